Source: an optimization exercise on an open RTL-to-GDS flow (aim: small area, a short achievable clock period and few clock cycles). Production flows keep margins and buffers that such runs may drop.
Where RTL was checked, it was by simulation tests only, not by an equivalence proof against the original.
Runs are listed by start time; runs that overlapped did not see each other's results, and the first one shown may already differ from the original design.
Not every run is shown, and edits may drop behaviour that the tests do not exercise.
The RTL of runs 7 to 12, 19, 28, 30, 33 and 41 was laid out without a check of its function.
Power and IR drop assume default switching activity.

[design/flow/config.mk]
export PLATFORM = sky130hd
export DESIGN_NAME = scc_core
export DESIGN_NICKNAME = scc_core
export VERILOG_FILES = /design/flow/design.v
export SDC_FILE = /design/flow/constraint.sdc
export NUM_CORES = 4
export LEC_CHECK = 0
export CAP_MARGIN = 20
export CORE_AREA = 5 5 225 225
export DIE_AREA = 0 0 230 230
export SLEW_MARGIN = 20
[design/flow/constraint.sdc]
create_clock -name core_clock -period 10.0 [get_ports {clk}]
set_input_delay 2.0000 -clock core_clock [delete_from_list [all_inputs] [get_ports {clk}]]
set_output_delay 2.0000 -clock core_clock [all_outputs]
set_load 0.01 [all_outputs]
[design/flow/design.v]
module scc_core (
    input  wire        clk,
    input  wire        rst,
    input  wire        cmd_valid,
    output wire        cmd_ready,
    input  wire [63:0] cmd_word,
    output wire        rsp_valid,
    input  wire        rsp_ready,
    output wire [63:0] rsp_word,
    output wire        prim_valid,
    output wire [3:0]  prim_kind,
    output wire [15:0] prim_addr,
    output wire [31:0] prim_arg,
    input  wire        prim_ack,
    input  wire        prim_fail,
    input  wire [7:0]  prim_rdata,
    output wire [1:0]  st_pst,
    output wire        st_strm,
    output wire        st_inited,
    output wire [2:0]  st_gpio_lvl,
    output wire [2:0]  st_gpio_dir,
    output wire        st_clk_en,
    output wire [31:0] st_clk_hz,
    output wire [3:0]  st_rail_en
);
    localparam [15:0] A_EXP_LO   = 16'h1000;
    localparam [15:0] A_EXP_HI   = 16'h1001;
    localparam [15:0] A_FL_LO    = 16'h1002;
    localparam [15:0] A_FL_HI    = 16'h1003;
    localparam [15:0] A_GAIN     = 16'h1004;
    localparam [15:0] A_ID0      = 16'h2000;
    localparam [15:0] A_ID1      = 16'h2001;
    localparam [7:0]  ID0_EXPECT = 8'hA5;
    localparam [7:0]  ID1_EXPECT = 8'h5A;
    localparam [31:0] MCLK_HZ    = 32'd24000000;
    localparam        NMODE      = 4;
    localparam        NBAND      = 54;
    localparam [3:0] P_BUSWRITE  = 4'd0;
    localparam [3:0] P_BUSREAD   = 4'd1;
    localparam [3:0] P_GPIODIR   = 4'd2;
    localparam [3:0] P_GPIOWRITE = 4'd3;
    localparam [3:0] P_CLKFREQ   = 4'd4;
    localparam [3:0] P_CLKEN     = 4'd5;
    localparam [3:0] P_RAILEN    = 4'd6;
    localparam [3:0] P_SLEEP     = 4'd7;
    localparam [3:0] P_SCOPEACQ  = 4'd8;
    localparam [3:0] P_SCOPEREL  = 4'd9;
    localparam [1:0] PST_OFF = 2'd0, PST_STANDBY = 2'd1, PST_ON = 2'd2, PST_UNDEF = 2'd3;
    localparam [7:0] S_OK          = 8'h00;
    localparam [7:0] S_INIT_NF     = 8'h10;
    localparam [7:0] S_INIT_BUS    = 8'h11;
    localparam [7:0] S_POWER_PRIM  = 8'h20;
    localparam [7:0] S_POWER_UNDEF = 8'h21;
    localparam [7:0] S_MODE_UNSUP  = 8'h30;
    localparam [7:0] S_MODE_BUS    = 8'h31;
    localparam [7:0] S_STREAM_BUS  = 8'h40;
    localparam [7:0] S_STREAM_NOM  = 8'h41;
    localparam [7:0] S_STREAM_UND  = 8'h42;
    localparam [7:0] S_CTRL_BUS    = 8'h50;
    localparam [7:0] S_CTRL_NOM    = 8'h51;
    localparam [7:0] S_NOT_INIT    = 8'hE0;
    localparam [7:0] S_ILLEGAL     = 8'hF0;
    localparam [3:0] C_INIT = 4'd1, C_PWR = 4'd2, C_SELMODE = 4'd3, C_STREAM = 4'd4,
                     C_SETEXP = 4'd5, C_SETGAIN = 4'd6, C_SETEXPGAIN = 4'd7;
    function [31:0] mode_field(input [1:0] i, input [3:0] k);
        begin
            mode_field = 32'd0;
            case (i)
                2'd0: case (k)
                    4'd0: mode_field = 32'd2592;  4'd1: mode_field = 32'd1944;
                    4'd2: mode_field = 32'd0;     4'd3: mode_field = 32'd0;
                    4'd4: mode_field = 32'd4000;  4'd5: mode_field = 32'd4037;
                    4'd6: mode_field = 32'd278000000; 4'd7: mode_field = 32'd0;
                    4'd8: mode_field = 32'd1;     4'd9: mode_field = 32'd1;
                    4'd10: mode_field = 32'd4033; 4'd11: mode_field = 32'd16;
                    4'd12: mode_field = 32'd159;  default: mode_field = 32'd0;
                endcase
                2'd1: case (k)
                    4'd0: mode_field = 32'd1920;  4'd1: mode_field = 32'd1080;
                    4'd2: mode_field = 32'd336;   4'd3: mode_field = 32'd432;
                    4'd4: mode_field = 32'd3560;  4'd5: mode_field = 32'd2607;
                    4'd6: mode_field = 32'd278000000; 4'd7: mode_field = 32'd0;
                    4'd8: mode_field = 32'd1;     4'd9: mode_field = 32'd1;
                    4'd10: mode_field = 32'd2603; 4'd11: mode_field = 32'd16;
                    4'd12: mode_field = 32'd159;  default: mode_field = 32'd0;
                endcase
                2'd2: case (k)
                    4'd0: mode_field = 32'd1280;  4'd1: mode_field = 32'd960;
                    4'd2: mode_field = 32'd0;     4'd3: mode_field = 32'd0;
                    4'd4: mode_field = 32'd3000;  4'd5: mode_field = 32'd2000;
                    4'd6: mode_field = 32'd278000000; 4'd7: mode_field = 32'd0;
                    4'd8: mode_field = 32'd2;     4'd9: mode_field = 32'd1;
                    4'd10: mode_field = 32'd1996; 4'd11: mode_field = 32'd16;
                    4'd12: mode_field = 32'd159;  default: mode_field = 32'd0;
                endcase
                default: case (k)
                    4'd0: mode_field = 32'd1280;  4'd1: mode_field = 32'd720;
                    4'd2: mode_field = 32'd0;     4'd3: mode_field = 32'd0;
                    4'd4: mode_field = 32'd3000;  4'd5: mode_field = 32'd1500;
                    4'd6: mode_field = 32'd278000000; 4'd7: mode_field = 32'd0;
                    4'd8: mode_field = 32'd2;     4'd9: mode_field = 32'd1;
                    4'd10: mode_field = 32'd1496; 4'd11: mode_field = 32'd16;
                    4'd12: mode_field = 32'd159;  default: mode_field = 32'd0;
                endcase
            endcase
        end
    endfunction
    function [7:0] prog_len(input [1:0] i);
        begin
            case (i)
                2'd0: prog_len = 8'd4;
                2'd1: prog_len = 8'd4;
                2'd2: prog_len = 8'd3;
                default: prog_len = 8'd2;
            endcase
        end
    endfunction
    function [23:0] prog_entry(input [1:0] i, input [7:0] k);
        begin
            prog_entry = 24'd0;
            if (k == 8'd0)      prog_entry = {16'h3000, 8'h01};    
            else if (k == 8'd1) prog_entry = {16'h3100, 8'h02};    
            else begin
                case (i)
                    2'd0: if (k == 8'd2) prog_entry = {16'h3200, 8'h0F};
                          else           prog_entry = {16'h3300, 8'h55};    
                    2'd1: if (k == 8'd2) prog_entry = {16'h3200, 8'h07};
                          else           prog_entry = {16'h3201, 8'h80};
                    2'd2: prog_entry = {16'h3200, 8'h03};
                    default: prog_entry = 24'd0;
                endcase
            end
        end
    endfunction
    function [33:0] band_rom(input [5:0] k);
        begin
            case (k)
            6'd0:    band_rom = {13'd160, 13'd167, 8'd2};
            6'd1:    band_rom = {13'd167, 13'd177, 8'd8};
            6'd2:    band_rom = {13'd177, 13'd188, 8'd10};
            6'd3:    band_rom = {13'd188, 13'd203, 8'd12};
            6'd4:    band_rom = {13'd203, 13'd213, 8'd14};
            6'd5:    band_rom = {13'd213, 13'd219, 8'd19};
            6'd6:    band_rom = {13'd219, 13'd229, 8'd24};
            6'd7:    band_rom = {13'd229, 13'd237, 8'd27};
            6'd8:    band_rom = {13'd237, 13'd248, 8'd33};
            6'd9:    band_rom = {13'd248, 13'd257, 8'd38};
            6'd10:    band_rom = {13'd257, 13'd269, 8'd42};
            6'd11:    band_rom = {13'd269, 13'd277, 8'd46};
            6'd12:    band_rom = {13'd277, 13'd291, 8'd49};
            6'd13:    band_rom = {13'd291, 13'd303, 8'd52};
            6'd14:    band_rom = {13'd303, 13'd311, 8'd54};
            6'd15:    band_rom = {13'd311, 13'd323, 8'd56};
            6'd16:    band_rom = {13'd323, 13'd333, 8'd61};
            6'd17:    band_rom = {13'd333, 13'd353, 8'd66};
            6'd18:    band_rom = {13'd353, 13'd365, 8'd70};
            6'd19:    band_rom = {13'd365, 13'd382, 8'd74};
            6'd20:    band_rom = {13'd382, 13'd402, 8'd76};
            6'd21:    band_rom = {13'd402, 13'd415, 8'd80};
            6'd22:    band_rom = {13'd415, 13'd432, 8'd83};
            6'd23:    band_rom = {13'd432, 13'd446, 8'd86};
            6'd24:    band_rom = {13'd446, 13'd461, 8'd89};
            6'd25:    band_rom = {13'd461, 13'd483, 8'd94};
            6'd26:    band_rom = {13'd483, 13'd498, 8'd97};
            6'd27:    band_rom = {13'd498, 13'd513, 8'd100};
            6'd28:    band_rom = {13'd513, 13'd544, 8'd106};
            6'd29:    band_rom = {13'd544, 13'd574, 8'd109};
            6'd30:    band_rom = {13'd574, 13'd611, 8'd115};
            6'd31:    band_rom = {13'd611, 13'd643, 8'd118};
            6'd32:    band_rom = {13'd643, 13'd672, 8'd124};
            6'd33:    band_rom = {13'd672, 13'd702, 8'd130};
            6'd34:    band_rom = {13'd702, 13'd738, 8'd136};
            6'd35:    band_rom = {13'd738, 13'd766, 8'd142};
            6'd36:    band_rom = {13'd766, 13'd803, 8'd147};
            6'd37:    band_rom = {13'd803, 13'd832, 8'd149};
            6'd38:    band_rom = {13'd832, 13'd877, 8'd154};
            6'd39:    band_rom = {13'd877, 13'd927, 8'd160};
            6'd40:    band_rom = {13'd927, 13'd977, 8'd162};
            6'd41:    band_rom = {13'd977, 13'd1027, 8'd168};
            6'd42:    band_rom = {13'd1027, 13'd1069, 8'd172};
            6'd43:    band_rom = {13'd1069, 13'd1119, 8'd178};
            6'd44:    band_rom = {13'd1119, 13'd1170, 8'd180};
            6'd45:    band_rom = {13'd1170, 13'd1214, 8'd184};
            6'd46:    band_rom = {13'd1214, 13'd1262, 8'd188};
            6'd47:    band_rom = {13'd1262, 13'd1312, 8'd193};
            6'd48:    band_rom = {13'd1312, 13'd1363, 8'd195};
            6'd49:    band_rom = {13'd1363, 13'd1408, 8'd199};
            6'd50:    band_rom = {13'd1408, 13'd1456, 8'd228};
            6'd51:    band_rom = {13'd1456, 13'd1504, 8'd228};
            6'd52:    band_rom = {13'd1504, 13'd1601, 8'd229};
            6'd53:    band_rom = {13'd1601, 13'd1696, 8'd234};
            default:  band_rom = 34'd0;
            endcase
        end
    endfunction
    function [51:0] pwr_step(input [2:0] t, input [7:0] k);
        begin
            pwr_step = {P_SCOPEREL, 16'd0, 32'd0};
            case (t)
                3'd1: case (k)       
                    8'd0: pwr_step = {P_SCOPEACQ,  16'd0, 32'd0};
                    8'd1: pwr_step = {P_GPIOWRITE, 16'd1, 32'd0};
                    8'd2: pwr_step = {P_CLKEN,     16'd0, 32'd0};
                    default: pwr_step = {P_SCOPEREL, 16'd0, 32'd0};
                endcase
                3'd2: case (k)       
                    8'd0: pwr_step = {P_SCOPEACQ,  16'd0, 32'd0};
                    8'd1: pwr_step = {P_CLKFREQ,   16'd0, MCLK_HZ};
                    8'd2: pwr_step = {P_CLKEN,     16'd0, 32'd1};
                    8'd3: pwr_step = {P_SLEEP,     16'd0, 32'd20000};
                    8'd4: pwr_step = {P_SCOPEREL,  16'd0, 32'd0};
                    default: pwr_step = {P_GPIOWRITE, 16'd1, 32'd1};
                endcase
                3'd3: case (k)       
                    8'd0:  pwr_step = {P_SCOPEACQ,  16'd0, 32'd0};
                    8'd1:  pwr_step = {P_GPIODIR,   16'd0, 32'd1};
                    8'd2:  pwr_step = {P_GPIODIR,   16'd1, 32'd1};
                    8'd3:  pwr_step = {P_GPIOWRITE, 16'd0, 32'd0};
                    8'd4:  pwr_step = {P_GPIOWRITE, 16'd1, 32'd0};
                    8'd5:  pwr_step = {P_SLEEP,     16'd0, 32'd1000};
                    8'd6:  pwr_step = {P_CLKFREQ,   16'd0, MCLK_HZ};
                    8'd7:  pwr_step = {P_CLKEN,     16'd0, 32'd1};
                    8'd8:  pwr_step = {P_SLEEP,     16'd0, 32'd10000};
                    8'd9:  pwr_step = {P_GPIOWRITE, 16'd2, 32'd1};
                    8'd10: pwr_step = {P_RAILEN,    16'd0, 32'd1};
                    8'd11: pwr_step = {P_RAILEN,    16'd1, 32'd1};
                    8'd12: pwr_step = {P_RAILEN,    16'd2, 32'd1};
                    8'd13: pwr_step = {P_RAILEN,    16'd3, 32'd1};
                    8'd14: pwr_step = {P_SLEEP,     16'd0, 32'd10000};
                    8'd15: pwr_step = {P_GPIOWRITE, 16'd0, 32'd1};
                    8'd16: pwr_step = {P_GPIOWRITE, 16'd1, 32'd1};
                    8'd17: pwr_step = {P_SLEEP,     16'd0, 32'd30000};
                    default: pwr_step = {P_SCOPEREL, 16'd0, 32'd0};
                endcase
                default: case (k)    
                    8'd0:  pwr_step = {P_SCOPEACQ,  16'd0, 32'd0};
                    8'd1:  pwr_step = {P_CLKEN,     16'd0, 32'd0};
                    8'd2:  pwr_step = {P_GPIOWRITE, 16'd2, 32'd0};
                    8'd3:  pwr_step = {P_RAILEN,    16'd3, 32'd0};
                    8'd4:  pwr_step = {P_RAILEN,    16'd2, 32'd0};
                    8'd5:  pwr_step = {P_RAILEN,    16'd1, 32'd0};
                    8'd6:  pwr_step = {P_RAILEN,    16'd0, 32'd0};
                    8'd7:  pwr_step = {P_SLEEP,     16'd0, 32'd10000};
                    8'd8:  pwr_step = {P_GPIOWRITE, 16'd0, 32'd0};
                    8'd9:  pwr_step = {P_GPIOWRITE, 16'd1, 32'd0};
                    8'd10: pwr_step = {P_GPIODIR,   16'd0, 32'd0};
                    8'd11: pwr_step = {P_GPIODIR,   16'd1, 32'd0};
                    default: pwr_step = {P_SCOPEREL, 16'd0, 32'd0};
                endcase
            endcase
        end
    endfunction
    function [7:0] pwr_len(input [2:0] t);
        begin
            case (t)
                3'd1: pwr_len = 8'd4;
                3'd2: pwr_len = 8'd6;
                3'd3: pwr_len = 8'd19;
                default: pwr_len = 8'd13;
            endcase
        end
    endfunction
    localparam [2:0] Q_IDLE = 3'd0, Q_DECODE = 3'd1, Q_RUN = 3'd2, Q_ABORT = 3'd3, Q_RESP = 3'd4;
    reg [2:0]  q;
    reg [63:0] cur;
    reg [15:0] upc;
    reg [7:0]  seq_len;
    reg [63:0] rsp_r;
    reg        inited;
    reg        strm;
    reg        scope;
    reg [1:0]  pst;
    reg        mode_valid;
    reg [7:0]  mode_idx;
    reg [15:0] vts;
    reg [19:0] exp_r;
    reg [8:0]  gain_r;
    reg [2:0]  gpio_lvl;
    reg [2:0]  gpio_dir;
    reg        clk_en;
    reg [31:0] clk_hz;
    reg [3:0]  rail_en;
    reg [3:0]  cls;
    reg [1:0]  sel_mode;      
    reg [15:0] shutter_r;
    reg [16:0] frame_r;
    reg [8:0]  gclamp_r;
    reg        code_ok_r;
    reg [7:0]  code_r;
    wire [7:0]  op  = cur[63:56];
    wire [27:0] opa = cur[55:28];
    wire [27:0] opb = cur[27:0];
    wire [2:0]  tgt = opb[2:0];
    wire [3:0]  gsel = opb[3:0];
    reg legal;
    always @(*) begin
        case (op)
            8'h01, 8'h08, 8'h09: legal = (opa == 28'd0) && (opb == 28'd0);
            8'h02: legal = (opa == 28'd0) && (opb[27:3] == 25'd0) && (tgt <= 3'd4);
            8'h03: legal = 1'b1;
            8'h04: legal = (opa == 28'd0) && (opb[27:1] == 27'd0);
            8'h05: legal = (opb == 28'd0);
            8'h06: legal = (opa == 28'd0);
            8'h07: legal = 1'b1;
            8'h0A: legal = (opa == 28'd0) && (opb[27:4] == 24'd0) && (gsel <= 4'd13);
            default: legal = 1'b0;
        endcase
    end
    wire gated = (op == 8'h03) || (op == 8'h04) || (op == 8'h05) || (op == 8'h06) || (op == 8'h07);
    reg pwr_legal;
    always @(*) begin
        case (tgt)
            3'd1: pwr_legal = (pst == PST_ON);
            3'd2: pwr_legal = (pst == PST_STANDBY);
            3'd3: pwr_legal = (pst == PST_OFF);
            3'd4: pwr_legal = (pst != PST_OFF);
            default: pwr_legal = 1'b0;
        endcase
    end
    reg        look_ok;
    reg [1:0]  look_idx;
    integer    mi;
    always @(*) begin
        look_ok  = 1'b0;
        look_idx = 2'd0;
        for (mi = NMODE - 1; mi >= 0; mi = mi - 1) begin
            if (mode_field(mi[1:0], 4'd0) == {4'd0, opa} && mode_field(mi[1:0], 4'd1) == {4'd0, opb}) begin
                look_ok  = 1'b1;
                look_idx = mi[1:0];
            end
        end
    end
    wire [19:0] exp_clamped = (opa > 28'hFFFFF) ? 20'hFFFFF : opa[19:0];
    wire [15:0] shutter     = exp_clamped[19:4];
    wire [16:0] shutter_p4  = {1'b0, shutter} + 17'd4;
    wire [16:0] frame_len   = (shutter_p4 > {1'b0, vts}) ? shutter_p4 : {1'b0, vts};
    wire [8:0]  gain_hi      = (op == 8'h07) ? 9'd159 : 9'd511;
    wire [8:0]  gain_clamped = (opb < 28'd16) ? 9'd16 :
                               (opb > {19'd0, gain_hi}) ? gain_hi : opb[8:0];
    wire [12:0] gain_x10     = gain_clamped * 13'd10;
    reg        code_ok;
    reg [7:0]  code;
    reg [33:0] band;
    integer    k;
    always @(*) begin
        code_ok = 1'b0;
        code    = 8'd0;
        band    = 34'd0;
        if (gain_clamped == 9'd16) begin
            code_ok = 1'b1;
            code    = 8'h01;
        end else begin
            for (k = 0; k < NBAND; k = k + 1) begin
                band = band_rom(k[5:0]);
                if (!code_ok && band[33:21] < gain_x10 && gain_x10 <= band[20:8]) begin
                    code_ok = 1'b1;
                    code    = band[7:0];
                end
            end
        end
    end
    reg [3:0]  p_kind;
    reg [15:0] p_addr;
    reg [31:0] p_arg;
    reg [51:0] p_pwr;
    reg [23:0] p_prog;
    always @(*) begin
        p_kind = P_BUSWRITE;
        p_addr = 16'd0;
        p_arg  = 32'd0;
        p_pwr  = pwr_step(tgt, upc[7:0]);
        p_prog = prog_entry(sel_mode, upc[7:0]);
        if (q == Q_ABORT) begin
            p_kind = P_SCOPEREL;
            p_arg  = 32'd1;
        end else begin
            case (cls)
                C_INIT: begin
                    p_kind = P_BUSREAD;
                    p_addr = (upc == 16'd0) ? A_ID0 : A_ID1;
                end
                C_PWR: begin
                    p_kind = p_pwr[51:48];
                    p_addr = p_pwr[47:32];
                    p_arg  = p_pwr[31:0];
                end
                C_SELMODE, C_STREAM: begin
                    p_addr = p_prog[23:8];
                    p_arg  = {24'd0, p_prog[7:0]};
                end
                C_SETEXP, C_SETGAIN, C_SETEXPGAIN: begin
                    if (cls == C_SETGAIN || upc == 16'd4) begin
                        p_addr = A_GAIN;
                        p_arg  = {24'd0, code_r};
                    end else begin
                        case (upc[1:0])
                            2'd0: begin p_addr = A_EXP_LO; p_arg = {24'd0, shutter_r[7:0]};  end
                            2'd1: begin p_addr = A_EXP_HI; p_arg = {24'd0, shutter_r[15:8]}; end
                            2'd2: begin p_addr = A_FL_LO;  p_arg = {24'd0, frame_r[7:0]};    end
                            default: begin p_addr = A_FL_HI; p_arg = {24'd0, frame_r[15:8]}; end
                        endcase
                    end
                end
                default: ;
            endcase
        end
    end
    wire [31:0] sel_vts = mode_field(sel_mode, 4'd5);
    wire p_fallible = (p_kind != P_SLEEP) && (p_kind != P_SCOPEACQ) && (p_kind != P_SCOPEREL);
    wire last_step  = (upc == {8'd0, seq_len} - 16'd1);
    wire [7:0] id_expect = (upc == 16'd0) ? ID0_EXPECT : ID1_EXPECT;
    always @(posedge clk) begin
        if (rst) begin
            q          <= Q_IDLE;
            upc        <= 16'd0;
            inited     <= 1'b0;
            strm       <= 1'b0;
            scope      <= 1'b0;
            pst        <= PST_OFF;
            mode_valid <= 1'b0;
            mode_idx   <= 8'd0;
            vts        <= 16'd0;
            exp_r      <= 20'd0;
            gain_r     <= 9'd0;
            gpio_lvl   <= 3'd0;
            gpio_dir   <= 3'd0;
            clk_en     <= 1'b0;
            clk_hz     <= 32'd0;
            rail_en    <= 4'd0;
        end else begin
            case (q)
                Q_IDLE: begin
                    if (cmd_valid) begin
                        cur <= cmd_word;
                        upc <= 16'd0;
                        q   <= Q_DECODE;
                    end
                end
                Q_DECODE: begin
                    cls       <= op[3:0];
                    shutter_r <= shutter;
                    frame_r   <= frame_len;
                    gclamp_r  <= gain_clamped;
                    code_ok_r <= code_ok;
                    code_r    <= code;
                    rsp_r     <= {S_OK, 56'd0};
                    q         <= Q_RESP;
                    if (!legal) begin
                        rsp_r <= {S_ILLEGAL, 56'd0};
                    end else if (gated && !inited) begin
                        rsp_r <= {S_NOT_INIT, 56'd0};
                    end else begin
                        case (op)
                            8'h01: begin
                                seq_len <= 8'd2;
                                q       <= Q_RUN;
                            end
                            8'h02: begin
                                if (!pwr_legal) rsp_r <= {S_POWER_UNDEF, 56'd0};
                                else begin
                                    seq_len <= pwr_len(tgt);
                                    q       <= Q_RUN;
                                end
                            end
                            8'h03: begin
                                if (!look_ok) rsp_r <= {S_MODE_UNSUP, 56'd0};
                                else begin
                                    sel_mode <= look_idx;
                                    seq_len  <= prog_len(look_idx);
                                    q        <= Q_RUN;
                                end
                            end
                            8'h04: begin
                                if (!opb[0]) strm <= 1'b0;
                                else if (strm) ;
                                else if (pst != PST_ON) rsp_r <= {S_STREAM_UND, 56'd0};
                                else if (!mode_valid) rsp_r <= {S_STREAM_NOM, 56'd0};
                                else begin
                                    sel_mode <= mode_idx[1:0];
                                    seq_len  <= prog_len(mode_idx[1:0]);
                                    q        <= Q_RUN;
                                end
                            end
                            8'h05: begin
                                if (!mode_valid) rsp_r <= {S_CTRL_NOM, 56'd0};
                                else begin
                                    seq_len <= 8'd4;
                                    q       <= Q_RUN;
                                end
                            end
                            8'h06: begin
                                if (code_ok) begin
                                    seq_len <= 8'd1;
                                    q       <= Q_RUN;
                                end else begin
                                    gain_r <= gain_clamped;
                                end
                            end
                            8'h07: begin
                                if (!mode_valid) rsp_r <= {S_CTRL_NOM, 56'd0};
                                else begin
                                    seq_len <= code_ok ? 8'd5 : 8'd4;
                                    q       <= Q_RUN;
                                end
                            end
                            8'h08: rsp_r <= {S_OK, 24'd0, 12'd0, exp_r};
                            8'h09: rsp_r <= {S_OK, 24'd0, 23'd0, gain_r};
                            default: begin    
                                if (!mode_valid) rsp_r <= {S_OK, 56'd0};
                                else if (gsel == 4'd13) rsp_r <= {S_OK, 1'b1, 23'd0, 24'd0, mode_idx};
                                else rsp_r <= {S_OK, 1'b1, 23'd0, mode_field(mode_idx[1:0], gsel)};
                            end
                        endcase
                    end
                end
                Q_RUN: begin
                    if (prim_ack) begin
                        if (p_fallible && prim_fail) begin
                            case (cls)
                                C_INIT: begin
                                    inited <= 1'b0;
                                    rsp_r  <= {S_INIT_BUS, 8'd0, upc, 32'd0};
                                end
                                C_PWR:     rsp_r <= {S_POWER_PRIM, 8'd0, upc, 32'd0};
                                C_SELMODE: rsp_r <= {S_MODE_BUS, 8'd0, upc, 32'd0};
                                C_STREAM:  rsp_r <= {S_STREAM_BUS, 8'd0, upc, 32'd0};
                                default:   rsp_r <= {S_CTRL_BUS, 8'd0, upc, 32'd0};
                            endcase
                            if (cls == C_PWR) begin
                                pst  <= PST_UNDEF;
                                strm <= 1'b0;
                            end
                            upc <= 16'd0;
                            q   <= (cls == C_PWR && scope) ? Q_ABORT : Q_RESP;
                        end else begin
                            case (p_kind)
                                P_GPIODIR:   gpio_dir[p_addr[1:0]] <= p_arg[0];
                                P_GPIOWRITE: gpio_lvl[p_addr[1:0]] <= p_arg[0];
                                P_CLKFREQ:   clk_hz <= p_arg;
                                P_CLKEN:     clk_en <= p_arg[0];
                                P_RAILEN:    rail_en[p_addr[1:0]] <= p_arg[0];
                                P_SCOPEACQ:  scope <= 1'b1;
                                P_SCOPEREL:  scope <= 1'b0;
                                default: ;
                            endcase
                            if ((cls == C_SETEXP || cls == C_SETEXPGAIN) && upc == 16'd3)
                                exp_r <= {4'd0, shutter_r};
                            if (cls == C_INIT && prim_rdata != id_expect) begin
                                inited <= 1'b0;
                                rsp_r  <= {S_INIT_NF, 8'd0, upc, 24'd0, prim_rdata};
                                upc    <= 16'd0;
                                q      <= Q_RESP;
                            end else if (last_step) begin
                                case (cls)
                                    C_INIT: begin
                                        mode_valid <= 1'b0;
                                        mode_idx   <= 8'd0;
                                        vts        <= 16'd0;
                                        exp_r      <= 20'd0;
                                        gain_r     <= 9'd0;
                                        strm       <= 1'b0;
                                        inited     <= 1'b1;
                                    end
                                    C_PWR: begin
                                        case (tgt)
                                            3'd1: begin pst <= PST_STANDBY; strm <= 1'b0; end
                                            3'd2: pst <= PST_ON;
                                            3'd3: pst <= PST_ON;
                                            default: begin pst <= PST_OFF; strm <= 1'b0; end
                                        endcase
                                    end
                                    C_SELMODE, C_STREAM: begin
                                        mode_idx   <= {6'd0, sel_mode};
                                        mode_valid <= 1'b1;
                                        vts        <= sel_vts[15:0];
                                        if (cls == C_STREAM) strm <= 1'b1;
                                    end
                                    C_SETGAIN, C_SETEXPGAIN: gain_r <= gclamp_r;
                                    default: ;
                                endcase
                                if (cls == C_SETEXPGAIN && !code_ok_r)
                                    gain_r <= gclamp_r;
                                rsp_r <= {S_OK, 56'd0};
                                upc   <= 16'd0;
                                q     <= Q_RESP;
                            end else begin
                                upc <= upc + 16'd1;
                            end
                        end
                    end
                end
                Q_ABORT: begin
                    if (prim_ack) begin
                        scope <= 1'b0;
                        q     <= Q_RESP;
                    end
                end
                default: begin    
                    if (rsp_ready)
                        q <= Q_IDLE;
                end
            endcase
        end
    end
    assign cmd_ready   = (q == Q_IDLE);
    assign rsp_valid   = (q == Q_RESP);
    assign rsp_word    = rsp_r;
    assign prim_valid  = (q == Q_RUN) || (q == Q_ABORT);
    assign prim_kind   = p_kind;
    assign prim_addr   = p_addr;
    assign prim_arg    = p_arg;
    assign st_pst      = pst;
    assign st_strm     = strm;
    assign st_inited   = inited;
    assign st_gpio_lvl = gpio_lvl;
    assign st_gpio_dir = gpio_dir;
    assign st_clk_en   = clk_en;
    assign st_clk_hz   = clk_hz;
    assign st_rail_en  = rail_en;
endmodule
[design/flow/run.sh]
#!/bin/bash
# synth_recipe.tcl (not shown) runs the flow's synth.tcl, then flattens the netlist and writes it again
# the make line also repeats each setting of config.mk as NAME=value (left out here)
make -C /OpenROAD-flow-scripts/flow DESIGN_CONFIG=/design/flow/config.mk WORK_HOME=/design/flow/orfs CLKGATE_MAP_FILE= SYNTH_SCRIPT=/design/flow/synth_recipe.tcl finish
==> summary.txt, run 1 <==
status -> complete, no violations
Initial DRC Count -> 1631
share of layout cells above drive strength 1 -> 7.94%
CTS Sinks -> 316
Crit. End Element -> register
VDD IR-drop max -> 0.126 mV
Yosys reg bits -> 316
gate count of the mapped netlist -> 1960
R2R setup slack -> 1.09 ns
DP Cell Count -> 2691
total power -> 0.00370 W
kind of critical path -> register to register
vias -> 16.0k
first-pass GRT wire length -> 93.5 mm
Rel. slew slack -> 30.9%
Setup Viol. Count Final -> 0
Mean Syn Cell Area -> 9.18 µm²
Hold EP -> clk_hz[11]$_SDFFE_PP0P_
routability cong. -> 0.954
core area -> 47800 µm²
post-route insts no fill -> 2756
final setup TNS -> 0 ns
pwr/cell area -> 172 nW/µm²
Detail Route Antenna Nets -> 0
drc violations -> 0
Post-Syn Area -> 18000 µm²
Post-CTS Setup Bufs -> 0
CP arrival -> 9.40 ns
Worst R2R Path Depth -> 23
I/O pin total -> 244
post-synthesis cell type count -> 99
die area -> 52900 µm²
Seq/Total Area, Yosys -> 44.5%
initial antenna violation count -> 0
Layout Skew -> 0.0267 ns
Cell Area, Placed -> 20400 µm²
Worst Max-Slew Pin Slew -> 1.03 ns
Initial DRT Pass Iterations -> 7
startpoint types -> register
CTS H-Tree Depth -> 2
GRT overflow -> 0
RSZ-0062 raised after global routing -> false
HPWL Detailed -> 48.2 mm
final hold violation count -> 0
Clock transition at path regs -> 0.06 ns
Starting Density -> 37.6%
Post-synth EDFFs -> 168
CTS buffer count -> 36
Final Critical Period -> 8.91 ns
PortBufs -> 194
DR vias/cell -> 5.80
launching point of the worst reg2reg path -> cur[61]$_DFFE_PP_
row count -> 80
min-delay worst type -> register to register
vias in the first global route -> 15.2k
finished layout cell area -> 21500 µm²
predominant post-synthesis flop cell -> edfxtp_1
FFs w/ async S/R, synth -> 0%
f_max -> 0.112 GHz
Syn. warnings -> 1
Syn-to-layout area delta -> 19.4%
pin count of the biggest net entering global routing -> 75
HP Start -> clk_hz[11]$_SDFFE_PP0P_
DRT Wirelength -> 62.2 mm
worst slack on hold paths -> 0.461 ns
CTS Hold Buffers Added -> 0
Worst EP required -> 10.50 ns
Final Max Slew Viols -> 0
leakage power -> 7.69 nW
post-CTS sizing -> 0
Tot GR Track Use -> 22.5%
Min-Delay Path Depth -> 1
clk root buf -> clkbuf_16
clock buffer depth -> 3
r2r endpoint -> gain_r[5]$_SDFFE_PP0P_
die extent in x -> 230 µm
Final period util -> 89.1%
wire per inst -> 22.6 µm
Die Height -> 230 µm
critical path peak fanout -> 11
Inserted Diodes -> 0
clock latency on the worst-skew pair -> 0.56 ns
Max Cap Viol -> 0
CTS tree -> done
final net count -> 2250
## layout by cell type (no fill, tap or decap), drive strengths merged, types with 21 or more instances in the layout
| cell | n |
|---|---|
| clkbuf | 48 |
| buf | 39 |
| nand4 | 25 |
| o211ai | 21 |
| nor2 | 216 |
| dfxtp | 148 |
| conb | 49 |
| inv | 61 |
| edfxtp | 168 |
| nand2 | 215 |
| a22oi | 25 |
| clkdlybuf4s50 | 193 |
| or2 | 23 |
| nand3 | 64 |
| nor3 | 53 |
| a21oi | 115 |
| mux2i | 38 |
| o21ai | 102 |
| nand2b | 21 |
| ha | 57 |
| nor4 | 29 |
| and2 | 36 |
| xnor2 | 22 |
## cell type report
type | count | area [µm²]
clock buffer | 48 | 1010
clock inverter | 17 | 121
fill | 4682 | 26400
inverter | 62 | 233
multi-input combinational | 1466 | 9130
sequential | 316 | 8010
tap | 615 | 769
timing repair buffer | 232 | 2220
## per-layer routing
layer / share of wire, % / global-route usage, % / wire length (µm) / up-vias
met2: 45 / 35.4 / 27800 / 773
met1: 43 / 31.3 / 26900 / 7636
li1: - / - / - / 7449
met3: 8.3 / 4.45 / 5130 / 126
met4: 3.7 / 7.68 / 2300 / 0
met5: 0 / 0 / 0 / -
## cells by family (layout without fill, tap and decap cells)
kind of cell             count (synthesis)  after routing  synth area share [%]
AND/OR/NAND/NOR                        797            797                  22.1
AO/OA/AOI/OAI                          469            469                  17.9
flip-flops                             316            316                  44.5
buffers and inverters                  226            359                  6.11
adder cells (fa/ha/maj)                 59             59                  4.13
multiplexers                            57             57                  3.55
XOR/XNOR                                35             35                  1.70
other                                    1             49                0.0208
## critical path, stage by stage (launching register included)
cell       delay, ns
edfxtp_1        0.38
or4_1           0.63
nor2_1          0.36
nand3_1         0.26
inv_1           0.22
ha_1            0.17
nand4_1         0.08
or4_4           0.54
a2111oi_2       0.97
nand2_1         0.34
ha_1            0.43
fa_1            0.58
a211o_1         0.34
and2_1          0.20
nor2_1          0.69
nor2_1          0.21
nand4_1         0.24
a21oi_1         0.12
a311o_1         0.34
a211o_1         0.30
nor4b_4         0.57
inv_2           0.11
nor4_4          0.54
a221o_1         0.24
## per-stage QoR
step	worst slack [ns]	utilization [%]
finish	1.09	44.9
global route	0.623	44.9
CTS	1.22	44.9
detailed placement	1.24	42.5
global placement	1.39	42.5
floorplan	2.04	-
## where the power goes
| part | switching [W] | leakage [nW] | internal (W) |
|---|---|---|---|
| Clock | 0.000530 | 0.562 | 0.000737 |
| Combinational | 0.000499 | 4.45 | 0.000287 |
| Sequential | 0.0000933 | 2.68 | 0.00155 |
## how the worst max path moves through the flow
stage	from	to	slack [ns]	cells past startpoint
2_1_floorplan	cur[61]$_DFFE_PP_	seq_len[0]$_SDFFCE_PN0P_	2.04	24
6_report	cur[61]$_DFFE_PP_	gain_r[5]$_SDFFE_PP0P_	1.09	23
5_1_grt	cur[61]$_DFFE_PP_	gain_r[5]$_SDFFE_PP0P_	0.62	22
3_5_place_dp	cur[61]$_DFFE_PP_	gain_r[5]$_SDFFE_PP0P_	1.24	22
3_3_place_gp	cur[61]$_DFFE_PP_	gain_r[6]$_SDFFE_PP0P_	1.39	23
4_1_cts	cur[61]$_DFFE_PP_	gain_r[5]$_SDFFE_PP0P_	1.22	22
## Yosys cell counts, types with 8 or more instances
cell type	instances	area share [%]
a32o_1	8	0.45
ha_1	57	4.0
nand4_1	25	0.87
or3_1	10	0.35
or2_2	17	0.59
and2_1	36	1.3
nor2_1	214	4.5
o21ai_0	95	2.6
and3_1	20	0.70
a222oi_1	15	0.83
a221o_1	10	0.56
o21a_1	16	0.67
edfxtp_1	168	28
o31ai_1	9	0.38
inv_1	59	1.2
nor2b_1	19	0.66
o211ai_1	21	0.88
a22o_1	9	0.44
a21oi_1	115	3.2
a211oi_1	17	0.71
a31oi_1	17	0.59
nand3b_1	17	0.71
buf_4	64	2.7
nor3_1	50	1.4
clkbuf_1	92	1.9
nor3b_1	11	0.46
dfxtp_1	148	16
a22oi_1	25	1.0
mux2i_1	38	2.1
mux2_2	15	0.94
xnor2_1	22	1.1
nand2b_1	21	0.73
or4_1	11	0.46
nand3_1	64	1.8
a21o_1	10	0.42
nor4_1	26	0.90
nand2_1	214	4.5
xor2_1	13	0.63
Testbench counts, summed over its fixed seeds: cycles 25,737.
==> run 2: changes to the inputs <==
==> design/flow/design.v (replaced) <==
module scc_core (
    input  wire        clk,
    input  wire        rst,
    input  wire        cmd_valid,
    output wire        cmd_ready,
    input  wire [63:0] cmd_word,
    output wire        rsp_valid,
    input  wire        rsp_ready,
    output wire [63:0] rsp_word,
    output wire        prim_valid,
    output wire [3:0]  prim_kind,
    output wire [15:0] prim_addr,
    output wire [31:0] prim_arg,
    input  wire        prim_ack,
    input  wire        prim_fail,
    input  wire [7:0]  prim_rdata,
    output wire [1:0]  st_pst,
    output wire        st_strm,
    output wire        st_inited,
    output wire [2:0]  st_gpio_lvl,
    output wire [2:0]  st_gpio_dir,
    output wire        st_clk_en,
    output wire [31:0] st_clk_hz,
    output wire [3:0]  st_rail_en
);
    localparam [31:0] MCLK_HZ = 32'd24000000;
    localparam [3:0] P_BUSWRITE  = 4'd0;
    localparam [3:0] P_BUSREAD   = 4'd1;
    localparam [3:0] P_GPIODIR   = 4'd2;
    localparam [3:0] P_GPIOWRITE = 4'd3;
    localparam [3:0] P_CLKFREQ   = 4'd4;
    localparam [3:0] P_CLKEN     = 4'd5;
    localparam [3:0] P_RAILEN    = 4'd6;
    localparam [3:0] P_SLEEP     = 4'd7;
    localparam [3:0] P_SCOPEACQ  = 4'd8;
    localparam [3:0] P_SCOPEREL  = 4'd9;
    localparam [3:0] C_INIT = 4'd0, C_STBYON = 4'd1, C_STBYOFF = 4'd2, C_PON = 4'd3,
                     C_POFF = 4'd4, C_SEL = 4'd5, C_STRM = 4'd6, C_EXP = 4'd7,
                     C_EXPG = 4'd8, C_GAIN = 4'd9;
    localparam [3:0] R_OK = 4'd0, R_EXP = 4'd1, R_GAIN = 4'd2, R_MODE = 4'd3,
                     R_F0 = 4'd4, R_E0 = 4'd5, R_21 = 4'd6, R_30 = 4'd7,
                     R_41 = 4'd8, R_42 = 4'd9, R_51 = 4'd10, R_FAIL = 4'd11,
                     R_10 = 4'd12;
    reg        run_q;       
    reg        rsp_q;       
    reg        abt_q;       
    reg [4:0]  upc;         
    reg [3:0]  cls;         
    reg [15:0] t;           
    reg [8:0]  gt;          
    reg [3:0]  rk;          
    reg        inited;
    reg        strm;
    reg [1:0]  pst;
    reg        mode_valid;
    reg [1:0]  mode_idx;
    reg [15:0] exp_r;
    reg [8:0]  gain_r;
    reg [2:0]  gpio_lvl;
    reg [2:0]  gpio_dir;
    reg        clk_en;
    reg        clk_hz_on;   
    reg [3:0]  rail_en;
    wire idle = ~(run_q | rsp_q);
    function [31:0] mode_field(input [1:0] i, input [3:0] k);
        begin
            mode_field = 32'd0;
            case (k)
                4'd0: case (i) 2'd0: mode_field = 32'd2592; 2'd1: mode_field = 32'd1920;
                               default: mode_field = 32'd1280; endcase
                4'd1: case (i) 2'd0: mode_field = 32'd1944; 2'd1: mode_field = 32'd1080;
                               2'd2: mode_field = 32'd960; default: mode_field = 32'd720; endcase
                4'd2: mode_field = (i == 2'd1) ? 32'd336 : 32'd0;
                4'd3: mode_field = (i == 2'd1) ? 32'd432 : 32'd0;
                4'd4: case (i) 2'd0: mode_field = 32'd4000; 2'd1: mode_field = 32'd3560;
                               default: mode_field = 32'd3000; endcase
                4'd5: case (i) 2'd0: mode_field = 32'd4037; 2'd1: mode_field = 32'd2607;
                               2'd2: mode_field = 32'd2000; default: mode_field = 32'd1500; endcase
                4'd6: mode_field = 32'd278000000;
                4'd7: mode_field = 32'd0;
                4'd8: mode_field = i[1] ? 32'd2 : 32'd1;
                4'd9: mode_field = 32'd1;
                4'd10: case (i) 2'd0: mode_field = 32'd4033; 2'd1: mode_field = 32'd2603;
                                2'd2: mode_field = 32'd1996; default: mode_field = 32'd1496; endcase
                4'd11: mode_field = 32'd16;
                4'd12: mode_field = 32'd159;
                4'd13: mode_field = {30'd0, i};
                default: mode_field = 32'd0;
            endcase
        end
    endfunction
    reg [7:0] gcode;
    always @(*) begin
        case (gt[7:0])
                8'd17: gcode = 8'd8;
                8'd18: gcode = 8'd10;
                8'd19: gcode = 8'd12;
                8'd20: gcode = 8'd12;
                8'd21: gcode = 8'd14;
                8'd22: gcode = 8'd24;
                8'd23: gcode = 8'd27;
                8'd24: gcode = 8'd33;
                8'd25: gcode = 8'd38;
                8'd26: gcode = 8'd42;
                8'd27: gcode = 8'd46;
                8'd28: gcode = 8'd49;
                8'd29: gcode = 8'd49;
                8'd30: gcode = 8'd52;
                8'd31: gcode = 8'd54;
                8'd32: gcode = 8'd56;
                8'd33: gcode = 8'd61;
                8'd34: gcode = 8'd66;
                8'd35: gcode = 8'd66;
                8'd36: gcode = 8'd70;
                8'd37: gcode = 8'd74;
                8'd38: gcode = 8'd74;
                8'd39: gcode = 8'd76;
                8'd40: gcode = 8'd76;
                8'd41: gcode = 8'd80;
                8'd42: gcode = 8'd83;
                8'd43: gcode = 8'd83;
                8'd44: gcode = 8'd86;
                8'd45: gcode = 8'd89;
                8'd46: gcode = 8'd89;
                8'd47: gcode = 8'd94;
                8'd48: gcode = 8'd94;
                8'd49: gcode = 8'd97;
                8'd50: gcode = 8'd100;
                8'd51: gcode = 8'd100;
                8'd52: gcode = 8'd106;
                8'd53: gcode = 8'd106;
                8'd54: gcode = 8'd106;
                8'd55: gcode = 8'd109;
                8'd56: gcode = 8'd109;
                8'd57: gcode = 8'd109;
                8'd58: gcode = 8'd115;
                8'd59: gcode = 8'd115;
                8'd60: gcode = 8'd115;
                8'd61: gcode = 8'd115;
                8'd62: gcode = 8'd118;
                8'd63: gcode = 8'd118;
                8'd64: gcode = 8'd118;
                8'd65: gcode = 8'd124;
                8'd66: gcode = 8'd124;
                8'd67: gcode = 8'd124;
                8'd68: gcode = 8'd130;
                8'd69: gcode = 8'd130;
                8'd70: gcode = 8'd130;
                8'd71: gcode = 8'd136;
                8'd72: gcode = 8'd136;
                8'd73: gcode = 8'd136;
                8'd74: gcode = 8'd142;
                8'd75: gcode = 8'd142;
                8'd76: gcode = 8'd142;
                8'd77: gcode = 8'd147;
                8'd78: gcode = 8'd147;
                8'd79: gcode = 8'd147;
                8'd80: gcode = 8'd147;
                8'd81: gcode = 8'd149;
                8'd82: gcode = 8'd149;
                8'd83: gcode = 8'd149;
                8'd84: gcode = 8'd154;
                8'd85: gcode = 8'd154;
                8'd86: gcode = 8'd154;
                8'd87: gcode = 8'd154;
                8'd88: gcode = 8'd160;
                8'd89: gcode = 8'd160;
                8'd90: gcode = 8'd160;
                8'd91: gcode = 8'd160;
                8'd92: gcode = 8'd160;
                8'd93: gcode = 8'd162;
                8'd94: gcode = 8'd162;
                8'd95: gcode = 8'd162;
                8'd96: gcode = 8'd162;
                8'd97: gcode = 8'd162;
                8'd98: gcode = 8'd168;
                8'd99: gcode = 8'd168;
                8'd100: gcode = 8'd168;
                8'd101: gcode = 8'd168;
                8'd102: gcode = 8'd168;
                8'd103: gcode = 8'd172;
                8'd104: gcode = 8'd172;
                8'd105: gcode = 8'd172;
                8'd106: gcode = 8'd172;
                8'd107: gcode = 8'd178;
                8'd108: gcode = 8'd178;
                8'd109: gcode = 8'd178;
                8'd110: gcode = 8'd178;
                8'd111: gcode = 8'd178;
                8'd112: gcode = 8'd180;
                8'd113: gcode = 8'd180;
                8'd114: gcode = 8'd180;
                8'd115: gcode = 8'd180;
                8'd116: gcode = 8'd180;
                8'd117: gcode = 8'd180;
                8'd118: gcode = 8'd184;
                8'd119: gcode = 8'd184;
                8'd120: gcode = 8'd184;
                8'd121: gcode = 8'd184;
                8'd122: gcode = 8'd188;
                8'd123: gcode = 8'd188;
                8'd124: gcode = 8'd188;
                8'd125: gcode = 8'd188;
                8'd126: gcode = 8'd188;
                8'd127: gcode = 8'd193;
                8'd128: gcode = 8'd193;
                8'd129: gcode = 8'd193;
                8'd130: gcode = 8'd193;
                8'd131: gcode = 8'd193;
                8'd132: gcode = 8'd195;
                8'd133: gcode = 8'd195;
                8'd134: gcode = 8'd195;
                8'd135: gcode = 8'd195;
                8'd136: gcode = 8'd195;
                8'd137: gcode = 8'd199;
                8'd138: gcode = 8'd199;
                8'd139: gcode = 8'd199;
                8'd140: gcode = 8'd199;
                8'd141: gcode = 8'd228;
                8'd142: gcode = 8'd228;
                8'd143: gcode = 8'd228;
                8'd144: gcode = 8'd228;
                8'd145: gcode = 8'd228;
                8'd146: gcode = 8'd228;
                8'd147: gcode = 8'd228;
                8'd148: gcode = 8'd228;
                8'd149: gcode = 8'd228;
                8'd150: gcode = 8'd228;
                8'd151: gcode = 8'd229;
                8'd152: gcode = 8'd229;
                8'd153: gcode = 8'd229;
                8'd154: gcode = 8'd229;
                8'd155: gcode = 8'd229;
                8'd156: gcode = 8'd229;
                8'd157: gcode = 8'd229;
                8'd158: gcode = 8'd229;
                8'd159: gcode = 8'd229;
                8'd160: gcode = 8'd229;
                8'd161: gcode = 8'd234;
                8'd162: gcode = 8'd234;
                8'd163: gcode = 8'd234;
                8'd164: gcode = 8'd234;
                8'd165: gcode = 8'd234;
                8'd166: gcode = 8'd234;
                8'd167: gcode = 8'd234;
                8'd168: gcode = 8'd234;
                8'd169: gcode = 8'd234;
            default: gcode = 8'h01;    
        endcase
    end
    wire [7:0]  op = cmd_word[63:56];
    wire [27:0] ca = cmd_word[55:28];
    wire [27:0] cb = cmd_word[27:0];
    wire [2:0]  tg = cb[2:0];
    wire a_zero  = (ca == 28'd0);
    wire b_zero  = (cb == 28'd0);
    wire b_hi0_3 = (cb[27:3] == 25'd0);
    wire b_hi0_4 = (cb[27:4] == 24'd0);
    wire b_hi0_1 = (cb[27:1] == 27'd0);
    reg legal;
    always @(*) begin
        case (op)
            8'h01, 8'h08, 8'h09: legal = a_zero & b_zero;
            8'h02: legal = a_zero & b_hi0_3 & (tg <= 3'd4);
            8'h03, 8'h07: legal = 1'b1;
            8'h04: legal = a_zero & b_hi0_1;
            8'h05: legal = b_zero;
            8'h06: legal = a_zero;
            8'h0A: legal = a_zero & b_hi0_4 & (cb[3:0] <= 4'd13);
            default: legal = 1'b0;
        endcase
    end
    reg pwr_legal;
    always @(*) begin
        case (tg)
            3'd1: pwr_legal = (pst == 2'd2);
            3'd2: pwr_legal = (pst == 2'd1);
            3'd3: pwr_legal = (pst == 2'd0);
            3'd4: pwr_legal = (pst != 2'd0);
            default: pwr_legal = 1'b0;
        endcase
    end
    wire a_2592 = (ca == 28'd2592);
    wire a_1920 = (ca == 28'd1920);
    wire a_1280 = (ca == 28'd1280);
    wire b_1944 = (cb == 28'd1944);
    wire b_1080 = (cb == 28'd1080);
    wire b_960  = (cb == 28'd960);
    wire b_720  = (cb == 28'd720);
    wire m0 = a_2592 & b_1944;
    wire m1 = a_1920 & b_1080;
    wire m2 = a_1280 & b_960;
    wire m3 = a_1280 & b_720;
    wire look_ok = m0 | m1 | m2 | m3;
    wire [1:0] look_idx = m0 ? 2'd0 : m1 ? 2'd1 : m2 ? 2'd2 : 2'd3;
    wire [15:0] shutter = ca[19:4] | {16{|ca[27:20]}};
    wire b_lt16   = (cb[27:4] == 24'd0);
    wire b_gt511  = (cb[27:9] != 19'd0);
    wire b_gt159  = (cb[27:8] != 20'd0) || (cb[7:0] > 8'd159);
    wire b_le169  = (cb[27:8] == 20'd0) && (cb[7:0] <= 8'd169);
    wire [8:0] g_set  = b_lt16 ? 9'd16 : b_gt511 ? 9'd511 : cb[8:0];
    wire [8:0] g_setx = b_lt16 ? 9'd16 : b_gt159 ? 9'd159 : cb[8:0];
    wire [15:0] vts_cur = mode_field(mode_idx, 4'd5);
    wire [16:0] s_p4    = {1'b0, t} + 17'd4;
    wire [15:0] frame   = (s_p4 > {1'b0, vts_cur}) ? s_p4[15:0] : vts_cur;
    reg [3:0]  p_kind;
    reg [15:0] p_addr;
    reg [31:0] p_arg;
    reg        last;
    always @(*) begin
        p_kind = P_SCOPEREL;
        p_addr = 16'd0;
        p_arg  = 32'd0;
        last   = 1'b0;
        case (cls)
            C_INIT: begin
                p_kind = P_BUSREAD;
                p_addr = upc[0] ? 16'h2001 : 16'h2000;
                last   = upc[0];
            end
            C_STBYON: begin
                last = (upc == 5'd3);
                case (upc[1:0])
                    2'd0: p_kind = P_SCOPEACQ;
                    2'd1: begin p_kind = P_GPIOWRITE; p_addr = 16'd1; end
                    2'd2: p_kind = P_CLKEN;
                    default: p_kind = P_SCOPEREL;
                endcase
            end
            C_STBYOFF: begin
                last = (upc == 5'd5);
                case (upc[2:0])
                    3'd0: p_kind = P_SCOPEACQ;
                    3'd1: begin p_kind = P_CLKFREQ; p_arg = MCLK_HZ; end
                    3'd2: begin p_kind = P_CLKEN;   p_arg = 32'd1; end
                    3'd3: begin p_kind = P_SLEEP;   p_arg = 32'd20000; end
                    3'd4: p_kind = P_SCOPEREL;
                    default: begin p_kind = P_GPIOWRITE; p_addr = 16'd1; p_arg = 32'd1; end
                endcase
            end
            C_PON: begin
                last = (upc == 5'd18);
                case (upc)
                    5'd0:  p_kind = P_SCOPEACQ;
                    5'd1:  begin p_kind = P_GPIODIR;   p_addr = 16'd0; p_arg = 32'd1; end
                    5'd2:  begin p_kind = P_GPIODIR;   p_addr = 16'd1; p_arg = 32'd1; end
                    5'd3:  begin p_kind = P_GPIOWRITE; p_addr = 16'd0; end
                    5'd4:  begin p_kind = P_GPIOWRITE; p_addr = 16'd1; end
                    5'd5:  begin p_kind = P_SLEEP;     p_arg = 32'd1000; end
                    5'd6:  begin p_kind = P_CLKFREQ;   p_arg = MCLK_HZ; end
                    5'd7:  begin p_kind = P_CLKEN;     p_arg = 32'd1; end
                    5'd8:  begin p_kind = P_SLEEP;     p_arg = 32'd10000; end
                    5'd9:  begin p_kind = P_GPIOWRITE; p_addr = 16'd2; p_arg = 32'd1; end
                    5'd10: begin p_kind = P_RAILEN;    p_addr = 16'd0; p_arg = 32'd1; end
                    5'd11: begin p_kind = P_RAILEN;    p_addr = 16'd1; p_arg = 32'd1; end
                    5'd12: begin p_kind = P_RAILEN;    p_addr = 16'd2; p_arg = 32'd1; end
                    5'd13: begin p_kind = P_RAILEN;    p_addr = 16'd3; p_arg = 32'd1; end
                    5'd14: begin p_kind = P_SLEEP;     p_arg = 32'd10000; end
                    5'd15: begin p_kind = P_GPIOWRITE; p_addr = 16'd0; p_arg = 32'd1; end
                    5'd16: begin p_kind = P_GPIOWRITE; p_addr = 16'd1; p_arg = 32'd1; end
                    5'd17: begin p_kind = P_SLEEP;     p_arg = 32'd30000; end
                    default: p_kind = P_SCOPEREL;
                endcase
            end
            C_POFF: begin
                last = (upc == 5'd12);
                case (upc[3:0])
                    4'd0:  p_kind = P_SCOPEACQ;
                    4'd1:  p_kind = P_CLKEN;
                    4'd2:  begin p_kind = P_GPIOWRITE; p_addr = 16'd2; end
                    4'd3:  begin p_kind = P_RAILEN;    p_addr = 16'd3; end
                    4'd4:  begin p_kind = P_RAILEN;    p_addr = 16'd2; end
                    4'd5:  begin p_kind = P_RAILEN;    p_addr = 16'd1; end
                    4'd6:  begin p_kind = P_RAILEN;    p_addr = 16'd0; end
                    4'd7:  begin p_kind = P_SLEEP;     p_arg = 32'd10000; end
                    4'd8:  begin p_kind = P_GPIOWRITE; p_addr = 16'd0; end
                    4'd9:  begin p_kind = P_GPIOWRITE; p_addr = 16'd1; end
                    4'd10: begin p_kind = P_GPIODIR;   p_addr = 16'd0; end
                    4'd11: begin p_kind = P_GPIODIR;   p_addr = 16'd1; end
                    default: p_kind = P_SCOPEREL;
                endcase
            end
            C_SEL, C_STRM: begin
                p_kind = P_BUSWRITE;
                case (t[1:0])
                    2'd0, 2'd1: last = (upc == 5'd3);
                    2'd2:       last = (upc == 5'd2);
                    default:    last = (upc == 5'd1);
                endcase
                case (upc[1:0])
                    2'd0: begin p_addr = 16'h3000; p_arg = 32'h01; end
                    2'd1: begin p_addr = 16'h3100; p_arg = 32'h02; end
                    2'd2: begin
                        p_addr = 16'h3200;
                        case (t[1:0])
                            2'd0: p_arg = 32'h0F;
                            2'd1: p_arg = 32'h07;
                            default: p_arg = 32'h03;
                        endcase
                    end
                    default: begin
                        if (t[0]) begin p_addr = 16'h3201; p_arg = 32'h80; end
                        else      begin p_addr = 16'h3300; p_arg = 32'h55; end
                    end
                endcase
            end
            default: begin   
                p_kind = P_BUSWRITE;
                last = (cls == C_GAIN) || (cls == C_EXP ? (upc == 5'd3) : (upc == 5'd4));
                if (cls == C_GAIN || upc[2]) begin
                    p_addr = 16'h1004; p_arg = {24'd0, gcode};
                end else begin
                    case (upc[1:0])
                        2'd0: begin p_addr = 16'h1000; p_arg = {24'd0, t[7:0]}; end
                        2'd1: begin p_addr = 16'h1001; p_arg = {24'd0, t[15:8]}; end
                        2'd2: begin p_addr = 16'h1002; p_arg = {24'd0, frame[7:0]}; end
                        default: begin p_addr = 16'h1003; p_arg = {24'd0, frame[15:8]}; end
                    endcase
                end
            end
        endcase
        if (abt_q) begin
            p_kind = P_SCOPEREL;
            p_addr = 16'd0;
            p_arg  = 32'd1;
        end
    end
    wire fallible = (p_kind != P_SLEEP) && (p_kind != P_SCOPEACQ) && (p_kind != P_SCOPEREL);
    wire is_pwr   = (cls == C_STBYON) || (cls == C_STBYOFF) || (cls == C_PON) || (cls == C_POFF);
    wire scope_held = is_pwr && !(cls == C_STBYOFF && upc == 5'd5);
    wire id_ok = (prim_rdata == (upc[0] ? 8'h5A : 8'hA5));
    always @(posedge clk) begin
        if (idle) begin
            t  <= (op == 8'h03) ? {14'd0, look_idx} :
                  (op == 8'h04) ? {14'd0, mode_idx} :
                  (op == 8'h0A) ? {12'd0, cb[3:0]} : shutter;
            gt <= (op == 8'h07) ? g_setx : g_set;
        end else if (run_q && cls == C_INIT) begin
            gt <= {1'b0, prim_rdata};
        end
        if (rst) begin
            run_q      <= 1'b0;
            rsp_q      <= 1'b0;
            abt_q      <= 1'b0;
            inited     <= 1'b0;
            strm       <= 1'b0;
            pst        <= 2'd0;
            mode_valid <= 1'b0;
            mode_idx   <= 2'd0;
            exp_r      <= 16'd0;
            gain_r     <= 9'd0;
            gpio_lvl   <= 3'd0;
            gpio_dir   <= 3'd0;
            clk_en     <= 1'b0;
            clk_hz_on  <= 1'b0;
            rail_en    <= 4'd0;
        end else if (idle) begin
            upc <= 5'd0;
            rk  <= R_OK;
            if (cmd_valid) begin
                rsp_q <= 1'b1;
                if (!legal) begin
                    rk <= R_F0;
                end else if (op >= 8'h03 && op <= 8'h07 && !inited) begin
                    rk <= R_E0;
                end else begin
                    case (op)
                        8'h01: begin cls <= C_INIT; rsp_q <= 1'b0; run_q <= 1'b1; end
                        8'h02: begin
                            if (!pwr_legal) rk <= R_21;
                            else begin
                                cls   <= {1'b0, tg};
                                rsp_q <= 1'b0;
                                run_q <= 1'b1;
                            end
                        end
                        8'h03: begin
                            if (!look_ok) rk <= R_30;
                            else begin cls <= C_SEL; rsp_q <= 1'b0; run_q <= 1'b1; end
                        end
                        8'h04: begin
                            if (!cb[0]) strm <= 1'b0;
                            else if (strm) ;
                            else if (pst != 2'd2) rk <= R_42;
                            else if (!mode_valid) rk <= R_41;
                            else begin cls <= C_STRM; rsp_q <= 1'b0; run_q <= 1'b1; end
                        end
                        8'h05: begin
                            if (!mode_valid) rk <= R_51;
                            else begin cls <= C_EXP; rsp_q <= 1'b0; run_q <= 1'b1; end
                        end
                        8'h06: begin
                            if (b_le169) begin cls <= C_GAIN; rsp_q <= 1'b0; run_q <= 1'b1; end
                            else gain_r <= g_set;
                        end
                        8'h07: begin
                            if (!mode_valid) rk <= R_51;
                            else begin cls <= C_EXPG; rsp_q <= 1'b0; run_q <= 1'b1; end
                        end
                        8'h08: rk <= R_EXP;
                        8'h09: rk <= R_GAIN;
                        default: rk <= R_MODE;
                    endcase
                end
            end
        end else if (run_q) begin
            if (prim_ack) begin
                if (abt_q) begin
                    abt_q <= 1'b0;
                    run_q <= 1'b0;
                    rsp_q <= 1'b1;
                end else if (fallible && prim_fail) begin
                    rk <= R_FAIL;
                    if (cls == C_INIT) inited <= 1'b0;
                    if (is_pwr) begin
                        pst  <= 2'd3;
                        strm <= 1'b0;
                    end
                    if (scope_held) abt_q <= 1'b1;
                    else begin
                        run_q <= 1'b0;
                        rsp_q <= 1'b1;
                    end
                end else begin
                    case (p_kind)
                        P_GPIODIR:   gpio_dir[p_addr[1:0]] <= p_arg[0];
                        P_GPIOWRITE: gpio_lvl[p_addr[1:0]] <= p_arg[0];
                        P_CLKFREQ:   clk_hz_on <= 1'b1;
                        P_CLKEN:     clk_en <= p_arg[0];
                        P_RAILEN:    rail_en[p_addr[1:0]] <= p_arg[0];
                        default: ;
                    endcase
                    if ((cls == C_EXP || cls == C_EXPG) && upc == 5'd3)
                        exp_r <= t;
                    if (cls == C_INIT && !id_ok) begin
                        inited <= 1'b0;
                        rk     <= R_10;
                        run_q  <= 1'b0;
                        rsp_q  <= 1'b1;
                    end else if (last) begin
                        run_q <= 1'b0;
                        rsp_q <= 1'b1;
                        case (cls)
                            C_INIT: begin
                                mode_valid <= 1'b0;
                                mode_idx   <= 2'd0;
                                exp_r      <= 16'd0;
                                gain_r     <= 9'd0;
                                strm       <= 1'b0;
                                inited     <= 1'b1;
                            end
                            C_STBYON: begin pst <= 2'd1; strm <= 1'b0; end
                            C_STBYOFF, C_PON: pst <= 2'd2;
                            C_POFF: begin pst <= 2'd0; strm <= 1'b0; end
                            C_SEL, C_STRM: begin
                                mode_idx   <= t[1:0];
                                mode_valid <= 1'b1;
                                if (cls == C_STRM) strm <= 1'b1;
                            end
                            C_EXPG, C_GAIN: gain_r <= gt;
                            default: ;
                        endcase
                    end else begin
                        upc <= upc + 5'd1;
                    end
                end
            end
        end else begin
            if (rsp_ready) rsp_q <= 1'b0;
        end
    end
    reg [7:0]  r_st;
    reg        r_v;
    reg [15:0] r_step;
    reg [31:0] r_data;
    always @(*) begin
        r_st   = 8'h00;
        r_v    = 1'b0;
        r_step = 16'd0;
        r_data = 32'd0;
        case (rk)
            R_EXP:  r_data = {16'd0, exp_r};
            R_GAIN: r_data = {23'd0, gain_r};
            R_MODE: begin
                r_v    = mode_valid;
                r_data = mode_valid ? mode_field(mode_idx, t[3:0]) : 32'd0;
            end
            R_F0: r_st = 8'hF0;
            R_E0: r_st = 8'hE0;
            R_21: r_st = 8'h21;
            R_30: r_st = 8'h30;
            R_41: r_st = 8'h41;
            R_42: r_st = 8'h42;
            R_51: r_st = 8'h51;
            R_FAIL: begin
                r_step = {11'd0, upc};
                case (cls)
                    C_INIT: r_st = 8'h11;
                    C_SEL:  r_st = 8'h31;
                    C_STRM: r_st = 8'h40;
                    C_EXP, C_EXPG, C_GAIN: r_st = 8'h50;
                    default: r_st = 8'h20;
                endcase
            end
            R_10: begin
                r_st   = 8'h10;
                r_step = {11'd0, upc};
                r_data = {24'd0, gt[7:0]};
            end
            default: ;
        endcase
    end
    assign cmd_ready   = idle;
    assign rsp_valid   = rsp_q;
    assign rsp_word    = {r_st, r_v, 7'd0, r_step, r_data};
    assign prim_valid  = run_q;
    assign prim_kind   = p_kind;
    assign prim_addr   = p_addr;
    assign prim_arg    = p_arg;
    assign st_pst      = pst;
    assign st_strm     = strm;
    assign st_inited   = inited;
    assign st_gpio_lvl = gpio_lvl;
    assign st_gpio_dir = gpio_dir;
    assign st_clk_en   = clk_en;
    assign st_clk_hz   = clk_hz_on ? MCLK_HZ : 32'd0;
    assign st_rail_en  = rail_en;
endmodule
==> run 2 against run 1 <==
Global-route usage decreased by 6.5 points. Hold slack improved by 0.035 ns. Still clean on timing, DRC and antenna. Routed wire length decreased by 27%. Non-clock buffer count decreased by 46. Via count decreased by 26%. Clock skew decreased by 0.013 ns. Largest power group is now combinational logic. Largest cell class unchanged. Register-to-register slack improved by 3.7 ns.
==> summary.txt, run 2 <==
startpoint types -> register
CP arrival -> 5.80 ns
Seq/Total Area, Yosys -> 24.5%
Cell Area, Placed -> 12700 µm²
Crit. End Element -> primary output
Comb pwr share -> 35.9%
CTS Sinks -> 116
top post-synthesis cells by area -> dfxtp_1 14%, edfxtp_1 10%, buf_4 6.7%, ha_1 5.5%, nor2_1 5.0%
worst slack on hold paths -> 0.496 ns
predominant post-synthesis flop cell -> dfxtp_1
Worst EP required -> 8.00 ns
Min-Delay Path Depth -> 1
final setup TNS -> 0 ns
Die Height -> 230 µm
fillers -> 5203
CTS H-Tree Depth -> 4
gate count of the mapped netlist -> 1445
clk root buf -> clkbuf_16
Clock transition at path regs -> 0.06 ns
Post-Syn Area -> 11000 µm²
Setup Viol. Count Final -> 0
Yosys reg bits -> 116
DRT Wirelength -> 45.1 mm
routability cong. -> 0.917
clock buffer depth -> 2
critical path peak fanout -> 20
min-delay worst type -> register to register
R2R setup slack -> 4.80 ns
post-synthesis cell type count -> 95
Post-CTS Setup Bufs -> 0
Synth top area share -> 14.2%
commonest cells after routing, fill and taps aside -> 169 x clkdlybuf4s50_1, 147 x nor2_1, 140 x nand2_1, 106 x a21oi_1, 81 x o21ai_0
share of layout cells above drive strength 1 -> 6.36%
GRT overflow -> 0
core area -> 47800 µm²
launching point of the worst reg2reg path -> upc[1]$_SDFFCE_PP0N_
CTS tree -> done
die area -> 52900 µm²
FFs w/ async S/R, synth -> 0%
row count -> 80
Clock power frac -> 33.6%
Layout Skew -> 0.0138 ns
finished layout cell area -> 13300 µm²
pwr/cell area -> 145 nW/µm²
final net count -> 1655
Worst Max-Slew Pin Slew -> 1.05 ns
CTS Hold Buffers Added -> 0
drc violations -> 0
kind of critical path -> register to primary output
leakage power -> 4.84 nW
Yosys top cell by area -> dfxtp_1
Final period util -> 78.0%
top-count cell post-synth -> nor2_1
RSZ-0062 raised after global routing -> false
Int Pwr -> 0.00121 W
PortBufs -> 169
final hold violation count -> 0
worst path cell trace -> clkinv_1 -> nand2_1 -> inv_1 -> ha_1 -> a21o_1 -> a21o_1 -> a21oi_1 -> a31oi_1 -> nand3b_1 -> o31a_1 -> o21ai_0 -> a221oi_1 -> nor4_1 -> clkdlybuf4s50_1
Starting Density -> 23.0%
Tot GR Track Use -> 16.0%
Hold EP -> gpio_dir[2]$_SDFFE_PP0P_
most common cell after layout, fill and taps aside -> clkdlybuf4s50_1
clock latency on the worst-skew pair -> 0.43 ns
I/O pin total -> 244
Syn. warnings -> 1
CTS buffer count -> 17
vias in the first global route -> 10.8k
Inserted Diodes -> 0
vias -> 11.8k
Final Critical Period -> 7.80 ns
wire per inst -> 20.9 µm
Initial DRC Count -> 1164
Worst R2R Path Depth -> 13
Syn-to-layout area delta -> 21.1%
Max Cap Viol -> 0
Detail Route Antenna Nets -> 0
die extent in x -> 230 µm
sequential fraction of design power -> 30.5%
Final Max Slew Viols -> 0
first-pass GRT wire length -> 67.3 mm
HP Start -> gpio_dir[2]$_SDFFE_PP0P_
Net Switching -> 0.000716 W
Sw Ratio -> 37.1%
post-route insts no fill -> 2157
initial antenna violation count -> 0
DP Cell Count -> 2125
pin count of the biggest net entering global routing -> 40
VDD IR-drop max -> 0.118 mV
HPWL Detailed -> 34.9 mm
f_max -> 0.128 GHz
Slowest-stage cell, CP -> dfxtp_1
post-CTS sizing -> 0
status -> complete, no violations
crit-path most repeated cell -> a21o_1
Initial DRT Pass Iterations -> 6
Synth top cells by count -> 147 x nor2_1, 140 x nand2_1, 106 x a21oi_1, 98 x buf_4, 81 x o21ai_0
DR vias/cell -> 5.45
CP max stage delay -> 0.75 ns
Post-synth EDFFs -> 38
Rel. slew slack -> 29.7%
Mean Syn Cell Area -> 7.62 µm²
==> run 2: changes by cell type after synthesis, moves of 21 or more <==
| cell | change |
|---|---|
| and2_1 | -30 |
| nand3_1 | -21 |
| nor2_1 | -67 |
| edfxtp_1 | -130 |
| clkbuf_1 | -21 |
| buf_4 | +34 |
| nand2_1 | -74 |
| dfxtp_1 | -70 |
==> run 2: how the worst max path moves through the flow <==
stage                     slack [ns]           to  cells past startpoint                      from
after floorplan                 4.55  prim_arg[6]                     15  mode_idx[1]$_SDFFE_PP0P_
after global placement          2.95  prim_arg[1]                     14  mode_idx[1]$_SDFFE_PP0P_
after detailed placement        2.76  prim_arg[1]                     14  mode_idx[1]$_SDFFE_PP0P_
after CTS                       2.28  prim_arg[1]                     14  mode_idx[1]$_SDFFE_PP0P_
after global routing            1.88  prim_arg[1]                     14  mode_idx[1]$_SDFFE_PP0P_
final                           2.20  prim_arg[1]                     14  mode_idx[1]$_SDFFE_PP0P_
==> run 2: logic make-up after synthesis <==
logic type,share of synthesized area (%)
AND/OR/NAND/NOR,24.7
adder cells (fa/ha/maj),5.45
AO/OA/AOI/OAI,29.2
flip-flops,24.5
other,0.0340
buffers and inverters,12.1
XOR/XNOR,1.43
multiplexers,2.52
==> run 2: stage by stage <==
stage | utilization [%] | power [W] | worst slack, ns
global route | 27.9 | 0.00201 | 1.88
global placement | 26.6 | 0.00127 | 2.95
detailed placement | 26.6 | 0.00127 | 2.76
floorplan | - | 0.00103 | 4.55
CTS | 27.9 | 0.00192 | 2.28
finish | 27.9 | 0.00193 | 2.20
==> run 2: cell type report <==
| type | instances | area, µm² | area share, % |
|---|---|---|---|
| Tap cell | 615 | 769 | 5.77 |
| Multi-Input combinational cell | 1162 | 7280 | 54.5 |
| Clock buffer | 21 | 440 | 3.30 |
| Clock inverter | 11 | 160 | 1.20 |
| Timing Repair Buffer | 186 | 1820 | 13.6 |
| Inverter | 46 | 173 | 1.29 |
| Sequential cell | 116 | 2700 | 20.3 |
==> run 2: power by group through the flow <==
| stage | clock network [W] | registers [W] | logic [W] |
|---|---|---|---|
| after floorplan | 0 | 0.000569 | 0.000462 |
| after global routing | 0.000673 | 0.000592 | 0.000743 |
| final | 0.000647 | 0.000588 | 0.000693 |
| after detailed placement | 0 | 0.000596 | 0.000674 |
| after CTS | 0.000653 | 0.000586 | 0.000678 |
| after global placement | 0 | 0.000595 | 0.000672 |
==> run 2: layer usage <==
layer / wire length, µm / GRT usage, % / up-vias / part of all wire [%]
met5: 0 / 0 / - / 0
met2: 20800 / 25.8 / 600 / 46
met3: 3570 / 2.47 / 59 / 7.9
met4: 1120 / 4.89 / 0 / 2.5
met1: 19600 / 22.2 / 5720 / 43
li1: - / - / 5385 / -
==> run 2: critical path: cells and delay by family (launching register included) <==
family          cells  cell delay [ns]
buf+inv             3             1.35
compound gates      7             1.34
fa+ha+maj           1             0.36
flops               1             0.75
simple gates        3             1.56
Testbench counts for the RTL of run 2, summed over its fixed seeds: cycles 21,737.
==> run 3: too many edits to list; what changed since run 2 <==
design/flow/design.v: 628 -> 644 lines; modules unchanged: 0
  scc_core: edited, 628 -> 644 lines, shown in part
==> module scc_core, changes in run 3, first 49 of 1037 lines <==
@@ -37,10 +37,7 @@
     localparam [3:0] C_INIT = 4'd0, C_STBYON = 4'd1, C_STBYOFF = 4'd2, C_PON = 4'd3,
                      C_POFF = 4'd4, C_SEL = 4'd5, C_STRM = 4'd6, C_EXP = 4'd7,
                      C_EXPG = 4'd8, C_GAIN = 4'd9;
-    localparam [3:0] R_OK = 4'd0, R_EXP = 4'd1, R_GAIN = 4'd2, R_MODE = 4'd3,
-                     R_F0 = 4'd4, R_E0 = 4'd5, R_21 = 4'd6, R_30 = 4'd7,
-                     R_41 = 4'd8, R_42 = 4'd9, R_51 = 4'd10, R_FAIL = 4'd11,
-                     R_10 = 4'd12;
+    reg        idle_q;      
     reg        run_q;       
     reg        rsp_q;       
     reg        abt_q;       
@@ -48,7 +45,14 @@
     reg [3:0]  cls;         
     reg [15:0] t;           
     reg [8:0]  gt;          
-    reg [3:0]  rk;          
+    reg [7:0]  cr;          
+    reg [3:0]  pk;          
+    reg [15:0] pa;
+    reg [31:0] pg;
+    reg [7:0]  rs;          
+    reg        rv;          
+    reg        rshow;       
+    reg        rpclk;       
     reg        inited;
     reg        strm;
     reg [1:0]  pst;
@@ -61,384 +65,477 @@
     reg        clk_en;
     reg        clk_hz_on;   
     reg [3:0]  rail_en;
-    wire idle = ~(run_q | rsp_q);
-    function [31:0] mode_field(input [1:0] i, input [3:0] k);
+    function automatic ge16(input [15:0] x, input [15:0] c);
+        integer i;
+        reg r;
         begin
-            mode_field = 32'd0;
+            r = 1'b1;
+            for (i = 0; i < 16; i = i + 1)
+                r = c[i] ? (x[i] & r) : (x[i] | r);
+            ge16 = r;
+        end
+    endfunction
+    function automatic [15:0] mode_field16(input [1:0] i, input [3:0] k);
+        begin
+            mode_field16 = 16'd0;
             case (k)
==> run 3 against run 2 <==
Routed wire length increased by 7.6%. Via count increased by 1.0%. Sequential power increased by 4.4%. First-iteration DRC count decreased by 4.5%. Largest power group is now the clock network. Highest routed layer unchanged.
==> summary.txt, run 3 <==
fraction of the mapped netlist area in compound gates -> 26.5%
die area -> 52900 µm²
routability cong. -> 0.963
Syn. warnings -> 1
Tot GR Track Use -> 17.5%
Layout Skew -> 0.0128 ns
Detail Route Antenna Nets -> 0
leakage power -> 5.03 nW
Synth top area share -> 19.1%
Min-Delay Path Depth -> 2
CTS H-Tree Depth -> 4
clk root buf -> clkbuf_16
Worst R2R Path Depth -> 9
CTS tree -> done
Final Worst Setup Slack -> 3.56 ns
PortBufs -> 169
Post-synth EDFFs -> 73
clock buffer depth -> 2
Initial DRC Count -> 1112
Post-Syn Area -> 11500 µm²
Yosys top cell by area -> edfxtp_1
DR vias/cell -> 5.46
predominant post-synthesis flop cell -> edfxtp_1
CTS Sinks -> 126
Starting Density -> 24.0%
core area -> 47800 µm²
HPWL Detailed -> 37.4 mm
post-synthesis mux area share -> 4.37%
share of layout cells above drive strength 1 -> 5.96%
top-count cell post-synth -> nor2_1
Crit. End Element -> register
multi-input logic area -> 7240 µm²
Post-CTS Setup Bufs -> 0
Final Critical Period -> 6.44 ns
Clock transition at path regs -> 0.06 ns
wire per inst -> 22.3 µm
Setup Viol. Count Final -> 0
critical path peak fanout -> 14
row count -> 80
CTS Hold Buffers Added -> 0
vias -> 11.9k
Max Cap Viol -> 0
RSZ-0062 raised after global routing -> false
final net count -> 1668
Synth top cells by count -> 151 x nor2_1, 122 x nand2_1, 116 x a21oi_1, 96 x buf_4, 78 x o21ai_0
Mean Syn Cell Area -> 7.87 µm²
most common cell after layout, fill and taps aside -> clkdlybuf4s50_1
Worst Max-Slew Pin Slew -> 1.08 ns
Final Max Slew Viols -> 0
CTS buffer count -> 17
post-synthesis cell type count -> 97
final setup TNS -> 0 ns
FF+latch area -> 3250 µm²
FFs w/ async S/R, synth -> 0%
Rel. slew slack -> 27.8%
vias in the first global route -> 11.4k
first-pass GRT wire length -> 72.6 mm
min-delay worst type -> register to register
biggest regs -> exp_r (16), pg (16), t (16)
I/O pin total -> 244
Final period util -> 64.4%
Die Height -> 230 µm
post-CTS sizing -> 0
Inserted Diodes -> 0
gate count of the mapped netlist -> 1459
largest family of logic cells by synthesized area -> compound AO/OA/AOI/OAI gates
kind of critical path -> input port to register
simple-gate share of the synthesized area -> 23.9%
fillers -> 5131
post-place setup slack -> 3.27 ns
pin count of the biggest net entering global routing -> 58
CP arrival -> 6.76 ns
top post-synthesis cells by area -> edfxtp_1 19%, dfxtp_1 9.2%, buf_4 6.3%, a21oi_1 5.1%, nor2_1 4.9%
adder-cell share of the synthesized area -> 4.57%
Seq/Total Area, Yosys -> 28.3%
final hold violation count -> 0
GRT overflow -> 0
commonest cells after routing, fill and taps aside -> 169 x clkdlybuf4s50_1, 151 x nor2_1, 122 x nand2_1, 116 x a21oi_1, 77 x o21ai_0
drc violations -> 0
f_max -> 0.155 GHz
DRT Wirelength -> 48.6 mm
die extent in x -> 230 µm
Initial DRT Pass Iterations -> 5
xor/xnor share of the synthesized area -> 1.07%
status -> complete, no violations
startpoint types -> input port
pwr/cell area -> 113 nW/µm²
Worst EP required -> 10.32 ns
clock latency on the worst-skew pair -> 0.45 ns
Syn-to-layout area delta -> 21.0%
Yosys reg bits -> 126
initial antenna violation count -> 0
VDD IR-drop max -> 0.107 mV
run 3: cell count changes in the layout (fill, tap and decap cells not counted), sizes merged, moves of 8 or more:
cell    before  now
a211oi      27   16
a21oi      108  117
a222oi       8    0
a22oi       31   19
a32o         9    1
and2         6   20
dfxtp       78   53
edfxtp      38   73
mux2i       21   40
nand2      141  123
nand2b      12   35
nor2b       17   27
o21a        22   11
run 3: layout make-up:
type                       count  area share, %
multi-input combinational   1168           52.1
sequential                   126           23.4
timing repair buffer         187           13.1
tap                          615           5.54
clock buffer                  20           3.30
inverter                      48           1.31
clock inverter                12           1.18
run 3: worst max-delay path: stages:
cell             delay [ns]
clkdlybuf4s50_1        0.74
or4_1                  0.82
o32a_1                 0.27
a211oi_2               0.89
inv_2                  0.32
ha_1                   0.39
and3_1                 0.18
a2111oi_0              0.39
o31ai_1                0.21
a311oi_2               0.36
a21o_1                 0.17
run 3: routing by layer:
layer / GRT usage, % / routed length (µm) / vias to the layer above
met1: 22.8 / 20200 / 5781
li1: - / - / 5444
met3: 4.03 / 3940 / 83
met2: 29.0 / 23100 / 576
met4: 5.57 / 1380 / 0
met5: 0 / 0 / -
run 3: worst paths after layout:
path | end | slack, ns | start
setup / recovery | pg[0]$_DFFE_PP_ | 3.56 | cmd_word[8]
hold / removal | rail_en[3]$_SDFFE_PP0P_ | 0.46 | rail_en[3]$_SDFFE_PP0P_
setup reg to reg | pg[5]$_DFFE_PP_ | 5.61 | upc[1]$_SDFFE_PP0P_
hold reg to reg | rail_en[3]$_SDFFE_PP0P_ | 0.46 | rail_en[3]$_SDFFE_PP0P_
run 3: stage by stage:
| stage | power, W | area, µm² | instances | hold WS, ns | utilization [%] |
|---|---|---|---|---|---|
| 3_5_place_dp | 0.000904 | 13300 | 2144 | 0.451 | 27.7 |
| 5_1_grt | 0.00163 | 13900 | 2176 | 0.481 | 29.0 |
| 3_3_place_gp | 0.000901 | 13300 | 2144 | 0.456 | 27.7 |
| 6_report | 0.00157 | 13900 | 2176 | 0.456 | 29.0 |
| 4_1_cts | 0.00158 | 13900 | 2176 | 0.459 | 29.0 |
| 2_1_floorplan | 0.000780 | 11800 | 1532 | 0.449 | - |
run 3: cell families after synthesis:
group                      count (synthesis)
AOI/OAI and AO/OA                        446
xor gates and xnor gates                  14
adders and majority gates                 42
buffers and inverters                    238
DFF                                      126
muxes                                     49
other                                      1
and+or+nand+nor                          543
run 3: power breakdown:
part           leakage [nW]  internal, W  switching [W]
Combinational          3.59     0.000119       0.000164
Clock                 0.307     0.000429       0.000247
Sequential             1.13     0.000577      0.0000369
Total                  5.03      0.00112       0.000448
Testbench counts for the RTL of run 3, summed over its fixed seeds: cycles 21,737.
==> run 4: changes to the inputs <==
--- a/design/flow/config.mk
+++ b/design/flow/config.mk
@@ -6,6 +6,7 @@
 export NUM_CORES = 4
 export LEC_CHECK = 0
 export CAP_MARGIN = 20
-export CORE_AREA = 5 5 225 225
-export DIE_AREA = 0 0 230 230
+export CORE_MARGIN = 2
+export CORE_UTILIZATION = 40
+export SETUP_SLACK_MARGIN = 5
 export SLEW_MARGIN = 20
==> run 4 against run 3 <==
Worst setup slack improved by 1.5 ns. Critical path type unchanged. Synthesized area unchanged. Still clean. Clock-buffer cell count decreased by 1. Maximum frequency increased by 30%. Sequential share of layout area decreased by 0.90 points. Total power decreased by 1.5%.
==> summary.txt, run 4 <==
status -> complete, no violations
launching point of the worst reg2reg path -> upc[1]$_SDFFE_PP0P_
Final Worst Setup Slack -> 5.03 ns
first-pass GRT wire length -> 68.5 mm
Inserted Diodes -> 0
DP Cell Count -> 1916
HP Start -> rail_en[3]$_SDFFE_PP0P_
Mean Syn Cell Area -> 7.87 µm²
top cell family by delay on the critical path -> simple AND/OR/NAND/NOR gates
Post-Syn Area -> 11500 µm²
Yosys top cell by area -> edfxtp_1
gate count of the mapped netlist -> 1459
CP arrival -> 5.11 ns
Slowest-stage cell, CP -> or4_4
Final Max Slew Viols -> 0
Setup crit start -> cmd_word[8]
final core occ -> 50.8%
I/O pin total -> 244
post-synthesis cell type count -> 97
Crit. End Element -> register
Starting Density -> 40.4%
post-route insts no fill -> 1989
Worst EP required -> 10.14 ns
HPWL Detailed -> 33.6 mm
CP max stage delay -> 0.69 ns
predominant post-synthesis flop cell -> edfxtp_1
startpoint types -> input port
r2r endpoint -> pg[5]$_DFFE_PP_
die extent in x -> 173 µm
Worst R2R Path Depth -> 9
top-count cell post-synth -> nor2_1
Max Cap Viol -> 0
Synth top area share -> 19.1%
fillers -> 2764
clk root buf -> clkbuf_16
VDD IR-drop max -> 0.111 mV
final setup TNS -> 0 ns
Setup Viol. Count Final -> 0
Initial DRC Count -> 1341
Worst Max-Slew Pin Slew -> 1.10 ns
RSZ-0062 raised after global routing -> true
Final period util -> 49.7%
CTS H-Tree Depth -> 4
DR vias/cell -> 6.12
Initial DRT Pass Iterations -> 6
Cell Area, Placed -> 13000 µm²
critical path peak fanout -> 14
initial antenna violation count -> 1
Clock transition at path regs -> 0.06 ns
CP endpoint -> pg[3]$_DFFE_PP_
Synth top cells by count -> 151 x nor2_1, 122 x nand2_1, 116 x a21oi_1, 96 x buf_4, 78 x o21ai_0
GRT overflow -> 0
wire per inst -> 22.8 µm
Post-synth EDFFs -> 73
Final Critical Period -> 4.97 ns
FFs w/ async S/R, synth -> 0%
worst path cell trace -> dlygate4sd2_1 -> or4_4 -> nor2_4 -> nand3_4 -> o21a_4 -> inv_4 -> ha_4 -> buf_4 -> mux2i_1 -> nor4_1 -> o211ai_1 -> a31oi_1 -> o22ai_1
final hold violation count -> 0
f_max -> 0.201 GHz
Layout Skew -> 0.0132 ns
CTS Sinks -> 126
most common cell after layout, fill and taps aside -> clkdlybuf4s50_1
vias -> 12.2k
Yosys reg bits -> 126
Rel. slew slack -> 26.5%
routability cong. -> 0.972
CTS buffer count -> 17
CTS tree -> done
clock buffer depth -> 2
vias in the first global route -> 11.4k
leakage power -> 5.31 nW
row count -> 62
Critical Path Stages -> 13
pin count of the biggest net entering global routing -> 50
Die Height -> 173 µm
Syn-to-layout area delta -> 25.8%
top post-synthesis cells by area -> edfxtp_1 19%, dfxtp_1 9.2%, buf_4 6.3%, a21oi_1 5.1%, nor2_1 4.9%
Seq/Total Area, Yosys -> 28.3%
Tot GR Track Use -> 29.2%
Detail Route Antenna Nets -> 0
core area -> 28500 µm²
R2R setup slack -> 5.55 ns
Syn. warnings -> 1
commonest cells after routing, fill and taps aside -> 160 x clkdlybuf4s50_1, 147 x nor2_1, 120 x nand2_1, 110 x a21oi_1, 74 x conb_1
kind of critical path -> input port to register
clock latency on the worst-skew pair -> 0.43 ns
min-delay worst type -> register to register
drc violations -> 0
finished layout cell area -> 14400 µm²
DRT Wirelength -> 45.4 mm
die area -> 30100 µm²
share of layout cells above drive strength 1 -> 12.5%
post-place setup slack -> 3.55 ns
pwr/cell area -> 107 nW/µm²
final net count -> 1712
CP Buf/Inv Count -> 3
biggest regs -> exp_r (16), pg (16), t (16)
PortBufs -> 169
-- run 4: cell type report --
| type | count | area, µm² | share of cell area (%) |
|---|---|---|---|
| inverters | 48 | 203 | 1.40 |
| clock buffers | 19 | 454 | 3.14 |
| well taps | 384 | 480 | 3.33 |
| repair inverters | 1 | 7.51 | 0.0520 |
| repair buffers | 229 | 2180 | 15.1 |
| flip-flops and latches | 126 | 3250 | 22.5 |
| clock inverters | 13 | 153 | 1.06 |
| multi-input cells | 1169 | 7720 | 53.4 |
-- run 4: where the power goes --
part / total (W) / leakage (nW) / internal [W] / switching (W)
logic: 0.000281 / 3.89 / 0.000120 / 0.000161
clock network: 0.000654 / 0.297 / 0.000388 / 0.000266
registers: 0.000613 / 1.13 / 0.000576 / 0.0000370
-- run 4: worst min-delay path, delay by kind of cell, from the launching register on --
| family | cells | cell delay [ns] |
|---|---|---|
| compound gates | 1 | 0.05 |
| simple gates | 1 | 0.05 |
| flops | 1 | 0.31 |
-- run 4: stage by stage --
| step | hold WS (ns) | total power (W) |
|---|---|---|
| after floorplan | 0.449 | 0.000781 |
| after global placement | 0.461 | 0.000895 |
| after detailed placement | 0.461 | 0.000895 |
| after CTS | 0.470 | 0.00154 |
| after global routing | 0.494 | 0.00159 |
| final | 0.470 | 0.00155 |
-- run 4: logic make-up (layout without fill, tap and decap cells) --
family / Yosys count / in the layout / share of synthesized area (%)
and+or+nand+nor: 543 / 543 / 23.9
adders and majority gates: 42 / 42 / 4.57
buffers and inverters: 238 / 310 / 11.2
other: 1 / 74 / 0.0326
DFF: 126 / 126 / 28.3
muxes: 49 / 49 / 4.37
xor gates and xnor gates: 14 / 14 / 1.07
AOI/OAI and AO/OA: 446 / 447 / 26.5
-- run 4: worst min path at each step --
stage / end / slack, ns / depth (start not counted)
after floorplan: gain_r[4]$_SDFFE_PP0P_ / 0.45 / 2
after global placement: rail_en[3]$_SDFFE_PP0P_ / 0.46 / 2
after detailed placement: rail_en[3]$_SDFFE_PP0P_ / 0.46 / 2
after CTS: rail_en[3]$_SDFFE_PP0P_ / 0.47 / 2
after global routing: rail_en[3]$_SDFFE_PP0P_ / 0.49 / 2
final: rail_en[3]$_SDFFE_PP0P_ / 0.47 / 2
-- run 4: layer usage --
layer	track usage (%)	vias up	wire length [µm]
li1	-	5539	-
met1	38.7	5797	18600
met2	46.3	717	20600
met3	5.42	116	4050
met4	13.5	2	2080
met5	0	-	13
-- run 4: timing repair --
| action | CTS | global route |
|---|---|---|
| endpoints found under the setup margin | 29 | 27 |
| hold buffers | 0 | 0 |
| gates resized for setup | 63 | 60 |
| pin swaps | 15 | 26 |
| cloned | 2 | 1 |
| setup buffers | 22 | 16 |
==> run 5: changes to the inputs <==
==> design/flow/flow/run.sh (new file) <==
#!/bin/bash
set -euo pipefail
export SETUP_SLACK_MARGIN=7
bash standard.sh > flow_make.log 2>&1
==> design/flow/standard.sh (new file) <==
#!/bin/bash
# synth_recipe.tcl (not shown) runs the flow's synth.tcl, then flattens the netlist and writes it again
# the make line also repeats each setting of config.mk as NAME=value (left out here)
make -C /OpenROAD-flow-scripts/flow DESIGN_CONFIG=/design/flow/config.mk WORK_HOME=/design/flow/orfs CLKGATE_MAP_FILE= SYNTH_SCRIPT=/design/flow/synth_recipe.tcl "${@:-finish}"
--- a/design/flow/config.mk
+++ b/design/flow/config.mk
@@ -8,5 +8,4 @@
 export CAP_MARGIN = 20
 export CORE_MARGIN = 2
 export CORE_UTILIZATION = 40
-export SETUP_SLACK_MARGIN = 5
 export SLEW_MARGIN = 20
removed: design/flow/run.sh
==> run 5 against run 4 <==
Flip-flop and latch count unchanged. Critical path depth increased by 1. Hold slack improved by 0.0092 ns. Cell area increased by 26%. Sequential power decreased by 2%. Maximum frequency increased by 3.4%. Highest routed layer is now met4. Clock skew increased by 0.0031 ns. Via count increased by 14%. Largest cell class unchanged. Utilization increased by 13 points. Routed wire length increased by 20%. First-iteration DRC count increased by 46%. Still clean.
==> summary.txt, run 5 <==
Crit. End Element -> register
Syn-to-layout area delta -> 58.9%
Slowest-stage cell, CP -> or4_4
initial antenna violation count -> 0
leakage power -> 7.25 nW
WL met2 -> 24.9 mm
wire per inst -> 24.6 µm
clk root buf -> clkbuf_16
worst path cell trace -> buf_6 -> or4_4 -> or4_4 -> a211oi_4 -> buf_12 -> buf_6 -> ha_4 -> buf_6 -> clkinv_8 -> nor4_4 -> nor3_2 -> o21ai_2 -> nand3_1 -> a22o_1
CP arrival -> 4.99 ns
Inserted Diodes -> 0
FFs w/ async S/R, synth -> 0%
Layout Skew -> 0.0163 ns
kind of critical path -> input port to register
die extent in x -> 173 µm
final net count -> 1939
CP Buf/Inv Count -> 5
Mean Syn Cell Area -> 7.87 µm²
vias -> 13.9k
CTS Sinks -> 126
DR vias/cell -> 6.28
Worst Max-Slew Pin Slew -> 1.00 ns
CP max stage delay -> 0.58 ns
Yosys top cell by area -> edfxtp_1
Syn. warnings -> 1
row count -> 62
startpoint types -> input port
share of layout cells above drive strength 1 -> 42.3%
clock latency on the worst-skew pair -> 0.44 ns
Worst EP required -> 10.18 ns
DRT Wirelength -> 54.5 mm
Setup Viol. Count Final -> 0
predominant post-synthesis flop cell -> edfxtp_1
Top Metal Used -> met4
Seq/Total Area, Yosys -> 28.3%
die area -> 30100 µm²
commonest cells after routing, fill and taps aside -> 171 x buf_4, 116 x buf_6, 112 x nor2_1, 103 x nand2_1, 94 x a21oi_1
GRT overflow -> 0
HPWL Detailed -> 34.5 mm
gate count of the mapped netlist -> 1459
Synth top cells by count -> 151 x nor2_1, 122 x nand2_1, 116 x a21oi_1, 96 x buf_4, 78 x o21ai_0
f_max -> 0.208 GHz
Final period util -> 48.0%
PortBufs -> 169
top cell family by delay on the critical path -> simple AND/OR/NAND/NOR gates
largest family of logic cells by synthesized area -> compound AO/OA/AOI/OAI gates
Synth top area share -> 19.1%
CTS Hold Buffers Added -> 0
routability cong. -> 0.950
I/O pin total -> 244
Clock transition at path regs -> 0.06 ns
Final Max Slew Viols -> 0
crit-path most repeated cell -> buf_6
xor/xnor share of the synthesized area -> 1.07%
biggest regs -> exp_r (16), pg (16), t (16)
Initial DRT Pass Iterations -> 7
worst slack on hold paths -> 0.479 ns
post-synthesis cell type count -> 97
Post-Syn Area -> 11500 µm²
CTS H-Tree Depth -> 4
critical path peak fanout -> 7
Detail Route Antenna Nets -> 0
top-count cell post-synth -> nor2_1
simple-gate share of the synthesized area -> 23.9%
Max Cap Viol -> 0
adder-cell share of the synthesized area -> 4.57%
pwr/cell area -> 88.0 nW/µm²
WL met3 -> 5.62 mm
pin count of the biggest net entering global routing -> 45
Tot GR Track Use -> 34.3%
status -> complete, no violations
total power -> 0.00161 W
first-pass GRT wire length -> 79.6 mm
VDD IR-drop max -> 0.108 mV
min-delay worst type -> register to register
drc violations -> 0
core area -> 28500 µm²
CTS tree -> done
CTS buffer count -> 17
top post-synthesis cells by area -> edfxtp_1 19%, dfxtp_1 9.2%, buf_4 6.3%, a21oi_1 5.1%, nor2_1 4.9%
wl on met1 -> 21.2 mm
Die Height -> 173 µm
RSZ-0062 raised after global routing -> true
clock buffer depth -> 2
Final Critical Period -> 4.80 ns
fraction of the mapped netlist area in compound gates -> 26.5%
post-synthesis mux area share -> 4.37%
final setup TNS -> 0 ns
vias in the first global route -> 12.6k
Initial DRC Count -> 1956
Rel. slew slack -> 33.2%
most common cell after layout, fill and taps aside -> buf_4
Starting Density -> 40.4%
final hold violation count -> 0
Yosys reg bits -> 126
final core occ -> 64.1%
Post-synth EDFFs -> 73
==> run 5: cell types whose count changed in the layout (fill, tap and decap cells not counted), sizes merged, moves of 3 or more <==
cell,previous run,this run
clkdlybuf4s15,1,6
dlygate4sd2,4,15
clkdlybuf4s50,160,26
buf,60,386
clkbuf,19,32
nand2,123,126
bufbuf,0,6
==> run 5: final timing paths <==
| path | start | to | slack, ns | depth (start not counted) |
|---|---|---|---|---|
| worst min register to register | rail_en[3]$_SDFFE_PP0P_ | rail_en[3]$_SDFFE_PP0P_ | 0.48 | 2 |
| worst min-delay path | rail_en[3]$_SDFFE_PP0P_ | rail_en[3]$_SDFFE_PP0P_ | 0.48 | 2 |
| worst max-delay path | cmd_word[24] | pg[6]$_DFFE_PP_ | 5.20 | 14 |
| worst max register to register | t[2]$_DFFE_PP_ | pg[6]$_DFFE_PP_ | 6.15 | 15 |
==> run 5: routing by layer <==
metal | track usage, % | vias up
met3 | 7.06 | 207
met2 | 54.4 | 995
li1 | - | 6005
met5 | 0 | -
met4 | 14.3 | 0
met1 | 45.5 | 6702
==> run 5: layout make-up <==
type | count | area, µm²
fillers | 2405 | 10200
multi-input cells | 1174 | 9330
repair buffers | 452 | 4330
flip-flops and latches | 126 | 3310
clock buffers | 23 | 489
well taps | 384 | 480
inverters | 48 | 262
clock inverters | 9 | 57.6
==> run 5: per-stage QoR <==
| step | instances | area (µm²) | setup slack (ns) |
|---|---|---|---|
| after CTS | 2145 | 16900 | 5.29 |
| after global placement | 1909 | 13400 | 3.58 |
| after floorplan | 1532 | 12400 | 5.01 |
| after global routing | 2216 | 18300 | 5.16 |
| final | 2216 | 18300 | 5.20 |
| after detailed placement | 1909 | 13400 | 3.57 |
==> run 5: power by group <==
| group | leakage, nW | internal (W) | switching (W) |
|---|---|---|---|
| logic | 5.83 | 0.000178 | 0.000227 |
| clock network | 0.273 | 0.000345 | 0.000258 |
| registers | 1.15 | 0.000573 | 0.0000257 |
==> run 5: kinds of logic after synthesis <==
kind of cell,Yosys count
AO/OA/AOI/OAI,446
XOR/XNOR,14
adder cells (fa/ha/maj),42
buffers and inverters,238
flip-flops,126
multiplexers,49
other,1
AND/OR/NAND/NOR,543
==> run 5: timing repair <==
action / 4_1_cts / 5_1_grt
endpoints found under the setup margin: 267 / 219
cloned: 15 / 2
resized for setup: 814 / 240
pin swaps: 116 / 116
setup buffers: 189 / 69
endpoints found under the hold margin: 0 / 0
==> run 5: worst reg2reg max path: stages (launching register included) <==
cell,delay (ns)
edfxtp_1,0.56
ha_1,0.31
ha_1,0.19
ha_1,0.18
ha_1,0.18
ha_1,0.19
ha_1,0.19
ha_1,0.18
ha_1,0.18
ha_1,0.18
ha_1,0.18
ha_1,0.18
ha_1,0.27
a31oi_1,0.12
o21ai_0,0.20
a22o_1,0.32
==> run 6: changes to the inputs <==
==> design/flow/flow/run.sh (replaced) <==
#!/bin/bash
set -euo pipefail
export SETUP_SLACK_MARGIN=7
export BUFFER_PORTS_ARGS="-buffer_cell sky130_fd_sc_hd__buf_2"
bash standard.sh > flow_make.log 2>&1
==> run 6 against run 5 <==
Global-route usage down 2.5 points. Sequential power decreased by 1%. Synthesized cell count stayed put. First-iteration DRC count down 21%. Sequential share of layout area rose by 1.8 points. Utilization decreased by 6.0 points. Synthesized area unchanged. Critical path type unchanged. Register-to-register slack gained 0.14 ns. Cell count decreased by 3.5%. Combinational power decreased by 12%.
==> summary.txt, run 6 <==
Syn. warnings -> 1
vias in the first global route -> 12.0k
clock buffer depth -> 2
Detail Route Antenna Nets -> 0
routability cong. -> 0.943
CTS Sinks -> 126
Worst Max-Slew Pin Slew -> 1.05 ns
fillers -> 2462
pwr/cell area -> 95.1 nW/µm²
vias -> 13.3k
Yosys reg bits -> 126
Syn-to-layout area delta -> 43.9%
Synth top area share -> 19.1%
final net count -> 1862
clock latency on the worst-skew pair -> 0.44 ns
first-pass GRT wire length -> 74.3 mm
Initial DRC Count -> 1548
share of layout cells above drive strength 1 -> 39.8%
biggest regs -> exp_r (16), pg (16), t (16)
Layout Skew -> 0.0182 ns
HPWL Detailed -> 33.6 mm
gate count of the mapped netlist -> 1459
total power -> 0.00157 W
most common cell after layout, fill and taps aside -> buf_4
wire per inst -> 24.1 µm
Final Max Slew Viols -> 0
finished layout cell area -> 16500 µm²
post-place setup slack -> 4.16 ns
final setup TNS -> 0 ns
initial antenna violation count -> 0
Final period util -> 47.3%
Inserted Diodes -> 0
Seq/Total Area, Yosys -> 28.3%
PortBufs -> 169
top-count cell post-synth -> nor2_1
CTS Hold Buffers Added -> 0
leakage power -> 6.53 nW
Final Critical Period -> 4.73 ns
Max Cap Viol -> 0
CP arrival -> 4.91 ns
Crit. End Element -> register
row count -> 62
final hold violation count -> 0
DR vias/cell -> 6.22
core area -> 28500 µm²
Setup Viol. Count Final -> 0
VDD IR-drop max -> 0.120 mV
Worst EP required -> 10.18 ns
status -> complete, no violations
Starting Density -> 40.4%
top post-synthesis cells by area -> edfxtp_1 19%, dfxtp_1 9.2%, buf_4 6.3%, a21oi_1 5.1%, nor2_1 4.9%
CTS buffer count -> 17
min-delay worst type -> register to register
Rel. slew slack -> 30.1%
commonest cells after routing, fill and taps aside -> 154 x buf_4, 151 x buf_2, 115 x nor2_1, 106 x nand2_1, 99 x a21oi_1
Post-synth EDFFs -> 73
predominant post-synthesis flop cell -> edfxtp_1
Initial DRT Pass Iterations -> 6
f_max -> 0.211 GHz
critical path peak fanout -> 10
startpoint types -> input port
DRT Wirelength -> 51.5 mm
CTS H-Tree Depth -> 4
Post-Syn Area -> 11500 µm²
drc violations -> 0
GRT overflow -> 0
Cell Area, Placed -> 12500 µm²
post-synthesis cell type count -> 97
I/O pin total -> 244
FFs w/ async S/R, synth -> 0%
kind of critical path -> input port to register
RSZ-0062 raised after global routing -> true
pin count of the biggest net entering global routing -> 45
Mean Syn Cell Area -> 7.87 µm²
die area -> 30100 µm²
Tot GR Track Use -> 31.8%
clk root buf -> clkbuf_16
Synth top cells by count -> 151 x nor2_1, 122 x nand2_1, 116 x a21oi_1, 96 x buf_4, 78 x o21ai_0
Final Worst Setup Slack -> 5.27 ns
Die Height -> 173 µm
CTS tree -> done
Clock transition at path regs -> 0.06 ns
Yosys top cell by area -> edfxtp_1
die extent in x -> 173 µm
==> run 6: cell counts after synthesis <==
Identical to the previous run, type by type.
==> run 6: layer usage <==
metal  track usage, %  up-vias  share of wire, %
met4             13.8        0               4.7
met2             50.9      860                46
met5                0        -                 0
li1                 -     5858                 -
met1             42.3     6418                41
met3             5.15      173               8.9
==> run 6: cell families after synthesis <==
logic type / Yosys count / synth area share [%]
other: 1 / 0.0326
and+or+nand+nor: 543 / 23.9
buffers and inverters: 238 / 11.2
muxes: 49 / 4.37
xor gates and xnor gates: 14 / 1.07
DFF: 126 / 28.3
adders and majority gates: 42 / 4.57
AOI/OAI and AO/OA: 446 / 26.5
==> run 6: worst max-delay path, stage by stage <==
cell and delay [ns]:
buf_2 0.18, o21a_2 0.29, o211ai_1 0.47, nand3_4 0.20
o21a_4 0.29, buf_4 0.14, ha_4 0.23, a2111oi_4 0.37
a2111oi_4 0.10, o31ai_4 0.29, a311oi_2 0.17, a21o_1 0.18
==> run 6: timing repair <==
action                                  in CTS  in global routing
setup buffers                              105                 85
gates resized for setup                    240                153
endpoints found under the setup margin     221                211
pin swaps                                   57                 70
cloned                                       8                  2
==> run 6: power by group <==
group	switching, W	internal (W)
Clock	0.000283	0.000345
Combinational	0.000218	0.000136
Sequential	0.0000174	0.000573
==> run 6: through the flow <==
step                util [%]  std cells  hold WS [ns]
floorplan                  -       1532         0.449
global placement        44.0       1907         0.444
detailed placement      44.0       1907         0.446
CTS                     53.1       2052         0.455
global route            58.1       2139         0.502
finish                  58.1       2139         0.454
==> run 6: cell type report <==
class / instances / area [µm²] / share of cell area [%]
Multi-Input combinational cell: 1172 / 9030 / 54.6
Sequential cell: 126 / 3290 / 19.9
Timing Repair Buffer: 375 / 2890 / 17.5
Tap cell: 384 / 480 / 2.91
Clock buffer: 18 / 450 / 2.72
Inverter: 48 / 243 / 1.47
Clock inverter: 14 / 134 / 0.810
Timing Repair inverter: 2 / 20.0 / 0.121
==> run 6: worst paths after layout <==
| path | from | end | slack (ns) | depth (start not counted) |
|---|---|---|---|---|
| worst max-delay path | cmd_word[6] | pg[0]$_DFFE_PP_ | 5.27 | 12 |
| worst max register to register | t[3]$_DFFE_PP_ | pg[6]$_DFFE_PP_ | 6.29 | 15 |
| worst min-delay path | rail_en[3]$_SDFFE_PP0P_ | rail_en[3]$_SDFFE_PP0P_ | 0.45 | 2 |
| worst min register to register | rail_en[3]$_SDFFE_PP0P_ | rail_en[3]$_SDFFE_PP0P_ | 0.45 | 2 |
==> run 7: changes to the inputs <==
--- a/design/flow/design.v
+++ b/design/flow/design.v
@@ -53,6 +53,7 @@
     reg        rv;          
     reg        rshow;       
     reg        rpclk;       
+    reg        gpend;       
     reg        inited;
     reg        strm;
     reg [1:0]  pst;
@@ -405,7 +406,7 @@
     wire [8:0] g_set  = b_lt16 ? 9'd16 : ~b_hi0_9 ? 9'd511 : cb[8:0];
     wire [8:0] g_setx = b_lt16 ? 9'd16 : b_gt159 ? 9'd159 : {1'b0, cb[7:0]};
     wire [8:0] g_in   = op07 ? g_setx : g_set;
-    wire [7:0] code_in = gcode_rom(g_in[7:0]);
+    wire [7:0] code_in = (op07 & b_gt159) ? 8'd229 : gcode_rom(cb[7:0]);
     wire str_on_run = cb[0] & ~strm & (pst == 2'd2) & mode_valid;
     wire go_run = ok & (op01 | (op02 & pwr_legal) | (op03 & look_ok) | (op04 & str_on_run)
                         | ((op05 | op07) & mode_valid) | (op06 & b_le169));
@@ -509,6 +510,7 @@
             rv    <= legal & op0a & mode_valid;
             rshow <= legal & (op08 | op09 | (op0a & mode_valid));
             rpclk <= legal & op0a & mode_valid & (cb[3:0] == 4'd6);
+            gpend <= ok & op06 & ~b_le169;
             t     <= op08 ? exp_r :
                      op09 ? {7'd0, gain_r} :
                      op0a ? mode_field16(mode_idx, cb[3:0]) :
@@ -557,7 +559,6 @@
                 run_q  <= go_run;
                 rsp_q  <= ~go_run;
                 if (ok && op04 && !cb[0]) strm <= 1'b0;
-                if (ok && op06 && !b_le169) gain_r <= g_set;
             end
         end else if (run_q) begin
             if (prim_ack) begin
@@ -618,6 +619,7 @@
                 end
             end
         end else if (rsp_q) begin
+            if (gpend) gain_r <= gt;
             if (rsp_ready) begin
                 rsp_q  <= 1'b0;
                 idle_q <= 1'b1;
==> design/flow/run.sh (new file) <==
#!/bin/bash
# synth_recipe.tcl (not shown) runs the flow's synth.tcl, then flattens the netlist and writes it again
# the make line also repeats each setting of config.mk as NAME=value (left out here)
make -C /OpenROAD-flow-scripts/flow DESIGN_CONFIG=/design/flow/config.mk WORK_HOME=/design/flow/orfs CLKGATE_MAP_FILE= SYNTH_SCRIPT=/design/flow/synth_recipe.tcl finish
--- a/design/flow/config.mk
+++ b/design/flow/config.mk
@@ -8,4 +8,5 @@
 export CAP_MARGIN = 20
 export CORE_MARGIN = 2
 export CORE_UTILIZATION = 40
+export SETUP_SLACK_MARGIN = 5
 export SLEW_MARGIN = 20
removed: design/flow/flow/run.sh
removed: design/flow/standard.sh
==> run 7 against run 6 <==
Synthesized area down 4.0%. Cell count down 14%. Worst setup slack worse by 0.078 ns. Sequential power up 5.4%. Combinational power down 12%. Critical path depth down 1. Register-to-register slack worse by 0.07 ns. Hold slack better by 0.038 ns. Sequential share of layout area up 5.1 points. Total power about the same. Clock-buffer cell count up 1. Flip-flop and latch count up 1. Largest cell class unchanged.
==> summary.txt, run 7 <==
Cell Area, Placed -> 12400 µm²
Crit. End Element -> register
Max Cap Viol -> 0
predominant post-synthesis flop cell -> edfxtp_1
FF+latch area -> 3280 µm²
final core occ -> 48.6%
Syn. warnings -> 1
Synth top area share -> 20.1%
Mean Syn Cell Area -> 7.94 µm²
Detail Route Antenna Nets -> 0
Worst EP required -> 10.17 ns
CTS tree -> done
Seq/Total Area, Yosys -> 29.8%
gate count of the mapped netlist -> 1389
Yosys reg bits -> 127
Final Critical Period -> 4.81 ns
Yosys top cell by area -> edfxtp_1
Initial DRT Pass Iterations -> 6
core area -> 27000 µm²
Starting Density -> 40.8%
post-synthesis cell type count -> 96
PortBufs -> 169
final setup TNS -> 0 ns
CTS Sinks -> 127
launching point of the worst reg2reg path -> upc[0]$_SDFFE_PP0P_
Post-Syn Area -> 11000 µm²
top-count cell post-synth -> nor2_1
Critical Path Stages -> 11
drc violations -> 0
commonest cells after routing, fill and taps aside -> 167 x clkdlybuf4s50_1, 133 x nor2_1, 128 x nand2_1, 114 x a21oi_1, 80 x o21ai_0
kind of critical path -> input port to register
share of layout cells above drive strength 1 -> 6.75%
final hold violation count -> 0
pwr/cell area -> 120 nW/µm²
HPWL Detailed -> 28.5 mm
Rel. slew slack -> 34.5%
Tot GR Track Use -> 25.7%
Final period util -> 48.1%
clock latency on the worst-skew pair -> 0.43 ns
top post-synthesis cells by area -> edfxtp_1 20%, dfxtp_1 9.6%, buf_4 6.5%, a21oi_1 5.2%, ha_1 4.8%
worst path cell trace -> clkdlybuf4s50_1 -> buf_4 -> clkinvlp_4 -> buf_12 -> ha_1 -> nand2_1 -> a21oi_1 -> a211o_1 -> a31oi_1 -> o41ai_1 -> a211o_1
Die Height -> 170 µm
post-place setup slack -> 4.17 ns
critical path peak fanout -> 49
final net count -> 1604
biggest regs -> exp_r (16), pg (16), t (16)
clk root buf -> clkbuf_16
row count -> 60
status -> complete, no violations
fillers -> 2612
routability cong. -> 0.928
clock buffer depth -> 2
worst slack on hold paths -> 0.492 ns
min-delay worst type -> register to register
Slowest-stage cell, CP -> clkdlybuf4s50_1
FFs w/ async S/R, synth -> 0%
CP endpoint -> pg[3]$_DFFE_PP_
CTS H-Tree Depth -> 4
finished layout cell area -> 13100 µm²
pin count of the biggest net entering global routing -> 70
RSZ-0062 raised after global routing -> false
VDD IR-drop max -> 0.115 mV
Synth top cells by count -> 134 x nor2_1, 128 x nand2_1, 114 x a21oi_1, 95 x buf_4, 82 x o21ai_0
most common cell after layout, fill and taps aside -> clkdlybuf4s50_1
Syn-to-layout area delta -> 19.1%
Layout Skew -> 0.0103 ns
top cell family by delay on the critical path -> buffers and inverters
CP Buf/Inv Count -> 4
initial antenna violation count -> 0
DR vias/cell -> 6.10
Worst R2R Path Depth -> 10
wire per inst -> 21.1 µm
Setup crit start -> cmd_word[2]
crit-path most repeated cell -> a211o_1
CP max stage delay -> 0.45 ns
GRT overflow -> 0
Setup Viol. Count Final -> 0
DRT Wirelength -> 38.7 mm
Worst Max-Slew Pin Slew -> 0.973 ns
Final Max Slew Viols -> 0
Clock transition at path regs -> 0.06 ns
CTS buffer count -> 17
die area -> 28900 µm²
R2R setup slack -> 6.22 ns
startpoint types -> input port
leakage power -> 4.57 nW
Final Worst Setup Slack -> 5.19 ns
HP Start -> gt[2]$_DFFE_PP_
first-pass GRT wire length -> 57.6 mm
multi-input logic area -> 6830 µm²
Initial DRC Count -> 1198
CP arrival -> 4.98 ns
Inserted Diodes -> 0
f_max -> 0.208 GHz
vias in the first global route -> 9897
Post-synth EDFFs -> 74
die extent in x -> 170 µm
I/O pin total -> 244
r2r endpoint -> exp_r[11]$_SDFFE_PP0P_
vias -> 11.2k
## run 7: layout make-up
cell class | instances | share of cell area [%]
clock buffer | 19 | 3.30
sequential | 127 | 25.0
clock inverter | 13 | 1.25
tap | 341 | 3.25
timing repair buffer | 191 | 14.2
inverter | 30 | 0.915
multi-input combinational | 1117 | 52.0
## run 7: how the worst min path moves through the flow
stage	depth (start not counted)	to	slack (ns)
floorplan	2	exp_r[0]$_SDFFE_PP0P_	0.46
global placement	2	rail_en[3]$_SDFFE_PP0P_	0.47
detailed placement	2	exp_r[0]$_SDFFE_PP0P_	0.48
CTS	2	exp_r[0]$_SDFFE_PP0P_	0.50
global route	2	gain_r[5]$_SDFFE_PP0P_	0.52
finish	2	gain_r[2]$_SDFFE_PP0P_	0.49
## run 7: cell families after synthesis
group / count (synthesis) / share of synthesized area (%)
AND/OR/NAND/NOR: 532 / 25.2
buffers and inverters: 218 / 10.9
flip-flops: 127 / 29.8
XOR/XNOR: 7 / 0.556
adder cells (fa/ha/maj): 43 / 4.86
multiplexers: 26 / 2.41
AO/OA/AOI/OAI: 435 / 26.2
other: 1 / 0.0340
## run 7: power breakdown
| group | switching, W | internal (W) |
|---|---|---|
| Sequential | 0.0000359 | 0.000587 |
| Clock | 0.000245 | 0.000392 |
| Combinational | 0.000181 | 0.000132 |
## run 7: tightest hold or removal path, stage by stage (launching register included)
cell and delay, ns:
edfxtp_1 0.32, nand2_1 0.04, a31oi_1 0.11
## run 7: stage by stage
step | std cells | total power [W]
after CTS | 1834 | 0.00157
after global placement | 1799 | 0.000935
final | 1838 | 0.00157
after floorplan | 1462 | 0.000819
after global routing | 1838 | 0.00163
after detailed placement | 1800 | 0.000937
## run 7: metal layers
| metal | GRT usage (%) | up-vias | part of all wire, % |
|---|---|---|---|
| li1 | - | 5226 | - |
| met3 | 4.47 | 65 | 8.0 |
| met5 | 0 | - | 0 |
| met2 | 40.7 | 592 | 46 |
| met4 | 8.18 | 0 | 2.6 |
| met1 | 35.6 | 5335 | 43 |
## run 7: what timing repair did
action / in CTS / in global routing
endpoints found under the setup margin: 12 / 6
gates cloned: 0 / 0
hold buffers: 0 / 0
setup buffers: 2 / 4
gates resized for setup: 6 / 3
==> run 8: changes to the inputs <==
==> design/flow/flow/run.sh (new file) <==
#!/bin/bash
# Own layout flow: the standard ORFS flow (standard.sh, all steps), with the port
# buffers made of a plain buffer cell. Timing constraints are unchanged.
set -euo pipefail
export BUFFER_PORTS_ARGS="-buffer_cell sky130_fd_sc_hd__buf_1"
bash standard.sh > flow_make.log 2>&1
==> design/flow/standard.sh (new file) <==
#!/bin/bash
# synth_recipe.tcl (not shown) runs the flow's synth.tcl, then flattens the netlist and writes it again
# the make line also repeats each setting of config.mk as NAME=value (left out here)
make -C /OpenROAD-flow-scripts/flow DESIGN_CONFIG=/design/flow/config.mk WORK_HOME=/design/flow/orfs CLKGATE_MAP_FILE= SYNTH_SCRIPT=/design/flow/synth_recipe.tcl "${@:-finish}"
--- a/design/flow/config.mk
+++ b/design/flow/config.mk
@@ -7,6 +7,6 @@
 export LEC_CHECK = 0
 export CAP_MARGIN = 20
 export CORE_MARGIN = 2
-export CORE_UTILIZATION = 40
+export CORE_UTILIZATION = 55
 export SETUP_SLACK_MARGIN = 5
 export SLEW_MARGIN = 20
removed: design/flow/run.sh
==> run 8 against run 7 <==
Utilization up 12 points. Maximum frequency up 3.1%. Worst setup slack better by 0.15 ns. Hold slack about the same. Non-clock buffer count down 6. Combinational power down 16%. First-iteration DRC count up 8.3%. Flip-flop and latch count unchanged. Largest cell class unchanged.
==> summary.txt, run 8 <==
Initial DRC Count -> 1297
Worst Max-Slew Pin Slew -> 1.09 ns
kind of critical path -> input port to register
routability cong. -> 0.963
Starting Density -> 56.3%
Syn-to-layout area delta -> 7.72%
I/O pin total -> 244
Clock transition at path regs -> 0.07 ns
DRT Wirelength -> 37.7 mm
commonest cells after routing, fill and taps aside -> 167 x buf_1, 134 x nor2_1, 128 x nand2_1, 114 x a21oi_1, 80 x o21ai_0
post-synthesis cell type count -> 96
CP arrival -> 4.85 ns
top post-synthesis cells by area -> edfxtp_1 20%, dfxtp_1 9.6%, buf_4 6.5%, a21oi_1 5.2%, ha_1 4.8%
leakage power -> 4.13 nW
f_max -> 0.214 GHz
Post-Syn Area -> 11000 µm²
clock buffer depth -> 2
die extent in x -> 146 µm
Yosys reg bits -> 127
top-count cell post-synth -> nor2_1
Max Cap Viol -> 0
pwr/cell area -> 126 nW/µm²
Worst EP required -> 10.18 ns
most common cell after layout, fill and taps aside -> buf_1
GRT overflow -> 0
VDD IR-drop max -> 0.113 mV
CTS H-Tree Depth -> 4
Yosys top cell by area -> edfxtp_1
biggest regs -> exp_r (16), pg (16), t (16)
startpoint types -> input port
CTS Sinks -> 127
Cell Area, Placed -> 11300 µm²
total power -> 0.00150 W
FFs w/ async S/R, synth -> 0%
predominant post-synthesis flop cell -> edfxtp_1
core area -> 19600 µm²
Int Pwr -> 0.00100 W
vias -> 11.3k
status -> complete, no violations
final hold violation count -> 0
Final Max Slew Viols -> 0
critical path peak fanout -> 12
share of layout cells above drive strength 1 -> 6.37%
clock latency on the worst-skew pair -> 0.43 ns
fillers -> 1840
wire per inst -> 21.5 µm
die area -> 21200 µm²
Synth top area share -> 20.1%
drc violations -> 0
Post-synth EDFFs -> 74
clk root buf -> clkbuf_16
Net Switching -> 0.000497 W
Synth top cells by count -> 134 x nor2_1, 128 x nand2_1, 114 x a21oi_1, 95 x buf_4, 82 x o21ai_0
Syn. warnings -> 1
Final Critical Period -> 4.67 ns
Comb pwr share -> 17.6%
first-pass GRT wire length -> 57.6 mm
final net count -> 1598
RSZ-0062 raised after global routing -> false
CTS tree -> done
PortBufs -> 169
HPWL Detailed -> 27.5 mm
Tot GR Track Use -> 34.1%
Sw Ratio -> 33.2%
vias in the first global route -> 9961
DR vias/cell -> 6.46
gate count of the mapped netlist -> 1389
Rel. slew slack -> 27.1%
row count -> 51
DP Cell Count -> 1723
CTS buffer count -> 17
Final period util -> 46.7%
post-route insts no fill -> 1756
Inserted Diodes -> 0
sequential fraction of design power -> 41.7%
finished layout cell area -> 11900 µm²
initial antenna violation count -> 0
pin count of the biggest net entering global routing -> 70
min-delay worst type -> register to register
Mean Syn Cell Area -> 7.94 µm²
Die Height -> 146 µm
Clock power frac -> 40.8%
Detail Route Antenna Nets -> 0
Setup Viol. Count Final -> 0
Crit. End Element -> register
Seq/Total Area, Yosys -> 29.8%
final setup TNS -> 0 ns
Initial DRT Pass Iterations -> 6
Layout Skew -> 0.0117 ns
## run 8: through the flow
stage	setup slack, ns	hold slack (ns)	util, %
2_1_floorplan	5.32	0.460	-
3_3_place_gp	4.27	0.467	57.6
3_5_place_dp	4.18	0.482	57.6
4_1_cts	5.15	0.499	60.6
5_1_grt	5.11	0.520	60.6
6_report	5.33	0.492	60.6
## run 8: path summary, 6_finish.rpt
kind / start / slack (ns) / depth (start not counted) / endpoint
hold reg to reg: clk_en$_SDFFE_PP0P_ / 0.49 / 2 / clk_en$_SDFFE_PP0P_
setup / recovery: cmd_word[1] / 5.33 / 12 / rs[5]$_DFFE_PP_
setup reg to reg: upc[0]$_SDFFE_PP0P_ / 5.33 / 9 / pg[7]$_DFFE_PP_
hold / removal: clk_en$_SDFFE_PP0P_ / 0.49 / 2 / clk_en$_SDFFE_PP0P_
## run 8: timing repair
item,in CTS,in global routing
setup endpoints to repair,13,3
hold buffers,0,0
setup buffers,0,1
resized for setup,2,2
## run 8: metal layers
layer,up-vias,wire (µm),track usage [%]
met4,0,1440,13.4
met1,5397,15900,47.1
li1,5204,-,-
met2,658,17000,53.1
met5,-,0,0
met3,88,3460,6.43
## run 8: cells by family after synthesis
group / count (synthesis) / share of synthesized area, %
flops: 127 / 29.8
mux: 26 / 2.41
xor+xnor: 7 / 0.556
fa+ha+maj: 43 / 4.86
other cells: 1 / 0.0340
compound gates: 435 / 26.2
simple gates: 532 / 25.2
buf+inv: 218 / 10.9
## run 8: critical path: stages
cell and delay (ns):
buf_1 0.22, inv_2 0.21, ha_4 0.25, inv_1 0.19, ha_1 0.27, or3b_2 0.44
a2111oi_0 0.39, o211ai_1 0.15, nand3_2 0.17, o211a_1 0.25, nand3_1 0.09, a22o_1 0.23
## run 8: power groups by stage
| stage | registers [W] | clock network [W] | logic, W |
|---|---|---|---|
| floorplan | 0.000623 | 0 | 0.000196 |
| global placement | 0.000634 | 0 | 0.000253 |
| detailed placement | 0.000634 | 0 | 0.000254 |
| CTS | 0.000623 | 0.000612 | 0.000256 |
| global route | 0.000627 | 0.000633 | 0.000287 |
| finish | 0.000624 | 0.000611 | 0.000263 |
## run 8: final cells by class
class | count | area [µm²] | share of cell area [%]
Inverter | 30 | 113 | 0.948
Multi-Input combinational cell | 1117 | 6830 | 57.5
Tap cell | 265 | 332 | 2.79
Clock inverter | 15 | 140 | 1.18
Sequential cell | 127 | 3280 | 27.6
Timing Repair Buffer | 185 | 757 | 6.37
Clock buffer | 17 | 425 | 3.58
==> run 9: changes to the inputs <==
==> design/flow/flow/run.sh (replaced) <==
#!/bin/bash
# Own layout flow: the standard ORFS flow (standard.sh, all steps), with the port
# buffers made of a plain buffer cell. Timing constraints are unchanged.
set -euo pipefail
export SETUP_SLACK_MARGIN=6
export BUFFER_PORTS_ARGS="-buffer_cell sky130_fd_sc_hd__buf_1"
bash standard.sh > flow_make.log 2>&1
--- a/design/flow/config.mk
+++ b/design/flow/config.mk
@@ -8,5 +8,4 @@
 export CAP_MARGIN = 20
 export CORE_MARGIN = 2
 export CORE_UTILIZATION = 55
-export SETUP_SLACK_MARGIN = 5
 export SLEW_MARGIN = 20
==> run 9 against run 8 <==
Critical endpoint is now pg[2]$_DFFE_PP_. Sequential power barely moved. Clock power rose by 5.6%. Largest cell class unchanged. Largest power group is now the clock network. Utilization rose by 3.2 points.
==> summary.txt, run 9 <==
Seq/Total Area, Yosys -> 29.8%
Post-Syn Area -> 11000 µm²
Starting Density -> 56.3%
Worst EP required -> 10.30 ns
Final Critical Period -> 4.03 ns
clock buffer depth -> 2
CTS Sinks -> 127
top-count cell post-synth -> nor2_1
Mean Syn Cell Area -> 7.94 µm²
commonest cells after routing, fill and taps aside -> 161 x buf_1, 128 x nand2_1, 126 x nor2_1, 113 x a21oi_1, 78 x o21ai_0
Sw Ratio -> 32.1%
Yosys top cell by area -> edfxtp_1
Initial DRC Count -> 1593
Syn. warnings -> 1
core area -> 19600 µm²
die extent in x -> 146 µm
Initial DRT Pass Iterations -> 9
Min-Delay Path Depth -> 2
xor/xnor share of the synthesized area -> 0.556%
total power -> 0.00156 W
row count -> 51
Comb pwr share -> 18.4%
pwr/cell area -> 124 nW/µm²
clk root buf -> clkbuf_16
I/O pin total -> 244
CTS H-Tree Depth -> 4
Worst R2R Path Depth -> 16
FFs w/ async S/R, synth -> 0%
CP max stage delay -> 0.68 ns
predominant post-synthesis flop cell -> edfxtp_1
Setup crit start -> cmd_word[2]
Max Cap Viol -> 0
Setup Viol. Count Final -> 0
first-pass GRT wire length -> 58.7 mm
Worst Max-Slew Pin Slew -> 1.13 ns
pin count of the biggest net entering global routing -> 70
routability cong. -> 1.01
clock latency on the worst-skew pair -> 0.43 ns
adder-cell share of the synthesized area -> 4.86%
f_max -> 0.248 GHz
drc violations -> 0
top post-synthesis cells by area -> edfxtp_1 20%, dfxtp_1 9.6%, buf_4 6.5%, a21oi_1 5.2%, ha_1 4.8%
share of layout cells above drive strength 1 -> 11.3%
CP arrival -> 4.32 ns
CTS Hold Buffers Added -> 0
die area -> 21200 µm²
CTS tree -> done
Tot GR Track Use -> 34.9%
final hold violation count -> 0
vias -> 11.8k
Slowest-stage cell, CP -> or4b_2
fraction of the mapped netlist area in compound gates -> 26.2%
worst path cell trace -> clkbuf_2 -> buf_12 -> clkinvlp_4 -> buf_4 -> or3_1 -> a31oi_1 -> a211oi_1 -> or4b_2 -> nand3_1 -> a32o_1
Inserted Diodes -> 0
min-delay worst type -> register to register
Final Max Slew Viols -> 0
simple-gate share of the synthesized area -> 25.2%
final core occ -> 63.9%
Clock transition at path regs -> 0.06 ns
Post-synth EDFFs -> 74
VDD IR-drop max -> 0.109 mV
startpoint types -> input port
Synth top area share -> 20.1%
biggest regs -> exp_r (16), pg (16), t (16)
post-synthesis mux area share -> 2.41%
r2r endpoint -> pg[7]$_DFFE_PP_
final net count -> 1631
DR vias/cell -> 6.58
Synth top cells by count -> 134 x nor2_1, 128 x nand2_1, 114 x a21oi_1, 95 x buf_4, 82 x o21ai_0
Die Height -> 146 µm
Yosys reg bits -> 127
RSZ-0062 raised after global routing -> true
gate count of the mapped netlist -> 1389
largest family of logic cells by synthesized area -> compound AO/OA/AOI/OAI gates
leakage power -> 4.36 nW
R2R setup slack -> 6.25 ns
worst slack on hold paths -> 0.483 ns
kind of critical path -> input port to register
launching point of the worst reg2reg path -> t[2]$_DFFE_PP_
CTS buffer count -> 17
Crit. End Element -> register
DRT Wirelength -> 39.3 mm
Layout Skew -> 0.0134 ns
Clock power frac -> 41.5%
Syn-to-layout area delta -> 13.5%
GRT overflow -> 0
post-synthesis cell type count -> 96
final setup TNS -> 0 ns
Net Switching -> 0.000500 W
sequential fraction of design power -> 40.1%
Int Pwr -> 0.00106 W
Final period util -> 40.3%
initial antenna violation count -> 0
Detail Route Antenna Nets -> 0
HPWL Detailed -> 28.0 mm
PortBufs -> 169
Rel. slew slack -> 24.2%
status -> complete, no violations
most common cell after layout, fill and taps aside -> buf_1
wire per inst -> 22.0 µm
critical path peak fanout -> 13
vias in the first global route -> 10.2k
CP endpoint -> pg[2]$_DFFE_PP_
[run 9: how the worst min path moves through the flow]
stage,end,slack (ns),start
after floorplan,exp_r[0]$_SDFFE_PP0P_,0.46,exp_r[0]$_SDFFE_PP0P_
after detailed placement,rail_en[3]$_SDFFE_PP0P_,0.47,rail_en[3]$_SDFFE_PP0P_
after global routing,rail_en[3]$_SDFFE_PP0P_,0.50,rail_en[3]$_SDFFE_PP0P_
after CTS,rail_en[3]$_SDFFE_PP0P_,0.49,rail_en[3]$_SDFFE_PP0P_
after global placement,rail_en[3]$_SDFFE_PP0P_,0.47,rail_en[3]$_SDFFE_PP0P_
final,rail_en[3]$_SDFFE_PP0P_,0.48,rail_en[3]$_SDFFE_PP0P_
[run 9: what timing repair did]
item	in CTS	in global routing
hold endpoints to repair	0	0
pin swaps	1	10
endpoints found under the setup margin	100	81
setup buffers	11	19
resized for setup	28	37
gates cloned	0	3
[run 9: power by group through the flow]
stage	logic, W	registers [W]	clock network (W)
3_5_place_dp	0.000260	0.000633	0
6_report	0.000287	0.000624	0.000645
3_3_place_gp	0.000259	0.000632	0
4_1_cts	0.000267	0.000622	0.000646
5_1_grt	0.000309	0.000626	0.000664
2_1_floorplan	0.000199	0.000622	0
[run 9: final cells by class]
cell class                      instances  area, µm²
Fill cell                            1773       7080
Multi-Input combinational cell       1117       7030
Sequential cell                       127       3280
Timing Repair Buffer                  218       1120
Clock buffer                           20        500
Tap cell                              265        332
Inverter                               30        135
Clock inverter                         12        105
[run 9: per-layer routing]
| metal | GRT usage [%] | vias up | wire [µm] |
|---|---|---|---|
| met5 | 0 | - | 0 |
| met4 | 13.0 | 0 | 1660 |
| met3 | 7.65 | 148 | 4110 |
| met2 | 55.9 | 817 | 18100 |
| met1 | 46.6 | 5535 | 15500 |
| li1 | - | 5280 | - |
[run 9: per-stage QoR]
stage	instances	setup WS [ns]	area, µm²
2_1_floorplan	1462	5.76	11400
3_3_place_gp	1724	5.07	11400
3_5_place_dp	1724	5.02	11400
4_1_cts	1767	6.00	12200
5_1_grt	1789	5.87	12500
6_report	1789	5.97	12500
[run 9: critical path, delay by kind of cell]
| kind | cells | cell delay, ns |
|---|---|---|
| AO/OA/AOI/OAI | 3 | 0.43 |
| buffers and inverters | 4 | 0.69 |
| AND/OR/NAND/NOR | 3 | 1.20 |
[run 9: logic make-up (layout without fill, tap and decap cells)]
family,Yosys count,after routing
other cells,1,74
compound gates,435,435
fa+ha+maj,43,43
mux,26,26
flops,127,127
simple gates,532,532
buf+inv,218,280
xor+xnor,7,7
==> run 10: changes to the inputs <==
==> design/flow/flow/run.sh (replaced) <==
#!/bin/bash
# Own layout flow: the standard ORFS flow (standard.sh, all steps), with the port
# buffers made of a plain buffer cell. Timing constraints are unchanged.
set -euo pipefail
export SETUP_SLACK_MARGIN=7
export BUFFER_PORTS_ARGS="-buffer_cell sky130_fd_sc_hd__buf_1"
bash standard.sh > flow_make.log 2>&1
==> run 10 against run 9 <==
Total power increased by 8.7%. Routed wire length grew 23%. Clock power decreased by 3.9%. Flip-flop and latch count did not move. First-iteration DRC count grew 23%. Sequential share of layout area shrank 5.4 points. Sequential power down 2%. Maximum frequency up 1.1%. Combinational power increased by about 60%. Die area did not move. Hold slack improved by 0.014 ns. Utilization grew 17 points. Largest cell class unchanged.
==> summary.txt, run 10 <==
routability cong. -> 0.979
CP max stage delay -> 0.52 ns
wl on met1 -> 16.9 mm
RSZ-0062 raised after global routing -> true
pin count of the biggest net entering global routing -> 41
die extent in x -> 146 µm
Max Cap Viol -> 0
Die Height -> 146 µm
Layout Skew -> 0.0152 ns
Crit. End Element -> register
Final Worst Setup Slack -> 6.02 ns
die area -> 21200 µm²
CP arrival -> 4.27 ns
Sw Ratio -> 33.4%
critical path peak fanout -> 4
Inserted Diodes -> 0
Comb pwr share -> 27.1%
Initial DRC Count -> 1963
vias in the first global route -> 11.4k
CTS Hold Buffers Added -> 0
clock latency on the worst-skew pair -> 0.43 ns
post-place setup slack -> 4.73 ns
clk root buf -> clkbuf_16
Rel. slew slack -> 17.8%
VDD IR-drop max -> 0.120 mV
top-count cell post-synth -> nor2_1
Clock transition at path regs -> 0.06 ns
Setup Viol. Count Final -> 0
core area -> 19600 µm²
post-synthesis cell type count -> 96
Syn. warnings -> 1
Post-Syn Area -> 11000 µm²
Clock power frac -> 36.6%
gate count of the mapped netlist -> 1389
commonest cells after routing, fill and taps aside -> 142 x buf_4, 122 x buf_1, 117 x nor2_1, 109 x nand2_1, 88 x a21oi_1
WL met2 -> 21.9 mm
HPWL Detailed -> 28.5 mm
final core occ -> 81.2%
final setup TNS -> 0 ns
fillers -> 1278
Final Critical Period -> 3.98 ns
Worst EP required -> 10.29 ns
Synth top cells by count -> 134 x nor2_1, 128 x nand2_1, 114 x a21oi_1, 95 x buf_4, 82 x o21ai_0
Seq/Total Area, Yosys -> 29.8%
kind of critical path -> input port to register
worst path cell trace -> buf_12 -> clkinvlp_4 -> ha_4 -> inv_8 -> buf_4 -> buf_6 -> buf_8 -> or3_1 -> a31oi_1 -> a211oi_1 -> or4b_4 -> nand3_2 -> a32o_1
leakage power -> 5.87 nW
I/O pin total -> 244
multi-input logic area -> 8450 µm²
final hold violation count -> 0
row count -> 51
f_max -> 0.251 GHz
Detail Route Antenna Nets -> 0
WL met3 -> 6.39 mm
FFs w/ async S/R, synth -> 0%
CTS buffer count -> 17
biggest regs -> exp_r (16), pg (16), t (16)
status -> complete, no violations
CTS H-Tree Depth -> 4
Initial DRT Pass Iterations -> 7
CTS Sinks -> 127
clock buffer depth -> 2
Top Metal Used -> met4
most common cell after layout, fill and taps aside -> buf_4
CP Buf/Inv Count -> 6
startpoint types -> input port
Yosys top cell by area -> edfxtp_1
Syn-to-layout area delta -> 44.3%
Tot GR Track Use -> 40.8%
FF+latch area -> 3310 µm²
Net Switching -> 0.000565 W
pwr/cell area -> 106 nW/µm²
wire per inst -> 24.6 µm
Post-synth EDFFs -> 74
first-pass GRT wire length -> 67.7 mm
min-delay worst type -> register to register
predominant post-synthesis flop cell -> edfxtp_1
Yosys reg bits -> 127
Final period util -> 39.8%
Mean Syn Cell Area -> 7.94 µm²
CTS tree -> done
Final Max Slew Viols -> 0
GRT overflow -> 0
Int Pwr -> 0.00113 W
drc violations -> 0
sequential fraction of design power -> 36.3%
Starting Density -> 56.3%
Synth top area share -> 20.1%
PortBufs -> 169
DR vias/cell -> 6.81
vias -> 13.4k
share of layout cells above drive strength 1 -> 33.4%
final net count -> 1807
initial antenna violation count -> 1
Worst Max-Slew Pin Slew -> 1.23 ns
Slowest-stage cell, CP -> or4b_4
DRT Wirelength -> 48.4 mm
top cell family by delay on the critical path -> simple AND/OR/NAND/NOR gates
top post-synthesis cells by area -> edfxtp_1 20%, dfxtp_1 9.6%, buf_4 6.5%, a21oi_1 5.2%, ha_1 4.8%
run 10: logic make-up (layout without fill, tap and decap cells):
group                    count (synthesis)  after routing  synth area share [%]
AND/OR/NAND/NOR                        532            533                  25.2
AO/OA/AOI/OAI                          435            438                  26.2
buffers and inverters                  218            452                  10.9
flip-flops                             127            127                  29.8
adder cells (fa/ha/maj)                 43             43                  4.86
multiplexers                            26             26                  2.41
XOR/XNOR                                 7              7                 0.556
other                                    1             74                0.0340
run 10: cell type report:
type	count	area share (%)
repair inverters	1	0.0315
repair buffers	389	19.5
clock inverters	12	0.598
clock buffers	20	3.01
inverters	30	0.873
multi-input cells	1121	53.1
flip-flops and latches	127	20.8
well taps	265	2.08
run 10: path summary, 6_finish.rpt:
kind                            cells after the start                     from                      end  slack (ns)
worst min-delay path                                2  rail_en[2]$_SDFFE_PP0P_  rail_en[2]$_SDFFE_PP0P_        0.50
worst max-delay path                               13              cmd_word[1]          pg[2]$_DFFE_PP_        6.02
worst min register to register                      2  rail_en[2]$_SDFFE_PP0P_  rail_en[2]$_SDFFE_PP0P_        0.50
worst max register to register                     16           t[3]$_DFFE_PP_          pg[7]$_DFFE_PP_        6.41
run 10: power by group through the flow:
| stage | Combinational (W) | Sequential [W] | Clock (W) |
|---|---|---|---|
| finish | 0.000458 | 0.000614 | 0.000620 |
| global route | 0.000477 | 0.000614 | 0.000646 |
| CTS | 0.000386 | 0.000611 | 0.000617 |
| detailed placement | 0.000270 | 0.000634 | 0 |
| global placement | 0.000269 | 0.000634 | 0 |
| floorplan | 0.000210 | 0.000623 | 0 |
run 10: metrics by stage:
step	instances	area, µm²	hold WS, ns	total power [W]
4_1_cts	1897	14600	0.499	0.00161
3_5_place_dp	1724	11700	0.480	0.000904
2_1_floorplan	1462	11800	0.471	0.000833
5_1_grt	1965	15900	0.527	0.00174
3_3_place_gp	1724	11700	0.474	0.000903
6_report	1965	15900	0.496	0.00169
run 10: what timing repair did:
action | 4_1_cts | 5_1_grt
setup endpoints to repair | 227 | 214
gates resized for setup | 258 | 163
setup buffers | 131 | 65
pin swaps | 78 | 90
hold endpoints to repair | 0 | 0
cloned | 10 | 3
run 10: worst min-delay path, cell delays in order, from the launching register on:
cell     delay [ns]
dfxtp_1        0.33
a22oi_1        0.06
nor2_1         0.07
run 10: routing by layer:
metal | GRT usage (%) | vias up
li1 | - | 5660
met1 | 51.4 | 6259
met2 | 64.9 | 1194
met3 | 10.6 | 277
met4 | 20.2 | 0
met5 | 0 | -
==> run 11: changes to the inputs <==
==> design/flow/flow/run.sh (replaced) <==
#!/bin/bash
set -euo pipefail
export SETUP_SLACK_MARGIN=6
export BUFFER_PORTS_ARGS="-buffer_cell sky130_fd_sc_hd__buf_1"
export DONT_USE_CELLS="sky130_fd_sc_hd__ha_1 sky130_fd_sc_hd__ha_2 sky130_fd_sc_hd__ha_4 sky130_fd_sc_hd__fa_1 sky130_fd_sc_hd__fa_2 sky130_fd_sc_hd__fa_4"
bash standard.sh > flow_make.log 2>&1
==> run 11 against run 10 <==
Largest power group unchanged. Still clean. Combinational power is 37% lower. Via count decreased by 12%. Synthesized area unchanged. Flip-flop and latch count is the same. Register-to-register slack got worse by 0.16 ns. Highest routed layer unchanged. Clock-buffer cell count is the same.
==> summary.txt, run 11 <==
status -> complete, no violations
total power -> 0.00156 W
CTS Hold Buffers Added -> 0
die extent in x -> 146 µm
RSZ-0062 raised after global routing -> true
clock buffer depth -> 2
startpoint types -> input port
Syn-to-layout area delta -> 13.5%
die area -> 21200 µm²
vias -> 11.8k
r2r endpoint -> pg[7]$_DFFE_PP_
top post-synthesis cells by area -> edfxtp_1 20%, dfxtp_1 9.6%, buf_4 6.5%, a21oi_1 5.2%, ha_1 4.8%
Setup crit start -> cmd_word[2]
final core occ -> 63.9%
Crit. End Element -> register
FFs w/ async S/R, synth -> 0%
final hold violation count -> 0
CP arrival -> 4.32 ns
pwr/cell area -> 124 nW/µm²
PortBufs -> 169
Final Critical Period -> 4.03 ns
WL met3 -> 4.11 mm
biggest regs -> exp_r (16), pg (16), t (16)
Initial DRT Pass Iterations -> 9
leakage power -> 4.36 nW
CTS H-Tree Depth -> 4
Syn. warnings -> 1
Tot GR Track Use -> 34.9%
Post-synth EDFFs -> 74
Worst EP required -> 10.30 ns
pin count of the biggest net entering global routing -> 70
predominant post-synthesis flop cell -> edfxtp_1
CP endpoint -> pg[2]$_DFFE_PP_
commonest cells after routing, fill and taps aside -> 161 x buf_1, 128 x nand2_1, 126 x nor2_1, 113 x a21oi_1, 78 x o21ai_0
Detail Route Antenna Nets -> 0
post-synthesis cell type count -> 96
post-route insts no fill -> 1789
Rel. slew slack -> 24.2%
most common cell after layout, fill and taps aside -> buf_1
Yosys reg bits -> 127
Synth top cells by count -> 134 x nor2_1, 128 x nand2_1, 114 x a21oi_1, 95 x buf_4, 82 x o21ai_0
Seq/Total Area, Yosys -> 29.8%
DRT Wirelength -> 39.3 mm
Final period util -> 40.3%
Mean Syn Cell Area -> 7.94 µm²
Top Metal Used -> met4
final setup TNS -> 0 ns
core area -> 19600 µm²
GRT overflow -> 0
CTS Sinks -> 127
Worst R2R Path Depth -> 16
initial antenna violation count -> 0
Setup Viol. Count Final -> 0
DR vias/cell -> 6.58
Post-Syn Area -> 11000 µm²
CTS tree -> done
Clock transition at path regs -> 0.06 ns
routability cong. -> 1.01
WL met2 -> 18.1 mm
launching point of the worst reg2reg path -> t[2]$_DFFE_PP_
Die Height -> 146 µm
R2R setup slack -> 6.25 ns
clk root buf -> clkbuf_16
Synth top area share -> 20.1%
Initial DRC Count -> 1593
wl on met1 -> 15.5 mm
critical path peak fanout -> 13
clock latency on the worst-skew pair -> 0.43 ns
I/O pin total -> 244
CTS buffer count -> 17
vias in the first global route -> 10.2k
Inserted Diodes -> 0
DP Cell Count -> 1724
row count -> 51
first-pass GRT wire length -> 58.7 mm
min-delay worst type -> register to register
worst slack on hold paths -> 0.483 ns
Yosys top cell by area -> edfxtp_1
Worst Max-Slew Pin Slew -> 1.13 ns
kind of critical path -> input port to register
Max Cap Viol -> 0
f_max -> 0.248 GHz
share of layout cells above drive strength 1 -> 11.3%
Final Max Slew Viols -> 0
drc violations -> 0
gate count of the mapped netlist -> 1389
wire per inst -> 22.0 µm
HPWL Detailed -> 28.0 mm
Layout Skew -> 0.0134 ns
top-count cell post-synth -> nor2_1
VDD IR-drop max -> 0.109 mV
final net count -> 1631
Starting Density -> 56.3%
-- run 11: cell counts after synthesis --
Identical to the previous run, type by type.
-- run 11: logic make-up after synthesis --
logic type / count (synthesis) / share of synthesized area [%]
buffers and inverters: 218 / 10.9
XOR/XNOR: 7 / 0.556
other: 1 / 0.0340
adder cells (fa/ha/maj): 43 / 4.86
AND/OR/NAND/NOR: 532 / 25.2
multiplexers: 26 / 2.41
AO/OA/AOI/OAI: 435 / 26.2
flip-flops: 127 / 29.8
-- run 11: per-stage QoR --
stage | setup WS, ns | instance area (µm²)
6_report | 5.97 | 12500
5_1_grt | 5.87 | 12500
4_1_cts | 6.00 | 12200
3_5_place_dp | 5.02 | 11400
3_3_place_gp | 5.07 | 11400
2_1_floorplan | 5.76 | 11400
-- run 11: power by group --
group	total, W	internal [W]	switching, W	leakage, nW
Combinational	0.000287	0.0000983	0.000188	2.91
Clock	0.000645	0.000371	0.000274	0.303
Sequential	0.000624	0.000587	0.0000369	1.14
Total	0.00156	0.00106	0.000500	4.36
-- run 11: routing by layer --
metal | vias up | GRT usage [%]
li1 | 5280 | -
met5 | - | 0
met3 | 148 | 7.65
met2 | 817 | 55.9
met4 | 0 | 13.0
met1 | 5535 | 46.6
-- run 11: worst min-delay path by stage --
stage | startpoint | end | slack, ns | depth (start not counted)
global placement | rail_en[3]$_SDFFE_PP0P_ | rail_en[3]$_SDFFE_PP0P_ | 0.47 | 2
finish | rail_en[3]$_SDFFE_PP0P_ | rail_en[3]$_SDFFE_PP0P_ | 0.48 | 2
detailed placement | rail_en[3]$_SDFFE_PP0P_ | rail_en[3]$_SDFFE_PP0P_ | 0.47 | 2
global route | rail_en[3]$_SDFFE_PP0P_ | rail_en[3]$_SDFFE_PP0P_ | 0.50 | 2
CTS | rail_en[3]$_SDFFE_PP0P_ | rail_en[3]$_SDFFE_PP0P_ | 0.49 | 2
floorplan | exp_r[0]$_SDFFE_PP0P_ | exp_r[0]$_SDFFE_PP0P_ | 0.46 | 2
-- run 11: worst max-delay path, stage by stage --
cell	delay, ns
clkbuf_2	0.20
buf_12	0.18
clkinvlp_4	0.13
buf_4	0.18
or3_1	0.38
a31oi_1	0.19
a211oi_1	0.08
or4b_2	0.68
nand3_1	0.14
a32o_1	0.16
-- run 11: layout make-up --
cell class | instances | area [µm²]
sequential | 127 | 3280
tap | 265 | 332
inverter | 30 | 135
timing repair buffer | 218 | 1120
multi-input combinational | 1117 | 7030
fill | 1773 | 7080
clock inverter | 12 | 105
clock buffer | 20 | 500
-- run 11: timing repair --
action | 4_1_cts | 5_1_grt
pin swaps | 1 | 10
resized for setup | 28 | 37
setup endpoints to repair | 100 | 81
setup buffers | 11 | 19
gates cloned | 0 | 3
==> run 12: changes to the inputs <==
==> design/flow/flow/run.sh (replaced) <==
#!/bin/bash
set -euo pipefail
export SETUP_SLACK_MARGIN=6.5
export BUFFER_PORTS_ARGS="-buffer_cell sky130_fd_sc_hd__buf_1"
export DONT_USE_CELLS="sky130_fd_sc_hd__ha_1 sky130_fd_sc_hd__ha_2 sky130_fd_sc_hd__ha_4 sky130_fd_sc_hd__fa_1 sky130_fd_sc_hd__fa_2 sky130_fd_sc_hd__fa_4"
bash standard.sh > flow_make.log 2>&1
==> run 12 against run 11 <==
Global-route usage grew 2.7 points. Critical endpoint unchanged. Register-to-register slack gained 0.24 ns. Hold slack gained 0.016 ns. Critical path depth grew 3.
==> summary.txt, run 12 <==
R2R setup slack -> 6.49 ns
gate count of the mapped netlist -> 1389
commonest cells after routing, fill and taps aside -> 157 x buf_1, 124 x nor2_1, 115 x nand2_1, 102 x a21oi_1, 92 x buf_4
Clock power frac -> 38.2%
Syn-to-layout area delta -> 29.1%
Syn. warnings -> 1
Yosys top cell by area -> edfxtp_1
Tot GR Track Use -> 37.6%
Seq/Total Area, Yosys -> 29.8%
Die Height -> 146 µm
Max Cap Viol -> 0
Detail Route Antenna Nets -> 0
most common cell after layout, fill and taps aside -> buf_1
Setup Viol. Count Final -> 0
Inserted Diodes -> 0
VDD IR-drop max -> 0.116 mV
Final Max Slew Viols -> 0
Setup crit start -> cmd_word[1]
Starting Density -> 56.3%
met1 GRT Util -> 47.9%
Worst Max-Slew Pin Slew -> 1.18 ns
fillers -> 1545
Layout Skew -> 0.0139 ns
Crit. End Element -> register
finished layout cell area -> 14200 µm²
post-synthesis cell type count -> 96
final hold violation count -> 0
met2 GRT Util -> 60.1%
pwr/cell area -> 112 nW/µm²
Final period util -> 38.8%
RSZ-0062 raised after global routing -> true
top post-synthesis cells by area -> edfxtp_1 20%, dfxtp_1 9.6%, buf_4 6.5%, a21oi_1 5.2%, ha_1 4.8%
Yosys reg bits -> 127
CTS H-Tree Depth -> 4
Synth top area share -> 20.1%
Post-synth EDFFs -> 74
clk root buf -> clkbuf_16
CTS tree -> done
first-pass GRT wire length -> 63.2 mm
Hold EP -> rail_en[2]$_SDFFE_PP0P_
final net count -> 1714
CP arrival -> 4.18 ns
I/O pin total -> 244
min-delay worst type -> register to register
Sw Ratio -> 34.1%
Initial DRC Count -> 1790
Post-Syn Area -> 11000 µm²
kind of critical path -> input port to register
DR vias/cell -> 6.71
Worst EP required -> 10.30 ns
final setup TNS -> 0 ns
initial antenna violation count -> 0
Min-Delay Path Depth -> 2
sequential fraction of design power -> 39.4%
predominant post-synthesis flop cell -> edfxtp_1
CTS Sinks -> 127
wire per inst -> 23.4 µm
Int Pwr -> 0.00105 W
busiest grt layer -> met2
HPWL Detailed -> 27.9 mm
leakage power -> 5.01 nW
row count -> 51
Final Critical Period -> 3.88 ns
launching point of the worst reg2reg path -> t[3]$_DFFE_PP_
Net Switching -> 0.000543 W
top-count cell post-synth -> nor2_1
critical path peak fanout -> 4
Rel. slew slack -> 21.4%
DP Cell Count -> 1726
PortBufs -> 169
core area -> 19600 µm²
Cell Area, Placed -> 11600 µm²
die extent in x -> 146 µm
die area -> 21200 µm²
biggest regs -> exp_r (16), pg (16), t (16)
HP Start -> rail_en[2]$_SDFFE_PP0P_
GR met3 Demand/Resource -> 8.62%
Comb pwr share -> 22.5%
final core occ -> 72.7%
clock buffer depth -> 2
clock latency on the worst-skew pair -> 0.44 ns
Initial DRT Pass Iterations -> 6
pin count of the biggest net entering global routing -> 67
Synth top cells by count -> 134 x nor2_1, 128 x nand2_1, 114 x a21oi_1, 95 x buf_4, 82 x o21ai_0
CTS buffer count -> 17
post-route insts no fill -> 1872
Mean Syn Cell Area -> 7.94 µm²
Clock transition at path regs -> 0.07 ns
status -> complete, no violations
routability cong. -> 0.968
GRT overflow -> 0
Worst R2R Path Depth -> 16
FFs w/ async S/R, synth -> 0%
vias in the first global route -> 11.1k
f_max -> 0.258 GHz
total power -> 0.00159 W
startpoint types -> input port
r2r endpoint -> pg[7]$_DFFE_PP_
vias -> 12.6k
DRT Wirelength -> 43.7 mm
drc violations -> 0
share of layout cells above drive strength 1 -> 22.7%
run 12: kinds of logic after synthesis:
kind of cell	Yosys count	share of synthesized area (%)
adders and majority gates	43	4.86
and+or+nand+nor	532	25.2
DFF	127	29.8
muxes	26	2.41
AOI/OAI and AO/OA	435	26.2
other	1	0.0340
xor gates and xnor gates	7	0.556
buffers and inverters	218	10.9
run 12: what timing repair did:
action | 4_1_cts | 5_1_grt
hold buffers | 0 | 0
cloned | 6 | 4
setup buffers | 56 | 48
resized for setup | 119 | 128
pin swaps | 37 | 62
endpoints found under the setup margin | 142 | 110
run 12: worst max path at each step:
stage	to	slack (ns)	cells past startpoint
finish	pg[2]$_DFFE_PP_	6.12	13
global route	strm$_SDFFE_PP0P_	6.03	12
CTS	strm$_SDFFE_PP0P_	6.13	12
detailed placement	pg[2]$_DFFE_PP_	5.00	10
global placement	pg[1]$_DFFE_PP_	5.03	11
floorplan	rs[5]$_DFFE_PP_	5.76	12
run 12: stage by stage:
step,hold WS (ns),worst slack (ns)
after floorplan,0.460,5.76
after detailed placement,0.486,5.00
final,0.498,6.12
after global placement,0.476,5.03
after global routing,0.532,6.03
after CTS,0.502,6.13
run 12: per-layer routing:
metal | vias up | wire length, µm
met4 | 0 | 2760
met2 | 1037 | 19600
li1 | 5448 | -
met3 | 227 | 5200
met5 | - | 0
met1 | 5850 | 16100
run 12: power groups by stage:
stage,clock network (W),registers [W],logic (W)
finish,0.000607,0.000626,0.000357
global route,0.000626,0.000629,0.000378
CTS,0.000607,0.000623,0.000304
detailed placement,0,0.000635,0.000263
global placement,0,0.000634,0.000263
floorplan,0,0.000622,0.000206
run 12: critical path: stages:
cell,delay [ns]
buf_12,0.08
clkinvlp_4,0.10
ha_4,0.21
inv_6,0.07
buf_4,0.11
buf_4,0.12
ha_4,0.15
nor2_1,0.06
a211oi_1,0.31
a311oi_1,0.10
or4b_4,0.58
nand3_2,0.11
a32o_1,0.17
run 12: cell type report:
| class | instances | area (µm²) | area share, % |
|---|---|---|---|
| multi-input cells | 1122 | 7980 | 56.0 |
| flip-flops and latches | 127 | 3280 | 23.1 |
| repair buffers | 296 | 1960 | 13.8 |
| clock buffers | 18 | 429 | 3.01 |
| well taps | 265 | 332 | 2.33 |
| inverters | 30 | 136 | 0.958 |
| clock inverters | 14 | 116 | 0.817 |
==> run 13: changes to the inputs <==
--- a/design/flow/design.v
+++ b/design/flow/design.v
@@ -35,8 +35,8 @@
     localparam [3:0] P_SCOPEACQ  = 4'd8;
     localparam [3:0] P_SCOPEREL  = 4'd9;
     localparam [3:0] C_INIT = 4'd0, C_STBYON = 4'd1, C_STBYOFF = 4'd2, C_PON = 4'd3,
-                     C_POFF = 4'd4, C_SEL = 4'd5, C_STRM = 4'd6, C_EXP = 4'd7,
-                     C_EXPG = 4'd8, C_GAIN = 4'd9;
+                     C_POFF = 4'd4, C_EXP = 4'd5, C_EXPG = 4'd6, C_GAIN = 4'd7,
+                     C_SEL = 4'd8, C_STRM = 4'd12;
     reg        idle_q;      
     reg        run_q;       
     reg        rsp_q;       
@@ -45,17 +45,22 @@
     reg [3:0]  cls;         
     reg [15:0] t;           
     reg [8:0]  gt;          
+    reg        glo;         
+    reg        ghi;         
     reg [7:0]  cr;          
+    reg        gsel;        
     reg [3:0]  pk;          
     reg [15:0] pa;
     reg [31:0] pg;
     reg [7:0]  rs;          
     reg        rv;          
-    reg        rshow;       
+    reg        rshow_lo;    
+    reg        rshow_hi;    
     reg        rpclk;       
     reg        gpend;       
     reg        inited;
     reg        strm;
+    reg        soff;        
     reg [1:0]  pst;
     reg        mode_valid;
     reg [1:0]  mode_idx;
@@ -264,7 +269,7 @@
         end
     endfunction
     function automatic [51:0] prim_at(input [3:0] c, input [4:0] k, input [1:0] pm,
-                                      input [15:0] s, input [15:0] f, input [7:0] code);
+                                      input [15:0] s, input [15:0] f);
         reg [3:0]  pk_;
         reg [15:0] pa_;
         reg [31:0] pg_;
@@ -327,7 +332,8 @@
                     4'd11: begin pk_ = P_GPIODIR;   pa_ = 16'd1; end
                     default: pk_ = P_SCOPEREL;
                 endcase
-                C_SEL, C_STRM: begin
+                C_SEL, C_SEL + 4'd1, C_SEL + 4'd2, C_SEL + 4'd3,
+                C_STRM, C_STRM + 4'd1, C_STRM + 4'd2, C_STRM + 4'd3: begin
                     pk_ = P_BUSWRITE;
                     case (k[1:0])
                         2'd0: begin pa_ = 16'h3000; pg_ = 32'h01; end
@@ -349,7 +355,7 @@
                 default: begin   
                     pk_ = P_BUSWRITE;
                     if (c == C_GAIN || k[2]) begin
-                        pa_ = 16'h1004; pg_ = {24'd0, code};
+                        pa_ = 16'h1004;    
                     end else begin
                         case (k[1:0])
                             2'd0: begin pa_ = 16'h1000; pg_ = {24'd0, s[7:0]}; end
@@ -400,12 +406,8 @@
     wire look_ok = m0 | m1 | m2 | m3;
     wire [1:0] look_idx = {m2 | m3, m1 | m3};
     wire [15:0] shutter = ca[19:4] | {16{~(ca[27:20] == 8'd0)}};
-    wire b_lt16  = b_hi0_4;
     wire b_gt159 = ~b_hi0_8 | ge16({8'd0, cb[7:0]}, 16'd160);
     wire b_le169 = b_hi0_8 & ~ge16({8'd0, cb[7:0]}, 16'd170);
-    wire [8:0] g_set  = b_lt16 ? 9'd16 : ~b_hi0_9 ? 9'd511 : cb[8:0];
-    wire [8:0] g_setx = b_lt16 ? 9'd16 : b_gt159 ? 9'd159 : {1'b0, cb[7:0]};
-    wire [8:0] g_in   = op07 ? g_setx : g_set;
     wire [7:0] code_in = (op07 & b_gt159) ? 8'd229 : gcode_rom(cb[7:0]);
     wire str_on_run = cb[0] & ~strm & (pst == 2'd2) & mode_valid;
     wire go_run = ok & (op01 | (op02 & pwr_legal) | (op03 & look_ok) | (op04 & str_on_run)
@@ -434,15 +436,18 @@
             pk_in = P_BUSREAD; pa_in = 16'h2000;
         end else if (op02) begin
             pk_in = P_SCOPEACQ; cls_in = {1'b0, tg};
-        end else if (op03 | op04) begin
-            pa_in = 16'h3000; pg_in = 32'h01; cls_in = op03 ? C_SEL : C_STRM;
+        end else if (op03) begin
+            pa_in = 16'h3000; pg_in = 32'h01; cls_in = {2'b10, look_idx};
+        end else if (op04) begin
+            pa_in = 16'h3000; pg_in = 32'h01; cls_in = {2'b11, mode_idx};
         end else if (op06) begin
-            pa_in = 16'h1004; pg_in = {24'd0, code_in}; cls_in = C_GAIN;
+            pa_in = 16'h1004; cls_in = C_GAIN;    
         end else begin
             pa_in = 16'h1000; pg_in = {24'd0, shutter[7:0]}; cls_in = op05 ? C_EXP : C_EXPG;
         end
     end
-    wire [1:0]  pm = t[1:0];
+    wire        is_prog = cls[3];
+    wire [1:0]  pm = cls[1:0];
     reg s_ge;    
     reg [15:0] vts_cur;
     always @(*) begin
@@ -464,19 +469,21 @@
         end
     end
     wire [15:0] frame = s_ge ? {s_inc, t[1:0]} : vts_cur;
+    wire [8:0] g_cl = glo ? 9'd16 : ghi ? ((cls == C_EXPG) ? 9'd159 : 9'd511) : gt;
     wire [4:0] upc_n = {upc[4] ^ (&upc[3:0]), upc[3] ^ (&upc[2:0]), upc[2] ^ (&upc[1:0]),
                         upc[1] ^ upc[0], ~upc[0]};
-    wire [51:0] nxt = prim_at(cls, upc_n, pm, t, frame, cr);
+    wire [51:0] nxt = prim_at(cls, upc_n, pm, t, frame);
+    wire nxt_gsel = (cls == C_EXPG) && (upc[1:0] == 2'd3);
     reg last;
     always @(*) begin
-        case (cls)
+        if (is_prog)
+            last = pm[1] ? (pm[0] ? (upc[1:0] == 2'd1) : (upc[1:0] == 2'd2)) : (upc[1:0] == 2'd3);
+        else case (cls)
             C_INIT:    last = upc[0];
             C_STBYON:  last = (upc[1:0] == 2'd3);
             C_STBYOFF: last = (upc[2:0] == 3'd5);
             C_PON:     last = (upc == 5'd18);
             C_POFF:    last = (upc[3:0] == 4'd12);
-            C_SEL, C_STRM: last = (pm[1] ? (pm[0] ? (upc[1:0] == 2'd1) : (upc[1:0] == 2'd2))
-                                         : (upc[1:0] == 2'd3));
             C_EXP:     last = (upc[1:0] == 2'd3);
             C_EXPG:    last = upc[2];
             default:   last = 1'b1;    
@@ -487,10 +494,9 @@
     wire scope_held = is_pwr && !(cls == C_STBYOFF && upc[2:0] == 3'd5);
     reg [7:0] st_fail;
     always @(*) begin
-        case (cls)
+        if (is_prog) st_fail = cls[2] ? 8'h40 : 8'h31;
+        else case (cls)
             C_INIT:  st_fail = 8'h11;
-            C_SEL:   st_fail = 8'h31;
-            C_STRM:  st_fail = 8'h40;
             C_EXP, C_EXPG, C_GAIN: st_fail = 8'h50;
             default: st_fail = 8'h20;
         endcase
@@ -499,41 +505,46 @@
     wire fail  = fallible & prim_fail;
     always @(posedge clk) begin
         if (idle_q) begin
-            cls   <= cls_in;
-            upc   <= 5'd0;
-            pk    <= pk_in;
-            pa    <= pa_in;
-            pg    <= pg_in;
-            gt    <= g_in;
-            cr    <= code_in;
-            rs    <= st_in;
-            rv    <= legal & op0a & mode_valid;
-            rshow <= legal & (op08 | op09 | (op0a & mode_valid));
-            rpclk <= legal & op0a & mode_valid & (cb[3:0] == 4'd6);
-            gpend <= ok & op06 & ~b_le169;
-            t     <= op08 ? exp_r :
-                     op09 ? {7'd0, gain_r} :
-                     op0a ? mode_field16(mode_idx, cb[3:0]) :
-                     op03 ? {14'd0, look_idx} :
-                     op04 ? {14'd0, mode_idx} : shutter;
-        end else if (run_q && prim_ack) begin
-            if (abt_q) ;
-            else if (fail) begin
-                rs <= st_fail;
-                if (scope_held) begin
-                    pk <= P_SCOPEREL;
-                    pa <= 16'd0;
-                    pg <= 32'd1;
+            cls      <= cls_in;
+            upc      <= 5'd0;
+            pk       <= pk_in;
+            pa       <= pa_in;
+            pg       <= pg_in;
+            gt       <= cb[8:0];
+            glo      <= b_hi0_4;
+            ghi      <= op07 ? b_gt159 : ~b_hi0_9;
+            cr       <= code_in;
+            gsel     <= op06;
+            rs       <= st_in;
+            rv       <= legal & op0a & mode_valid;
+            rshow_lo <= legal & (op08 | op09 | (op0a & mode_valid));
+            rshow_hi <= legal & (op08 | op09 | (op0a & mode_valid));
+            rpclk    <= legal & op0a & mode_valid & (cb[3:0] == 4'd6);
+            gpend    <= ok & op06 & ~b_le169;
+            t        <= op08 ? exp_r :
+                        op09 ? {7'd0, gain_r} :
+                        op0a ? mode_field16(mode_idx, cb[3:0]) : shutter;
+        end else if (run_q) begin
+            if (cls == C_INIT) t[7:0] <= prim_rdata;
+            if (prim_ack) begin
+                if (abt_q) ;
+                else if (fail) begin
+                    rs <= st_fail;
+                    if (scope_held) begin
+                        pk <= P_SCOPEREL;
+                        pa <= 16'd0;
+                        pg <= 32'd1;
+                    end
+                end else if (cls == C_INIT && !id_ok) begin
+                    rs       <= 8'h10;
+                    rshow_lo <= 1'b1;
+                end else if (last) begin
+                    upc <= 5'd0;
+                end else begin
+                    upc  <= upc_n;
+                    gsel <= nxt_gsel;
+                    {pk, pa, pg} <= nxt;
                 end
-            end else if (cls == C_INIT && !id_ok) begin
-                rs    <= 8'h10;
-                rshow <= 1'b1;
-                t     <= {8'd0, prim_rdata};
-            end else if (last) begin
-                upc <= 5'd0;
-            end else begin
-                upc <= upc_n;
-                {pk, pa, pg} <= nxt;
             end
         end
         if (rst) begin
@@ -541,6 +552,7 @@
             run_q      <= 1'b0;
             rsp_q      <= 1'b0;
             abt_q      <= 1'b0;
+            soff       <= 1'b0;
             inited     <= 1'b0;
             strm       <= 1'b0;
             pst        <= 2'd0;
@@ -554,11 +566,11 @@
             clk_hz_on  <= 1'b0;
             rail_en    <= 4'd0;
         end else if (idle_q) begin
+            soff <= cmd_valid & ok & op04 & ~cb[0];
             if (cmd_valid) begin
                 idle_q <= 1'b0;
                 run_q  <= go_run;
                 rsp_q  <= ~go_run;
-                if (ok && op04 && !cb[0]) strm <= 1'b0;
             end
         end else if (run_q) begin
             if (prim_ack) begin
@@ -595,7 +607,11 @@
                     end else if (last) begin
                         run_q <= 1'b0;
                         rsp_q <= 1'b1;
-                        case (cls)
+                        if (is_prog) begin
+                            mode_idx   <= pm;
+                            mode_valid <= 1'b1;
+                            if (cls[2]) strm <= 1'b1;
+                        end else case (cls)
                             C_INIT: begin
                                 mode_valid <= 1'b0;
                                 mode_idx   <= 2'd0;
@@ -607,19 +623,16 @@
                             C_STBYON: begin pst <= 2'd1; strm <= 1'b0; end
                             C_STBYOFF, C_PON: pst <= 2'd2;
                             C_POFF: begin pst <= 2'd0; strm <= 1'b0; end
-                            C_SEL, C_STRM: begin
-                                mode_idx   <= pm;
-                                mode_valid <= 1'b1;
-                                if (cls == C_STRM) strm <= 1'b1;
-                            end
-                            C_EXPG, C_GAIN: gain_r <= gt;
+                            C_EXPG, C_GAIN: gain_r <= g_cl;
                             default: ;
                         endcase
                     end
                 end
             end
         end else if (rsp_q) begin
-            if (gpend) gain_r <= gt;
+            soff <= 1'b0;
+            if (soff) strm <= 1'b0;
+            if (gpend) gain_r <= g_cl;
             if (rsp_ready) begin
                 rsp_q  <= 1'b0;
                 idle_q <= 1'b1;
@@ -630,13 +643,13 @@
     assign rsp_valid   = rsp_q;
     assign rsp_word    = {rs, rv, 7'd0, 11'd0, upc,
                           3'd0, rpclk, 4'd0, rpclk, 2'd0, rpclk, 3'd0, rpclk,
-                          t & {16{rshow}}};
+                          t[15:8] & {8{rshow_hi}}, t[7:0] & {8{rshow_lo}}};
     assign prim_valid  = run_q;
     assign prim_kind   = pk;
     assign prim_addr   = pa;
-    assign prim_arg    = pg;
+    assign prim_arg    = {pg[31:8], pg[7:0] | (cr & {8{gsel}})};
     assign st_pst      = pst;
-    assign st_strm     = strm;
+    assign st_strm     = strm & ~soff;
     assign st_inited   = inited;
     assign st_gpio_lvl = gpio_lvl;
     assign st_gpio_dir = gpio_dir;
==> design/flow/flow/run.sh (replaced) <==
#!/bin/bash

set -euo pipefail
export SETUP_SLACK_MARGIN=6
export BUFFER_PORTS_ARGS="-buffer_cell sky130_fd_sc_hd__buf_1"
bash standard.sh > flow_make.log 2>&1
==> run 13 against run 12 <==
Utilization decreased by 9.9 points. Non-clock buffer count decreased by 92. Total power decreased by 3.5%. Clock-buffer cell count increased by 1. Cell area decreased by 14%. Highest routed layer unchanged.
==> summary.txt, run 13 <==
status -> complete, no violations
Clock transition at path regs -> 0.06 ns
Rel. slew slack -> 30.8%
clk root buf -> clkbuf_16
Min-Delay Path Depth -> 2
commonest cells after routing, fill and taps aside -> 162 x buf_1, 132 x nor2_1, 124 x nand2_1, 91 x o21ai_0, 89 x a21oi_1
wl on met1 -> 14.9 mm
WL met2 -> 17.1 mm
CP Buf/Inv Count -> 4
final net count -> 1592
Top Metal Used -> met4
Max Cap Viol -> 0
Post-Syn Area -> 11000 µm²
core area -> 19500 µm²
worst path cell trace -> buf_4 -> clkinvlp_4 -> buf_4 -> ha_4 -> inv_6 -> ha_4 -> or3b_4 -> o31ai_1 -> a32o_2 -> a31oi_4 -> a211oi_4 -> o31ai_2 -> a221oi_2
WL met3 -> 3.21 mm
Tot GR Track Use -> 32.7%
Slowest-stage cell, CP -> a211oi_4
Synth top area share -> 21.3%
Hold EP -> rail_en[3]$_SDFFE_PP0P_
Mean Syn Cell Area -> 8.08 µm²
Worst EP required -> 10.34 ns
pin count of the biggest net entering global routing -> 72
first-pass GRT wire length -> 55.1 mm
CTS buffer count -> 17
launching point of the worst reg2reg path -> t[3]$_DFFE_PP_
top cell family by delay on the critical path -> compound AO/OA/AOI/OAI gates
Sw Ratio -> 31.0%
predominant post-synthesis flop cell -> edfxtp_1
Layout Skew -> 0.0133 ns
GRT overflow -> 0
Setup Viol. Count Final -> 0
Worst Max-Slew Pin Slew -> 1.03 ns
vias -> 11.0k
CTS H-Tree Depth -> 4
Yosys top cell by area -> edfxtp_1
Final Worst Setup Slack -> 5.98 ns
post-place setup slack -> 4.81 ns
final core occ -> 62.8%
Initial DRC Count -> 1135
vias in the first global route -> 9686
clock latency on the worst-skew pair -> 0.43 ns
Yosys reg bits -> 132
share of layout cells above drive strength 1 -> 9.51%
FFs w/ async S/R, synth -> 0%
PortBufs -> 169
Final Max Slew Viols -> 0
top-count cell post-synth -> nor2_1
RSZ-0062 raised after global routing -> true
Post-synth EDFFs -> 78
CP arrival -> 4.36 ns
startpoint types -> input port
Worst R2R Path Depth -> 16
pwr/cell area -> 125 nW/µm²
Final period util -> 40.2%
Crit. End Element -> register
Net Switching -> 0.000475 W
Syn. warnings -> 1
drc violations -> 0
routability cong. -> 0.954
I/O pin total -> 244
critical path peak fanout -> 7
VDD IR-drop max -> 0.0967 mV
CTS Sinks -> 132
min-delay worst type -> register to register
CP max stage delay -> 0.40 ns
CTS tree -> done
clock buffer depth -> 2
Syn-to-layout area delta -> 11.3%
die extent in x -> 146 µm
sequential fraction of design power -> 40.9%
Die Height -> 146 µm
top post-synthesis cells by area -> edfxtp_1 21%, dfxtp_1 9.8%, buf_4 7.0%, ha_1 5.1%, nor2_1 4.6%
HPWL Detailed -> 26.1 mm
DR vias/cell -> 6.30
Int Pwr -> 0.00106 W
gate count of the mapped netlist -> 1363
most common cell after layout, fill and taps aside -> buf_1
Final Critical Period -> 4.02 ns
Starting Density -> 56.4%
Seq/Total Area, Yosys -> 31.1%
final setup TNS -> 0 ns
DRT Wirelength -> 36.3 mm
Synth top cells by count -> 134 x nor2_1, 125 x nand2_1, 102 x buf_4, 93 x o21ai_0, 90 x a21oi_1
leakage power -> 4.25 nW
post-synthesis cell type count -> 89
row count -> 51
Inserted Diodes -> 0
initial antenna violation count -> 0
die area -> 21200 µm²
final hold violation count -> 0
R2R setup slack -> 6.16 ns
Comb pwr share -> 17.4%
HP Start -> rail_en[3]$_SDFFE_PP0P_
r2r endpoint -> pg[7]$_DFFE_PP_
Initial DRT Pass Iterations -> 6
biggest regs -> exp_r (16), pg (16), t (16)
f_max -> 0.249 GHz
wire per inst -> 20.8 µm
kind of critical path -> input port to register
Detail Route Antenna Nets -> 0
Clock power frac -> 41.7%
-- run 13: worst max-delay path by stage --
stage                     start                  to  cells past startpoint
finish              cmd_word[0]  run_q$_SDFFE_PP0N_                     13
detailed placement  cmd_word[1]  run_q$_SDFFE_PP0N_                     10
global route        cmd_word[0]  run_q$_SDFFE_PP0N_                     13
global placement    cmd_word[1]  run_q$_SDFFE_PP0N_                     10
floorplan           cmd_word[1]     rs[5]$_DFFE_PP_                     12
CTS                 cmd_word[1]  run_q$_SDFFE_PP0N_                      9
-- run 13: cells by family (layout without fill, tap and decap cells) --
| family | Yosys count | in the layout | synth area share [%] |
|---|---|---|---|
| AO/OA/AOI/OAI | 399 | 400 | 23.9 |
| XOR/XNOR | 9 | 9 | 0.716 |
| adder cells (fa/ha/maj) | 46 | 46 | 5.20 |
| buffers and inverters | 230 | 275 | 11.5 |
| flip-flops | 132 | 132 | 31.1 |
| multiplexers | 43 | 43 | 3.96 |
| other | 1 | 74 | 0.0340 |
| AND/OR/NAND/NOR | 503 | 503 | 23.6 |
-- run 13: power groups by stage --
stage / clock [W] / combinational, W / sequential (W)
final: 0.000640 / 0.000267 / 0.000627
after global routing: 0.000663 / 0.000290 / 0.000629
after CTS: 0.000639 / 0.000257 / 0.000627
after detailed placement: 0 / 0.000247 / 0.000638
after global placement: 0 / 0.000246 / 0.000639
after floorplan: 0 / 0.000188 / 0.000635
-- run 13: area by class of cell --
| class | instances | area [µm²] |
|---|---|---|
| Clock buffer | 19 | 454 |
| Clock inverter | 13 | 136 |
| Fill cell | 1811 | 7260 |
| Inverter | 39 | 163 |
| Multi-Input combinational cell | 1075 | 6790 |
| Sequential cell | 132 | 3430 |
| Tap cell | 265 | 332 |
| Timing Repair Buffer | 204 | 961 |
-- run 13: through the flow --
stage / hold WS (ns) / instance area [µm²] / std cells / total power (W)
after floorplan: 0.446 / 11400 / 1436 / 0.000823
after global placement: 0.447 / 11300 / 1698 / 0.000884
after detailed placement: 0.453 / 11300 / 1698 / 0.000885
after CTS: 0.462 / 12100 / 1739 / 0.00152
after global routing: 0.493 / 12300 / 1747 / 0.00158
final: 0.462 / 12300 / 1747 / 0.00153
-- run 13: worst min-delay path, cell delays in order, from the launching register on --
cell	delay, ns
dfxtp_1	0.31
nand2_1	0.05
a21oi_1	0.05
-- run 13: what timing repair did --
| item | in CTS | in global routing |
|---|---|---|
| pin swaps | 2 | 7 |
| gates cloned | 1 | 0 |
| setup endpoints to repair | 88 | 46 |
| setup buffers | 8 | 8 |
| hold buffers | 0 | 0 |
| resized for setup | 17 | 28 |
-- run 13: layer usage --
layer | up-vias | global-route usage (%)
met3 | 67 | 5.27
met2 | 622 | 52.9
met1 | 5254 | 44.2
li1 | 5063 | -
met4 | 0 | 12.2
met5 | - | 0
Testbench counts for the RTL of run 13, summed over its fixed seeds: cycles 21,737.
==> run 14: changes to the inputs <==
==> design/flow/flow/run.sh (replaced) <==
#!/bin/bash
set -euo pipefail
export SETUP_SLACK_MARGIN=6
export BUFFER_PORTS_ARGS="-buffer_cell sky130_fd_sc_hd__buf_1"
echo 'export DONT_USE_CELLS += sky130_fd_sc_hd__ha_1 sky130_fd_sc_hd__ha_2 sky130_fd_sc_hd__ha_4 sky130_fd_sc_hd__fa_1 sky130_fd_sc_hd__fa_2 sky130_fd_sc_hd__fa_4' >> config.mk
bash standard.sh > flow_make.log 2>&1
--- a/design/flow/config.mk
+++ b/design/flow/config.mk
@@ -9,3 +9,4 @@
 export CORE_MARGIN = 2
 export CORE_UTILIZATION = 55
 export SLEW_MARGIN = 20
+export DONT_USE_CELLS += sky130_fd_sc_hd__ha_1 sky130_fd_sc_hd__ha_2 sky130_fd_sc_hd__ha_4 sky130_fd_sc_hd__fa_1 sky130_fd_sc_hd__fa_2 sky130_fd_sc_hd__fa_4
==> run 14 against run 13 <==
Still clean. Global-route usage grew 2.9 points. Critical path depth fell by 5. Maximum frequency grew 0.89%. Flip-flop and latch count did not move. Synthesized cell count up 3.5%. Die area decreased by 0.49%. Critical path type unchanged.
==> summary.txt, run 14 <==
Rel. slew slack -> 26.6%
Syn-to-layout area delta -> 10.3%
gate count of the mapped netlist -> 1411
Final Critical Period -> 3.98 ns
Slowest-stage cell, CP -> clkdlybuf4s18_2
Post-synth EDFFs -> 78
post-synthesis cell type count -> 89
wl on met1 -> 15.1 mm
final setup TNS -> 0 ns
CTS H-Tree Depth -> 4
Top Metal Used -> met4
HPWL Detailed -> 28.6 mm
Yosys reg bits -> 132
WL met2 -> 17.9 mm
final hold violation count -> 0
most common cell after layout, fill and taps aside -> buf_1
DR vias/cell -> 6.47
commonest cells after routing, fill and taps aside -> 164 x buf_1, 153 x nor2_1, 120 x o21ai_0, 116 x nand2_1, 89 x a21oi_1
core area -> 19500 µm²
status -> complete, no violations
Final period util -> 39.8%
Layout Skew -> 0.0191 ns
share of layout cells above drive strength 1 -> 8.66%
Min-Delay Path Depth -> 2
I/O pin total -> 244
die extent in x -> 145 µm
Final Max Slew Viols -> 0
clock latency on the worst-skew pair -> 0.44 ns
worst slack on hold paths -> 0.454 ns
final net count -> 1566
first-pass GRT wire length -> 58.9 mm
vias in the first global route -> 9961
leakage power -> 4.06 nW
Post-Syn Area -> 11000 µm²
clock buffer depth -> 2
Detail Route Antenna Nets -> 0
worst path cell trace -> clkdlybuf4s18_2 -> nor2b_2 -> o2111ai_1 -> a211oi_2 -> a21oi_1 -> a21oi_2 -> o21bai_1 -> nor4b_2
fillers -> 1871
Clock transition at path regs -> 0.06 ns
startpoint types -> input port
pwr/cell area -> 128 nW/µm²
Yosys top cell by area -> edfxtp_1
xor/xnor share of the synthesized area -> 1.52%
wire per inst -> 22.2 µm
simple-gate share of the synthesized area -> 25.9%
post-route insts no fill -> 1767
R2R setup slack -> 6.28 ns
Tot GR Track Use -> 35.6%
fraction of the mapped netlist area in compound gates -> 26.4%
drc violations -> 0
post-synthesis mux area share -> 2.75%
CTS tree -> done
DRT Wirelength -> 39.2 mm
predominant post-synthesis flop cell -> edfxtp_1
largest family of logic cells by synthesized area -> compound AO/OA/AOI/OAI gates
GRT overflow -> 0
min-delay worst type -> register to register
die area -> 21100 µm²
top cell family by delay on the critical path -> compound AO/OA/AOI/OAI gates
Starting Density -> 56.1%
Synth top cells by count -> 158 x nor2_1, 122 x o21ai_0, 117 x nand2_1, 103 x buf_4, 91 x clkbuf_1
Worst R2R Path Depth -> 6
Die Height -> 145 µm
CP max stage delay -> 0.45 ns
initial antenna violation count -> 1
CP Buf/Inv Count -> 1
adder-cell share of the synthesized area -> 0.183%
row count -> 51
DP Cell Count -> 1722
Worst Max-Slew Pin Slew -> 1.09 ns
CP arrival -> 4.17 ns
critical path peak fanout -> 22
VDD IR-drop max -> 0.108 mV
f_max -> 0.251 GHz
CTS Sinks -> 132
WL met3 -> 3.79 mm
clk root buf -> clkbuf_16
Syn. warnings -> 1
Synth top area share -> 21.4%
top-count cell post-synth -> nor2_1
Seq/Total Area, Yosys -> 31.2%
Initial DRC Count -> 1308
vias -> 11.4k
biggest regs -> exp_r (16), pg (16), t (16)
FFs w/ async S/R, synth -> 0%
Critical Path Stages -> 8
Setup Viol. Count Final -> 0
routability cong. -> 1.05
Worst EP required -> 10.19 ns
Max Cap Viol -> 0
kind of critical path -> input port to register
CTS buffer count -> 17
pin count of the biggest net entering global routing -> 73
Crit. End Element -> register
PortBufs -> 169
RSZ-0062 raised after global routing -> true
top post-synthesis cells by area -> edfxtp_1 21%, dfxtp_1 9.9%, buf_4 7.1%, o21ai_0 5.6%, nor2_1 5.4%
Initial DRT Pass Iterations -> 6
Mean Syn Cell Area -> 7.77 µm²
[run 14: cell types whose count changed after synthesis, sizes merged, moves of 12 or more]
cell,delta
nor2,+23
a31oi,-12
clkbuf,+20
ha,-45
o22ai,+12
inv,-17
o21ai,+31
nor3,+13
[run 14: metal layers]
layer	vias up	GRT usage, %
met5	-	0
met4	0	19.6
met3	142	6.67
met2	743	56.0
met1	5346	46.4
li1	5208	-
[run 14: worst paths after layout]
check | startpoint | end
hold / removal | gpio_lvl[0]$_SDFFE_PP0P_ | gpio_lvl[0]$_SDFFE_PP0P_
setup / recovery | cmd_word[57] | rs[1]$_SDFFCE_PP0P_
setup reg to reg | idle_q$_SDFF_PP1_ | pg[7]$_DFFE_PP_
hold reg to reg | gpio_lvl[0]$_SDFFE_PP0P_ | gpio_lvl[0]$_SDFFE_PP0P_
[run 14: repair_timing]
action | 4_1_cts | 5_1_grt
gates resized for setup | 21 | 27
hold buffers | 0 | 0
pin swaps | 6 | 5
hold endpoints to repair | 0 | 0
cloned | 1 | 0
setup buffers | 7 | 4
endpoints found under the setup margin | 65 | 23
[run 14: cells by family after synthesis]
family                     after synthesis
DFF                                    132
muxes                                   30
other                                    1
adders and majority gates                2
AOI/OAI and AO/OA                      436
xor gates and xnor gates                19
buffers and inverters                  240
and+or+nand+nor                        551
[run 14: metrics by stage]
stage	power, W	instance area, µm²	setup WS [ns]	util, %
after floorplan	0.000838	11300	5.94	-
after global placement	0.000901	11200	4.91	57.3
after detailed placement	0.000902	11200	5.02	57.3
after CTS	0.00154	11900	5.91	61.2
after global routing	0.00159	12100	5.92	61.9
final	0.00154	12100	6.02	61.9
[run 14: worst min-delay path: cells and delay by family (launching register included)]
family	cells	cell delay, ns
AND/OR/NAND/NOR	1	0.05
flip-flops	1	0.31
AO/OA/AOI/OAI	1	0.05
[run 14: layout make-up]
type / instances / area [µm²] / area share [%]
multi-input combinational: 1113 / 6730 / 55.6
sequential: 132 / 3420 / 28.3
timing repair buffer: 200 / 913 / 7.55
clock buffer: 19 / 475 / 3.93
tap: 265 / 332 / 2.74
clock inverter: 13 / 124 / 1.02
inverter: 24 / 95.1 / 0.786
antenna: 1 / 2.50 / 0.0207
[run 14: power by group]
part | total, W | internal, W | switching (W)
sequential | 0.000636 | 0.000607 | 0.0000281
clock | 0.000638 | 0.000359 | 0.000279
combinational | 0.000270 | 0.0000841 | 0.000186
total | 0.00154 | 0.00105 | 0.000493
==> run 15: changes to the inputs <==
--- a/design/flow/config.mk
+++ b/design/flow/config.mk
@@ -7,6 +7,6 @@
 export LEC_CHECK = 0
 export CAP_MARGIN = 20
 export CORE_MARGIN = 2
-export CORE_UTILIZATION = 55
+export CORE_UTILIZATION = 70
 export SLEW_MARGIN = 20
 export DONT_USE_CELLS += sky130_fd_sc_hd__ha_1 sky130_fd_sc_hd__ha_2 sky130_fd_sc_hd__ha_4 sky130_fd_sc_hd__fa_1 sky130_fd_sc_hd__fa_2 sky130_fd_sc_hd__fa_4
==> run 15 against run 14 <==
Still clean on timing, DRC and antenna. Synthesized area unchanged. Cell count shrank 2.8%. Critical path depth is the same. Maximum frequency shrank 3.2%. Sequential share of layout area up 0.061 points. Via count grew 9.4%.
==> summary.txt, run 15 <==
status -> complete, no violations
met2 GRT Util -> 75.0%
kind of critical path -> input port to register
Starting Density -> 71.8%
post-synthesis cell type count -> 89
RSZ-0062 raised after global routing -> true
Syn. warnings -> 1
CTS buffer count -> 17
most common cell after layout, fill and taps aside -> buf_1
core area -> 15300 µm²
PortBufs -> 169
Yosys reg bits -> 132
Final period util -> 41.1%
top cell family by delay on the critical path -> simple AND/OR/NAND/NOR gates
Worst EP required -> 10.15 ns
Setup crit start -> cmd_word[61]
HPWL Detailed -> 29.0 mm
Setup Viol. Count Final -> 0
Syn-to-layout area delta -> 10.1%
DR vias/cell -> 7.29
wire per inst -> 24.7 µm
FFs w/ async S/R, synth -> 0%
busiest grt layer -> met2
post-synthesis mux area share -> 2.75%
predominant post-synthesis flop cell -> edfxtp_1
Initial DRT Pass Iterations -> 9
routability cong. -> 1.08
Worst Max-Slew Pin Slew -> 1.07 ns
clk root buf -> clkbuf_16
fraction of the mapped netlist area in compound gates -> 26.4%
Synth top cells by count -> 158 x nor2_1, 122 x o21ai_0, 117 x nand2_1, 103 x buf_4, 91 x clkbuf_1
xor/xnor share of the synthesized area -> 1.52%
met1 GRT Util -> 58.4%
first-pass GRT wire length -> 62.7 mm
Final Critical Period -> 4.11 ns
clock buffer depth -> 2
adder-cell share of the synthesized area -> 0.183%
Slowest-stage cell, CP -> or4_1
Rel. slew slack -> 28.8%
worst path cell trace -> buf_1 -> or4_1 -> nor2_1 -> nand2_1 -> nor2_1 -> and2_1 -> a211o_1 -> a21oi_1
final net count -> 1570
Mean Syn Cell Area -> 7.77 µm²
CTS tree -> done
CP arrival -> 4.26 ns
Layout Skew -> 0.0157 ns
pin count of the biggest net entering global routing -> 57
f_max -> 0.243 GHz
final setup TNS -> 0 ns
Yosys top cell by area -> edfxtp_1
Post-synth EDFFs -> 78
DRT Wirelength -> 42.4 mm
Post-Syn Area -> 11000 µm²
CTS H-Tree Depth -> 4
gate count of the mapped netlist -> 1411
vias -> 12.5k
I/O pin total -> 244
launching point of the worst reg2reg path -> cls[0]$_SDFFCE_PP0P_
CTS Hold Buffers Added -> 0
Die Height -> 129 µm
final hold violation count -> 0
CP max stage delay -> 0.64 ns
Initial DRC Count -> 2224
GR met3 Demand/Resource -> 19.6%
row count -> 45
commonest cells after routing, fill and taps aside -> 165 x buf_1, 152 x nor2_1, 120 x o21ai_0, 116 x nand2_1, 90 x a21oi_1
die extent in x -> 129 µm
largest family of logic cells by synthesized area -> compound AO/OA/AOI/OAI gates
crit-path most repeated cell -> nor2_1
vias in the first global route -> 10.9k
drc violations -> 0
Crit. End Element -> register
Clock transition at path regs -> 0.05 ns
Max Cap Viol -> 0
top post-synthesis cells by area -> edfxtp_1 21%, dfxtp_1 9.9%, buf_4 7.1%, o21ai_0 5.6%, nor2_1 5.4%
simple-gate share of the synthesized area -> 25.9%
biggest regs -> exp_r (16), pg (16), t (16)
pwr/cell area -> 129 nW/µm²
worst slack on hold paths -> 0.475 ns
initial antenna violation count -> 2
min-delay worst type -> register to register
VDD IR-drop max -> 0.123 mV
startpoint types -> input port
CTS Sinks -> 132
CP Buf/Inv Count -> 1
share of layout cells above drive strength 1 -> 8.70%
Detail Route Antenna Nets -> 0
leakage power -> 4.06 nW
GRT overflow -> 0
Seq/Total Area, Yosys -> 31.2%
critical path peak fanout -> 5
Final Max Slew Viols -> 0
top-count cell post-synth -> nor2_1
die area -> 16700 µm²
clock latency on the worst-skew pair -> 0.44 ns
Tot GR Track Use -> 49.6%
HP Start -> gpio_lvl[0]$_SDFFE_PP0P_
Synth top area share -> 21.4%
==> run 15: power breakdown <==
| group | switching (W) | leakage (nW) | internal, W | total [W] |
|---|---|---|---|---|
| registers | 0.0000300 | 1.19 | 0.000608 | 0.000638 |
| clock network | 0.000240 | 0.290 | 0.000390 | 0.000631 |
| logic | 0.000204 | 2.58 | 0.0000868 | 0.000291 |
==> run 15: kinds of logic after synthesis <==
kind of cell | Yosys count
other | 1
flip-flops | 132
adder cells (fa/ha/maj) | 2
AO/OA/AOI/OAI | 436
buffers and inverters | 240
AND/OR/NAND/NOR | 551
multiplexers | 30
XOR/XNOR | 19
==> run 15: worst reg2reg max path, delay by kind of cell, from the launching register on <==
| kind | cells | cell delay (ns) |
|---|---|---|
| compound gates | 3 | 1.30 |
| flops | 1 | 1.05 |
| simple gates | 3 | 0.97 |
| mux | 1 | 0.20 |
| buf+inv | 1 | 0.19 |
==> run 15: path summary, 6_finish.rpt <==
path	slack [ns]	depth (start not counted)	endpoint
min reg2reg	0.48	2	gpio_lvl[0]$_SDFFE_PP0P_
min	0.48	2	gpio_lvl[0]$_SDFFE_PP0P_
max	5.89	8	rs[4]$_DFFE_PP_
max reg2reg	6.16	8	gain_r[4]$_SDFFE_PP0P_
==> run 15: layout make-up <==
type / instances / area, µm²
inverters: 24 / 101
multi-input cells: 1113 / 6740
repair buffers: 204 / 941
clock buffers: 25 / 528
well taps: 211 / 264
flip-flops and latches: 132 / 3420
fillers: 1063 / 3190
clock inverters: 7 / 66.3
diodes: 1 / 2.50
==> run 15: repair_timing <==
item                       4_1_cts  5_1_grt
setup buffers                    4        7
resized for setup               16       32
setup endpoints to repair       65       78
pin swaps                        3        9
cloned                           1        0
==> run 15: per-stage QoR <==
step                      total power, W  area, µm²  cells  setup slack (ns)  utilization, %
after floorplan                 0.000838      11300   1484              5.94               -
after global placement          0.000900      11100   1672              4.99            73.0
after detailed placement        0.000906      11100   1672              5.03            73.1
after CTS                        0.00153      11900   1709              5.90            77.8
after global routing             0.00159      12100   1716              5.92            79.1
final                            0.00156      12100   1717              5.89            79.1
==> run 15: per-layer routing <==
layer  wire [µm]  up-vias
met5          27        -
met4        3830        4
met3        6530      371
met2       18200     1351
met1       13800     5590
li1            -     5199
==> run 16: changes to the inputs <==
--- a/design/flow/config.mk
+++ b/design/flow/config.mk
@@ -7,6 +7,7 @@
 export LEC_CHECK = 0
 export CAP_MARGIN = 20
 export CORE_MARGIN = 2
-export CORE_UTILIZATION = 70
+export CORE_UTILIZATION = 55
+export CTS_BUF_LIST = sky130_fd_sc_hd__clkbuf_4 sky130_fd_sc_hd__clkbuf_8
 export SLEW_MARGIN = 20
 export DONT_USE_CELLS += sky130_fd_sc_hd__ha_1 sky130_fd_sc_hd__ha_2 sky130_fd_sc_hd__ha_4 sky130_fd_sc_hd__fa_1 sky130_fd_sc_hd__fa_2 sky130_fd_sc_hd__fa_4
==> run 16 against run 15 <==
Still clean. Utilization fell by 18 points. Synthesized cell count did not move. Total power fell by 10%. Largest cell class unchanged. Largest power group unchanged.
==> summary.txt, run 16 <==
launching point of the worst reg2reg path -> idle_q$_SDFF_PP1_
predominant post-synthesis flop cell -> edfxtp_1
Yosys top cell by area -> edfxtp_1
Detail Route Antenna Nets -> 0
Clock transition at path regs -> 0.09 ns
Final Critical Period -> 3.95 ns
Syn-to-layout area delta -> 8.30%
Yosys reg bits -> 132
clock buffer depth -> 2
Mean Syn Cell Area -> 7.77 µm²
Max Cap Viol -> 0
Inserted Diodes -> 0
kind of critical path -> input port to register
Die Height -> 145 µm
top post-synthesis cells by area -> edfxtp_1 21%, dfxtp_1 9.9%, buf_4 7.1%, o21ai_0 5.6%, nor2_1 5.4%
final setup TNS -> 0 ns
Post-synth EDFFs -> 78
Worst Max-Slew Pin Slew -> 1.10 ns
final core occ -> 60.8%
Layout Skew -> 0.0335 ns
Worst R2R Path Depth -> 7
CTS tree -> done
Post-Syn Area -> 11000 µm²
Min-Delay Path Depth -> 2
CTS Sinks -> 132
Initial DRT Pass Iterations -> 9
biggest regs -> exp_r (16), pg (16), t (16)
final net count -> 1567
Final period util -> 39.5%
core area -> 19500 µm²
most common cell after layout, fill and taps aside -> buf_1
r2r endpoint -> pg[5]$_DFFE_PP_
gate count of the mapped netlist -> 1411
routability cong. -> 1.05
I/O pin total -> 244
min-delay worst type -> register to register
CTS buffer count -> 17
final hold violation count -> 0
Slowest-stage cell, CP -> buf_4
pwr/cell area -> 118 nW/µm²
DRT Wirelength -> 39.2 mm
Final Worst Setup Slack -> 6.05 ns
DR vias/cell -> 6.47
GRT overflow -> 0
critical path peak fanout -> 49
row count -> 51
CP max stage delay -> 0.46 ns
Initial DRC Count -> 1229
drc violations -> 0
Starting Density -> 56.1%
Syn. warnings -> 1
vias -> 11.4k
crit-path most repeated cell -> buf_4
CTS Hold Buffers Added -> 0
RSZ-0062 raised after global routing -> true
HP Start -> gpio_lvl[0]$_SDFFE_PP0P_
VDD IR-drop max -> 0.0855 mV
commonest cells after routing, fill and taps aside -> 164 x buf_1, 155 x nor2_1, 120 x o21ai_0, 116 x nand2_1, 89 x a21oi_1
Worst EP required -> 10.36 ns
f_max -> 0.253 GHz
die area -> 21100 µm²
Final Max Slew Viols -> 0
die extent in x -> 145 µm
startpoint types -> input port
post-synthesis cell type count -> 89
share of layout cells above drive strength 1 -> 8.39%
status -> complete, no violations
initial antenna violation count -> 1
Synth top cells by count -> 158 x nor2_1, 122 x o21ai_0, 117 x nand2_1, 103 x buf_4, 91 x clkbuf_1
clk root buf -> clkbuf_8
post-place setup slack -> 5.02 ns
CP arrival -> 4.31 ns
clock latency on the worst-skew pair -> 0.48 ns
Hold EP -> gpio_lvl[0]$_SDFFE_PP0P_
worst path cell trace -> clkbuf_2 -> buf_4 -> nor4b_1 -> nand4_1 -> nor2b_1 -> a32oi_1 -> o211ai_1 -> buf_4 -> nand3_1 -> a221o_1
CTS H-Tree Depth -> 4
HPWL Detailed -> 28.6 mm
PortBufs -> 169
R2R setup slack -> 6.32 ns
Synth top area share -> 21.4%
top-count cell post-synth -> nor2_1
wire per inst -> 22.2 µm
first-pass GRT wire length -> 59.1 mm
Crit. End Element -> register
leakage power -> 3.95 nW
Tot GR Track Use -> 35.7%
pin count of the biggest net entering global routing -> 73
FFs w/ async S/R, synth -> 0%
Rel. slew slack -> 26.5%
Seq/Total Area, Yosys -> 31.2%
Setup Viol. Count Final -> 0
vias in the first global route -> 9939
run 16: cell counts after synthesis:
No cell type changed its count.
run 16: worst max path at each step:
stage,start,to,slack (ns),depth (start not counted)
3_5_place_dp,cmd_word[2],rsp_q$_SDFFE_PP0P_,5.02,8
6_report,cmd_word[0],rsp_q$_SDFFE_PP0P_,6.05,10
3_3_place_gp,cmd_word[49],rs[1]$_SDFFCE_PP0P_,4.91,8
2_1_floorplan,prim_rdata[2],pa[0]$_SDFFCE_PP0P_,5.94,5
5_1_grt,cmd_word[49],rsp_q$_SDFFE_PP0P_,5.91,9
4_1_cts,cmd_word[0],rsp_q$_SDFFE_PP0P_,5.94,9
run 16: layout make-up:
type,instances,area (µm²)
inverter,24,101
sequential,132,3420
multi-input combinational,1113,6680
fill,1910,7660
clock inverter,15,184
tap,265,332
clock buffer,17,234
timing repair buffer,201,910
run 16: where the power goes:
group          switching (W)  total, W  internal (W)
Sequential         0.0000283  0.000635      0.000607
Combinational       0.000186  0.000270     0.0000841
Clock               0.000260  0.000493      0.000233
run 16: cells by family after synthesis:
group	share of synthesized area (%)
AOI/OAI and AO/OA	26.4
xor gates and xnor gates	1.52
adders and majority gates	0.183
buffers and inverters	11.9
DFF	31.2
muxes	2.75
other	0.0342
and+or+nand+nor	25.9
run 16: stage by stage:
stage	power [W]	instances	area, µm²	hold WS, ns
floorplan	0.000838	1484	11300	0.437
global placement	0.000901	1722	11200	0.441
detailed placement	0.000902	1722	11200	0.447
CTS	0.00139	1760	11700	0.459
global route	0.00145	1767	11900	0.484
finish	0.00140	1767	11900	0.457
run 16: layer usage:
metal	vias to the layer above	GRT usage [%]	wire (µm)
li1	5222	-	-
met3	143	6.48	3830
met5	-	0	0
met4	0	17.4	2210
met2	775	57.7	18000
met1	5285	46.2	15100
run 16: worst max-delay path, delay by kind of cell:
family,cells,cell delay (ns)
compound gates,3,0.64
simple gates,4,0.95
buf+inv,3,0.69
run 16: what timing repair did:
item | CTS | global route
pin swaps | 4 | 3
resized for setup | 16 | 23
cloned | 1 | 0
setup buffers | 5 | 7
endpoints found under the setup margin | 63 | 46
==> run 17: changes to the inputs <==
--- a/design/flow/config.mk
+++ b/design/flow/config.mk
@@ -8,6 +8,6 @@
 export CAP_MARGIN = 20
 export CORE_MARGIN = 2
 export CORE_UTILIZATION = 55
-export CTS_BUF_LIST = sky130_fd_sc_hd__clkbuf_4 sky130_fd_sc_hd__clkbuf_8
+export CTS_BUF_LIST = sky130_fd_sc_hd__clkbuf_8 sky130_fd_sc_hd__clkbuf_16
 export SLEW_MARGIN = 20
 export DONT_USE_CELLS += sky130_fd_sc_hd__ha_1 sky130_fd_sc_hd__ha_2 sky130_fd_sc_hd__ha_4 sky130_fd_sc_hd__fa_1 sky130_fd_sc_hd__fa_2 sky130_fd_sc_hd__fa_4
==> run 17 against run 16 <==
Clock power increased by 29%. Routed wire length is 0.12% lower. Maximum frequency down 0.77%. Largest cell class unchanged. Synthesized area did not move. Clock-buffer cell count rose by 2. Still clean.
==> summary.txt, run 17 <==
status -> complete, no violations
fraction of the mapped netlist area in compound gates -> 26.4%
share of layout cells above drive strength 1 -> 8.66%
Crit. End Element -> register
CTS Sinks -> 132
Syn-to-layout area delta -> 10.3%
Detail Route Antenna Nets -> 0
DRT Wirelength -> 39.2 mm
Initial DRC Count -> 1308
Die Height -> 145 µm
Initial DRT Pass Iterations -> 6
VDD IR-drop max -> 0.108 mV
clock buffer depth -> 2
Syn. warnings -> 1
RSZ-0062 raised after global routing -> true
Synth top area share -> 21.4%
Hold EP -> gpio_lvl[0]$_SDFFE_PP0P_
top-count cell post-synth -> nor2_1
CP arrival -> 4.17 ns
CTS H-Tree Depth -> 4
HP Start -> gpio_lvl[0]$_SDFFE_PP0P_
PortBufs -> 169
Starting Density -> 56.1%
GRT overflow -> 0
Worst R2R Path Depth -> 6
Tot GR Track Use -> 35.6%
kind of critical path -> input port to register
Mean Syn Cell Area -> 7.77 µm²
CTS buffer count -> 17
I/O pin total -> 244
startpoint types -> input port
total power -> 0.00154 W
R2R setup slack -> 6.28 ns
min-delay worst type -> register to register
CTS tree -> done
routability cong. -> 1.05
core area -> 19500 µm²
Rel. slew slack -> 26.6%
Max Cap Viol -> 0
drc violations -> 0
die area -> 21100 µm²
final setup TNS -> 0 ns
wire per inst -> 22.2 µm
adder-cell share of the synthesized area -> 0.183%
xor/xnor share of the synthesized area -> 1.52%
post-synthesis mux area share -> 2.75%
pwr/cell area -> 128 nW/µm²
Post-Syn Area -> 11000 µm²
predominant post-synthesis flop cell -> edfxtp_1
final hold violation count -> 0
Post-synth EDFFs -> 78
DR vias/cell -> 6.47
gate count of the mapped netlist -> 1411
biggest regs -> exp_r (16), pg (16), t (16)
Min-Delay Path Depth -> 2
launching point of the worst reg2reg path -> idle_q$_SDFF_PP1_
final net count -> 1566
leakage power -> 4.06 nW
r2r endpoint -> pg[7]$_DFFE_PP_
vias in the first global route -> 9961
first-pass GRT wire length -> 58.9 mm
largest family of logic cells by synthesized area -> compound AO/OA/AOI/OAI gates
Final Critical Period -> 3.98 ns
initial antenna violation count -> 1
Yosys reg bits -> 132
critical path peak fanout -> 22
commonest cells after routing, fill and taps aside -> 164 x buf_1, 153 x nor2_1, 120 x o21ai_0, 116 x nand2_1, 89 x a21oi_1
f_max -> 0.251 GHz
post-synthesis cell type count -> 89
HPWL Detailed -> 28.6 mm
Clock transition at path regs -> 0.06 ns
row count -> 51
pin count of the biggest net entering global routing -> 73
Final Max Slew Viols -> 0
Setup Viol. Count Final -> 0
CTS Hold Buffers Added -> 0
top post-synthesis cells by area -> edfxtp_1 21%, dfxtp_1 9.9%, buf_4 7.1%, o21ai_0 5.6%, nor2_1 5.4%
Worst EP required -> 10.19 ns
clk root buf -> clkbuf_16
die extent in x -> 145 µm
Layout Skew -> 0.0191 ns
Yosys top cell by area -> edfxtp_1
Seq/Total Area, Yosys -> 31.2%
simple-gate share of the synthesized area -> 25.9%
FFs w/ async S/R, synth -> 0%
most common cell after layout, fill and taps aside -> buf_1
Worst Max-Slew Pin Slew -> 1.09 ns
vias -> 11.4k
clock latency on the worst-skew pair -> 0.44 ns
Final period util -> 39.8%
Synth top cells by count -> 158 x nor2_1, 122 x o21ai_0, 117 x nand2_1, 103 x buf_4, 91 x clkbuf_1
run 17: worst max-delay path by stage:
| stage | startpoint | to | slack [ns] | cells after the start |
|---|---|---|---|---|
| floorplan | prim_rdata[2] | pa[0]$_SDFFCE_PP0P_ | 5.94 | 5 |
| global placement | cmd_word[49] | rs[1]$_SDFFCE_PP0P_ | 4.91 | 8 |
| detailed placement | cmd_word[2] | rsp_q$_SDFFE_PP0P_ | 5.02 | 8 |
| CTS | cmd_word[3] | rsp_q$_SDFFE_PP0P_ | 5.91 | 9 |
| global route | cmd_word[46] | rsp_q$_SDFFE_PP0P_ | 5.92 | 9 |
| finish | cmd_word[57] | rs[1]$_SDFFCE_PP0P_ | 6.02 | 8 |
run 17: cell families (layout without fill, tap and decap cells):
family,after synthesis,after routing
other cells,1,75
fa+ha+maj,2,2
buf+inv,240,256
simple gates,551,551
mux,30,30
xor+xnor,19,19
compound gates,436,437
flops,132,132
run 17: power by group:
part	internal [W]	switching [W]	total (W)
sequential	0.000607	0.0000281	0.000636
clock	0.000359	0.000279	0.000638
combinational	0.0000841	0.000186	0.000270
total	0.00105	0.000493	0.00154
run 17: per-stage QoR:
stage | cell area, µm² | hold WS, ns | util, % | std cells | setup WS, ns
after floorplan | 11300 | 0.437 | - | 1484 | 5.94
after global placement | 11200 | 0.441 | 57.3 | 1722 | 4.91
after detailed placement | 11200 | 0.447 | 57.3 | 1722 | 5.02
after CTS | 11900 | 0.456 | 61.2 | 1762 | 5.91
after global routing | 12100 | 0.481 | 61.9 | 1766 | 5.92
final | 12100 | 0.454 | 61.9 | 1767 | 6.02
run 17: area by class of cell:
| class | instances | area, µm² |
|---|---|---|
| diodes | 1 | 2.50 |
| multi-input cells | 1113 | 6730 |
| flip-flops and latches | 132 | 3420 |
| well taps | 265 | 332 |
| inverters | 24 | 95.1 |
| clock inverters | 13 | 124 |
| repair buffers | 200 | 913 |
| fillers | 1871 | 7430 |
| clock buffers | 19 | 475 |
run 17: what timing repair did:
action / 4_1_cts / 5_1_grt
gates resized for setup: 21 / 27
setup buffers: 7 / 4
cloned: 1 / 0
pin swaps: 6 / 5
setup endpoints to repair: 65 / 23
run 17: per-layer routing:
layer / up-vias / share of wire [%] / global-route usage (%)
li1: 5208 / - / -
met1: 5346 / 39 / 46.4
met2: 743 / 46 / 56.0
met3: 142 / 9.7 / 6.67
met4: 0 / 6.0 / 19.6
met5: - / 0 / 0
run 17: critical path, cell delays in order:
cell	delay, ns
clkdlybuf4s18_2	0.45
nor2b_2	0.39
o2111ai_1	0.20
a211oi_2	0.32
a21oi_1	0.10
a21oi_2	0.21
o21bai_1	0.13
nor4b_2	0.37
==> run 18: changes to the inputs <==
--- a/design/flow/config.mk
+++ b/design/flow/config.mk
@@ -7,7 +7,7 @@
 export LEC_CHECK = 0
 export CAP_MARGIN = 20
 export CORE_MARGIN = 2
-export CORE_UTILIZATION = 55
-export CTS_BUF_LIST = sky130_fd_sc_hd__clkbuf_8 sky130_fd_sc_hd__clkbuf_16
+export CORE_UTILIZATION = 45
+export CTS_BUF_LIST = sky130_fd_sc_hd__clkbuf_4 sky130_fd_sc_hd__clkbuf_8
 export SLEW_MARGIN = 20
 export DONT_USE_CELLS += sky130_fd_sc_hd__ha_1 sky130_fd_sc_hd__ha_2 sky130_fd_sc_hd__ha_4 sky130_fd_sc_hd__fa_1 sky130_fd_sc_hd__fa_2 sky130_fd_sc_hd__fa_4
==> run 18 against run 17 <==
Sequential power about the same. Synthesized cell count unchanged. Cell count increased by 3.5%. Still clean on timing, DRC and antenna. Combinational power barely moved. Global-route usage is 4.7 points lower. Utilization shrank 13 points. Largest cell class unchanged. Clock-buffer cell count decreased by 1. Total power fell by 12%. Highest routed layer unchanged. Critical path depth down 2. Clock power shrank 28%. Largest power group is now sequential cells. Sequential share of layout area rose by 0.51 points.
==> summary.txt, run 18 <==
CTS buffer count -> 17
Initial DRT Pass Iterations -> 8
Syn-to-layout area delta -> 8.40%
die area -> 25600 µm²
Post-Syn Area -> 11000 µm²
fraction of the mapped netlist area in compound gates -> 26.4%
row count -> 57
launching point of the worst reg2reg path -> cls[0]$_SDFFCE_PP0P_
Tot GR Track Use -> 30.9%
top post-synthesis cells by area -> edfxtp_1 21%, dfxtp_1 9.9%, buf_4 7.1%, o21ai_0 5.6%, nor2_1 5.4%
sequential fraction of design power -> 46.7%
Comb pwr share -> 19.8%
commonest cells after routing, fill and taps aside -> 166 x buf_1, 155 x nor2_1, 121 x o21ai_0, 116 x nand2_1, 89 x a21oi_1
pin count of the biggest net entering global routing -> 57
share of layout cells above drive strength 1 -> 7.97%
Setup Viol. Count Final -> 0
predominant post-synthesis flop cell -> edfxtp_1
Final Max Slew Viols -> 0
Final period util -> 40.5%
Starting Density -> 45.5%
R2R setup slack -> 6.48 ns
RSZ-0062 raised after global routing -> true
Synth top area share -> 21.4%
CTS H-Tree Depth -> 4
Detail Route Antenna Nets -> 0
Net Switching -> 0.000481 W
FFs w/ async S/R, synth -> 0%
Die Height -> 160 µm
fillers -> 2525
Clock power frac -> 33.5%
HP Start -> gpio_lvl[0]$_SDFFE_PP0P_
Worst Max-Slew Pin Slew -> 1.00 ns
Syn. warnings -> 1
min-delay worst type -> register to register
Worst EP required -> 10.16 ns
clock latency on the worst-skew pair -> 0.46 ns
routability cong. -> 1.03
critical path peak fanout -> 5
Post-synth EDFFs -> 78
kind of critical path -> input port to register
clock buffer depth -> 2
Mean Syn Cell Area -> 7.77 µm²
die extent in x -> 160 µm
CTS Hold Buffers Added -> 0
VDD IR-drop max -> 0.0578 mV
Layout Skew -> 0.0180 ns
most common cell after layout, fill and taps aside -> buf_1
adder-cell share of the synthesized area -> 0.183%
post-synthesis mux area share -> 2.75%
final net count -> 1570
Clock transition at path regs -> 0.09 ns
Cell Area, Placed -> 11300 µm²
finished layout cell area -> 11900 µm²
startpoint types -> input port
r2r endpoint -> gain_r[4]$_SDFFE_PP0P_
first-pass GRT wire length -> 61.6 mm
xor/xnor share of the synthesized area -> 1.52%
Max Cap Viol -> 0
CTS tree -> done
Rel. slew slack -> 33.2%
CP arrival -> 4.21 ns
biggest regs -> exp_r (16), pg (16), t (16)
Synth top cells by count -> 158 x nor2_1, 122 x o21ai_0, 117 x nand2_1, 103 x buf_4, 91 x clkbuf_1
PortBufs -> 169
HPWL Detailed -> 30.0 mm
top-count cell post-synth -> nor2_1
Final Critical Period -> 4.05 ns
Crit. End Element -> register
wire per inst -> 22.2 µm
DRT Wirelength -> 40.6 mm
f_max -> 0.247 GHz
Yosys top cell by area -> edfxtp_1
Inserted Diodes -> 0
status -> complete, no violations
DR vias/cell -> 6.22
Int Pwr -> 0.000882 W
vias in the first global route -> 10.2k
largest family of logic cells by synthesized area -> compound AO/OA/AOI/OAI gates
final hold violation count -> 0
vias -> 11.4k
I/O pin total -> 244
post-synthesis cell type count -> 89
Worst R2R Path Depth -> 9
clk root buf -> clkbuf_8
leakage power -> 3.95 nW
Seq/Total Area, Yosys -> 31.2%
drc violations -> 0
initial antenna violation count -> 0
GRT overflow -> 0
Yosys reg bits -> 132
CTS Sinks -> 132
Setup crit start -> cmd_word[61]
Sw Ratio -> 35.3%
CP endpoint -> pa[12]$_DFFE_PP_
Initial DRC Count -> 1441
core area -> 24100 µm²
final setup TNS -> 0 ns
gate count of the mapped netlist -> 1411
simple-gate share of the synthesized area -> 25.9%
pwr/cell area -> 115 nW/µm²
run 18: cell counts after synthesis:
Identical to the previous run, type by type.
run 18: layer usage:
metal | global-route usage [%] | up-vias | routed length, µm
met5 | 0 | - | 0
met1 | 40.1 | 5407 | 16400
li1 | - | 5216 | -
met4 | 11.8 | 0 | 1580
met3 | 5.51 | 104 | 3340
met2 | 51.3 | 645 | 19300
run 18: metrics by stage:
step	power [W]	setup slack [ns]	hold slack, ns	cells	utilization, %
after floorplan	0.000838	5.94	0.437	1484	-
after global placement	0.000906	4.79	0.445	1785	46.8
after detailed placement	0.000906	4.84	0.457	1785	46.8
after CTS	0.00136	6.01	0.472	1827	49.0
after global routing	0.00142	5.90	0.506	1829	49.3
final	0.00136	5.95	0.468	1829	49.3
run 18: area by class of cell:
type	count	area [µm²]	share of cell area, %
clock buffer	18	248	2.09
tap	324	405	3.41
timing repair buffer	204	925	7.78
sequential	132	3420	28.8
clock inverter	14	134	1.13
multi-input combinational	1113	6650	56.0
inverter	24	95.1	0.800
run 18: kinds of logic (layout without fill, tap and decap cells):
family	count (synthesis)	count (layout)
xor gates and xnor gates	19	19
muxes	30	30
adders and majority gates	2	2
buffers and inverters	240	260
AOI/OAI and AO/OA	436	437
DFF	132	132
and+or+nand+nor	551	551
other	1	74
run 18: worst min path at each step:
stage | to | slack (ns) | cells after the start
after detailed placement | gpio_lvl[0]$_SDFFE_PP0P_ | 0.46 | 2
after CTS | gpio_lvl[0]$_SDFFE_PP0P_ | 0.47 | 2
after global placement | gpio_lvl[0]$_SDFFE_PP0P_ | 0.44 | 2
after global routing | gpio_lvl[0]$_SDFFE_PP0P_ | 0.51 | 2
after floorplan | gain_r[6]$_SDFFE_PP0P_ | 0.44 | 2
final | gpio_lvl[0]$_SDFFE_PP0P_ | 0.47 | 2
run 18: critical path, stage by stage:
cell     delay (ns)
buf_1          0.11
or4_1          0.67
nor2_2         0.26
nand2_1        0.12
o21ai_0        0.79
o22ai_1        0.26
run 18: what timing repair did:
| item | CTS | global route |
|---|---|---|
| hold endpoints to repair | 0 | 0 |
| pin swaps | 5 | 4 |
| setup endpoints to repair | 26 | 52 |
| gates resized for setup | 13 | 14 |
| gates cloned | 0 | 1 |
| setup buffers | 10 | 1 |
run 18: power by group through the flow:
stage,registers [W],clock network [W],logic (W)
after floorplan,0.000635,0,0.000203
after CTS,0.000635,0.000462,0.000262
final,0.000636,0.000457,0.000270
after global placement,0.000647,0,0.000258
after global routing,0.000640,0.000486,0.000292
after detailed placement,0.000648,0,0.000258
==> run 19: changes to the inputs <==
--- a/design/flow/design.v
+++ b/design/flow/design.v
@@ -38,6 +38,8 @@
                      C_POFF = 4'd4, C_EXP = 4'd5, C_EXPG = 4'd6, C_GAIN = 4'd7,
                      C_SEL = 4'd8, C_STRM = 4'd12;
     reg        idle_q;      
+    reg        f1;          
+    reg        g1, g2, g3;  
     reg        run_q;       
     reg        rsp_q;       
     reg        abt_q;       
@@ -383,15 +385,20 @@
     wire b_hi0_4 = (cb[27:4] == 24'd0);
     wire b_hi0_8 = (cb[27:8] == 20'd0);
     wire b_hi0_9 = (cb[27:9] == 19'd0);
-    wire legal = ((op01 | op08 | op09) & a_zero & b_zero)
-               | (op02 & a_zero & b_hi0_3 & (~tg[2] | (tg[1:0] == 2'd0)))
-               | op03 | op07
-               | (op04 & a_zero & b_hi0_1)
-               | (op05 & b_zero)
-               | (op06 & a_zero)
-               | (op0a & a_zero & b_hi0_4 & ~(cb[3] & cb[2] & cb[1]));
-    wire gated = op03 | op04 | op05 | op06 | op07;
-    wire ok    = legal & (inited | ~gated);    
+    wire sel_ok  = ~(cb[3] & cb[2] & cb[1]);            
+    wire tg_ok   = ~tg[2] | (tg[1:0] == 2'd0);           
+    wire l01 = op01 & a_zero & b_zero;
+    wire l02 = op02 & a_zero & b_hi0_3 & tg_ok;
+    wire l03 = op03 & inited;
+    wire l04 = op04 & inited & a_zero & b_hi0_1;
+    wire l05 = op05 & inited & b_zero;
+    wire l06 = op06 & inited & a_zero;
+    wire l07 = op07 & inited;
+    wire l08 = (op08 | op09) & a_zero & b_zero;
+    wire l0a = op0a & a_zero & b_hi0_4 & sel_ok;
+    wire ok    = l01 | l02 | l03 | l04 | l05 | l06 | l07 | l08 | l0a;
+    wire legal = l01 | l02 | op03 | op07 | (op04 & a_zero & b_hi0_1) | (op05 & b_zero)
+               | (op06 & a_zero) | l08 | l0a;
     wire pwr_legal = (tg == 3'd1) ? (pst == 2'd2) :
                      (tg == 3'd2) ? (pst == 2'd1) :
                      (tg == 3'd3) ? (pst == 2'd0) :
@@ -409,20 +416,18 @@
     wire b_gt159 = ~b_hi0_8 | ge16({8'd0, cb[7:0]}, 16'd160);
     wire b_le169 = b_hi0_8 & ~ge16({8'd0, cb[7:0]}, 16'd170);
     wire [7:0] code_in = (op07 & b_gt159) ? 8'd229 : gcode_rom(cb[7:0]);
-    wire str_on_run = cb[0] & ~strm & (pst == 2'd2) & mode_valid;
-    wire go_run = ok & (op01 | (op02 & pwr_legal) | (op03 & look_ok) | (op04 & str_on_run)
-                        | ((op05 | op07) & mode_valid) | (op06 & b_le169));
-    reg [7:0] st_in;     
-    always @(*) begin
-        st_in = 8'h00;
-        if (!legal) st_in = 8'hF0;
-        else if (gated && !inited) st_in = 8'hE0;
-        else if (op02 && !pwr_legal) st_in = 8'h21;
-        else if (op03 && !look_ok) st_in = 8'h30;
-        else if (op04 && cb[0] && !strm && pst != 2'd2) st_in = 8'h42;
-        else if (op04 && cb[0] && !strm && !mode_valid) st_in = 8'h41;
-        else if ((op05 || op07) && !mode_valid) st_in = 8'h51;
-    end
+    wire son  = cb[0] & ~strm;              
+    wire pon  = (pst == 2'd2);
+    wire go1 = l01 | (l02 & pwr_legal);
+    wire go2 = (op03 & inited & (m0 | m1 | m2 | m3)) | (l04 & son & pon & mode_valid);
+    wire go3 = ((l05 | l07) & mode_valid) | (l06 & b_le169);
+    wire r21 = l02 & ~pwr_legal;
+    wire r30 = l03 & ~look_ok;
+    wire r42 = l04 & son & ~pon;
+    wire r41 = l04 & son & pon & ~mode_valid;
+    wire r51 = (l05 | l07) & ~mode_valid;
+    wire [7:0] st_in = {~ok, ~ok | r42 | r41 | r51, ~ok | r21 | r30, ~legal | r30 | r51,
+                        2'b00, r42, r21 | r41 | r51};
     reg [3:0]  pk_in;
     reg [15:0] pa_in;
     reg [31:0] pg_in;
@@ -501,6 +506,8 @@
             default: st_fail = 8'h20;
         endcase
     end
+    wire running    = run_q | g1 | g2 | g3;
+    wire responding = rsp_q | (f1 & ~(g1 | g2 | g3));
     wire id_ok = (prim_rdata == (upc[0] ? 8'h5A : 8'hA5));
     wire fail  = fallible & prim_fail;
     always @(posedge clk) begin
@@ -516,15 +523,15 @@
             cr       <= code_in;
             gsel     <= op06;
             rs       <= st_in;
-            rv       <= legal & op0a & mode_valid;
-            rshow_lo <= legal & (op08 | op09 | (op0a & mode_valid));
-            rshow_hi <= legal & (op08 | op09 | (op0a & mode_valid));
-            rpclk    <= legal & op0a & mode_valid & (cb[3:0] == 4'd6);
-            gpend    <= ok & op06 & ~b_le169;
+            rv       <= l0a & mode_valid;
+            rshow_lo <= l08 | (l0a & mode_valid);
+            rshow_hi <= l08 | (l0a & mode_valid);
+            rpclk    <= l0a & mode_valid & (cb[3:0] == 4'd6);
+            gpend    <= l06 & ~b_le169;
             t        <= op08 ? exp_r :
                         op09 ? {7'd0, gain_r} :
                         op0a ? mode_field16(mode_idx, cb[3:0]) : shutter;
-        end else if (run_q) begin
+        end else if (running) begin
             if (cls == C_INIT) t[7:0] <= prim_rdata;
             if (prim_ack) begin
                 if (abt_q) ;
@@ -549,6 +556,10 @@
         end
         if (rst) begin
             idle_q     <= 1'b1;
+            f1         <= 1'b0;
+            g1         <= 1'b0;
+            g2         <= 1'b0;
+            g3         <= 1'b0;
             run_q      <= 1'b0;
             rsp_q      <= 1'b0;
             abt_q      <= 1'b0;
@@ -566,13 +577,18 @@
             clk_hz_on  <= 1'b0;
             rail_en    <= 4'd0;
         end else if (idle_q) begin
-            soff <= cmd_valid & ok & op04 & ~cb[0];
-            if (cmd_valid) begin
-                idle_q <= 1'b0;
-                run_q  <= go_run;
-                rsp_q  <= ~go_run;
-            end
-        end else if (run_q) begin
+            f1   <= cmd_valid;
+            g1   <= cmd_valid & go1;
+            g2   <= cmd_valid & go2;
+            g3   <= cmd_valid & go3;
+            soff <= cmd_valid & l04 & ~cb[0];
+            if (cmd_valid) idle_q <= 1'b0;
+        end else if (running) begin
+            f1    <= 1'b0;
+            g1    <= 1'b0;
+            g2    <= 1'b0;
+            g3    <= 1'b0;
+            run_q <= 1'b1;
             if (prim_ack) begin
                 if (abt_q) begin
                     abt_q <= 1'b0;
@@ -629,22 +645,21 @@
                     end
                 end
             end
-        end else if (rsp_q) begin
-            soff <= 1'b0;
+        end else if (responding) begin
+            f1    <= 1'b0;
+            soff  <= 1'b0;
             if (soff) strm <= 1'b0;
             if (gpend) gain_r <= g_cl;
-            if (rsp_ready) begin
-                rsp_q  <= 1'b0;
-                idle_q <= 1'b1;
-            end
+            rsp_q  <= ~rsp_ready;
+            idle_q <= rsp_ready;
         end
     end
     assign cmd_ready   = idle_q;
-    assign rsp_valid   = rsp_q;
+    assign rsp_valid   = responding;
     assign rsp_word    = {rs, rv, 7'd0, 11'd0, upc,
                           3'd0, rpclk, 4'd0, rpclk, 2'd0, rpclk, 3'd0, rpclk,
                           t[15:8] & {8{rshow_hi}}, t[7:0] & {8{rshow_lo}}};
-    assign prim_valid  = run_q;
+    assign prim_valid  = running;
     assign prim_kind   = pk;
     assign prim_addr   = pa;
     assign prim_arg    = {pg[31:8], pg[7:0] | (cr & {8{gsel}})};
--- a/design/flow/config.mk
+++ b/design/flow/config.mk
@@ -7,7 +7,6 @@
 export LEC_CHECK = 0
 export CAP_MARGIN = 20
 export CORE_MARGIN = 2
-export CORE_UTILIZATION = 45
-export CTS_BUF_LIST = sky130_fd_sc_hd__clkbuf_4 sky130_fd_sc_hd__clkbuf_8
+export CORE_UTILIZATION = 55
 export SLEW_MARGIN = 20
 export DONT_USE_CELLS += sky130_fd_sc_hd__ha_1 sky130_fd_sc_hd__ha_2 sky130_fd_sc_hd__ha_4 sky130_fd_sc_hd__fa_1 sky130_fd_sc_hd__fa_2 sky130_fd_sc_hd__fa_4
==> run 19 against run 18 <==
Hold slack got worse by 0.010 ns. Non-clock buffer count rose by 4. Utilization is 13 points higher. Clock skew shrank 0.0054 ns. Cell area rose by 1.4%. Combinational power rose by 14%. Clock power increased by 33%. Synthesized cell count down 0.85%. Register-to-register slack improved by 0.13 ns. Largest cell class unchanged. Largest power group unchanged.
==> summary.txt, run 19 <==
status -> complete, no violations
FFs w/ async S/R, synth -> 0%
f_max -> 0.241 GHz
R2R setup slack -> 6.61 ns
pwr/cell area -> 132 nW/µm²
Initial DRT Pass Iterations -> 6
clock latency on the worst-skew pair -> 0.43 ns
clk root buf -> clkbuf_16
die extent in x -> 144 µm
Detail Route Antenna Nets -> 0
DR vias/cell -> 6.39
row count -> 51
Die Height -> 144 µm
WL met2 -> 16.9 mm
first-pass GRT wire length -> 57.1 mm
Mean Syn Cell Area -> 7.71 µm²
Synth top cells by count -> 145 x nor2_1, 120 x nand2_1, 114 x o21ai_0, 102 x buf_4, 93 x a21oi_1
Syn. warnings -> 1
Yosys reg bits -> 136
Top Metal Used -> met4
wire per inst -> 21.3 µm
predominant post-synthesis flop cell -> edfxtp_1
Int Pwr -> 0.00107 W
top-count cell post-synth -> nor2_1
final setup TNS -> 0 ns
Inserted Diodes -> 0
WL met3 -> 3.42 mm
CTS H-Tree Depth -> 4
top post-synthesis cells by area -> edfxtp_1 22%, dfxtp_1 11%, buf_4 7.1%, o21ai_0 5.3%, nor2_1 5.0%
die area -> 20800 µm²
critical path peak fanout -> 6
I/O pin total -> 244
Layout Skew -> 0.0126 ns
Synth top area share -> 21.7%
PortBufs -> 169
HPWL Detailed -> 27.1 mm
min-delay worst type -> register to register
core area -> 19300 µm²
biggest regs -> exp_r (16), pg (16), t (16)
Crit. End Element -> register
Final period util -> 41.5%
final net count -> 1570
commonest cells after routing, fill and taps aside -> 164 x buf_1, 137 x nor2_1, 119 x nand2_1, 111 x o21ai_0, 91 x a21oi_1
Syn-to-layout area delta -> 11.6%
share of layout cells above drive strength 1 -> 9.04%
routability cong. -> 1.01
FF+latch area -> 3510 µm²
CTS buffer count -> 17
VDD IR-drop max -> 0.123 mV
CTS tree -> done
vias -> 11.3k
final hold violation count -> 0
Worst EP required -> 10.17 ns
Initial DRC Count -> 1558
Tot GR Track Use -> 36.0%
clock buffer depth -> 2
multi-input logic area -> 6540 µm²
Sw Ratio -> 33.0%
GRT overflow -> 0
kind of critical path -> input port to register
drc violations -> 0
sequential fraction of design power -> 42.2%
Post-Syn Area -> 10800 µm²
Rel. slew slack -> 28.8%
CTS Sinks -> 136
DP Cell Count -> 1717
worst slack on hold paths -> 0.458 ns
Net Switching -> 0.000525 W
Final Max Slew Viols -> 0
Starting Density -> 55.8%
DRT Wirelength -> 37.7 mm
Max Cap Viol -> 0
pin count of the biggest net entering global routing -> 79
initial antenna violation count -> 0
most common cell after layout, fill and taps aside -> buf_1
CTS Hold Buffers Added -> 0
Final Critical Period -> 4.15 ns
leakage power -> 4.08 nW
Seq/Total Area, Yosys -> 32.5%
Yosys top cell by area -> edfxtp_1
RSZ-0062 raised after global routing -> true
fillers -> 1815
Clock power frac -> 38.4%
wl on met1 -> 15.3 mm
Post-synth EDFFs -> 78
vias in the first global route -> 9949
Comb pwr share -> 19.4%
Setup Viol. Count Final -> 0
CP arrival -> 4.32 ns
startpoint types -> input port
Worst Max-Slew Pin Slew -> 1.06 ns
post-synthesis cell type count -> 83
post-route insts no fill -> 1770
Clock transition at path regs -> 0.06 ns
gate count of the mapped netlist -> 1399
## run 19: cell types whose count changed after synthesis, moves of 9 or more
cell	before	now
a211oi_1	22	13
inv_1	20	31
o211ai_1	14	25
nor4_1	19	30
nor2_1	158	145
nand2b_1	38	26
## run 19: power by group through the flow
stage,logic [W],clock network [W],registers [W]
global placement,0.000286,0,0.000683
CTS,0.000294,0.000613,0.000671
detailed placement,0.000287,0,0.000683
finish,0.000309,0.000610,0.000671
global route,0.000333,0.000636,0.000676
floorplan,0.000223,0,0.000672
## run 19: routing by layer
| metal | vias up | global-route usage [%] |
|---|---|---|
| li1 | 5203 | - |
| met1 | 5263 | 49.6 |
| met2 | 728 | 54.1 |
| met3 | 125 | 5.56 |
| met4 | 0 | 19.8 |
| met5 | - | 0 |
## run 19: metrics by stage
stage / setup slack, ns / util (%) / area [µm²] / power, W
floorplan: 5.54 / - / 11200 / 0.000895
global placement: 4.92 / 57.3 / 11100 / 0.000968
detailed placement: 4.84 / 57.3 / 11100 / 0.000969
CTS: 5.81 / 61.0 / 11800 / 0.00158
global route: 5.76 / 62.3 / 12000 / 0.00165
finish: 5.85 / 62.3 / 12000 / 0.00159
## run 19: cells by family (layout without fill, tap and decap cells)
group | count (synthesis) | in the layout | synth area share (%)
compound gates | 431 | 432 | 26.1
xor+xnor | 17 | 17 | 1.38
mux | 31 | 31 | 2.92
buf+inv | 241 | 273 | 12.0
other cells | 1 | 74 | 0.0347
simple gates | 542 | 542 | 25.2
flops | 136 | 136 | 32.5
## run 19: what timing repair did
action | 4_1_cts | 5_1_grt
setup buffers | 4 | 16
endpoints found under the setup margin | 47 | 48
hold endpoints to repair | 0 | 0
gates resized for setup | 23 | 24
pin swaps | 2 | 11
cloned | 1 | 0
## run 19: area by class of cell
cell class,count,area share [%]
well taps,265,2.75
repair buffers,208,8.01
clock inverters,14,1.06
multi-input cells,1096,54.3
inverters,33,1.09
flip-flops and latches,136,29.1
clock buffers,18,3.65
## run 19: critical path, stage by stage
cell      delay [ns]
buf_1           0.08
or4_4           0.58
or4_4           0.45
o21ai_2         0.12
o21ai_1         0.07
a221o_1         0.40
o2111a_2        0.17
or4_1           0.46
## run 19: final timing paths
path / end / startpoint / cells past startpoint
setup reg to reg: pg[3]$_DFFE_PP_ / mode_idx[1]$_SDFFE_PP0P_ / 7
setup / recovery: rs[6]$_DFFE_PP_ / cmd_word[62] / 8
hold / removal: gain_r[2]$_SDFFE_PP0P_ / gain_r[2]$_SDFFE_PP0P_ / 2
hold reg to reg: gain_r[2]$_SDFFE_PP0P_ / gain_r[2]$_SDFFE_PP0P_ / 2
==> run 20: changes to the inputs <==
==> design/flow/design.v: back to that of run 13 <==
--- a/design/flow/config.mk
+++ b/design/flow/config.mk
@@ -8,5 +8,7 @@
 export CAP_MARGIN = 20
 export CORE_MARGIN = 2
 export CORE_UTILIZATION = 55
+export CTS_BUF_LIST = sky130_fd_sc_hd__clkbuf_4 sky130_fd_sc_hd__clkbuf_8
+export PLACE_DENSITY = 0.7
 export SLEW_MARGIN = 20
 export DONT_USE_CELLS += sky130_fd_sc_hd__ha_1 sky130_fd_sc_hd__ha_2 sky130_fd_sc_hd__ha_4 sky130_fd_sc_hd__fa_1 sky130_fd_sc_hd__fa_2 sky130_fd_sc_hd__fa_4
==> run 20 against run 19 <==
Critical path type unchanged. Maximum frequency increased by 3.6%. Register-to-register slack got worse by 0.17 ns. Non-clock buffer count down 8. Global-route usage is 1.2 points higher. Routed wire length up 7.1%. Largest cell class unchanged. Still clean on timing, DRC and antenna. Clock-buffer cell count down 1. Via count is 1.9% higher. Cell area decreased by 2.1%. Die area is 1.5% higher. Largest power group unchanged. Synthesized cell count grew 0.86%.
==> summary.txt, run 20 <==
share of layout cells above drive strength 1 -> 7.99%
post-synthesis mux area share -> 2.75%
adder-cell share of the synthesized area -> 0.183%
CTS buffer count -> 17
Clock transition at path regs -> 0.10 ns
Initial DRC Count -> 1486
critical path peak fanout -> 49
Synth top area share -> 21.4%
worst path cell trace -> clkbuf_2 -> buf_4 -> nor4_4 -> nand4b_1 -> nor4b_2 -> o32ai_1 -> nor3_2 -> buf_4 -> nand3_1 -> a221o_1
die area -> 21100 µm²
Starting Density -> 56.1%
min-delay worst type -> register to register
FFs w/ async S/R, synth -> 0%
Rel. slew slack -> 32.0%
f_max -> 0.250 GHz
Yosys top cell by area -> edfxtp_1
routability cong. -> 1.16
Final Critical Period -> 4.01 ns
status -> complete, no violations
CTS Sinks -> 132
VDD IR-drop max -> 0.0788 mV
Layout Skew -> 0.0182 ns
fraction of the mapped netlist area in compound gates -> 26.4%
post-place setup slack -> 5.12 ns
finished layout cell area -> 11800 µm²
final net count -> 1566
core area -> 19500 µm²
top post-synthesis cells by area -> edfxtp_1 21%, dfxtp_1 9.9%, buf_4 7.1%, o21ai_0 5.6%, nor2_1 5.4%
vias -> 11.5k
I/O pin total -> 244
clk root buf -> clkbuf_8
post-synthesis cell type count -> 89
Crit. End Element -> register
Final Worst Setup Slack -> 5.99 ns
DRT Wirelength -> 40.4 mm
top cell family by delay on the critical path -> simple AND/OR/NAND/NOR gates
vias in the first global route -> 10.1k
CP Buf/Inv Count -> 3
kind of critical path -> input port to register
predominant post-synthesis flop cell -> edfxtp_1
drc violations -> 0
gate count of the mapped netlist -> 1411
Detail Route Antenna Nets -> 0
startpoint types -> input port
Synth top cells by count -> 158 x nor2_1, 122 x o21ai_0, 117 x nand2_1, 103 x buf_4, 91 x clkbuf_1
wire per inst -> 22.9 µm
Initial DRT Pass Iterations -> 6
WL met3 -> 4.16 mm
WL met2 -> 18.0 mm
Top Metal Used -> met5
Die Height -> 145 µm
CTS tree -> done
Max Cap Viol -> 0
largest family of logic cells by synthesized area -> compound AO/OA/AOI/OAI gates
PortBufs -> 169
Yosys reg bits -> 132
die extent in x -> 145 µm
Slowest-stage cell, CP -> nor4b_2
commonest cells after routing, fill and taps aside -> 165 x buf_1, 155 x nor2_1, 121 x o21ai_0, 116 x nand2_1, 89 x a21oi_1
CP max stage delay -> 0.38 ns
Seq/Total Area, Yosys -> 31.2%
biggest regs -> exp_r (16), pg (16), t (16)
DP Cell Count -> 1726
initial antenna violation count -> 2
Syn. warnings -> 1
first-pass GRT wire length -> 61.4 mm
Final period util -> 40.1%
post-route insts no fill -> 1766
RSZ-0062 raised after global routing -> true
final setup TNS -> 0 ns
CP arrival -> 4.37 ns
Mean Syn Cell Area -> 7.77 µm²
Post-Syn Area -> 11000 µm²
pwr/cell area -> 118 nW/µm²
Syn-to-layout area delta -> 7.65%
Setup Viol. Count Final -> 0
wl on met1 -> 16.0 mm
CTS Hold Buffers Added -> 0
xor/xnor share of the synthesized area -> 1.52%
clock buffer depth -> 2
row count -> 51
most common cell after layout, fill and taps aside -> buf_1
DR vias/cell -> 6.53
final hold violation count -> 0
pin count of the biggest net entering global routing -> 57
Tot GR Track Use -> 37.1%
top-count cell post-synth -> nor2_1
CTS H-Tree Depth -> 4
Final Max Slew Viols -> 0
crit-path most repeated cell -> buf_4
clock latency on the worst-skew pair -> 0.48 ns
total power -> 0.00140 W
Post-synth EDFFs -> 78
HPWL Detailed -> 29.3 mm
Worst EP required -> 10.36 ns
simple-gate share of the synthesized area -> 25.9%
Inserted Diodes -> 0
leakage power -> 3.92 nW
GRT overflow -> 0
Cell Area, Placed -> 11200 µm²
Worst Max-Slew Pin Slew -> 1.01 ns
[run 20: stage by stage]
stage | utilization [%] | hold WS [ns]
5_1_grt | 60.4 | 0.501
3_3_place_gp | 57.4 | 0.445
4_1_cts | 60.0 | 0.474
3_5_place_dp | 57.4 | 0.460
6_report | 60.4 | 0.468
2_1_floorplan | - | 0.437
[run 20: path summary, 6_finish.rpt]
path	to	slack [ns]	cells past startpoint	from
worst max-delay path	rsp_q$_SDFFE_PP0P_	5.99	10	cmd_word[0]
worst min-delay path	gpio_lvl[0]$_SDFFE_PP0P_	0.47	2	gpio_lvl[0]$_SDFFE_PP0P_
worst max register to register	gain_r[5]$_SDFFE_PP0P_	6.44	9	cls[0]$_SDFFCE_PP0P_
worst min register to register	gpio_lvl[0]$_SDFFE_PP0P_	0.47	2	gpio_lvl[0]$_SDFFE_PP0P_
[run 20: cells by family after synthesis]
logic type / after synthesis
xor+xnor: 19
compound gates: 436
fa+ha+maj: 2
buf+inv: 240
other cells: 1
mux: 30
simple gates: 551
flops: 132
[run 20: layer usage]
metal	global-route usage [%]	up-vias
met4	17.4	4
met3	6.51	151
met2	57.8	834
li1	-	5207
met5	0	-
met1	50.3	5333
[run 20: worst register-to-register path, cell delays in order (launching register included)]
cell and delay (ns):
edfxtp_1 0.91, nor4bb_1 0.37, buf_4 0.23, nand4_1 0.21, a32oi_2 0.78, a31oi_1 0.26
a211oi_4 0.33, buf_12 0.19, o211ai_1 0.09, o21ai_0 0.11
[run 20: timing repair]
action                                  in CTS  in global routing
endpoints found under the setup margin      28                 39
setup buffers                                5                  2
gates cloned                                 1                  0
pin swaps                                    3                  2
resized for setup                            8                 15
[run 20: power by group]
part	total (W)	internal, W	switching [W]
sequential	0.000638	0.000607	0.0000316
clock	0.000484	0.000213	0.000271
combinational	0.000273	0.0000841	0.000189
[run 20: final cells by class]
class,count,area (µm²)
Fill cell,1832,7730
Sequential cell,132,3420
Multi-Input combinational cell,1113,6640
Timing Repair Buffer,200,891
Inverter,24,101
Clock buffer,17,234
Tap cell,265,332
Clock inverter,15,175
Testbench counts for the RTL of run 20, summed over its fixed seeds: cycles 21,737.
==> run 21: changes to the inputs <==
--- a/design/flow/config.mk
+++ b/design/flow/config.mk
@@ -7,8 +7,7 @@
 export LEC_CHECK = 0
 export CAP_MARGIN = 20
 export CORE_MARGIN = 2
-export CORE_UTILIZATION = 55
+export CORE_UTILIZATION = 50
 export CTS_BUF_LIST = sky130_fd_sc_hd__clkbuf_4 sky130_fd_sc_hd__clkbuf_8
-export PLACE_DENSITY = 0.7
 export SLEW_MARGIN = 20
 export DONT_USE_CELLS += sky130_fd_sc_hd__ha_1 sky130_fd_sc_hd__ha_2 sky130_fd_sc_hd__ha_4 sky130_fd_sc_hd__fa_1 sky130_fd_sc_hd__fa_2 sky130_fd_sc_hd__fa_4
==> run 21 against run 20 <==
Still clean on timing, DRC and antenna. Combinational power about the same. Hold slack improved by 0.0012 ns. Cell area increased by 0.31%. Die area is 9.7% higher. Flip-flop and latch count unchanged.
==> summary.txt, run 21 <==
launching point of the worst reg2reg path -> cls[0]$_SDFFCE_PP0P_
Max Cap Viol -> 0
Seq/Total Area, Yosys -> 31.2%
vias -> 11.5k
post-synthesis cell type count -> 89
Initial DRC Count -> 1285
min-delay worst type -> register to register
multi-input logic area -> 6670 µm²
Net Switching -> 0.000492 W
FFs w/ async S/R, synth -> 0%
Post-synth EDFFs -> 78
kind of critical path -> input port to register
fillers -> 2173
Synth top area share -> 21.4%
Detail Route Antenna Nets -> 0
drc violations -> 0
status -> complete, no violations
Tot GR Track Use -> 34.4%
Syn. warnings -> 1
routability cong. -> 1.04
Clock transition at path regs -> 0.10 ns
vias in the first global route -> 10.2k
f_max -> 0.247 GHz
top post-synthesis cells by area -> edfxtp_1 21%, dfxtp_1 9.9%, buf_4 7.1%, o21ai_0 5.6%, nor2_1 5.4%
Worst EP required -> 10.27 ns
CP arrival -> 4.32 ns
wire per inst -> 22.9 µm
Yosys top cell by area -> edfxtp_1
CTS Hold Buffers Added -> 0
Mean Syn Cell Area -> 7.77 µm²
Synth top cells by count -> 158 x nor2_1, 122 x o21ai_0, 117 x nand2_1, 103 x buf_4, 91 x clkbuf_1
Setup crit start -> cmd_word[58]
startpoint types -> input port
commonest cells after routing, fill and taps aside -> 167 x buf_1, 154 x nor2_1, 121 x o21ai_0, 116 x nand2_1, 90 x a21oi_1
first-pass GRT wire length -> 62.4 mm
biggest regs -> exp_r (16), pg (16), t (16)
pin count of the biggest net entering global routing -> 57
R2R setup slack -> 6.50 ns
Rel. slew slack -> 32.2%
Worst Max-Slew Pin Slew -> 1.01 ns
predominant post-synthesis flop cell -> edfxtp_1
Post-Syn Area -> 11000 µm²
DRT Wirelength -> 40.9 mm
Die Height -> 152 µm
die extent in x -> 152 µm
Final Max Slew Viols -> 0
Crit. End Element -> register
most common cell after layout, fill and taps aside -> buf_1
clk root buf -> clkbuf_8
final hold violation count -> 0
final core occ -> 54.6%
CTS Sinks -> 132
final net count -> 1568
worst path cell trace -> buf_1 -> clkinvlp_4 -> nor2_2 -> nand2_1 -> a21oi_1 -> nor2_2 -> nor4b_2
HPWL Detailed -> 29.4 mm
Inserted Diodes -> 0
critical path peak fanout -> 14
I/O pin total -> 244
FF+latch area -> 3420 µm²
final setup TNS -> 0 ns
VDD IR-drop max -> 0.0818 mV
HP Start -> gpio_lvl[0]$_SDFFE_PP0P_
initial antenna violation count -> 1
Comb pwr share -> 19.9%
clock latency on the worst-skew pair -> 0.49 ns
core area -> 21700 µm²
CTS tree -> done
CP max stage delay -> 0.52 ns
gate count of the mapped netlist -> 1411
die area -> 23100 µm²
top-count cell post-synth -> nor2_1
Final period util -> 40.5%
DR vias/cell -> 6.43
CTS buffer count -> 17
row count -> 54
clock buffer depth -> 2
RSZ-0062 raised after global routing -> true
GRT overflow -> 0
Slowest-stage cell, CP -> buf_1
pwr/cell area -> 116 nW/µm²
crit-path most repeated cell -> nor2_2
Final Critical Period -> 4.05 ns
Syn-to-layout area delta -> 7.98%
CTS H-Tree Depth -> 4
share of layout cells above drive strength 1 -> 8.05%
Yosys reg bits -> 132
Int Pwr -> 0.000881 W
Sw Ratio -> 35.8%
Clock power frac -> 33.7%
Initial DRT Pass Iterations -> 12
leakage power -> 3.93 nW
sequential fraction of design power -> 46.5%
PortBufs -> 169
Starting Density -> 50.5%
Setup Viol. Count Final -> 0
Layout Skew -> 0.0249 ns
## run 21: cell counts after synthesis
No cell type changed its count.
## run 21: path summary, 6_finish.rpt
check             cells past startpoint                       end
setup reg to reg                      9    gain_r[4]$_SDFFE_PP0P_
setup / recovery                      7       rs[1]$_SDFFCE_PP0P_
hold reg to reg                       2  gpio_lvl[0]$_SDFFE_PP0P_
hold / removal                        2  gpio_lvl[0]$_SDFFE_PP0P_
## run 21: what timing repair did
item / in CTS / in global routing
gates cloned: 1 / 0
setup buffers: 6 / 3
resized for setup: 12 / 16
pin swaps: 4 / 2
setup endpoints to repair: 34 / 44
## run 21: power groups by stage
stage          clock, W  combinational (W)  sequential [W]
6_report       0.000462           0.000273        0.000638
5_1_grt        0.000489           0.000293        0.000641
4_1_cts        0.000467           0.000265        0.000637
3_5_place_dp          0           0.000259        0.000649
3_3_place_gp          0           0.000259        0.000650
2_1_floorplan         0           0.000203        0.000635
## run 21: stage by stage
stage	power, W	std cells	hold WS, ns	area, µm²	setup slack, ns
floorplan	0.000838	1484	0.437	11300	5.94
global placement	0.000909	1741	0.441	11200	4.98
detailed placement	0.000909	1741	0.455	11200	4.99
CTS	0.00137	1780	0.469	11700	5.96
global route	0.00142	1783	0.511	11800	5.87
finish	0.00137	1783	0.470	11800	5.95
## run 21: cell type report
| type | count | area share [%] |
|---|---|---|
| inverter | 24 | 0.825 |
| multi-input combinational | 1113 | 56.3 |
| tap | 280 | 2.96 |
| timing repair buffer | 202 | 7.70 |
| clock buffer | 18 | 2.09 |
| clock inverter | 14 | 1.14 |
| sequential | 132 | 28.9 |
## run 21: kinds of logic after synthesis
| family | after synthesis | share of synthesized area [%] |
|---|---|---|
| flops | 132 | 31.2 |
| buf+inv | 240 | 11.9 |
| simple gates | 551 | 25.9 |
| compound gates | 436 | 26.4 |
| xor+xnor | 19 | 1.52 |
| fa+ha+maj | 2 | 0.183 |
| mux | 30 | 2.75 |
| other cells | 1 | 0.0342 |
## run 21: layer usage
metal	vias to the layer above	GRT usage, %	share of wire, %
met2	756	52.1	45
met1	5407	47.6	40
met3	113	5.88	9.9
met5	-	0	0
li1	5196	-	-
met4	0	17.0	5.1
## run 21: critical path, delay by kind of cell
kind            cells  cell delay [ns]
compound gates      1             0.31
buf+inv             2             0.93
simple gates        4             1.07
==> run 22: changes to the inputs <==
--- a/design/flow/design.v
+++ b/design/flow/design.v
@@ -51,7 +51,8 @@
     reg        gsel;        
     reg [3:0]  pk;          
     reg [15:0] pa;
-    reg [31:0] pg;
+    reg [7:0]  pg;          
+    reg [4:0]  pc;          
     reg [7:0]  rs;          
     reg        rv;          
     reg        rshow_lo;    
@@ -268,15 +269,26 @@
             endcase
         end
     endfunction
-    function automatic [51:0] prim_at(input [3:0] c, input [4:0] k, input [1:0] pm,
+    localparam [4:0] K_1000 = 5'b00001, K_10000 = 5'b00010, K_20000 = 5'b00100,
+                     K_30000 = 5'b01000, K_MCLK = 5'b10000;
+    function automatic [31:0] arg_of(input [4:0] f);
+        begin
+            arg_of = (f[0] ? 32'd1000 : 32'd0) | (f[1] ? 32'd10000 : 32'd0) |
+                     (f[2] ? 32'd20000 : 32'd0) | (f[3] ? 32'd30000 : 32'd0) |
+                     (f[4] ? MCLK_HZ : 32'd0);
+        end
+    endfunction
+    function automatic [32:0] prim_at(input [3:0] c, input [4:0] k, input [1:0] pm,
                                       input [15:0] s, input [15:0] f);
         reg [3:0]  pk_;
         reg [15:0] pa_;
-        reg [31:0] pg_;
+        reg [7:0]  pg_;
+        reg [4:0]  pc_;
         begin
             pk_ = P_SCOPEREL;
             pa_ = 16'd0;
-            pg_ = 32'd0;
+            pg_ = 8'd0;
+            pc_ = 5'd0;
             case (c)
                 C_INIT: begin
                     pk_ = P_BUSREAD;
@@ -290,31 +302,31 @@
                 endcase
                 C_STBYOFF: case (k[2:0])
                     3'd0: pk_ = P_SCOPEACQ;
-                    3'd1: begin pk_ = P_CLKFREQ; pg_ = MCLK_HZ; end
-                    3'd2: begin pk_ = P_CLKEN;   pg_ = 32'd1; end
-                    3'd3: begin pk_ = P_SLEEP;   pg_ = 32'd20000; end
+                    3'd1: begin pk_ = P_CLKFREQ; pc_ = K_MCLK; end
+                    3'd2: begin pk_ = P_CLKEN;   pg_ = 8'd1; end
+                    3'd3: begin pk_ = P_SLEEP;   pc_ = K_20000; pg_ = 8'h20; end
                     3'd4: pk_ = P_SCOPEREL;
-                    default: begin pk_ = P_GPIOWRITE; pa_ = 16'd1; pg_ = 32'd1; end
+                    default: begin pk_ = P_GPIOWRITE; pa_ = 16'd1; pg_ = 8'd1; end
                 endcase
                 C_PON: case (k)
                     5'd0:  pk_ = P_SCOPEACQ;
-                    5'd1:  begin pk_ = P_GPIODIR;   pa_ = 16'd0; pg_ = 32'd1; end
-                    5'd2:  begin pk_ = P_GPIODIR;   pa_ = 16'd1; pg_ = 32'd1; end
+                    5'd1:  begin pk_ = P_GPIODIR;   pa_ = 16'd0; pg_ = 8'd1; end
+                    5'd2:  begin pk_ = P_GPIODIR;   pa_ = 16'd1; pg_ = 8'd1; end
                     5'd3:  begin pk_ = P_GPIOWRITE; pa_ = 16'd0; end
                     5'd4:  begin pk_ = P_GPIOWRITE; pa_ = 16'd1; end
-                    5'd5:  begin pk_ = P_SLEEP;     pg_ = 32'd1000; end
-                    5'd6:  begin pk_ = P_CLKFREQ;   pg_ = MCLK_HZ; end
-                    5'd7:  begin pk_ = P_CLKEN;     pg_ = 32'd1; end
-                    5'd8:  begin pk_ = P_SLEEP;     pg_ = 32'd10000; end
-                    5'd9:  begin pk_ = P_GPIOWRITE; pa_ = 16'd2; pg_ = 32'd1; end
-                    5'd10: begin pk_ = P_RAILEN;    pa_ = 16'd0; pg_ = 32'd1; end
-                    5'd11: begin pk_ = P_RAILEN;    pa_ = 16'd1; pg_ = 32'd1; end
-                    5'd12: begin pk_ = P_RAILEN;    pa_ = 16'd2; pg_ = 32'd1; end
-                    5'd13: begin pk_ = P_RAILEN;    pa_ = 16'd3; pg_ = 32'd1; end
-                    5'd14: begin pk_ = P_SLEEP;     pg_ = 32'd10000; end
-                    5'd15: begin pk_ = P_GPIOWRITE; pa_ = 16'd0; pg_ = 32'd1; end
-                    5'd16: begin pk_ = P_GPIOWRITE; pa_ = 16'd1; pg_ = 32'd1; end
-                    5'd17: begin pk_ = P_SLEEP;     pg_ = 32'd30000; end
+                    5'd5:  begin pk_ = P_SLEEP;     pc_ = K_1000; pg_ = 8'hE8; end
+                    5'd6:  begin pk_ = P_CLKFREQ;   pc_ = K_MCLK; end
+                    5'd7:  begin pk_ = P_CLKEN;     pg_ = 8'd1; end
+                    5'd8:  begin pk_ = P_SLEEP;     pc_ = K_10000; pg_ = 8'h10; end
+                    5'd9:  begin pk_ = P_GPIOWRITE; pa_ = 16'd2; pg_ = 8'd1; end
+                    5'd10: begin pk_ = P_RAILEN;    pa_ = 16'd0; pg_ = 8'd1; end
+                    5'd11: begin pk_ = P_RAILEN;    pa_ = 16'd1; pg_ = 8'd1; end
+                    5'd12: begin pk_ = P_RAILEN;    pa_ = 16'd2; pg_ = 8'd1; end
+                    5'd13: begin pk_ = P_RAILEN;    pa_ = 16'd3; pg_ = 8'd1; end
+                    5'd14: begin pk_ = P_SLEEP;     pc_ = K_10000; pg_ = 8'h10; end
+                    5'd15: begin pk_ = P_GPIOWRITE; pa_ = 16'd0; pg_ = 8'd1; end
+                    5'd16: begin pk_ = P_GPIOWRITE; pa_ = 16'd1; pg_ = 8'd1; end
+                    5'd17: begin pk_ = P_SLEEP;     pc_ = K_30000; pg_ = 8'h30; end
                     default: pk_ = P_SCOPEREL;
                 endcase
                 C_POFF: case (k[3:0])
@@ -325,7 +337,7 @@
                     4'd4:  begin pk_ = P_RAILEN;    pa_ = 16'd2; end
                     4'd5:  begin pk_ = P_RAILEN;    pa_ = 16'd1; end
                     4'd6:  begin pk_ = P_RAILEN;    pa_ = 16'd0; end
-                    4'd7:  begin pk_ = P_SLEEP;     pg_ = 32'd10000; end
+                    4'd7:  begin pk_ = P_SLEEP;     pc_ = K_10000; pg_ = 8'h10; end
                     4'd8:  begin pk_ = P_GPIOWRITE; pa_ = 16'd0; end
                     4'd9:  begin pk_ = P_GPIOWRITE; pa_ = 16'd1; end
                     4'd10: begin pk_ = P_GPIODIR;   pa_ = 16'd0; end
@@ -336,19 +348,19 @@
                 C_STRM, C_STRM + 4'd1, C_STRM + 4'd2, C_STRM + 4'd3: begin
                     pk_ = P_BUSWRITE;
                     case (k[1:0])
-                        2'd0: begin pa_ = 16'h3000; pg_ = 32'h01; end
-                        2'd1: begin pa_ = 16'h3100; pg_ = 32'h02; end
+                        2'd0: begin pa_ = 16'h3000; pg_ = 8'h01; end
+                        2'd1: begin pa_ = 16'h3100; pg_ = 8'h02; end
                         2'd2: begin
                             pa_ = 16'h3200;
                             case (pm)
-                                2'd0: pg_ = 32'h0F;
-                                2'd1: pg_ = 32'h07;
-                                default: pg_ = 32'h03;
+                                2'd0: pg_ = 8'h0F;
+                                2'd1: pg_ = 8'h07;
+                                default: pg_ = 8'h03;
                             endcase
                         end
                         default: begin
-                            if (pm[0]) begin pa_ = 16'h3201; pg_ = 32'h80; end
-                            else       begin pa_ = 16'h3300; pg_ = 32'h55; end
+                            if (pm[0]) begin pa_ = 16'h3201; pg_ = 8'h80; end
+                            else       begin pa_ = 16'h3300; pg_ = 8'h55; end
                         end
                     endcase
                 end
@@ -358,15 +370,15 @@
                         pa_ = 16'h1004;    
                     end else begin
                         case (k[1:0])
-                            2'd0: begin pa_ = 16'h1000; pg_ = {24'd0, s[7:0]}; end
-                            2'd1: begin pa_ = 16'h1001; pg_ = {24'd0, s[15:8]}; end
-                            2'd2: begin pa_ = 16'h1002; pg_ = {24'd0, f[7:0]}; end
-                            default: begin pa_ = 16'h1003; pg_ = {24'd0, f[15:8]}; end
+                            2'd0: begin pa_ = 16'h1000; pg_ = s[7:0]; end
+                            2'd1: begin pa_ = 16'h1001; pg_ = s[15:8]; end
+                            2'd2: begin pa_ = 16'h1002; pg_ = f[7:0]; end
+                            default: begin pa_ = 16'h1003; pg_ = f[15:8]; end
                         endcase
                     end
                 end
             endcase
-            prim_at = {pk_, pa_, pg_};
+            prim_at = {pk_, pa_, pg_, pc_};
         end
     endfunction
     wire [7:0]  op = cmd_word[63:56];
@@ -425,25 +437,25 @@
     end
     reg [3:0]  pk_in;
     reg [15:0] pa_in;
-    reg [31:0] pg_in;
+    reg [7:0]  pg_in;
     reg [3:0]  cls_in;
     always @(*) begin
         pk_in  = P_BUSWRITE;
         pa_in  = 16'd0;
-        pg_in  = 32'd0;
+        pg_in  = 8'd0;
         cls_in = C_INIT;
         if (op01) begin
             pk_in = P_BUSREAD; pa_in = 16'h2000;
         end else if (op02) begin
             pk_in = P_SCOPEACQ; cls_in = {1'b0, tg};
         end else if (op03) begin
-            pa_in = 16'h3000; pg_in = 32'h01; cls_in = {2'b10, look_idx};
+            pa_in = 16'h3000; pg_in = 8'h01; cls_in = {2'b10, look_idx};
         end else if (op04) begin
-            pa_in = 16'h3000; pg_in = 32'h01; cls_in = {2'b11, mode_idx};
+            pa_in = 16'h3000; pg_in = 8'h01; cls_in = {2'b11, mode_idx};
         end else if (op06) begin
             pa_in = 16'h1004; cls_in = C_GAIN;    
         end else begin
-            pa_in = 16'h1000; pg_in = {24'd0, shutter[7:0]}; cls_in = op05 ? C_EXP : C_EXPG;
+            pa_in = 16'h1000; pg_in = shutter[7:0]; cls_in = op05 ? C_EXP : C_EXPG;
         end
     end
     wire        is_prog = cls[3];
@@ -472,7 +484,7 @@
     wire [8:0] g_cl = glo ? 9'd16 : ghi ? ((cls == C_EXPG) ? 9'd159 : 9'd511) : gt;
     wire [4:0] upc_n = {upc[4] ^ (&upc[3:0]), upc[3] ^ (&upc[2:0]), upc[2] ^ (&upc[1:0]),
                         upc[1] ^ upc[0], ~upc[0]};
-    wire [51:0] nxt = prim_at(cls, upc_n, pm, t, frame);
+    wire [32:0] nxt = prim_at(cls, upc_n, pm, t, frame);
     wire nxt_gsel = (cls == C_EXPG) && (upc[1:0] == 2'd3);
     reg last;
     always @(*) begin
@@ -510,6 +522,7 @@
             pk       <= pk_in;
             pa       <= pa_in;
             pg       <= pg_in;
+            pc       <= 5'd0;
             gt       <= cb[8:0];
             glo      <= b_hi0_4;
             ghi      <= op07 ? b_gt159 : ~b_hi0_9;
@@ -533,7 +546,8 @@
                     if (scope_held) begin
                         pk <= P_SCOPEREL;
                         pa <= 16'd0;
-                        pg <= 32'd1;
+                        pg <= 8'd1;
+                        pc <= 5'd0;
                     end
                 end else if (cls == C_INIT && !id_ok) begin
                     rs       <= 8'h10;
@@ -543,7 +557,7 @@
                 end else begin
                     upc  <= upc_n;
                     gsel <= nxt_gsel;
-                    {pk, pa, pg} <= nxt;
+                    {pk, pa, pg, pc} <= nxt;
                 end
             end
         end
@@ -647,7 +661,7 @@
     assign prim_valid  = run_q;
     assign prim_kind   = pk;
     assign prim_addr   = pa;
-    assign prim_arg    = {pg[31:8], pg[7:0] | (cr & {8{gsel}})};
+    assign prim_arg    = {arg_of(pc) >> 8, pg | (cr & {8{gsel}})};
     assign st_pst      = pst;
     assign st_strm     = strm & ~soff;
     assign st_inited   = inited;
==> design/flow/flow/run.sh (replaced) <==
#!/bin/bash
set -euo pipefail
export SETUP_SLACK_MARGIN=6.25
export BUFFER_PORTS_ARGS="-buffer_cell sky130_fd_sc_hd__buf_1"
echo 'export DONT_USE_CELLS += sky130_fd_sc_hd__ha_1 sky130_fd_sc_hd__ha_2 sky130_fd_sc_hd__ha_4 sky130_fd_sc_hd__fa_1 sky130_fd_sc_hd__fa_2 sky130_fd_sc_hd__fa_4' >> config.mk
bash standard.sh > flow_make.log 2>&1
--- a/design/flow/config.mk
+++ b/design/flow/config.mk
@@ -7,7 +7,7 @@
 export LEC_CHECK = 0
 export CAP_MARGIN = 20
 export CORE_MARGIN = 2
-export CORE_UTILIZATION = 50
+export CORE_UTILIZATION = 55
 export CTS_BUF_LIST = sky130_fd_sc_hd__clkbuf_4 sky130_fd_sc_hd__clkbuf_8
 export SLEW_MARGIN = 20
 export DONT_USE_CELLS += sky130_fd_sc_hd__ha_1 sky130_fd_sc_hd__ha_2 sky130_fd_sc_hd__ha_4 sky130_fd_sc_hd__fa_1 sky130_fd_sc_hd__fa_2 sky130_fd_sc_hd__fa_4
==> run 22 against run 21 <==
Via count rose by 0.39%. First-iteration DRC count is 14% higher. Sequential power is 4.1% lower. Hold slack got worse by 0.014 ns. Register-to-register slack improved by 0.03 ns. Maximum frequency grew 4.6%. Utilization up 10 points. Flip-flop and latch count decreased by 3. Clock power rose by 3%. Non-clock buffer count is 24 higher. Largest cell class unchanged. Highest routed layer unchanged.
==> summary.txt, run 22 <==
finished layout cell area -> 12000 µm²
met2 GRT Util -> 57.8%
Yosys top cell by area -> edfxtp_1
min-delay worst type -> register to register
Syn. warnings -> 1
final setup TNS -> 0 ns
DRT Wirelength -> 38.1 mm
vias in the first global route -> 10.2k
Worst R2R Path Depth -> 8
CTS buffer count -> 17
Tot GR Track Use -> 36.9%
initial antenna violation count -> 0
post-place setup slack -> 5.13 ns
pin count of the biggest net entering global routing -> 76
final hold violation count -> 0
top-count cell post-synth -> nand2_1
FFs w/ async S/R, synth -> 0%
CTS Sinks -> 129
Min-Delay Path Depth -> 2
Synth top cells by count -> 162 x nand2_1, 134 x nor2_1, 125 x a21oi_1, 102 x o21ai_0, 96 x buf_4
CTS H-Tree Depth -> 4
row count -> 50
DP Cell Count -> 1674
launching point of the worst reg2reg path -> cls[1]$_SDFFCE_PP0P_
predominant post-synthesis flop cell -> edfxtp_1
status -> complete, no violations
final net count -> 1575
Starting Density -> 55.6%
Post-synth EDFFs -> 70
kind of critical path -> input port to register
biggest regs -> exp_r (16), t (16)
Final period util -> 38.7%
commonest cells after routing, fill and taps aside -> 161 x buf_1, 158 x nand2_1, 128 x nor2_1, 125 x a21oi_1, 91 x o21ai_0
Post-Syn Area -> 10300 µm²
RSZ-0062 raised after global routing -> true
CTS tree -> done
die extent in x -> 141 µm
Final Critical Period -> 3.87 ns
Syn-to-layout area delta -> 16.5%
met1 GRT Util -> 49.4%
Die Height -> 141 µm
Detail Route Antenna Nets -> 0
Layout Skew -> 0.0200 ns
post-route insts no fill -> 1744
share of layout cells above drive strength 1 -> 13.1%
worst path cell trace -> buf_1 -> nand3b_1 -> nor4b_4 -> o31a_1 -> nand2_4 -> or4_4 -> a21oi_4 -> buf_12 -> mux2i_2 -> nor2_1
Seq/Total Area, Yosys -> 31.8%
vias -> 11.5k
post-synthesis cell type count -> 91
r2r endpoint -> pg[4]$_DFFE_PP_
leakage power -> 4.16 nW
GRT overflow -> 0
Slowest-stage cell, CP -> nor4b_4
total power -> 0.00136 W
core area -> 18600 µm²
Rel. slew slack -> 31.5%
wire per inst -> 21.9 µm
Synth top area share -> 20.4%
Setup Viol. Count Final -> 0
Initial DRC Count -> 1465
Worst Max-Slew Pin Slew -> 1.02 ns
PortBufs -> 169
critical path peak fanout -> 14
clock latency on the worst-skew pair -> 0.46 ns
clk root buf -> clkbuf_8
CP max stage delay -> 0.48 ns
CP endpoint -> gain_r[4]$_SDFFE_PP0P_
Final Worst Setup Slack -> 6.13 ns
HPWL Detailed -> 25.8 mm
first-pass GRT wire length -> 57.9 mm
I/O pin total -> 244
Mean Syn Cell Area -> 7.49 µm²
Clock transition at path regs -> 0.10 ns
die area -> 19900 µm²
startpoint types -> input port
Setup crit start -> prim_rdata[0]
clock buffer depth -> 2
R2R setup slack -> 6.53 ns
gate count of the mapped netlist -> 1378
DR vias/cell -> 6.60
Max Cap Viol -> 0
routability cong. -> 0.942
VDD IR-drop max -> 0.0959 mV
Inserted Diodes -> 0
Initial DRT Pass Iterations -> 6
GR met3 Demand/Resource -> 6.01%
Worst EP required -> 10.33 ns
Cell Area, Placed -> 10600 µm²
busiest grt layer -> met2
f_max -> 0.258 GHz
CP arrival -> 4.20 ns
Final Max Slew Viols -> 0
top post-synthesis cells by area -> edfxtp_1 20%, dfxtp_1 11%, buf_4 7.0%, a21oi_1 6.1%, nand2_1 5.9%
most common cell after layout, fill and taps aside -> buf_1
CTS Hold Buffers Added -> 0
Crit. End Element -> register
pwr/cell area -> 113 nW/µm²
drc violations -> 0
Yosys reg bits -> 129
==> run 22: kinds of logic (layout without fill, tap and decap cells) <==
group | Yosys count | after routing | share of synthesized area (%)
and+or+nand+nor | 562 | 562 | 26.8
AOI/OAI and AO/OA | 436 | 436 | 27.4
buffers and inverters | 227 | 286 | 11.9
DFF | 129 | 129 | 31.8
xor gates and xnor gates | 12 | 12 | 1.02
muxes | 9 | 9 | 0.872
adders and majority gates | 2 | 2 | 0.194
other | 1 | 74 | 0.0363
==> run 22: cell type report <==
type                       count  area, µm²
timing repair buffer         226       1380
inverter                      28        123
multi-input combinational   1095       6550
clock inverter                15        170
sequential                   129       3290
tap                          234        293
clock buffer                  17        234
fill                        1724       6550
==> run 22: worst min-delay path by stage <==
stage	endpoint	slack (ns)	from
2_1_floorplan	exp_r[8]$_SDFFE_PP0P_	0.43	exp_r[8]$_SDFFE_PP0P_
3_3_place_gp	exp_r[13]$_SDFFE_PP0P_	0.44	exp_r[13]$_SDFFE_PP0P_
3_5_place_dp	exp_r[11]$_SDFFE_PP0P_	0.45	exp_r[11]$_SDFFE_PP0P_
4_1_cts	exp_r[11]$_SDFFE_PP0P_	0.46	exp_r[11]$_SDFFE_PP0P_
5_1_grt	exp_r[3]$_SDFFE_PP0P_	0.47	exp_r[3]$_SDFFE_PP0P_
6_report	exp_r[11]$_SDFFE_PP0P_	0.46	exp_r[11]$_SDFFE_PP0P_
==> run 22: power by group <==
part	switching, W	leakage (nW)	internal [W]
Combinational	0.000184	2.82	0.0000949
Clock	0.000264	0.200	0.000210
Sequential	0.0000250	1.15	0.000587
==> run 22: through the flow <==
step | hold slack (ns) | util, %
finish | 0.456 | 64.8
global route | 0.474 | 64.8
CTS | 0.459 | 62.6
detailed placement | 0.445 | 57.1
global placement | 0.441 | 57.1
floorplan | 0.432 | -
==> run 22: per-layer routing <==
layer | part of all wire, % | routed length (µm)
met1 | 39 | 14800
met2 | 45 | 17100
met3 | 11 | 4050
met4 | 5.8 | 2220
met5 | 0 | 0
==> run 22: timing repair <==
item	CTS	global route
setup buffers	16	14
pin swaps	11	21
hold endpoints to repair	0	0
gates cloned	6	2
endpoints found under the setup margin	85	92
gates resized for setup	64	59
==> run 22: critical path: cells and delay by family <==
family	cells	cell delay (ns)
AO/OA/AOI/OAI	2	0.48
buffers and inverters	2	0.25
AND/OR/NAND/NOR	5	1.26
multiplexers	1	0.20
Testbench counts for the RTL of run 22, summed over its fixed seeds: cycles 21,737.
==> run 23: changes to the inputs <==
==> design/flow/flow/run.sh (replaced) <==
#!/bin/bash
set -euo pipefail
export SETUP_SLACK_MARGIN=6
export BUFFER_PORTS_ARGS="-buffer_cell sky130_fd_sc_hd__buf_1"
echo 'export DONT_USE_CELLS += sky130_fd_sc_hd__ha_1 sky130_fd_sc_hd__ha_2 sky130_fd_sc_hd__ha_4 sky130_fd_sc_hd__fa_1 sky130_fd_sc_hd__fa_2 sky130_fd_sc_hd__fa_4' >> config.mk
bash standard.sh > flow_make.log 2>&1
==> run 23 against run 22 <==
Synthesized cell count unchanged. Cell count down 0.75%. Total power down 2.7%. Utilization down 2.9 points. Flip-flop and latch count unchanged. Register-to-register slack better by 0.06 ns. Routed wire length down 3.6%. Critical path type unchanged.
==> summary.txt, run 23 <==
clock buffer depth -> 2
final core occ -> 61.9%
DRT Wirelength -> 36.8 mm
Inserted Diodes -> 0
Setup Viol. Count Final -> 0
Worst EP required -> 10.19 ns
Layout Skew -> 0.0172 ns
top-count cell post-synth -> nand2_1
Initial DRT Pass Iterations -> 9
CTS H-Tree Depth -> 4
gate count of the mapped netlist -> 1378
clk root buf -> clkbuf_8
Cell Area, Placed -> 10600 µm²
final net count -> 1562
GRT overflow -> 0
DR vias/cell -> 6.52
kind of critical path -> input port to register
Clock transition at path regs -> 0.09 ns
drc violations -> 0
share of layout cells above drive strength 1 -> 9.55%
leakage power -> 3.92 nW
Yosys reg bits -> 129
critical path peak fanout -> 6
CP max stage delay -> 0.57 ns
Synth top cells by count -> 162 x nand2_1, 134 x nor2_1, 125 x a21oi_1, 102 x o21ai_0, 96 x buf_4
fillers -> 1769
Worst Max-Slew Pin Slew -> 1.08 ns
Crit. End Element -> register
I/O pin total -> 244
row count -> 50
min-delay worst type -> register to register
Seq/Total Area, Yosys -> 31.8%
CP arrival -> 4.23 ns
Min-Delay Path Depth -> 2
initial antenna violation count -> 0
CTS tree -> done
top post-synthesis cells by area -> edfxtp_1 20%, dfxtp_1 11%, buf_4 7.0%, a21oi_1 6.1%, nand2_1 5.9%
most common cell after layout, fill and taps aside -> buf_1
Post-synth EDFFs -> 70
RSZ-0062 raised after global routing -> true
final setup TNS -> 0 ns
startpoint types -> input port
CTS Hold Buffers Added -> 0
Max Cap Viol -> 0
routability cong. -> 0.951
Slowest-stage cell, CP -> or4_4
pwr/cell area -> 116 nW/µm²
worst path cell trace -> buf_12 -> buf_12 -> or4_4 -> buf_4 -> buf_4 -> o21ai_0 -> a31oi_1 -> a21o_1 -> or2_1 -> o21ai_1 -> o41ai_1
R2R setup slack -> 6.59 ns
Syn. warnings -> 1
Worst R2R Path Depth -> 5
core area -> 18600 µm²
pin count of the biggest net entering global routing -> 82
vias -> 11.3k
Post-Syn Area -> 10300 µm²
predominant post-synthesis flop cell -> edfxtp_1
Rel. slew slack -> 27.3%
FFs w/ async S/R, synth -> 0%
CTS buffer count -> 17
Final Critical Period -> 4.04 ns
Yosys top cell by area -> edfxtp_1
Initial DRC Count -> 1384
first-pass GRT wire length -> 54.5 mm
finished layout cell area -> 11500 µm²
f_max -> 0.247 GHz
final hold violation count -> 0
Final Max Slew Viols -> 0
wire per inst -> 21.2 µm
Starting Density -> 55.6%
Syn-to-layout area delta -> 11.3%
post-synthesis cell type count -> 91
Synth top area share -> 20.4%
commonest cells after routing, fill and taps aside -> 161 x buf_1, 159 x nand2_1, 132 x nor2_1, 125 x a21oi_1, 101 x o21ai_0
VDD IR-drop max -> 0.0949 mV
Detail Route Antenna Nets -> 0
Die Height -> 141 µm
clock latency on the worst-skew pair -> 0.47 ns
die area -> 19900 µm²
die extent in x -> 141 µm
Mean Syn Cell Area -> 7.49 µm²
vias in the first global route -> 9674
biggest regs -> exp_r (16), t (16)
CTS Sinks -> 129
HPWL Detailed -> 25.7 mm
status -> complete, no violations
Tot GR Track Use -> 35.0%
Final period util -> 40.4%
PortBufs -> 169
run 23: cell counts after synthesis:
Identical to the previous run, type by type.
run 23: worst paths after layout:
check                     endpoint                  start
max                rs[6]$_DFFE_PP_            cmd_word[1]
min          exp_r[2]$_SDFFE_PP0P_  exp_r[2]$_SDFFE_PP0P_
max reg2reg        pg[6]$_DFFE_PP_   cls[1]$_SDFFCE_PP0P_
min reg2reg  exp_r[2]$_SDFFE_PP0P_  exp_r[2]$_SDFFE_PP0P_
run 23: final cells by class:
type                            count  area (µm²)  share of cell area, %
Inverter                           28         109                  0.947
Multi-Input combinational cell   1095        6240                   54.3
Clock buffer                       17         234                   2.04
Tap cell                          234         293                   2.55
Sequential cell                   129        3290                   28.6
Clock inverter                     15         149                   1.30
Timing Repair Buffer              213        1180                   10.3
run 23: logic make-up (layout without fill, tap and decap cells):
kind of cell / Yosys count / count (layout) / share of synthesized area, %
simple gates: 562 / 562 / 26.8
compound gates: 436 / 436 / 27.4
buf+inv: 227 / 273 / 11.9
flops: 129 / 129 / 31.8
xor+xnor: 12 / 12 / 1.02
mux: 9 / 9 / 0.872
fa+ha+maj: 2 / 2 / 0.194
other cells: 1 / 74 / 0.0363
run 23: power breakdown:
group	total, W	switching (W)	leakage [nW]	internal [W]
logic	0.000262	0.000177	2.59	0.0000847
registers	0.000610	0.0000232	1.15	0.000587
clock network	0.000456	0.000252	0.186	0.000204
total	0.00133	0.000452	3.92	0.000876
run 23: per-stage QoR:
stage               power [W]  worst slack [ns]  cells  hold slack [ns]
floorplan            0.000792              5.99   1451            0.432
global placement     0.000854              5.07   1677            0.439
detailed placement   0.000855              5.10   1677            0.444
CTS                   0.00130              6.01   1711            0.455
global route          0.00137              5.92   1731            0.472
finish                0.00133              5.96   1731            0.456
run 23: what timing repair did:
action,4_1_cts,5_1_grt
resized for setup,26,46
setup buffers,2,14
cloned,0,6
endpoints found under the setup margin,45,35
pin swaps,1,9
run 23: metal layers:
metal / routed length, µm / global-route usage [%] / vias up
met2: 16500 / 55.2 / 814
li1: - / - / 5147
met3: 3580 / 5.16 / 148
met5: 0 / 0 / -
met4: 2020 / 16.3 / 0
met1: 14600 / 47.6 / 5173
run 23: critical path: cells and delay by family:
family / cells / cell delay (ns)
AND/OR/NAND/NOR: 2 / 0.85
buffers and inverters: 4 / 0.53
AO/OA/AOI/OAI: 5 / 0.86
==> run 24: changes to the inputs <==
--- a/design/flow/design.v
+++ b/design/flow/design.v
@@ -416,7 +416,7 @@
     wire m2 = a_1280 & (cb == 28'd960);
     wire m3 = a_1280 & (cb == 28'd720);
     wire look_ok = m0 | m1 | m2 | m3;
-    wire [1:0] look_idx = {m2 | m3, m1 | m3};
+    wire [1:0] look_idx = {~ca[11] & ~ca[7], ca[7] | (~ca[11] & ~cb[8])};
     wire [15:0] shutter = ca[19:4] | {16{~(ca[27:20] == 8'd0)}};
     wire b_gt159 = ~b_hi0_8 | ge16({8'd0, cb[7:0]}, 16'd160);
     wire b_le169 = b_hi0_8 & ~ge16({8'd0, cb[7:0]}, 16'd170);
@@ -549,15 +549,19 @@
                         pg <= 8'd1;
                         pc <= 5'd0;
                     end
-                end else if (cls == C_INIT && !id_ok) begin
-                    rs       <= 8'h10;
-                    rshow_lo <= 1'b1;
-                end else if (last) begin
-                    upc <= 5'd0;
                 end else begin
-                    upc  <= upc_n;
-                    gsel <= nxt_gsel;
-                    {pk, pa, pg, pc} <= nxt;
+                    if (!last) begin
+                        gsel <= nxt_gsel;
+                        {pk, pa, pg, pc} <= nxt;
+                    end
+                    if (cls == C_INIT && !id_ok) begin
+                        rs       <= 8'h10;
+                        rshow_lo <= 1'b1;
+                    end else if (last) begin
+                        upc <= 5'd0;
+                    end else begin
+                        upc <= upc_n;
+                    end
                 end
             end
         end
==> run 24 against run 23 <==
Still clean. Register-to-register slack worse by 0.48 ns. Critical path depth shrank 3. Synthesized area is 1.4% higher. Critical path type unchanged. Largest cell class unchanged. Largest power group unchanged. Highest routed layer unchanged.
==> summary.txt, run 24 <==
Final Critical Period -> 4.02 ns
clock buffer depth -> 2
leakage power -> 4.08 nW
DRT Wirelength -> 40.1 mm
Starting Density -> 56.0%
Tot GR Track Use -> 37.5%
first-pass GRT wire length -> 58.5 mm
gate count of the mapped netlist -> 1379
Inserted Diodes -> 0
Syn-to-layout area delta -> 12.2%
Final Max Slew Viols -> 0
final setup TNS -> 0 ns
total power -> 0.00137 W
initial antenna violation count -> 0
clock latency on the worst-skew pair -> 0.46 ns
die area -> 20200 µm²
pwr/cell area -> 116 nW/µm²
Initial DRT Pass Iterations -> 6
FFs w/ async S/R, synth -> 0%
PortBufs -> 169
drc violations -> 0
vias in the first global route -> 10.1k
Syn. warnings -> 1
biggest regs -> exp_r (16), t (16)
Worst Max-Slew Pin Slew -> 0.995 ns
Clock transition at path regs -> 0.08 ns
CTS tree -> done
Post-synth EDFFs -> 70
fillers -> 1740
CP Buf/Inv Count -> 1
Post-Syn Area -> 10500 µm²
wire per inst -> 22.9 µm
DR vias/cell -> 6.71
top cell family by delay on the critical path -> compound AO/OA/AOI/OAI gates
VDD IR-drop max -> 0.0776 mV
CTS Sinks -> 129
Setup Viol. Count Final -> 0
CTS H-Tree Depth -> 4
RSZ-0062 raised after global routing -> true
Synth top cells by count -> 154 x nand2_1, 131 x nor2_1, 122 x a21oi_1, 122 x o21ai_0, 98 x buf_4
I/O pin total -> 244
CP max stage delay -> 0.52 ns
f_max -> 0.249 GHz
die extent in x -> 142 µm
Cell Area, Placed -> 10700 µm²
startpoint types -> input port
worst path cell trace -> buf_2 -> or4_1 -> or4_4 -> a2111oi_4 -> o211ai_1 -> a32oi_2 -> a2bb2oi_2 -> o41ai_1
finished layout cell area -> 11700 µm²
Seq/Total Area, Yosys -> 31.3%
Synth top area share -> 20.1%
pin count of the biggest net entering global routing -> 53
CTS buffer count -> 17
core area -> 18700 µm²
Detail Route Antenna Nets -> 0
HPWL Detailed -> 28.1 mm
kind of critical path -> input port to register
top post-synthesis cells by area -> edfxtp_1 20%, dfxtp_1 11%, buf_4 7.0%, a21oi_1 5.8%, o21ai_0 5.8%
Max Cap Viol -> 0
worst slack on hold paths -> 0.459 ns
Layout Skew -> 0.0196 ns
predominant post-synthesis flop cell -> edfxtp_1
Yosys reg bits -> 129
most common cell after layout, fill and taps aside -> buf_1
vias -> 11.7k
routability cong. -> 1.05
top-count cell post-synth -> nand2_1
Crit. End Element -> register
min-delay worst type -> register to register
clk root buf -> clkbuf_8
final net count -> 1581
commonest cells after routing, fill and taps aside -> 162 x buf_1, 154 x nand2_1, 128 x nor2_1, 120 x o21ai_0, 120 x a21oi_1
CP arrival -> 4.34 ns
Rel. slew slack -> 32.9%
Worst EP required -> 10.32 ns
Initial DRC Count -> 1488
share of layout cells above drive strength 1 -> 10.8%
final core occ -> 62.8%
final hold violation count -> 0
GRT overflow -> 0
Slowest-stage cell, CP -> or4_1
Die Height -> 142 µm
post-synthesis cell type count -> 100
status -> complete, no violations
Mean Syn Cell Area -> 7.60 µm²
critical path peak fanout -> 6
row count -> 50
Yosys top cell by area -> edfxtp_1
Final period util -> 40.2%
## run 24: cells by family (layout without fill, tap and decap cells)
family,count (synthesis),after routing,synth area share (%)
simple gates,542,542,25.8
mux,13,13,1.28
other cells,1,74,0.0358
xor+xnor,17,17,1.42
flops,129,129,31.3
buf+inv,225,289,12.1
compound gates,452,452,27.9
## run 24: path summary, 6_finish.rpt
check	start	to	slack [ns]	depth (start not counted)
hold / removal	gpio_dir[1]$_SDFFE_PP0P_	gpio_dir[1]$_SDFFE_PP0P_	0.46	2
setup reg to reg	cls[3]$_SDFFCE_PN0P_	pg[3]$_DFFE_PP_	6.11	8
setup / recovery	cmd_word[38]	rsp_q$_SDFFE_PP0P_	5.98	8
hold reg to reg	gpio_dir[1]$_SDFFE_PP0P_	gpio_dir[1]$_SDFFE_PP0P_	0.46	2
## run 24: metal layers
metal | vias up | part of all wire, % | track usage (%)
met2 | 917 | 44 | 57.7
met3 | 165 | 12 | 7.37
met1 | 5456 | 38 | 50.2
met4 | 0 | 6.1 | 19.5
met5 | - | 0 | 0
li1 | 5204 | - | -
## run 24: tightest hold or removal path, cell delays in order, from the launching register on
cell and delay (ns):
dfxtp_1 0.32, nand2_1 0.05, a21oi_1 0.05
## run 24: area by class of cell
type	count	area [µm²]	area share, %
tap	234	293	2.49
sequential	129	3290	28.0
timing repair buffer	228	1310	11.2
clock buffer	18	241	2.06
clock inverter	14	154	1.31
multi-input combinational	1098	6340	54.0
inverter	29	120	1.02
## run 24: power breakdown
| group | switching [W] | internal, W |
|---|---|---|
| combinational | 0.000185 | 0.0000928 |
| sequential | 0.0000336 | 0.000588 |
| clock | 0.000242 | 0.000227 |
| total | 0.000461 | 0.000908 |
## run 24: metrics by stage
stage / instances / worst slack [ns]
floorplan: 1452 / 5.97
global placement: 1685 / 5.28
detailed placement: 1685 / 5.25
CTS: 1719 / 5.95
global route: 1750 / 5.93
finish: 1750 / 5.98
## run 24: what timing repair did
| action | in CTS | in global routing |
|---|---|---|
| setup endpoints to repair | 27 | 47 |
| hold buffers | 0 | 0 |
| setup buffers | 2 | 23 |
| resized for setup | 17 | 44 |
| pin swaps | 6 | 7 |
| cloned | 0 | 7 |
| endpoints found under the hold margin | 0 | 0 |
Testbench counts for the RTL of run 24, summed over its fixed seeds: cycles 21,737.
==> run 25: changes to the inputs <==
--- a/design/flow/design.v
+++ b/design/flow/design.v
@@ -416,7 +416,7 @@
     wire m2 = a_1280 & (cb == 28'd960);
     wire m3 = a_1280 & (cb == 28'd720);
     wire look_ok = m0 | m1 | m2 | m3;
-    wire [1:0] look_idx = {~ca[11] & ~ca[7], ca[7] | (~ca[11] & ~cb[8])};
+    wire [1:0] look_idx = {m2 | m3, m1 | m3};
     wire [15:0] shutter = ca[19:4] | {16{~(ca[27:20] == 8'd0)}};
     wire b_gt159 = ~b_hi0_8 | ge16({8'd0, cb[7:0]}, 16'd160);
     wire b_le169 = b_hi0_8 & ~ge16({8'd0, cb[7:0]}, 16'd170);
@@ -549,19 +549,15 @@
                         pg <= 8'd1;
                         pc <= 5'd0;
                     end
+                end else if (cls == C_INIT && !id_ok) begin
+                    rs       <= 8'h10;
+                    rshow_lo <= 1'b1;
+                end else if (last) begin
+                    upc <= 5'd0;
                 end else begin
-                    if (!last) begin
-                        gsel <= nxt_gsel;
-                        {pk, pa, pg, pc} <= nxt;
-                    end
-                    if (cls == C_INIT && !id_ok) begin
-                        rs       <= 8'h10;
-                        rshow_lo <= 1'b1;
-                    end else if (last) begin
-                        upc <= 5'd0;
-                    end else begin
-                        upc <= upc_n;
-                    end
+                    upc  <= upc_n;
+                    gsel <= nxt_gsel;
+                    {pk, pa, pg, pc} <= nxt;
                 end
             end
         end
==> design/flow/flow/run.sh (replaced) <==
#!/bin/bash
set -euo pipefail
export SETUP_SLACK_MARGIN=6
export BUFFER_PORTS_ARGS="-buffer_cell sky130_fd_sc_hd__buf_1"
echo 'export DONT_USE_CELLS += sky130_fd_sc_hd__ha_1 sky130_fd_sc_hd__ha_2 sky130_fd_sc_hd__ha_4 sky130_fd_sc_hd__fa_1 sky130_fd_sc_hd__fa_2 sky130_fd_sc_hd__fa_4' >> config.mk
echo 'export SKIP_REPAIR_TIE_FANOUT = 1' >> config.mk
bash standard.sh > flow_make.log 2>&1
--- a/design/flow/config.mk
+++ b/design/flow/config.mk
@@ -11,3 +11,4 @@
 export CTS_BUF_LIST = sky130_fd_sc_hd__clkbuf_4 sky130_fd_sc_hd__clkbuf_8
 export SLEW_MARGIN = 20
 export DONT_USE_CELLS += sky130_fd_sc_hd__ha_1 sky130_fd_sc_hd__ha_2 sky130_fd_sc_hd__ha_4 sky130_fd_sc_hd__fa_1 sky130_fd_sc_hd__fa_2 sky130_fd_sc_hd__fa_4
+export SKIP_REPAIR_TIE_FANOUT = 1
==> run 25 against run 24 <==
Utilization shrank 3.1 points. Critical path type unchanged. Still clean on timing, DRC and antenna. Combinational power fell by 9.0%. Largest power group unchanged. Highest routed layer unchanged. Sequential share of layout area up 1.7 points. Die area fell by 1.4%. Clock-buffer cell count down 1. Critical path depth is 2 higher.
==> summary.txt, run 25 <==
status -> complete, no violations
R2R setup slack -> 6.48 ns
Detail Route Antenna Nets -> 0
VDD IR-drop max -> 0.0856 mV
startpoint types -> input port
Yosys reg bits -> 129
RSZ-0062 raised after global routing -> true
f_max -> 0.252 GHz
Synth top area share -> 20.4%
CP Buf/Inv Count -> 2
vias in the first global route -> 9845
Mean Syn Cell Area -> 7.49 µm²
Post-Syn Area -> 10300 µm²
Initial DRC Count -> 1299
DR vias/cell -> 6.70
final net count -> 1475
Rel. slew slack -> 26.2%
Slowest-stage cell, CP -> or4_4
die area -> 19900 µm²
top-count cell post-synth -> nand2_1
worst slack on hold paths -> 0.458 ns
clock buffer depth -> 2
GRT overflow -> 0
clk root buf -> clkbuf_8
predominant post-synthesis flop cell -> edfxtp_1
Worst EP required -> 10.33 ns
Syn-to-layout area delta -> 7.43%
commonest cells after routing, fill and taps aside -> 162 x buf_1, 160 x nand2_1, 131 x nor2_1, 125 x a21oi_1, 101 x o21ai_0
pin count of the biggest net entering global routing -> 75
min-delay worst type -> register to register
FFs w/ async S/R, synth -> 0%
CTS buffer count -> 17
critical path peak fanout -> 43
vias -> 11.0k
Tot GR Track Use -> 35.9%
core area -> 18600 µm²
total power -> 0.00135 W
kind of critical path -> input port to register
drc violations -> 0
Setup Viol. Count Final -> 0
Final Max Slew Viols -> 0
final setup TNS -> 0 ns
top post-synthesis cells by area -> edfxtp_1 20%, dfxtp_1 11%, buf_4 7.0%, a21oi_1 6.1%, nand2_1 5.9%
CTS tree -> done
HPWL Detailed -> 26.1 mm
gate count of the mapped netlist -> 1378
pwr/cell area -> 122 nW/µm²
first-pass GRT wire length -> 55.9 mm
Layout Skew -> 0.0167 ns
post-synthesis cell type count -> 91
CTS Sinks -> 129
Final period util -> 39.6%
Crit. End Element -> register
CTS Hold Buffers Added -> 0
Yosys top cell by area -> edfxtp_1
Post-synth EDFFs -> 70
PortBufs -> 169
CTS H-Tree Depth -> 4
routability cong. -> 0.962
fillers -> 1836
share of layout cells above drive strength 1 -> 9.22%
Seq/Total Area, Yosys -> 31.8%
row count -> 50
CP max stage delay -> 0.51 ns
Clock transition at path regs -> 0.10 ns
Worst Max-Slew Pin Slew -> 1.10 ns
Die Height -> 141 µm
clock latency on the worst-skew pair -> 0.48 ns
top cell family by delay on the critical path -> simple AND/OR/NAND/NOR gates
Starting Density -> 55.6%
Syn. warnings -> 1
final core occ -> 59.7%
worst path cell trace -> clkbuf_2 -> buf_12 -> or4_4 -> or3_1 -> nor3_2 -> nand4_1 -> nor4_4 -> o41ai_4 -> or4b_1 -> o311ai_1
Max Cap Viol -> 0
Initial DRT Pass Iterations -> 7
most common cell after layout, fill and taps aside -> buf_1
Final Critical Period -> 3.96 ns
leakage power -> 3.62 nW
I/O pin total -> 244
final hold violation count -> 0
Synth top cells by count -> 162 x nand2_1, 134 x nor2_1, 125 x a21oi_1, 102 x o21ai_0, 96 x buf_4
die extent in x -> 141 µm
Inserted Diodes -> 0
initial antenna violation count -> 0
DRT Wirelength -> 36.7 mm
wire per inst -> 22.3 µm
biggest regs -> exp_r (16), t (16)
CP arrival -> 4.30 ns
## run 25: cell types whose count changed after synthesis, moves of 6 or more
cell	change
o21a_1	-8
nand2_1	+8
a211oi_1	+9
buf_2	-7
nand2b_1	+18
or3_1	+7
o211ai_1	+8
nor4_1	-7
nor3_1	+6
o21ai_0	-20
clkbuf_1	+18
## run 25: metrics by stage
stage | setup WS (ns) | area, µm² | instances
2_1_floorplan | 5.99 | 10300 | 1378
3_3_place_gp | 4.99 | 10300 | 1599
3_5_place_dp | 4.90 | 10300 | 1599
4_1_cts | 5.85 | 10800 | 1632
5_1_grt | 5.94 | 11100 | 1644
6_report | 6.04 | 11100 | 1644
## run 25: per-layer routing
metal	vias up	routed length, µm	global-route usage, %
met4	0	1980	17.7
met2	664	16800	56.3
li1	5042	-	-
met1	5175	14700	48.6
met5	-	0	0
met3	132	3290	5.47
## run 25: worst paths after layout
path | startpoint | to | cells past startpoint
max reg2reg | cls[2]$_SDFFCE_PP0P_ | exp_r[12]$_SDFFE_PP0P_ | 5
max | cmd_word[0] | rsp_q$_SDFFE_PP0P_ | 10
min | gpio_dir[1]$_SDFFE_PP0P_ | gpio_dir[1]$_SDFFE_PP0P_ | 2
min reg2reg | gpio_dir[1]$_SDFFE_PP0P_ | gpio_dir[1]$_SDFFE_PP0P_ | 2
## run 25: cell type report
| class | instances | area (µm²) | area share [%] |
|---|---|---|---|
| Multi-Input combinational cell | 1022 | 6030 | 54.3 |
| Sequential cell | 129 | 3290 | 29.6 |
| Timing Repair Buffer | 199 | 957 | 8.63 |
| Tap cell | 234 | 293 | 2.64 |
| Clock buffer | 17 | 234 | 2.11 |
| Clock inverter | 15 | 190 | 1.71 |
| Inverter | 28 | 105 | 0.947 |
## run 25: worst register-to-register path: stages (launching register included)
cell and delay [ns]:
edfxtp_1 0.93, inv_1 0.25, nor3_1 0.91, nand4_1 0.94
nand2_1 0.29, a21oi_1 0.09
## run 25: kinds of logic (layout without fill, tap and decap cells)
| logic type | count (synthesis) | after routing | synth area share, % |
|---|---|---|---|
| AO/OA/AOI/OAI | 436 | 436 | 27.4 |
| XOR/XNOR | 12 | 12 | 1.02 |
| adder cells (fa/ha/maj) | 2 | 2 | 0.194 |
| buffers and inverters | 227 | 259 | 11.9 |
| flip-flops | 129 | 129 | 31.8 |
| multiplexers | 9 | 9 | 0.872 |
| other | 1 | 1 | 0.0363 |
| AND/OR/NAND/NOR | 562 | 562 | 26.8 |
## run 25: report_power, final
group	internal (W)	total, W	switching (W)	leakage [nW]
combinational	0.0000770	0.000253	0.000176	2.26
clock	0.000216	0.000491	0.000274	0.217
sequential	0.000587	0.000611	0.0000239	1.15
total	0.000880	0.00135	0.000474	3.62
## run 25: timing repair
action                     4_1_cts  5_1_grt
resized for setup               26       32
cloned                           0        2
setup buffers                    1       10
pin swaps                        1        8
setup endpoints to repair       55       46
Testbench counts for the RTL of run 25, summed over its fixed seeds: cycles 21,737.
==> run 26: changes to the inputs <==
--- a/design/flow/design.v
+++ b/design/flow/design.v
@@ -416,7 +416,7 @@
     wire m2 = a_1280 & (cb == 28'd960);
     wire m3 = a_1280 & (cb == 28'd720);
     wire look_ok = m0 | m1 | m2 | m3;
-    wire [1:0] look_idx = {m2 | m3, m1 | m3};
+    wire [1:0] look_idx = {~ca[11] & ~ca[7], ca[7] | (~ca[11] & ~cb[8])};
     wire [15:0] shutter = ca[19:4] | {16{~(ca[27:20] == 8'd0)}};
     wire b_gt159 = ~b_hi0_8 | ge16({8'd0, cb[7:0]}, 16'd160);
     wire b_le169 = b_hi0_8 & ~ge16({8'd0, cb[7:0]}, 16'd170);
@@ -549,15 +549,19 @@
                         pg <= 8'd1;
                         pc <= 5'd0;
                     end
-                end else if (cls == C_INIT && !id_ok) begin
-                    rs       <= 8'h10;
-                    rshow_lo <= 1'b1;
-                end else if (last) begin
-                    upc <= 5'd0;
                 end else begin
-                    upc  <= upc_n;
-                    gsel <= nxt_gsel;
-                    {pk, pa, pg, pc} <= nxt;
+                    if (!last) begin
+                        gsel <= nxt_gsel;
+                        {pk, pa, pg, pc} <= nxt;
+                    end
+                    if (cls == C_INIT && !id_ok) begin
+                        rs       <= 8'h10;
+                        rshow_lo <= 1'b1;
+                    end else if (last) begin
+                        upc <= 5'd0;
+                    end else begin
+                        upc <= upc_n;
+                    end
                 end
             end
         end
==> run 26 against run 25 <==
Critical endpoint unchanged. Highest routed layer unchanged. Critical path depth is 2 lower. Maximum frequency is 0.62% lower. Flip-flop and latch count stayed put. Clock skew is 0.0016 ns lower. Largest cell class unchanged. Clock power is 2% higher. Hold slack worse by 0.0044 ns. Non-clock buffer count is 4 lower. Synthesized area is 1.4% higher.
==> summary.txt, run 26 <==
final net count -> 1475
Tot GR Track Use -> 35.4%
Starting Density -> 56.0%
pwr/cell area -> 124 nW/µm²
leakage power -> 3.67 nW
kind of critical path -> input port to register
most common cell after layout, fill and taps aside -> buf_1
clock buffer depth -> 2
FFs w/ async S/R, synth -> 0%
Final Critical Period -> 3.99 ns
clk root buf -> clkbuf_8
share of layout cells above drive strength 1 -> 8.94%
status -> complete, no violations
predominant post-synthesis flop cell -> edfxtp_1
Initial DRT Pass Iterations -> 6
CTS Hold Buffers Added -> 0
DR vias/cell -> 6.80
Mean Syn Cell Area -> 7.60 µm²
RSZ-0062 raised after global routing -> true
CTS H-Tree Depth -> 4
VDD IR-drop max -> 0.103 mV
I/O pin total -> 244
DRT Wirelength -> 37.2 mm
top-count cell post-synth -> nand2_1
Yosys top cell by area -> edfxtp_1
total power -> 0.00138 W
Worst Max-Slew Pin Slew -> 1.05 ns
Detail Route Antenna Nets -> 0
vias -> 11.2k
CTS Sinks -> 129
gate count of the mapped netlist -> 1379
Worst EP required -> 10.33 ns
met2 GRT Util -> 54.9%
routability cong. -> 0.980
Final Max Slew Viols -> 0
Inserted Diodes -> 0
drc violations -> 0
GR met3 Demand/Resource -> 4.74%
PortBufs -> 169
Setup Viol. Count Final -> 0
Seq/Total Area, Yosys -> 31.3%
vias in the first global route -> 9677
CTS buffer count -> 17
Clock transition at path regs -> 0.08 ns
Yosys reg bits -> 129
Initial DRC Count -> 1352
f_max -> 0.251 GHz
biggest regs -> exp_r (16), t (16)
commonest cells after routing, fill and taps aside -> 161 x buf_1, 153 x nand2_1, 128 x nor2_1, 120 x o21ai_0, 120 x a21oi_1
die area -> 20200 µm²
first-pass GRT wire length -> 55.7 mm
Final period util -> 39.9%
CTS tree -> done
Syn-to-layout area delta -> 6.21%
busiest grt layer -> met2
Synth top area share -> 20.1%
die extent in x -> 142 µm
Post-Syn Area -> 10500 µm²
min-delay worst type -> register to register
wire per inst -> 22.6 µm
Max Cap Viol -> 0
initial antenna violation count -> 0
pin count of the biggest net entering global routing -> 75
row count -> 50
CP arrival -> 4.32 ns
Die Height -> 142 µm
top post-synthesis cells by area -> edfxtp_1 20%, dfxtp_1 11%, buf_4 7.0%, a21oi_1 5.8%, o21ai_0 5.8%
startpoint types -> input port
Crit. End Element -> register
post-synthesis cell type count -> 100
met1 GRT Util -> 49.3%
GRT overflow -> 0
core area -> 18700 µm²
Layout Skew -> 0.0151 ns
Syn. warnings -> 1
clock latency on the worst-skew pair -> 0.46 ns
HPWL Detailed -> 26.1 mm
final setup TNS -> 0 ns
R2R setup slack -> 6.32 ns
critical path peak fanout -> 6
Post-synth EDFFs -> 70
final hold violation count -> 0
Synth top cells by count -> 154 x nand2_1, 131 x nor2_1, 122 x a21oi_1, 122 x o21ai_0, 98 x buf_4
Rel. slew slack -> 29.4%
==> run 26: changes by cell type in the layout (fill, tap and decap cells not counted), moves of 8 or more <==
cell and change:
a211oi_1 -8, o21a_1 +8, nand2b_1 -19, o21ai_0 +19
nor4_1 +11, o211ai_1 -8, buf_4 -8
==> run 26: final cells by class <==
cell class / instances / area (µm²)
clock buffer: 18 / 241
clock inverter: 14 / 179
fill: 1805 / 7580
inverter: 29 / 113
multi-input combinational: 1025 / 6070
sequential: 129 / 3290
tap: 234 / 293
timing repair buffer: 195 / 942
==> run 26: cells by family after synthesis <==
kind of cell    share of synthesized area (%)
simple gates                             25.8
compound gates                           27.9
buf+inv                                  12.1
flops                                    31.3
xor+xnor                                 1.42
mux                                      1.28
other cells                            0.0358
==> run 26: worst max-delay path: stages <==
cell	delay, ns
clkbuf_2	0.20
or4_4	0.52
or4_4	0.50
a2111oi_4	0.39
o211ai_1	0.16
a32oi_2	0.32
a2bb2oi_2	0.15
o41ai_1	0.08
==> run 26: stage by stage <==
step                      utilization, %  hold WS [ns]  instances  instance area (µm²)  setup slack (ns)
after floorplan                        -         0.432       1379                10500              5.97
final                               59.5         0.454       1644                11100              6.01
after global routing                59.5         0.472       1644                11100              5.98
after CTS                           58.1         0.455       1635                10900              5.94
after global placement              55.6         0.439       1602                10400              5.24
after detailed placement            55.6         0.446       1602                10400              5.20
==> run 26: power by group <==
| part | total [W] | switching, W | leakage (nW) | internal [W] |
|---|---|---|---|---|
| registers | 0.000618 | 0.0000304 | 1.15 | 0.000587 |
| clock network | 0.000500 | 0.000246 | 0.216 | 0.000254 |
| logic | 0.000263 | 0.000180 | 2.31 | 0.0000827 |
| total | 0.00138 | 0.000456 | 3.67 | 0.000924 |
==> run 26: repair_timing <==
action                                  CTS  global route
cloned                                    0             2
endpoints found under the setup margin   63            79
pin swaps                                 1             7
gates resized for setup                  15            30
setup buffers                             1             7
hold endpoints to repair                  0             0
==> run 26: path summary, 6_finish.rpt <==
kind,endpoint,startpoint,cells past startpoint
worst max-delay path,rsp_q$_SDFFE_PP0P_,cmd_word[35],8
worst min-delay path,gpio_dir[2]$_SDFFE_PP0P_,gpio_dir[2]$_SDFFE_PP0P_,2
worst min register to register,gpio_dir[2]$_SDFFE_PP0P_,gpio_dir[2]$_SDFFE_PP0P_,2
worst max register to register,pg[2]$_DFFE_PP_,cls[1]$_SDFFCE_PP0P_,8
==> run 26: routing by layer <==
metal | wire length, µm | share of wire (%)
met3 | 3490 | 9.4
met1 | 15300 | 41
met5 | 0 | 0
met2 | 16800 | 45
met4 | 1560 | 4.2
Testbench counts for the RTL of run 26, summed over its fixed seeds: cycles 21,737.
==> run 27: changes to the inputs <==
--- a/design/flow/config.mk
+++ b/design/flow/config.mk
@@ -9,6 +9,8 @@
 export CORE_MARGIN = 2
 export CORE_UTILIZATION = 55
 export CTS_BUF_LIST = sky130_fd_sc_hd__clkbuf_4 sky130_fd_sc_hd__clkbuf_8
+export CTS_CLUSTER_DIAMETER = 100
+export CTS_CLUSTER_SIZE = 30
 export SLEW_MARGIN = 20
 export DONT_USE_CELLS += sky130_fd_sc_hd__ha_1 sky130_fd_sc_hd__ha_2 sky130_fd_sc_hd__ha_4 sky130_fd_sc_hd__fa_1 sky130_fd_sc_hd__fa_2 sky130_fd_sc_hd__fa_4
 export SKIP_REPAIR_TIE_FANOUT = 1
==> run 27 against run 26 <==
Total power unchanged. Cell count is the same. Largest cell class unchanged. Clock power is essentially flat. Critical endpoint unchanged.
==> summary.txt, run 27 <==
status -> complete, no violations
Clock transition at path regs -> 0.08 ns
clk root buf -> clkbuf_8
total power -> 0.00138 W
RSZ-0062 raised after global routing -> true
CTS buffer count -> 17
HP Start -> gpio_dir[2]$_SDFFE_PP0P_
most common cell after layout, fill and taps aside -> buf_1
Rel. slew slack -> 29.4%
multi-input logic area -> 6070 µm²
CTS H-Tree Depth -> 4
Die Height -> 142 µm
CP arrival -> 4.32 ns
CTS Sinks -> 129
adder-cell share of the synthesized area -> 0%
predominant post-synthesis flop cell -> edfxtp_1
share of layout cells above drive strength 1 -> 8.94%
top-count cell post-synth -> nand2_1
CTS Hold Buffers Added -> 0
VDD IR-drop max -> 0.103 mV
post-synthesis cell type count -> 100
launching point of the worst reg2reg path -> cls[1]$_SDFFCE_PP0P_
worst slack on hold paths -> 0.454 ns
Yosys reg bits -> 129
FF+latch area -> 3290 µm²
HPWL Detailed -> 26.1 mm
GR met3 Demand/Resource -> 4.74%
simple-gate share of the synthesized area -> 25.8%
final setup TNS -> 0 ns
gate count of the mapped netlist -> 1379
FFs w/ async S/R, synth -> 0%
CTS tree -> done
xor/xnor share of the synthesized area -> 1.42%
die extent in x -> 142 µm
Tot GR Track Use -> 35.4%
Worst EP required -> 10.33 ns
DR vias/cell -> 6.80
final hold violation count -> 0
top post-synthesis cells by area -> edfxtp_1 20%, dfxtp_1 11%, buf_4 7.0%, a21oi_1 5.8%, o21ai_0 5.8%
largest family of logic cells by synthesized area -> compound AO/OA/AOI/OAI gates
biggest regs -> exp_r (16), t (16)
Detail Route Antenna Nets -> 0
Post-Syn Area -> 10500 µm²
finished layout cell area -> 11100 µm²
wire per inst -> 22.6 µm
drc violations -> 0
Syn. warnings -> 1
DRT Wirelength -> 37.2 mm
Initial DRT Pass Iterations -> 6
Layout Skew -> 0.0151 ns
Mean Syn Cell Area -> 7.60 µm²
pwr/cell area -> 124 nW/µm²
Final Critical Period -> 3.99 ns
met1 GRT Util -> 49.3%
clock buffer depth -> 2
Inserted Diodes -> 0
first-pass GRT wire length -> 55.7 mm
Yosys top cell by area -> edfxtp_1
Starting Density -> 56.0%
DP Cell Count -> 1602
PortBufs -> 169
initial antenna violation count -> 0
core area -> 18700 µm²
startpoint types -> input port
row count -> 50
fraction of the mapped netlist area in compound gates -> 27.9%
Initial DRC Count -> 1352
vias in the first global route -> 9677
post-route insts no fill -> 1644
Worst Max-Slew Pin Slew -> 1.05 ns
Post-synth EDFFs -> 70
met2 GRT Util -> 54.9%
die area -> 20200 µm²
Cell Area, Placed -> 10400 µm²
post-synthesis mux area share -> 1.28%
Seq/Total Area, Yosys -> 31.3%
final net count -> 1475
vias -> 11.2k
commonest cells after routing, fill and taps aside -> 161 x buf_1, 153 x nand2_1, 128 x nor2_1, 120 x o21ai_0, 120 x a21oi_1
busiest grt layer -> met2
Synth top area share -> 20.1%
routability cong. -> 0.980
Crit. End Element -> register
I/O pin total -> 244
Setup Viol. Count Final -> 0
Final Max Slew Viols -> 0
leakage power -> 3.67 nW
f_max -> 0.251 GHz
fillers -> 1805
Final period util -> 39.9%
GRT overflow -> 0
pin count of the biggest net entering global routing -> 75
clock latency on the worst-skew pair -> 0.46 ns
Max Cap Viol -> 0
Synth top cells by count -> 154 x nand2_1, 131 x nor2_1, 122 x a21oi_1, 122 x o21ai_0, 98 x buf_4
critical path peak fanout -> 6
Syn-to-layout area delta -> 6.21%
kind of critical path -> input port to register
Setup crit start -> cmd_word[35]
min-delay worst type -> register to register
## run 27: cell counts after synthesis
No cell type changed its count.
## run 27: per-layer routing
| metal | part of all wire, % | up-vias | wire [µm] |
|---|---|---|---|
| met5 | 0 | - | 0 |
| met1 | 41 | 5313 | 15300 |
| met2 | 45 | 702 | 16800 |
| li1 | - | 5064 | - |
| met4 | 4.2 | 0 | 1560 |
| met3 | 9.4 | 106 | 3490 |
## run 27: through the flow
| stage | setup WS, ns | utilization, % |
|---|---|---|
| final | 6.01 | 59.5 |
| after global routing | 5.98 | 59.5 |
| after CTS | 5.94 | 58.1 |
| after detailed placement | 5.20 | 55.6 |
| after global placement | 5.24 | 55.6 |
| after floorplan | 5.97 | - |
## run 27: area by class of cell
class | count | area share, %
well taps | 234 | 2.63
clock buffers | 18 | 2.17
flip-flops and latches | 129 | 29.5
inverters | 29 | 1.01
clock inverters | 14 | 1.61
multi-input cells | 1025 | 54.6
repair buffers | 195 | 8.47
## run 27: kinds of logic (layout without fill, tap and decap cells)
| kind of cell | after synthesis | after routing |
|---|---|---|
| AO/OA/AOI/OAI | 452 | 452 |
| multiplexers | 13 | 13 |
| flip-flops | 129 | 129 |
| other | 1 | 1 |
| AND/OR/NAND/NOR | 542 | 542 |
| buffers and inverters | 225 | 256 |
| XOR/XNOR | 17 | 17 |
## run 27: what timing repair did
action	4_1_cts	5_1_grt
endpoints found under the setup margin	63	79
pin swaps	1	7
resized for setup	15	30
gates cloned	0	2
setup buffers	1	7
## run 27: report_power, final
group          switching, W  internal (W)
clock network      0.000246      0.000254
logic              0.000180     0.0000827
registers         0.0000304      0.000587
total              0.000456      0.000924
## run 27: worst paths after layout
check | end | slack (ns) | cells after the start
max | rsp_q$_SDFFE_PP0P_ | 6.01 | 8
max reg2reg | pg[2]$_DFFE_PP_ | 6.32 | 8
min | gpio_dir[2]$_SDFFE_PP0P_ | 0.45 | 2
min reg2reg | gpio_dir[2]$_SDFFE_PP0P_ | 0.45 | 2
## run 27: critical path, stage by stage
cell and delay (ns):
clkbuf_2 0.20, or4_4 0.52, or4_4 0.50, a2111oi_4 0.39, o211ai_1 0.16, a32oi_2 0.32, a2bb2oi_2 0.15, o41ai_1 0.08
==> run 28: changes to the inputs <==
--- a/design/flow/design.v
+++ b/design/flow/design.v
@@ -38,6 +38,8 @@
                      C_POFF = 4'd4, C_EXP = 4'd5, C_EXPG = 4'd6, C_GAIN = 4'd7,
                      C_SEL = 4'd8, C_STRM = 4'd12;
     reg        idle_q;      
+    reg        f1;          
+    reg        g1, g2, g3;  
     reg        run_q;       
     reg        rsp_q;       
     reg        abt_q;       
@@ -54,6 +56,8 @@
     reg [7:0]  pg;          
     reg [4:0]  pc;          
     reg [7:0]  rs;          
+    reg        nok;         
+    reg        nlegal;      
     reg        rv;          
     reg        rshow_lo;    
     reg        rshow_hi;    
@@ -395,15 +399,20 @@
     wire b_hi0_4 = (cb[27:4] == 24'd0);
     wire b_hi0_8 = (cb[27:8] == 20'd0);
     wire b_hi0_9 = (cb[27:9] == 19'd0);
-    wire legal = ((op01 | op08 | op09) & a_zero & b_zero)
-               | (op02 & a_zero & b_hi0_3 & (~tg[2] | (tg[1:0] == 2'd0)))
-               | op03 | op07
-               | (op04 & a_zero & b_hi0_1)
-               | (op05 & b_zero)
-               | (op06 & a_zero)
-               | (op0a & a_zero & b_hi0_4 & ~(cb[3] & cb[2] & cb[1]));
-    wire gated = op03 | op04 | op05 | op06 | op07;
-    wire ok    = legal & (inited | ~gated);    
+    wire sel_ok  = ~(cb[3] & cb[2] & cb[1]);            
+    wire tg_ok   = ~tg[2] | (tg[1:0] == 2'd0);           
+    wire l01 = op01 & a_zero & b_zero;
+    wire l02 = op02 & a_zero & b_hi0_3 & tg_ok;
+    wire l03 = op03 & inited;
+    wire l04 = op04 & inited & a_zero & b_hi0_1;
+    wire l05 = op05 & inited & b_zero;
+    wire l06 = op06 & inited & a_zero;
+    wire l07 = op07 & inited;
+    wire l08 = (op08 | op09) & a_zero & b_zero;
+    wire l0a = op0a & a_zero & b_hi0_4 & sel_ok;
+    wire ok    = l01 | l02 | l03 | l04 | l05 | l06 | l07 | l08 | l0a;
+    wire legal = l01 | l02 | op03 | op07 | (op04 & a_zero & b_hi0_1) | (op05 & b_zero)
+               | (op06 & a_zero) | l08 | l0a;
     wire pwr_legal = (tg == 3'd1) ? (pst == 2'd2) :
                      (tg == 3'd2) ? (pst == 2'd1) :
                      (tg == 3'd3) ? (pst == 2'd0) :
@@ -421,20 +430,17 @@
     wire b_gt159 = ~b_hi0_8 | ge16({8'd0, cb[7:0]}, 16'd160);
     wire b_le169 = b_hi0_8 & ~ge16({8'd0, cb[7:0]}, 16'd170);
     wire [7:0] code_in = (op07 & b_gt159) ? 8'd229 : gcode_rom(cb[7:0]);
-    wire str_on_run = cb[0] & ~strm & (pst == 2'd2) & mode_valid;
-    wire go_run = ok & (op01 | (op02 & pwr_legal) | (op03 & look_ok) | (op04 & str_on_run)
-                        | ((op05 | op07) & mode_valid) | (op06 & b_le169));
-    reg [7:0] st_in;     
-    always @(*) begin
-        st_in = 8'h00;
-        if (!legal) st_in = 8'hF0;
-        else if (gated && !inited) st_in = 8'hE0;
-        else if (op02 && !pwr_legal) st_in = 8'h21;
-        else if (op03 && !look_ok) st_in = 8'h30;
-        else if (op04 && cb[0] && !strm && pst != 2'd2) st_in = 8'h42;
-        else if (op04 && cb[0] && !strm && !mode_valid) st_in = 8'h41;
-        else if ((op05 || op07) && !mode_valid) st_in = 8'h51;
-    end
+    wire son  = cb[0] & ~strm;              
+    wire pon  = (pst == 2'd2);
+    wire go1 = l01 | (l02 & pwr_legal);
+    wire go2 = (op03 & inited & look_ok) | (l04 & son & pon & mode_valid);
+    wire go3 = ((l05 | l07) & mode_valid) | (l06 & b_le169);
+    wire r21 = l02 & ~pwr_legal;
+    wire r30 = l03 & ~look_ok;
+    wire r42 = l04 & son & ~pon;
+    wire r41 = l04 & son & pon & ~mode_valid;
+    wire r51 = (l05 | l07) & ~mode_valid;
+    wire [7:0] st_in = {1'b0, r42 | r41 | r51, r21 | r30, r30 | r51, 2'b00, r42, r21 | r41 | r51};
     reg [3:0]  pk_in;
     reg [15:0] pa_in;
     reg [7:0]  pg_in;
@@ -513,6 +519,8 @@
             default: st_fail = 8'h20;
         endcase
     end
+    wire running    = run_q | g1 | g2 | g3;
+    wire responding = rsp_q | (f1 & ~(g1 | g2 | g3));
     wire id_ok = (prim_rdata == (upc[0] ? 8'h5A : 8'hA5));
     wire fail  = fallible & prim_fail;
     always @(posedge clk) begin
@@ -529,15 +537,17 @@
             cr       <= code_in;
             gsel     <= op06;
             rs       <= st_in;
-            rv       <= legal & op0a & mode_valid;
-            rshow_lo <= legal & (op08 | op09 | (op0a & mode_valid));
-            rshow_hi <= legal & (op08 | op09 | (op0a & mode_valid));
-            rpclk    <= legal & op0a & mode_valid & (cb[3:0] == 4'd6);
-            gpend    <= ok & op06 & ~b_le169;
+            nok      <= ~ok;
+            nlegal   <= ~legal;
+            rv       <= l0a & mode_valid;
+            rshow_lo <= l08 | (l0a & mode_valid);
+            rshow_hi <= l08 | (l0a & mode_valid);
+            rpclk    <= l0a & mode_valid & (cb[3:0] == 4'd6);
+            gpend    <= l06 & ~b_le169;
             t        <= op08 ? exp_r :
                         op09 ? {7'd0, gain_r} :
                         op0a ? mode_field16(mode_idx, cb[3:0]) : shutter;
-        end else if (run_q) begin
+        end else if (running) begin
             if (cls == C_INIT) t[7:0] <= prim_rdata;
             if (prim_ack) begin
                 if (abt_q) ;
@@ -567,6 +577,10 @@
         end
         if (rst) begin
             idle_q     <= 1'b1;
+            f1         <= 1'b0;
+            g1         <= 1'b0;
+            g2         <= 1'b0;
+            g3         <= 1'b0;
             run_q      <= 1'b0;
             rsp_q      <= 1'b0;
             abt_q      <= 1'b0;
@@ -584,13 +598,18 @@
             clk_hz_on  <= 1'b0;
             rail_en    <= 4'd0;
         end else if (idle_q) begin
-            soff <= cmd_valid & ok & op04 & ~cb[0];
-            if (cmd_valid) begin
-                idle_q <= 1'b0;
-                run_q  <= go_run;
-                rsp_q  <= ~go_run;
-            end
-        end else if (run_q) begin
+            f1   <= cmd_valid;
+            g1   <= cmd_valid & go1;
+            g2   <= cmd_valid & go2;
+            g3   <= cmd_valid & go3;
+            soff <= cmd_valid & l04 & ~cb[0];
+            if (cmd_valid) idle_q <= 1'b0;
+        end else if (running) begin
+            f1    <= 1'b0;
+            g1    <= 1'b0;
+            g2    <= 1'b0;
+            g3    <= 1'b0;
+            run_q <= 1'b1;
             if (prim_ack) begin
                 if (abt_q) begin
                     abt_q <= 1'b0;
@@ -647,22 +666,21 @@
                     end
                 end
             end
-        end else if (rsp_q) begin
-            soff <= 1'b0;
+        end else if (responding) begin
+            f1    <= 1'b0;
+            soff  <= 1'b0;
             if (soff) strm <= 1'b0;
             if (gpend) gain_r <= g_cl;
-            if (rsp_ready) begin
-                rsp_q  <= 1'b0;
-                idle_q <= 1'b1;
-            end
+            rsp_q  <= ~rsp_ready;
+            idle_q <= rsp_ready;
         end
     end
     assign cmd_ready   = idle_q;
-    assign rsp_valid   = rsp_q;
-    assign rsp_word    = {rs, rv, 7'd0, 11'd0, upc,
+    assign rsp_valid   = responding;
+    assign rsp_word    = {rs[7:5] | {3{nok}}, rs[4] | nlegal, rs[3:0], rv, 7'd0, 11'd0, upc,
                           3'd0, rpclk, 4'd0, rpclk, 2'd0, rpclk, 3'd0, rpclk,
                           t[15:8] & {8{rshow_hi}}, t[7:0] & {8{rshow_lo}}};
-    assign prim_valid  = run_q;
+    assign prim_valid  = running;
     assign prim_kind   = pk;
     assign prim_addr   = pa;
     assign prim_arg    = {arg_of(pc) >> 8, pg | (cr & {8{gsel}})};
--- a/design/flow/config.mk
+++ b/design/flow/config.mk
@@ -9,8 +9,6 @@
 export CORE_MARGIN = 2
 export CORE_UTILIZATION = 55
 export CTS_BUF_LIST = sky130_fd_sc_hd__clkbuf_4 sky130_fd_sc_hd__clkbuf_8
-export CTS_CLUSTER_DIAMETER = 100
-export CTS_CLUSTER_SIZE = 30
 export SLEW_MARGIN = 20
 export DONT_USE_CELLS += sky130_fd_sc_hd__ha_1 sky130_fd_sc_hd__ha_2 sky130_fd_sc_hd__ha_4 sky130_fd_sc_hd__fa_1 sky130_fd_sc_hd__fa_2 sky130_fd_sc_hd__fa_4
 export SKIP_REPAIR_TIE_FANOUT = 1
==> run 28 against run 27 <==
Still clean on timing, DRC and antenna. Routed wire length shrank 2.2%. Clock-buffer cell count unchanged. Via count is 1.5% lower. Cell area rose by 0.52%. Maximum frequency up 0.91%. Worst setup slack better by 0.036 ns. Total power shrank 4.2%.
==> summary.txt, run 28 <==
status -> complete, no violations
Final Critical Period -> 3.95 ns
HPWL Detailed -> 26.2 mm
Initial DRT Pass Iterations -> 5
core area -> 19300 µm²
drc violations -> 0
Crit. End Element -> register
first-pass GRT wire length -> 55.1 mm
vias in the first global route -> 9445
crit-path most repeated cell -> nor3_1
row count -> 51
wire per inst -> 21.7 µm
kind of critical path -> input port to register
Synth top area share -> 19.9%
initial antenna violation count -> 0
multi-input logic area -> 6130 µm²
finished layout cell area -> 11200 µm²
Setup Viol. Count Final -> 0
Die Height -> 143 µm
R2R setup slack -> 6.59 ns
Worst Max-Slew Pin Slew -> 0.883 ns
pwr/cell area -> 118 nW/µm²
CTS buffer count -> 17
Initial DRC Count -> 1143
Slowest-stage cell, CP -> or2_2
Yosys top cell by area -> edfxtp_1
critical path peak fanout -> 45
CP arrival -> 4.14 ns
die area -> 20600 µm²
RSZ-0062 raised after global routing -> true
top-count cell post-synth -> nor2_1
final hold violation count -> 0
die extent in x -> 143 µm
Clock transition at path regs -> 0.09 ns
Tot GR Track Use -> 34.6%
leakage power -> 3.85 nW
Syn. warnings -> 1
most common cell after layout, fill and taps aside -> buf_1
biggest regs -> exp_r (16), t (16)
Syn-to-layout area delta -> 4.48%
Post-synth EDFFs -> 71
clock latency on the worst-skew pair -> 0.46 ns
pin count of the biggest net entering global routing -> 75
startpoint types -> input port
fillers -> 1868
Final period util -> 39.5%
Inserted Diodes -> 0
Post-Syn Area -> 10700 µm²
Final Worst Setup Slack -> 6.05 ns
worst path cell trace -> clkbuf_4 -> or2_2 -> nor3_1 -> nand4_1 -> nor3_1 -> o21ai_0 -> a221oi_1 -> a31oi_1
min-delay worst type -> register to register
FFs w/ async S/R, synth -> 0%
CTS Sinks -> 134
I/O pin total -> 244
DR vias/cell -> 6.56
CTS tree -> done
gate count of the mapped netlist -> 1390
commonest cells after routing, fill and taps aside -> 166 x buf_1, 153 x nor2_1, 127 x nand2_1, 106 x o21ai_0, 95 x a21oi_1
post-place setup slack -> 4.92 ns
clk root buf -> clkbuf_8
final net count -> 1480
Starting Density -> 55.5%
GRT overflow -> 0
FF+latch area -> 3400 µm²
Final Max Slew Viols -> 0
vias -> 11.0k
PortBufs -> 169
final setup TNS -> 0 ns
CP max stage delay -> 0.40 ns
VDD IR-drop max -> 0.0830 mV
CTS Hold Buffers Added -> 0
Worst EP required -> 10.19 ns
Rel. slew slack -> 40.6%
DRT Wirelength -> 36.4 mm
predominant post-synthesis flop cell -> edfxtp_1
Mean Syn Cell Area -> 7.70 µm²
top post-synthesis cells by area -> edfxtp_1 20%, dfxtp_1 12%, buf_4 6.9%, nor2_1 5.4%, o21ai_0 5.0%
clock buffer depth -> 2
f_max -> 0.253 GHz
post-synthesis cell type count -> 84
Layout Skew -> 0.0199 ns
CTS H-Tree Depth -> 4
Synth top cells by count -> 154 x nor2_1, 129 x nand2_1, 107 x o21ai_0, 99 x buf_4, 95 x a21oi_1
Cell Area, Placed -> 10700 µm²
share of layout cells above drive strength 1 -> 7.56%
Max Cap Viol -> 0
routability cong. -> 0.991
Seq/Total Area, Yosys -> 31.7%
Yosys reg bits -> 134
Detail Route Antenna Nets -> 0
==> run 28: cell types whose count changed in the layout (fill, tap and decap cells not counted), moves of 14 or more <==
cell,before,now
nand2_1,153,127
nor2_1,128,153
a21oi_1,120,95
nand2b_1,11,34
o21ai_0,120,106
mux2i_1,10,36
==> run 28: critical path, delay by kind of cell <==
| family | cells | cell delay (ns) |
|---|---|---|
| and+or+nand+nor | 4 | 1.15 |
| buffers and inverters | 1 | 0.33 |
| AOI/OAI and AO/OA | 3 | 0.65 |
==> run 28: cell families after synthesis <==
group / share of synthesized area, %
mux: 4.10
simple gates: 26.7
other cells: 0.0350
flops: 31.7
compound gates: 24.2
buf+inv: 11.7
xor+xnor: 1.47
==> run 28: power breakdown <==
| part | internal (W) | switching (W) | total (W) |
|---|---|---|---|
| Clock | 0.000227 | 0.000243 | 0.000470 |
| Sequential | 0.000605 | 0.0000242 | 0.000629 |
| Combinational | 0.0000689 | 0.000154 | 0.000223 |
==> run 28: timing repair <==
item | CTS | global route
setup buffers | 1 | 1
endpoints found under the setup margin | 45 | 37
resized for setup | 6 | 12
pin swaps | 1 | 1
==> run 28: metrics by stage <==
| stage | util [%] | instances | hold slack [ns] | total power [W] |
|---|---|---|---|---|
| 6_report | 58.0 | 1680 | 0.457 | 0.00132 |
| 2_1_floorplan | - | 1390 | 0.442 | 0.000800 |
| 3_3_place_gp | 55.6 | 1646 | 0.444 | 0.000857 |
| 4_1_cts | 57.7 | 1679 | 0.460 | 0.00132 |
| 3_5_place_dp | 55.6 | 1646 | 0.448 | 0.000857 |
| 5_1_grt | 58.0 | 1680 | 0.481 | 0.00137 |
==> run 28: worst paths after layout <==
check	from	endpoint	cells after the start
max	cmd_word[0]	rs[4]$_DFFE_PP_	8
max reg2reg	mode_idx[1]$_SDFFE_PP0P_	pg[7]$_DFFE_PP_	8
min	rail_en[1]$_SDFFE_PP0P_	rail_en[1]$_SDFFE_PP0P_	2
min reg2reg	rail_en[1]$_SDFFE_PP0P_	rail_en[1]$_SDFFE_PP0P_	2
==> run 28: cell type report <==
type	count	area share [%]
multi-input cells	1028	54.9
flip-flops and latches	134	30.4
repair buffers	194	7.41
well taps	265	2.97
clock buffers	18	2.16
clock inverters	14	1.33
inverters	27	0.906
==> run 28: layer usage <==
layer	GRT usage, %	wire (µm)	up-vias
met5	0	0	-
met4	12.7	1260	0
met3	5.00	3450	88
met2	53.1	16500	726
met1	49.7	15200	5159
li1	-	-	5045
==> run 29: changes to the inputs <==
==> design/flow/design.v: back to that of run 24 <==
==> design/flow/flow/run.sh (replaced) <==
#!/bin/bash
set -euo pipefail
export SETUP_SLACK_MARGIN=6.5
export BUFFER_PORTS_ARGS="-buffer_cell sky130_fd_sc_hd__buf_1"
echo 'export DONT_USE_CELLS += sky130_fd_sc_hd__ha_1 sky130_fd_sc_hd__ha_2 sky130_fd_sc_hd__ha_4 sky130_fd_sc_hd__fa_1 sky130_fd_sc_hd__fa_2 sky130_fd_sc_hd__fa_4' >> config.mk
echo 'export SKIP_REPAIR_TIE_FANOUT = 1' >> config.mk
bash standard.sh > flow_make.log 2>&1
==> run 29 against run 28 <==
Critical path depth up 1. Clock skew shrank 0.0086 ns. Die area is 2.1% lower. Flip-flop and latch count down 5. Cell count is 1.5% higher. Largest power group unchanged. Non-clock buffer count grew 61. Still clean on timing, DRC and antenna. Combinational power rose by 41%. Via count grew 7.0%. Sequential share of layout area down 3.8 points. Global-route usage grew 3.3 points. Synthesized area decreased by 2.1%.
==> summary.txt, run 29 <==
row count -> 50
R2R setup slack -> 6.67 ns
final core occ -> 66.4%
GRT overflow -> 0
startpoint types -> input port
Sw Ratio -> 34.1%
Clock transition at path regs -> 0.08 ns
Comb pwr share -> 22.8%
RSZ-0062 raised after global routing -> true
met1 GRT Util -> 50.7%
CTS H-Tree Depth -> 4
kind of critical path -> input port to register
FFs w/ async S/R, synth -> 0%
I/O pin total -> 244
DP Cell Count -> 1601
Yosys reg bits -> 129
final net count -> 1537
status -> complete, no violations
CP max stage delay -> 0.50 ns
pwr/cell area -> 111 nW/µm²
min-delay worst type -> register to register
Critical Path Stages -> 9
core area -> 18700 µm²
Clock power frac -> 32.2%
vias -> 11.8k
FF+latch area -> 3300 µm²
drc violations -> 0
Synth top cells by count -> 154 x nand2_1, 131 x nor2_1, 122 x a21oi_1, 122 x o21ai_0, 98 x buf_4
commonest cells after routing, fill and taps aside -> 151 x buf_1, 140 x nand2_1, 117 x nor2_1, 115 x a21oi_1, 98 x o21ai_0
Min-Delay Path Depth -> 2
CTS Sinks -> 129
clk root buf -> clkbuf_8
Final Critical Period -> 3.82 ns
HP Start -> rail_en[2]$_SDFFE_PP0P_
Initial DRC Count -> 1596
HPWL Detailed -> 26.6 mm
multi-input logic area -> 6660 µm²
share of layout cells above drive strength 1 -> 19.6%
critical path peak fanout -> 2
first-pass GRT wire length -> 59.3 mm
Layout Skew -> 0.0113 ns
Worst R2R Path Depth -> 7
Net Switching -> 0.000470 W
Yosys top cell by area -> edfxtp_1
CTS tree -> done
Post-Syn Area -> 10500 µm²
wire per inst -> 23.7 µm
Crit. End Element -> register
Worst EP required -> 10.16 ns
post-route insts no fill -> 1706
sequential fraction of design power -> 45.0%
final setup TNS -> 0 ns
Initial DRT Pass Iterations -> 8
Hold EP -> rail_en[2]$_SDFFE_PP0P_
die area -> 20200 µm²
PortBufs -> 169
busiest grt layer -> met2
biggest regs -> exp_r (16), t (16)
worst path cell trace -> buf_12 -> or4_1 -> or4_4 -> a2111oi_4 -> buf_4 -> o21ai_1 -> nand2_1 -> a221o_1 -> a31oi_1
CP Buf/Inv Count -> 2
Die Height -> 142 µm
Final period util -> 38.2%
Syn. warnings -> 1
Slowest-stage cell, CP -> or4_1
final hold violation count -> 0
fillers -> 1650
Starting Density -> 56.0%
leakage power -> 4.18 nW
initial antenna violation count -> 0
CP arrival -> 3.99 ns
CTS buffer count -> 17
launching point of the worst reg2reg path -> mode_idx[0]$_SDFFE_PP0P_
Max Cap Viol -> 0
f_max -> 0.262 GHz
gate count of the mapped netlist -> 1379
Worst Max-Slew Pin Slew -> 1.05 ns
post-synthesis cell type count -> 100
top-count cell post-synth -> nand2_1
top cell family by delay on the critical path -> simple AND/OR/NAND/NOR gates
routability cong. -> 0.956
VDD IR-drop max -> 0.0898 mV
most common cell after layout, fill and taps aside -> buf_1
top post-synthesis cells by area -> edfxtp_1 20%, dfxtp_1 11%, buf_4 7.0%, a21oi_1 5.8%, o21ai_0 5.8%
Seq/Total Area, Yosys -> 31.3%
pin count of the biggest net entering global routing -> 75
die extent in x -> 142 µm
Detail Route Antenna Nets -> 0
Tot GR Track Use -> 37.9%
Int Pwr -> 0.000907 W
r2r endpoint -> pg[1]$_DFFE_PP_
predominant post-synthesis flop cell -> edfxtp_1
Setup Viol. Count Final -> 0
DRT Wirelength -> 40.4 mm
clock latency on the worst-skew pair -> 0.46 ns
DR vias/cell -> 6.91
Mean Syn Cell Area -> 7.60 µm²
met2 GRT Util -> 59.5%
Final Max Slew Viols -> 0
Synth top area share -> 20.1%
vias in the first global route -> 10.2k
GR met3 Demand/Resource -> 6.90%
Rel. slew slack -> 29.4%
Post-synth EDFFs -> 70
Syn-to-layout area delta -> 18.6%
clock buffer depth -> 2
Inserted Diodes -> 0
total power -> 0.00138 W
==> run 29: power groups by stage <==
stage	Sequential (W)	Clock, W	Combinational (W)
after global routing	0.000622	0.000467	0.000331
after floorplan	0.000618	0	0.000192
after CTS	0.000618	0.000445	0.000277
final	0.000619	0.000444	0.000314
after detailed placement	0.000631	0	0.000245
after global placement	0.000631	0	0.000245
==> run 29: layout make-up <==
| cell class | instances | share of cell area, % |
|---|---|---|
| Multi-Input combinational cell | 1027 | 53.6 |
| Sequential cell | 129 | 26.5 |
| Timing Repair Buffer | 255 | 13.5 |
| Tap cell | 234 | 2.36 |
| Clock buffer | 20 | 2.12 |
| Inverter | 29 | 1.06 |
| Clock inverter | 12 | 0.846 |
==> run 29: metal layers <==
metal  share of wire, %  wire [µm]  vias to the layer above
li1                   -          -                     5200
met1                 38      15400                     5473
met2                 45      18100                      915
met3                 12       4670                      204
met4                5.5       2230                        0
met5                  0          0                        -
==> run 29: cells by family (layout without fill, tap and decap cells) <==
kind of cell / Yosys count / in the layout / synth area share [%]
AOI/OAI and AO/OA: 452 / 453 / 27.9
xor gates and xnor gates: 17 / 17 / 1.42
buffers and inverters: 225 / 316 / 12.1
DFF: 129 / 129 / 31.3
muxes: 13 / 13 / 1.28
other: 1 / 1 / 0.0358
and+or+nand+nor: 542 / 543 / 25.8
==> run 29: worst max path at each step <==
stage	from	endpoint	slack, ns
6_report	cmd_word[38]	rs[4]$_DFFE_PP_	6.18
5_1_grt	cmd_word[38]	rsp_q$_SDFFE_PP0P_	6.12
4_1_cts	cmd_word[3]	rs[5]$_DFFE_PP_	6.17
3_5_place_dp	cmd_word[0]	rs[5]$_DFFE_PP_	5.13
3_3_place_gp	cmd_word[0]	rs[5]$_DFFE_PP_	5.15
2_1_floorplan	cmd_word[1]	rs[5]$_DFFE_PP_	5.98
==> run 29: tightest hold or removal path, stage by stage, from the launching register on <==
cell     delay [ns]
dfxtp_1        0.31
nand2_1        0.05
a21oi_1        0.05
==> run 29: repair_timing <==
item,CTS,global route
hold buffers,0,0
gates resized for setup,119,106
pin swaps,35,37
cloned,6,3
endpoints found under the setup margin,95,109
setup buffers,39,25
==> run 29: through the flow <==
step | hold WS (ns) | cell area [µm²] | setup slack, ns
after floorplan | 0.432 | 10700 | 5.98
after global placement | 0.440 | 10500 | 5.15
after detailed placement | 0.443 | 10500 | 5.13
after CTS | 0.454 | 11800 | 6.17
after global routing | 0.469 | 12400 | 6.12
final | 0.456 | 12400 | 6.18
Testbench counts for the RTL of run 29, summed over its fixed seeds: cycles 21,737.
==> run 30: changes to the inputs <==
==> design/flow/design.v: back to that of run 28 <==
==> run 30 against run 29 <==
Still clean on timing, DRC and antenna. Cell area rose by 0.35%. Global-route usage fell by 2.0 points. Routed wire length down 2.4%. Sequential share of layout area is 0.73 points higher. Sequential power increased by 1%. Die area increased by 2.1%. Total power shrank 1.6%. Synthesized area is 2.2% higher. Combinational power is 11% lower. Worst setup slack improved by 0.22 ns.
==> summary.txt, run 30 <==
final hold violation count -> 0
DR vias/cell -> 6.53
Inserted Diodes -> 0
Post-synth EDFFs -> 71
die extent in x -> 143 µm
Yosys reg bits -> 134
Crit. End Element -> register
Clock transition at path regs -> 0.10 ns
die area -> 20600 µm²
final setup TNS -> 0 ns
biggest regs -> exp_r (16), t (16)
Detail Route Antenna Nets -> 0
Layout Skew -> 0.0189 ns
initial antenna violation count -> 0
pin count of the biggest net entering global routing -> 75
Worst EP required -> 10.32 ns
I/O pin total -> 244
drc violations -> 0
FFs w/ async S/R, synth -> 0%
status -> complete, no violations
worst path cell trace -> buf_1 -> or4_4 -> nor3_4 -> o2111ai_2 -> or3_4 -> a31oi_1
PortBufs -> 169
kind of critical path -> input port to register
CTS Sinks -> 134
RSZ-0062 raised after global routing -> true
first-pass GRT wire length -> 56.4 mm
CTS Hold Buffers Added -> 0
Setup Viol. Count Final -> 0
top cell family by delay on the critical path -> simple AND/OR/NAND/NOR gates
Synth top area share -> 19.9%
routability cong. -> 0.960
clock buffer depth -> 2
Max Cap Viol -> 0
clock latency on the worst-skew pair -> 0.48 ns
Starting Density -> 55.5%
Syn. warnings -> 1
Comb pwr share -> 20.5%
commonest cells after routing, fill and taps aside -> 153 x buf_1, 143 x nor2_1, 118 x nand2_1, 95 x o21ai_0, 91 x a21oi_1
Tot GR Track Use -> 35.9%
post-synthesis cell type count -> 84
sequential fraction of design power -> 46.2%
top post-synthesis cells by area -> edfxtp_1 20%, dfxtp_1 12%, buf_4 6.9%, nor2_1 5.4%, o21ai_0 5.0%
VDD IR-drop max -> 0.0843 mV
CTS tree -> done
GRT overflow -> 0
final net count -> 1545
HPWL Detailed -> 27.0 mm
critical path peak fanout -> 7
gate count of the mapped netlist -> 1390
Initial DRC Count -> 1105
pwr/cell area -> 109 nW/µm²
vias in the first global route -> 9986
Syn-to-layout area delta -> 16.4%
f_max -> 0.278 GHz
min-delay worst type -> register to register
Clock power frac -> 33.2%
Final Critical Period -> 3.60 ns
top-count cell post-synth -> nor2_1
CP Buf/Inv Count -> 1
Seq/Total Area, Yosys -> 31.7%
vias -> 11.4k
Initial DRT Pass Iterations -> 6
leakage power -> 4.42 nW
most common cell after layout, fill and taps aside -> buf_1
wire per inst -> 22.6 µm
Sw Ratio -> 34.1%
Die Height -> 143 µm
Rel. slew slack -> 34.7%
core area -> 19300 µm²
Slowest-stage cell, CP -> or4_4
CP arrival -> 3.92 ns
DRT Wirelength -> 39.4 mm
Final Max Slew Viols -> 0
CTS buffer count -> 17
Int Pwr -> 0.000893 W
CP max stage delay -> 0.64 ns
Net Switching -> 0.000462 W
CTS H-Tree Depth -> 4
Final period util -> 36.0%
startpoint types -> input port
Mean Syn Cell Area -> 7.70 µm²
clk root buf -> clkbuf_8
row count -> 51
Synth top cells by count -> 154 x nor2_1, 129 x nand2_1, 107 x o21ai_0, 99 x buf_4, 95 x a21oi_1
Yosys top cell by area -> edfxtp_1
Post-Syn Area -> 10700 µm²
share of layout cells above drive strength 1 -> 17.8%
Worst Max-Slew Pin Slew -> 0.970 ns
final core occ -> 64.7%
predominant post-synthesis flop cell -> edfxtp_1
==> run 30: cell count changes after synthesis, sizes merged, moves of 7 or more <==
cell    before  now
nand3       47   37
or3          7   16
nand2      154  130
clkbuf      66   75
o311ai      10    3
nor2b       16   23
a21oi      123   95
o21ai      124  109
nor2       133  157
mux2i       10   36
nand2b      12   34
==> run 30: routing by layer <==
metal	up-vias	global-route usage, %	share of wire (%)
li1	5181	-	-
met1	5366	46.6	39
met2	692	56.5	46
met3	160	6.80	9.3
met4	0	19.3	5.8
met5	-	0	0
==> run 30: final cells by class <==
class,instances,area (µm²)
clock buffer,18,248
clock inverter,14,129
fill,1757,6810
inverter,27,109
multi-input combinational,1029,6640
sequential,134,3400
tap,265,332
timing repair buffer,258,1600
==> run 30: worst paths after layout <==
path	startpoint	end	slack, ns	depth (start not counted)
max	cmd_word[60]	rs[5]$_DFFE_PP_	6.40	6
min	gpio_dir[1]$_SDFFE_PP0P_	gpio_dir[1]$_SDFFE_PP0P_	0.47	2
max reg2reg	mode_idx[0]$_SDFFE_PP0P_	pg[7]$_DFFE_PP_	6.70	8
min reg2reg	gpio_dir[1]$_SDFFE_PP0P_	gpio_dir[1]$_SDFFE_PP0P_	0.47	2
==> run 30: logic make-up after synthesis <==
family          after synthesis  synth area share, %
compound gates              399                 24.2
xor+xnor                     18                 1.47
mux                          43                 4.10
flops                       134                 31.7
simple gates                567                 26.7
other cells                   1               0.0350
buf+inv                     228                 11.7
==> run 30: through the flow <==
| stage | hold slack (ns) | cell area, µm² | std cells | setup WS, ns | power, W |
|---|---|---|---|---|---|
| 6_report | 0.466 | 12500 | 1745 | 6.40 | 0.00135 |
| 3_3_place_gp | 0.445 | 10800 | 1645 | 5.56 | 0.000862 |
| 4_1_cts | 0.470 | 11700 | 1709 | 6.38 | 0.00132 |
| 3_5_place_dp | 0.449 | 10800 | 1645 | 5.50 | 0.000861 |
| 5_1_grt | 0.488 | 12500 | 1745 | 6.32 | 0.00140 |
| 2_1_floorplan | 0.442 | 10900 | 1390 | 6.15 | 0.000804 |
==> run 30: power groups by stage <==
stage               combinational [W]  sequential (W)  clock [W]
finish                       0.000278        0.000627   0.000450
global placement             0.000222        0.000641          0
detailed placement           0.000221        0.000641          0
floorplan                    0.000173        0.000631          0
global route                 0.000296        0.000629   0.000471
CTS                          0.000242        0.000626   0.000451
==> run 30: what timing repair did <==
action,CTS,global route
setup buffers,30,32
cloned,2,4
pin swaps,10,37
endpoints found under the setup margin,104,101
resized for setup,44,105
==> run 30: worst register-to-register path: stages (launching register included) <==
cell       delay [ns]
dfxtp_1          0.31
buf_4            0.29
nand2b_1         0.31
o32ai_1          0.43
a211o_1          0.15
a221o_1          0.49
a2111oi_0        0.20
a2111oi_1        0.69
o22ai_1          0.16
==> run 31: changes to the inputs <==
==> design/flow/design.v: back to that of run 24 <==
==> design/flow/flow/run.sh (replaced) <==
#!/bin/bash
set -euo pipefail
export SETUP_SLACK_MARGIN=6
export BUFFER_PORTS_ARGS="-buffer_cell sky130_fd_sc_hd__buf_1"
echo 'export DONT_USE_CELLS += sky130_fd_sc_hd__ha_1 sky130_fd_sc_hd__ha_2 sky130_fd_sc_hd__ha_4 sky130_fd_sc_hd__fa_1 sky130_fd_sc_hd__fa_2 sky130_fd_sc_hd__fa_4' >> config.mk
echo 'export SKIP_REPAIR_TIE_FANOUT = 1' >> config.mk
bash standard.sh > flow_make.log 2>&1
--- a/design/flow/config.mk
+++ b/design/flow/config.mk
@@ -5,6 +5,7 @@
 export SDC_FILE = /design/flow/constraint.sdc
 export NUM_CORES = 4
 export LEC_CHECK = 0
+export ABC_AREA = 1
 export CAP_MARGIN = 20
 export CORE_MARGIN = 2
 export CORE_UTILIZATION = 55
==> run 31 against run 30 <==
Synthesized cell count up 13%. Global-route usage up 1.3 points. Maximum frequency down 5.7%. Flip-flop and latch count down 5. Cell area down 13%. Critical path type unchanged.
==> summary.txt, run 31 <==
pin count of the biggest net entering global routing -> 75
Mean Syn Cell Area -> 6.61 µm²
clock latency on the worst-skew pair -> 0.47 ns
Yosys reg bits -> 129
FFs w/ async S/R, synth -> 0%
post-synthesis cell type count -> 62
Layout Skew -> 0.0156 ns
Synth top area share -> 20.3%
Syn-to-layout area delta -> 4.17%
Yosys top cell by area -> edfxtp_1
core area -> 18600 µm²
Inserted Diodes -> 0
crit-path most repeated cell -> nand2_1
leakage power -> 4.63 nW
Worst R2R Path Depth -> 15
min-delay worst type -> register to register
biggest regs -> exp_r (16), t (16)
Setup Viol. Count Final -> 0
CP max stage delay -> 0.45 ns
routability cong. -> 1.02
Min-Delay Path Depth -> 2
I/O pin total -> 244
final hold violation count -> 0
clk root buf -> clkbuf_8
clock buffer depth -> 2
vias in the first global route -> 10.3k
Synth top cells by count -> 343 x nand2_1, 223 x nor2_1, 179 x inv_1, 105 x o21ai_0, 101 x buf_4
PortBufs -> 169
initial antenna violation count -> 0
top-count cell post-synth -> nand2_1
Seq/Total Area, Yosys -> 31.7%
DRT Wirelength -> 37.4 mm
Post-synth EDFFs -> 70
Initial DRT Pass Iterations -> 8
commonest cells after routing, fill and taps aside -> 343 x nand2_1, 223 x nor2_1, 179 x inv_1, 165 x buf_1, 104 x o21ai_0
Slowest-stage cell, CP -> clkinv_1
final net count -> 1699
Crit. End Element -> register
top post-synthesis cells by area -> edfxtp_1 20%, nand2_1 12%, dfxtp_1 11%, nor2_1 8.1%, buf_4 7.3%
CP arrival -> 4.03 ns
Initial DRC Count -> 1176
worst slack on hold paths -> 0.449 ns
DR vias/cell -> 5.93
Final Max Slew Viols -> 0
Rel. slew slack -> 33.9%
Starting Density -> 55.7%
Worst EP required -> 10.21 ns
f_max -> 0.262 GHz
CTS tree -> done
VDD IR-drop max -> 0.0891 mV
wire per inst -> 20.0 µm
Clock transition at path regs -> 0.09 ns
drc violations -> 0
Final period util -> 38.2%
final setup TNS -> 0 ns
row count -> 50
gate count of the mapped netlist -> 1567
CTS Sinks -> 129
Max Cap Viol -> 0
RSZ-0062 raised after global routing -> false
share of layout cells above drive strength 1 -> 8.45%
Tot GR Track Use -> 37.1%
most common cell after layout, fill and taps aside -> nand2_1
startpoint types -> input port
Post-CTS Setup Bufs -> 0
Syn. warnings -> 1
Worst Max-Slew Pin Slew -> 0.991 ns
status -> complete, no violations
Final Critical Period -> 3.82 ns
CTS buffer count -> 17
vias -> 11.1k
predominant post-synthesis flop cell -> edfxtp_1
pwr/cell area -> 127 nW/µm²
critical path peak fanout -> 12
kind of critical path -> input port to register
CTS H-Tree Depth -> 4
Die Height -> 141 µm
die extent in x -> 141 µm
worst path cell trace -> buf_1 -> clkinv_1 -> nor2_1 -> nand4_1 -> nor3_1 -> nand3b_1 -> nand2_1 -> nand2_1 -> nand2_1 -> nand2_1 -> a21oi_1 -> a21oi_1
die area -> 19900 µm²
Detail Route Antenna Nets -> 0
GRT overflow -> 0
Post-Syn Area -> 10400 µm²
first-pass GRT wire length -> 57.1 mm
HPWL Detailed -> 29.0 mm
CTS Hold Buffers Added -> 0
[run 31: cell count changes in the layout (fill, tap and decap cells not counted), moves of 12 or more]
| cell | before | now |
|---|---|---|
| and2_1 | 20 | 1 |
| nand3_1 | 34 | 90 |
| or3_1 | 14 | 0 |
| buf_1 | 153 | 165 |
| nor2b_1 | 20 | 0 |
| inv_2 | 1 | 25 |
| buf_4 | 68 | 3 |
| nand2b_1 | 31 | 0 |
| inv_1 | 24 | 179 |
| nand2_1 | 118 | 343 |
| mux2i_1 | 36 | 0 |
| nor2_1 | 143 | 223 |
[run 31: cell families (layout without fill, tap and decap cells)]
group | Yosys count | in the layout | share of synthesized area [%]
simple gates | 792 | 792 | 34.5
buf+inv | 347 | 414 | 16.9
compound gates | 295 | 295 | 16.6
flops | 129 | 129 | 31.7
xor+xnor | 3 | 3 | 0.254
other cells | 1 | 1 | 0.0362
[run 31: where the power goes]
group,total [W],internal [W],switching (W)
sequential,0.000618,0.000589,0.0000287
clock,0.000497,0.000254,0.000244
combinational,0.000253,0.0000662,0.000186
total,0.00137,0.000909,0.000459
[run 31: what timing repair did]
action | CTS | global route
setup endpoints to repair | 3 | 15
gates cloned | 0 | 0
resized for setup | 1 | 6
pin swaps | 0 | 0
[run 31: cell type report]
type / instances / area [µm²]
multi-input cells: 1091 / 5330
clock buffers: 18 / 241
well taps: 234 / 293
flip-flops and latches: 129 / 3280
repair buffers: 172 / 662
inverters: 210 / 793
clock inverters: 14 / 179
fillers: 1926 / 7790
[run 31: final timing paths]
path	start	end	slack (ns)
worst max-delay path	cmd_word[6]	rs[4]$_DFFE_PP_	6.18
worst min-delay path	clk_en$_SDFFE_PP0P_	clk_en$_SDFFE_PP0P_	0.45
worst max register to register	mode_idx[1]$_SDFFE_PP0P_	pg[1]$_DFFE_PP_	6.59
worst min register to register	clk_en$_SDFFE_PP0P_	clk_en$_SDFFE_PP0P_	0.45
[run 31: metal layers]
layer	global-route usage, %	vias to the layer above	part of all wire [%]
li1	-	5201	-
met1	48.2	5045	39
met2	60.5	720	46
met3	7.27	120	9.7
met4	16.1	0	4.5
met5	0	-	0
[run 31: metrics by stage]
stage / instance area [µm²] / cells / utilization, % / setup WS (ns) / power [W]
5_1_grt: 10800 / 1868 / 58.1 / 6.01 / 0.00141
3_5_place_dp: 10400 / 1836 / 55.7 / 5.46 / 0.000873
4_1_cts: 10800 / 1868 / 58.0 / 6.03 / 0.00136
3_3_place_gp: 10400 / 1836 / 55.7 / 5.44 / 0.000873
2_1_floorplan: 10400 / 1567 / - / 6.52 / 0.000808
6_report: 10800 / 1868 / 58.1 / 6.18 / 0.00137
[run 31: worst max-delay path: cells and delay by family]
| kind | cells | cell delay, ns |
|---|---|---|
| AND/OR/NAND/NOR | 8 | 0.89 |
| AO/OA/AOI/OAI | 2 | 0.24 |
| buffers and inverters | 2 | 0.89 |
Testbench counts for the RTL of run 31, summed over its fixed seeds: cycles 21,737.
==> run 32: changes to the inputs <==
--- a/design/flow/config.mk
+++ b/design/flow/config.mk
@@ -5,10 +5,9 @@
 export SDC_FILE = /design/flow/constraint.sdc
 export NUM_CORES = 4
 export LEC_CHECK = 0
-export ABC_AREA = 1
 export CAP_MARGIN = 20
 export CORE_MARGIN = 2
-export CORE_UTILIZATION = 55
+export CORE_UTILIZATION = 60
 export CTS_BUF_LIST = sky130_fd_sc_hd__clkbuf_4 sky130_fd_sc_hd__clkbuf_8
 export SLEW_MARGIN = 20
 export DONT_USE_CELLS += sky130_fd_sc_hd__ha_1 sky130_fd_sc_hd__ha_2 sky130_fd_sc_hd__ha_4 sky130_fd_sc_hd__fa_1 sky130_fd_sc_hd__fa_2 sky130_fd_sc_hd__fa_4
==> run 32 against run 31 <==
Hold slack improved by 0.0062 ns. Synthesized cell count shrank 12%. Sequential power is 0.6% higher. Critical path depth fell by 2. Flip-flop and latch count did not move. Utilization up 6.0 points. Register-to-register slack worse by 0.39 ns. Still clean on timing, DRC and antenna. Cell count is 13% lower. Cell area grew 2.1%. Synthesized area up 1.1%. Clock-buffer cell count unchanged. Sequential share of layout area shrank 0.59 points.
==> summary.txt, run 32 <==
CTS Hold Buffers Added -> 0
post-synthesis cell type count -> 100
Int Pwr -> 0.000874 W
DP Cell Count -> 1593
Detail Route Antenna Nets -> 0
CTS H-Tree Depth -> 4
Max Cap Viol -> 0
Final period util -> 39.7%
post-route insts no fill -> 1632
routability cong. -> 0.961
Crit. End Element -> register
r2r endpoint -> pg[4]$_DFFE_PP_
Comb pwr share -> 18.9%
PortBufs -> 169
Net Switching -> 0.000461 W
VDD IR-drop max -> 0.0980 mV
top-count cell post-synth -> nand2_1
Tot GR Track Use -> 38.4%
Inserted Diodes -> 0
die area -> 18500 µm²
kind of critical path -> input port to register
CP arrival -> 4.16 ns
DRT Wirelength -> 36.6 mm
Synth top cells by count -> 154 x nand2_1, 131 x nor2_1, 122 x a21oi_1, 122 x o21ai_0, 98 x buf_4
met2 GRT Util -> 59.1%
worst path cell trace -> buf_1 -> buf_12 -> or4_1 -> or4_4 -> a21oi_2 -> o211ai_1 -> a21oi_2 -> buf_4 -> buf_4 -> nor2_1
status -> complete, no violations
CTS buffer count -> 17
Yosys top cell by area -> edfxtp_1
vias -> 11.2k
Syn-to-layout area delta -> 5.11%
Layout Skew -> 0.0155 ns
clock latency on the worst-skew pair -> 0.46 ns
Final Max Slew Viols -> 0
Worst EP required -> 10.19 ns
HPWL Detailed -> 25.9 mm
drc violations -> 0
CP endpoint -> rs[7]$_SDFFCE_PN0P_
CP max stage delay -> 0.55 ns
gate count of the mapped netlist -> 1379
met1 GRT Util -> 52.3%
predominant post-synthesis flop cell -> edfxtp_1
Syn. warnings -> 1
Worst Max-Slew Pin Slew -> 1.03 ns
CTS Sinks -> 129
FFs w/ async S/R, synth -> 0%
startpoint types -> input port
vias in the first global route -> 9578
commonest cells after routing, fill and taps aside -> 159 x buf_1, 154 x nand2_1, 128 x nor2_1, 121 x a21oi_1, 120 x o21ai_0
Setup crit start -> cmd_word[3]
clock buffer depth -> 2
Cell Area, Placed -> 10400 µm²
pwr/cell area -> 121 nW/µm²
Slowest-stage cell, CP -> or4_4
Post-Syn Area -> 10500 µm²
worst slack on hold paths -> 0.456 ns
critical path peak fanout -> 43
share of layout cells above drive strength 1 -> 8.96%
R2R setup slack -> 6.20 ns
Rel. slew slack -> 30.6%
Yosys reg bits -> 129
final net count -> 1472
Clock power frac -> 34.5%
f_max -> 0.252 GHz
final hold violation count -> 0
core area -> 17200 µm²
Final Critical Period -> 3.97 ns
final setup TNS -> 0 ns
busiest grt layer -> met2
Starting Density -> 61.0%
I/O pin total -> 244
first-pass GRT wire length -> 54.7 mm
finished layout cell area -> 11000 µm²
Initial DRT Pass Iterations -> 5
sequential fraction of design power -> 46.6%
Sw Ratio -> 34.5%
RSZ-0062 raised after global routing -> true
DR vias/cell -> 6.88
Synth top area share -> 20.1%
leakage power -> 3.61 nW
top post-synthesis cells by area -> edfxtp_1 20%, dfxtp_1 11%, buf_4 7.0%, a21oi_1 5.8%, o21ai_0 5.8%
min-delay worst type -> register to register
GR met3 Demand/Resource -> 7.46%
pin count of the biggest net entering global routing -> 75
initial antenna violation count -> 1
Die Height -> 136 µm
Setup Viol. Count Final -> 0
Seq/Total Area, Yosys -> 31.3%
Initial DRC Count -> 1670
row count -> 48
CTS tree -> done
Clock transition at path regs -> 0.09 ns
launching point of the worst reg2reg path -> cls[2]$_SDFFCE_PP0P_
wire per inst -> 22.4 µm
biggest regs -> exp_r (16), t (16)
die extent in x -> 136 µm
clk root buf -> clkbuf_8
most common cell after layout, fill and taps aside -> buf_1
Worst R2R Path Depth -> 8
GRT overflow -> 0
Mean Syn Cell Area -> 7.60 µm²
Post-synth EDFFs -> 70
## run 32: cell types whose count changed after synthesis, moves of 31 or more
cell,before,now
nor2_1,223,131
inv_1,179,26
nand2_1,343,154
clkbuf_1,19,63
nand3_1,90,47
a21oi_1,91,122
## run 32: power by group through the flow
stage | Clock (W) | Sequential (W) | Combinational [W]
floorplan | 0 | 0.000617 | 0.000189
global placement | 0 | 0.000634 | 0.000234
detailed placement | 0 | 0.000634 | 0.000234
CTS | 0.000459 | 0.000622 | 0.000237
global route | 0.000480 | 0.000625 | 0.000271
finish | 0.000461 | 0.000622 | 0.000252
## run 32: worst max-delay path: cells and delay by family
family	cells	cell delay [ns]
and+or+nand+nor	3	1.10
buffers and inverters	4	0.56
AOI/OAI and AO/OA	3	0.47
## run 32: cell families after synthesis
family | after synthesis | share of synthesized area [%]
and+or+nand+nor | 542 | 25.8
AOI/OAI and AO/OA | 452 | 27.9
buffers and inverters | 225 | 12.1
DFF | 129 | 31.3
xor gates and xnor gates | 17 | 1.42
muxes | 13 | 1.28
other | 1 | 0.0358
## run 32: worst min-delay path by stage
stage	from	endpoint	slack (ns)	cells after the start
2_1_floorplan	gain_r[0]$_SDFFE_PP0P_	gain_r[0]$_SDFFE_PP0P_	0.43	2
3_3_place_gp	gain_r[7]$_SDFFE_PP0P_	gain_r[7]$_SDFFE_PP0P_	0.44	2
3_5_place_dp	gain_r[0]$_SDFFE_PP0P_	gain_r[0]$_SDFFE_PP0P_	0.44	2
4_1_cts	gain_r[7]$_SDFFE_PP0P_	gain_r[7]$_SDFFE_PP0P_	0.46	2
5_1_grt	gain_r[1]$_SDFFE_PP0P_	gain_r[1]$_SDFFE_PP0P_	0.47	2
6_report	gpio_dir[0]$_SDFFE_PP0P_	gpio_dir[0]$_SDFFE_PP0P_	0.46	2
## run 32: per-stage QoR
step	setup WS (ns)	total power, W	utilization [%]
final	6.03	0.00133	64.1
after global routing	5.98	0.00138	64.1
after floorplan	5.97	0.000806	-
after CTS	5.92	0.00132	63.0
after detailed placement	5.08	0.000868	60.4
after global placement	5.14	0.000868	60.4
## run 32: area by class of cell
| class | instances | area (µm²) |
|---|---|---|
| clock buffer | 18 | 241 |
| clock inverter | 14 | 143 |
| fill | 1622 | 6170 |
| inverter | 29 | 113 |
| multi-input combinational | 1025 | 6080 |
| sequential | 129 | 3290 |
| tap | 225 | 282 |
| timing repair buffer | 192 | 868 |
## run 32: metal layers
layer | part of all wire, % | routed length, µm
met5 | 0.033 | 12
met4 | 4.8 | 1760
met2 | 45 | 16400
met3 | 12 | 4220
met1 | 39 | 14300
## run 32: timing repair
action	CTS	global route
pin swaps	2	8
resized for setup	12	40
setup buffers	2	5
setup endpoints to repair	42	66
==> run 33: changes to the inputs <==
==> design/flow/design.v: back to that of run 28 <==
--- a/design/flow/config.mk
+++ b/design/flow/config.mk
@@ -5,9 +5,10 @@
 export SDC_FILE = /design/flow/constraint.sdc
 export NUM_CORES = 4
 export LEC_CHECK = 0
+export ABC_AREA = 1
 export CAP_MARGIN = 20
 export CORE_MARGIN = 2
-export CORE_UTILIZATION = 60
+export CORE_UTILIZATION = 55
 export CTS_BUF_LIST = sky130_fd_sc_hd__clkbuf_4 sky130_fd_sc_hd__clkbuf_8
 export SLEW_MARGIN = 20
 export DONT_USE_CELLS += sky130_fd_sc_hd__ha_1 sky130_fd_sc_hd__ha_2 sky130_fd_sc_hd__ha_4 sky130_fd_sc_hd__fa_1 sky130_fd_sc_hd__fa_2 sky130_fd_sc_hd__fa_4
==> run 33 against run 32 <==
Cell area is 0.85% higher. Maximum frequency grew 2.3%. Routed wire length rose by 2.5%. Flip-flop and latch count up 5. Utilization shrank 5.1 points. Clock skew rose by 0.0074 ns. Die area up 11%. Register-to-register slack improved by 0.51 ns. Hold slack improved by 0.012 ns. Critical endpoint is now rs[0]$_DFFE_PP_. Highest routed layer is now met4.
==> summary.txt, run 33 <==
die area -> 20500 µm²
Initial DRT Pass Iterations -> 6
PortBufs -> 169
Layout Skew -> 0.0229 ns
CP arrival -> 4.21 ns
Syn-to-layout area delta -> 4.30%
Inserted Diodes -> 0
sequential fraction of design power -> 47.2%
Crit. End Element -> register
Clock transition at path regs -> 0.10 ns
r2r endpoint -> pg[4]$_DFFE_PP_
gate count of the mapped netlist -> 1606
Post-synth EDFFs -> 71
top-count cell post-synth -> nand2_1
row count -> 50
startpoint types -> input port
Starting Density -> 56.5%
Synth top area share -> 20.0%
CTS Hold Buffers Added -> 0
CTS Sinks -> 134
Detail Route Antenna Nets -> 0
Sw Ratio -> 34.4%
Max Cap Viol -> 0
most common cell after layout, fill and taps aside -> nand2_1
CTS tree -> done
Hold EP -> rsp_q$_SDFFE_PP0P_
pwr/cell area -> 120 nW/µm²
crit-path most repeated cell -> nand2_1
Final Worst Setup Slack -> 6.12 ns
Synth top cells by count -> 351 x nand2_1, 217 x inv_1, 185 x nor2_1, 104 x buf_4, 98 x nand3_1
clock buffer depth -> 2
Worst R2R Path Depth -> 9
Clock power frac -> 35.4%
kind of critical path -> input port to register
die extent in x -> 143 µm
VDD IR-drop max -> 0.120 mV
leakage power -> 4.90 nW
Yosys reg bits -> 134
Net Switching -> 0.000457 W
drc violations -> 0
RSZ-0062 raised after global routing -> false
Seq/Total Area, Yosys -> 31.9%
CTS buffer count -> 17
I/O pin total -> 244
f_max -> 0.258 GHz
Final period util -> 38.8%
Worst Max-Slew Pin Slew -> 1.04 ns
launching point of the worst reg2reg path -> upc[0]$_SDFFE_PP0P_
predominant post-synthesis flop cell -> edfxtp_1
Final Max Slew Viols -> 0
Min-Delay Path Depth -> 2
commonest cells after routing, fill and taps aside -> 351 x nand2_1, 217 x inv_1, 183 x nor2_1, 166 x buf_1, 98 x nand3_1
clock latency on the worst-skew pair -> 0.47 ns
share of layout cells above drive strength 1 -> 7.66%
Tot GR Track Use -> 36.8%
CP Buf/Inv Count -> 1
top cell family by delay on the critical path -> simple AND/OR/NAND/NOR gates
Yosys top cell by area -> edfxtp_1
post-place setup slack -> 5.63 ns
GRT overflow -> 0
DR vias/cell -> 5.94
Setup Viol. Count Final -> 0
final net count -> 1737
pin count of the biggest net entering global routing -> 75
R2R setup slack -> 6.71 ns
wire per inst -> 19.4 µm
total power -> 0.00133 W
routability cong. -> 1.07
core area -> 18800 µm²
min-delay worst type -> register to register
Rel. slew slack -> 30.5%
Final Critical Period -> 3.88 ns
post-synthesis cell type count -> 59
vias in the first global route -> 10.6k
post-route insts no fill -> 1932
Int Pwr -> 0.000873 W
initial antenna violation count -> 0
Mean Syn Cell Area -> 6.63 µm²
FFs w/ async S/R, synth -> 0%
Initial DRC Count -> 1605
CP max stage delay -> 0.57 ns
top post-synthesis cells by area -> edfxtp_1 20%, nand2_1 12%, dfxtp_1 12%, inv_1 7.7%, buf_4 7.3%
first-pass GRT wire length -> 58.1 mm
vias -> 11.5k
final setup TNS -> 0 ns
critical path peak fanout -> 12
HPWL Detailed -> 29.0 mm
DRT Wirelength -> 37.5 mm
Worst EP required -> 10.33 ns
Die Height -> 143 µm
biggest regs -> exp_r (16), t (16)
clk root buf -> clkbuf_8
Slowest-stage cell, CP -> nor2_1
final hold violation count -> 0
CTS H-Tree Depth -> 4
Post-Syn Area -> 10600 µm²
Comb pwr share -> 17.3%
status -> complete, no violations
DP Cell Count -> 1896
HP Start -> rsp_q$_SDFFE_PP0P_
fillers -> 1875
Syn. warnings -> 1
worst path cell trace -> buf_1 -> nor2_1 -> nand2_1 -> nor2_2 -> nand2_1 -> nor2_1 -> nor2_1 -> nor2_1 -> nand2_1 -> nand3_1 -> nand2_1 -> nand2_1
run 33: kinds of logic after synthesis:
family	Yosys count	share of synthesized area (%)
buf+inv	387	17.7
compound gates	297	17.3
simple gates	786	33.0
flops	134	31.9
other cells	1	0.0352
xor+xnor	1	0.0823
run 33: final cells by class:
type	instances	area [µm²]	share of cell area, %
well taps	260	325	2.93
inverters	243	916	8.25
flip-flops and latches	134	3390	30.6
clock inverters	15	153	1.37
clock buffers	17	234	2.11
multi-input cells	1085	5380	48.4
repair buffers	178	706	6.36
run 33: power by group through the flow:
stage	combinational (W)	sequential (W)	clock (W)
2_1_floorplan	0.000171	0.000633	0
3_3_place_gp	0.000223	0.000640	0
3_5_place_dp	0.000223	0.000640	0
4_1_cts	0.000224	0.000627	0.000472
5_1_grt	0.000253	0.000631	0.000490
6_report	0.000231	0.000628	0.000471
run 33: tightest hold or removal path, cell delays in order (launching register included):
cell     delay [ns]
dfxtp_1        0.31
inv_1          0.06
a21oi_1        0.06
run 33: timing repair:
item / in CTS / in global routing
setup endpoints to repair: 0 / 9
setup buffers: 0 / 4
endpoints found under the hold margin: 0 / 0
gates resized for setup: 0 / 6
run 33: metrics by stage:
stage / utilization (%) / hold WS [ns] / area (µm²)
6_report: 59.0 / 0.468 / 11100
2_1_floorplan: - / 0.432 / 10600
4_1_cts: 58.7 / 0.467 / 11100
3_3_place_gp: 56.7 / 0.442 / 10700
3_5_place_dp: 56.7 / 0.451 / 10700
5_1_grt: 59.0 / 0.495 / 11100
run 33: worst max path at each step:
stage,from,endpoint,slack (ns),cells after the start
after floorplan,cmd_word[1],rs[4]$_DFFE_PP_,6.47,13
after global placement,cmd_word[63],nok$_DFFE_PP_,5.67,9
after detailed placement,cmd_word[61],nok$_DFFE_PP_,5.63,9
after CTS,cmd_word[61],nok$_DFFE_PP_,6.11,9
after global routing,cmd_word[2],rs[4]$_DFFE_PP_,6.04,13
final,cmd_word[5],rs[0]$_DFFE_PP_,6.12,12
run 33: per-layer routing:
layer / part of all wire, % / track usage (%) / up-vias
met1: 40 / 49.8 / 5254
met4: 4.2 / 15.4 / 0
met5: 0 / 0 / -
met2: 45 / 58.6 / 757
li1: - / - / 5352
met3: 10 / 5.87 / 122
==> run 34: changes to the inputs <==
==> design/flow/design.v: back to that of run 24 <==
==> design/flow/flow/run.sh (replaced) <==
#!/bin/bash
set -euo pipefail
export SETUP_SLACK_MARGIN=6.8
export BUFFER_PORTS_ARGS="-buffer_cell sky130_fd_sc_hd__buf_1"
echo 'export DONT_USE_CELLS += sky130_fd_sc_hd__ha_1 sky130_fd_sc_hd__ha_2 sky130_fd_sc_hd__ha_4 sky130_fd_sc_hd__fa_1 sky130_fd_sc_hd__fa_2 sky130_fd_sc_hd__fa_4' >> config.mk
echo 'export SKIP_REPAIR_TIE_FANOUT = 1' >> config.mk
bash standard.sh > flow_make.log 2>&1
==> run 34 against run 33 <==
Sequential share of layout area decreased by 4.7 points. Non-clock buffer count rose by 91. Routed wire length rose by 8.4%.
==> summary.txt, run 34 <==
RSZ-0062 raised after global routing -> true
Final Max Slew Viols -> 0
Worst Max-Slew Pin Slew -> 0.990 ns
FF+latch area -> 3310 µm²
Rel. slew slack -> 33.9%
Post-Syn Area -> 10400 µm²
Yosys top cell by area -> edfxtp_1
pin count of the biggest net entering global routing -> 75
CTS tree -> done
Yosys reg bits -> 129
Inserted Diodes -> 0
CP max stage delay -> 0.55 ns
Final Critical Period -> 3.37 ns
Syn. warnings -> 1
HP Start -> clk_en$_SDFFE_PP0P_
fillers -> 1597
CTS buffer count -> 17
drc violations -> 0
share of layout cells above drive strength 1 -> 26.7%
kind of critical path -> register to primary output
FFs w/ async S/R, synth -> 0%
Detail Route Antenna Nets -> 0
CTS Sinks -> 129
CTS H-Tree Depth -> 4
Slowest-stage cell, CP -> edfxtp_1
Mean Syn Cell Area -> 6.61 µm²
VDD IR-drop max -> 0.0954 mV
final hold violation count -> 0
clock latency on the worst-skew pair -> 0.48 ns
DRT Wirelength -> 40.7 mm
Post-synth EDFFs -> 70
PortBufs -> 169
clk root buf -> clkbuf_8
first-pass GRT wire length -> 59.5 mm
die area -> 19900 µm²
most common cell after layout, fill and taps aside -> nand2_1
Setup crit start -> gsel$_DFFE_PP_
Worst R2R Path Depth -> 15
Setup Viol. Count Final -> 0
predominant post-synthesis flop cell -> edfxtp_1
f_max -> 0.297 GHz
final net count -> 1800
routability cong. -> 1.05
I/O pin total -> 244
worst slack on hold paths -> 0.449 ns
post-synthesis cell type count -> 62
Synth top area share -> 20.3%
HPWL Detailed -> 28.8 mm
wire per inst -> 20.7 µm
vias -> 12.0k
GR met3 Demand/Resource -> 7.68%
top post-synthesis cells by area -> edfxtp_1 20%, nand2_1 12%, dfxtp_1 11%, nor2_1 8.1%, buf_4 7.3%
met2 GRT Util -> 61.6%
GRT overflow -> 0
worst path cell trace -> a21o_1 -> buf_1
top-count cell post-synth -> nand2_1
Initial DRT Pass Iterations -> 5
Layout Skew -> 0.0191 ns
initial antenna violation count -> 0
Min-Delay Path Depth -> 2
clock buffer depth -> 2
Starting Density -> 55.7%
busiest grt layer -> met2
vias in the first global route -> 10.7k
Seq/Total Area, Yosys -> 31.7%
Synth top cells by count -> 343 x nand2_1, 223 x nor2_1, 179 x inv_1, 105 x o21ai_0, 101 x buf_4
CP arrival -> 1.37 ns
row count -> 50
multi-input logic area -> 6130 µm²
Syn-to-layout area delta -> 23.5%
DR vias/cell -> 6.11
Crit. End Element -> primary output
Initial DRC Count -> 1289
leakage power -> 5.56 nW
final setup TNS -> 0 ns
min-delay worst type -> register to register
commonest cells after routing, fill and taps aside -> 297 x nand2_1, 182 x nor2_1, 143 x inv_1, 126 x buf_1, 88 x buf_4
pwr/cell area -> 117 nW/µm²
Tot GR Track Use -> 38.8%
Die Height -> 141 µm
status -> complete, no violations
gate count of the mapped netlist -> 1567
startpoint types -> register
critical path peak fanout -> 8
Final period util -> 33.7%
met1 GRT Util -> 50.1%
Worst EP required -> 8.00 ns
Max Cap Viol -> 0
Clock transition at path regs -> 0.08 ns
biggest regs -> exp_r (16), t (16)
launching point of the worst reg2reg path -> mode_idx[1]$_SDFFE_PP0P_
die extent in x -> 141 µm
core area -> 18600 µm²
## run 34: cell types whose count changed after synthesis, sizes merged, moves of 9 or more
cell | previous run | this run
o211ai | 29 | 10
inv | 240 | 206
nor2 | 206 | 249
nand3 | 100 | 91
o21ai | 107 | 119
a21oi | 80 | 91
## run 34: cells by family (layout without fill, tap and decap cells)
family / count (synthesis) / after routing / synth area share (%)
simple gates: 792 / 793 / 34.5
other cells: 1 / 1 / 0.0362
flops: 129 / 129 / 31.7
buf+inv: 347 / 514 / 16.9
xor+xnor: 3 / 3 / 0.254
compound gates: 295 / 295 / 16.6
## run 34: what timing repair did
| action | in CTS | in global routing |
|---|---|---|
| setup endpoints to repair | 98 | 133 |
| resized for setup | 110 | 215 |
| setup buffers | 50 | 42 |
| hold buffers | 0 | 0 |
| gates cloned | 4 | 3 |
| pin swaps | 50 | 81 |
## run 34: power breakdown
group	internal [W]	switching, W	leakage (nW)	total [W]
Sequential	0.000588	0.0000212	1.16	0.000609
Clock	0.000304	0.000248	0.233	0.000552
Combinational	0.000107	0.000224	4.16	0.000331
Total	0.000999	0.000492	5.56	0.00149
## run 34: critical path, delay by kind of cell, from the launching register on
kind,cells,cell delay (ns)
flops,1,0.55
compound gates,1,0.23
buf+inv,1,0.13
## run 34: area by class of cell
| class | count | share of cell area [%] |
|---|---|---|
| Multi-Input combinational cell | 1092 | 47.9 |
| Sequential cell | 129 | 25.9 |
| Timing Repair Buffer | 269 | 13.4 |
| Inverter | 210 | 6.70 |
| Tap cell | 234 | 2.29 |
| Clock buffer | 18 | 1.89 |
| Clock inverter | 14 | 1.75 |
| Timing Repair inverter | 3 | 0.166 |
## run 34: final timing paths
path / slack, ns / to
setup / recovery: 6.63 / prim_arg[2]
hold / removal: 0.45 / clk_en$_SDFFE_PP0P_
setup reg to reg: 6.92 / pg[1]$_DFFE_PP_
hold reg to reg: 0.45 / clk_en$_SDFFE_PP0P_
## run 34: metrics by stage
stage	utilization [%]	setup WS (ns)	instances	total power, W	instance area [µm²]
2_1_floorplan	-	6.64	1567	0.000818	10600
3_3_place_gp	56.9	5.75	1838	0.000879	10600
3_5_place_dp	56.9	5.69	1838	0.000880	10600
4_1_cts	63.8	6.64	1924	0.00145	11800
5_1_grt	68.8	6.58	1969	0.00154	12800
6_report	68.8	6.63	1969	0.00149	12800
## run 34: metal layers
layer  part of all wire, %  up-vias  wire [µm]
met5                     0        -          0
met4                   6.3        0       2580
met3                    10      200       4260
met2                    46      892      18500
met1                    38     5516      15300
li1                      -     5423          -
Testbench counts for the RTL of run 34, summed over its fixed seeds: cycles 21,737.
==> run 35: changes to the inputs <==
==> design/flow/flow/run.sh (replaced) <==
#!/bin/bash
set -euo pipefail
export SETUP_SLACK_MARGIN=6.4
export BUFFER_PORTS_ARGS="-buffer_cell sky130_fd_sc_hd__buf_1"
echo 'export DONT_USE_CELLS += sky130_fd_sc_hd__ha_1 sky130_fd_sc_hd__ha_2 sky130_fd_sc_hd__ha_4 sky130_fd_sc_hd__fa_1 sky130_fd_sc_hd__fa_2 sky130_fd_sc_hd__fa_4' >> config.mk
echo 'export SKIP_REPAIR_TIE_FANOUT = 1' >> config.mk
bash standard.sh > flow_make.log 2>&1
--- a/design/flow/config.mk
+++ b/design/flow/config.mk
@@ -8,7 +8,7 @@
 export ABC_AREA = 1
 export CAP_MARGIN = 20
 export CORE_MARGIN = 2
-export CORE_UTILIZATION = 55
+export CORE_UTILIZATION = 60
 export CTS_BUF_LIST = sky130_fd_sc_hd__clkbuf_4 sky130_fd_sc_hd__clkbuf_8
 export SLEW_MARGIN = 20
 export DONT_USE_CELLS += sky130_fd_sc_hd__ha_1 sky130_fd_sc_hd__ha_2 sky130_fd_sc_hd__ha_4 sky130_fd_sc_hd__fa_1 sky130_fd_sc_hd__fa_2 sky130_fd_sc_hd__fa_4
==> run 35 against run 34 <==
Maximum frequency is 5.6% lower. Combinational power is 22% lower. Via count is 6.3% lower. Hold slack better by 0.033 ns. Sequential power is 1% higher. First-iteration DRC count is 9.2% higher. Clock power is 15% lower. Critical endpoint is now rs[4]$_DFFE_PP_. Highest routed layer unchanged.
==> summary.txt, run 35 <==
Layout Skew -> 0.0141 ns
R2R setup slack -> 6.61 ns
Net Switching -> 0.000456 W
r2r endpoint -> pg[1]$_DFFE_PP_
Crit. End Element -> register
post-synthesis cell type count -> 62
CTS Hold Buffers Added -> 0
biggest regs -> exp_r (16), t (16)
core area -> 17100 µm²
routability cong. -> 1.05
PortBufs -> 169
CTS tree -> done
wire per inst -> 19.3 µm
top cell family by delay on the critical path -> simple AND/OR/NAND/NOR gates
crit-path most repeated cell -> nand2_1
FFs w/ async S/R, synth -> 0%
clock buffer depth -> 2
CTS H-Tree Depth -> 4
Seq/Total Area, Yosys -> 31.7%
Worst Max-Slew Pin Slew -> 0.879 ns
die area -> 18300 µm²
pin count of the biggest net entering global routing -> 75
clk root buf -> clkbuf_8
final hold violation count -> 0
CTS Sinks -> 129
VDD IR-drop max -> 0.0876 mV
Inserted Diodes -> 0
Initial DRT Pass Iterations -> 7
Die Height -> 135 µm
Critical Path Stages -> 15
Synth top area share -> 20.3%
die extent in x -> 135 µm
CP max stage delay -> 0.26 ns
Synth top cells by count -> 343 x nand2_1, 223 x nor2_1, 179 x inv_1, 105 x o21ai_0, 101 x buf_4
status -> complete, no violations
kind of critical path -> input port to register
startpoint types -> input port
vias in the first global route -> 10.2k
top post-synthesis cells by area -> edfxtp_1 20%, nand2_1 12%, dfxtp_1 11%, nor2_1 8.1%, buf_4 7.3%
Setup Viol. Count Final -> 0
predominant post-synthesis flop cell -> edfxtp_1
share of layout cells above drive strength 1 -> 10.8%
Syn. warnings -> 1
final net count -> 1717
CTS buffer count -> 17
Clock power frac -> 34.9%
Clock transition at path regs -> 0.08 ns
HPWL Detailed -> 28.1 mm
Rel. slew slack -> 41.3%
most common cell after layout, fill and taps aside -> nand2_1
DR vias/cell -> 6.00
final core occ -> 64.5%
Final period util -> 35.7%
Yosys top cell by area -> edfxtp_1
CP arrival -> 3.79 ns
Setup crit start -> cmd_word[5]
Initial DRC Count -> 1408
Post-Syn Area -> 10400 µm²
Worst EP required -> 10.22 ns
Mean Syn Cell Area -> 6.61 µm²
Tot GR Track Use -> 39.2%
f_max -> 0.280 GHz
Sw Ratio -> 33.9%
launching point of the worst reg2reg path -> mode_idx[1]$_SDFFE_PP0P_
DRT Wirelength -> 36.2 mm
drc violations -> 0
row count -> 48
final setup TNS -> 0 ns
commonest cells after routing, fill and taps aside -> 339 x nand2_1, 216 x nor2_1, 176 x inv_1, 162 x buf_1, 103 x o21ai_0
Yosys reg bits -> 129
sequential fraction of design power -> 45.9%
vias -> 11.3k
min-delay worst type -> register to register
gate count of the mapped netlist -> 1567
first-pass GRT wire length -> 55.3 mm
Comb pwr share -> 19.1%
Final Max Slew Viols -> 0
worst path cell trace -> clkbuf_2 -> nor2_2 -> nand2_1 -> nor2_1 -> nand2_1 -> nor2_1 -> nand2_1 -> nand2_1 -> nand2_1 -> nand2_1 -> nand2_1 -> nand2_2 -> nand2_1 -> a21oi_1 -> a21oi_1
initial antenna violation count -> 0
pwr/cell area -> 122 nW/µm²
Worst R2R Path Depth -> 15
Post-synth EDFFs -> 70
Int Pwr -> 0.000888 W
top-count cell post-synth -> nand2_1
Detail Route Antenna Nets -> 0
Max Cap Viol -> 0
leakage power -> 4.74 nW
CP endpoint -> rs[4]$_DFFE_PP_
Slowest-stage cell, CP -> nor2_2
GRT overflow -> 0
Syn-to-layout area delta -> 6.31%
I/O pin total -> 244
Starting Density -> 60.7%
Final Critical Period -> 3.57 ns
clock latency on the worst-skew pair -> 0.48 ns
CP Buf/Inv Count -> 1
RSZ-0062 raised after global routing -> true
critical path peak fanout -> 10
==> run 35: final cells by class <==
class	count	area, µm²
clock inverter	14	155
inverter	210	807
timing repair buffer	190	821
fill	1612	6050
sequential	129	3280
clock buffer	18	241
tap	225	282
multi-input combinational	1091	5420
==> run 35: power by group through the flow <==
stage               clock network [W]  registers (W)  logic [W]
floorplan                           0       0.000619   0.000189
global placement                    0       0.000628   0.000240
detailed placement                  0       0.000628   0.000242
CTS                          0.000466       0.000616   0.000244
global route                 0.000489       0.000620   0.000282
finish                       0.000470       0.000618   0.000257
==> run 35: worst min path at each step <==
| stage | from | endpoint | slack (ns) | cells after the start |
|---|---|---|---|---|
| after floorplan | gain_r[0]$_SDFFE_PP0P_ | gain_r[0]$_SDFFE_PP0P_ | 0.45 | 2 |
| after CTS | gain_r[1]$_SDFFE_PP0P_ | gain_r[1]$_SDFFE_PP0P_ | 0.49 | 2 |
| after detailed placement | gain_r[1]$_SDFFE_PP0P_ | gain_r[1]$_SDFFE_PP0P_ | 0.47 | 2 |
| final | gain_r[6]$_SDFFE_PP0P_ | gain_r[6]$_SDFFE_PP0P_ | 0.48 | 2 |
| after global routing | gain_r[3]$_SDFFE_PP0P_ | gain_r[3]$_SDFFE_PP0P_ | 0.52 | 2 |
| after global placement | clk_en$_SDFFE_PP0P_ | clk_en$_SDFFE_PP0P_ | 0.43 | 2 |
==> run 35: metal layers <==
metal | share of wire (%) | up-vias | routed length [µm] | global-route usage [%]
li1 | - | 5239 | - | -
met1 | 38 | 5057 | 13600 | 49.7
met2 | 45 | 776 | 16100 | 62.4
met3 | 11 | 198 | 3820 | 7.44
met4 | 7.3 | 0 | 2650 | 23.4
met5 | 0 | - | 0 | 0
==> run 35: cell families (layout without fill, tap and decap cells) <==
group / after synthesis / after routing / synth area share [%]
AND/OR/NAND/NOR: 792 / 792 / 34.5
flip-flops: 129 / 129 / 31.7
AO/OA/AOI/OAI: 295 / 295 / 16.6
buffers and inverters: 347 / 432 / 16.9
other: 1 / 1 / 0.0362
XOR/XNOR: 3 / 3 / 0.254
==> run 35: timing repair <==
action                     4_1_cts  5_1_grt
resized for setup               13       32
pin swaps                        2        5
setup buffers                    5       11
setup endpoints to repair       26       39
==> run 35: worst register-to-register path, delay by kind of cell (launching register included) <==
kind / cells / cell delay, ns
simple gates: 12 / 1.74
flops: 1 / 0.71
buf+inv: 2 / 0.62
compound gates: 1 / 0.07
==> run 35: metrics by stage <==
step	instance area (µm²)	setup slack [ns]	total power (W)	hold WS, ns	cells
floorplan	10400	6.52	0.000808	0.450	1567
global placement	10400	5.56	0.000868	0.432	1829
detailed placement	10400	5.52	0.000870	0.466	1829
CTS	10800	6.39	0.00133	0.486	1866
global route	11000	6.36	0.00139	0.521	1877
finish	11000	6.43	0.00134	0.482	1877
==> run 36: changes to the inputs <==
--- a/design/flow/config.mk
+++ b/design/flow/config.mk
@@ -8,7 +8,7 @@
 export ABC_AREA = 1
 export CAP_MARGIN = 20
 export CORE_MARGIN = 2
-export CORE_UTILIZATION = 60
+export CORE_UTILIZATION = 55
 export CTS_BUF_LIST = sky130_fd_sc_hd__clkbuf_4 sky130_fd_sc_hd__clkbuf_8
 export SLEW_MARGIN = 20
 export DONT_USE_CELLS += sky130_fd_sc_hd__ha_1 sky130_fd_sc_hd__ha_2 sky130_fd_sc_hd__ha_4 sky130_fd_sc_hd__fa_1 sky130_fd_sc_hd__fa_2 sky130_fd_sc_hd__fa_4
==> run 36 against run 35 <==
Utilization decreased by 5.3 points. Cell area about the same. Clock skew about the same. Worst setup slack got worse by 0.00055 ns. Total power increased by 2.1%. Combinational power about the same. Clock-buffer cell count unchanged. Largest cell class unchanged.
==> summary.txt, run 36 <==
CTS buffer count -> 17
CTS H-Tree Depth -> 4
final net count -> 1712
clock buffer depth -> 2
share of layout cells above drive strength 1 -> 10.9%
fillers -> 1916
pin count of the biggest net entering global routing -> 75
CTS Sinks -> 129
drc violations -> 0
GRT overflow -> 0
total power -> 0.00137 W
Rel. slew slack -> 39.7%
PortBufs -> 169
Seq/Total Area, Yosys -> 31.7%
worst path cell trace -> buf_1 -> inv_1 -> nand2_1 -> nor2_1 -> nand2_1 -> inv_1 -> nor2_1 -> inv_1 -> nor4_4 -> o21ai_0 -> nand2_1
CP max stage delay -> 0.42 ns
top-count cell post-synth -> nand2_1
CP Buf/Inv Count -> 4
Sw Ratio -> 33.5%
initial antenna violation count -> 0
die area -> 19900 µm²
Post-Syn Area -> 10400 µm²
clk root buf -> clkbuf_8
CTS Hold Buffers Added -> 0
vias in the first global route -> 10.3k
FF+latch area -> 3280 µm²
Int Pwr -> 0.000913 W
Clock power frac -> 36.1%
Clock transition at path regs -> 0.09 ns
routability cong. -> 1.02
VDD IR-drop max -> 0.0892 mV
Initial DRT Pass Iterations -> 6
wire per inst -> 20.1 µm
most common cell after layout, fill and taps aside -> nand2_1
R2R setup slack -> 6.57 ns
I/O pin total -> 244
Mean Syn Cell Area -> 6.61 µm²
Tot GR Track Use -> 37.1%
clock latency on the worst-skew pair -> 0.47 ns
top post-synthesis cells by area -> edfxtp_1 20%, nand2_1 12%, dfxtp_1 11%, nor2_1 8.1%, buf_4 7.3%
Starting Density -> 55.7%
Layout Skew -> 0.0143 ns
startpoint types -> input port
CP arrival -> 3.91 ns
Initial DRC Count -> 1292
Yosys reg bits -> 129
post-synthesis cell type count -> 62
die extent in x -> 141 µm
Syn-to-layout area delta -> 6.36%
Synth top cells by count -> 343 x nand2_1, 223 x nor2_1, 179 x inv_1, 105 x o21ai_0, 101 x buf_4
f_max -> 0.280 GHz
multi-input logic area -> 5420 µm²
Slowest-stage cell, CP -> nor4_4
pwr/cell area -> 125 nW/µm²
top cell family by delay on the critical path -> simple AND/OR/NAND/NOR gates
status -> complete, no violations
final hold violation count -> 0
Post-synth EDFFs -> 70
kind of critical path -> input port to register
biggest regs -> exp_r (16), t (16)
RSZ-0062 raised after global routing -> true
post-route insts no fill -> 1881
CTS tree -> done
leakage power -> 4.72 nW
vias -> 11.2k
Detail Route Antenna Nets -> 0
Final Critical Period -> 3.57 ns
Final period util -> 35.7%
core area -> 18600 µm²
Synth top area share -> 20.3%
Setup Viol. Count Final -> 0
DRT Wirelength -> 37.8 mm
Comb pwr share -> 18.9%
DP Cell Count -> 1836
Inserted Diodes -> 0
Max Cap Viol -> 0
sequential fraction of design power -> 45.0%
HPWL Detailed -> 29.0 mm
first-pass GRT wire length -> 57.0 mm
predominant post-synthesis flop cell -> edfxtp_1
Worst EP required -> 10.34 ns
Net Switching -> 0.000459 W
Yosys top cell by area -> edfxtp_1
final setup TNS -> 0 ns
min-delay worst type -> register to register
commonest cells after routing, fill and taps aside -> 339 x nand2_1, 215 x nor2_1, 174 x inv_1, 161 x buf_1, 103 x o21ai_0
FFs w/ async S/R, synth -> 0%
DR vias/cell -> 5.95
critical path peak fanout -> 7
gate count of the mapped netlist -> 1567
row count -> 50
Crit. End Element -> register
Die Height -> 141 µm
Final Max Slew Viols -> 0
Worst Max-Slew Pin Slew -> 0.898 ns
Syn. warnings -> 1
## run 36: cell counts after synthesis
No cell type changed its count.
## run 36: per-layer routing
| layer | track usage (%) | wire length (µm) | vias to the layer above |
|---|---|---|---|
| met1 | 48.0 | 14800 | 5102 |
| met2 | 60.3 | 17300 | 746 |
| met4 | 16.8 | 1960 | 0 |
| met3 | 7.30 | 3740 | 131 |
| li1 | - | - | 5218 |
| met5 | 0 | 0 | - |
## run 36: worst paths after layout
check,depth (start not counted),startpoint,end
setup / recovery,11,cmd_word[56],pg[3]$_DFFE_PP_
hold / removal,2,clk_en$_SDFFE_PP0P_,clk_en$_SDFFE_PP0P_
setup reg to reg,15,mode_idx[1]$_SDFFE_PP0P_,pg[1]$_DFFE_PP_
hold reg to reg,2,clk_en$_SDFFE_PP0P_,clk_en$_SDFFE_PP0P_
## run 36: cell families after synthesis
logic type             synth area share, %
AND/OR/NAND/NOR                       34.5
buffers and inverters                 16.9
AO/OA/AOI/OAI                         16.6
flip-flops                            31.7
XOR/XNOR                             0.254
other                               0.0362
## run 36: what timing repair did
item	CTS	global route
pin swaps	1	3
endpoints found under the setup margin	29	38
setup buffers	2	11
gates resized for setup	10	38
hold endpoints to repair	0	0
## run 36: power groups by stage
stage | clock (W) | sequential (W) | combinational (W)
after floorplan | 0 | 0.000619 | 0.000189
after global placement | 0 | 0.000628 | 0.000245
after detailed placement | 0 | 0.000628 | 0.000244
after CTS | 0.000498 | 0.000616 | 0.000247
after global routing | 0.000519 | 0.000620 | 0.000283
final | 0.000495 | 0.000618 | 0.000259
## run 36: layout make-up
cell class,instances,area share [%]
clock buffers,18,2.19
clock inverters,14,1.62
inverters,210,7.34
multi-input cells,1091,49.2
flip-flops and latches,129,29.8
well taps,234,2.66
repair buffers,185,7.12
## run 36: tightest hold or removal path, cell delays in order, from the launching register on
cell and delay, ns:
dfxtp_1 0.32, inv_1 0.05, a21oi_1 0.05
## run 36: stage by stage
step	util [%]	area (µm²)	setup WS, ns	hold slack [ns]
floorplan	-	10400	6.52	0.450
global placement	55.7	10400	5.44	0.435
detailed placement	55.7	10400	5.46	0.440
CTS	58.2	10800	6.41	0.453
global route	59.3	11000	6.33	0.482
finish	59.3	11000	6.43	0.450
==> run 37: changes to the inputs <==
==> design/flow/flow/run.sh (replaced) <==
#!/bin/bash
set -euo pipefail
export SETUP_SLACK_MARGIN=6.65
export BUFFER_PORTS_ARGS="-buffer_cell sky130_fd_sc_hd__buf_1"
echo 'export DONT_USE_CELLS += sky130_fd_sc_hd__ha_1 sky130_fd_sc_hd__ha_2 sky130_fd_sc_hd__ha_4 sky130_fd_sc_hd__fa_1 sky130_fd_sc_hd__fa_2 sky130_fd_sc_hd__fa_4' >> config.mk
echo 'export SKIP_REPAIR_TIE_FANOUT = 1' >> config.mk
bash standard.sh > flow_make.log 2>&1
==> run 37 against run 36 <==
Global-route usage down 0.27 points. Clock-buffer cell count fell by 1. Largest cell class unchanged. Sequential share of layout area is 1.5 points lower. Still clean. Critical path type unchanged. Register-to-register slack gained 0.31 ns.
==> summary.txt, run 37 <==
CTS Sinks -> 129
clk root buf -> clkbuf_8
HPWL Detailed -> 29.0 mm
post-place setup slack -> 5.60 ns
startpoint types -> input port
clock latency on the worst-skew pair -> 0.47 ns
multi-input logic area -> 5680 µm²
I/O pin total -> 244
first-pass GRT wire length -> 57.1 mm
top post-synthesis cells by area -> edfxtp_1 20%, nand2_1 12%, dfxtp_1 11%, nor2_1 8.1%, buf_4 7.3%
Post-synth EDFFs -> 70
Syn. warnings -> 1
Synth top area share -> 20.3%
Mean Syn Cell Area -> 6.61 µm²
Layout Skew -> 0.0190 ns
Rel. slew slack -> 36.3%
Detail Route Antenna Nets -> 0
biggest regs -> exp_r (16), t (16)
final hold violation count -> 0
Post-Syn Area -> 10400 µm²
Initial DRT Pass Iterations -> 6
Yosys top cell by area -> edfxtp_1
VDD IR-drop max -> 0.0905 mV
FF+latch area -> 3290 µm²
Int Pwr -> 0.000925 W
Max Cap Viol -> 0
RSZ-0062 raised after global routing -> true
fillers -> 1807
Synth top cells by count -> 343 x nand2_1, 223 x nor2_1, 179 x inv_1, 105 x o21ai_0, 101 x buf_4
Clock transition at path regs -> 0.09 ns
commonest cells after routing, fill and taps aside -> 322 x nand2_1, 201 x nor2_1, 161 x inv_1, 159 x buf_1, 88 x o21ai_0
post-synthesis cell type count -> 62
Seq/Total Area, Yosys -> 31.7%
pin count of the biggest net entering global routing -> 75
Final period util -> 33.9%
routability cong. -> 1.03
row count -> 50
FFs w/ async S/R, synth -> 0%
Setup crit start -> cmd_word[51]
Worst EP required -> 10.19 ns
Worst Max-Slew Pin Slew -> 0.950 ns
DRT Wirelength -> 37.9 mm
status -> complete, no violations
final net count -> 1745
Setup Viol. Count Final -> 0
share of layout cells above drive strength 1 -> 16.5%
Starting Density -> 55.7%
Yosys reg bits -> 129
core area -> 18600 µm²
CTS tree -> done
final setup TNS -> 0 ns
critical path peak fanout -> 6
Syn-to-layout area delta -> 12.1%
sequential fraction of design power -> 43.6%
wire per inst -> 19.8 µm
predominant post-synthesis flop cell -> edfxtp_1
die area -> 19900 µm²
most common cell after layout, fill and taps aside -> nand2_1
DR vias/cell -> 5.99
GRT overflow -> 0
CTS H-Tree Depth -> 4
Crit. End Element -> register
CP arrival -> 3.58 ns
launching point of the worst reg2reg path -> idle_q$_SDFF_PP1_
Tot GR Track Use -> 36.9%
Die Height -> 141 µm
vias -> 11.5k
Inserted Diodes -> 0
drc violations -> 0
vias in the first global route -> 10.3k
die extent in x -> 141 µm
Final Worst Setup Slack -> 6.61 ns
pwr/cell area -> 121 nW/µm²
Initial DRC Count -> 1209
CTS Hold Buffers Added -> 0
Clock power frac -> 36.5%
top-count cell post-synth -> nand2_1
leakage power -> 4.99 nW
Comb pwr share -> 19.9%
min-delay worst type -> register to register
CTS buffer count -> 17
R2R setup slack -> 6.88 ns
kind of critical path -> input port to register
Net Switching -> 0.000483 W
HP Start -> clk_en$_SDFFE_PP0P_
initial antenna violation count -> 0
PortBufs -> 169
Final Critical Period -> 3.39 ns
clock buffer depth -> 2
Final Max Slew Viols -> 0
Sw Ratio -> 34.3%
gate count of the mapped netlist -> 1567
f_max -> 0.295 GHz
-- run 37: changes by cell type in the layout (fill, tap and decap cells not counted), sizes merged --
cell      change
buf          +40
clkbuf        -8
clkinv        -2
clkinvlp      -1
inv           +4
-- run 37: power by group through the flow --
stage | sequential (W) | combinational (W) | clock (W)
after floorplan | 0.000619 | 0.000197 | 0
after global placement | 0.000626 | 0.000252 | 0
after detailed placement | 0.000626 | 0.000254 | 0
after CTS | 0.000614 | 0.000261 | 0.000509
after global routing | 0.000616 | 0.000304 | 0.000531
final | 0.000614 | 0.000281 | 0.000513
-- run 37: timing repair --
item,4_1_cts,5_1_grt
resized for setup,43,65
pin swaps,9,20
setup buffers,16,28
endpoints found under the setup margin,69,95
-- run 37: cells by family after synthesis --
logic type	count (synthesis)	share of synthesized area [%]
flip-flops	129	31.7
AO/OA/AOI/OAI	295	16.6
XOR/XNOR	3	0.254
buffers and inverters	347	16.9
AND/OR/NAND/NOR	792	34.5
other	1	0.0362
-- run 37: layer usage --
metal / global-route usage (%) / vias up / routed length, µm
met4: 16.3 / 0 / 1870
met5: 0 / - / 0
met1: 49.2 / 5304 / 14800
li1: - / 5294 / -
met3: 5.33 / 142 / 3750
met2: 59.8 / 721 / 17400
-- run 37: final cells by class --
| cell class | instances | area share, % |
|---|---|---|
| inverters | 210 | 7.19 |
| multi-input cells | 1091 | 48.9 |
| flip-flops and latches | 129 | 28.3 |
| well taps | 234 | 2.52 |
| clock buffers | 17 | 2.02 |
| repair buffers | 218 | 9.37 |
| clock inverters | 15 | 1.67 |
-- run 37: critical path, cell delays in order --
cell and delay, ns:
buf_1 0.07, nor2_1 0.10, nand2_1 0.09, nor2_4 0.23
clkinvlp_4 0.24, or2_4 0.33, o21ai_2 0.11, nand2_1 0.08
o21ai_1 0.08, a21oi_1 0.08, o21ai_1 0.10, o21ai_1 0.08
-- run 37: worst paths after layout --
kind | endpoint | cells after the start
setup / recovery | t[5]$_DFFE_PP_ | 12
hold / removal | clk_en$_SDFFE_PP0P_ | 2
setup reg to reg | pg[5]$_DFFE_PP_ | 7
hold reg to reg | clk_en$_SDFFE_PP0P_ | 2
-- run 37: stage by stage --
| step | total power [W] | util (%) | instances | hold slack (ns) | instance area, µm² |
|---|---|---|---|---|---|
| after floorplan | 0.000816 | - | 1567 | 0.450 | 10600 |
| after global placement | 0.000878 | 56.7 | 1838 | 0.433 | 10500 |
| after detailed placement | 0.000880 | 56.7 | 1838 | 0.436 | 10500 |
| after CTS | 0.00138 | 60.2 | 1886 | 0.450 | 11200 |
| after global routing | 0.00145 | 62.5 | 1914 | 0.494 | 11600 |
| final | 0.00141 | 62.5 | 1914 | 0.448 | 11600 |
==> run 38: changes to the inputs <==
==> design/flow/flow/run.sh (replaced) <==
#!/bin/bash
set -euo pipefail
export SETUP_SLACK_MARGIN=6.55
export BUFFER_PORTS_ARGS="-buffer_cell sky130_fd_sc_hd__buf_1"
echo 'export DONT_USE_CELLS += sky130_fd_sc_hd__ha_1 sky130_fd_sc_hd__ha_2 sky130_fd_sc_hd__ha_4 sky130_fd_sc_hd__fa_1 sky130_fd_sc_hd__fa_2 sky130_fd_sc_hd__fa_4' >> config.mk
echo 'export SKIP_REPAIR_TIE_FANOUT = 1' >> config.mk
bash standard.sh > flow_make.log 2>&1
==> run 38 against run 37 <==
Register-to-register slack is essentially flat. Cell area shrank 2.3%. Clock-buffer cell count is the same. Critical path type unchanged. Still clean on timing, DRC and antenna.
==> summary.txt, run 38 <==
CP max stage delay -> 0.34 ns
Synth top area share -> 20.3%
Post-synth EDFFs -> 70
wire per inst -> 19.6 µm
CP Buf/Inv Count -> 2
DR vias/cell -> 5.97
clock buffer depth -> 2
Clock transition at path regs -> 0.09 ns
commonest cells after routing, fill and taps aside -> 331 x nand2_1, 208 x nor2_1, 170 x inv_1, 158 x buf_1, 95 x o21ai_0
top cell family by delay on the critical path -> compound AO/OA/AOI/OAI gates
Inserted Diodes -> 0
post-place setup slack -> 5.41 ns
initial antenna violation count -> 0
startpoint types -> input port
CP arrival -> 3.58 ns
Seq/Total Area, Yosys -> 31.7%
top post-synthesis cells by area -> edfxtp_1 20%, nand2_1 12%, dfxtp_1 11%, nor2_1 8.1%, buf_4 7.3%
CTS buffer count -> 17
CTS H-Tree Depth -> 4
most common cell after layout, fill and taps aside -> nand2_1
die extent in x -> 141 µm
Rel. slew slack -> 40.2%
Initial DRC Count -> 1293
kind of critical path -> input port to register
Detail Route Antenna Nets -> 0
first-pass GRT wire length -> 56.4 mm
fillers -> 1867
Initial DRT Pass Iterations -> 8
Final Critical Period -> 3.39 ns
Synth top cells by count -> 343 x nand2_1, 223 x nor2_1, 179 x inv_1, 105 x o21ai_0, 101 x buf_4
Max Cap Viol -> 0
CTS Sinks -> 129
RSZ-0062 raised after global routing -> true
gate count of the mapped netlist -> 1567
Syn-to-layout area delta -> 9.56%
critical path peak fanout -> 9
routability cong. -> 1.05
clock latency on the worst-skew pair -> 0.46 ns
die area -> 19900 µm²
Final period util -> 33.9%
final hold violation count -> 0
Layout Skew -> 0.0182 ns
GRT overflow -> 0
Yosys top cell by area -> edfxtp_1
row count -> 50
Starting Density -> 55.7%
f_max -> 0.295 GHz
status -> complete, no violations
final setup TNS -> 0 ns
clk root buf -> clkbuf_8
biggest regs -> exp_r (16), t (16)
Crit. End Element -> register
pwr/cell area -> 122 nW/µm²
VDD IR-drop max -> 0.0904 mV
drc violations -> 0
Slowest-stage cell, CP -> a21oi_1
Worst Max-Slew Pin Slew -> 0.896 ns
HPWL Detailed -> 28.8 mm
CTS tree -> done
Final Max Slew Viols -> 0
Setup Viol. Count Final -> 0
Syn. warnings -> 1
final net count -> 1740
I/O pin total -> 244
core area -> 18600 µm²
Tot GR Track Use -> 36.6%
post-synthesis cell type count -> 62
leakage power -> 4.88 nW
Worst EP required -> 10.19 ns
top-count cell post-synth -> nand2_1
min-delay worst type -> register to register
DRT Wirelength -> 37.5 mm
crit-path most repeated cell -> o21ai_0
predominant post-synthesis flop cell -> edfxtp_1
Yosys reg bits -> 129
vias -> 11.4k
worst path cell trace -> clkbuf_2 -> inv_2 -> nor2_2 -> nand3_1 -> a21oi_1 -> o21ai_1 -> o21ai_0 -> a21oi_1 -> o21ai_0 -> o21ai_0
PortBufs -> 169
CTS Hold Buffers Added -> 0
Post-Syn Area -> 10400 µm²
share of layout cells above drive strength 1 -> 14.2%
vias in the first global route -> 10.4k
Mean Syn Cell Area -> 6.61 µm²
Final Worst Setup Slack -> 6.61 ns
FFs w/ async S/R, synth -> 0%
pin count of the biggest net entering global routing -> 75
Die Height -> 141 µm
-- run 38: cell counts after synthesis --
Identical to the previous run, type by type.
-- run 38: path summary, 6_finish.rpt --
path                                          startpoint  cells past startpoint  slack [ns]                  end
worst max-delay path                        cmd_word[57]                     10        6.61       t[6]$_DFFE_PP_
worst min-delay path                 clk_en$_SDFFE_PP0P_                      2        0.45  clk_en$_SDFFE_PP0P_
worst max register to register  mode_idx[1]$_SDFFE_PP0P_                     15        6.89      pg[1]$_DFFE_PP_
worst min register to register       clk_en$_SDFFE_PP0P_                      2        0.45  clk_en$_SDFFE_PP0P_
-- run 38: area by class of cell --
cell class              instances  area [µm²]  share of cell area [%]
multi-input cells            1091        5520                    48.6
flip-flops and latches        129        3290                    29.0
repair buffers                213        1010                    8.87
inverters                     210         822                    7.25
well taps                     234         293                    2.58
clock buffers                  17         234                    2.06
clock inverters                15         183                    1.61
-- run 38: logic make-up after synthesis --
family	share of synthesized area, %
simple gates	34.5
xor+xnor	0.254
flops	31.7
buf+inv	16.9
other cells	0.0362
compound gates	16.6
-- run 38: report_power, final --
part / internal, W / switching, W / total (W)
logic: 0.0000764 / 0.000193 / 0.000269
clock network: 0.000235 / 0.000261 / 0.000496
registers: 0.000589 / 0.0000290 / 0.000618
total: 0.000900 / 0.000483 / 0.00138
-- run 38: stage by stage --
stage | cells | total power, W | utilization [%] | area [µm²] | hold slack [ns]
finish | 1909 | 0.00138 | 61.1 | 11300 | 0.448
global route | 1909 | 0.00143 | 61.1 | 11300 | 0.489
CTS | 1883 | 0.00136 | 59.2 | 11000 | 0.452
detailed placement | 1837 | 0.000873 | 55.9 | 10400 | 0.438
global placement | 1837 | 0.000873 | 55.9 | 10400 | 0.434
floorplan | 1567 | 0.000809 | - | 10400 | 0.450
-- run 38: routing by layer --
layer,vias to the layer above,share of wire [%],GRT usage (%)
met1,5155,39,46.8
li1,5286,-,-
met5,-,0,0
met4,0,6.2,20.1
met2,790,45,59.2
met3,170,10,6.05
-- run 38: what timing repair did --
item                       CTS  global route
setup buffers               14            26
pin swaps                    4            11
gates resized for setup     38            58
setup endpoints to repair   66            78
-- run 38: worst min-delay path: cells and delay by family, from the launching register on --
family                 cells  cell delay, ns
AOI/OAI and AO/OA          1            0.05
buffers and inverters      1            0.04
DFF                        1            0.32
==> run 39: changes to the inputs <==
--- a/design/flow/design.v
+++ b/design/flow/design.v
@@ -55,8 +55,7 @@
     reg [4:0]  pc;          
     reg [7:0]  rs;          
     reg        rv;          
-    reg        rshow_lo;    
-    reg        rshow_hi;    
+    reg        rshow;       
     reg        rpclk;       
     reg        gpend;       
     reg        inited;
@@ -530,8 +529,7 @@
             gsel     <= op06;
             rs       <= st_in;
             rv       <= legal & op0a & mode_valid;
-            rshow_lo <= legal & (op08 | op09 | (op0a & mode_valid));
-            rshow_hi <= legal & (op08 | op09 | (op0a & mode_valid));
+            rshow    <= legal & (op08 | op09 | (op0a & mode_valid));
             rpclk    <= legal & op0a & mode_valid & (cb[3:0] == 4'd6);
             gpend    <= ok & op06 & ~b_le169;
             t        <= op08 ? exp_r :
@@ -556,7 +554,7 @@
                     end
                     if (cls == C_INIT && !id_ok) begin
                         rs       <= 8'h10;
-                        rshow_lo <= 1'b1;
+                        rshow    <= 1'b1;
                     end else if (last) begin
                         upc <= 5'd0;
                     end else begin
@@ -661,7 +659,7 @@
     assign rsp_valid   = rsp_q;
     assign rsp_word    = {rs, rv, 7'd0, 11'd0, upc,
                           3'd0, rpclk, 4'd0, rpclk, 2'd0, rpclk, 3'd0, rpclk,
-                          t[15:8] & {8{rshow_hi}}, t[7:0] & {8{rshow_lo}}};
+                          t & {16{rshow}}};
     assign prim_valid  = run_q;
     assign prim_kind   = pk;
     assign prim_addr   = pa;
==> run 39 against run 38 <==
Still clean. Hold slack better by 0.040 ns. Largest cell class unchanged. Via count down 2.8%. Clock skew decreased by 0.0027 ns. First-iteration DRC count grew 6.3%. Sequential power down 2%. Clock power fell by 9.9%. Total power down 4.8%. Highest routed layer unchanged.
==> summary.txt, run 39 <==
first-pass GRT wire length -> 56.3 mm
post-synthesis cell type count -> 51
share of layout cells above drive strength 1 -> 12.1%
Max Cap Viol -> 0
Clock transition at path regs -> 0.10 ns
f_max -> 0.290 GHz
Syn-to-layout area delta -> 10.0%
kind of critical path -> input port to register
clock latency on the worst-skew pair -> 0.46 ns
Yosys top cell by area -> edfxtp_1
Slowest-stage cell, CP -> o21ai_0
Mean Syn Cell Area -> 6.54 µm²
vias -> 11.1k
CTS buffer count -> 17
R2R setup slack -> 6.90 ns
Cell Area, Placed -> 10100 µm²
Synth top cells by count -> 339 x nand2_1, 207 x nor2_1, 190 x inv_1, 140 x o21ai_0, 102 x buf_4
commonest cells after routing, fill and taps aside -> 327 x nand2_1, 185 x nor2_1, 174 x inv_1, 159 x buf_1, 135 x o21ai_0
min-delay worst type -> register to register
Worst EP required -> 10.19 ns
Final Max Slew Viols -> 0
HPWL Detailed -> 28.7 mm
pin count of the biggest net entering global routing -> 75
Worst Max-Slew Pin Slew -> 0.943 ns
die extent in x -> 139 µm
Worst R2R Path Depth -> 10
biggest regs -> exp_r (16), t (16)
clock buffer depth -> 2
DR vias/cell -> 5.95
Synth top area share -> 20.6%
largest family of logic cells by synthesized area -> simple AND/OR/NAND/NOR gates
Initial DRC Count -> 1374
fraction of the mapped netlist area in compound gates -> 18.6%
final setup TNS -> 0 ns
status -> complete, no violations
Die Height -> 139 µm
HP Start -> clk_en$_SDFFE_PP0P_
Detail Route Antenna Nets -> 0
total power -> 0.00132 W
Post-Syn Area -> 10000 µm²
core area -> 18000 µm²
top cell family by delay on the critical path -> simple AND/OR/NAND/NOR gates
FF+latch area -> 3260 µm²
VDD IR-drop max -> 0.102 mV
Final Critical Period -> 3.44 ns
leakage power -> 4.66 nW
Initial DRT Pass Iterations -> 6
Layout Skew -> 0.0156 ns
finished layout cell area -> 11000 µm²
Seq/Total Area, Yosys -> 32.4%
CTS tree -> done
clk root buf -> clkbuf_8
final core occ -> 61.5%
pwr/cell area -> 119 nW/µm²
Yosys reg bits -> 128
simple-gate share of the synthesized area -> 31.7%
worst path cell trace -> buf_1 -> nor2_2 -> nand3_4 -> buf_4 -> nor3_4 -> buf_4 -> a21oi_1 -> o21ai_0 -> nand2_1
critical path peak fanout -> 9
Tot GR Track Use -> 37.1%
CTS Sinks -> 128
multi-input logic area -> 5330 µm²
Setup crit start -> cmd_word[63]
Syn. warnings -> 1
crit-path most repeated cell -> buf_4
row count -> 49
post-synthesis mux area share -> 0%
Rel. slew slack -> 36.7%
Post-synth EDFFs -> 69
CTS H-Tree Depth -> 4
Min-Delay Path Depth -> 2
GRT overflow -> 0
I/O pin total -> 244
top post-synthesis cells by area -> edfxtp_1 21%, nand2_1 13%, dfxtp_1 12%, nor2_1 7.7%, buf_4 7.6%
worst slack on hold paths -> 0.488 ns
Crit. End Element -> register
Starting Density -> 55.9%
drc violations -> 0
PortBufs -> 169
r2r endpoint -> pg[4]$_DFFE_PP_
final net count -> 1698
launching point of the worst reg2reg path -> upc[1]$_SDFFE_PP0P_
CP Buf/Inv Count -> 3
Inserted Diodes -> 0
CTS Hold Buffers Added -> 0
vias in the first global route -> 10.0k
initial antenna violation count -> 0
fillers -> 1769
wire per inst -> 20.0 µm
final hold violation count -> 0
startpoint types -> input port
predominant post-synthesis flop cell -> edfxtp_1
die area -> 19400 µm²
most common cell after layout, fill and taps aside -> nand2_1
CP max stage delay -> 0.39 ns
Hold EP -> clk_en$_SDFFE_PP0P_
xor/xnor share of the synthesized area -> 0.174%
Final period util -> 34.4%
CP arrival -> 3.64 ns
Setup Viol. Count Final -> 0
DRT Wirelength -> 37.2 mm
adder-cell share of the synthesized area -> 0%
routability cong. -> 1.01
RSZ-0062 raised after global routing -> true
top-count cell post-synth -> nand2_1
FFs w/ async S/R, synth -> 0%
gate count of the mapped netlist -> 1535
run 39: changes by cell type after synthesis, sizes merged, moves of 12 or more:
cell	before	now
a211oi	6	20
nand2	365	348
nand3	91	79
nand4	23	35
nor2	249	228
nor3	48	34
o21ai	119	144
run 39: area by class of cell:
class / count / area share, %
Sequential cell: 128 / 29.5
Timing Repair inverter: 1 / 0.0680
Multi-Input combinational cell: 1062 / 48.2
Tap cell: 229 / 2.59
Clock buffer: 17 / 2.12
Inverter: 205 / 7.36
Clock inverter: 15 / 1.22
Timing Repair Buffer: 205 / 8.97
run 39: per-layer routing:
| metal | global-route usage (%) | share of wire [%] |
|---|---|---|
| met5 | 0 | 0 |
| met4 | 14.9 | 4.5 |
| met3 | 6.15 | 9.8 |
| met2 | 59.6 | 45 |
| met1 | 50.1 | 41 |
run 39: timing repair:
| item | CTS | global route |
|---|---|---|
| setup endpoints to repair | 81 | 70 |
| gates cloned | 0 | 1 |
| endpoints found under the hold margin | 0 | 0 |
| pin swaps | 7 | 14 |
| resized for setup | 39 | 58 |
| setup buffers | 8 | 24 |
run 39: worst max-delay path by stage:
| stage | to | slack, ns | cells past startpoint |
|---|---|---|---|
| finish | t[13]$_DFFE_PP_ | 6.56 | 9 |
| detailed placement | t[5]$_DFFE_PP_ | 5.46 | 14 |
| global route | t[7]$_DFFE_PP_ | 6.48 | 13 |
| global placement | t[5]$_DFFE_PP_ | 5.50 | 14 |
| floorplan | rs[4]$_DFFE_PP_ | 6.52 | 14 |
| CTS | t[4]$_DFFE_PP_ | 6.53 | 12 |
run 39: through the flow:
step	setup slack, ns	cells
2_1_floorplan	6.52	1535
3_3_place_gp	5.50	1797
3_5_place_dp	5.46	1797
4_1_cts	6.53	1837
5_1_grt	6.48	1862
6_report	6.56	1862
run 39: logic make-up (layout without fill, tap and decap cells):
family | count (synthesis) | after routing
and+or+nand+nor | 737 | 737
AOI/OAI and AO/OA | 322 | 322
other | 1 | 1
DFF | 128 | 128
buffers and inverters | 345 | 443
xor gates and xnor gates | 2 | 2
run 39: where the power goes:
part | total (W) | internal [W] | switching (W)
clock | 0.000447 | 0.000184 | 0.000263
sequential | 0.000605 | 0.000583 | 0.0000219
combinational | 0.000264 | 0.0000763 | 0.000188
run 39: worst min-delay path, cell delays in order (launching register included):
cell     delay [ns]
dfxtp_1        0.33
inv_1          0.05
a21oi_1        0.06
Testbench counts for the RTL of run 39, summed over its fixed seeds: cycles 21,737.
==> run 40: changes to the inputs <==
--- a/design/flow/config.mk
+++ b/design/flow/config.mk
@@ -8,7 +8,7 @@
 export ABC_AREA = 1
 export CAP_MARGIN = 20
 export CORE_MARGIN = 2
-export CORE_UTILIZATION = 55
+export CORE_UTILIZATION = 60
 export CTS_BUF_LIST = sky130_fd_sc_hd__clkbuf_4 sky130_fd_sc_hd__clkbuf_8
 export SLEW_MARGIN = 20
 export DONT_USE_CELLS += sky130_fd_sc_hd__ha_1 sky130_fd_sc_hd__ha_2 sky130_fd_sc_hd__ha_4 sky130_fd_sc_hd__fa_1 sky130_fd_sc_hd__fa_2 sky130_fd_sc_hd__fa_4
==> run 40 against run 39 <==
Register-to-register slack got worse by 0.04 ns. Clock skew rose by 0.0045 ns. Synthesized area did not move. Critical endpoint is now rs[4]$_DFFE_PP_. Hold slack worse by 0.028 ns. Combinational power hardly changed. Die area decreased by 8.1%. Cell area increased by 0.46%. Largest power group unchanged. Worst setup slack lost 0.056 ns.
==> summary.txt, run 40 <==
Worst EP required -> 10.23 ns
pin count of the biggest net entering global routing -> 75
biggest regs -> exp_r (16), t (16)
post-route insts no fill -> 1864
Syn. warnings -> 1
leakage power -> 4.72 nW
Worst Max-Slew Pin Slew -> 0.839 ns
Layout Skew -> 0.0201 ns
Post-synth EDFFs -> 69
Mean Syn Cell Area -> 6.54 µm²
Yosys top cell by area -> edfxtp_1
Seq/Total Area, Yosys -> 32.4%
Final Max Slew Viols -> 0
Worst R2R Path Depth -> 10
routability cong. -> 1.02
Clock transition at path regs -> 0.10 ns
Setup crit start -> cmd_word[35]
clock latency on the worst-skew pair -> 0.47 ns
clk root buf -> clkbuf_8
Inserted Diodes -> 0
Syn-to-layout area delta -> 10.5%
RSZ-0062 raised after global routing -> true
final setup TNS -> 0 ns
vias -> 11.4k
Yosys reg bits -> 128
row count -> 47
final net count -> 1709
gate count of the mapped netlist -> 1535
status -> complete, no violations
pwr/cell area -> 121 nW/µm²
HPWL Detailed -> 28.2 mm
wire per inst -> 20.1 µm
DR vias/cell -> 6.10
kind of critical path -> input port to register
top post-synthesis cells by area -> edfxtp_1 21%, nand2_1 13%, dfxtp_1 12%, nor2_1 7.7%, buf_4 7.6%
DRT Wirelength -> 37.4 mm
worst slack on hold paths -> 0.460 ns
Initial DRT Pass Iterations -> 9
CTS H-Tree Depth -> 4
CTS Sinks -> 128
Detail Route Antenna Nets -> 0
CTS Hold Buffers Added -> 0
CTS tree -> done
die area -> 17800 µm²
Final period util -> 35.0%
launching point of the worst reg2reg path -> upc[1]$_SDFFE_PP0P_
critical path peak fanout -> 5
Synth top area share -> 20.6%
CP arrival -> 3.73 ns
r2r endpoint -> pg[4]$_DFFE_PP_
Die Height -> 133 µm
GRT overflow -> 0
core area -> 16500 µm²
FFs w/ async S/R, synth -> 0%
CTS buffer count -> 17
commonest cells after routing, fill and taps aside -> 331 x nand2_1, 184 x nor2_1, 179 x inv_1, 160 x buf_1, 135 x o21ai_0
clock buffer depth -> 2
predominant post-synthesis flop cell -> edfxtp_1
Tot GR Track Use -> 40.8%
drc violations -> 0
min-delay worst type -> register to register
PortBufs -> 169
share of layout cells above drive strength 1 -> 12.0%
Max Cap Viol -> 0
I/O pin total -> 244
post-place setup slack -> 5.50 ns
Post-Syn Area -> 10000 µm²
Synth top cells by count -> 339 x nand2_1, 207 x nor2_1, 190 x inv_1, 140 x o21ai_0, 102 x buf_4
Setup Viol. Count Final -> 0
Starting Density -> 61.0%
first-pass GRT wire length -> 56.0 mm
Crit. End Element -> register
DP Cell Count -> 1788
post-synthesis cell type count -> 51
R2R setup slack -> 6.86 ns
Final Critical Period -> 3.50 ns
die extent in x -> 133 µm
startpoint types -> input port
Final Worst Setup Slack -> 6.50 ns
Rel. slew slack -> 44.0%
top-count cell post-synth -> nand2_1
CP endpoint -> rs[4]$_DFFE_PP_
final hold violation count -> 0
initial antenna violation count -> 0
Initial DRC Count -> 1758
VDD IR-drop max -> 0.121 mV
vias in the first global route -> 10.1k
most common cell after layout, fill and taps aside -> nand2_1
f_max -> 0.286 GHz
[run 40: how the worst min path moves through the flow]
stage / startpoint / to / slack [ns] / depth (start not counted)
finish: clk_en$_SDFFE_PP0P_ / clk_en$_SDFFE_PP0P_ / 0.46 / 2
global route: clk_en$_SDFFE_PP0P_ / clk_en$_SDFFE_PP0P_ / 0.46 / 2
CTS: clk_en$_SDFFE_PP0P_ / clk_en$_SDFFE_PP0P_ / 0.46 / 2
detailed placement: clk_en$_SDFFE_PP0P_ / clk_en$_SDFFE_PP0P_ / 0.44 / 2
global placement: clk_en$_SDFFE_PP0P_ / clk_en$_SDFFE_PP0P_ / 0.44 / 2
floorplan: abt_q$_SDFFE_PP0P_ / abt_q$_SDFFE_PP0P_ / 0.45 / 2
[run 40: cell type report]
cell class / instances / area [µm²]
sequential: 128 / 3260
multi-input combinational: 1062 / 5290
tap: 220 / 275
inverter: 205 / 811
timing repair inverter: 2 / 12.5
clock buffer: 18 / 248
fill: 1471 / 5370
timing repair buffer: 215 / 1070
clock inverter: 14 / 139
[run 40: layer usage]
| layer | GRT usage (%) | routed length [µm] | vias up |
|---|---|---|---|
| li1 | - | - | 5205 |
| met1 | 54.8 | 14000 | 5060 |
| met2 | 64.9 | 16700 | 937 |
| met3 | 6.58 | 4690 | 160 |
| met4 | 19.0 | 1970 | 0 |
| met5 | 0 | 0 | - |
[run 40: critical path, stage by stage]
cell	delay, ns
buf_1	0.18
inv_1	0.12
nand2_1	0.11
nor3_2	0.24
nand4_1	0.22
o21ai_0	0.24
nand2_1	0.09
nand2_2	0.13
nand2_1	0.10
a31oi_1	0.23
nor2_1	0.07
[run 40: through the flow]
stage,util [%],power [W],instance area [µm²]
finish,67.4,0.00134,11100
global route,67.4,0.00137,11100
CTS,64.9,0.00131,10700
detailed placement,61.4,0.000851,10100
global placement,61.4,0.000850,10100
floorplan,-,0.000791,10100
[run 40: cells by family after synthesis]
kind of cell / count (synthesis) / share of synthesized area, %
AO/OA/AOI/OAI: 322 / 18.6
XOR/XNOR: 2 / 0.174
buffers and inverters: 345 / 17.2
flip-flops: 128 / 32.4
other: 1 / 0.0373
AND/OR/NAND/NOR: 737 / 31.7
[run 40: power breakdown]
| group | total, W | switching (W) | internal, W |
|---|---|---|---|
| clock network | 0.000468 | 0.000256 | 0.000212 |
| registers | 0.000607 | 0.0000236 | 0.000583 |
| logic | 0.000263 | 0.000187 | 0.0000759 |
[run 40: repair_timing]
action	CTS	global route
gates cloned	0	2
gates resized for setup	35	50
pin swaps	6	13
setup endpoints to repair	63	61
setup buffers	9	33
==> run 41: changes to the inputs <==
--- a/design/flow/design.v
+++ b/design/flow/design.v
@@ -48,7 +48,6 @@
     reg        glo;         
     reg        ghi;         
     reg [7:0]  cr;          
-    reg        gsel;        
     reg [3:0]  pk;          
     reg [15:0] pa;
     reg [7:0]  pg;          
@@ -56,7 +55,6 @@
     reg [7:0]  rs;          
     reg        rv;          
     reg        rshow;       
-    reg        rpclk;       
     reg        gpend;       
     reg        inited;
     reg        strm;
@@ -484,7 +482,6 @@
     wire [4:0] upc_n = {upc[4] ^ (&upc[3:0]), upc[3] ^ (&upc[2:0]), upc[2] ^ (&upc[1:0]),
                         upc[1] ^ upc[0], ~upc[0]};
     wire [32:0] nxt = prim_at(cls, upc_n, pm, t, frame);
-    wire nxt_gsel = (cls == C_EXPG) && (upc[1:0] == 2'd3);
     reg last;
     always @(*) begin
         if (is_prog)
@@ -526,11 +523,9 @@
             glo      <= b_hi0_4;
             ghi      <= op07 ? b_gt159 : ~b_hi0_9;
             cr       <= code_in;
-            gsel     <= op06;
             rs       <= st_in;
             rv       <= legal & op0a & mode_valid;
             rshow    <= legal & (op08 | op09 | (op0a & mode_valid));
-            rpclk    <= legal & op0a & mode_valid & (cb[3:0] == 4'd6);
             gpend    <= ok & op06 & ~b_le169;
             t        <= op08 ? exp_r :
                         op09 ? {7'd0, gain_r} :
@@ -549,7 +544,6 @@
                     end
                 end else begin
                     if (!last) begin
-                        gsel <= nxt_gsel;
                         {pk, pa, pg, pc} <= nxt;
                     end
                     if (cls == C_INIT && !id_ok) begin
@@ -657,13 +651,14 @@
     end
     assign cmd_ready   = idle_q;
     assign rsp_valid   = rsp_q;
+    wire rpclk = rv & t[15];
     assign rsp_word    = {rs, rv, 7'd0, 11'd0, upc,
                           3'd0, rpclk, 4'd0, rpclk, 2'd0, rpclk, 3'd0, rpclk,
                           t & {16{rshow}}};
     assign prim_valid  = run_q;
     assign prim_kind   = pk;
     assign prim_addr   = pa;
-    assign prim_arg    = {arg_of(pc) >> 8, pg | (cr & {8{gsel}})};
+    assign prim_arg    = {arg_of(pc) >> 8, pg | (cr & {8{pa[2]}})};
     assign st_pst      = pst;
     assign st_strm     = strm & ~soff;
     assign st_inited   = inited;
--- a/design/flow/config.mk
+++ b/design/flow/config.mk
@@ -8,7 +8,7 @@
 export ABC_AREA = 1
 export CAP_MARGIN = 20
 export CORE_MARGIN = 2
-export CORE_UTILIZATION = 60
+export CORE_UTILIZATION = 55
 export CTS_BUF_LIST = sky130_fd_sc_hd__clkbuf_4 sky130_fd_sc_hd__clkbuf_8
 export SLEW_MARGIN = 20
 export DONT_USE_CELLS += sky130_fd_sc_hd__ha_1 sky130_fd_sc_hd__ha_2 sky130_fd_sc_hd__ha_4 sky130_fd_sc_hd__fa_1 sky130_fd_sc_hd__fa_2 sky130_fd_sc_hd__fa_4
==> run 41 against run 40 <==
Cell area grew 1.6%. Non-clock buffer count shrank 6. Sequential share of layout area fell by 0.99 points. Flip-flop and latch count fell by 2. Synthesized cell count grew 0.98%. Critical path depth is 1 higher. Total power grew 1.1%. Critical path type unchanged. Largest cell class unchanged. Largest power group unchanged.
==> summary.txt, run 41 <==
status -> complete, no violations
final core occ -> 63.0%
Layout Skew -> 0.0152 ns
clock latency on the worst-skew pair -> 0.48 ns
post-place setup slack -> 5.45 ns
Yosys reg bits -> 126
worst slack on hold paths -> 0.481 ns
die area -> 19300 µm²
finished layout cell area -> 11300 µm²
Setup crit start -> cmd_word[1]
Clock power frac -> 36.4%
RSZ-0062 raised after global routing -> true
wire per inst -> 19.6 µm
Detail Route Antenna Nets -> 0
first-pass GRT wire length -> 56.5 mm
Worst Max-Slew Pin Slew -> 0.611 ns
Inserted Diodes -> 0
DRT Wirelength -> 36.9 mm
die extent in x -> 139 µm
pin count of the biggest net entering global routing -> 75
Clock transition at path regs -> 0.09 ns
Post-Syn Area -> 10000 µm²
Crit. End Element -> register
row count -> 49
Initial DRC Count -> 1301
Final Critical Period -> 3.46 ns
vias -> 11.3k
CTS H-Tree Depth -> 4
biggest regs -> exp_r (16), t (16)
Rel. slew slack -> 59.0%
worst path cell trace -> clkbuf_4 -> nor2_4 -> nand2_1 -> inv_1 -> o21ai_0 -> nand3_1 -> nor3_2 -> o21ai_2 -> o21ai_0 -> nand2_1 -> o211ai_1 -> o21ai_0
Int Pwr -> 0.000905 W
commonest cells after routing, fill and taps aside -> 319 x nand2_1, 212 x nor2_1, 159 x inv_1, 152 x buf_1, 98 x o21ai_0
Tot GR Track Use -> 37.1%
CTS Hold Buffers Added -> 0
GRT overflow -> 0
initial antenna violation count -> 0
Initial DRT Pass Iterations -> 6
VDD IR-drop max -> 0.0795 mV
PortBufs -> 169
Final Worst Setup Slack -> 6.54 ns
clock buffer depth -> 2
Max Cap Viol -> 0
I/O pin total -> 244
CP arrival -> 3.68 ns
min-delay worst type -> register to register
Mean Syn Cell Area -> 6.47 µm²
final setup TNS -> 0 ns
Synth top cells by count -> 333 x nand2_1, 236 x nor2_1, 175 x inv_1, 115 x o21ai_0, 97 x buf_4
Starting Density -> 56.0%
Comb pwr share -> 19.6%
critical path peak fanout -> 10
startpoint types -> input port
Setup Viol. Count Final -> 0
CP max stage delay -> 0.34 ns
HPWL Detailed -> 28.2 mm
drc violations -> 0
sequential fraction of design power -> 44.0%
Syn. warnings -> 1
top-count cell post-synth -> nand2_1
Cell Area, Placed -> 10200 µm²
final hold violation count -> 0
launching point of the worst reg2reg path -> mode_idx[1]$_SDFFE_PP0P_
Slowest-stage cell, CP -> o21ai_0
clk root buf -> clkbuf_8
Synth top area share -> 20.1%
CTS buffer count -> 17
gate count of the mapped netlist -> 1550
most common cell after layout, fill and taps aside -> nand2_1
FFs w/ async S/R, synth -> 0%
vias in the first global route -> 10.2k
Final Max Slew Viols -> 0
CTS Sinks -> 126
Syn-to-layout area delta -> 12.4%
crit-path most repeated cell -> o21ai_0
post-synthesis cell type count -> 59
share of layout cells above drive strength 1 -> 14.1%
Net Switching -> 0.000448 W
f_max -> 0.289 GHz
Sw Ratio -> 33.1%
Seq/Total Area, Yosys -> 31.8%
top post-synthesis cells by area -> edfxtp_1 20%, nand2_1 12%, dfxtp_1 12%, nor2_1 8.8%, buf_4 7.3%
Final period util -> 34.6%
Yosys top cell by area -> edfxtp_1
core area -> 17900 µm²
Worst EP required -> 10.22 ns
final net count -> 1720
kind of critical path -> input port to register
Post-synth EDFFs -> 67
pwr/cell area -> 120 nW/µm²
predominant post-synthesis flop cell -> edfxtp_1
Die Height -> 139 µm
DR vias/cell -> 5.99
routability cong. -> 1.06
CTS tree -> done
HP Start -> rail_en[2]$_SDFFE_PP0P_
leakage power -> 4.69 nW
fillers -> 1729
## run 41: power groups by stage
stage | Sequential [W] | Combinational, W | Clock [W]
floorplan | 0.000602 | 0.000172 | 0
global placement | 0.000607 | 0.000229 | 0
detailed placement | 0.000607 | 0.000230 | 0
CTS | 0.000593 | 0.000241 | 0.000487
global route | 0.000597 | 0.000289 | 0.000509
finish | 0.000595 | 0.000265 | 0.000493
## run 41: layout make-up
type | instances | area, µm² | area share (%)
Timing Repair Buffer | 209 | 1060 | 9.41
Sequential cell | 126 | 3200 | 28.3
Timing Repair inverter | 1 | 7.51 | 0.0666
Tap cell | 229 | 287 | 2.54
Inverter | 203 | 806 | 7.15
Clock buffer | 18 | 241 | 2.14
Multi-Input combinational cell | 1084 | 5500 | 48.8
Clock inverter | 14 | 180 | 1.60
## run 41: worst paths after layout
kind                                                end  slack, ns  cells after the start
worst max register to register          pg[1]$_DFFE_PP_       6.91                     15
worst max-delay path                     t[4]$_DFFE_PP_       6.54                     12
worst min-delay path            rail_en[2]$_SDFFE_PP0P_       0.48                      2
worst min register to register  rail_en[2]$_SDFFE_PP0P_       0.48                      2
## run 41: cell families after synthesis
family	Yosys count	share of synthesized area, %
other cells	1	0.0374
simple gates	774	33.2
flops	126	31.8
compound gates	309	18.3
buf+inv	340	16.7
## run 41: through the flow
stage,cells,total power (W)
2_1_floorplan,1550,0.000774
3_3_place_gp,1815,0.000836
3_5_place_dp,1815,0.000836
4_1_cts,1856,0.00132
5_1_grt,1884,0.00139
6_report,1884,0.00135
## run 41: critical path, delay by kind of cell
kind / cells / cell delay, ns
simple gates: 5 / 0.66
compound gates: 5 / 0.69
buf+inv: 2 / 0.31
## run 41: repair_timing
item / 4_1_cts / 5_1_grt
endpoints found under the setup margin: 74 / 71
resized for setup: 50 / 91
pin swaps: 1 / 13
gates cloned: 0 / 3
setup buffers: 9 / 25
## run 41: per-layer routing
metal | track usage (%) | vias up | wire length [µm]
met2 | 58.8 | 775 | 16500
met4 | 18.4 | 0 | 2160
li1 | - | 5256 | -
met1 | 48.4 | 5106 | 14100
met3 | 7.87 | 156 | 4100
met5 | 0 | - | 0
==> run 42: changes to the inputs <==
--- a/design/flow/design.v
+++ b/design/flow/design.v
@@ -55,6 +55,8 @@
     reg [7:0]  rs;          
     reg        rv;          
     reg        rshow;       
+    reg        rexp;        
+    reg        rgain;       
     reg        gpend;       
     reg        inited;
     reg        strm;
@@ -525,11 +527,11 @@
             cr       <= code_in;
             rs       <= st_in;
             rv       <= legal & op0a & mode_valid;
-            rshow    <= legal & (op08 | op09 | (op0a & mode_valid));
+            rshow    <= legal & op0a & mode_valid;
+            rexp     <= legal & op08;
+            rgain    <= legal & op09;
             gpend    <= ok & op06 & ~b_le169;
-            t        <= op08 ? exp_r :
-                        op09 ? {7'd0, gain_r} :
-                        op0a ? mode_field16(mode_idx, cb[3:0]) : shutter;
+            t        <= op0a ? mode_field16(mode_idx, cb[3:0]) : shutter;
         end else if (run_q) begin
             if (cls == C_INIT) t[7:0] <= prim_rdata;
             if (prim_ack) begin
@@ -654,7 +656,7 @@
     wire rpclk = rv & t[15];
     assign rsp_word    = {rs, rv, 7'd0, 11'd0, upc,
                           3'd0, rpclk, 4'd0, rpclk, 2'd0, rpclk, 3'd0, rpclk,
-                          t & {16{rshow}}};
+                          (t & {16{rshow}}) | (exp_r & {16{rexp}}) | {7'd0, gain_r & {9{rgain}}}};
     assign prim_valid  = run_q;
     assign prim_kind   = pk;
     assign prim_addr   = pa;
==> run 42 against run 41 <==
Still clean. First-iteration DRC count up 0.15%. Maximum frequency down 0.88%. Sequential power up 1%. Synthesized cell count down 2.3%. Via count down 4.2%. Utilization down 1.9 points. Die area up 1.3%. Critical path depth down 8. Hold slack about the same. Register-to-register slack worse by 0.05 ns. Largest power group unchanged.
==> summary.txt, run 42 <==
status -> complete, no violations
critical path peak fanout -> 16
Post-synth EDFFs -> 69
VDD IR-drop max -> 0.123 mV
I/O pin total -> 244
Setup Viol. Count Final -> 0
Yosys reg bits -> 128
gate count of the mapped netlist -> 1514
DRT Wirelength -> 35.9 mm
post-place setup slack -> 5.62 ns
Worst EP required -> 8.00 ns
Clock power frac -> 36.7%
Final period util -> 34.9%
Syn-to-layout area delta -> 8.29%
drc violations -> 0
clk root buf -> clkbuf_8
PortBufs -> 169
die area -> 19600 µm²
Rel. slew slack -> 29.6%
Net Switching -> 0.000454 W
vias in the first global route -> 10.1k
leakage power -> 4.64 nW
f_max -> 0.286 GHz
biggest regs -> exp_r (16), t (16)
DR vias/cell -> 5.92
multi-input logic area -> 5390 µm²
row count -> 49
final hold violation count -> 0
final net count -> 1662
FFs w/ async S/R, synth -> 0%
Post-Syn Area -> 10200 µm²
CTS tree -> done
Tot GR Track Use -> 36.2%
initial antenna violation count -> 1
Clock transition at path regs -> 0.09 ns
Int Pwr -> 0.000909 W
WL met3 -> 3.59 mm
CTS H-Tree Depth -> 4
RSZ-0062 raised after global routing -> true
Final Worst Setup Slack -> 6.51 ns
startpoint types -> register
CTS Sinks -> 128
wire per inst -> 19.7 µm
routability cong. -> 1.03
min-delay worst type -> register to register
clock latency on the worst-skew pair -> 0.47 ns
final setup TNS -> 0 ns
Starting Density -> 56.4%
sequential fraction of design power -> 44.1%
Synth top area share -> 20.4%
Worst Max-Slew Pin Slew -> 1.05 ns
core area -> 18000 µm²
pwr/cell area -> 124 nW/µm²
FF+latch area -> 3250 µm²
vias -> 10.8k
Initial DRC Count -> 1303
top post-synthesis cells by area -> edfxtp_1 20%, nand2_1 12%, dfxtp_1 12%, nor2_1 7.6%, buf_4 7.4%
Synth top cells by count -> 334 x nand2_1, 207 x nor2_1, 173 x inv_1, 100 x buf_4, 90 x o21ai_0
Final Critical Period -> 3.49 ns
commonest cells after routing, fill and taps aside -> 329 x nand2_1, 195 x nor2_1, 167 x inv_1, 145 x buf_1, 86 x o21ai_0
Die Height -> 140 µm
Seq/Total Area, Yosys -> 32.0%
Layout Skew -> 0.0167 ns
Top Metal Used -> met4
WL met2 -> 15.9 mm
predominant post-synthesis flop cell -> edfxtp_1
kind of critical path -> register to primary output
HPWL Detailed -> 27.7 mm
first-pass GRT wire length -> 55.6 mm
Yosys top cell by area -> edfxtp_1
share of layout cells above drive strength 1 -> 13.0%
Comb pwr share -> 19.2%
CP arrival -> 1.49 ns
top-count cell post-synth -> nand2_1
Mean Syn Cell Area -> 6.71 µm²
post-synthesis cell type count -> 61
most common cell after layout, fill and taps aside -> nand2_1
Sw Ratio -> 33.3%
fillers -> 1772
Final Max Slew Viols -> 0
die extent in x -> 140 µm
Max Cap Viol -> 0
pin count of the biggest net entering global routing -> 75
CTS buffer count -> 17
Crit. End Element -> primary output
clock buffer depth -> 2
Syn. warnings -> 1
GRT overflow -> 0
wl on met1 -> 14.7 mm
Detail Route Antenna Nets -> 0
Initial DRT Pass Iterations -> 9
## run 42: cell families after synthesis
group,Yosys count,share of synthesized area [%]
AND/OR/NAND/NOR,752,33.0
buffers and inverters,336,16.5
AO/OA/AOI/OAI,296,18.4
flip-flops,128,32.0
XOR/XNOR,1,0.0862
other,1,0.0369
## run 42: path summary, 6_finish.rpt
| check | from | endpoint | slack [ns] | cells past startpoint |
|---|---|---|---|---|
| worst max-delay path | rshow$_SDFFCE_PN1P_ | rsp_word[5] | 6.51 | 4 |
| worst max register to register | cls[3]$_SDFFCE_PN0P_ | pg[1]$_DFFE_PP_ | 6.86 | 10 |
| worst min register to register | pc[0]$_SDFFE_PP0P_ | pc[0]$_SDFFE_PP0P_ | 0.48 | 2 |
| worst min-delay path | pc[0]$_SDFFE_PP0P_ | pc[0]$_SDFFE_PP0P_ | 0.48 | 2 |
## run 42: area by class of cell
class                   count  share of cell area, %
diodes                      1                 0.0227
clock buffers              18                   2.19
clock inverters            14                   1.64
inverters                 199                   7.08
multi-input cells        1050                   49.0
flip-flops and latches    128                   29.6
well taps                 229                   2.60
repair buffers            188                   7.90
## run 42: critical path, stage by stage (launching register included)
cell        delay [ns]
edfxtp_1          0.40
clkinvlp_4        0.12
buf_12            0.15
o211ai_1          0.19
buf_2             0.17
## run 42: repair_timing
item	CTS	global route
pin swaps	4	5
hold buffers	0	0
resized for setup	24	65
endpoints found under the setup margin	53	78
setup buffers	12	1
## run 42: per-stage QoR
stage	utilization, %	total power [W]	area [µm²]	std cells	hold WS, ns
after floorplan	-	0.000789	10200	1514	0.443
after global placement	56.7	0.000853	10200	1781	0.459
after detailed placement	56.7	0.000853	10200	1781	0.468
after CTS	60.1	0.00135	10800	1825	0.479
after global routing	61.0	0.00141	11000	1826	0.509
final	61.0	0.00136	11000	1827	0.481
## run 42: per-layer routing
layer | track usage (%) | vias up
met5 | 0 | -
met4 | 16.3 | 0
met3 | 6.63 | 110
met2 | 56.0 | 674
met1 | 49.6 | 4939
li1 | - | 5092
## run 42: power by group through the flow
| stage | clock network, W | registers [W] | logic [W] |
|---|---|---|---|
| 6_report | 0.000501 | 0.000601 | 0.000261 |
| 3_3_place_gp | 0 | 0.000614 | 0.000239 |
| 2_1_floorplan | 0 | 0.000609 | 0.000180 |
| 5_1_grt | 0.000519 | 0.000603 | 0.000285 |
| 3_5_place_dp | 0 | 0.000614 | 0.000238 |
| 4_1_cts | 0.000498 | 0.000600 | 0.000250 |
Testbench counts for the RTL of run 42, summed over its fixed seeds: cycles 21,737.
==> run 43: changes to the inputs <==
==> design/flow/flow/run.sh (replaced) <==
#!/bin/bash
set -euo pipefail
export SETUP_SLACK_MARGIN=6.7
export BUFFER_PORTS_ARGS="-buffer_cell sky130_fd_sc_hd__buf_1"
echo 'export DONT_USE_CELLS += sky130_fd_sc_hd__ha_1 sky130_fd_sc_hd__ha_2 sky130_fd_sc_hd__ha_4 sky130_fd_sc_hd__fa_1 sky130_fd_sc_hd__fa_2 sky130_fd_sc_hd__fa_4' >> config.mk
echo 'export SKIP_REPAIR_TIE_FANOUT = 1' >> config.mk
bash standard.sh > flow_make.log 2>&1
==> run 43 against run 42 <==
First-iteration DRC count up 15%. Largest cell class unchanged. Largest power group unchanged. Register-to-register slack better by 0.20 ns. Sequential share of layout area down 0.70 points. Die area unchanged. Global-route usage up 0.41 points. Critical endpoint is now rsp_word[3]. Non-clock buffer count up 17. Still clean on timing, DRC and antenna. Flip-flop and latch count unchanged. Cell area up 2.6%.
==> summary.txt, run 43 <==
Max Cap Viol -> 0
vias in the first global route -> 10.2k
pin count of the biggest net entering global routing -> 75
Syn-to-layout area delta -> 11.1%
DRT Wirelength -> 36.6 mm
fillers -> 1712
Final Max Slew Viols -> 0
biggest regs -> exp_r (16), t (16)
clk root buf -> clkbuf_8
critical path peak fanout -> 16
clock buffer depth -> 2
top post-synthesis cells by area -> edfxtp_1 20%, nand2_1 12%, dfxtp_1 12%, nor2_1 7.6%, buf_4 7.4%
R2R setup slack -> 7.06 ns
kind of critical path -> register to primary output
Final Critical Period -> 3.49 ns
final core occ -> 62.7%
initial antenna violation count -> 1
final setup TNS -> 0 ns
vias -> 11.0k
Initial DRC Count -> 1495
HPWL Detailed -> 27.9 mm
PortBufs -> 169
Mean Syn Cell Area -> 6.71 µm²
CTS Sinks -> 128
Crit. End Element -> primary output
CP Buf/Inv Count -> 3
post-place setup slack -> 5.67 ns
Syn. warnings -> 1
startpoint types -> register
CTS tree -> done
CTS buffer count -> 17
gate count of the mapped netlist -> 1514
clock latency on the worst-skew pair -> 0.46 ns
top-count cell post-synth -> nand2_1
commonest cells after routing, fill and taps aside -> 320 x nand2_1, 189 x nor2_1, 158 x inv_1, 135 x buf_1, 82 x nand3_1
status -> complete, no violations
wire per inst -> 19.8 µm
die area -> 19600 µm²
Slowest-stage cell, CP -> edfxtp_1
Worst Max-Slew Pin Slew -> 0.945 ns
Worst EP required -> 8.00 ns
Yosys top cell by area -> edfxtp_1
drc violations -> 0
I/O pin total -> 244
Tot GR Track Use -> 36.6%
leakage power -> 4.78 nW
row count -> 49
worst path cell trace -> clkinvlp_4 -> buf_12 -> o211ai_1 -> buf_2
min-delay worst type -> register to register
Starting Density -> 56.4%
Synth top cells by count -> 334 x nand2_1, 207 x nor2_1, 173 x inv_1, 100 x buf_4, 90 x o21ai_0
Initial DRT Pass Iterations -> 7
most common cell after layout, fill and taps aside -> nand2_1
CP max stage delay -> 0.40 ns
CP arrival -> 1.49 ns
core area -> 18000 µm²
Yosys reg bits -> 128
post-synthesis cell type count -> 61
Final period util -> 34.9%
final hold violation count -> 0
Detail Route Antenna Nets -> 0
final net count -> 1679
RSZ-0062 raised after global routing -> true
pwr/cell area -> 117 nW/µm²
Layout Skew -> 0.0178 ns
Rel. slew slack -> 36.7%
die extent in x -> 140 µm
FFs w/ async S/R, synth -> 0%
Die Height -> 140 µm
CTS H-Tree Depth -> 4
Post-Syn Area -> 10200 µm²
DR vias/cell -> 5.95
Final Worst Setup Slack -> 6.51 ns
CTS Hold Buffers Added -> 0
Setup Viol. Count Final -> 0
Synth top area share -> 20.4%
share of layout cells above drive strength 1 -> 16.5%
GRT overflow -> 0
f_max -> 0.286 GHz
Clock transition at path regs -> 0.09 ns
routability cong. -> 1.01
predominant post-synthesis flop cell -> edfxtp_1
Seq/Total Area, Yosys -> 32.0%
first-pass GRT wire length -> 55.9 mm
VDD IR-drop max -> 0.116 mV
top cell family by delay on the critical path -> buffers and inverters
Post-synth EDFFs -> 69
## run 43: report_power, final
part           switching (W)  internal [W]
Combinational       0.000197     0.0000846
Sequential         0.0000183      0.000582
Clock               0.000259      0.000183
Total               0.000474      0.000849
## run 43: layer usage
metal | global-route usage [%] | share of wire (%) | vias up
met4 | 15.3 | 4.4 | 0
met5 | 0 | 0 | -
met1 | 48.7 | 39 | 4918
li1 | - | - | 5135
met3 | 8.41 | 12 | 126
met2 | 57.6 | 44 | 790
## run 43: final timing paths
kind / from / end / cells past startpoint
max: rshow$_SDFFCE_PN1P_ / rsp_word[3] / 4
min: gain_r[6]$_SDFFE_PP0P_ / gain_r[6]$_SDFFE_PP0P_ / 2
max reg2reg: cls[3]$_SDFFCE_PN0P_ / pg[2]$_DFFE_PP_ / 10
min reg2reg: gain_r[6]$_SDFFE_PP0P_ / gain_r[6]$_SDFFE_PP0P_ / 2
## run 43: area by class of cell
type	instances	area, µm²	area share (%)
multi-input combinational	1050	5500	48.7
timing repair buffer	205	1090	9.69
antenna	1	2.50	0.0222
tap	229	287	2.54
sequential	128	3260	28.9
clock inverter	15	133	1.17
inverter	199	782	6.92
clock buffer	17	234	2.07
## run 43: worst min-delay path, cell delays in order (launching register included)
cell and delay, ns:
dfxtp_1 0.34, nor2_1 0.04, nor2_1 0.08
## run 43: logic make-up (layout without fill, tap and decap cells)
family                    Yosys count  in the layout  synth area share (%)
buffers and inverters             336            436                  16.5
AOI/OAI and AO/OA                 296            296                  18.4
DFF                               128            128                  32.0
and+or+nand+nor                   752            752                  33.0
xor gates and xnor gates            1              1                0.0862
other                               1              2                0.0369
## run 43: metrics by stage
| stage | hold slack, ns | instances | area [µm²] | total power, W |
|---|---|---|---|---|
| floorplan | 0.443 | 1514 | 10200 | 0.000792 |
| global route | 0.510 | 1844 | 11300 | 0.00137 |
| detailed placement | 0.472 | 1779 | 10300 | 0.000856 |
| global placement | 0.462 | 1779 | 10300 | 0.000856 |
| finish | 0.489 | 1844 | 11300 | 0.00132 |
| CTS | 0.495 | 1829 | 11000 | 0.00130 |
## run 43: what timing repair did
item                       4_1_cts  5_1_grt
cloned                           2        0
pin swaps                        8        9
setup endpoints to repair      106       94
hold endpoints to repair         0        0
resized for setup               58       74
setup buffers                   16       14

## port drivers added, routing unchanged
The flow's constraints put no driver on any port. The routed layouts listed below were extracted and timed again, unchanged, in two steps.
Step 1: set_driving_cell puts a clkbuf_16 on clk and a buf_2 on each other input, an assumption about the parent block.
Step 2 also shifts input and output timing later by t, the mid clock arrival at the registers, as if the neighbouring blocks saw the same clock.
Three values: no drivers, after step 1, after step 2; two values: the first two.
run | t, ns | slack for setup (ns) | worst setup path after step 2
run 1 | 0.607 | 1.093 / 1.093 / 1.093 | register to register
run 2 | 0.474 | 2.202 / 2.154 / 2.628 | register to output
run 3 | 0.495 | 3.559 / 3.585 / 3.090 | input to register
run 4 | 0.473 | 5.034 / 5.061 / 4.588 | input to register
run 5 | 0.482 | 5.195 / 5.212 / 4.730 | input to register
run 6 | 0.480 | 5.265 / 5.288 / 4.808 | input to register
run 7 | 0.472 | 5.188 / 5.215 / 4.743 | input to register
run 8 | 0.465 | 5.333 / 5.334 / 4.887 | input to register
run 9 | 0.476 | 5.975 / 6.000 / 5.524 | input to register
run 10 | 0.473 | 6.020 / 6.021 / 5.548 | input to register
run 11 | 0.476 | 5.975 / 6.000 / 5.524 | input to register
run 12 | 0.482 | 6.121 / 6.105 / 5.622 | input to register
run 13 | 0.471 | 5.984 / 6.006 / 5.535 | input to register
run 14 | 0.482 | 6.020 / 6.033 / 5.551 | input to register
run 15 | 0.474 | 5.887 / 5.913 / 5.439 | input to register
run 16 | 0.510 | 6.051 / 6.073 / 5.563 | input to register
run 17 | 0.482 | 6.020 / 6.033 / 5.551 | input to register
run 18 | 0.506 | 5.947 / 5.974 / 5.468 | input to register
run 19 | 0.476 | 5.847 / 5.876 / 5.400 | input to register
run 20 | 0.516 | 5.993 / 6.015 / 5.500 | input to register
run 21 | 0.519 | 5.951 / 5.952 / 5.433 | input to register
run 22 | 0.492 | 6.129 / 6.148 / 5.656 | input to register
run 23 | 0.502 | 5.958 / 5.939 / 5.438 | input to register
run 24 | 0.500 | 5.983 / 6.006 / 5.506 | input to register
run 25 | 0.510 | 6.036 / 6.058 / 5.549 | input to register
run 26 | 0.494 | 6.011 / 6.020 / 5.526 | input to register
run 27 | 0.494 | 6.011 / 6.020 / 5.526 | input to register
run 28 | 0.494 | 6.047 / 6.069 / 5.574 | input to register
run 29 | 0.494 | 6.176 / 6.155 / 5.661 | input to register
run 30 | 0.516 | 6.400 / 6.420 / 5.904 | input to register
run 31 | 0.506 | 6.183 / 6.198 / 5.692 | input to register
run 32 | 0.493 | 6.034 / 6.050 / 5.557 | input to register
run 33 | 0.500 | 6.125 / 6.140 / 5.640 | input to register
run 34 | 0.510 | 6.628 / 6.586 / 6.203 | input to register
run 35 | 0.511 | 6.426 / 6.447 / 5.936 | input to register
run 36 | 0.504 | 6.426 / 6.400 / 5.942 | input to register
run 37 | 0.497 | 6.606 / 6.611 / 6.122 | input to register
run 38 | 0.497 | 6.609 / 6.587 / 6.125 | input to register
run 39 | 0.492 | 6.556 / 6.548 / 6.082 | input to register
run 40 | 0.497 | 6.500 / 6.517 / 6.020 | input to register
run 41 | 0.510 | 6.539 / 6.551 / 6.041 | input to register
run 42 | 0.496 | 6.509 / 6.469 / 6.145 | input to register
run 43 | 0.492 | 6.508 / 6.470 / 6.221 | input to register
After both steps setup and hold are still met in every run listed. The setup slack of run 23, which loses most, moves by -0.019 ns with the drivers and by -0.520 ns with both steps.
